Source: an optimization exercise on an open RTL-to-GDS flow (aim: small area and a short achievable clock period). Production flows keep margins and buffers that such runs may drop. At most, simulation tests tie the RTL to the original design; equivalence was not proved. The runs stand in the order in which they began. Some may have run side by side, so a run need not build on the results above it, and the first need not be the original design. The series may have gaps, and a smaller design here may also do less where the tests do not look. For runs 6, 7, 17, 20, 26, 27, 31, 33 and 34, only the layout was checked, not whether the RTL still works. No activity file was given, so power comes from the tool's default toggle rates.

### config.mk
export PLATFORM = sky130hd
export DESIGN_NAME = ahrs_rx
export DESIGN_NICKNAME = ahrs_rx
export VERILOG_FILES = /design/flow/design.v
export SDC_FILE = /design/flow/constraint.sdc
export NUM_CORES = 4
export LEC_CHECK = 0
export CAP_MARGIN = 20
export CORE_MARGIN = 2
export CORE_UTILIZATION = 40
export PLACE_DENSITY = 0.6
export SLEW_MARGIN = 20
### constraint.sdc
create_clock -name core_clock -period 6.5 [get_ports {clk}]
set_input_delay 1.3000 -clock core_clock [delete_from_list [all_inputs] [get_ports {clk}]]
set_output_delay 1.3000 -clock core_clock [all_outputs]
set_load 0.01 [all_outputs]
### design.v
module ahrs_crc16 (
    input  wire [15:0] crc_in,
    input  wire [7:0]  data,
    output reg  [15:0] crc_out
);
    integer i;
    reg [15:0] t;
    always @(*) begin
        t = crc_in ^ {data, 8'h00};
        for (i = 0; i < 8; i = i + 1) begin
            if (t[15])
                t = {t[14:0], 1'b0} ^ 16'h1021;
            else
                t = {t[14:0], 1'b0};
        end
        crc_out = t;
    end
endmodule
module ahrs_parser #(
    parameter [7:0] FRAME_ID = 8'h05
) (
    input  wire        clk,
    input  wire        rst,
    input  wire        feed,         
    input  wire        preset,       
    input  wire [7:0]  data,         
    output reg         done,         
    output reg         wr_angle,     
    output reg  [1:0]  wr_field,     
    output reg  [31:0] wr_value,
    output reg         wr_status,    
    output wire [7:0]  wr_status_value
);
    localparam [3:0] S_SYNC   = 4'd0,
                     S_COMPID = 4'd1,
                     S_ANG0   = 4'd2,
                     S_ANG1   = 4'd3,
                     S_ANG2   = 4'd4,
                     S_ANG3   = 4'd5,
                     S_STATUS = 4'd6,
                     S_CRC0   = 4'd7,
                     S_CRC1   = 4'd8;
    localparam [31:0] PREAMBLE     = {8'h00, 8'h17, FRAME_ID, 8'h04};
    localparam [7:0] ID_YAW    = 8'h05,
                     ID_PITCH  = 8'h18,
                     ID_ROLL   = 8'h19,
                     ID_STATUS = 8'h4F;
    reg [3:0]  pstate;
    reg [31:0] syncwin;
    reg [2:0]  synccnt;
    reg [15:0] crcacc;
    reg [3:0]  seen;      
    reg [7:0]  curid;
    reg [31:0] angacc;
    wire [15:0] crc_p0, crc_p1, crc_p2, crc_preamble;
    ahrs_crc16 u_pre0 (.crc_in(16'h0000), .data(PREAMBLE[31:24]), .crc_out(crc_p0));
    ahrs_crc16 u_pre1 (.crc_in(crc_p0),   .data(PREAMBLE[23:16]), .crc_out(crc_p1));
    ahrs_crc16 u_pre2 (.crc_in(crc_p1),   .data(PREAMBLE[15:8]),  .crc_out(crc_p2));
    ahrs_crc16 u_pre3 (.crc_in(crc_p2),   .data(PREAMBLE[7:0]),   .crc_out(crc_preamble));
    wire [15:0] crc_next;
    ahrs_crc16 u_crc (.crc_in(crcacc), .data(data), .crc_out(crc_next));
    wire [31:0] syncwin_next = {syncwin[23:0], data};
    wire [2:0]  synccnt_next = (synccnt == 3'd4) ? 3'd4 : synccnt + 3'd1;
    wire [31:0] ang_value    = {angacc[23:0], data};
    wire [7:0]  ang_exp      = ang_value[30:23];
    wire        ang_bad      = (ang_exp == 8'hFF) ||
                               (ang_exp == 8'h00 && ang_value[22:0] != 23'd0);
    assign wr_status_value = data;
    reg       id_known;
    reg [1:0] id_k;
    always @(*) begin
        id_known = 1'b1;
        id_k     = 2'd0;
        case (data)
            ID_YAW:    id_k = 2'd0;
            ID_PITCH:  id_k = 2'd1;
            ID_ROLL:   id_k = 2'd2;
            ID_STATUS: id_k = 2'd3;
            default:   id_known = 1'b0;
        endcase
    end
    reg [1:0] cur_field;
    always @(*) begin
        case (curid)
            ID_PITCH: cur_field = 2'd1;
            ID_ROLL:  cur_field = 2'd2;
            default:  cur_field = 2'd0;
        endcase
    end
    always @(*) begin
        done      = 1'b0;
        wr_angle  = 1'b0;
        wr_field  = cur_field;
        wr_value  = ang_value;
        wr_status = 1'b0;
        if (feed) begin
            case (pstate)
                S_ANG3:   wr_angle  = !ang_bad;
                S_STATUS: wr_status = 1'b1;
                S_CRC1:   done      = (crc_next == 16'h0000);
                default: ;
            endcase
        end
    end
    always @(posedge clk) begin
        if (rst) begin
            pstate  <= S_SYNC;
            syncwin <= 32'h0;
            synccnt <= 3'd0;
            crcacc  <= 16'h0;
            seen    <= 4'b0;
            curid   <= 8'h0;
            angacc  <= 32'h0;
        end else if (preset) begin
            pstate  <= S_SYNC;
            synccnt <= 3'd0;
        end else if (feed) begin
            if (pstate != S_SYNC)
                crcacc <= crc_next;
            case (pstate)
                S_SYNC: begin
                    syncwin <= syncwin_next;
                    synccnt <= synccnt_next;
                    if (synccnt_next == 3'd4 && syncwin_next == PREAMBLE) begin
                        pstate <= S_COMPID;
                        seen   <= 4'b0;
                        crcacc <= crc_preamble;
                    end
                end
                S_COMPID: begin
                    if (!id_known || seen[id_k]) begin
                        pstate  <= S_SYNC;
                        synccnt <= 3'd0;
                    end else begin
                        seen[id_k] <= 1'b1;
                        curid      <= data;
                        if (id_k == 2'd3) begin
                            pstate <= S_STATUS;
                        end else begin
                            angacc <= 32'h0;
                            pstate <= S_ANG0;
                        end
                    end
                end
                S_ANG0, S_ANG1, S_ANG2: begin
                    angacc <= ang_value;
                    pstate <= pstate + 4'd1;
                end
                S_ANG3: begin
                    angacc <= ang_value;
                    if (ang_bad) begin
                        pstate  <= S_SYNC;
                        synccnt <= 3'd0;
                    end else begin
                        pstate <= (seen == 4'b1111) ? S_CRC0 : S_COMPID;
                    end
                end
                S_STATUS: begin
                    pstate <= (seen == 4'b1111) ? S_CRC0 : S_COMPID;
                end
                S_CRC0: begin
                    pstate <= S_CRC1;
                end
                S_CRC1: begin
                    pstate  <= S_SYNC;
                    synccnt <= 3'd0;
                end
                default: begin
                    pstate  <= S_SYNC;
                    synccnt <= 3'd0;
                end
            endcase
        end
    end
endmodule
module ahrs_tbuf (
    input  wire       clk,
    input  wire       rst,
    input  wire       offer,
    input  wire       update,
    output wire [1:0] write_idx,
    output wire [1:0] read_idx,
    output wire       took        
);
    reg [1:0] w_idx, c_idx, r_idx;
    reg       new_f;
    wire [1:0] w_o   = offer ? c_idx : w_idx;
    wire [1:0] c_o   = offer ? w_idx : c_idx;
    wire       new_o = offer | new_f;
    assign write_idx = w_idx;
    assign read_idx  = r_idx;
    assign took      = update & new_o;
    always @(posedge clk) begin
        if (rst) begin
            w_idx <= 2'd0;
            c_idx <= 2'd1;
            r_idx <= 2'd2;
            new_f <= 1'b0;
        end else begin
            w_idx <= w_o;
            if (took) begin
                c_idx <= r_idx;
                r_idx <= c_o;
                new_f <= 1'b0;
            end else begin
                c_idx <= c_o;
                new_f <= new_o;
            end
        end
    end
endmodule
module ahrs_store (
    input  wire        clk,
    input  wire        rst,
    input  wire [1:0]  write_idx,
    input  wire        wr_angle,
    input  wire [1:0]  wr_field,    
    input  wire [31:0] wr_value,
    input  wire        wr_status,
    input  wire [7:0]  wr_status_value,
    input  wire [1:0]  read_idx,
    output wire [31:0] rd_yaw,
    output wire [31:0] rd_pitch,
    output wire [31:0] rd_roll,
    output wire [7:0]  rd_status
);
    reg [31:0] yaw    [0:2];
    reg [31:0] pitch  [0:2];
    reg [31:0] roll   [0:2];
    reg [7:0]  status [0:2];
    integer i;
    always @(posedge clk) begin
        if (rst) begin
            for (i = 0; i < 3; i = i + 1) begin
                yaw[i]    <= 32'h0;
                pitch[i]  <= 32'h0;
                roll[i]   <= 32'h0;
                status[i] <= 8'h0;
            end
        end else begin
            if (wr_angle) begin
                case (wr_field)
                    2'd0:    yaw[write_idx]   <= wr_value;
                    2'd1:    pitch[write_idx] <= wr_value;
                    default: roll[write_idx]  <= wr_value;
                endcase
            end
            if (wr_status)
                status[write_idx] <= wr_status_value;
        end
    end
    assign rd_yaw    = yaw[read_idx];
    assign rd_pitch  = pitch[read_idx];
    assign rd_roll   = roll[read_idx];
    assign rd_status = status[read_idx];
endmodule
module ahrs_rx (
    input  wire        clk,
    input  wire        rst,
    input  wire        p_valid,
    input  wire [31:0] p_cmd,
    output reg         p_resp_valid,
    output reg         p_resp_err,
    output reg  [31:0] p_resp_val,
    input  wire        c_valid,
    input  wire [31:0] c_cmd,
    output reg         c_resp_valid,
    output reg         c_resp_err,
    output reg  [31:0] c_resp_val
);
    localparam [7:0] OPC_CRC_UPDATE   = 8'h01,
                     OPC_FEED         = 8'h10,
                     OPC_PARSER_RESET = 8'h11,
                     OPC_OFFER        = 8'h20,
                     OPC_UPDATE       = 8'h21,
                     OPC_GET_PITCH    = 8'h30,
                     OPC_GET_YAW      = 8'h31,
                     OPC_GET_ROLL     = 8'h32,
                     OPC_GET_STATUS   = 8'h33;
    wire [7:0]  p_opc   = p_cmd[31:24];
    wire [15:0] p_arg16 = p_cmd[23:8];
    wire [7:0]  p_arg8  = p_cmd[7:0];
    wire [7:0]  c_opc   = c_cmd[31:24];
    wire [15:0] c_arg16 = c_cmd[23:8];
    wire [7:0]  c_arg8  = c_cmd[7:0];
    wire p_crc    = p_valid && p_opc == OPC_CRC_UPDATE;
    wire p_feed   = p_valid && p_opc == OPC_FEED         && p_arg16 == 16'h0;
    wire p_preset = p_valid && p_opc == OPC_PARSER_RESET && p_arg16 == 16'h0 && p_arg8 == 8'h0;
    wire p_offer  = p_valid && p_opc == OPC_OFFER        && p_arg16 == 16'h0 && p_arg8 == 8'h0;
    wire p_legal  = p_crc || p_feed || p_preset || p_offer;
    wire c_noarg  = c_arg16 == 16'h0 && c_arg8 == 8'h0;
    wire c_crc    = c_valid && c_opc == OPC_CRC_UPDATE;
    wire c_update = c_valid && c_opc == OPC_UPDATE     && c_noarg;
    wire c_gp     = c_valid && c_opc == OPC_GET_PITCH  && c_noarg;
    wire c_gy     = c_valid && c_opc == OPC_GET_YAW    && c_noarg;
    wire c_gr     = c_valid && c_opc == OPC_GET_ROLL   && c_noarg;
    wire c_gs     = c_valid && c_opc == OPC_GET_STATUS && c_noarg;
    wire c_legal  = c_crc || c_update || c_gp || c_gy || c_gr || c_gs;
    wire [15:0] p_crc_out, c_crc_out;
    ahrs_crc16 u_pcrc (.crc_in(p_arg16), .data(p_arg8), .crc_out(p_crc_out));
    ahrs_crc16 u_ccrc (.crc_in(c_arg16), .data(c_arg8), .crc_out(c_crc_out));
    wire        feed_done;
    wire        wr_angle, wr_status;
    wire [1:0]  wr_field;
    wire [31:0] wr_value;
    wire [7:0]  wr_status_value;
    ahrs_parser u_parser (
        .clk(clk), .rst(rst),
        .feed(p_feed), .preset(p_preset), .data(p_arg8),
        .done(feed_done),
        .wr_angle(wr_angle), .wr_field(wr_field), .wr_value(wr_value),
        .wr_status(wr_status), .wr_status_value(wr_status_value)
    );
    wire [1:0] write_idx, read_idx;
    wire       took;
    ahrs_tbuf u_tbuf (
        .clk(clk), .rst(rst),
        .offer(p_offer || feed_done),
        .update(c_update),
        .write_idx(write_idx), .read_idx(read_idx),
        .took(took)
    );
    wire [31:0] rd_yaw, rd_pitch, rd_roll;
    wire [7:0]  rd_status;
    ahrs_store u_store (
        .clk(clk), .rst(rst),
        .write_idx(write_idx),
        .wr_angle(wr_angle), .wr_field(wr_field), .wr_value(wr_value),
        .wr_status(wr_status), .wr_status_value(wr_status_value),
        .read_idx(read_idx),
        .rd_yaw(rd_yaw), .rd_pitch(rd_pitch), .rd_roll(rd_roll), .rd_status(rd_status)
    );
    reg [31:0] p_val, c_val;
    always @(*) begin
        p_val = 32'h0;
        if (p_crc)       p_val = {16'h0, p_crc_out};
        else if (p_feed) p_val = {31'h0, feed_done};
        c_val = 32'h0;
        if (c_crc)         c_val = {16'h0, c_crc_out};
        else if (c_update) c_val = {31'h0, took};
        else if (c_gp)     c_val = rd_pitch;
        else if (c_gy)     c_val = rd_yaw;
        else if (c_gr)     c_val = rd_roll;
        else if (c_gs)     c_val = {24'h0, rd_status};
    end
    always @(posedge clk) begin
        if (rst) begin
            p_resp_valid <= 1'b0;
            p_resp_err   <= 1'b0;
            p_resp_val   <= 32'h0;
            c_resp_valid <= 1'b0;
            c_resp_err   <= 1'b0;
            c_resp_val   <= 32'h0;
        end else begin
            p_resp_valid <= p_valid;
            p_resp_err   <= p_valid && !p_legal;
            p_resp_val   <= p_val;
            c_resp_valid <= c_valid;
            c_resp_err   <= c_valid && !c_legal;
            c_resp_val   <= c_val;
        end
    end
endmodule
### run.sh
#!/bin/bash
# synth_recipe.tcl (not shown) runs the flow's synth.tcl, then flattens the netlist and writes it again
# the make line also repeats each setting of config.mk as NAME=value (left out here)
make -C /OpenROAD-flow-scripts/flow DESIGN_CONFIG=/design/flow/config.mk WORK_HOME=/design/flow/orfs CLKGATE_MAP_FILE= SYNTH_SCRIPT=/design/flow/synth_recipe.tcl finish
==> impl.org, run 1 <==
** Die
- Core Box Area :: 0.06047 sq mm
- The initialized floorplan defines 90 standard-cell rows.
- X dimension of the die :: 251.4 um
- Vertical die dimension :: 251.4 um
- Effective utilization at floorplan :: 40.48%
- The die covers 0.06319 sq mm.
- Ports :: 136

** Synthesis
- Yosys mapped a number of flops with a built-in enable equal to 416.
- Synthesized instance count :: 1772
- Counting distinct cell types in the post-synthesis netlist gives 67.
- Dominant register cell in the synthesized netlist :: sky130_fd_sc_hd__edfxtp_1
- Flop and latch count out of synthesis :: 560
- The biggest area contributor in the post-synthesis netlist is sky130_fd_sc_hd__edfxtp_1.
- Post-synthesis average cell area :: 13.81 sq um
- Counting flops with an async set or reset pin after synthesis yields a share of 0%.
- Yosys attributes the largest share of cell area to sky130_fd_sc_hd__edfxtp_1 (51%), sky130_fd_sc_hd__dfxtp_1 (12%), sky130_fd_sc_hd__mux4_2 (10%).
- Fraction of the yosys area taken by sequential cells :: 62.81%
- The Yosys step of the flow raised 5 warnings.
- Share of Yosys cell area claimed by the top area cell type :: 51.04%
- Netlist Area Pre-Place :: 0.02448 sq mm

** Status
- The run finished with no timing, DRC or antenna violations.

** Route
- The detail route stage leaves a number of antenna-violating nets equal to 0.
- For this block, the via count after detailed routing is 14524.
- Dividing the detail-routed wire length by the instance count gives 22.82 um.
- The first routing iteration left 1154 violations.
- Vias per std cell :: 5.377
- Detailed-router iteration count before antenna repair :: 6
- Residual DRC :: 0
- The routed design has 61.63 mm of wire.

** Timing
- Setup violations remaining at the end of the flow were counted as 0.
- The final-report hold violation count came to 0.
- In the final timing run, aggregate negative setup slack is 0 ns.
- The worst pin sits at a relative slew slack of 24.44%.
- For the pin with the worst max-slew slack, the measured transition is 1.133 ns.
- After layout, the worst setup slack is 1.361 ns.
- Final-report max-slew violation count :: 0
- Final min period :: 5.139 ns
- Setup repair after global routing left no endpoint under its margin.
- On the final layout, the worst clock skew is 0.05078 ns.
- The worst path uses 79.06% of the clock period.
- Based on the critical path, the design can be clocked at up to 0.1946 GHz.
- Worst hold margin :: 0.4544 ns

** Clock network
- Cell at the root of the clock tree :: sky130_fd_sc_hd__clkbuf_16
- Clock-pin slew of the registers on the worst-case setup and hold paths :: 0.06 ns
- Buffers inserted during clock tree synthesis total 60.
- Number of buffers added for setup after CTS :: 0
- The tree built by TritonCTS fans out to 560 sinks.
- TritonCTS built the clock tree.
- Number of buffers on the longest clock path :: 3
- The H-tree was split into 2 levels.
- Clock latency of the later-clocked register in the worst-skew pair :: 0.64 ns
- In this run, post-CTS hold repair placed 0 buffers.
- Post_cts resized :: 0

** Global routing
- Number of global-route vias before repair :: 15009
- Remaining global-route overflow :: 0
- The number of antenna violations at the first check in global routing came to 4.
- Global-route usage over all layers :: 19.57%
- Entering global routing, the biggest net connects 90 pins.
- The first global-routing pass estimated 93.02 mm of wire.

** Worst setup path
- The worst setup path is launched from an input port.
- Origin of the worst setup path :: p_cmd[18]
- The worst setup path is captured at a register.
- CP arrival :: 5.36 ns
- Data on the critical path is required at its endpoint by 6.72 ns.
- Worst Path Class, Setup :: input port to register
- The endpoint identified for the worst register-to-register timing path is u_store.pitch[0][30].
- Of all nets on the critical path, the largest fanout is 33.
- The worst register-to-register path has a depth of 8.
- In this run the worst setup path terminates at u_store.pitch[0][30].
- Flop2flop setup slack :: 2.41 ns
- R2R Path Start :: u_parser.angacc[0]

** Power and ir drop
- Leakage power :: 9.836 nW
- VDD sags by at most 0.2408 mV.
- Cell Pwr Density :: 271.7 mW/mm^2
- Total power for the finished layout comes to 7.766 mW.

** Finish
- After the last flow step, the layout net total stands at 1939.
- Compared with the post-synthesis result, the final layout area differs by 16.79%.
- Finished layout cell area :: 0.02859 sq mm
- Layout filler cell count :: 5208
- After the flow finishes, the layout carries non-filler instances totaling 2701.
- Leaving out fill and tap cells, the most frequent cell in the layout is sky130_fd_sc_hd__edfxtp_1.
- Proportion of layout cells with a drive suffix above 1 :: 15.65%
- Utilization after layout :: 47.27%
- The library cells used most frequently in the layout, excluding fill and tap cells, are sky130_fd_sc_hd__edfxtp_1 (416), sky130_fd_sc_hd__and2_1 (335), sky130_fd_sc_hd__dfxtp_1 (142), sky130_fd_sc_hd__clkdlybuf4s50_1 (116), sky130_fd_sc_hd__mux4_2 (112).

** Min path
- Type of the tightest min-delay check :: register to register

** Place
- Summing all placed instances gives a cell area of 0.02658 sq mm.
- Weighted congestion reported at the end of routability-driven placement :: 0.8682
- Final HPWL DP :: 38.09 mm
- Prior to clock tree synthesis, the placed netlist has a worst setup slack of 0.7218 ns.
- Placed cell count :: 2585
- # port buffers :: 119

** Flow run
- Number of maximum-capacitance violations :: 0
## worst max-delay path, cell delays in order
cell	delay (ns)
sky130_fd_sc_hd__clkdlybuf4s50_1	0.45
sky130_fd_sc_hd__nor4_1	0.44
sky130_fd_sc_hd__nand3_1	0.32
sky130_fd_sc_hd__or3_1	0.59
sky130_fd_sc_hd__nor2_1	0.27
sky130_fd_sc_hd__nand4b_1	0.49
sky130_fd_sc_hd__nor3_2	0.27
sky130_fd_sc_hd__buf_4	0.38
sky130_fd_sc_hd__or2_2	0.80
## synth_stat cells, types with 6 or more instances
| master | instances |
|---|---|
| sky130_fd_sc_hd__ha_1 | 6 |
| sky130_fd_sc_hd__inv_1 | 34 |
| sky130_fd_sc_hd__xnor2_1 | 43 |
| sky130_fd_sc_hd__a22oi_1 | 10 |
| sky130_fd_sc_hd__nor2b_1 | 14 |
| sky130_fd_sc_hd__mux2i_1 | 30 |
| sky130_fd_sc_hd__buf_2 | 15 |
| sky130_fd_sc_hd__o21ai_0 | 17 |
| sky130_fd_sc_hd__nor2_1 | 82 |
| sky130_fd_sc_hd__edfxtp_1 | 416 |
| sky130_fd_sc_hd__mux4_2 | 112 |
| sky130_fd_sc_hd__a21oi_1 | 59 |
| sky130_fd_sc_hd__buf_4 | 16 |
| sky130_fd_sc_hd__dfxtp_1 | 144 |
| sky130_fd_sc_hd__nor4b_1 | 7 |
| sky130_fd_sc_hd__mux2_2 | 6 |
| sky130_fd_sc_hd__or2_2 | 9 |
| sky130_fd_sc_hd__and2_1 | 335 |
| sky130_fd_sc_hd__nand3_1 | 14 |
| sky130_fd_sc_hd__nand4_1 | 8 |
| sky130_fd_sc_hd__a22o_1 | 24 |
| sky130_fd_sc_hd__nand2b_1 | 7 |
| sky130_fd_sc_hd__nor4_1 | 25 |
| sky130_fd_sc_hd__clkbuf_1 | 108 |
| sky130_fd_sc_hd__o22ai_1 | 17 |
| sky130_fd_sc_hd__nor3_1 | 31 |
| sky130_fd_sc_hd__xor2_1 | 25 |
| sky130_fd_sc_hd__nand2_1 | 86 |
## sequential cells by signal (all words and copies together) (netlist names), 24 cells and up, named ones only
signal and cells:
u_store.status 32, u_store.pitch 128, u_store.roll 128, c_resp_val 32, u_store.yaw 128, u_parser.syncwin 24
u_parser.angacc 24
## how the worst min path moves through the flow
stage                      endpoint            startpoint  depth (start not counted)
3_5_place_dp   u_parser.syncwin[23]  u_parser.syncwin[23]                          2
2_1_floorplan  u_parser.syncwin[17]  u_parser.syncwin[17]                          2
4_1_cts        u_parser.syncwin[23]  u_parser.syncwin[23]                          2
3_3_place_gp   u_parser.syncwin[22]  u_parser.syncwin[22]                          2
5_1_grt        u_parser.syncwin[17]  u_parser.syncwin[17]                          2
6_report       u_parser.syncwin[23]  u_parser.syncwin[23]                          2
## area by class of cell
| type | count | area [sq um] | share of cell area, % |
|---|---|---|---|
| Timing Repair Buffer | 161 | 1541 | 5.392 |
| Sequential cell | 560 | 15380 | 53.81 |
| Inverter | 34 | 127.6 | 0.4464 |
| Antenna cell | 2 | 5.005 | 0.01751 |
| Multi-Input combinational cell | 1048 | 8551 | 29.91 |
| Tap cell | 782 | 978.4 | 3.423 |
| Clock inverter | 33 | 349.1 | 1.221 |
| Clock buffer | 81 | 1652 | 5.778 |
## kinds of logic (layout without fill, tap and decap cells)
kind of cell | count (synthesis) | after routing | synth area share (%)
adder cells (fa/ha/maj) | 6 | 6 | 0.3067
multiplexers | 148 | 148 | 11.81
flip-flops | 560 | 560 | 62.81
XOR/XNOR | 69 | 69 | 2.500
other | 1 | 18 | 0.01532
AND/OR/NAND/NOR | 653 | 653 | 15.12
AO/OA/AOI/OAI | 156 | 156 | 4.365
buffers and inverters | 179 | 309 | 3.072
## routing by layer
| metal | wire (um) | GRT usage, % | up-vias |
|---|---|---|---|
| li1 | - | - | 6613 |
| met1 | 26320 | 26.38 | 7392 |
| met2 | 30650 | 33.23 | 428 |
| met3 | 3327 | 2.754 | 89 |
| met4 | 1305 | 5.238 | 2 |
| met5 | 28 | 0.3861 | - |
## where the power goes
| group | internal, mW | total, mW | leakage [nW] | switching, mW |
|---|---|---|---|---|
| registers | 3.92 | 3.95 | 5.25 | 0.0274 |
| logic | 0.158 | 0.375 | 3.61 | 0.217 |
| clock network | 2.02 | 3.44 | 0.975 | 1.42 |
| total | 6.10 | 7.77 | 9.84 | 1.66 |
==> run 2: changes to the inputs <==
==> design.v (replaced) <==
module ahrs_crc16 (
    input  wire [15:0] crc_in,
    input  wire [7:0]  data,
    output reg  [15:0] crc_out
);
    integer i;
    reg [15:0] t;
    always @(*) begin
        t = crc_in ^ {data, 8'h00};
        for (i = 0; i < 8; i = i + 1) begin
            if (t[15])
                t = {t[14:0], 1'b0} ^ 16'h1021;
            else
                t = {t[14:0], 1'b0};
        end
        crc_out = t;
    end
endmodule
module ahrs_parser (
    input  wire        clk,
    input  wire        rst,
    input  wire        feed,         
    input  wire        preset,       
    input  wire [7:0]  data,         
    output wire        done,         
    output wire        wr_angle,     
    output wire [1:0]  wr_field,     
    output wire [31:0] wr_value,
    output wire        wr_status     
);
    localparam [3:0] S_SYNC0  = 4'd0,
                     S_SYNC1  = 4'd1,
                     S_SYNC2  = 4'd2,
                     S_SYNC3  = 4'd3,
                     S_COMPID = 4'd4,
                     S_STATUS = 4'd5,
                     S_CRC0   = 4'd6,
                     S_CRC1   = 4'd7,
                     S_ANG0   = 4'd8,
                     S_ANG1   = 4'd9,
                     S_ANG2   = 4'd10,
                     S_ANG3   = 4'd11;
    localparam [15:0] CRC_PREAMBLE = 16'h7982;    
    reg [3:0]  st;
    reg [15:0] crc;
    reg [3:0]  seen;      
    reg [1:0]  fld;
    reg [23:0] acc;
    wire [15:0] crc_next;
    ahrs_crc16 u_crc (.crc_in(crc), .data(data), .crc_out(crc_next));
    assign wr_value = {acc, data};
    wire [7:0] ang_exp = wr_value[30:23];
    wire       ang_bad = (ang_exp == 8'hFF) ||
                         (ang_exp == 8'h00 && wr_value[22:0] != 23'd0);
    reg       id_known;
    reg [1:0] id_k;
    always @(*) begin
        id_known = 1'b1;
        id_k     = 2'd0;
        case (data)
            8'h05:   id_k = 2'd0;
            8'h18:   id_k = 2'd1;
            8'h19:   id_k = 2'd2;
            8'h4F:   id_k = 2'd3;
            default: id_known = 1'b0;
        endcase
    end
    assign wr_field  = fld;
    assign wr_angle  = feed && st == S_ANG3 && !ang_bad;
    assign wr_status = feed && st == S_STATUS;
    assign done      = feed && st == S_CRC1 && seen[0] && data == crc[7:0];
    wire [3:0] st_after = (seen == 4'b1111) ? S_CRC0 : S_COMPID;
    always @(posedge clk) begin
        if (rst || preset) begin
            st <= S_SYNC0;
        end else if (feed) begin
            case (st)
                S_SYNC0, S_SYNC1, S_SYNC2, S_SYNC3: begin
                    if (data == (st == S_SYNC0 ? 8'h00 : st == S_SYNC1 ? 8'h17 :
                                 st == S_SYNC2 ? 8'h05 : 8'h04)) begin
                        st <= st + 4'd1;
                    end else if (data == 8'h00) begin
                        st <= S_SYNC1;
                    end else begin
                        st <= S_SYNC0;
                    end
                    seen <= 4'b0;
                    crc  <= CRC_PREAMBLE;
                end
                S_COMPID: begin
                    crc <= crc_next;
                    fld <= id_k;
                    if (!id_known || seen[id_k]) begin
                        st <= S_SYNC0;
                    end else begin
                        seen[id_k] <= 1'b1;
                        st <= (id_k == 2'd3) ? S_STATUS : S_ANG0;
                    end
                end
                S_ANG0, S_ANG1, S_ANG2: begin
                    crc <= crc_next;
                    acc <= wr_value[23:0];
                    st  <= st + 4'd1;
                end
                S_ANG3: begin
                    crc <= crc_next;
                    st  <= ang_bad ? S_SYNC0 : st_after;
                end
                S_STATUS: begin
                    crc <= crc_next;
                    st  <= st_after;
                end
                S_CRC0: begin
                    seen[0] <= (data == crc[15:8]);
                    st      <= S_CRC1;
                end
                default: begin
                    st <= S_SYNC0;
                end
            endcase
        end
    end
endmodule
module ahrs_tbuf (
    input  wire       clk,
    input  wire       rst,
    input  wire       offer,
    input  wire       update,
    output wire [1:0] write_idx,
    output wire [1:0] read_idx,
    output wire       took        
);
    reg [1:0] w_idx, c_idx, r_idx;
    reg       new_f;
    wire [1:0] w_o   = offer ? c_idx : w_idx;
    wire [1:0] c_o   = offer ? w_idx : c_idx;
    wire       new_o = offer | new_f;
    assign write_idx = w_idx;
    assign read_idx  = r_idx;
    assign took      = update & new_o;
    always @(posedge clk) begin
        if (rst) begin
            w_idx <= 2'd0;
            c_idx <= 2'd1;
            r_idx <= 2'd2;
            new_f <= 1'b0;
        end else begin
            w_idx <= w_o;
            if (took) begin
                c_idx <= r_idx;
                r_idx <= c_o;
                new_f <= 1'b0;
            end else begin
                c_idx <= c_o;
                new_f <= new_o;
            end
        end
    end
endmodule
module ahrs_store (
    input  wire        clk,
    input  wire        rst,
    input  wire [1:0]  write_idx,
    input  wire        wr_angle,
    input  wire [1:0]  wr_field,    
    input  wire [31:0] wr_value,
    input  wire        wr_status,
    input  wire [7:0]  wr_status_value,
    input  wire [1:0]  read_idx,
    output wire [31:0] rd_yaw,
    output wire [31:0] rd_pitch,
    output wire [31:0] rd_roll,
    output wire [7:0]  rd_status
);
    reg [31:0] yaw    [0:2];
    reg [31:0] pitch  [0:2];
    reg [31:0] roll   [0:2];
    reg [7:0]  status [0:2];
    reg [3:0]  valid  [0:2];    
    integer i;
    always @(posedge clk) begin
        for (i = 0; i < 3; i = i + 1) begin
            if (wr_angle && write_idx == i) begin
                case (wr_field)
                    2'd0:    yaw[i]   <= wr_value;
                    2'd1:    pitch[i] <= wr_value;
                    default: roll[i]  <= wr_value;
                endcase
            end
            if (wr_status && write_idx == i)
                status[i] <= wr_status_value;
        end
    end
    always @(posedge clk) begin
        for (i = 0; i < 3; i = i + 1) begin
            if (rst) begin
                valid[i] <= 4'b0;
            end else begin
                if (wr_angle && write_idx == i) begin
                    case (wr_field)
                        2'd0:    valid[i][0] <= 1'b1;
                        2'd1:    valid[i][1] <= 1'b1;
                        default: valid[i][2] <= 1'b1;
                    endcase
                end
                if (wr_status && write_idx == i)
                    valid[i][3] <= 1'b1;
            end
        end
    end
    wire [3:0] v = valid[read_idx];
    assign rd_yaw    = v[0] ? yaw[read_idx]    : 32'h0;
    assign rd_pitch  = v[1] ? pitch[read_idx]  : 32'h0;
    assign rd_roll   = v[2] ? roll[read_idx]   : 32'h0;
    assign rd_status = v[3] ? status[read_idx] : 8'h0;
endmodule
module ahrs_rx (
    input  wire        clk,
    input  wire        rst,
    input  wire        p_valid,
    input  wire [31:0] p_cmd,
    output reg         p_resp_valid,
    output reg         p_resp_err,
    output wire [31:0] p_resp_val,
    input  wire        c_valid,
    input  wire [31:0] c_cmd,
    output reg         c_resp_valid,
    output reg         c_resp_err,
    output wire [31:0] c_resp_val
);
    localparam [7:0] OPC_CRC_UPDATE   = 8'h01,
                     OPC_FEED         = 8'h10,
                     OPC_PARSER_RESET = 8'h11,
                     OPC_OFFER        = 8'h20,
                     OPC_UPDATE       = 8'h21,
                     OPC_GET_PITCH    = 8'h30,
                     OPC_GET_YAW      = 8'h31,
                     OPC_GET_ROLL     = 8'h32,
                     OPC_GET_STATUS   = 8'h33;
    wire [7:0]  p_opc   = p_cmd[31:24];
    wire [15:0] p_arg16 = p_cmd[23:8];
    wire [7:0]  p_arg8  = p_cmd[7:0];
    wire [7:0]  c_opc   = c_cmd[31:24];
    wire [15:0] c_arg16 = c_cmd[23:8];
    wire [7:0]  c_arg8  = c_cmd[7:0];
    wire p_crc    = p_valid && p_opc == OPC_CRC_UPDATE;
    wire p_feed   = p_valid && p_opc == OPC_FEED         && p_arg16 == 16'h0;
    wire p_preset = p_valid && p_opc == OPC_PARSER_RESET && p_arg16 == 16'h0 && p_arg8 == 8'h0;
    wire p_offer  = p_valid && p_opc == OPC_OFFER        && p_arg16 == 16'h0 && p_arg8 == 8'h0;
    wire p_legal  = p_crc || p_feed || p_preset || p_offer;
    wire c_noarg  = c_arg16 == 16'h0 && c_arg8 == 8'h0;
    wire c_crc    = c_valid && c_opc == OPC_CRC_UPDATE;
    wire c_update = c_valid && c_opc == OPC_UPDATE     && c_noarg;
    wire c_gp     = c_valid && c_opc == OPC_GET_PITCH  && c_noarg;
    wire c_gy     = c_valid && c_opc == OPC_GET_YAW    && c_noarg;
    wire c_gr     = c_valid && c_opc == OPC_GET_ROLL   && c_noarg;
    wire c_gs     = c_valid && c_opc == OPC_GET_STATUS && c_noarg;
    wire c_legal  = c_crc || c_update || c_gp || c_gy || c_gr || c_gs;
    wire [15:0] p_crc_out, c_crc_out;
    ahrs_crc16 u_pcrc (.crc_in(p_arg16), .data(p_arg8), .crc_out(p_crc_out));
    ahrs_crc16 u_ccrc (.crc_in(c_arg16), .data(c_arg8), .crc_out(c_crc_out));
    wire        feed_done;
    wire        wr_angle, wr_status;
    wire [1:0]  wr_field;
    wire [31:0] wr_value;
    ahrs_parser u_parser (
        .clk(clk), .rst(rst),
        .feed(p_feed), .preset(p_preset), .data(p_arg8),
        .done(feed_done),
        .wr_angle(wr_angle), .wr_field(wr_field), .wr_value(wr_value),
        .wr_status(wr_status)
    );
    wire [1:0] write_idx, read_idx;
    wire       took;
    ahrs_tbuf u_tbuf (
        .clk(clk), .rst(rst),
        .offer(p_offer || feed_done),
        .update(c_update),
        .write_idx(write_idx), .read_idx(read_idx),
        .took(took)
    );
    wire [31:0] rd_yaw, rd_pitch, rd_roll;
    wire [7:0]  rd_status;
    ahrs_store u_store (
        .clk(clk), .rst(rst),
        .write_idx(write_idx),
        .wr_angle(wr_angle), .wr_field(wr_field), .wr_value(wr_value),
        .wr_status(wr_status), .wr_status_value(p_arg8),
        .read_idx(read_idx),
        .rd_yaw(rd_yaw), .rd_pitch(rd_pitch), .rd_roll(rd_roll), .rd_status(rd_status)
    );
    reg [15:0] p_val;
    reg [15:0] c_crc_q;
    reg        c_crc_sel, c_took, c_gp_q, c_gy_q, c_gr_q, c_gs_q;
    always @(posedge clk) begin
        if (rst) begin
            p_resp_valid <= 1'b0;
            c_resp_valid <= 1'b0;
        end else begin
            p_resp_valid <= p_valid;
            c_resp_valid <= c_valid;
        end
        p_resp_err <= p_valid && !p_legal;
        p_val      <= p_crc ? p_crc_out : {15'h0, feed_done};
        c_resp_err <= c_valid && !c_legal;
        c_crc_q    <= c_crc_out;
        c_crc_sel  <= c_crc;
        c_took     <= took;
        c_gp_q     <= c_gp;
        c_gy_q     <= c_gy;
        c_gr_q     <= c_gr;
        c_gs_q     <= c_gs;
    end
    assign p_resp_val = {16'h0, p_val};
    assign c_resp_val = ({32{c_gp_q}} & rd_pitch) |
                        ({32{c_gy_q}} & rd_yaw) |
                        ({32{c_gr_q}} & rd_roll) |
                        {24'h0, {8{c_gs_q}} & rd_status} |
                        {16'h0, {16{c_crc_sel}} & c_crc_q} |
                        {31'h0, c_took};
endmodule
==> run 2 against run 1 <==
Compared with the run above: maximum frequency shrank 7.3%; power decreased by 29%; core utilization is 1.3 points higher; final area is 29% lower; clock power fell by about 30%; critical path type is now register to output port; critical endpoint is now c_resp_val[4]; largest cell class unchanged.
==> impl.org, run 2 <==
** Status
- The run finished with no timing, DRC or antenna violations.

** Global routing
- Global-route wire length before repair :: 66.56 mm (-28%)
- Pin count of the biggest net entering global routing :: 79 (-12%)
- Remaining global-route overflow :: 0 (unchanged)
- The global-route usage over all layers is 19.83% (+0.26 points).
- The number of global-route vias before repair was 10973 (-27%).
- Antenna violations before repair :: 0 (-4)

** Worst setup path
- The worst path arrival time is 4.24 ns (-1.12 ns).
- The signal on the critical path passes through inv_1 -> ha_4 -> buf_4 -> nand2_1 -> o21ai_0 -> and2_0 -> a221oi_1 -> nand2_1 -> clkdlybuf4s50_1.
- Cell with the largest stage delay on the worst path :: sky130_fd_sc_hd__ha_4
- Capturing point of the worst reg2reg path :: u_store.yaw[1][8]
- Origin of the worst setup path :: u_tbuf.r_idx[0]
- The maximum fanout count along the critical path is 62 (+88%).
- Timing endpoint of the critical path :: c_resp_val[4]
- The delay of the slowest cell on the worst path was 0.68 ns (-0.12 ns).
- Length in cells of the worst reg-to-reg path :: 6 (-2)
- Worst Path Class, Setup :: register to output port
- R2R Path Start :: u_parser.acc[9]
- The worst setup path is captured at an output port.
- Most frequent cell on the critical path :: sky130_fd_sc_hd__nand2_1
- The critical path required time was 5.20 ns (-1.52 ns).
- Flop2flop setup slack :: 3.07 ns (+0.66 ns)
- Worst Setup Start Kind :: register

** Timing
- Final min period :: 5.543 ns (+0.4036 ns)
- Upper clock frequency limit :: 0.1804 GHz (-7.3%)
- The final-layout setup total negative slack was 0 ns (unchanged).
- Final hold vios :: 0 (unchanged)
- The final worst-path cycle share is 85.27% (+6.2 points).
- Max_slew headroom :: 33.84% (+9.4 points)
- The total count of max-transition violations in the final report was 0 (unchanged).
- The worst clock skew on the final layout was 0.01476 ns (-0.03602 ns).
- Tightest Pin Transition :: 0.9891 ns (-0.1443 ns)
- The count of endpoints failing setup in the final report came to 0 (unchanged).
- Unrepaired setup endpoints after global routing :: no

** Die
- Effective utilization at floorplan :: 40.51% (about the same)
- The placeable core region was 0.04195 sq mm (-31%).
- X dimension of the die :: 210.1 um (-16%)
- Die Outline Area :: 0.04415 sq mm (-30%)
- The die height is 210.1 um (-16%).
- The top-level port count came to 136 (unchanged).
- Floorplan row count :: 75 (-17%)

** Synthesis
- The post-synthesis cell count is 1213 (-32%).
- Most numerous cell in the Yosys netlist :: sky130_fd_sc_hd__edfxtp_1
- The count of yosys warnings during synthesis is 10 (+5).
- Asr flop ratio synth :: 0% (unchanged)
- The register area share after synthesis came to 70.92% (+8.1 points).
- Flop and latch count out of synthesis :: 423 (-24%)
- The average cell area after synthesis is 14.01 sq um (+1.4%).
- Largest area contributor in the synthesized netlist :: sky130_fd_sc_hd__edfxtp_1
- Netlist Area Pre-Place :: 0.01699 sq mm (-31%)
- By area the synthesized netlist is led by sky130_fd_sc_hd__edfxtp_1 (63%), sky130_fd_sc_hd__dfxtp_1 (7.7%), sky130_fd_sc_hd__a22oi_1 (5.2%).
- Post-synth EDFFs :: 358 (-14%)
- Share of Yosys cell area claimed by the top area cell type :: 63.26% (+12 points)
- Synth cell types :: 61 (-9.0%)
- Most frequent cells after synthesis :: sky130_fd_sc_hd__edfxtp_1 (358), sky130_fd_sc_hd__a22oi_1 (118), sky130_fd_sc_hd__nor2_1 (96), sky130_fd_sc_hd__dfxtp_1 (65), sky130_fd_sc_hd__clkbuf_1 (53)
- In the synthesized netlist the dominant register cell turns out to be sky130_fd_sc_hd__edfxtp_1.

** Place
- The total cell area at the placement stage came to 0.01895 sq mm (-29%).
- Final HPWL DP :: 27.92 mm (-27%)
- Weighted congestion reported at the end of routability-driven placement :: 0.8907 (+2.6%)
- # port buffers :: 119 (unchanged)

** Clock network
- The clock input transition at the sequential cells of the worst setup and hold paths was 0.06 ns (about the same).
- The number of sinks driven by the clock tree is 423 (-24%).
- The maximum number of buffers from clock root to sink is 3 (unchanged).
- The insertion delay to the later sink of the worst-skew pair was 0.56 ns (-0.08 ns).
- Cell at the root of the clock tree :: sky130_fd_sc_hd__clkbuf_16
- The buffers inserted during post-CTS setup optimization is 0 (unchanged).
- Clock tree from TritonCTS :: done
- Number of CTS-inserted buffers :: 45 (-25%)
- The total of hold buffers inserted after clock tree synthesis is 0 (unchanged).
- The number of H-tree levels is 2 (unchanged).
- The number of instances resized during post-cts repair is 0 (unchanged).

** Finish
- Most common library cell in the layout ignoring fill and taps :: sky130_fd_sc_hd__edfxtp_1
- In the layout the commonest cells are sky130_fd_sc_hd__edfxtp_1 (358), sky130_fd_sc_hd__clkdlybuf4s50_1 (119), sky130_fd_sc_hd__a22oi_1 (118), sky130_fd_sc_hd__nor2_1 (89), sky130_fd_sc_hd__dfxtp_1 (65).
- The share of final-layout standard cells stronger than drive strength 1 is 8.636% (-7.0 points).
- # nets final :: 1416 (-27%)
- Antenna Cells :: 0 (-2)
- In the final layout, the registers with the most flip-flops are u_store.pitch: 96 flops, u_store.roll: 96 flops, u_store.yaw: 96 flops.
- Compared with the post-synthesis result, the final layout area differs by 19.95%.
- Finished layout cell area :: 0.02038 sq mm (-29%)

** Power and ir drop
- The part of the total power dissipated in sequential elements is 53.4% (+2.6 points).
- The internal power was 4.400 mW (-28%).
- The fraction of power consumed by combinational cells came to 3.3% (-1.5 points).
- The clock share of power was 43.3% (-1.0 points).
- Cell Pwr Density :: 271.6 mW/mm^2 (about the same)
- The cell leakage power is 6.576 nW (-33%).
- The maximum ir drop on the vdd rail was 0.1503 mV (-38%).
- The switching power came to 1.137 mW (-32%).
- Switching part of the total power :: 20.54% (-0.89 points)

** Route
- Detailed-router iteration count before antenna repair :: 6 (unchanged)
- The DRC violation count after routing is 0 (unchanged).
- The average wire per cell in the routed design came to 22.80 um (about the same).
- First DRT Iteration DRCs :: 772 (-33%)
- Total wire length after detailed routing :: 43.71 mm (-29%)
- Antenna-violating nets left :: 0 (unchanged)
- Vias per std cell :: 5.670 (+5.4%)
- Routed via count :: 10869 (-25%)

** Min path
- Type of the tightest min-delay check :: register to register
- The startpoint identified for the worst hold timing path is u_store.valid[0][0].

** Flow run
- Number of maximum-capacitance violations :: 0 (unchanged)
run 2: changes by cell type after synthesis, moves of 27 or more:
cell / before / now
sky130_fd_sc_hd__and2_1: 335 / 8
sky130_fd_sc_hd__edfxtp_1: 416 / 358
sky130_fd_sc_hd__nand2_1: 86 / 52
sky130_fd_sc_hd__mux4_2: 112 / 0
sky130_fd_sc_hd__mux2i_1: 30 / 3
sky130_fd_sc_hd__a22oi_1: 10 / 118
sky130_fd_sc_hd__clkbuf_1: 108 / 53
sky130_fd_sc_hd__dfxtp_1: 144 / 65
run 2: power groups by stage:
stage / logic, mW / clock network, mW / registers [mW]
finish: 0.184 / 2.40 / 2.96
global route: 0.200 / 2.55 / 2.95
floorplan: 0.0979 / 0 / 3.00
detailed placement: 0.184 / 0 / 3.01
CTS: 0.185 / 2.44 / 2.96
global placement: 0.185 / 0 / 3.01
run 2: worst min path at each step:
| stage | slack (ns) | cells past startpoint | endpoint |
|---|---|---|---|
| CTS | 0.46 | 2 | u_store.valid[0][0] |
| detailed placement | 0.45 | 2 | u_store.valid[0][0] |
| global placement | 0.44 | 2 | u_store.valid[0][0] |
| floorplan | 0.43 | 2 | u_store.valid[0][0] |
| finish | 0.46 | 2 | u_store.valid[0][0] |
| global route | 0.49 | 2 | u_store.valid[0][1] |
run 2: metrics by stage:
step	worst slack [ns]	hold WS, ns	util (%)	power (mW)	std cells
finish	0.9572	0.4612	48.60	5.537	1917
global route	0.7220	0.4856	48.60	5.703	1917
CTS	1.007	0.4631	48.47	5.586	1915
detailed placement	1.412	0.4492	45.18	3.198	1832
global placement	1.536	0.4414	44.95	3.198	1828
floorplan	1.285	0.4280	-	3.096	1228
run 2: kinds of logic after synthesis:
| group | count (synthesis) | synth area share (%) |
|---|---|---|
| muxes | 3 | 0.1767 |
| AOI/OAI and AO/OA | 316 | 13.14 |
| DFF | 423 | 70.92 |
| buffers and inverters | 96 | 2.474 |
| and+or+nand+nor | 290 | 8.806 |
| other | 1 | 0.02207 |
| xor gates and xnor gates | 78 | 4.020 |
| adders and majority gates | 6 | 0.4417 |
run 2: final cells by class:
class | instances | area [sq um]
Timing Repair Buffer | 151 | 1562
Multi-Input combinational cell | 709 | 4674
Fill cell | 3621 | 21560
Sequential cell | 423 | 12050
Clock inverter | 23 | 142.6
Inverter | 12 | 45.04
Tap cell | 539 | 674.4
Clock buffer | 60 | 1235
run 2: critical path: cells and delay by family, from the launching register on:
family                     cells  cell delay, ns
AOI/OAI and AO/OA              2            0.25
buffers and inverters          3            1.31
and+or+nand+nor                3            0.98
adders and majority gates      1            0.68
DFF                            1            0.38
run 2: per-layer routing:
layer	global-route usage, %	vias to the layer above	wire length [um]
li1	-	4987	-
met1	26.68	5460	18810
met2	32.86	356	21160
met3	2.995	66	2379
met4	7.043	0	1372
met5	0	-	0
==> run 3: changes to the inputs <==
--- a/design.v
+++ b/design.v
@@ -26,6 +26,6 @@
     output wire        wr_angle,     
     output wire [1:0]  wr_field,     
-    output wire [31:0] wr_value,
-    output wire        wr_status     
+    output wire        wr_status,    
+    output wire [31:0] acc_q         
 );
     localparam [3:0] S_SYNC0  = 4'd0,
@@ -46,8 +46,9 @@
     reg [3:0]  seen;      
     reg [1:0]  fld;
-    reg [23:0] acc;
+    reg [31:0] acc;
+    wire [31:0] wr_value = {acc[23:0], data};
+    assign acc_q = acc;
     wire [15:0] crc_next;
     ahrs_crc16 u_crc (.crc_in(crc), .data(data), .crc_out(crc_next));
-    assign wr_value = {acc, data};
     wire [7:0] ang_exp = wr_value[30:23];
     wire       ang_bad = (ang_exp == 8'hFF) ||
@@ -100,13 +101,15 @@
                 S_ANG0, S_ANG1, S_ANG2: begin
                     crc <= crc_next;
-                    acc <= wr_value[23:0];
+                    acc <= wr_value;
                     st  <= st + 4'd1;
                 end
                 S_ANG3: begin
                     crc <= crc_next;
+                    acc <= wr_value;
                     st  <= ang_bad ? S_SYNC0 : st_after;
                 end
                 S_STATUS: begin
                     crc <= crc_next;
+                    acc <= wr_value;
                     st  <= st_after;
                 end
@@ -164,7 +167,6 @@
     input  wire        wr_angle,
     input  wire [1:0]  wr_field,    
-    input  wire [31:0] wr_value,
     input  wire        wr_status,
-    input  wire [7:0]  wr_status_value,
+    input  wire [31:0] wr_value,    
     input  wire [1:0]  read_idx,
     output wire [31:0] rd_yaw,
@@ -178,8 +180,13 @@
     reg [7:0]  status [0:2];
     reg [3:0]  valid  [0:2];    
+    reg pend_angle, pend_status;
+    always @(posedge clk) begin
+        pend_angle  <= wr_angle  && !rst;
+        pend_status <= wr_status && !rst;
+    end
     integer i;
     always @(posedge clk) begin
         for (i = 0; i < 3; i = i + 1) begin
-            if (wr_angle && write_idx == i) begin
+            if (pend_angle && write_idx == i) begin
                 case (wr_field)
                     2'd0:    yaw[i]   <= wr_value;
@@ -188,6 +195,6 @@
                 endcase
             end
-            if (wr_status && write_idx == i)
-                status[i] <= wr_status_value;
+            if (pend_status && write_idx == i)
+                status[i] <= wr_value[7:0];
         end
     end
@@ -197,5 +204,5 @@
                 valid[i] <= 4'b0;
             end else begin
-                if (wr_angle && write_idx == i) begin
+                if (pend_angle && write_idx == i) begin
                     case (wr_field)
                         2'd0:    valid[i][0] <= 1'b1;
@@ -204,5 +211,5 @@
                     endcase
                 end
-                if (wr_status && write_idx == i)
+                if (pend_status && write_idx == i)
                     valid[i][3] <= 1'b1;
             end
@@ -268,6 +275,6 @@
         .feed(p_feed), .preset(p_preset), .data(p_arg8),
         .done(feed_done),
-        .wr_angle(wr_angle), .wr_field(wr_field), .wr_value(wr_value),
-        .wr_status(wr_status)
+        .wr_angle(wr_angle), .wr_field(wr_field),
+        .wr_status(wr_status), .acc_q(wr_value)
     );
     wire [1:0] write_idx, read_idx;
@@ -285,6 +292,6 @@
         .clk(clk), .rst(rst),
         .write_idx(write_idx),
-        .wr_angle(wr_angle), .wr_field(wr_field), .wr_value(wr_value),
-        .wr_status(wr_status), .wr_status_value(p_arg8),
+        .wr_angle(wr_angle), .wr_field(wr_field),
+        .wr_status(wr_status), .wr_value(wr_value),
         .read_idx(read_idx),
         .rd_yaw(rd_yaw), .rd_pitch(rd_pitch), .rd_roll(rd_roll), .rd_status(rd_status)
==> run 3 against run 2 <==
Compared with the run above: final cell count shrank 1.3%; register-to-register slack gained 1.0 ns; final area shrank 0.31%; critical path depth shrank 3; global-route usage shrank 1.2 points; synthesized cell count shrank 0.33%; largest cell class unchanged.
==> impl.org, run 3 <==
** Die
- X dimension of the die :: 211.1 um (+0.48%)
- The count of standard-cell rows is 75 (unchanged).
- The die height was 211.1 um (+0.48%).
- The top-level port count came to 136 (unchanged).
- The area enclosed by the die boundary was 0.04457 sq mm (+0.96%).
- The effective utilization at floorplan came to 40.73% (+0.21 points).
- Core Box Area :: 0.04213 sq mm (+0.45%)

** Finish
- The share of final-layout standard cells stronger than drive strength 1 came to 7.834% (-0.80 points).
- Most common library cell in the layout ignoring fill and taps :: sky130_fd_sc_hd__edfxtp_1
- The post-layout net count is 1394 (-1.6%).
- The largest registers in the layout are u_store.pitch: 96 flops, u_store.roll: 96 flops, u_store.yaw: 96 flops.
- Layout filler cell count :: 3584 (-1.0%)
- Layout overhead on the synthesized area :: 18.42%
- Antenna Cells :: 0 (unchanged)
- The post-layout instance count excluding filler cells came to 1892 (-1.3%).
- Most used cells in the layout excluding fill and tap cells :: sky130_fd_sc_hd__edfxtp_1 (366), sky130_fd_sc_hd__clkdlybuf4s50_1 (119), sky130_fd_sc_hd__a22oi_1 (118), sky130_fd_sc_hd__nor2_1 (81), sky130_fd_sc_hd__dfxtp_1 (67)

** Worst setup path
- The worst path arrival time is 3.85 ns (-0.39 ns).
- Worst Setup Start Kind :: register
- The delay of the slowest cell on the worst path was 0.87 ns (+0.19 ns).
- The critical path required time was 5.20 ns (about the same).
- The maximum fanout count along the critical path came to 57 (-8.1%).
- The worst setup path is captured at an output port.
- Flop2flop setup slack :: 4.09 ns (+1.02 ns)
- The slowest stage of the critical path is the sky130_fd_sc_hd__o211a_2 cell.
- Cells along the critical path :: inv_1 -> ha_4 -> o211a_2 -> a222oi_1 -> a21oi_1 -> clkdlybuf4s50_1
- Worst Path Class, Setup :: register to output port

** Power and ir drop
- The cell leakage power was 6.557 nW (-0.28%).
- Cell Pwr Density :: 276.9 mW/mm^2 (+1.9%)
- Max rail drop VDD :: 0.1492 mV (-0.77%)

** Clock network
- The total clock buffers created by CTS was 44 (-2.2%).
- The maximum number of buffers from clock root to sink is 3 (unchanged).
- The clock input transition at the sequential cells of the worst setup and hold paths is 0.06 ns (about the same).
- The number of sinks driven by the clock tree was 433 (+2.4%).
- The total of hold buffers inserted after clock tree synthesis was 0 (unchanged).
- Post_cts resized :: 0 (unchanged)
- Number of buffers added for setup after CTS :: 0 (unchanged)
- The tree is rooted in a sky130_fd_sc_hd__clkbuf_16.
- Clock latency of the later-clocked register in the worst-skew pair :: 0.57 ns (about the same)
- TritonCTS built the clock tree.
- H-tree lvl count :: 2 (unchanged)

** Timing
- Final hold vios :: 0 (unchanged)
- Post-Route Setup TNS :: 0 ns (unchanged)
- Unrepaired setup endpoints after global routing :: no
- Final setup violation count :: 0 (unchanged)
- Final clock skew :: 0.01638 ns (+0.001616 ns)
- Final critical-path share of the clock period :: 79.26% (-6.0 points)
- The total count of max-transition violations in the final report was 0 (unchanged).
- Final min period :: 5.152 ns (-0.3906 ns)
- Upper clock frequency limit :: 0.1941 GHz (+7.6%)
- Max_slew headroom :: 34.63% (+0.78 points)
- The transition time at the pin with the least slew margin came to 0.9806 ns (-0.008527 ns).

** Route
- Mean routed wirelength per cell :: 21.82 um (-4.3%)
- Total wire length after detailed routing :: 41.29 mm (-5.5%)
- The first-pass iteration count of the detailed router came to 6 (unchanged).
- Vias per std cell :: 5.628 (-0.73%)
- Residual DRC :: 0 (unchanged)
- The number of DRC markers after the initial detailed-route iteration was 1069 (+38%).
- The number of vias after detailed routing came to 10649 (-2.0%).
- Antenna-violating nets left :: 0 (unchanged)

** Synthesis
- Netlist Area Pre-Place :: 0.01716 sq mm (+0.98%)
- Post-synthesis average cell area :: 14.19 sq um (+1.3%)
- The post-synthesis cell count came to 1209 (-0.33%).
- Largest area contributor in the synthesized netlist :: sky130_fd_sc_hd__edfxtp_1
- By instance count, the leading cell after synthesis is sky130_fd_sc_hd__edfxtp_1.
- Post-synth EDFFs :: 366 (+2.2%)
- The flop and latch count out of synthesis was 433 (+2.4%).
- The share of synthesized registers carrying an async set or reset is 0% (unchanged).
- Share of Yosys cell area claimed by the top area cell type :: 64.05% (+0.79 points)
- Dominant register cell in the synthesized netlist :: sky130_fd_sc_hd__edfxtp_1
- The count of yosys warnings during synthesis was 10 (unchanged).
- By count the netlist is led by sky130_fd_sc_hd__edfxtp_1 (366), sky130_fd_sc_hd__a22oi_1 (118), sky130_fd_sc_hd__nor2_1 (87), sky130_fd_sc_hd__dfxtp_1 (67), sky130_fd_sc_hd__clkbuf_1 (60).
- Fraction of the yosys area taken by sequential cells :: 71.86% (+0.95 points)
- Synth cell types :: 65 (+6.6%)
- In the post-synthesis netlist, the biggest area contributors are sky130_fd_sc_hd__edfxtp_1 (64%), sky130_fd_sc_hd__dfxtp_1 (7.8%), sky130_fd_sc_hd__a22oi_1 (5.2%).

** Status
- The flow ran to the end and the layout has no timing, DRC or antenna violations.

** Place
- Final HPWL DP :: 25.07 mm (-10%)
- The number of port buffers was 119 (unchanged).
- The placed instance count was 1813 (-1.0%).
- The final weighted congestion in routability-driven placement is 0.7981 (-10%).

** Global routing
- The number of global-route vias before repair is 10647 (-3.0%).
- Remaining global-route overflow :: 0 (unchanged)
- Global-route usage over all layers :: 18.60% (-1.2 points)
- Global-route wire length before repair :: 62.89 mm (-5.5%)
- Pin count of the biggest net entering global routing :: 101 (+28%)
- Antenna violations before repair :: 0 (unchanged)

** Flow run
- Number of maximum-capacitance violations :: 0 (unchanged)

** Min path
- Type of the tightest min-delay check :: register to register
run 3: cell count changes in the layout (fill, tap and decap cells not counted), sizes merged, moves of 6 or more:
cell,delta
o21ai,-8
nand2b,-7
nor2,-9
edfxtp,+8
nor3,+6
buf,-13
a21oi,-8
clkinv,-6
run 3: critical path, delay by kind of cell, from the launching register on:
family / cells / cell delay (ns)
AOI/OAI and AO/OA: 3 / 1.44
DFF: 1 / 0.38
adders and majority gates: 1 / 0.72
buffers and inverters: 2 / 0.71
run 3: layout make-up:
class | instances | area (sq um) | share of cell area [%]
Sequential cell | 433 | 12330 | 60.69
Multi-Input combinational cell | 690 | 4541 | 22.34
Timing Repair Buffer | 138 | 1338 | 6.582
Clock buffer | 59 | 1179 | 5.800
Tap cell | 539 | 674.4 | 3.319
Clock inverter | 20 | 209.0 | 1.028
Inverter | 13 | 48.80 | 0.2401
run 3: power by group:
part           leakage [nW]  switching (mW)  total [mW]  internal, mW
logic                  2.01          0.0842       0.169        0.0845
registers              3.86          0.0141        3.01          2.99
clock network         0.681            1.01        2.45          1.43
total                  6.56            1.11        5.63          4.51
run 3: kinds of logic after synthesis:
group                    share of synthesized area (%)
multiplexers                                    0.1750
AND/OR/NAND/NOR                                  8.392
AO/OA/AOI/OAI                                    12.62
adder cells (fa/ha/maj)                         0.4375
flip-flops                                       71.86
XOR/XNOR                                         3.930
buffers and inverters                            2.559
other                                          0.02185
run 3: routing by layer:
layer / vias up / track usage, % / share of wire (%)
met2: 357 / 30.85 / 49
li1: 4912 / - / -
met3: 54 / 3.092 / 6.6
met5: - / 0 / 0
met4: 0 / 5.270 / 1.9
met1: 5326 / 25.34 / 43
run 3: final timing paths:
path	depth (start not counted)	end	startpoint
min reg2reg	1	u_store.valid[0][2]	u_store.valid[0][2]
max reg2reg	8	u_parser.crc[14]	u_parser.st[0]
max	6	c_resp_val[27]	u_tbuf.r_idx[0]
min	1	u_store.valid[0][2]	u_store.valid[0][2]
run 3: metrics by stage:
stage	power [mW]	setup slack, ns	cell area [sq um]	hold slack [ns]	utilization, %
finish	5.626	1.348	20320	0.4584	48.23
global route	5.797	1.076	20320	0.4915	48.23
CTS	5.675	1.281	20320	0.4617	48.22
detailed placement	3.237	1.909	18930	0.4471	44.93
global placement	3.236	1.951	18930	0.4473	44.93
floorplan	3.157	1.219	17220	0.4313	-
==> run 4: changes to the inputs <==
--- a/config.mk
+++ b/config.mk
@@ -10,3 +10,4 @@
 export CORE_UTILIZATION = 40
 export PLACE_DENSITY = 0.6
+export SETUP_SLACK_MARGIN = 3.5
 export SLEW_MARGIN = 20
==> run 4 against run 3 <==
Compared with the run above: still clean; critical path depth is 6 higher; power is 0.98% higher; via count is 9.3% higher; core utilization is 5.1 points higher; die area stayed put; hold slack better by 0.0075 ns; non-clock buffer count is 111 higher; clock skew is 0.0038 ns lower; worst setup slack better by 1.1 ns; final area is 11% higher; critical endpoint is now c_resp_val[1]; highest routed layer unchanged.
==> impl.org, run 4 <==
** Route
- The residual antenna-violating net count after detailed routing is 0 (unchanged).
- Vias per std cell :: 5.786 (+2.8%)
- The DRC violation count after routing is 0 (unchanged).
- The total wire length is 50.38 mm (+22%).
- First DRT Iteration DRCs :: 1257 (+18%)
- Mean routed wirelength per cell :: 25.04 um (+15%)
- The first-pass iteration count of the detailed router came to 5 (-1).
- The number of vias after detailed routing is 11642 (+9.3%).

** Synthesis
- Fraction of the yosys area taken by sequential cells :: 71.86% (unchanged)
- Dominant cells by area after synthesis :: sky130_fd_sc_hd__edfxtp_1 (64%), sky130_fd_sc_hd__dfxtp_1 (7.8%), sky130_fd_sc_hd__a22oi_1 (5.2%)
- The most common cell in the synthesized netlist is sky130_fd_sc_hd__edfxtp_1.
- Area share of fa/ha/maj cells after synthesis :: 0.4375% (unchanged)
- Synthesized instance count :: 1209 (unchanged)
- Proportion of synthesized area in mux cells :: 0.1750% (unchanged)
- The share of synthesized registers carrying an async set or reset was 0% (unchanged).
- The xor-xnor portion of the synthesized cell area was 3.930% (unchanged).
- After synthesis, the largest family of logic cells by area is compound AO/OA/AOI/OAI gates.
- The count of cell types in the netlist was 65 (unchanged).
- Most frequent cells after synthesis :: sky130_fd_sc_hd__edfxtp_1 (366), sky130_fd_sc_hd__a22oi_1 (118), sky130_fd_sc_hd__nor2_1 (87), sky130_fd_sc_hd__dfxtp_1 (67), sky130_fd_sc_hd__clkbuf_1 (60)
- The post-synthesis cell area is 0.01716 sq mm (unchanged).
- Yosys warning count :: 10 (unchanged)
- The number of enable flip-flop cells after synthesis came to 366 (unchanged).
- Compound-gate portion of the synthesized area :: 12.62% (unchanged)
- Share of Yosys cell area claimed by the top area cell type :: 64.05% (unchanged)
- Summed over all instances, the cell type with the most area after synthesis is sky130_fd_sc_hd__edfxtp_1.
- Dominant register cell in the synthesized netlist :: sky130_fd_sc_hd__edfxtp_1
- Flop and latch count out of synthesis :: 433 (unchanged)
- The average cell area after synthesis was 14.19 sq um (unchanged).
- The simple-gate area share of the yosys netlist is 8.392% (unchanged).

** Clock network
- Number of hold buffers added after cts :: 0 (unchanged)
- The maximum number of buffers from clock root to sink came to 3 (unchanged).
- The number of H-tree levels is 2 (unchanged).
- TritonCTS Sinks :: 433 (unchanged)
- TritonCTS built the clock tree.
- Clock-pin slew of the registers on the worst-case setup and hold paths :: 0.06 ns (about the same)
- The insertion delay to the later sink of the worst-skew pair is 0.58 ns (about the same).
- Cell at the root of the clock tree :: sky130_fd_sc_hd__clkbuf_16
- The total clock buffers created by CTS is 45 (+2.3%).

** Die
- Ports :: 136 (unchanged)
- Effective utilization at floorplan :: 40.73% (unchanged)
- The die extent in x was 211.1 um (unchanged).
- The count of standard-cell rows was 75 (unchanged).
- Core Box Area :: 0.04213 sq mm (unchanged)
- The area enclosed by the die boundary came to 0.04457 sq mm (unchanged).
- The die height came to 211.1 um (unchanged).

** Timing
- The achievable frequency is 0.2447 GHz (+26%).
- The total count of max-transition violations in the final report came to 0 (unchanged).
- Final min period :: 4.086 ns (-1.066 ns)
- The final-report hold violation count is 0 (unchanged).
- The worst max-slew margin expressed relative to the limit is 39.97% (+5.3 points).
- Final setup violation count :: 0 (unchanged)
- Unrepaired setup endpoints after global routing :: yes
- Post-Route Setup TNS :: 0 ns (unchanged)
- The final worst-path cycle share was 62.86% (-16 points).
- The worst clock skew on the final layout was 0.01259 ns (-0.003789 ns).
- Tightest Pin Transition :: 0.8992 ns (-0.08136 ns)

** Status
- The run finished with no timing, DRC or antenna violations.

** Global routing
- The pin count of the biggest net entering global routing is 85 (-16%).
- Global-route usage over all layers :: 22.25% (+3.7 points)
- Global-route wire length before repair :: 73.26 mm (+16%)
- The number of global-route vias before repair is 11537 (+8.4%).
- Remaining global-route overflow :: 0 (unchanged)
- Antenna violations before repair :: 0 (unchanged)

** Place
- Placed instance area :: 0.01898 sq mm (+0.25%)
- # port buffers :: 119 (unchanged)
- Weighted congestion reported at the end of routability-driven placement :: 0.8211 (+2.9%)
- The post-detailed-placement half-perimeter wirelength came to 24.98 mm (-0.36%).

** Worst setup path
- The worst setup path is launched from a register.
- The critical path is of the register to output port type.
- The maximum fanout count along the critical path came to 7 (-88%).
- The critical path required time is 5.20 ns (about the same).
- The worst path arrival time came to 2.79 ns (-1.06 ns).
- Length in cells of the worst reg-to-reg path :: 6 (-2)
- Worst setup EP type :: output port

** Power and ir drop
- The cell leakage power came to 7.635 nW (+16%).
- The total power after layout came to 5.681 mW (+0.98%).
- The maximum ir drop on the vdd rail is 0.1759 mV (+18%).
- Cell Pwr Density :: 252.9 mW/mm^2 (-8.6%)

** Min path
- The count of cells along the worst hold path came to 2 (+1).
- The min-delay analysis places its worst path in the category register to register.

** Finish
- The total inserted antenna cells came to 0 (unchanged).
- The cell area after layout was 0.02246 sq mm (+11%).
- Most common library cell in the layout ignoring fill and taps :: sky130_fd_sc_hd__edfxtp_1
- The final-layout fill cell count came to 3378 (-5.7%).
- # nets final :: 1511 (+8.4%)
- Proportion of layout cells with a drive suffix above 1 :: 25.53% (+18 points)
- The multi-input combinational cell area is 0.005398 sq mm (+19%).
- In the final layout, the registers with the most flip-flops are u_store.pitch: 96 flops, u_store.roll: 96 flops, u_store.yaw: 96 flops.
- The register area came to 0.01233 sq mm (about the same).
- Most used cells in the layout excluding fill and tap cells :: sky130_fd_sc_hd__edfxtp_1 (366), sky130_fd_sc_hd__a22oi_1 (103), sky130_fd_sc_hd__nor2_1 (73), sky130_fd_sc_hd__buf_4 (71), sky130_fd_sc_hd__dfxtp_1 (65)
- Layout overhead on the synthesized area :: 30.89%

** Flow run
- The count of maximum capacitance violations is 0 (unchanged).
-- run 4: cell counts after synthesis --
No cell type changed its count.
-- run 4: path summary, 6_finish.rpt --
| kind | startpoint | to | slack, ns |
|---|---|---|---|
| hold reg to reg | u_store.valid[0][3] | u_store.valid[0][3] | 0.47 |
| setup reg to reg | u_parser.acc[8] | u_parser.st[2] | 3.94 |
| setup / recovery | u_tbuf.r_idx[0] | c_resp_val[1] | 2.41 |
| hold / removal | u_store.valid[0][3] | u_store.valid[0][3] | 0.47 |
-- run 4: area by class of cell --
type,count,share of cell area [%]
Sequential cell,433,54.92
Timing Repair Buffer,249,11.45
Clock buffer,52,5.264
Tap cell,539,3.003
Inverter,13,0.2173
Multi-Input combinational cell,695,24.03
Clock inverter,31,1.114
-- run 4: per-stage QoR --
| stage | util [%] | std cells | hold WS, ns | setup WS [ns] |
|---|---|---|---|---|
| global placement | 45.04 | 1813 | 0.4481 | 1.997 |
| floorplan | - | 1224 | 0.4313 | 2.789 |
| global route | 53.31 | 2012 | 0.4934 | 2.288 |
| detailed placement | 45.04 | 1813 | 0.4528 | 1.964 |
| finish | 53.31 | 2012 | 0.4659 | 2.414 |
| CTS | 51.87 | 1983 | 0.4695 | 2.451 |
-- run 4: layer usage --
layer | share of wire, % | global-route usage [%]
met1 | 40 | 28.63
met3 | 7.2 | 3.940
met4 | 3.8 | 9.179
met2 | 49 | 37.30
met5 | 0 | 0
-- run 4: worst max-delay path: stages, from the launching register on --
cell and delay (ns):
sky130_fd_sc_hd__dfxtp_2 0.36, sky130_fd_sc_hd__inv_2 0.06, sky130_fd_sc_hd__ha_4 0.19, sky130_fd_sc_hd__a22o_1 0.21, sky130_fd_sc_hd__o211ai_1 0.31, sky130_fd_sc_hd__buf_4 0.24
sky130_fd_sc_hd__buf_12 0.12, sky130_fd_sc_hd__buf_16 0.12, sky130_fd_sc_hd__buf_8 0.11, sky130_fd_sc_hd__nor2_4 0.03, sky130_fd_sc_hd__a221oi_2 0.22, sky130_fd_sc_hd__nand2_1 0.10
sky130_fd_sc_hd__buf_2 0.16
-- run 4: cell families after synthesis --
logic type / after synthesis
compound gates: 303
mux: 3
simple gates: 285
xor+xnor: 77
flops: 433
other cells: 1
fa+ha+maj: 6
buf+inv: 101
-- run 4: where the power goes --
part	switching, mW	internal, mW
logic	0.0858	0.0807
clock network	1.07	1.43
registers	0.0179	2.99
total	1.18	4.50
-- run 4: what timing repair did --
action | CTS | global route
endpoints found under the setup margin | 100 | 89
cloned | 15 | 2
setup buffers | 72 | 27
resized for setup | 302 | 88
pin swaps | 53 | 57
==> run 5: changes to the inputs <==
--- a/config.mk
+++ b/config.mk
@@ -10,4 +10,4 @@
 export CORE_UTILIZATION = 40
 export PLACE_DENSITY = 0.6
-export SETUP_SLACK_MARGIN = 3.5
+export SETUP_SLACK_MARGIN = 2.5
 export SLEW_MARGIN = 20
==> run 5 against run 4 <==
Compared with the run above: clock skew grew 0.019 ns; sequential share of layout area grew 2.3 points; hold slack is essentially flat; sequential cell count is the same; count of clock-buffer cells in the layout grew 10; final area shrank 4.0%; critical path depth shrank 1; synthesized cell count is the same; die area is the same.
==> impl.org, run 5 <==
** Worst setup path
- R2R Path Start :: u_parser.st[0]
- Worst Path Class, Setup :: register to output port
- Origin of the worst setup path :: u_tbuf.r_idx[0]
- Largest incremental delay on the critical path :: 0.35 ns (about the same)
- Dominant delay contributor by cell family on the critical path :: compound AO/OA/AOI/OAI gates
- The count of buffer and inverter cells on the critical path came to 4 (-2).
- STA classifies the critical path startpoint as a register.
- The worst setup path is captured at an output port.
- The depth of the worst register-to-register path came to 7 (+1).
- Cell with the largest stage delay on the worst path :: sky130_fd_sc_hd__dfxtp_2
- CP Max Fanout :: 8 (+1)
- Stages on worst setup path :: 11 (-1)
- The most critical setup path has its endpoint at c_resp_val[14].
- The worst register-to-register path ends at u_parser.crc[7].
- Walking the worst path, the cells encountered are inv_2 -> ha_4 -> a22o_4 -> o211ai_1 -> buf_4 -> clkbuf_16 -> o22ai_2 -> nor2_2 -> a21oi_2 -> a221o_1 -> buf_2.
- Critical path required time :: 5.20 ns (about the same)
- The worst path arrival time was 2.74 ns (-0.05 ns).
- Flop2flop setup slack :: 3.90 ns (-0.04 ns)

** Clock network
- Clock-pin slew of the registers on the worst-case setup and hold paths :: 0.06 ns (about the same)
- Number of buffers on the longest clock path :: 3 (unchanged)
- TritonCTS built the clock tree.
- Cell at the root of the clock tree :: sky130_fd_sc_hd__clkbuf_16
- H-tree lvl count :: 2 (unchanged)
- The total clock buffers created by CTS came to 46 (+2.2%).
- Clock latency of the later-clocked register in the worst-skew pair :: 0.59 ns (about the same)
- The number of sinks driven by the clock tree came to 433 (unchanged).
- Number of hold buffers added after cts :: 0 (unchanged)

** Synthesis
- Synth cell types :: 65 (unchanged)
- sky130_fd_sc_hd__edfxtp_1 is the most common cell in the netlist.
- The largest total area in the synthesized netlist belongs to sky130_fd_sc_hd__edfxtp_1.
- Flop and latch count out of synthesis :: 433 (unchanged)
- The area share of fa/ha/maj cells after synthesis is 0.4375% (unchanged).
- The most used flip-flop cell after synthesis is sky130_fd_sc_hd__edfxtp_1.
- Synthesized instance count :: 1209 (unchanged)
- Post-synth EDFFs :: 366 (unchanged)
- Yosys warning count :: 10 (unchanged)
- The simple-gate area share of the yosys netlist is 8.392% (unchanged).
- The post-synthesis cell area is 0.01716 sq mm (unchanged).
- Post-synthesis average cell area :: 14.19 sq um (unchanged)
- Main combinational cell family by area after synthesis :: compound AO/OA/AOI/OAI gates
- The xor-xnor portion of the synthesized cell area was 3.930% (unchanged).
- Most frequent cells after synthesis :: sky130_fd_sc_hd__edfxtp_1 (366), sky130_fd_sc_hd__a22oi_1 (118), sky130_fd_sc_hd__nor2_1 (87), sky130_fd_sc_hd__dfxtp_1 (67), sky130_fd_sc_hd__clkbuf_1 (60)
- The share of synthesized registers carrying an async set or reset is 0% (unchanged).
- Fraction of the yosys area taken by sequential cells :: 71.86% (unchanged)
- The complex-gate fraction of the synthesized area came to 12.62% (unchanged).
- Share of Yosys cell area claimed by the top area cell type :: 64.05% (unchanged)
- Proportion of synthesized area in mux cells :: 0.1750% (unchanged)
- Ranked by total cell area, the synthesized netlist is headed by sky130_fd_sc_hd__edfxtp_1 (64%), sky130_fd_sc_hd__dfxtp_1 (7.8%), sky130_fd_sc_hd__a22oi_1 (5.2%).

** Die
- Core Box Area :: 0.04213 sq mm (unchanged)
- Die Outline Area :: 0.04457 sq mm (unchanged)
- Floorplan row count :: 75 (unchanged)
- Vertical die dimension :: 211.1 um (unchanged)
- Ports :: 136 (unchanged)
- Effective utilization at floorplan :: 40.73% (unchanged)
- The die extent in x was 211.1 um (unchanged).

** Place
- # port buffers :: 119 (unchanged)
- Weighted congestion reported at the end of routability-driven placement :: 0.7937 (-3.3%)
- The worst slack at placement is 1.774 ns (-0.1894 ns).
- Final HPWL DP :: 24.74 mm (-0.96%)
- The placed instance count came to 1815 (+0.11%).

** Route
- Antenna-violating nets left :: 0 (unchanged)
- The first-pass iteration count of the detailed router was 5 (unchanged).
- Total wire length after detailed routing :: 47.13 mm (-6.4%)
- The number of vias after detailed routing is 11354 (-2.5%).
- Vias per std cell :: 5.766 (-0.34%)
- The average wire per cell in the routed design was 23.94 um (-4.4%).
- First DRT Iteration DRCs :: 1182 (-6.0%)
- Residual DRC :: 0 (unchanged)

** Timing
- Final min period :: 4.044 ns (-0.04240 ns)
- Final setup violation count :: 0 (unchanged)
- The transition time at the pin with the least slew margin came to 0.9814 ns (+0.08220 ns).
- The worst clock skew on the final layout is 0.03151 ns (+0.01892 ns).
- The worst max-slew margin expressed relative to the limit was 34.48% (-5.5 points).
- The final-report hold violation count is 0 (unchanged).
- The final-layout setup total negative slack came to 0 ns (unchanged).
- Final critical-path share of the clock period :: 62.21% (-0.65 points)
- Upper clock frequency limit :: 0.2473 GHz (+1.0%)
- Setup repair after global routing could not meet its margin everywhere.
- Post-layout worst setup margin :: 2.456 ns (+0.04240 ns)
- The total count of max-transition violations in the final report came to 0 (unchanged).

** Status
- The run finished with no timing, DRC or antenna violations.

** Finish
- Layout filler cell count :: 3518 (+4.1%)
- Regs by FF count :: u_store.pitch: 96 flops, u_store.roll: 96 flops, u_store.yaw: 96 flops
- Leaving out fill and tap cells, the most frequent cells in the layout are sky130_fd_sc_hd__edfxtp_1 (366), sky130_fd_sc_hd__a22oi_1 (115), sky130_fd_sc_hd__clkdlybuf4s50_1 (87), sky130_fd_sc_hd__nor2_1 (68), sky130_fd_sc_hd__dfxtp_1 (65).
- Final cell count without fillers :: 1969 (-2.1%)
- Antenna Cells :: 0 (unchanged)
- Leaving out fill and tap cells, the most frequent cell in the layout is sky130_fd_sc_hd__edfxtp_1.
- Layout overhead on the synthesized area :: 25.69%
- The post-layout net count came to 1467 (-2.9%).
- Proportion of layout cells with a drive suffix above 1 :: 19.72% (-5.8 points)

** Power and ir drop
- Tot Pwr :: 5.754 mW (+1.3%)
- Max rail drop VDD :: 0.1835 mV (+4.3%)
- The power density over cell area was 266.8 mW/mm^2 (+5.5%).
- The cell leakage power came to 7.224 nW (-5.4%).

** Global routing
- The number of antenna violations at the first check in global routing came to 1 (+1).
- The first-pass GRT wire length was 68.34 mm (-6.7%).
- The number of global-route vias before repair is 11061 (-4.1%).
- Remaining global-route overflow :: 0 (unchanged)
- Pin count of the biggest net entering global routing :: 82 (-3.5%)
- The global-route usage over all layers is 20.41% (-1.8 points).

** Min path
- Type of the tightest min-delay check :: register to register

** Flow run
- The count of maximum capacitance violations is 0 (unchanged).
[run 5: changes by cell type in the layout (fill, tap and decap cells not counted), moves of 9 or more]
cell                              previous run  this run
sky130_fd_sc_hd__buf_12                     21        11
sky130_fd_sc_hd__nor3_4                     11         2
sky130_fd_sc_hd__buf_2                      34        25
sky130_fd_sc_hd__a22oi_1                   103       115
sky130_fd_sc_hd__buf_4                      71        53
sky130_fd_sc_hd__clkdlybuf4s50_1            56        87
sky130_fd_sc_hd__nor4_1                     10        20
sky130_fd_sc_hd__clkbuf_1                    4        15
sky130_fd_sc_hd__a22oi_2                    15         3
sky130_fd_sc_hd__nor3_1                     16        25
[run 5: repair_timing]
item,4_1_cts,5_1_grt
setup buffers,40,22
gates resized for setup,174,88
pin swaps,35,50
gates cloned,4,3
setup endpoints to repair,32,32
[run 5: area by class of cell]
cell class / count / area (sq um) / area share [%]
multi-input combinational: 692 / 4999 / 23.17
clock buffer: 62 / 1221 / 5.662
inverter: 13 / 48.80 / 0.2262
clock inverter: 23 / 259.0 / 1.201
timing repair buffer: 207 / 2033 / 9.426
tap: 539 / 674.4 / 3.127
sequential: 433 / 12330 / 57.18
[run 5: worst reg2reg max path, delay by kind of cell (launching register included)]
| family | cells | cell delay [ns] |
|---|---|---|
| AOI/OAI and AO/OA | 1 | 0.79 |
| and+or+nand+nor | 4 | 0.66 |
| DFF | 1 | 0.35 |
| adders and majority gates | 1 | 0.32 |
| buffers and inverters | 1 | 0.10 |
[run 5: cell families (layout without fill, tap and decap cells)]
kind of cell	Yosys count	in the layout
xor gates and xnor gates	77	77
and+or+nand+nor	285	285
muxes	3	3
AOI/OAI and AO/OA	303	305
DFF	433	433
adders and majority gates	6	6
buffers and inverters	101	305
other	1	16
[run 5: per-stage QoR]
| step | utilization, % | hold slack [ns] | area [sq um] |
|---|---|---|---|
| 2_1_floorplan | - | 0.4313 | 17230 |
| 3_3_place_gp | 44.98 | 0.4403 | 18950 |
| 3_5_place_dp | 44.99 | 0.4538 | 18960 |
| 4_1_cts | 49.98 | 0.4700 | 21060 |
| 5_1_grt | 51.19 | 0.4892 | 21570 |
| 6_report | 51.19 | 0.4655 | 21570 |
[run 5: worst min-delay path by stage]
stage / from / to / depth (start not counted)
2_1_floorplan: u_store.valid[0][3] / u_store.valid[0][3] / 2
3_3_place_gp: u_store.valid[0][2] / u_store.valid[0][2] / 1
3_5_place_dp: u_store.valid[2][2] / u_store.valid[2][2] / 1
4_1_cts: u_store.valid[1][1] / u_store.valid[1][1] / 1
5_1_grt: u_store.valid[1][1] / u_store.valid[1][1] / 1
6_report: u_store.valid[0][3] / u_store.valid[0][3] / 2
[run 5: power by group]
part / leakage, nW / switching, mW / internal, mW
sequential: 3.86 / 0.0184 / 2.99
clock: 0.724 / 1.08 / 1.49
combinational: 2.64 / 0.0823 / 0.0844
total: 7.22 / 1.18 / 4.57
[run 5: per-layer routing]
layer / global-route usage (%) / vias up / share of wire [%]
met2: 32.75 / 541 / 47
met5: 0 / - / 0.028
met4: 6.022 / 2 / 2.4
li1: - / 5081 / -
met3: 4.118 / 72 / 8.1
met1: 28.16 / 5658 / 42
==> run 6: changes to the inputs <==
--- a/design.v
+++ b/design.v
@@ -169,9 +169,8 @@
     input  wire        wr_status,
     input  wire [31:0] wr_value,    
-    input  wire [1:0]  read_idx,
-    output wire [31:0] rd_yaw,
-    output wire [31:0] rd_pitch,
-    output wire [31:0] rd_roll,
-    output wire [7:0]  rd_status
+    output wire [103:0] slot0,      
+    output wire [103:0] slot1,
+    output wire [103:0] slot2,
+    output wire [11:0]  written     
 );
     reg [31:0] yaw    [0:2];
@@ -216,9 +215,8 @@
         end
     end
-    wire [3:0] v = valid[read_idx];
-    assign rd_yaw    = v[0] ? yaw[read_idx]    : 32'h0;
-    assign rd_pitch  = v[1] ? pitch[read_idx]  : 32'h0;
-    assign rd_roll   = v[2] ? roll[read_idx]   : 32'h0;
-    assign rd_status = v[3] ? status[read_idx] : 8'h0;
+    assign slot0 = {status[0], roll[0], pitch[0], yaw[0]};
+    assign slot1 = {status[1], roll[1], pitch[1], yaw[1]};
+    assign slot2 = {status[2], roll[2], pitch[2], yaw[2]};
+    assign written = {valid[2], valid[1], valid[0]};
 endmodule
 module ahrs_rx (
@@ -287,6 +285,6 @@
         .took(took)
     );
-    wire [31:0] rd_yaw, rd_pitch, rd_roll;
-    wire [7:0]  rd_status;
+    wire [103:0] slot0, slot1, slot2;
+    wire [11:0]  written;
     ahrs_store u_store (
         .clk(clk), .rst(rst),
@@ -294,10 +292,14 @@
         .wr_angle(wr_angle), .wr_field(wr_field),
         .wr_status(wr_status), .wr_value(wr_value),
-        .read_idx(read_idx),
-        .rd_yaw(rd_yaw), .rd_pitch(rd_pitch), .rd_roll(rd_roll), .rd_status(rd_status)
+        .slot0(slot0), .slot1(slot1), .slot2(slot2), .written(written)
     );
+    wire [3:0] c_get = {c_gs, c_gr, c_gp, c_gy};    
+    wire [11:0] sel_d = {{4{read_idx == 2'd2}} & c_get,
+                         {4{read_idx == 2'd1}} & c_get,
+                         {4{read_idx == 2'd0}} & c_get} & written;
     reg [15:0] p_val;
     reg [15:0] c_crc_q;
-    reg        c_crc_sel, c_took, c_gp_q, c_gy_q, c_gr_q, c_gs_q;
+    reg        c_crc_sel, c_took;
+    reg [11:0] sel;
     always @(posedge clk) begin
         if (rst) begin
@@ -314,14 +316,16 @@
         c_crc_sel  <= c_crc;
         c_took     <= took;
-        c_gp_q     <= c_gp;
-        c_gy_q     <= c_gy;
-        c_gr_q     <= c_gr;
-        c_gs_q     <= c_gs;
+        sel        <= sel_d;
     end
+    function [31:0] pick;
+        input [103:0] s;
+        input [3:0]   f;
+        begin
+            pick = ({32{f[0]}} & s[31:0]) | ({32{f[1]}} & s[63:32]) |
+                   ({32{f[2]}} & s[95:64]) | {24'h0, {8{f[3]}} & s[103:96]};
+        end
+    endfunction
     assign p_resp_val = {16'h0, p_val};
-    assign c_resp_val = ({32{c_gp_q}} & rd_pitch) |
-                        ({32{c_gy_q}} & rd_yaw) |
-                        ({32{c_gr_q}} & rd_roll) |
-                        {24'h0, {8{c_gs_q}} & rd_status} |
+    assign c_resp_val = pick(slot0, sel[3:0]) | pick(slot1, sel[7:4]) | pick(slot2, sel[11:8]) |
                         {16'h0, {16{c_crc_sel}} & c_crc_q} |
                         {31'h0, c_took};
--- a/config.mk
+++ b/config.mk
@@ -8,6 +8,7 @@
 export CAP_MARGIN = 20
 export CORE_MARGIN = 2
-export CORE_UTILIZATION = 40
-export PLACE_DENSITY = 0.6
-export SETUP_SLACK_MARGIN = 2.5
+export CORE_UTILIZATION = 60
+export CTS_BUF_LIST = sky130_fd_sc_hd__clkbuf_4 sky130_fd_sc_hd__clkbuf_8
+export PLACE_DENSITY = 0.7
+export SETUP_SLACK_MARGIN = 3.0
 export SLEW_MARGIN = 20
==> run 6 against run 5 <==
Compared with the run above: count of clock-buffer cells in the layout up 40; synthesized cell count down 11%; global-route usage up 7.5 points; sequential share of layout area up 5.3 points; still clean on timing, DRC and antenna; power down 4.2%; final area down 7.3%; clock power down 11%; clock skew up 0.0060 ns.
==> impl.org, run 6 <==
** Clock network
- Number of buffers on the longest clock path :: 3 (unchanged)
- The number of H-tree levels is 3 (+1).
- TritonCTS Sinks :: 441 (+1.8%)
- The insertion delay to the later sink of the worst-skew pair is 0.58 ns (about the same).
- Number of CTS-inserted buffers :: 69 (+50%)
- The cell sitting at the root of the clock tree is a sky130_fd_sc_hd__clkbuf_8.
- The clock input transition at the sequential cells of the worst setup and hold paths is 0.06 ns (about the same).
- The total of hold buffers inserted after clock tree synthesis is 0 (unchanged).
- TritonCTS built the clock tree.

** Synthesis
- Synthesized instance count :: 1080 (-11%)
- The post-synthesis cell area was 0.01679 sq mm (-2.1%).
- The register area share after synthesis was 74.38% (+2.5 points).
- The share of synthesized registers carrying an async set or reset is 0% (unchanged).
- Most frequent cells after synthesis :: sky130_fd_sc_hd__edfxtp_1 (366), sky130_fd_sc_hd__dfxtp_1 (75), sky130_fd_sc_hd__nor2_1 (59), sky130_fd_sc_hd__a22oi_1 (56), sky130_fd_sc_hd__xnor2_1 (56)
- The number of enable flip-flop cells after synthesis was 366 (unchanged).
- Dominant cells by area after synthesis :: sky130_fd_sc_hd__edfxtp_1 (65%), sky130_fd_sc_hd__dfxtp_1 (8.9%), sky130_fd_sc_hd__xnor2_1 (2.9%)
- The count of yosys warnings during synthesis is 10 (unchanged).
- Largest area contributor in the synthesized netlist :: sky130_fd_sc_hd__edfxtp_1
- Flop and latch count out of synthesis :: 441 (+1.8%)
- Post-synthesis average cell area :: 15.55 sq um (+9.6%)
- The count of cell types in the netlist came to 61 (-6.2%).
- Most numerous cell in the Yosys netlist :: sky130_fd_sc_hd__edfxtp_1
- The share of the synthesized area in the top cell type came to 65.44% (+1.4 points).
- The most used flip-flop cell after synthesis is sky130_fd_sc_hd__edfxtp_1.

** Place
- Placed instance area :: 0.01839 sq mm (-3.0%)
- # port buffers :: 119 (unchanged)
- The post-detailed-placement half-perimeter wirelength came to 23.43 mm (-5.3%).
- The worst slack at placement was 2.167 ns (+0.3922 ns).
- The final weighted congestion in routability-driven placement is 0.8725 (+9.9%).

** Timing
- Setup repair after global routing could not meet its margin everywhere.
- Final min period :: 3.405 ns (-0.6392 ns)
- The final-layout setup total negative slack was 0 ns (unchanged).
- Tightest Pin Transition :: 1.121 ns (+0.1396 ns)
- Final-report max-slew violation count :: 0 (unchanged)
- Final critical-path share of the clock period :: 52.38% (-9.8 points)
- Worst hold margin :: 0.4569 ns (-0.008620 ns)
- The worst max-slew margin expressed relative to the limit is 24.47% (-10 points).
- Upper clock frequency limit :: 0.2937 GHz (+19%)
- Final clock skew :: 0.03749 ns (+0.005982 ns)
- Final setup violation count :: 0 (unchanged)
- The final-report hold violation count is 0 (unchanged).
- Post-layout worst setup margin :: 3.095 ns (+0.6392 ns)

** Worst setup path
- Largest incremental delay on the critical path :: 0.32 ns (-0.03 ns)
- Dominant delay contributor by cell family on the critical path :: buffers and inverters
- CP Buf/Inv Count :: 2 (-2)
- Worst Setup Start Kind :: register
- Worst setup EP type :: output port
- Critical path required time :: 5.20 ns (about the same)
- For this design, the slowest cell found on the critical path is sky130_fd_sc_hd__dlygate4sd2_1.
- The signal on the critical path passes through buf_8 -> a22oi_2 -> nand2_1 -> a221oi_2 -> nand3_1 -> dlygate4sd2_1.
- The critical path is of the register to output port type.
- CP arrival :: 2.10 ns (-0.64 ns)
- The maximum fanout count along the critical path is 32 (+24).

** Global routing
- Pin count of the biggest net entering global routing :: 34 (-59%)
- The overall overflow remaining after global route is 0 (unchanged).
- Number of global-route vias before repair :: 10254 (-7.3%)
- The number of antenna violations at the first check in global routing was 0 (-1).
- Global-route wire length before repair :: 60.22 mm (-12%)
- The global-route usage over all layers is 27.92% (+7.5 points).

** Power and ir drop
- The maximum ir drop on the vdd rail was 0.1449 mV (-21%).
- The part of the total power dissipated in sequential elements was 55.4% (+3.1 points).
- Cell Pwr Density :: 275.6 mW/mm^2 (+3.3%)
- The fraction of power consumed by combinational cells came to 3.1% (+0.2 points).
- The total power after layout came to 5.513 mW (-4.2%).
- Leakage power :: 6.842 nW (-5.3%)
- The clock share of power came to 41.5% (-3.3 points).
- The net switching share of the total power was 20.68% (+0.11 points).
- Cell Int Power :: 4.373 mW (-4.3%)
- The switching power was 1.140 mW (-3.7%).

** Route
- The residual antenna-violating net count after detailed routing is 0 (unchanged).
- First DRT Iteration DRCs :: 1237 (+4.7%)
- The total wire length is 40.57 mm (-14%).
- The DRC violation count after routing is 0 (unchanged).
- The number of vias after detailed routing was 10452 (-7.9%).
- The post-detailed-route via-to-cell ratio came to 6.229 (+8.0%).
- Mean routed wirelength per cell :: 24.18 um (+1.0%)
- Detailed-router iteration count before antenna repair :: 6 (+1)

** Die
- The count of standard-cell rows was 61 (-19%).
- The die extent in x was 171.3 um (-19%).
- The area enclosed by the die boundary came to 0.02935 sq mm (-34%).
- Vertical die dimension :: 171.3 um (-19%)
- The placeable core region was 0.02771 sq mm (-34%).
- The effective utilization at floorplan was 60.62% (+20 points).
- Ports :: 136 (unchanged)

** Finish
- Regs by FF count :: u_store.pitch: 96 flops, u_store.roll: 96 flops, u_store.yaw: 96 flops
- The library cells used most frequently in the layout, excluding fill and tap cells, are sky130_fd_sc_hd__edfxtp_1 (366), sky130_fd_sc_hd__clkdlybuf4s50_1 (83), sky130_fd_sc_hd__clkbuf_8 (78), sky130_fd_sc_hd__dfxtp_1 (72), sky130_fd_sc_hd__xnor2_1 (56).
- Finished layout cell area :: 0.02000 sq mm (-7.3%)
- The post-layout net count came to 1319 (-10%).
- Proportion of layout cells with a drive suffix above 1 :: 14.31% (-5.4 points)
- Layout overhead on the synthesized area :: 19.11%
- The final-layout fill cell count came to 1881 (-47%).
- The total inserted antenna cells was 0 (unchanged).
- Most common library cell in the layout ignoring fill and taps :: sky130_fd_sc_hd__edfxtp_1

** Min path
- The worst hold path belongs to the class register to register.

** Status
- Run status :: complete, no violations

** Flow run
- The count of maximum capacitance violations was 0 (unchanged).
[run 6: cell count changes in the layout (fill, tap and decap cells not counted), moves of 18 or more]
cell                            delta
sky130_fd_sc_hd__a22o_1           +30
sky130_fd_sc_hd__clkbuf_4         +24
sky130_fd_sc_hd__nand2_1          -18
sky130_fd_sc_hd__a21oi_1          -18
sky130_fd_sc_hd__buf_4            -38
sky130_fd_sc_hd__a22oi_1          -63
sky130_fd_sc_hd__a221oi_1         +28
sky130_fd_sc_hd__buf_2            -25
sky130_fd_sc_hd__clkbuf_16        -50
sky130_fd_sc_hd__dlygate4sd2_1    +27
sky130_fd_sc_hd__clkbuf_8         +77
sky130_fd_sc_hd__nand3_1          +29
[run 6: per-stage QoR]
stage	std cells	utilization, %
floorplan	1095	-
global placement	1548	66.38
detailed placement	1548	66.38
CTS	1675	71.79
global route	1678	72.20
finish	1678	72.20
[run 6: cell type report]
| class | count | area [sq um] | share of cell area [%] |
|---|---|---|---|
| clock inverter | 22 | 130.1 | 0.6505 |
| inverter | 12 | 45.04 | 0.2252 |
| clock buffer | 102 | 1254 | 6.267 |
| tap | 378 | 473.0 | 2.364 |
| sequential | 441 | 12500 | 62.49 |
| timing repair buffer | 145 | 1441 | 7.205 |
| multi-input combinational | 578 | 4160 | 20.80 |
[run 6: routing by layer]
layer,part of all wire (%),vias up,GRT usage [%]
met5,0,-,0
met4,2.1,0,8.217
met3,8.9,74,5.844
met2,48,555,46.25
met1,41,5198,37.78
li1,-,4625,-
[run 6: path summary, 6_finish.rpt]
check	startpoint	to	slack (ns)	cells after the start
setup / recovery	sel[9]	c_resp_val[0]	3.10	6
hold / removal	u_store.valid[2][2]	u_store.valid[2][2]	0.46	1
setup reg to reg	u_parser.st[0]	u_parser.crc[2]	3.29	6
hold reg to reg	u_store.valid[2][2]	u_store.valid[2][2]	0.46	1
[run 6: what timing repair did]
item | CTS | global route
setup buffers | 2 | 3
resized for setup | 62 | 20
gates cloned | 1 | 0
endpoints found under the setup margin | 68 | 46
pin swaps | 6 | 2
[run 6: cell families (layout without fill, tap and decap cells)]
group,count (synthesis),in the layout,synth area share [%]
AO/OA/AOI/OAI,213,214,10.09
XOR/XNOR,78,78,4.068
adder cells (fa/ha/maj),4,4,0.2980
buffers and inverters,77,281,2.414
flip-flops,441,441,74.38
multiplexers,4,4,0.2384
other,1,16,0.02233
AND/OR/NAND/NOR,262,262,8.493
[run 6: power by group through the flow]
stage / Clock, mW / Sequential, mW / Combinational [mW]
6_report: 2.29 / 3.06 / 0.171
5_1_grt: 2.44 / 3.05 / 0.185
4_1_cts: 2.32 / 3.06 / 0.172
3_5_place_dp: 0 / 3.12 / 0.172
3_3_place_gp: 0 / 3.12 / 0.171
2_1_floorplan: 0 / 3.11 / 0.106
==> run 7: changes to the inputs <==
--- a/config.mk
+++ b/config.mk
@@ -8,7 +8,6 @@
 export CAP_MARGIN = 20
 export CORE_MARGIN = 2
-export CORE_UTILIZATION = 60
-export CTS_BUF_LIST = sky130_fd_sc_hd__clkbuf_4 sky130_fd_sc_hd__clkbuf_8
-export PLACE_DENSITY = 0.7
+export CORE_UTILIZATION = 40
+export PLACE_DENSITY = 0.6
 export SETUP_SLACK_MARGIN = 3.0
 export SLEW_MARGIN = 20
==> run 7 against run 6 <==
Compared with the run above: final cell count grew 7.2%; die area grew 49%; clock skew decreased by 0.0012 ns; highest routed layer unchanged; sequential cell count stayed put; synthesized cell count did not move; via count decreased by 3.7%; routed wire length grew 6.3%; global-route usage down 8.1 points; maximum frequency decreased by 2.1%; worst setup slack got worse by 0.073 ns; final area rose by 1.4%; clock power grew 6%.
==> impl.org, run 7 <==
** Worst setup path
- The worst setup path is captured at a register.
- In this run the worst setup path terminates at c_took.
- The worst setup path is launched from an input port.
- Length in cells of the worst reg-to-reg path :: 6 (unchanged)
- The delay of the slowest cell on the worst path was 0.66 ns (+0.34 ns).
- The critical path required time came to 6.95 ns (+1.75 ns).
- Cells along the critical path :: clkdlybuf4s50_1 -> or4_4 -> or4b_4 -> nor3_4 -> o21a_2 -> nor2_1 -> nor3b_1
- The slowest stage of the critical path is the sky130_fd_sc_hd__clkdlybuf4s50_1 cell.
- Flop2flop setup slack :: 3.25 ns (-0.04 ns)
- R2R Path Start :: u_parser.st[0]
- Worst Path Class, Setup :: input port to register
- CP Max Fanout :: 8 (-75%)
- The endpoint identified for the worst register-to-register timing path is u_parser.crc[3].
- In this run the worst setup path begins at p_cmd[5].
- The worst path arrival time is 3.92 ns (+1.82 ns).

** Min path
- The min-delay analysis places its worst path in the category register to register.

** Timing
- Post-layout worst setup margin :: 3.022 ns (-0.07304 ns)
- The achievable frequency came to 0.2876 GHz (-2.1%).
- Final-report max-slew violation count :: 0 (unchanged)
- Setup repair after global routing left no endpoint under its margin.
- Final critical-path share of the clock period :: 53.50% (+1.1 points)
- Max_slew headroom :: 21.19% (-3.3 points)
- The final-report hold violation count was 0 (unchanged).
- The minimum period implied by the final worst setup slack was 3.478 ns (+0.07304 ns).
- The worst clock skew on the final layout is 0.03631 ns (-0.001178 ns).
- The count of endpoints failing setup in the final report is 0 (unchanged).
- Tightest Pin Transition :: 1.170 ns (+0.04871 ns)
- The final-layout setup total negative slack is 0 ns (unchanged).

** Synthesis
- The number of enable flip-flop cells after synthesis is 366 (unchanged).
- Most frequent cells after synthesis :: sky130_fd_sc_hd__edfxtp_1 (366), sky130_fd_sc_hd__dfxtp_1 (75), sky130_fd_sc_hd__nor2_1 (59), sky130_fd_sc_hd__a22oi_1 (56), sky130_fd_sc_hd__xnor2_1 (56)
- Summed over all instances, the cell type with the most area after synthesis is sky130_fd_sc_hd__edfxtp_1.
- Post-synthesis average cell area :: 15.55 sq um (unchanged)
- Synthesized instance count :: 1080 (unchanged)
- The post-synthesis cell area is 0.01679 sq mm (unchanged).
- Fraction of the yosys area taken by sequential cells :: 74.38% (unchanged)
- Flop and latch count out of synthesis :: 441 (unchanged)
- After synthesis, the cell types taking the most area are sky130_fd_sc_hd__edfxtp_1 (65%), sky130_fd_sc_hd__dfxtp_1 (8.9%), sky130_fd_sc_hd__xnor2_1 (2.9%).
- Synth cell types :: 61 (unchanged)
- The count of yosys warnings during synthesis is 10 (unchanged).
- The share of the synthesized area in the top cell type is 65.44% (unchanged).
- Yosys instantiated no cell more often than sky130_fd_sc_hd__edfxtp_1.
- For this run, the leading register cell type out of synthesis is sky130_fd_sc_hd__edfxtp_1.
- The share of synthesized registers carrying an async set or reset was 0% (unchanged).

** Place
- The number of port buffers is 119 (unchanged).
- Placed cell count :: 1706 (+10%)
- The final weighted congestion in routability-driven placement came to 0.8375 (-4.0%).
- The post-detailed-placement half-perimeter wirelength is 24.94 mm (+6.4%).
- Post-Place Worst Slack :: 2.172 ns (+0.005620 ns)
- The total cell area at the placement stage was 0.01857 sq mm (+0.99%).

** Route
- Residual DRC :: 0 (unchanged)
- The average wire per cell in the routed design was 23.97 um (-0.88%).
- Total wire length after detailed routing :: 43.12 mm (+6.3%)
- Detailed-router iteration count before antenna repair :: 5 (-1)
- The residual antenna-violating net count after detailed routing was 0 (unchanged).
- First DRT Iteration DRCs :: 956 (-23%)
- Vias per std cell :: 5.594 (-10%)
- Routed via count :: 10063 (-3.7%)

** Finish
- Final cell count without fillers :: 1799 (+7.2%)
- The library cells used most frequently in the layout, excluding fill and tap cells, are sky130_fd_sc_hd__edfxtp_1 (366), sky130_fd_sc_hd__clkdlybuf4s50_1 (84), sky130_fd_sc_hd__dfxtp_1 (67), sky130_fd_sc_hd__xnor2_1 (56), sky130_fd_sc_hd__a22oi_1 (54).
- Antenna Cells :: 0 (unchanged)
- The core utilization of the finished layout is 48.67% (-24 points).
- Layout filler cell count :: 3605 (+92%)
- Regs by FF count :: u_store.pitch: 96 flops, u_store.roll: 96 flops, u_store.yaw: 96 flops
- Layout overhead on the synthesized area :: 20.73%
- Most common library cell in the layout ignoring fill and taps :: sky130_fd_sc_hd__edfxtp_1
- The cell area after layout is 0.02028 sq mm (+1.4%).
- The post-layout net count came to 1299 (-1.5%).
- Sequential cell area :: 0.01251 sq mm (+0.11%)
- Proportion of layout cells with a drive suffix above 1 :: 11.35% (-3.0 points)
- Area occupied by multi-input gates :: 0.004145 sq mm (-0.36%)

** Die
- Effective utilization at floorplan :: 40.31% (-20 points)
- Ports :: 136 (unchanged)
- Vertical die dimension :: 208.9 um (+22%)
- Floorplan row count :: 75 (+23%)
- Die Outline Area :: 0.04364 sq mm (+49%)
- X dimension of the die :: 208.9 um (+22%)
- Core Box Area :: 0.04167 sq mm (+50%)

** Clock network
- The clock input transition at the sequential cells of the worst setup and hold paths was 0.06 ns (about the same).
- Clock latency of the later-clocked register in the worst-skew pair :: 0.59 ns (about the same)
- TritonCTS built the clock tree.
- Number of CTS-inserted buffers :: 45 (-35%)
- The number of sinks driven by the clock tree came to 441 (unchanged).
- Cell at the root of the clock tree :: sky130_fd_sc_hd__clkbuf_16
- H-tree lvl count :: 2 (-1)
- The total of hold buffers inserted after clock tree synthesis was 0 (unchanged).
- Number of buffers on the longest clock path :: 3 (unchanged)

** Global routing
- The first-pass GRT wire length was 64.48 mm (+7.1%).
- The global-route usage over all layers was 19.86% (-8.1 points).
- The overall overflow remaining after global route was 0 (unchanged).
- The number of global-route vias before repair is 10073 (-1.8%).
- The number of antenna violations at the first check in global routing came to 1 (+1).
- Pin count of the biggest net entering global routing :: 33 (-2.9%)

** Power and ir drop
- Leakage power :: 6.830 nW (-0.17%)
- The power density over cell area is 279.2 mW/mm^2 (+1.3%).
- Max rail drop VDD :: 0.1827 mV (+26%)

** Flow run
- Number of maximum-capacitance violations :: 0 (unchanged)

** Status
- Run status :: complete, no violations
run 7: cell count changes in the layout (fill, tap and decap cells not counted), sizes merged:
cell	previous run	this run
bufinv	0	1
clkinvlp	4	1
buf	26	30
dlygate4sd2	29	26
clkbuf	103	64
clkinv	16	17
clkdlybuf4s50	83	84
inv	14	12
run 7: through the flow:
stage | total power [mW] | hold slack, ns
floorplan | 3.213 | 0.4323
global route | 5.840 | 0.4816
finish | 5.662 | 0.4666
detailed placement | 3.294 | 0.4547
global placement | 3.293 | 0.4434
CTS | 5.715 | 0.4682
run 7: routing by layer:
layer | routed length, um | GRT usage [%] | share of wire (%) | up-vias
met1 | 18210 | 26.52 | 42 | 5109
met5 | 0 | 0 | 0 | -
met2 | 21070 | 33.03 | 49 | 324
met4 | 1138 | 6.059 | 2.6 | 0
met3 | 2697 | 3.787 | 6.3 | 59
li1 | - | - | - | 4571
run 7: cell type report:
cell class	count	area share [%]
timing repair buffer	149	7.399
inverter	12	0.2221
multi-input combinational	578	20.44
clock inverter	19	0.7960
sequential	441	61.72
clock buffer	61	6.097
tap	539	3.326
run 7: report_power, final:
| group | internal [mW] | total [mW] | switching, mW |
|---|---|---|---|
| logic | 0.0858 | 0.174 | 0.0879 |
| registers | 3.04 | 3.06 | 0.0179 |
| clock network | 1.38 | 2.43 | 1.05 |
run 7: cells by family (layout without fill, tap and decap cells):
| logic type | Yosys count | count (layout) | synth area share [%] |
|---|---|---|---|
| flip-flops | 441 | 441 | 74.38 |
| other | 1 | 16 | 0.02233 |
| adder cells (fa/ha/maj) | 4 | 4 | 0.2980 |
| buffers and inverters | 77 | 241 | 2.414 |
| AND/OR/NAND/NOR | 262 | 262 | 8.493 |
| AO/OA/AOI/OAI | 213 | 214 | 10.09 |
| XOR/XNOR | 78 | 78 | 4.068 |
| multiplexers | 4 | 4 | 0.2384 |
run 7: timing repair:
| item | CTS | global route |
|---|---|---|
| gates resized for setup | 64 | 20 |
| setup buffers | 11 | 1 |
| pin swaps | 5 | 6 |
| setup endpoints to repair | 68 | 75 |
| gates cloned | 1 | 0 |
run 7: how the worst min path moves through the flow:
| stage | start | to | slack (ns) | cells past startpoint |
|---|---|---|---|---|
| floorplan | u_store.valid[0][3] | u_store.valid[0][3] | 0.43 | 2 |
| detailed placement | u_store.valid[0][1] | u_store.valid[0][1] | 0.45 | 1 |
| global placement | u_store.valid[2][1] | u_store.valid[2][1] | 0.44 | 1 |
| CTS | u_store.valid[0][1] | u_store.valid[0][1] | 0.47 | 1 |
| finish | u_store.valid[1][1] | u_store.valid[1][1] | 0.47 | 1 |
| global route | u_store.valid[1][1] | u_store.valid[1][1] | 0.48 | 1 |
run 7: worst max-delay path: cells and delay by family:
family | cells | cell delay [ns]
buf+inv | 1 | 0.66
compound gates | 1 | 0.20
simple gates | 5 | 1.75
==> run 8: changes to the inputs <==
--- a/design.v
+++ b/design.v
@@ -232,5 +232,5 @@
     output reg         c_resp_valid,
     output reg         c_resp_err,
-    output wire [31:0] c_resp_val
+    output reg  [31:0] c_resp_val
 );
     localparam [7:0] OPC_CRC_UPDATE   = 8'h01,
@@ -294,12 +294,21 @@
         .slot0(slot0), .slot1(slot1), .slot2(slot2), .written(written)
     );
-    wire [3:0] c_get = {c_gs, c_gr, c_gp, c_gy};    
-    wire [11:0] sel_d = {{4{read_idx == 2'd2}} & c_get,
-                         {4{read_idx == 2'd1}} & c_get,
-                         {4{read_idx == 2'd0}} & c_get} & written;
-    reg [15:0] p_val;
-    reg [15:0] c_crc_q;
-    reg        c_crc_sel, c_took;
-    reg [11:0] sel;
+    wire [3:0]  c_get = {c_gs, c_gr, c_gp, c_gy};    
+    wire [11:0] sel = {{4{read_idx == 2'd2}} & c_get,
+                       {4{read_idx == 2'd1}} & c_get,
+                       {4{read_idx == 2'd0}} & c_get} & written;
+    function [31:0] pick;
+        input [103:0] s;
+        input [3:0]   f;
+        begin
+            pick = ({32{f[0]}} & s[31:0]) | ({32{f[1]}} & s[63:32]) |
+                   ({32{f[2]}} & s[95:64]) | {24'h0, {8{f[3]}} & s[103:96]};
+        end
+    endfunction
+    wire [15:0] p_val = p_crc ? p_crc_out : {15'h0, feed_done};
+    wire [31:0] c_val = pick(slot0, sel[3:0]) | pick(slot1, sel[7:4]) | pick(slot2, sel[11:8]) |
+                        {16'h0, {16{c_crc}} & c_crc_out} |
+                        {31'h0, took};
+    reg  [15:0] p_val_q;
     always @(posedge clk) begin
         if (rst) begin
@@ -311,22 +320,8 @@
         end
         p_resp_err <= p_valid && !p_legal;
-        p_val      <= p_crc ? p_crc_out : {15'h0, feed_done};
+        p_val_q    <= p_val;
         c_resp_err <= c_valid && !c_legal;
-        c_crc_q    <= c_crc_out;
-        c_crc_sel  <= c_crc;
-        c_took     <= took;
-        sel        <= sel_d;
+        c_resp_val <= c_val;
     end
-    function [31:0] pick;
-        input [103:0] s;
-        input [3:0]   f;
-        begin
-            pick = ({32{f[0]}} & s[31:0]) | ({32{f[1]}} & s[63:32]) |
-                   ({32{f[2]}} & s[95:64]) | {24'h0, {8{f[3]}} & s[103:96]};
-        end
-    endfunction
-    assign p_resp_val = {16'h0, p_val};
-    assign c_resp_val = pick(slot0, sel[3:0]) | pick(slot1, sel[7:4]) | pick(slot2, sel[11:8]) |
-                        {16'h0, {16{c_crc_sel}} & c_crc_q} |
-                        {31'h0, c_took};
+    assign p_resp_val = {16'h0, p_val_q};
 endmodule
--- a/config.mk
+++ b/config.mk
@@ -8,6 +8,7 @@
 export CAP_MARGIN = 20
 export CORE_MARGIN = 2
-export CORE_UTILIZATION = 40
-export PLACE_DENSITY = 0.6
-export SETUP_SLACK_MARGIN = 3.0
+export CORE_UTILIZATION = 60
+export CTS_BUF_LIST = sky130_fd_sc_hd__clkbuf_4 sky130_fd_sc_hd__clkbuf_8
+export PLACE_DENSITY = 0.7
+export SETUP_SLACK_MARGIN = 3.8
 export SLEW_MARGIN = 20
==> run 8 against run 7 <==
Compared with the run above: highest routed layer unchanged; critical path depth rose by 5; largest power group unchanged; clock power barely moved; first-iteration DRC count rose by 50%; count of clock-buffer cells in the layout rose by 52; still clean on timing, DRC and antenna; synthesized cell count rose by 6.5%; largest cell class unchanged; register-to-register slack improved by 0.71 ns; routed wire length rose by 12%.
==> impl.org, run 8 <==
** Die
- The die height came to 174.0 um (-17%).
- The effective utilization at floorplan came to 60.71% (+20 points).
- X dimension of the die :: 174.0 um (-17%)
- The area enclosed by the die boundary was 0.03026 sq mm (-31%).
- The count of standard-cell rows was 62 (-17%).
- Core Box Area :: 0.02855 sq mm (-31%)
- Ports :: 136 (unchanged)

** Route
- First DRT Iteration DRCs :: 1434 (+50%)
- Total wire length after detailed routing :: 48.36 mm (+12%)
- The first-pass iteration count of the detailed router was 5 (unchanged).
- Routed via count :: 11635 (+16%)
- Antenna-violating nets left :: 0 (unchanged)
- Mean routed wirelength per cell :: 26.26 um (+9.6%)
- Vias per std cell :: 6.317 (+13%)
- Residual DRC :: 0 (unchanged)

** Synthesis
- Dominant register cell in the synthesized netlist :: sky130_fd_sc_hd__edfxtp_1
- Yosys warning count :: 10 (unchanged)
- The count of cell types in the netlist came to 74 (+21%).
- Flop and latch count out of synthesis :: 443 (+0.45%)
- Post-synthesis average cell area :: 15.07 sq um (-3.1%)
- Largest area contributor in the synthesized netlist :: sky130_fd_sc_hd__edfxtp_1
- The number of enable flip-flop cells after synthesis was 366 (unchanged).
- Most numerous cell in the Yosys netlist :: sky130_fd_sc_hd__edfxtp_1
- The post-synthesis cell count was 1150 (+6.5%).
- The post-synthesis cell area is 0.01733 sq mm (+3.2%).
- Asr flop ratio synth :: 0% (unchanged)
- Fraction of the yosys area taken by sequential cells :: 72.31% (-2.1 points)
- The commonest cells after synthesis are sky130_fd_sc_hd__edfxtp_1 (366), sky130_fd_sc_hd__a22oi_1 (90), sky130_fd_sc_hd__dfxtp_1 (77), sky130_fd_sc_hd__nor2_1 (52), sky130_fd_sc_hd__nand2_1 (47).
- The share of the synthesized area in the top cell type was 63.42% (-2.0 points).
- After synthesis, the cell types taking the most area are sky130_fd_sc_hd__edfxtp_1 (63%), sky130_fd_sc_hd__dfxtp_1 (8.9%), sky130_fd_sc_hd__a22oi_1 (3.9%).

** Clock network
- The number of sinks driven by the clock tree was 443 (+0.45%).
- The total of hold buffers inserted after clock tree synthesis is 0 (unchanged).
- The maximum number of buffers from clock root to sink was 3 (unchanged).
- Clock tree synthesis selected as its root buffer the cell sky130_fd_sc_hd__clkbuf_8.
- The clock input transition at the sequential cells of the worst setup and hold paths is 0.06 ns (about the same).
- Clock latency of the later-clocked register in the worst-skew pair :: 0.60 ns (about the same)
- TritonCTS built the clock tree.
- The total clock buffers created by CTS came to 71 (+58%).
- The number of H-tree levels came to 3 (+1).

** Status
- The flow ran to the end and the layout has no timing, DRC or antenna violations.

** Min path
- The worst hold path terminates at u_tbuf.w_idx[0].
- Type of the tightest min-delay check :: register to register
- Startpoint of the tightest hold check path :: u_tbuf.c_idx[0]
- The count of cells along the worst hold path was 2 (+1).

** Timing
- The worst clock skew on the final layout was 0.02235 ns (-0.01396 ns).
- Upper clock frequency limit :: 0.3658 GHz (+27%)
- Tightest Pin Transition :: 0.9316 ns (-0.2382 ns)
- The worst max-slew margin expressed relative to the limit was 37.69% (+17 points).
- Final min period :: 2.734 ns (-0.7436 ns)
- The count of endpoints failing setup in the final report was 0 (unchanged).
- Post-Route Setup TNS :: 0 ns (unchanged)
- The final worst-path cycle share came to 42.06% (-11 points).
- Unrepaired setup endpoints after global routing :: yes
- The final-report hold violation count was 0 (unchanged).
- Final-report max-slew violation count :: 0 (unchanged)

** Finish
- Utilization after layout :: 77.09% (+28 points)
- The register area is 0.01253 sq mm (+0.16%).
- Most used cells in the layout excluding fill and tap cells :: sky130_fd_sc_hd__edfxtp_1 (366), sky130_fd_sc_hd__clkbuf_8 (81), sky130_fd_sc_hd__dfxtp_1 (75), sky130_fd_sc_hd__buf_4 (70), sky130_fd_sc_hd__dlygate4sd2_1 (55)
- Most common library cell in the layout ignoring fill and taps :: sky130_fd_sc_hd__edfxtp_1
- Proportion of layout cells with a drive suffix above 1 :: 28.88% (+18 points)
- # nets final :: 1473 (+13%)
- Antenna Cells :: 0 (unchanged)
- Layout overhead on the synthesized area :: 26.98%
- Regs by FF count :: u_store.pitch: 96 flops, u_store.roll: 96 flops, u_store.yaw: 96 flops
- The final-layout fill cell count was 1809 (-50%).
- The multi-input combinational cell area came to 0.005117 sq mm (+23%).

** Global routing
- Antenna violations before repair :: 0 (-1)
- Global-route usage over all layers :: 32.02% (+12 points)
- The first-pass GRT wire length is 71.79 mm (+11%).
- The overall overflow remaining after global route is 0 (unchanged).
- The pin count of the biggest net entering global routing was 34 (+3.0%).
- The number of global-route vias before repair came to 11639 (+16%).

** Worst setup path
- The worst setup path is launched from an input port.
- The maximum fanout count along the critical path came to 6 (-2).
- Critical path required time :: 7.05 ns (+0.10 ns)
- Worst setup EP type :: register
- The endpoint identified for the worst register-to-register timing path is u_parser.crc[0].
- R2R Path Start :: u_parser.st[0]
- CP arrival :: 3.28 ns (-0.64 ns)
- Length in cells of the worst reg-to-reg path :: 7 (+1)
- Flop2flop setup slack :: 3.96 ns (+0.71 ns)
- Origin of the worst setup path :: c_cmd[8]
- Worst Path Class, Setup :: input port to register

** Power and ir drop
- The maximum ir drop on the vdd rail is 0.1510 mV (-17%).
- Cell Pwr Density :: 256.8 mW/mm^2 (-8.0%)
- The cell leakage power came to 7.706 nW (+13%).

** Place
- The number of port buffers was 119 (unchanged).
- The final weighted congestion in routability-driven placement was 0.9004 (+7.5%).
- Final HPWL DP :: 27.62 mm (+11%)

** Flow run
- The count of maximum capacitance violations is 0 (unchanged).
==> run 8: cell types whose count changed after synthesis, sizes merged, moves of 8 or more <==
| cell | change |
|---|---|
| nand2 | +8 |
| a22oi | +34 |
| xor2 | +9 |
| clkbuf | -11 |
| a221oi | -39 |
| nand4 | +23 |
| o21ai | +8 |
| buf | +19 |
| and2 | +24 |
| xnor2 | -10 |
==> run 8: worst max path at each step <==
| stage | end | cells after the start |
|---|---|---|
| final | c_resp_val[5] | 12 |
| after global routing | c_resp_val[17] | 11 |
| after CTS | c_resp_val[9] | 11 |
| after detailed placement | c_resp_val[9] | 8 |
| after global placement | c_resp_val[19] | 8 |
| after floorplan | u_parser.acc[0] | 5 |
==> run 8: power breakdown <==
part / total [mW] / leakage [nW] / internal [mW] / switching [mW]
clock network: 2.43 / 0.773 / 1.33 / 1.10
registers: 3.03 / 3.93 / 3.03 / 0.000371
logic: 0.193 / 3.00 / 0.0803 / 0.112
==> run 8: stage by stage <==
stage | std cells | instance area, sq um | hold WS, ns | power [mW] | setup slack, ns
3_3_place_gp | 1623 | 19320 | 0.4386 | 3.279 | 1.847
4_1_cts | 1829 | 21820 | 0.4567 | 5.653 | 3.789
6_report | 1842 | 22010 | 0.4553 | 5.652 | 3.766
2_1_floorplan | 1165 | 17890 | 0.4320 | 3.200 | 3.263
3_5_place_dp | 1623 | 19320 | 0.4465 | 3.280 | 1.818
5_1_grt | 1842 | 22010 | 0.4849 | 5.801 | 3.706
==> run 8: cell families (layout without fill, tap and decap cells) <==
| family | Yosys count | in the layout | synth area share, % |
|---|---|---|---|
| compound gates | 230 | 230 | 10.09 |
| simple gates | 305 | 308 | 10.55 |
| other cells | 1 | 16 | 0.02164 |
| mux | 3 | 3 | 0.1805 |
| flops | 443 | 443 | 72.31 |
| xor+xnor | 77 | 77 | 3.891 |
| fa+ha+maj | 4 | 4 | 0.2888 |
| buf+inv | 87 | 377 | 2.664 |
==> run 8: critical path: stages <==
cell,delay (ns)
sky130_fd_sc_hd__buf_2,0.12
sky130_fd_sc_hd__nor4_4,0.31
sky130_fd_sc_hd__nand4_4,0.17
sky130_fd_sc_hd__buf_4,0.17
sky130_fd_sc_hd__buf_6,0.11
sky130_fd_sc_hd__nor4_4,0.18
sky130_fd_sc_hd__buf_4,0.18
sky130_fd_sc_hd__buf_12,0.12
sky130_fd_sc_hd__and2_4,0.22
sky130_fd_sc_hd__buf_12,0.16
sky130_fd_sc_hd__a22o_1,0.13
sky130_fd_sc_hd__or4_1,0.09
==> run 8: per-layer routing <==
layer / vias to the layer above / wire [um] / track usage, %
met5: - / 0 / 0
met2: 673 / 23730 / 53.15
met1: 5822 / 18940 / 43.26
met4: 0 / 1343 / 10.82
met3: 109 / 4346 / 5.774
li1: 5031 / - / -
==> run 8: timing repair <==
item	4_1_cts	5_1_grt
resized for setup	279	86
pin swaps	28	48
cloned	11	2
endpoints found under the setup margin	179	94
setup buffers	65	11
hold endpoints to repair	0	0
==> run 8: cell type report <==
cell class | instances | area share [%]
tap | 384 | 2.183
clock buffer | 113 | 6.158
multi-input combinational | 638 | 23.25
timing repair buffer | 233 | 10.72
clock inverter | 17 | 0.4662
sequential | 443 | 56.96
inverter | 14 | 0.2559
==> run 9: changes to the inputs <==
--- a/config.mk
+++ b/config.mk
@@ -11,4 +11,4 @@
 export CTS_BUF_LIST = sky130_fd_sc_hd__clkbuf_4 sky130_fd_sc_hd__clkbuf_8
 export PLACE_DENSITY = 0.7
-export SETUP_SLACK_MARGIN = 3.8
+export SETUP_SLACK_MARGIN = 4.2
 export SLEW_MARGIN = 20
==> run 9 against run 8 <==
Compared with the run above: synthesized cell count did not move; final area grew 4.6%; clock power hardly changed; highest routed layer unchanged.
==> impl.org, run 9 <==
** Timing
- The worst clock skew on the final layout came to 0.04260 ns (+0.02025 ns).
- The achievable frequency is 0.3705 GHz (+1.3%).
- Setup repair after global routing could not meet its margin everywhere.
- Final setup violation count :: 0 (unchanged)
- Final-report max-slew violation count :: 0 (unchanged)
- The worst path setup slack after routing came to 3.801 ns (+0.03519 ns).
- Max_slew headroom :: 33.28% (-4.4 points)
- The final worst-path cycle share is 41.52% (-0.54 points).
- Post-Route Setup TNS :: 0 ns (unchanged)
- Final hold vios :: 0 (unchanged)
- The transition time at the pin with the least slew margin was 0.9964 ns (+0.06480 ns).
- The minimum period implied by the final worst setup slack came to 2.699 ns (-0.03519 ns).

** Place
- The worst slack at placement came to 1.736 ns (-0.08197 ns).
- The post-detailed-placement half-perimeter wirelength was 27.50 mm (-0.43%).
- Placed cell count :: 1622 (-0.062%)
- The total cell area at the placement stage was 0.01948 sq mm (+0.84%).
- # port buffers :: 119 (unchanged)
- Weighted congestion reported at the end of routability-driven placement :: 0.8865 (-1.5%)

** Worst setup path
- Cell with the largest stage delay on the worst path :: sky130_fd_sc_hd__nor4_4
- The critical path ends at c_resp_val[28].
- CP Max Fanout :: 5 (-1)
- In this run the critical register-to-register path is captured at c_resp_val[1].
- In this run the worst setup path begins at c_cmd[21].
- The worst path arrival time is 3.22 ns (-0.06 ns).
- STA classifies the critical path startpoint as an input port.
- Traced cell by cell, the critical path runs through buf_6 -> nor4_4 -> nand4_4 -> buf_6 -> buf_12 -> nor4_4 -> buf_6 -> buf_6 -> and2_4 -> clkbuf_16 -> a22oi_1 -> nand4_1.
- By instance count, the cell type seen most on the critical path is sky130_fd_sc_hd__buf_6.
- The register-to-register setup slack was 3.85 ns (-0.11 ns).
- The critical path required time was 7.02 ns (-0.03 ns).
- The startpoint identified for the worst register-to-register timing path is u_tbuf.r_idx[1].
- Worst Path Class, Setup :: input port to register
- The depth of the worst register-to-register path is 6 (-1).
- The delay of the slowest cell on the worst path came to 0.32 ns (about the same).
- The worst setup path is captured at a register.

** Min path
- Type of the tightest min-delay check :: register to register
- In this run the most critical hold path is launched from u_store.valid[2][1].

** Power and ir drop
- The total power after layout is 5.661 mW (+0.16%).
- Leakage power :: 8.048 nW (+4.4%)
- The maximum ir drop on the vdd rail is 0.1625 mV (+7.7%).
- Cell Pwr Density :: 245.8 mW/mm^2 (-4.3%)

** Synthesis
- Post-synth EDFFs :: 366 (unchanged)
- The flop and latch count out of synthesis came to 443 (unchanged).
- Yosys warning count :: 10 (unchanged)
- Fraction of the yosys area taken by sequential cells :: 72.31% (unchanged)
- Synth cell types :: 74 (unchanged)
- Most frequent cells after synthesis :: sky130_fd_sc_hd__edfxtp_1 (366), sky130_fd_sc_hd__a22oi_1 (90), sky130_fd_sc_hd__dfxtp_1 (77), sky130_fd_sc_hd__nor2_1 (52), sky130_fd_sc_hd__nand2_1 (47)
- The average cell area after synthesis came to 15.07 sq um (unchanged).
- Asr flop ratio synth :: 0% (unchanged)
- Dominant register cell in the synthesized netlist :: sky130_fd_sc_hd__edfxtp_1
- The post-synthesis cell count is 1150 (unchanged).
- The post-synthesis cell area is 0.01733 sq mm (unchanged).
- Yosys attributes the largest share of cell area to sky130_fd_sc_hd__edfxtp_1 (63%), sky130_fd_sc_hd__dfxtp_1 (8.9%), sky130_fd_sc_hd__a22oi_1 (3.9%).
- Share of Yosys cell area claimed by the top area cell type :: 63.42% (unchanged)
- By instance count, the leading cell after synthesis is sky130_fd_sc_hd__edfxtp_1.
- Largest area contributor in the synthesized netlist :: sky130_fd_sc_hd__edfxtp_1

** Die
- Vertical die dimension :: 174.0 um (unchanged)
- The placeable core region was 0.02855 sq mm (unchanged).
- Ports :: 136 (unchanged)
- Die Outline Area :: 0.03026 sq mm (unchanged)
- Effective utilization at floorplan :: 60.71% (unchanged)
- X dimension of the die :: 174.0 um (unchanged)
- The count of standard-cell rows is 62 (unchanged).

** Clock network
- Cell at the root of the clock tree :: sky130_fd_sc_hd__clkbuf_8
- Clock-pin slew of the registers on the worst-case setup and hold paths :: 0.06 ns (about the same)
- TritonCTS Sinks :: 443 (unchanged)
- Clock tree from TritonCTS :: done
- Number of buffers on the longest clock path :: 3 (unchanged)
- H-tree lvl count :: 3 (unchanged)
- Number of CTS-inserted buffers :: 69 (-2.8%)
- Clock latency of the later-clocked register in the worst-skew pair :: 0.60 ns (about the same)

** Finish
- Finished layout cell area :: 0.02303 sq mm (+4.6%)
- The post-layout instance count excluding filler cells was 1884 (+2.3%).
- Antenna Cells :: 0 (unchanged)
- Leaving out fill and tap cells, the most frequent cell in the layout is sky130_fd_sc_hd__edfxtp_1.
- The largest registers in the layout are u_store.pitch: 96 flops, u_store.roll: 96 flops, u_store.yaw: 96 flops.
- Layout overhead on the synthesized area :: 32.87%
- The post-layout net count was 1519 (+3.1%).
- Leaving out fill and tap cells, the most frequent cells in the layout are sky130_fd_sc_hd__edfxtp_1 (366), sky130_fd_sc_hd__buf_6 (92), sky130_fd_sc_hd__buf_4 (81), sky130_fd_sc_hd__clkbuf_8 (79), sky130_fd_sc_hd__a22oi_2 (53).
- The share of final-layout standard cells stronger than drive strength 1 came to 40.67% (+12 points).

** Global routing
- Remaining global-route overflow :: 0 (unchanged)
- The number of antenna violations at the first check in global routing is 1 (+1).
- The global-route usage over all layers is 32.63% (+0.61 points).
- Global-route wire length before repair :: 72.73 mm (+1.3%)
- Pin count of the biggest net entering global routing :: 34 (unchanged)
- The number of global-route vias before repair came to 11923 (+2.4%).

** Flow run
- The count of maximum capacitance violations was 0 (unchanged).

** Route
- The DRC violation count after routing is 0 (unchanged).
- The first-pass iteration count of the detailed router is 6 (+1).
- The residual antenna-violating net count after detailed routing came to 0 (unchanged).
- The average wire per cell in the routed design was 26.78 um (+2.0%).
- The number of vias after detailed routing came to 11949 (+2.7%).
- The post-detailed-route via-to-cell ratio was 6.342 (+0.41%).
- The total wire length is 50.45 mm (+4.3%).
- The number of DRC markers after the initial detailed-route iteration was 1296 (-9.6%).

** Status
- Run status :: complete, no violations
-- run 9: worst max-delay path: cells and delay by family --
family                 cells  cell delay, ns
and+or+nand+nor            5            0.99
buffers and inverters      6            0.84
AOI/OAI and AO/OA          1            0.07
-- run 9: layout make-up --
| class | count | area [sq um] |
|---|---|---|
| flip-flops and latches | 443 | 12580 |
| inverters | 14 | 56.30 |
| fillers | 1603 | 5520 |
| well taps | 384 | 480.5 |
| multi-input cells | 636 | 5458 |
| clock buffers | 112 | 1335 |
| repair buffers | 283 | 2997 |
| clock inverters | 12 | 116.4 |
-- run 9: per-layer routing --
metal  vias to the layer above  part of all wire [%]  GRT usage, %  wire length, um
met3                       105                    11         6.124             5363
met1                      5947                    37         43.38            18640
met2                       782                    50         54.52            25150
met4                         0                   2.6         11.62             1290
met5                         -                     0             0                0
li1                       5115                     -             -                -
-- run 9: kinds of logic (layout without fill, tap and decap cells) --
| group | Yosys count | after routing | share of synthesized area (%) |
|---|---|---|---|
| buf+inv | 87 | 421 | 2.664 |
| simple gates | 305 | 306 | 10.55 |
| flops | 443 | 443 | 72.31 |
| fa+ha+maj | 4 | 4 | 0.2888 |
| xor+xnor | 77 | 77 | 3.891 |
| compound gates | 230 | 230 | 10.09 |
| mux | 3 | 3 | 0.1805 |
| other cells | 1 | 16 | 0.02164 |
-- run 9: timing repair --
item | in CTS | in global routing
setup buffers | 102 | 20
hold buffers | 0 | 0
endpoints found under the setup margin | 213 | 152
pin swaps | 73 | 40
gates resized for setup | 644 | 119
gates cloned | 10 | 6
-- run 9: power by group --
group	internal [mW]	switching, mW
clock network	1.38	1.04
logic	0.0910	0.115
registers	3.03	0.000701
total	4.50	1.16
-- run 9: metrics by stage --
stage	hold WS [ns]	util, %
after floorplan	0.4320	-
after global placement	0.4388	68.15
after detailed placement	0.4474	68.25
after CTS	0.4602	78.80
after global routing	0.4836	80.66
final	0.4595	80.66
-- run 9: worst min path at each step --
stage / to / slack [ns] / depth (start not counted)
3_5_place_dp: u_store.valid[2][0] / 0.45 / 1
4_1_cts: u_store.valid[2][0] / 0.46 / 1
6_report: u_store.valid[2][1] / 0.46 / 1
3_3_place_gp: u_store.valid[2][1] / 0.44 / 1
2_1_floorplan: c_resp_val[4] / 0.43 / 2
5_1_grt: c_resp_val[6] / 0.48 / 2
==> run 10: changes to the inputs <==
--- a/design.v
+++ b/design.v
@@ -47,11 +47,12 @@
     reg [1:0]  fld;
     reg [31:0] acc;
-    wire [31:0] wr_value = {acc[23:0], data};
+    wire [31:0] value = {acc[23:0], data};
     assign acc_q = acc;
     wire [15:0] crc_next;
     ahrs_crc16 u_crc (.crc_in(crc), .data(data), .crc_out(crc_next));
-    wire [7:0] ang_exp = wr_value[30:23];
+    wire       in_sync = (st[3:2] == 2'b00);
+    wire [7:0] ang_exp = value[30:23];
     wire       ang_bad = (ang_exp == 8'hFF) ||
-                         (ang_exp == 8'h00 && wr_value[22:0] != 23'd0);
+                         (ang_exp == 8'h00 && value[22:0] != 23'd0);
     reg       id_known;
     reg [1:0] id_k;
@@ -67,59 +68,51 @@
         endcase
     end
+    wire done_d = (st == S_CRC1) && crc[7:0] == 8'h00 && data == crc[15:8];
     assign wr_field  = fld;
     assign wr_angle  = feed && st == S_ANG3 && !ang_bad;
     assign wr_status = feed && st == S_STATUS;
-    assign done      = feed && st == S_CRC1 && seen[0] && data == crc[7:0];
+    assign done      = feed && done_d;
     wire [3:0] st_after = (seen == 4'b1111) ? S_CRC0 : S_COMPID;
+    reg [3:0] st_feed;
+    always @(*) begin
+        case (st)
+            S_SYNC0, S_SYNC1, S_SYNC2, S_SYNC3: begin
+                if (data == (st == S_SYNC0 ? 8'h00 : st == S_SYNC1 ? 8'h17 :
+                             st == S_SYNC2 ? 8'h05 : 8'h04))
+                    st_feed = st + 4'd1;
+                else if (data == 8'h00)
+                    st_feed = S_SYNC1;
+                else
+                    st_feed = S_SYNC0;
+            end
+            S_COMPID: begin
+                if (!id_known || seen[id_k])
+                    st_feed = S_SYNC0;
+                else
+                    st_feed = (id_k == 2'd3) ? S_STATUS : S_ANG0;
+            end
+            S_ANG0, S_ANG1, S_ANG2: st_feed = st + 4'd1;
+            S_ANG3:   st_feed = ang_bad ? S_SYNC0 : st_after;
+            S_STATUS: st_feed = st_after;
+            S_CRC0:   st_feed = S_CRC1;
+            default:  st_feed = S_SYNC0;
+        endcase
+    end
     always @(posedge clk) begin
-        if (rst || preset) begin
+        if (rst || preset)
             st <= S_SYNC0;
-        end else if (feed) begin
-            case (st)
-                S_SYNC0, S_SYNC1, S_SYNC2, S_SYNC3: begin
-                    if (data == (st == S_SYNC0 ? 8'h00 : st == S_SYNC1 ? 8'h17 :
-                                 st == S_SYNC2 ? 8'h05 : 8'h04)) begin
-                        st <= st + 4'd1;
-                    end else if (data == 8'h00) begin
-                        st <= S_SYNC1;
-                    end else begin
-                        st <= S_SYNC0;
-                    end
-                    seen <= 4'b0;
-                    crc  <= CRC_PREAMBLE;
-                end
-                S_COMPID: begin
-                    crc <= crc_next;
-                    fld <= id_k;
-                    if (!id_known || seen[id_k]) begin
-                        st <= S_SYNC0;
-                    end else begin
-                        seen[id_k] <= 1'b1;
-                        st <= (id_k == 2'd3) ? S_STATUS : S_ANG0;
-                    end
-                end
-                S_ANG0, S_ANG1, S_ANG2: begin
-                    crc <= crc_next;
-                    acc <= wr_value;
-                    st  <= st + 4'd1;
-                end
-                S_ANG3: begin
-                    crc <= crc_next;
-                    acc <= wr_value;
-                    st  <= ang_bad ? S_SYNC0 : st_after;
-                end
-                S_STATUS: begin
-                    crc <= crc_next;
-                    acc <= wr_value;
-                    st  <= st_after;
-                end
-                S_CRC0: begin
-                    seen[0] <= (data == crc[15:8]);
-                    st      <= S_CRC1;
-                end
-                default: begin
-                    st <= S_SYNC0;
-                end
-            endcase
+        else if (feed)
+            st <= st_feed;
+    end
+    always @(posedge clk) begin
+        if (feed) begin
+            acc <= value;
+            crc <= in_sync ? CRC_PREAMBLE : crc_next;
+            if (in_sync)
+                seen <= 4'b0;
+            else if (st == S_COMPID && id_known)
+                seen[id_k] <= 1'b1;
+            if (st == S_COMPID)
+                fld <= id_k;
         end
     end
@@ -294,18 +287,24 @@
         .slot0(slot0), .slot1(slot1), .slot2(slot2), .written(written)
     );
-    wire [3:0]  c_get = {c_gs, c_gr, c_gp, c_gy};    
-    wire [11:0] sel = {{4{read_idx == 2'd2}} & c_get,
-                       {4{read_idx == 2'd1}} & c_get,
-                       {4{read_idx == 2'd0}} & c_get} & written;
-    function [31:0] pick;
-        input [103:0] s;
-        input [3:0]   f;
-        begin
-            pick = ({32{f[0]}} & s[31:0]) | ({32{f[1]}} & s[63:32]) |
-                   ({32{f[2]}} & s[95:64]) | {24'h0, {8{f[3]}} & s[103:96]};
-        end
-    endfunction
-    wire [15:0] p_val = p_crc ? p_crc_out : {15'h0, feed_done};
-    wire [31:0] c_val = pick(slot0, sel[3:0]) | pick(slot1, sel[7:4]) | pick(slot2, sel[11:8]) |
+    wire [2:0] rsel = {read_idx == 2'd2, read_idx == 2'd1, read_idx == 2'd0};
+    wire [3:0] rok0 = {4{rsel[0]}} & written[3:0];
+    wire [3:0] rok1 = {4{rsel[1]}} & written[7:4];
+    wire [3:0] rok2 = {4{rsel[2]}} & written[11:8];
+    wire [31:0] rd_yaw    = ({32{rok0[0]}} & slot0[31:0])   | ({32{rok1[0]}} & slot1[31:0])   | ({32{rok2[0]}} & slot2[31:0]);
+    wire [31:0] rd_pitch  = ({32{rok0[1]}} & slot0[63:32])  | ({32{rok1[1]}} & slot1[63:32])  | ({32{rok2[1]}} & slot2[63:32]);
+    wire [31:0] rd_roll   = ({32{rok0[2]}} & slot0[95:64])  | ({32{rok1[2]}} & slot1[95:64])  | ({32{rok2[2]}} & slot2[95:64]);
+    wire [7:0]  rd_status = ({8{rok0[3]}}  & slot0[103:96]) | ({8{rok1[3]}}  & slot1[103:96]) | ({8{rok2[3]}}  & slot2[103:96]);
+    reg [31:0] rd_field;
+    always @(*) begin
+        case (c_opc[1:0])
+            2'd0:    rd_field = rd_pitch;
+            2'd1:    rd_field = rd_yaw;
+            2'd2:    rd_field = rd_roll;
+            default: rd_field = {24'h0, rd_status};
+        endcase
+    end
+    wire c_get = c_gp || c_gy || c_gr || c_gs;
+    wire [15:0] p_val = ({16{p_crc}} & p_crc_out) | {15'h0, feed_done};
+    wire [31:0] c_val = ({32{c_get}} & rd_field) |
                         {16'h0, {16{c_crc}} & c_crc_out} |
                         {31'h0, took};
--- a/config.mk
+++ b/config.mk
@@ -11,4 +11,4 @@
 export CTS_BUF_LIST = sky130_fd_sc_hd__clkbuf_4 sky130_fd_sc_hd__clkbuf_8
 export PLACE_DENSITY = 0.7
-export SETUP_SLACK_MARGIN = 4.2
+export SETUP_SLACK_MARGIN = 3.8
 export SLEW_MARGIN = 20
==> run 10 against run 9 <==
Compared with the run above: count of clock-buffer cells in the layout decreased by 4; clock power shrank 4%; via count shrank 8.8%; hold slack improved by 0.0061 ns; die area is 1.3% lower; power fell by 1.5%; critical path type unchanged.
==> impl.org, run 10 <==
** Global routing
- Antenna violations before repair :: 0 (-1)
- Global-route usage over all layers :: 28.93% (-3.7 points)
- Pin count of the biggest net entering global routing :: 34 (unchanged)
- The first-pass GRT wire length was 65.18 mm (-10%).
- The overall overflow remaining after global route came to 0 (unchanged).
- Number of global-route vias before repair :: 10946 (-8.2%)

** Synthesis
- Fraction of the yosys area taken by sequential cells :: 73.25% (+0.94 points)
- The post-synthesis cell count is 1107 (-3.7%).
- The count of cell types in the netlist was 65 (-12%).
- Asr flop ratio synth :: 0% (unchanged)
- Dominant cells by area after synthesis :: sky130_fd_sc_hd__edfxtp_1 (64%), sky130_fd_sc_hd__dfxtp_1 (9.0%), sky130_fd_sc_hd__a222oi_1 (4.4%)
- Dominant register cell in the synthesized netlist :: sky130_fd_sc_hd__edfxtp_1
- The flop and latch count out of synthesis was 443 (unchanged).
- Post-synthesis average cell area :: 15.45 sq um (+2.5%)
- Yosys warning count :: 10 (unchanged)
- The post-synthesis cell area is 0.01711 sq mm (-1.3%).
- The share of the synthesized area in the top cell type came to 64.24% (+0.83 points).
- The most common cell in the synthesized netlist is sky130_fd_sc_hd__edfxtp_1.
- The number of enable flip-flop cells after synthesis came to 366 (unchanged).
- The largest total area in the synthesized netlist belongs to sky130_fd_sc_hd__edfxtp_1.
- By count the netlist is led by sky130_fd_sc_hd__edfxtp_1 (366), sky130_fd_sc_hd__dfxtp_1 (77), sky130_fd_sc_hd__a222oi_1 (76), sky130_fd_sc_hd__clkbuf_1 (54), sky130_fd_sc_hd__nor2_1 (51).

** Die
- Ports :: 136 (unchanged)
- The count of standard-cell rows came to 61 (-1.6%).
- Vertical die dimension :: 172.9 um (-0.63%)
- Die Outline Area :: 0.02988 sq mm (-1.3%)
- The die extent in x came to 172.9 um (-0.63%).
- The effective utilization at floorplan came to 61.24% (+0.54 points).
- The placeable core region is 0.02793 sq mm (-2.1%).

** Min path
- Type of the tightest min-delay check :: register to register
- In this run the most critical hold path is launched from u_store.valid[2][1].

** Timing
- Unrepaired setup endpoints after global routing :: yes
- The final worst-path cycle share came to 41.05% (-0.47 points).
- Post-Route Setup TNS :: 0 ns (unchanged)
- Max_slew headroom :: 40.05% (+6.8 points)
- The count of endpoints failing setup in the final report is 0 (unchanged).
- Final clock skew :: 0.02327 ns (-0.01934 ns)
- Final hold vios :: 0 (unchanged)
- Final min period :: 2.668 ns (-0.03057 ns)
- The achievable frequency is 0.3748 GHz (+1.1%).
- Post-layout worst setup margin :: 3.832 ns (+0.03057 ns)
- The total count of max-transition violations in the final report was 0 (unchanged).
- The transition time at the pin with the least slew margin came to 0.8992 ns (-0.09721 ns).

** Clock network
- The number of H-tree levels came to 3 (unchanged).
- The total clock buffers created by CTS was 70 (+1.4%).
- Number of buffers on the longest clock path :: 3 (unchanged)
- The clock input transition at the sequential cells of the worst setup and hold paths is 0.06 ns (about the same).
- Clock tree from TritonCTS :: done
- The root buffer cell chosen for the clock tree is sky130_fd_sc_hd__clkbuf_8.
- The total of hold buffers inserted after clock tree synthesis was 0 (unchanged).
- The number of sinks driven by the clock tree came to 443 (unchanged).
- The insertion delay to the later sink of the worst-skew pair is 0.59 ns (about the same).

** Finish
- The top cell types in the final layout, fill and taps aside, are sky130_fd_sc_hd__edfxtp_1 (366), sky130_fd_sc_hd__clkbuf_8 (77), sky130_fd_sc_hd__a222oi_1 (76), sky130_fd_sc_hd__dfxtp_1 (75), sky130_fd_sc_hd__dlygate4sd2_1 (69).
- Layout filler cell count :: 1772 (+11%)
- Compared with the post-synthesis result, the final layout area differs by 22.18%.
- Regs by FF count :: u_store.pitch: 96 flops, u_store.roll: 96 flops, u_store.yaw: 96 flops
- The share of final-layout standard cells stronger than drive strength 1 was 21.70% (-19 points).
- The post-layout net count is 1366 (-10%).
- Antenna Cells :: 0 (unchanged)
- Leaving out fill and tap cells, the most frequent cell in the layout is sky130_fd_sc_hd__edfxtp_1.

** Route
- The post-detailed-route via-to-cell ratio is 6.304 (-0.60%).
- The number of vias after detailed routing is 10894 (-8.8%).
- Detailed-router iteration count before antenna repair :: 7 (+1)
- Antenna-violating nets left :: 0 (unchanged)
- Mean routed wirelength per cell :: 25.48 um (-4.8%)
- Residual DRC :: 0 (unchanged)
- Total wire length after detailed routing :: 44.04 mm (-13%)
- The number of DRC markers after the initial detailed-route iteration is 1360 (+4.9%).

** Worst setup path
- CP Max Fanout :: 7 (+2)
- Walking the worst path, the cells encountered are clkdlybuf4s15_2 -> xnor2_2 -> nand4_1 -> or4_4 -> a21o_1 -> a211o_1 -> o211a_1.
- R2R Path Start :: u_tbuf.r_idx[0]
- Broken down by cell family, the worst path's largest delay share belongs to simple AND/OR/NAND/NOR gates.
- The delay of the slowest cell on the worst path is 0.59 ns (+0.27 ns).
- The count of buffer and inverter cells on the critical path came to 1 (-5).
- Cell with the largest stage delay on the worst path :: sky130_fd_sc_hd__or4_4
- STA classifies the critical path startpoint as an input port.
- The worst path arrival time is 3.14 ns (-0.08 ns).
- The critical path is of the input port to register type.
- The critical path required time is 6.97 ns (-0.05 ns).
- Origin of the worst setup path :: p_cmd[1]
- The worst setup path is captured at a register.

** Power and ir drop
- The cell leakage power was 7.184 nW (-11%).
- The maximum ir drop on the vdd rail is 0.1681 mV (+3.4%).
- The power density over cell area came to 266.7 mW/mm^2 (+8.5%).

** Place
- Weighted congestion reported at the end of routability-driven placement :: 0.8286 (-6.5%)
- Final HPWL DP :: 23.77 mm (-14%)
- The worst slack at placement is 2.308 ns (+0.5725 ns).
- # port buffers :: 119 (unchanged)

** Status
- The run finished with no timing, DRC or antenna violations.

** Flow run
- The count of maximum capacitance violations is 0 (unchanged).
==> run 10: cell types whose count changed in the layout (fill, tap and decap cells not counted), moves of 29 or more <==
cell                            previous run  this run
sky130_fd_sc_hd__buf_6                    92         6
sky130_fd_sc_hd__a222oi_1                 17        76
sky130_fd_sc_hd__dlygate4sd2_1             2        69
sky130_fd_sc_hd__a22oi_2                  53         0
sky130_fd_sc_hd__buf_2                    36         7
sky130_fd_sc_hd__dfxtp_2                  36         2
sky130_fd_sc_hd__nand4_1                  41         8
sky130_fd_sc_hd__buf_4                    81        39
sky130_fd_sc_hd__dfxtp_1                  39        75
==> run 10: final cells by class <==
type / instances / area [sq um] / area share, %
clock buffers: 108 / 1292 / 6.184
clock inverters: 20 / 115.1 / 0.5507
inverters: 11 / 45.04 / 0.2155
multi-input cells: 584 / 4593 / 21.98
flip-flops and latches: 443 / 12530 / 59.97
well taps: 378 / 473.0 / 2.263
repair buffers: 181 / 1826 / 8.734
repair inverters: 3 / 22.52 / 0.1078
==> run 10: timing repair <==
item,CTS,global route
cloned,4,2
setup buffers,31,7
resized for setup,154,49
setup endpoints to repair,155,77
pin swaps,26,17
==> run 10: stage by stage <==
stage	util (%)	instances	cell area [sq um]	hold slack, ns	power, mW
floorplan	-	1122	17310	0.4323	3.207
global placement	67.26	1556	18790	0.4382	3.288
detailed placement	67.27	1556	18790	0.4467	3.289
CTS	74.07	1719	20690	0.4610	5.583
global route	74.82	1728	20900	0.4722	5.735
finish	74.82	1728	20900	0.4656	5.574
==> run 10: worst paths after layout <==
| check | cells past startpoint | slack, ns | end |
|---|---|---|---|
| worst max register to register | 7 | 3.85 | c_resp_val[9] |
| worst min-delay path | 1 | 0.47 | u_store.valid[2][1] |
| worst max-delay path | 7 | 3.83 | u_tbuf.c_idx[1] |
| worst min register to register | 1 | 0.47 | u_store.valid[2][1] |
==> run 10: where the power goes <==
group	internal, mW	total, mW	switching [mW]	leakage, nW
combinational	0.0943	0.212	0.118	2.51
clock	1.28	2.33	1.05	0.756
sequential	3.03	3.03	0.000336	3.92
==> run 10: metal layers <==
metal	vias up	GRT usage [%]	part of all wire (%)
li1	4805	-	-
met1	5391	37.68	38
met2	607	49.23	50
met3	91	5.827	9.4
met4	0	9.393	2.6
met5	-	0	0
==> run 10: kinds of logic after synthesis <==
logic type / Yosys count / synth area share (%)
DFF: 443 / 73.25
other: 1 / 0.02192
AOI/OAI and AO/OA: 244 / 11.36
muxes: 30 / 1.938
adders and majority gates: 4 / 0.2926
xor gates and xnor gates: 66 / 3.511
and+or+nand+nor: 224 / 7.102
buffers and inverters: 95 / 2.523
==> run 11: changes to the inputs <==
--- a/config.mk
+++ b/config.mk
@@ -9,6 +9,7 @@
 export CORE_MARGIN = 2
 export CORE_UTILIZATION = 60
-export CTS_BUF_LIST = sky130_fd_sc_hd__clkbuf_4 sky130_fd_sc_hd__clkbuf_8
+export CTS_CLUSTER_DIAMETER = 80
+export CTS_CLUSTER_SIZE = 30
 export PLACE_DENSITY = 0.7
-export SETUP_SLACK_MARGIN = 3.8
+export SETUP_SLACK_MARGIN = 3.5
 export SLEW_MARGIN = 20
==> run 11 against run 10 <==
Compared with the run above: still clean on timing, DRC and antenna; sequential share of layout area is 3.5 points higher; worst setup slack worse by 0.27 ns; clock skew is 0.0025 ns higher; count of clock-buffer cells in the layout is 79 lower; core utilization is 4.1 points lower; routed wire length is 7.7% lower; die area stayed put.
==> impl.org, run 11 <==
** Route
- Antenna-violating nets left :: 0 (unchanged)
- Met3 routed WL :: 3.023 mm (-27%)
- The DRC violation count after routing came to 0 (unchanged).
- The detailed-routing wirelength on met1 came to 16.79 mm (+0.41%).
- After detailed routing, no signal wire sits above met4.
- The total wire length came to 40.65 mm (-7.7%).
- First DRT Iteration DRCs :: 1372 (+0.88%)
- The detailed route wirelength on metal2 was 19.74 mm (-10%).
- Vias per std cell :: 6.403 (+1.6%)
- The number of vias after detailed routing is 10347 (-5.0%).
- Detailed-router iteration count before antenna repair :: 7 (unchanged)
- The average wire per cell in the routed design came to 25.16 um (-1.3%).

** Die
- The die height is 172.9 um (unchanged).
- The top-level port count is 136 (unchanged).
- Die Outline Area :: 0.02988 sq mm (unchanged)
- Effective utilization at floorplan :: 61.24% (unchanged)
- X dimension of the die :: 172.9 um (unchanged)
- The count of standard-cell rows came to 61 (unchanged).
- The placeable core region was 0.02793 sq mm (unchanged).

** Synthesis
- Sorting the synthesized cells by area gives the leading types as sky130_fd_sc_hd__edfxtp_1 (64%), sky130_fd_sc_hd__dfxtp_1 (9.0%), sky130_fd_sc_hd__a222oi_1 (4.4%).
- Yosys warning count :: 10 (unchanged)
- Synthesized instance count :: 1107 (unchanged)
- Dominant register cell in the synthesized netlist :: sky130_fd_sc_hd__edfxtp_1
- Netlist Area Pre-Place :: 0.01711 sq mm (unchanged)
- The share of synthesized registers carrying an async set or reset came to 0% (unchanged).
- Post-synthesis average cell area :: 15.45 sq um (unchanged)
- Synth cell types :: 65 (unchanged)
- Yosys instantiated no cell more often than sky130_fd_sc_hd__edfxtp_1.
- The number of enable flip-flop cells after synthesis is 366 (unchanged).
- Summed over all instances, the cell type with the most area after synthesis is sky130_fd_sc_hd__edfxtp_1.
- The register area share after synthesis was 73.25% (unchanged).
- The commonest cells after synthesis are sky130_fd_sc_hd__edfxtp_1 (366), sky130_fd_sc_hd__dfxtp_1 (77), sky130_fd_sc_hd__a222oi_1 (76), sky130_fd_sc_hd__clkbuf_1 (54), sky130_fd_sc_hd__nor2_1 (51).
- The flop and latch count out of synthesis came to 443 (unchanged).
- Share of Yosys cell area claimed by the top area cell type :: 64.24% (unchanged)

** Place
- The placed instance count came to 1559 (+0.19%).
- The total cell area at the placement stage is 0.01878 sq mm (about the same).
- # port buffers :: 119 (unchanged)
- Weighted congestion reported at the end of routability-driven placement :: 0.8177 (-1.3%)
- The post-detailed-placement half-perimeter wirelength was 23.73 mm (-0.13%).

** Power and ir drop
- The switching power was 0.9424 mW (-19%).
- Clock share of power :: 30.3% (-12 points)
- The part of the total power dissipated in sequential elements was 65.3% (+11 points).
- Comb pwr share :: 4.4% (+0.6 points)
- The maximum ir drop on the vdd rail was 0.1944 mV (+16%).
- The net switching share of the total power is 20.33% (-0.65 points).
- Leakage power :: 6.141 nW (-15%)
- The power density over cell area came to 234.7 mW/mm^2 (-12%).
- Cell Int Power :: 3.693 mW (-16%)

** Finish
- The multi-input combinational cell area was 0.004529 sq mm (-1.4%).
- # nets final :: 1297 (-5.1%)
- Proportion of layout cells with a drive suffix above 1 :: 12.84% (-8.9 points)
- The total inserted antenna cells is 0 (unchanged).
- Layout filler cell count :: 1938 (+9.4%)
- Most used cells in the layout excluding fill and tap cells :: sky130_fd_sc_hd__edfxtp_1 (366), sky130_fd_sc_hd__clkdlybuf4s50_1 (105), sky130_fd_sc_hd__a222oi_1 (76), sky130_fd_sc_hd__dfxtp_1 (76), sky130_fd_sc_hd__nor2_1 (44)
- Final cell count without fillers :: 1616 (-6.5%)
- Relative to the synthesized area, the layout overhead comes to 15.48%.
- Sequential cell area :: 0.01253 sq mm (about the same)
- Most common library cell in the layout ignoring fill and taps :: sky130_fd_sc_hd__edfxtp_1
- The cell area after layout was 0.01976 sq mm (-5.5%).
- In the final layout, the registers with the most flip-flops are u_store.pitch: 96 flops, u_store.roll: 96 flops, u_store.yaw: 96 flops.

** Worst setup path
- Worst Path Class, Setup :: input port to register
- Largest incremental delay on the critical path :: 0.45 ns (-0.14 ns)
- The worst setup path is captured at a register.
- The critical path required time was 6.92 ns (-0.05 ns).
- Worst Setup Start Kind :: input port
- The signal on the critical path passes through clkdlybuf4s50_1 -> nor4_1 -> nand4_1 -> buf_4 -> nor4_4 -> o311ai_2 -> a211oi_2 -> o21ai_1.
- Dominant delay contributor by cell family on the critical path :: simple AND/OR/NAND/NOR gates
- CP Max Fanout :: 4 (-3)
- CP Buf/Inv Count :: 2 (+1)
- Among all stages on the critical path, the largest delay is contributed by sky130_fd_sc_hd__clkdlybuf4s50_1.
- The worst path arrival time came to 3.36 ns (+0.22 ns).

** Clock network
- Clock tree from TritonCTS :: done
- The number of H-tree levels was 1 (-2).
- The number of sinks driven by the clock tree came to 443 (unchanged).
- Cell at the root of the clock tree :: sky130_fd_sc_hd__clkbuf_16
- Clock-pin slew of the registers on the worst-case setup and hold paths :: 0.11 ns (+0.05 ns)
- Number of CTS-inserted buffers :: 19 (-73%)
- Clock latency of the later-clocked register in the worst-skew pair :: 0.54 ns (-0.05 ns)
- The maximum number of buffers from clock root to sink was 3 (unchanged).

** Timing
- The final worst-path cycle share was 45.24% (+4.2 points).
- The achievable frequency came to 0.3401 GHz (-9.3%).
- Post-Route Setup TNS :: 0 ns (unchanged)
- Tightest Pin Transition :: 0.8511 ns (-0.04809 ns)
- The worst clock skew on the final layout is 0.02581 ns (+0.002543 ns).
- Setup repair after global routing could not meet its margin everywhere.
- Final min period :: 2.940 ns (+0.2721 ns)
- Max_slew headroom :: 43.26% (+3.2 points)
- Final setup violation count :: 0 (unchanged)
- The final-report hold violation count is 0 (unchanged).
- The total count of max-transition violations in the final report was 0 (unchanged).

** Status
- The flow ran to the end and the layout has no timing, DRC or antenna violations.

** Min path
- The tightest min-delay check is of the register to register type.

** Global routing
- The overall overflow remaining after global route is 0 (unchanged).
- The first-pass GRT wire length was 60.63 mm (-7.0%).
- The number of global-route vias before repair came to 10181 (-7.0%).
- Global-route usage over all layers :: 26.46% (-2.5 points)
- The pin count of the biggest net entering global routing came to 40 (+18%).
- The number of antenna violations at the first check in global routing is 0 (unchanged).

** Flow run
- The count of maximum capacitance violations was 0 (unchanged).
## run 11: cell type report
class                           instances  share of cell area (%)
Clock inverter                          5                  0.2597
Timing Repair Buffer                  166                   8.157
Clock buffer                           29                   2.597
Inverter                               11                  0.2280
Sequential cell                       443                   63.44
Tap cell                              378                   2.394
Multi-Input combinational cell        584                   22.93
## run 11: through the flow
| step | power, mW | util (%) | setup WS, ns | hold WS [ns] |
|---|---|---|---|---|
| finish | 4.636 | 70.72 | 3.560 | 0.4735 |
| global route | 4.767 | 70.72 | 3.481 | 0.4872 |
| CTS | 4.650 | 69.86 | 3.505 | 0.4779 |
| detailed placement | 3.285 | 67.23 | 2.075 | 0.4465 |
| global placement | 3.285 | 67.19 | 2.213 | 0.4385 |
| floorplan | 3.205 | - | 3.351 | 0.4323 |
## run 11: final timing paths
path / slack, ns / endpoint / startpoint / cells past startpoint
setup / recovery: 3.56 / u_tbuf.r_idx[1] / c_cmd[8] / 8
hold / removal: 0.47 / u_store.valid[0][0] / u_store.valid[0][0] / 1
setup reg to reg: 3.78 / c_resp_val[15] / u_tbuf.r_idx[0] / 7
hold reg to reg: 0.47 / u_store.valid[0][0] / u_store.valid[0][0] / 1
## run 11: logic make-up (layout without fill, tap and decap cells)
logic type	Yosys count	count (layout)	synth area share (%)
AO/OA/AOI/OAI	244	244	11.36
XOR/XNOR	66	66	3.511
adder cells (fa/ha/maj)	4	4	0.2926
buffers and inverters	95	211	2.523
flip-flops	443	443	73.25
multiplexers	30	30	1.938
other	1	16	0.02192
AND/OR/NAND/NOR	224	224	7.102
## run 11: worst reg2reg max path: stages, from the launching register on
cell,delay (ns)
sky130_fd_sc_hd__dfxtp_2,0.60
sky130_fd_sc_hd__nor2b_1,0.37
sky130_fd_sc_hd__and2_1,0.18
sky130_fd_sc_hd__buf_4,0.44
sky130_fd_sc_hd__a222oi_1,0.21
sky130_fd_sc_hd__mux2_2,0.30
sky130_fd_sc_hd__o22ai_1,0.38
sky130_fd_sc_hd__a22o_1,0.21
## run 11: power by group through the flow
stage | clock network (mW) | logic [mW] | registers (mW)
floorplan | 0 | 0.113 | 3.09
global placement | 0 | 0.194 | 3.09
detailed placement | 0 | 0.193 | 3.09
CTS | 1.42 | 0.199 | 3.03
global route | 1.52 | 0.219 | 3.03
finish | 1.41 | 0.203 | 3.03
## run 11: layer usage
metal	GRT usage, %	up-vias
li1	-	4619
met1	37.07	5209
met2	43.53	457
met5	0	-
met4	8.086	0
met3	3.848	62
## run 11: repair_timing
| action | CTS | global route |
|---|---|---|
| resized for setup | 36 | 35 |
| hold buffers | 0 | 0 |
| setup buffers | 7 | 15 |
| cloned | 0 | 0 |
| pin swaps | 10 | 11 |
| setup endpoints to repair | 85 | 66 |
==> run 12: changes to the inputs <==
--- a/config.mk
+++ b/config.mk
@@ -12,4 +12,4 @@
 export CTS_CLUSTER_SIZE = 30
 export PLACE_DENSITY = 0.7
-export SETUP_SLACK_MARGIN = 3.5
+export SETUP_SLACK_MARGIN = 4.1
 export SLEW_MARGIN = 20
==> run 12 against run 11 <==
Compared with the run above: sequential power about the same; non-clock buffer count up 42; routed wire length up 9.0%; worst setup slack better by 0.26 ns; combinational power up 3%; via count up 4.2%; hold slack better by 0.012 ns; clock skew down 0.012 ns; critical path type unchanged; highest routed layer unchanged.
==> impl.org, run 12 <==
** Status
- The flow ran to the end and the layout has no timing, DRC or antenna violations.

** Finish
- Proportion of layout cells with a drive suffix above 1 :: 26.62% (+14 points)
- # nets final :: 1341 (+3.4%)
- Most common library cell in the layout ignoring fill and taps :: sky130_fd_sc_hd__edfxtp_1
- From synthesis to final layout, the design area changed by 19.09%.
- The library cells used most frequently in the layout, excluding fill and tap cells, are sky130_fd_sc_hd__edfxtp_1 (366), sky130_fd_sc_hd__a222oi_1 (76), sky130_fd_sc_hd__dfxtp_1 (59), sky130_fd_sc_hd__buf_2 (51), sky130_fd_sc_hd__buf_4 (51).
- Regs by FF count :: u_store.pitch: 96 flops, u_store.roll: 96 flops, u_store.yaw: 96 flops
- The total inserted antenna cells was 0 (unchanged).
- Layout filler cell count :: 1841 (-5.0%)

** Timing
- Final min period :: 2.678 ns (-0.2619 ns)
- The worst clock skew on the final layout is 0.01420 ns (-0.01161 ns).
- Unrepaired setup endpoints after global routing :: yes
- The achievable frequency came to 0.3734 GHz (+9.8%).
- Max_slew headroom :: 36.45% (-6.8 points)
- The final-layout setup total negative slack came to 0 ns (unchanged).
- The count of endpoints failing setup in the final report is 0 (unchanged).
- Tightest Pin Transition :: 0.9532 ns (+0.1021 ns)
- Final hold vios :: 0 (unchanged)
- Final-report max-slew violation count :: 0 (unchanged)
- The final worst-path cycle share came to 41.21% (-4.0 points).

** Die
- X dimension of the die :: 172.9 um (unchanged)
- Floorplan row count :: 61 (unchanged)
- Ports :: 136 (unchanged)
- Core Box Area :: 0.02793 sq mm (unchanged)
- The die height was 172.9 um (unchanged).
- Die Outline Area :: 0.02988 sq mm (unchanged)
- Effective utilization at floorplan :: 61.24% (unchanged)

** Synthesis
- Synth cell types :: 65 (unchanged)
- Asr flop ratio synth :: 0% (unchanged)
- Post-synthesis average cell area :: 15.45 sq um (unchanged)
- The post-synthesis cell area came to 0.01711 sq mm (unchanged).
- Sorting the synthesized cells by how often they occur yields sky130_fd_sc_hd__edfxtp_1 (366), sky130_fd_sc_hd__dfxtp_1 (77), sky130_fd_sc_hd__a222oi_1 (76), sky130_fd_sc_hd__clkbuf_1 (54), sky130_fd_sc_hd__nor2_1 (51).
- Share of Yosys cell area claimed by the top area cell type :: 64.24% (unchanged)
- Yosys warning count :: 10 (unchanged)
- Flop and latch count out of synthesis :: 443 (unchanged)
- The number of enable flip-flop cells after synthesis came to 366 (unchanged).
- For this run, the leading register cell type out of synthesis is sky130_fd_sc_hd__edfxtp_1.
- Dominant cells by area after synthesis :: sky130_fd_sc_hd__edfxtp_1 (64%), sky130_fd_sc_hd__dfxtp_1 (9.0%), sky130_fd_sc_hd__a222oi_1 (4.4%)
- Synthesized instance count :: 1107 (unchanged)
- Most numerous cell in the Yosys netlist :: sky130_fd_sc_hd__edfxtp_1
- Summed over all instances, the cell type with the most area after synthesis is sky130_fd_sc_hd__edfxtp_1.
- Fraction of the yosys area taken by sequential cells :: 73.25% (unchanged)

** Route
- The average wire per cell in the routed design was 26.71 um (+6.2%).
- The post-detailed-route via-to-cell ratio came to 6.500 (+1.5%).
- The first-pass iteration count of the detailed router is 9 (+2).
- Residual DRC :: 0 (unchanged)
- The total wire length was 44.32 mm (+9.0%).
- The residual antenna-violating net count after detailed routing was 0 (unchanged).
- First DRT Iteration DRCs :: 1421 (+3.6%)
- Routed via count :: 10783 (+4.2%)

** Global routing
- Number of global-route vias before repair :: 10802 (+6.1%)
- Remaining global-route overflow :: 0 (unchanged)
- The first-pass GRT wire length is 66.15 mm (+9.1%).
- The pin count of the biggest net entering global routing came to 34 (-15%).
- The number of antenna violations at the first check in global routing is 1 (+1).
- The global-route usage over all layers was 29.14% (+2.7 points).

** Min path
- The worst hold path belongs to the class register to register.
- Hold Path Cell Cnt :: 1 (unchanged)
- Worst hold path endpoint :: u_store.valid[2][1]
- The startpoint identified for the worst hold timing path is u_store.valid[2][1].

** Power and ir drop
- The maximum ir drop on the vdd rail is 0.1843 mV (-5.2%).
- Tot Pwr :: 4.640 mW (about the same)
- The power density over cell area is 227.7 mW/mm^2 (-2.9%).
- The cell leakage power was 6.627 nW (+7.9%).

** Worst setup path
- The critical path required time came to 6.94 ns (+0.02 ns).
- The worst setup path is launched from an input port.
- Cell with the largest stage delay on the worst path :: sky130_fd_sc_hd__or4_4
- STA classifies the critical path endpoint as a register.
- CP Max Fanout :: 7 (+3)
- Largest incremental delay on the critical path :: 0.57 ns (+0.12 ns)
- The count of buffer and inverter cells on the critical path came to 2 (unchanged).
- The cell family contributing the most delay on the critical path is simple AND/OR/NAND/NOR gates.
- In this design, the critical path's most frequently occurring cell is sky130_fd_sc_hd__buf_4.
- In this run the critical register-to-register path is launched from u_parser.st[1].
- Cells along the critical path :: buf_4 -> xnor2_2 -> nand4_1 -> buf_4 -> or4_4 -> a21o_1 -> a211o_1 -> o211a_1
- CP arrival :: 3.12 ns (-0.24 ns)
- The depth of the worst register-to-register path is 8 (+1).
- Capturing point of the worst reg2reg path :: u_tbuf.c_idx[1]
- The critical path in this run is classified as input port to register.
- The register-to-register setup slack was 3.90 ns (+0.12 ns).

** Flow run
- The count of maximum capacitance violations was 0 (unchanged).

** Place
- # port buffers :: 119 (unchanged)
- Final HPWL DP :: 24.41 mm (+2.9%)
- The final weighted congestion in routability-driven placement is 0.8271 (+1.1%).

** Clock network
- Number of CTS-inserted buffers :: 19 (unchanged)
- The number of H-tree levels is 1 (unchanged).
- The insertion delay to the later sink of the worst-skew pair came to 0.53 ns (about the same).
- Number of buffers on the longest clock path :: 3 (unchanged)
- Clock-pin slew of the registers on the worst-case setup and hold paths :: 0.11 ns (about the same)
- The cell sitting at the root of the clock tree is a sky130_fd_sc_hd__clkbuf_16.
- The number of sinks driven by the clock tree was 443 (unchanged).
- TritonCTS built the clock tree.
run 12: cell counts after synthesis:
No cell type changed its count.
run 12: logic make-up (layout without fill, tap and decap cells):
family                     after synthesis  after routing  share of synthesized area [%]
xor gates and xnor gates                66             66                          3.511
buffers and inverters                   95            253                          2.523
AOI/OAI and AO/OA                      244            244                          11.36
DFF                                    443            443                          73.25
other                                    1             16                        0.02192
adders and majority gates                4              4                         0.2926
muxes                                   30             30                          1.938
and+or+nand+nor                        224            225                          7.102
run 12: report_power, final:
group          internal (mW)  switching (mW)  total [mW]  leakage (nW)
combinational         0.0940           0.115       0.209          2.43
sequential              3.03        0.000430        3.03          3.93
clock                  0.570           0.835        1.40         0.270
run 12: timing repair:
item	in CTS	in global routing
pin swaps	47	24
cloned	9	2
hold buffers	0	0
setup buffers	45	13
endpoints found under the setup margin	185	174
gates resized for setup	433	115
run 12: worst max-delay path by stage:
stage	to	cells after the start	from	slack, ns
4_1_cts	u_tbuf.c_idx[1]	7	p_cmd[31]	3.89
3_5_place_dp	u_tbuf.r_idx[1]	8	c_cmd[24]	1.98
3_3_place_gp	u_tbuf.r_idx[1]	8	c_cmd[24]	2.14
5_1_grt	u_tbuf.c_idx[1]	7	p_cmd[31]	3.76
2_1_floorplan	u_parser.acc[0]	5	p_cmd[10]	3.35
6_report	u_tbuf.c_idx[1]	8	p_cmd[1]	3.82
run 12: layout make-up:
type | count | area, sq um | area share [%]
Clock inverter | 4 | 48.80 | 0.2395
Tap cell | 378 | 473.0 | 2.321
Inverter | 11 | 48.80 | 0.2395
Clock buffer | 29 | 513.0 | 2.518
Multi-Input combinational cell | 585 | 4781 | 23.47
Timing Repair Buffer | 208 | 1944 | 9.544
Sequential cell | 443 | 12560 | 61.63
Timing Repair inverter | 1 | 7.507 | 0.03685
run 12: metrics by stage:
stage,instances,cell area (sq um),worst slack (ns),hold WS [ns],util (%)
after detailed placement,1557,18900,1.981,0.4459,67.66
after CTS,1644,20380,3.888,0.4723,72.96
after global routing,1659,20370,3.758,0.5005,72.93
after floorplan,1122,17440,3.351,0.4323,-
after global placement,1556,18870,2.139,0.4374,67.55
final,1659,20370,3.822,0.4850,72.93
run 12: layer usage:
metal  GRT usage (%)  part of all wire (%)  vias to the layer above
met5               0                     0                        -
met4           7.768                   2.5                        0
met3           3.496                   8.7                       68
met2           49.37                    50                      582
met1           40.55                    39                     5420
li1                -                     -                     4713
==> run 13: changes to the inputs <==
--- a/config.mk
+++ b/config.mk
@@ -12,4 +12,4 @@
 export CTS_CLUSTER_SIZE = 30
 export PLACE_DENSITY = 0.7
-export SETUP_SLACK_MARGIN = 4.1
+export SETUP_SLACK_MARGIN = 3.8
 export SLEW_MARGIN = 20
==> run 13 against run 12 <==
Compared with the run above: first-iteration DRC count increased by 6.6%; synthesized cell count did not move; clock power barely moved; register-to-register slack got worse by 0.03 ns; count of clock-buffer cells in the layout unchanged; via count shrank 2.5%; global-route usage decreased by 1.2 points; sequential cell count is the same; critical path depth decreased by 1; die area is the same; critical path type unchanged; highest routed layer unchanged.
==> impl.org, run 13 <==
** Route
- The residual antenna-violating net count after detailed routing came to 0 (unchanged).
- The number of vias after detailed routing is 10510 (-2.5%).
- The number of DRC markers after the initial detailed-route iteration came to 1515 (+6.6%).
- The post-detailed-route via-to-cell ratio came to 6.452 (-0.74%).
- The average wire per cell in the routed design is 26.23 um (-1.8%).
- Residual DRC :: 0 (unchanged)
- The first-pass iteration count of the detailed router came to 7 (-2).
- The total wire length was 42.73 mm (-3.6%).

** Clock network
- The total clock buffers created by CTS came to 19 (unchanged).
- Clock tree synthesis selected as its root buffer the cell sky130_fd_sc_hd__clkbuf_16.
- The clock input transition at the sequential cells of the worst setup and hold paths is 0.11 ns (about the same).
- Clock tree from TritonCTS :: done
- The maximum number of buffers from clock root to sink came to 3 (unchanged).
- H-tree lvl count :: 1 (unchanged)
- The number of sinks driven by the clock tree is 443 (unchanged).
- Clock latency of the later-clocked register in the worst-skew pair :: 0.54 ns (about the same)
- Number of hold buffers added after cts :: 0 (unchanged)

** Synthesis
- Share of Yosys cell area claimed by the top area cell type :: 64.24% (unchanged)
- The average cell area after synthesis is 15.45 sq um (unchanged).
- In the post-synthesis netlist, the biggest area contributors are sky130_fd_sc_hd__edfxtp_1 (64%), sky130_fd_sc_hd__dfxtp_1 (9.0%), sky130_fd_sc_hd__a222oi_1 (4.4%).
- Most numerous cell in the Yosys netlist :: sky130_fd_sc_hd__edfxtp_1
- The flop and latch count out of synthesis is 443 (unchanged).
- The number of enable flip-flop cells after synthesis came to 366 (unchanged).
- Asr flop ratio synth :: 0% (unchanged)
- The register area share after synthesis came to 73.25% (unchanged).
- The count of yosys warnings during synthesis is 10 (unchanged).
- Dominant register cell in the synthesized netlist :: sky130_fd_sc_hd__edfxtp_1
- Netlist Area Pre-Place :: 0.01711 sq mm (unchanged)
- Most frequent cells after synthesis :: sky130_fd_sc_hd__edfxtp_1 (366), sky130_fd_sc_hd__dfxtp_1 (77), sky130_fd_sc_hd__a222oi_1 (76), sky130_fd_sc_hd__clkbuf_1 (54), sky130_fd_sc_hd__nor2_1 (51)
- Summed over all instances, the cell type with the most area after synthesis is sky130_fd_sc_hd__edfxtp_1.
- The count of cell types in the netlist came to 65 (unchanged).
- The post-synthesis cell count was 1107 (unchanged).

** Timing
- The worst path setup slack after routing is 3.792 ns (-0.02941 ns).
- The final-report hold violation count was 0 (unchanged).
- Final clock skew :: 0.02961 ns (+0.01541 ns)
- Max_slew headroom :: 36.45% (about the same)
- The final-layout setup total negative slack was 0 ns (unchanged).
- Setup repair after global routing could not meet its margin everywhere.
- Final critical-path share of the clock period :: 41.66% (+0.45 points)
- The minimum period implied by the final worst setup slack came to 2.708 ns (+0.02941 ns).
- The count of endpoints failing setup in the final report is 0 (unchanged).
- Upper clock frequency limit :: 0.3693 GHz (-1.1%)
- Tightest Pin Transition :: 0.9532 ns (-0.00004566 ns)
- Final-report max-slew violation count :: 0 (unchanged)

** Finish
- Proportion of layout cells with a drive suffix above 1 :: 16.31% (-10 points)
- The post-layout net count is 1310 (-2.3%).
- Compared with the post-synthesis result, the final layout area differs by 16.89%.
- Most used cells in the layout excluding fill and tap cells :: sky130_fd_sc_hd__edfxtp_1 (366), sky130_fd_sc_hd__a222oi_1 (76), sky130_fd_sc_hd__dfxtp_1 (75), sky130_fd_sc_hd__dlygate4sd2_1 (69), sky130_fd_sc_hd__nor2_1 (40)
- In the final layout, the registers with the most flip-flops are u_store.pitch: 96 flops, u_store.roll: 96 flops, u_store.yaw: 96 flops.
- Antenna Cells :: 0 (unchanged)
- Most common library cell in the layout ignoring fill and taps :: sky130_fd_sc_hd__edfxtp_1

** Place
- Weighted congestion reported at the end of routability-driven placement :: 0.8286 (+0.18%)
- Final HPWL DP :: 23.77 mm (-2.7%)
- The worst slack at placement came to 2.308 ns (+0.3273 ns).
- The number of port buffers was 119 (unchanged).

** Global routing
- The number of antenna violations at the first check in global routing is 0 (-1).
- Global-route wire length before repair :: 63.56 mm (-3.9%)
- Number of global-route vias before repair :: 10501 (-2.8%)
- Global-route usage over all layers :: 27.93% (-1.2 points)
- The pin count of the biggest net entering global routing is 34 (unchanged).
- Remaining global-route overflow :: 0 (unchanged)

** Flow run
- Number of maximum-capacitance violations :: 0 (unchanged)

** Worst setup path
- The worst setup path is captured at a register.
- The critical path required time is 6.94 ns (about the same).
- The worst setup path is of the input port to register kind.
- CP Max Fanout :: 6 (-1)
- Worst Setup Start Kind :: input port
- CP arrival :: 3.15 ns (+0.03 ns)

** Min path
- Type of the tightest min-delay check :: register to register

** Power and ir drop
- The power density over cell area came to 232.5 mW/mm^2 (+2.1%).
- The cell leakage power was 6.661 nW (+0.50%).
- The maximum ir drop on the vdd rail came to 0.2640 mV (+43%).

** Die
- Die Outline Area :: 0.02988 sq mm (unchanged)
- The die extent in x was 172.9 um (unchanged).
- The top-level port count came to 136 (unchanged).
- Core Box Area :: 0.02793 sq mm (unchanged)
- The die height came to 172.9 um (unchanged).
- The effective utilization at floorplan is 61.24% (unchanged).
- Floorplan row count :: 61 (unchanged)

** Status
- The flow ran to the end and the layout has no timing, DRC or antenna violations.
==> run 13: final cells by class <==
type | count | area [sq um]
flip-flops and latches | 443 | 12540
fillers | 1864 | 7936
multi-input cells | 584 | 4637
repair buffers | 176 | 1717
clock buffers | 29 | 513.0
well taps | 378 | 473.0
clock inverters | 5 | 53.80
inverters | 11 | 45.04
repair inverters | 3 | 22.52
==> run 13: routing by layer <==
metal  GRT usage, %  share of wire, %
met1          37.75                39
met2          48.68                50
met3          4.112               8.0
met4          5.897               2.2
met5              0                 0
==> run 13: cells by family (layout without fill, tap and decap cells) <==
logic type                 Yosys count  count (layout)  share of synthesized area [%]
DFF                                443             443                          73.25
other                                1              16                        0.02192
muxes                               30              30                          1.938
buffers and inverters               95             224                          2.523
adders and majority gates            4               4                         0.2926
and+or+nand+nor                    224             224                          7.102
xor gates and xnor gates            66              66                          3.511
AOI/OAI and AO/OA                  244             244                          11.36
==> run 13: power breakdown <==
group          switching, mW  leakage (nW)  internal [mW]
combinational          0.118          2.46         0.0923
sequential          0.000342          3.92           3.03
clock                  0.838         0.275          0.575
==> run 13: per-stage QoR <==
stage	hold slack, ns	power (mW)	area (sq um)	cells	util (%)
after floorplan	0.4323	3.207	17310	1122	-
after global placement	0.4382	3.288	18790	1556	67.26
after detailed placement	0.4467	3.289	18790	1556	67.27
after CTS	0.4720	4.656	19780	1620	70.80
after global routing	0.4844	4.775	20000	1629	71.59
final	0.4711	4.649	20000	1629	71.59
==> run 13: path summary, 6_finish.rpt <==
kind,from,end,cells past startpoint,slack [ns]
worst min register to register,u_store.valid[2][1],u_store.valid[2][1],1,0.47
worst max register to register,u_tbuf.r_idx[1],c_resp_val[9],7,3.87
worst max-delay path,p_cmd[3],u_tbuf.c_idx[1],7,3.79
worst min-delay path,u_store.valid[2][1],u_store.valid[2][1],1,0.47
==> run 13: repair_timing <==
item                       4_1_cts  5_1_grt
setup buffers                   25        7
cloned                           5        2
gates resized for setup        179       60
setup endpoints to repair      155       86
pin swaps                       30       25
==> run 13: worst max-delay path, stage by stage <==
cell	delay, ns
sky130_fd_sc_hd__buf_2	0.18
sky130_fd_sc_hd__xnor2_2	0.24
sky130_fd_sc_hd__nand3_2	0.16
sky130_fd_sc_hd__or4_4	0.60
sky130_fd_sc_hd__a21o_1	0.23
sky130_fd_sc_hd__a211o_1	0.31
sky130_fd_sc_hd__o211a_1	0.12
==> run 14: changes to the inputs <==
--- a/design.v
+++ b/design.v
@@ -123,32 +123,29 @@
     input  wire       offer,
     input  wire       update,
-    output wire [1:0] write_idx,
-    output wire [1:0] read_idx,
+    output wire [2:0] write_oh,
+    output wire [2:0] read_oh,
     output wire       took        
 );
-    reg [1:0] w_idx, c_idx, r_idx;
+    reg [2:0] w_oh, c_oh, r_oh;
     reg       new_f;
-    wire [1:0] w_o   = offer ? c_idx : w_idx;
-    wire [1:0] c_o   = offer ? w_idx : c_idx;
-    wire       new_o = offer | new_f;
-    assign write_idx = w_idx;
-    assign read_idx  = r_idx;
-    assign took      = update & new_o;
+    assign write_oh = w_oh;
+    assign read_oh  = r_oh;
+    assign took     = update & (offer | new_f);
+    wire       swap_n = update & new_f;
+    wire [2:0] c_n    = swap_n ? r_oh : c_oh;
+    wire [2:0] r_n    = swap_n ? c_oh : r_oh;
+    wire [2:0] c_y    = update ? r_oh : w_oh;
+    wire [2:0] r_y    = update ? w_oh : r_oh;
     always @(posedge clk) begin
         if (rst) begin
-            w_idx <= 2'd0;
-            c_idx <= 2'd1;
-            r_idx <= 2'd2;
+            w_oh  <= 3'b001;
+            c_oh  <= 3'b010;
+            r_oh  <= 3'b100;
             new_f <= 1'b0;
         end else begin
-            w_idx <= w_o;
-            if (took) begin
-                c_idx <= r_idx;
-                r_idx <= c_o;
-                new_f <= 1'b0;
-            end else begin
-                c_idx <= c_o;
-                new_f <= new_o;
-            end
+            w_oh  <= offer ? c_oh : w_oh;
+            c_oh  <= offer ? c_y : c_n;
+            r_oh  <= offer ? r_y : r_n;
+            new_f <= offer ? !update : (new_f & !update);
         end
     end
@@ -157,5 +154,5 @@
     input  wire        clk,
     input  wire        rst,
-    input  wire [1:0]  write_idx,
+    input  wire [2:0]  write_oh,    
     input  wire        wr_angle,
     input  wire [1:0]  wr_field,    
@@ -180,5 +177,5 @@
     always @(posedge clk) begin
         for (i = 0; i < 3; i = i + 1) begin
-            if (pend_angle && write_idx == i) begin
+            if (pend_angle && write_oh[i]) begin
                 case (wr_field)
                     2'd0:    yaw[i]   <= wr_value;
@@ -187,5 +184,5 @@
                 endcase
             end
-            if (pend_status && write_idx == i)
+            if (pend_status && write_oh[i])
                 status[i] <= wr_value[7:0];
         end
@@ -196,5 +193,5 @@
                 valid[i] <= 4'b0;
             end else begin
-                if (pend_angle && write_idx == i) begin
+                if (pend_angle && write_oh[i]) begin
                     case (wr_field)
                         2'd0:    valid[i][0] <= 1'b1;
@@ -203,5 +200,5 @@
                     endcase
                 end
-                if (pend_status && write_idx == i)
+                if (pend_status && write_oh[i])
                     valid[i][3] <= 1'b1;
             end
@@ -269,5 +266,5 @@
         .wr_status(wr_status), .acc_q(wr_value)
     );
-    wire [1:0] write_idx, read_idx;
+    wire [2:0] write_oh, read_oh;
     wire       took;
     ahrs_tbuf u_tbuf (
@@ -275,5 +272,5 @@
         .offer(p_offer || feed_done),
         .update(c_update),
-        .write_idx(write_idx), .read_idx(read_idx),
+        .write_oh(write_oh), .read_oh(read_oh),
         .took(took)
     );
@@ -282,13 +279,12 @@
     ahrs_store u_store (
         .clk(clk), .rst(rst),
-        .write_idx(write_idx),
+        .write_oh(write_oh),
         .wr_angle(wr_angle), .wr_field(wr_field),
         .wr_status(wr_status), .wr_value(wr_value),
         .slot0(slot0), .slot1(slot1), .slot2(slot2), .written(written)
     );
-    wire [2:0] rsel = {read_idx == 2'd2, read_idx == 2'd1, read_idx == 2'd0};
-    wire [3:0] rok0 = {4{rsel[0]}} & written[3:0];
-    wire [3:0] rok1 = {4{rsel[1]}} & written[7:4];
-    wire [3:0] rok2 = {4{rsel[2]}} & written[11:8];
+    wire [3:0] rok0 = {4{read_oh[0]}} & written[3:0];
+    wire [3:0] rok1 = {4{read_oh[1]}} & written[7:4];
+    wire [3:0] rok2 = {4{read_oh[2]}} & written[11:8];
     wire [31:0] rd_yaw    = ({32{rok0[0]}} & slot0[31:0])   | ({32{rok1[0]}} & slot1[31:0])   | ({32{rok2[0]}} & slot2[31:0]);
     wire [31:0] rd_pitch  = ({32{rok0[1]}} & slot0[63:32])  | ({32{rok1[1]}} & slot1[63:32])  | ({32{rok2[1]}} & slot2[63:32]);
--- a/config.mk
+++ b/config.mk
@@ -12,4 +12,4 @@
 export CTS_CLUSTER_SIZE = 30
 export PLACE_DENSITY = 0.7
-export SETUP_SLACK_MARGIN = 3.8
+export SETUP_SLACK_MARGIN = 3.9
 export SLEW_MARGIN = 20
==> run 14 against run 13 <==
Compared with the run above: still clean on timing, DRC and antenna; die area up 2.2%; sequential power about the same; critical path depth is 3 lower; hold slack got worse by 0.0011 ns; count of clock-buffer cells in the layout shrank 1; global-route usage increased by 0.44 points; final cell count grew 7.4%; first-iteration DRC count decreased by 24%; core utilization fell by 1.5 points; worst setup slack better by 0.016 ns; maximum frequency is 0.58% higher; critical path type unchanged; largest power group unchanged.
==> impl.org, run 14 <==
** Finish
- Leaving out fill and tap cells, the most frequent cell in the layout is sky130_fd_sc_hd__edfxtp_1.
- The share of final-layout standard cells stronger than drive strength 1 is 13.63% (-2.7 points).
- The post-layout net count came to 1425 (+8.8%).
- In the layout the commonest cells are sky130_fd_sc_hd__edfxtp_1 (366), sky130_fd_sc_hd__nand2_1 (102), sky130_fd_sc_hd__dfxtp_1 (80), sky130_fd_sc_hd__nor2_1 (76), sky130_fd_sc_hd__a22oi_1 (75).
- The area growth from synthesis to layout is 14.90%.
- The largest registers in the layout are u_store.pitch: 96 flops, u_store.roll: 96 flops, u_store.yaw: 96 flops.
- The total inserted antenna cells is 0 (unchanged).
- The core utilization of the finished layout is 70.04% (-1.5 points).

** Clock network
- Clock-pin slew of the registers on the worst-case setup and hold paths :: 0.11 ns (about the same)
- Number of CTS-inserted buffers :: 19 (unchanged)
- The number of H-tree levels came to 1 (unchanged).
- TritonCTS Sinks :: 446 (+0.68%)
- Number of buffers on the longest clock path :: 3 (unchanged)
- The insertion delay to the later sink of the worst-skew pair was 0.55 ns (about the same).
- Cell at the root of the clock tree :: sky130_fd_sc_hd__clkbuf_16
- TritonCTS built the clock tree.

** Route
- Residual DRC :: 0 (unchanged)
- Antenna-violating nets left :: 0 (unchanged)
- Total wire length after detailed routing :: 43.58 mm (+2.0%)
- The number of vias after detailed routing is 11003 (+4.7%).
- The number of DRC markers after the initial detailed-route iteration is 1150 (-24%).
- Detailed-router iteration count before antenna repair :: 5 (-2)
- Mean routed wirelength per cell :: 24.92 um (-5.0%)
- Vias per std cell :: 6.291 (-2.5%)

** Status
- The flow ran to the end and the layout has no timing, DRC or antenna violations.

** Die
- Effective utilization at floorplan :: 60.96% (-0.28 points)
- The count of standard-cell rows was 62 (+1.6%).
- The top-level port count came to 136 (unchanged).
- Vertical die dimension :: 174.8 um (+1.1%)
- The area enclosed by the die boundary came to 0.03054 sq mm (+2.2%).
- The placeable core region came to 0.02870 sq mm (+2.8%).
- The die extent in x was 174.8 um (+1.1%).

** Synthesis
- Main combinational cell family by area after synthesis :: compound AO/OA/AOI/OAI gates
- The area share of fa/ha/maj cells after synthesis came to 0.2860% (-0.0065 points).
- The count of cell types in the netlist was 68 (+4.6%).
- Flop and latch count out of synthesis :: 446 (+0.68%)
- Yosys warning count :: 10 (unchanged)
- Post-synth EDFFs :: 366 (unchanged)
- Post-synthesis average cell area :: 14.16 sq um (-8.4%)
- Compound-gate portion of the synthesized area :: 12.17% (+0.81 points)
- Dominant register cell in the synthesized netlist :: sky130_fd_sc_hd__edfxtp_1
- Most frequent cells after synthesis :: sky130_fd_sc_hd__edfxtp_1 (366), sky130_fd_sc_hd__nand2_1 (105), sky130_fd_sc_hd__dfxtp_1 (80), sky130_fd_sc_hd__nor2_1 (80), sky130_fd_sc_hd__a22oi_1 (75)
- Most numerous cell in the Yosys netlist :: sky130_fd_sc_hd__edfxtp_1
- Asr flop ratio synth :: 0% (unchanged)
- Dominant cells by area after synthesis :: sky130_fd_sc_hd__edfxtp_1 (63%), sky130_fd_sc_hd__dfxtp_1 (9.2%), sky130_fd_sc_hd__a22oi_1 (3.2%)
- Largest area contributor in the synthesized netlist :: sky130_fd_sc_hd__edfxtp_1
- Netlist Area Pre-Place :: 0.01750 sq mm (+2.3%)
- Fraction of the yosys area taken by sequential cells :: 71.97% (-1.3 points)
- XOR/XNOR share of the synthesized area :: 3.525% (+0.015 points)
- The share of the synthesized area in the top cell type is 62.81% (-1.4 points).
- Fraction of the mapped netlist area in simple logic gates :: 9.218% (+2.1 points)
- Proportion of synthesized area in mux cells :: 0.2288% (-1.7 points)
- Synthesized instance count :: 1236 (+12%)

** Worst setup path
- The delay of the slowest cell on the worst path came to 0.63 ns (+0.03 ns).
- The depth of the worst register-to-register path came to 6 (-1).
- The critical path is of the input port to register type.
- CP Max Fanout :: 7 (+1)
- R2R Path Start :: u_tbuf.r_oh[1]
- The count of buffer and inverter cells on the critical path is 2 (+1).
- The kind of cell with the highest combined delay along the critical path is buffers and inverters.
- Flop2flop setup slack :: 4.07 ns (+0.20 ns)
- The signal on the critical path passes through clkdlybuf4s50_1 -> or4_4 -> buf_12 -> a211oi_4.
- The slowest stage of the critical path belongs to the cell sky130_fd_sc_hd__or4_4.
- The worst setup path is captured at a register.
- The critical path required time is 6.71 ns (-0.23 ns).
- Worst Setup Start Kind :: input port
- The worst register-to-register path ends at c_resp_val[13].
- CP arrival :: 2.91 ns (-0.24 ns)

** Timing
- The achievable frequency is 0.3715 GHz (+0.58%).
- Post-Route Setup TNS :: 0 ns (unchanged)
- Final clock skew :: 0.02005 ns (-0.009556 ns)
- The minimum period implied by the final worst setup slack came to 2.692 ns (-0.01573 ns).
- Final-report max-slew violation count :: 0 (unchanged)
- The transition time at the pin with the least slew margin is 1.137 ns (+0.1839 ns).
- Unrepaired setup endpoints after global routing :: yes
- Final hold vios :: 0 (unchanged)
- The count of endpoints failing setup in the final report came to 0 (unchanged).
- Max_slew headroom :: 24.19% (-12 points)
- Final critical-path share of the clock period :: 41.42% (-0.24 points)

** Global routing
- Most utilized layer in the global route result :: met2
- Antenna violations before repair :: 0 (unchanged)
- The global-route usage over all layers came to 28.37% (+0.44 points).
- The routing usage on met3 was 3.677% (-0.43 points).
- The pin count of the biggest net entering global routing is 47 (+38%).
- Remaining global-route overflow :: 0 (unchanged)
- The met2 global-route usage came to 47.50% (-1.2 points).
- The first-pass GRT wire length is 65.43 mm (+2.9%).
- Fraction of met1 tracks used by global routing :: 40.10% (+2.4 points)
- The number of global-route vias before repair came to 10755 (+2.4%).

** Power and ir drop
- The cell leakage power was 6.620 nW (-0.61%).
- The power density over cell area came to 235.3 mW/mm^2 (+1.2%).
- Max rail drop VDD :: 0.2746 mV (+4.0%)

** Place
- Weighted congestion reported at the end of routability-driven placement :: 0.8846 (+6.8%)
- The post-detailed-placement half-perimeter wirelength is 24.98 mm (+5.1%).
- The number of port buffers is 119 (unchanged).

** Flow run
- Number of maximum-capacitance violations :: 0 (unchanged)

** Min path
- The path class of the tightest hold or removal check is register to register.
- The worst hold path begins at u_store.valid[0][1].
- Hold Path Cell Cnt :: 1 (unchanged)
- Worst hold path endpoint :: u_store.valid[0][1]
-- run 14: changes by cell type in the layout (fill, tap and decap cells not counted), moves of 10 or more --
cell,delta
sky130_fd_sc_hd__a21oi_1,+35
sky130_fd_sc_hd__o22ai_1,-17
sky130_fd_sc_hd__mux2_2,-24
sky130_fd_sc_hd__a311oi_1,+20
sky130_fd_sc_hd__nor2_1,+36
sky130_fd_sc_hd__nand2_1,+72
sky130_fd_sc_hd__buf_2,+14
sky130_fd_sc_hd__a22o_1,+17
sky130_fd_sc_hd__nor2b_1,-10
sky130_fd_sc_hd__a22oi_1,+59
sky130_fd_sc_hd__a211oi_1,+23
sky130_fd_sc_hd__a222oi_1,-76
sky130_fd_sc_hd__dlymetal6s2s_1,-17
-- run 14: layer usage --
metal	wire length, um	share of wire [%]
met5	0	0
met4	818	1.9
met3	3595	8.2
met2	21380	49
met1	17790	41
-- run 14: kinds of logic after synthesis --
logic type | after synthesis
DFF | 446
and+or+nand+nor | 322
AOI/OAI and AO/OA | 295
buffers and inverters | 97
xor gates and xnor gates | 67
adders and majority gates | 4
muxes | 4
other | 1
-- run 14: worst max path at each step --
stage,start,cells after the start,end
CTS,p_cmd[31],6,u_parser.seen[2]
finish,p_cmd[24],4,u_parser.seen[0]
global placement,p_cmd[18],8,u_parser.st[2]
detailed placement,p_cmd[17],8,u_parser.st[2]
global route,p_cmd[31],6,u_parser.seen[1]
floorplan,p_cmd[17],7,u_parser.st[0]
-- run 14: repair_timing --
item,4_1_cts,5_1_grt
setup endpoints to repair,181,70
endpoints found under the hold margin,0,0
setup buffers,21,5
gates cloned,4,1
hold buffers,0,0
resized for setup,254,43
pin swaps,26,11
-- run 14: power breakdown --
part / switching, mW / internal (mW)
Combinational: 0.134 / 0.0906
Sequential: 0.000314 / 3.04
Clock: 0.854 / 0.609
-- run 14: area by class of cell --
class                   count  area (sq um)
flip-flops and latches    446         12590
repair inverters            1         7.507
clock buffers              28         509.2
well taps                 384         480.5
repair buffers            166          1506
multi-input cells         708          4886
clock inverters             5         76.32
fillers                  1985          8598
inverters                  11         46.29
-- run 14: worst register-to-register path, cell delays in order, from the launching register on --
cell and delay (ns):
sky130_fd_sc_hd__dfxtp_1 0.46, sky130_fd_sc_hd__and2_1 0.67, sky130_fd_sc_hd__buf_4 0.44, sky130_fd_sc_hd__a22oi_1 0.16, sky130_fd_sc_hd__a311oi_1 0.30, sky130_fd_sc_hd__nor2_1 0.14, sky130_fd_sc_hd__o22ai_1 0.17
-- run 14: stage by stage --
stage                     total power [mW]  cells  setup WS [ns]  hold slack (ns)  area [sq um]
after detailed placement             3.335   1685          2.181           0.4448         19090
after CTS                            4.740   1743          3.884           0.4718         20020
after floorplan                      3.247   1251          3.228           0.4325         17710
final                                4.732   1749          3.808           0.4700         20100
after global routing                 4.857   1749          3.819           0.4877         20100
after global placement               3.335   1684          2.281           0.4383         19080
==> run 15: changes to the inputs <==
--- a/config.mk
+++ b/config.mk
@@ -6,4 +6,5 @@
 export NUM_CORES = 4
 export LEC_CHECK = 0
+export ABC_AREA = 1
 export CAP_MARGIN = 20
 export CORE_MARGIN = 2
==> run 15 against run 14 <==
Compared with the run above: count of clock-buffer cells in the layout is the same; clock skew shrank 0.0047 ns; largest power group unchanged; still clean on timing, DRC and antenna; largest cell class unchanged; hold slack gained 0.0066 ns; synthesized cell count grew 36%; register-to-register slack gained 0.18 ns; clock power is essentially flat; first-iteration DRC count grew 8.1%; combinational power shrank 7%.
==> impl.org, run 15 <==
** Min path
- Type of the tightest min-delay check :: register to register

** Worst setup path
- STA classifies the critical path endpoint as a register.
- The signal on the critical path passes through dlygate4sd2_1 -> nor2_4 -> inv_2 -> nor3_4 -> inv_1 -> nor2_2 -> nand2_4 -> clkinvlp_4 -> buf_6 -> bufbuf_16.
- CP arrival :: 2.82 ns (-0.09 ns)
- The count of buffer and inverter cells on the critical path came to 6 (+4).
- STA classifies the critical path startpoint as an input port.
- Largest incremental delay on the critical path :: 0.26 ns (-0.37 ns)
- Broken down by cell family, the worst path's largest delay share belongs to buffers and inverters.
- The critical path required time was 6.76 ns (+0.05 ns).
- For this design, the slowest cell found on the critical path is sky130_fd_sc_hd__bufbuf_16.
- The setup path with the least slack is of type input port to register.
- The maximum fanout count along the critical path came to 5 (-2).

** Finish
- In the layout the commonest cells are sky130_fd_sc_hd__nand2_1 (489), sky130_fd_sc_hd__edfxtp_1 (366), sky130_fd_sc_hd__nand3_1 (145), sky130_fd_sc_hd__nor2_1 (117), sky130_fd_sc_hd__inv_1 (102).
- Most common library cell in the layout ignoring fill and taps :: sky130_fd_sc_hd__nand2_1
- The largest registers in the layout are u_store.pitch: 96 flops, u_store.roll: 96 flops, u_store.yaw: 96 flops.
- The share of final-layout standard cells stronger than drive strength 1 came to 11.15% (-2.5 points).
- The multi-input combinational cell area came to 0.005443 sq mm (+11%).
- The register area came to 0.01259 sq mm (unchanged).
- Layout filler cell count :: 2259 (+14%)
- Layout overhead on the synthesized area :: 15.66%
- The total inserted antenna cells is 0 (unchanged).
- # nets final :: 1899 (+33%)

** Timing
- The achievable frequency came to 0.3892 GHz (+4.8%).
- Final-report max-slew violation count :: 0 (unchanged)
- The worst max-slew margin expressed relative to the limit was 36.56% (+12 points).
- The final worst-path cycle share came to 39.53% (-1.9 points).
- The final-layout worst hold slack is 0.4766 ns (+0.006621 ns).
- Final setup violation count :: 0 (unchanged)
- The worst clock skew on the final layout is 0.01538 ns (-0.004671 ns).
- Setup repair after global routing could not meet its margin everywhere.
- Post-layout worst setup margin :: 3.931 ns (+0.1226 ns)
- The final-layout setup total negative slack came to 0 ns (unchanged).
- Final min period :: 2.569 ns (-0.1226 ns)
- Tightest Pin Transition :: 0.9494 ns (-0.1877 ns)
- Final hold vios :: 0 (unchanged)

** Synthesis
- The most common cell in the synthesized netlist is sky130_fd_sc_hd__nand2_1.
- Synthesized instance count :: 1677 (+36%)
- Synth cell types :: 45 (-34%)
- The flop and latch count out of synthesis was 446 (unchanged).
- Yosys warning count :: 10 (unchanged)
- The register area share after synthesis is 68.67% (-3.3 points).
- The biggest area contributor in the post-synthesis netlist is sky130_fd_sc_hd__edfxtp_1.
- Post-synthesis average cell area :: 10.93 sq um (-23%)
- For this run, the leading register cell type out of synthesis is sky130_fd_sc_hd__edfxtp_1.
- The commonest cells after synthesis are sky130_fd_sc_hd__nand2_1 (496), sky130_fd_sc_hd__edfxtp_1 (366), sky130_fd_sc_hd__nand3_1 (154), sky130_fd_sc_hd__nor2_1 (146), sky130_fd_sc_hd__inv_1 (119).
- The share of synthesized registers carrying an async set or reset was 0% (unchanged).
- Sorting the synthesized cells by area gives the leading types as sky130_fd_sc_hd__edfxtp_1 (60%), sky130_fd_sc_hd__nand2_1 (10%), sky130_fd_sc_hd__dfxtp_1 (8.7%).
- Netlist Area Pre-Place :: 0.01834 sq mm (+4.8%)
- Share of Yosys cell area claimed by the top area cell type :: 59.93% (-2.9 points)
- Post-synth EDFFs :: 366 (unchanged)

** Clock network
- TritonCTS built the clock tree.
- H-tree lvl count :: 1 (unchanged)
- Number of buffers on the longest clock path :: 3 (unchanged)
- Clock latency of the later-clocked register in the worst-skew pair :: 0.54 ns (about the same)
- The clock input transition at the sequential cells of the worst setup and hold paths is 0.11 ns (about the same).
- The number of sinks driven by the clock tree came to 446 (unchanged).
- The cell sitting at the root of the clock tree is a sky130_fd_sc_hd__clkbuf_16.
- The total clock buffers created by CTS is 19 (unchanged).

** Place
- The final weighted congestion in routability-driven placement was 0.9463 (+7.0%).
- Post-Place Worst Slack :: 2.305 ns (+0.1231 ns)
- The post-detailed-placement half-perimeter wirelength was 26.97 mm (+8.0%).
- # port buffers :: 119 (unchanged)

** Global routing
- The overall overflow remaining after global route was 0 (unchanged).
- The number of global-route vias before repair came to 11940 (+11%).
- The global-route usage over all layers is 29.05% (+0.68 points).
- Pin count of the biggest net entering global routing :: 34 (-28%)
- Global-route wire length before repair :: 68.96 mm (+5.4%)
- Antenna violations before repair :: 0 (unchanged)

** Die
- The area enclosed by the die boundary is 0.03198 sq mm (+4.7%).
- X dimension of the die :: 178.8 um (+2.3%)
- Effective utilization at floorplan :: 60.42% (-0.54 points)
- Ports :: 136 (unchanged)
- The count of standard-cell rows was 64 (+3.2%).
- The placeable core region was 0.03035 sq mm (+5.7%).
- The die height is 178.8 um (+2.3%).

** Power and ir drop
- Max rail drop VDD :: 0.1449 mV (-47%)
- Cell Pwr Density :: 220.9 mW/mm^2 (-6.1%)
- Leakage power :: 7.933 nW (+20%)
- The total power after layout was 4.685 mW (-0.98%).

** Route
- Routed via count :: 12871 (+17%)
- The total wire length came to 45.97 mm (+5.5%).
- Mean routed wirelength per cell :: 20.58 um (-17%)
- First DRT Iteration DRCs :: 1243 (+8.1%)
- Residual DRC :: 0 (unchanged)
- Antenna-violating nets left :: 0 (unchanged)
- The post-detailed-route via-to-cell ratio is 5.761 (-8.4%).
- The first-pass iteration count of the detailed router was 5 (unchanged).

** Status
- The run finished with no timing, DRC or antenna violations.

** Flow run
- Number of maximum-capacitance violations :: 0 (unchanged)
==> run 15: cell count changes after synthesis, moves of 24 or more <==
cell / delta
sky130_fd_sc_hd__nand2_1: +391
sky130_fd_sc_hd__nor2_1: +66
sky130_fd_sc_hd__inv_1: +109
sky130_fd_sc_hd__clkbuf_1: -24
sky130_fd_sc_hd__nand3_1: +146
sky130_fd_sc_hd__a22oi_1: -75
sky130_fd_sc_hd__and2_1: -25
sky130_fd_sc_hd__o21ai_0: +30
sky130_fd_sc_hd__a211oi_1: -33
==> run 15: metrics by stage <==
step                      util (%)  instances  instance area [sq um]
after floorplan                  -       1692                  18490
after global placement       66.05       2160                  20040
after detailed placement     66.05       2160                  20040
after CTS                    68.98       2218                  20940
after global routing         69.88       2234                  21210
final                        69.88       2234                  21210
==> run 15: kinds of logic after synthesis <==
kind of cell / count (synthesis) / synth area share, %
xor gates and xnor gates: 42 / 2.088
DFF: 446 / 68.67
AOI/OAI and AO/OA: 131 / 4.360
buffers and inverters: 188 / 4.367
and+or+nand+nor: 865 / 20.22
adders and majority gates: 4 / 0.2729
other: 1 / 0.02045
==> run 15: final cells by class <==
type	count	share of cell area, %
inverter	124	2.283
clock buffer	28	2.549
clock inverter	4	0.1770
timing repair inverter	1	0.03540
sequential	446	59.37
multi-input combinational	1059	25.66
timing repair buffer	176	7.587
tap	396	2.336
==> run 15: what timing repair did <==
item | in CTS | in global routing
hold endpoints to repair | 0 | 0
pin swaps | 20 | 29
setup buffers | 21 | 16
hold buffers | 0 | 0
endpoints found under the setup margin | 161 | 86
resized for setup | 118 | 66
cloned | 5 | 0
==> run 15: where the power goes <==
| group | internal, mW | switching [mW] |
|---|---|---|
| Clock | 0.597 | 0.835 |
| Sequential | 3.04 | 0.000346 |
| Combinational | 0.0783 | 0.130 |
==> run 15: path summary, 6_finish.rpt <==
path | end | cells past startpoint | startpoint | slack, ns
max reg2reg | c_resp_val[14] | 8 | u_tbuf.r_oh[0] | 4.25
max | u_parser.crc[3] | 10 | p_cmd[30] | 3.93
min | u_store.valid[0][2] | 1 | u_store.valid[0][2] | 0.48
min reg2reg | u_store.valid[0][2] | 1 | u_store.valid[0][2] | 0.48
==> run 15: metal layers <==
layer  GRT usage, %  share of wire [%]  vias to the layer above
met5              0                  0                        -
met1          39.13                 39                     6223
met4          7.995                2.4                        0
li1               -                  -                     5970
met3          3.944                8.3                       62
met2          49.86                 50                      616
==> run 16: changes to the inputs <==
==> flow/run.sh (new file) <==
#!/bin/bash
# The standard layout, with the port buffers made from the plain buffer
# (sky130_fd_sc_hd__buf_2) instead of the cell buffer_ports picks by itself.
set -euo pipefail
export BUFFER_PORTS_ARGS="-buffer_cell sky130_fd_sc_hd__buf_2"
bash standard.sh finish > standard.log 2>&1
==> standard.sh (new file) <==
#!/bin/bash
# synth_recipe.tcl (not shown) runs the flow's synth.tcl, then flattens the netlist and writes it again
# the make line also repeats each setting of config.mk as NAME=value (left out here)
make -C /OpenROAD-flow-scripts/flow DESIGN_CONFIG=/design/flow/config.mk WORK_HOME=/design/flow/orfs CLKGATE_MAP_FILE= SYNTH_SCRIPT=/design/flow/synth_recipe.tcl "${@:-finish}"
--- a/config.mk
+++ b/config.mk
@@ -6,5 +6,4 @@
 export NUM_CORES = 4
 export LEC_CHECK = 0
-export ABC_AREA = 1
 export CAP_MARGIN = 20
 export CORE_MARGIN = 2
removed: run.sh
==> run 16 against run 15 <==
Compared with the run above: sequential share of layout area increased by 4.9 points; register-to-register slack barely moved; maximum frequency decreased by 1.6%; routed wire length decreased by 9.0%; non-clock buffer count fell by 22; combinational power increased by 6%; via count fell by 15%; still clean on timing, DRC and antenna.
==> impl.org, run 16 <==
** Route
- Routed via count :: 10921 (-15%)
- Detailed-router iteration count before antenna repair :: 5 (unchanged)
- The post-detailed-route via-to-cell ratio is 6.269 (+8.8%).
- The number of DRC markers after the initial detailed-route iteration was 1167 (-6.1%).
- Total wire length after detailed routing :: 41.82 mm (-9.0%)
- The DRC violation count after routing was 0 (unchanged).
- The average wire per cell in the routed design came to 24.01 um (+17%).
- Antenna-violating nets left :: 0 (unchanged)

** Clock network
- TritonCTS Sinks :: 446 (unchanged)
- The tree is rooted in a sky130_fd_sc_hd__clkbuf_16.
- Clock latency of the later-clocked register in the worst-skew pair :: 0.55 ns (about the same)
- Number of buffers on the longest clock path :: 3 (unchanged)
- Clock tree from TritonCTS :: done
- The number of H-tree levels was 1 (unchanged).
- The clock input transition at the sequential cells of the worst setup and hold paths is 0.10 ns (about the same).
- The total of hold buffers inserted after clock tree synthesis came to 0 (unchanged).
- Number of CTS-inserted buffers :: 19 (unchanged)

** Min path
- Type of the tightest min-delay check :: register to register

** Status
- Run status :: complete, no violations

** Die
- The effective utilization at floorplan is 60.96% (+0.54 points).
- The placeable core region is 0.02870 sq mm (-5.4%).
- The count of standard-cell rows is 62 (-3.1%).
- Ports :: 136 (unchanged)
- The area enclosed by the die boundary is 0.03054 sq mm (-4.5%).
- The die extent in x came to 174.8 um (-2.3%).
- Vertical die dimension :: 174.8 um (-2.3%)

** Synthesis
- Most frequent cells after synthesis :: sky130_fd_sc_hd__edfxtp_1 (366), sky130_fd_sc_hd__nand2_1 (105), sky130_fd_sc_hd__dfxtp_1 (80), sky130_fd_sc_hd__nor2_1 (80), sky130_fd_sc_hd__a22oi_1 (75)
- Dominant register cell in the synthesized netlist :: sky130_fd_sc_hd__edfxtp_1
- The mux contribution to synthesized area was 0.2288% (+0.23 points).
- The flop and latch count out of synthesis was 446 (unchanged).
- The simple-gate area share of the yosys netlist was 9.218% (-11 points).
- The xor-xnor portion of the synthesized cell area came to 3.525% (+1.4 points).
- Post-synth EDFFs :: 366 (unchanged)
- Netlist Area Pre-Place :: 0.01750 sq mm (-4.6%)
- Synthesized instance count :: 1236 (-26%)
- Among all cell types in the netlist, the one instantiated most often is sky130_fd_sc_hd__edfxtp_1.
- Largest area contributor in the synthesized netlist :: sky130_fd_sc_hd__edfxtp_1
- The share of synthesized registers carrying an async set or reset is 0% (unchanged).
- Yosys warning count :: 10 (unchanged)
- The count of cell types in the netlist came to 68 (+51%).
- By area the synthesized netlist is led by sky130_fd_sc_hd__edfxtp_1 (63%), sky130_fd_sc_hd__dfxtp_1 (9.2%), sky130_fd_sc_hd__a22oi_1 (3.2%).
- Area share of fa/ha/maj cells after synthesis :: 0.2860% (+0.013 points)
- Share of Yosys cell area claimed by the top area cell type :: 62.81% (+2.9 points)
- Compound-gate portion of the synthesized area :: 12.17% (+7.8 points)
- Fraction of the yosys area taken by sequential cells :: 71.97% (+3.3 points)
- Post-synthesis average cell area :: 14.16 sq um (+29%)
- Main combinational cell family by area after synthesis :: compound AO/OA/AOI/OAI gates

** Global routing
- The first-pass GRT wire length was 63.40 mm (-8.1%).
- The number of global-route vias before repair is 10712 (-10%).
- Remaining global-route overflow :: 0 (unchanged)
- Global-route usage over all layers :: 27.50% (-1.5 points)
- The pin count of the biggest net entering global routing was 44 (+29%).
- The number of antenna violations at the first check in global routing was 0 (unchanged).

** Timing
- The worst clock skew on the final layout came to 0.01849 ns (+0.003114 ns).
- Max_slew headroom :: 25.37% (-11 points)
- Unrepaired setup endpoints after global routing :: yes
- Final setup violation count :: 0 (unchanged)
- The achievable frequency came to 0.3830 GHz (-1.6%).
- Final critical-path share of the clock period :: 40.17% (+0.64 points)
- The minimum period implied by the final worst setup slack is 2.611 ns (+0.04179 ns).
- Final-report max-slew violation count :: 0 (unchanged)
- Tightest Pin Transition :: 1.119 ns (+0.1701 ns)
- The final-report hold violation count was 0 (unchanged).
- The final-layout setup total negative slack was 0 ns (unchanged).
- Post-layout worst setup margin :: 3.889 ns (-0.04179 ns)

** Worst setup path
- In this run the critical register-to-register path is captured at u_tbuf.c_oh[2].
- Walking the worst path, the cells encountered are buf_6 -> nor4_4 -> nand3b_1 -> or4_4 -> a211oi_4.
- Tracing the worst setup path back leads to its startpoint at p_cmd[31].
- Timing endpoint of the critical path :: u_parser.seen[0]
- Worst setup EP type :: register
- Among all stages on the critical path, the largest delay is contributed by sky130_fd_sc_hd__or4_4.
- CP arrival :: 2.83 ns (about the same)
- Worst Setup Start Kind :: input port
- By startpoint and endpoint, the worst setup path is classified as input port to register.
- The startpoint identified for the worst register-to-register timing path is u_parser.st[2].
- Flop2flop setup slack :: 4.25 ns (about the same)
- Length in cells of the worst reg-to-reg path :: 7 (-1)
- Largest incremental delay on the critical path :: 0.62 ns (+0.36 ns)
- The critical path required time is 6.72 ns (-0.04 ns).
- The maximum fanout count along the critical path was 5 (unchanged).

** Finish
- Proportion of layout cells with a drive suffix above 1 :: 18.19% (+7.0 points)
- Leaving out fill and tap cells, the most frequent cell in the layout is sky130_fd_sc_hd__edfxtp_1.
- The post-layout instance count excluding filler cells was 1742 (-22%).
- The total inserted antenna cells is 0 (unchanged).
- In the layout the commonest cells are sky130_fd_sc_hd__edfxtp_1 (366), sky130_fd_sc_hd__buf_2 (104), sky130_fd_sc_hd__nand2_1 (103), sky130_fd_sc_hd__nor2_1 (80), sky130_fd_sc_hd__dfxtp_1 (80).
- The largest registers in the layout are u_store.pitch: 96 flops, u_store.roll: 96 flops, u_store.yaw: 96 flops.
- # nets final :: 1417 (-25%)
- Layout overhead on the synthesized area :: 11.92%
- The core utilization of the finished layout was 68.23% (-1.7 points).

** Place
- The final weighted congestion in routability-driven placement is 0.9067 (-4.2%).
- The post-detailed-placement half-perimeter wirelength was 24.26 mm (-10%).
- # port buffers :: 119 (unchanged)
- The placed instance count came to 1683 (-22%).
- The worst slack at placement came to 2.569 ns (+0.2645 ns).

** Power and ir drop
- Leakage power :: 6.341 nW (-20%)
- The power density over cell area is 239.6 mW/mm^2 (+8.5%).
- The total power after layout came to 4.691 mW (+0.13%).
- The maximum ir drop on the vdd rail came to 0.1915 mV (+32%).

** Flow run
- Number of maximum-capacitance violations :: 0 (unchanged)
-- run 16: cell count changes after synthesis, moves of 20 or more --
cell | before | now
sky130_fd_sc_hd__a211oi_1 | 0 | 33
sky130_fd_sc_hd__a21oi_1 | 30 | 52
sky130_fd_sc_hd__a22o_1 | 11 | 34
sky130_fd_sc_hd__a22oi_1 | 0 | 75
sky130_fd_sc_hd__a311oi_1 | 0 | 23
sky130_fd_sc_hd__and2_1 | 0 | 25
sky130_fd_sc_hd__clkbuf_1 | 32 | 56
sky130_fd_sc_hd__inv_1 | 119 | 10
sky130_fd_sc_hd__nand2_1 | 496 | 105
sky130_fd_sc_hd__nand3_1 | 154 | 8
sky130_fd_sc_hd__nor2_1 | 146 | 80
sky130_fd_sc_hd__nor4_1 | 4 | 24
sky130_fd_sc_hd__o21ai_0 | 43 | 13
sky130_fd_sc_hd__xnor2_1 | 27 | 50
-- run 16: per-stage QoR --
step                cell area [sq um]  hold WS (ns)
floorplan                       17710        0.4325
global placement                18470        0.4382
detailed placement              18480        0.4465
CTS                             19360        0.4652
global route                    19580        0.4808
finish                          19580        0.4622
-- run 16: timing repair --
item                       4_1_cts  5_1_grt
setup endpoints to repair       96       50
setup buffers                    9       11
gates resized for setup         40       22
pin swaps                       11       13
cloned                           5        0
-- run 16: area by class of cell --
class | instances | area, sq um
tap | 384 | 480.5
timing repair inverter | 4 | 30.03
timing repair buffer | 154 | 1015
fill | 2060 | 9120
clock buffer | 30 | 516.7
inverter | 11 | 45.04
multi-input combinational | 709 | 4850
clock inverter | 4 | 53.80
sequential | 446 | 12590
-- run 16: logic make-up (layout without fill, tap and decap cells) --
logic type,Yosys count,count (layout)
DFF,446,446
xor gates and xnor gates,67,67
other,1,16
AOI/OAI and AO/OA,295,295
buffers and inverters,97,203
and+or+nand+nor,322,323
muxes,4,4
adders and majority gates,4,4
-- run 16: power breakdown --
part / internal, mW / switching [mW]
Clock: 0.576 / 0.850
Sequential: 3.04 / 0.000304
Combinational: 0.0911 / 0.130
Total: 3.71 / 0.980
-- run 16: metal layers --
layer	GRT usage (%)	vias to the layer above	share of wire, %
li1	-	4918	-
met1	38.98	5386	41
met2	45.01	548	48
met3	4.025	69	8.9
met4	7.813	0	2.3
met5	0	-	0
-- run 16: worst min-delay path by stage --
stage,slack [ns],startpoint,cells after the start,endpoint
4_1_cts,0.47,u_tbuf.c_oh[2],2,u_tbuf.w_oh[2]
6_report,0.46,u_tbuf.c_oh[2],2,u_tbuf.w_oh[2]
3_3_place_gp,0.44,u_store.valid[0][1],1,u_store.valid[0][1]
2_1_floorplan,0.43,u_store.valid[2][0],1,u_store.valid[2][0]
3_5_place_dp,0.45,u_store.valid[2][3],1,u_store.valid[2][3]
5_1_grt,0.48,u_tbuf.c_oh[2],2,u_tbuf.w_oh[2]
-- run 16: critical path, delay by kind of cell --
kind | cells | cell delay, ns
and+or+nand+nor | 3 | 1.09
AOI/OAI and AO/OA | 1 | 0.34
buffers and inverters | 1 | 0.10
==> run 17: changes to the inputs <==
--- a/design.v
+++ b/design.v
@@ -73,4 +73,5 @@
     assign wr_status = feed && st == S_STATUS;
     assign done      = feed && done_d;
+    wire [3:0] seen_set = (st == S_COMPID && id_known) ? (4'b0001 << id_k) : 4'b0000;
     wire [3:0] st_after = (seen == 4'b1111) ? S_CRC0 : S_COMPID;
     reg [3:0] st_feed;
@@ -109,10 +110,6 @@
             acc <= value;
             crc <= in_sync ? CRC_PREAMBLE : crc_next;
-            if (in_sync)
-                seen <= 4'b0;
-            else if (st == S_COMPID && id_known)
-                seen[id_k] <= 1'b1;
-            if (st == S_COMPID)
-                fld <= id_k;
+            seen <= in_sync ? 4'b0 : (seen | seen_set);
+            fld  <= (st == S_COMPID) ? id_k : fld;
         end
     end
==> run 17 against run 16 <==
Compared with the run above: still clean on timing, DRC and antenna; critical path depth increased by 2; combinational power decreased by 5%; routed wire length increased by 3.8%; maximum frequency decreased by 7.8%; first-iteration DRC count increased by 20%; non-clock buffer count decreased by 1; die area increased by 0.18%; clock skew about the same; clock power about the same; sequential power about the same; worst setup slack got worse by 0.22 ns; largest cell class unchanged; highest routed layer unchanged.
==> impl.org, run 17 <==
** Status
- The run finished with no timing, DRC or antenna violations.

** Timing
- Final setup violation count :: 0 (unchanged)
- Final min period :: 2.831 ns (+0.2195 ns)
- The final-layout setup total negative slack came to 0 ns (unchanged).
- Upper clock frequency limit :: 0.3533 GHz (-7.8%)
- Setup repair after global routing could not meet its margin everywhere.
- Final critical-path share of the clock period :: 43.55% (+3.4 points)
- Final-report max-slew violation count :: 0 (unchanged)
- Tightest Pin Transition :: 1.092 ns (-0.02722 ns)
- Max_slew headroom :: 27.18% (+1.8 points)
- Final clock skew :: 0.01806 ns (-0.0004333 ns)
- Final hold vios :: 0 (unchanged)

** Place
- The number of port buffers is 119 (unchanged).
- The post-detailed-placement half-perimeter wirelength was 25.71 mm (+6.0%).
- Weighted congestion reported at the end of routability-driven placement :: 0.8993 (-0.82%)

** Synthesis
- The number of enable flip-flop cells after synthesis is 366 (unchanged).
- Share of Yosys cell area claimed by the top area cell type :: 62.70% (-0.11 points)
- Synth cell types :: 62 (-8.8%)
- Dominant register cell in the synthesized netlist :: sky130_fd_sc_hd__edfxtp_1
- Netlist Area Pre-Place :: 0.01753 sq mm (+0.18%)
- Ranked by total cell area, the synthesized netlist is headed by sky130_fd_sc_hd__edfxtp_1 (63%), sky130_fd_sc_hd__dfxtp_1 (9.1%), sky130_fd_sc_hd__a22oi_1 (3.4%).
- Most numerous cell in the Yosys netlist :: sky130_fd_sc_hd__edfxtp_1
- Largest area contributor in the synthesized netlist :: sky130_fd_sc_hd__edfxtp_1
- Fraction of the yosys area taken by sequential cells :: 71.84% (-0.13 points)
- The share of synthesized registers carrying an async set or reset came to 0% (unchanged).
- Post-synthesis average cell area :: 13.92 sq um (-1.7%)
- The flop and latch count out of synthesis is 446 (unchanged).
- Most frequent cells after synthesis :: sky130_fd_sc_hd__edfxtp_1 (366), sky130_fd_sc_hd__nand2_1 (133), sky130_fd_sc_hd__a22oi_1 (80), sky130_fd_sc_hd__dfxtp_1 (80), sky130_fd_sc_hd__clkbuf_1 (67)
- Synthesized instance count :: 1259 (+1.9%)
- Yosys warning count :: 10 (unchanged)

** Worst setup path
- The depth of the worst register-to-register path was 7 (unchanged).
- The maximum fanout count along the critical path was 3 (-2).
- Critical path required time :: 6.94 ns (+0.22 ns)
- Flop2flop setup slack :: 3.99 ns (-0.26 ns)
- The worst setup path is launched from an input port.
- The worst path arrival time was 3.27 ns (+0.44 ns).
- The worst register-to-register path ends at u_tbuf.c_oh[1].
- The startpoint identified for the worst register-to-register timing path is u_parser.st[0].
- The critical path is of the input port to register type.
- STA classifies the critical path endpoint as a register.

** Global routing
- The global routing usage on met1 was 41.33% (+2.4 points).
- Global-route wire length before repair :: 65.13 mm (+2.7%)
- Remaining global-route overflow :: 0 (unchanged)
- The pin count of the biggest net entering global routing was 34 (-23%).
- Global-route usage over all layers :: 28.13% (+0.63 points)
- Number of global-route vias before repair :: 10751 (+0.36%)
- The met2 global-route usage came to 46.26% (+1.3 points).
- The routing usage on met3 was 2.937% (-1.1 points).
- The number of antenna violations at the first check in global routing is 0 (unchanged).
- After global routing, the most crowded layer is met2.

** Finish
- Area occupied by multi-input gates :: 0.004853 sq mm (about the same)
- Regs by FF count :: u_store.pitch: 96 flops, u_store.roll: 96 flops, u_store.yaw: 96 flops
- # nets final :: 1437 (+1.4%)
- Sequential cell area :: 0.01259 sq mm (unchanged)
- Layout filler cell count :: 2100 (+1.9%)
- Layout overhead on the synthesized area :: 10.89%
- Utilization after layout :: 67.72% (-0.51 points)
- The share of final-layout standard cells stronger than drive strength 1 came to 18.17% (-0.020 points).
- The library cell used most frequently in the layout, excluding fill and tap cells, is sky130_fd_sc_hd__edfxtp_1.
- The library cells used most frequently in the layout, excluding fill and tap cells, are sky130_fd_sc_hd__edfxtp_1 (366), sky130_fd_sc_hd__nand2_1 (131), sky130_fd_sc_hd__buf_2 (116), sky130_fd_sc_hd__a22oi_1 (80), sky130_fd_sc_hd__dfxtp_1 (80).
- Antenna Cells :: 0 (unchanged)

** Route
- Vias per std cell :: 6.319 (+0.80%)
- The total wire length is 43.41 mm (+3.8%).
- The number of DRC markers after the initial detailed-route iteration came to 1402 (+20%).
- The DRC violation count after routing came to 0 (unchanged).
- The number of vias after detailed routing was 11122 (+1.8%).
- Antenna-violating nets left :: 0 (unchanged)
- Detailed-router iteration count before antenna repair :: 9 (+4)
- The average wire per cell in the routed design is 24.66 um (+2.7%).

** Clock network
- The clock input transition at the sequential cells of the worst setup and hold paths is 0.11 ns (about the same).
- Clock tree from TritonCTS :: done
- The number of sinks driven by the clock tree was 446 (unchanged).
- The number of H-tree levels is 1 (unchanged).
- The total of hold buffers inserted after clock tree synthesis came to 0 (unchanged).
- The insertion delay to the later sink of the worst-skew pair was 0.54 ns (about the same).
- Clock tree synthesis selected as its root buffer the cell sky130_fd_sc_hd__clkbuf_16.
- Number of CTS-inserted buffers :: 19 (unchanged)
- Number of buffers on the longest clock path :: 3 (unchanged)

** Power and ir drop
- The fraction of power consumed by combinational cells was 4.5% (-0.2 points).
- Tot Pwr :: 4.665 mW (-0.56%)
- The internal power came to 3.695 mW (-0.44%).
- The cell leakage power is 6.424 nW (+1.3%).
- The clock share of power came to 30.2% (-0.2 points).
- Switching part of the total power :: 20.79% (-0.10 points)
- The switching power is 0.9699 mW (-1.0%).
- The power density over cell area came to 240.0 mW/mm^2 (+0.18%).
- Max rail drop VDD :: 0.1831 mV (-4.4%)
- The part of the total power dissipated in sequential elements is 65.3% (+0.4 points).

** Flow run
- Number of maximum-capacitance violations :: 0 (unchanged)

** Die
- Effective utilization at floorplan :: 61.07% (+0.11 points)
- The die height is 174.9 um (about the same).
- Ports :: 136 (unchanged)
- Floorplan row count :: 62 (unchanged)
- Die Outline Area :: 0.03060 sq mm (+0.18%)
- The die extent in x came to 174.9 um (about the same).
- Core Box Area :: 0.02870 sq mm (unchanged)

** Min path
- Hold Path Cell Cnt :: 1 (-1)
- Type of the tightest min-delay check :: register to register
- The startpoint identified for the worst hold timing path is u_store.valid[2][2].
- The path with the worst hold slack has its endpoint at u_store.valid[2][2].
-- run 17: through the flow --
step                instances  setup slack (ns)  hold WS [ns]  instance area, sq um
floorplan                1274             3.206        0.4325                 17640
global placement         1707             2.720        0.4382                 18430
detailed placement       1707             2.665        0.4448                 18430
CTS                      1752             3.571        0.4696                 19220
global route             1760             3.614        0.4855                 19440
finish                   1760             3.669        0.4680                 19440
-- run 17: worst max-delay path by stage --
| stage | start | end | cells after the start |
|---|---|---|---|
| after floorplan | p_cmd[25] | u_parser.st[0] | 6 |
| after global placement | p_cmd[16] | u_parser.st[0] | 9 |
| after detailed placement | p_cmd[16] | u_parser.st[0] | 9 |
| after CTS | p_cmd[25] | u_parser.st[0] | 7 |
| after global routing | p_cmd[25] | u_parser.st[0] | 7 |
| final | p_cmd[25] | u_parser.st[0] | 7 |
-- run 17: area by class of cell --
| class | count | area share, % |
|---|---|---|
| sequential | 446 | 64.79 |
| clock buffer | 29 | 2.639 |
| tap | 384 | 2.472 |
| multi-input combinational | 730 | 24.97 |
| timing repair inverter | 1 | 0.03863 |
| timing repair buffer | 153 | 4.590 |
| inverter | 14 | 0.2897 |
| clock inverter | 3 | 0.2124 |
-- run 17: cell families after synthesis --
kind of cell | after synthesis | share of synthesized area (%)
DFF | 446 | 71.84
and+or+nand+nor | 374 | 10.49
AOI/OAI and AO/OA | 257 | 10.78
buffers and inverters | 99 | 2.577
xor gates and xnor gates | 66 | 3.298
muxes | 12 | 0.7067
adders and majority gates | 4 | 0.2855
other | 1 | 0.02139
-- run 17: timing repair --
action	in CTS	in global routing
setup buffers	12	7
resized for setup	25	30
pin swaps	7	9
endpoints found under the setup margin	88	90
gates cloned	1	1
-- run 17: power by group through the flow --
stage / registers, mW / clock network, mW / logic [mW]
6_report: 3.04 / 1.41 / 0.210
5_1_grt: 3.05 / 1.51 / 0.225
4_1_cts: 3.04 / 1.42 / 0.202
3_5_place_dp: 3.11 / 0 / 0.196
3_3_place_gp: 3.11 / 0 / 0.196
2_1_floorplan: 3.11 / 0 / 0.130
-- run 17: per-layer routing --
layer  vias to the layer above  routed length (um)
met4                         0                 898
met5                         -                   0
li1                       4955                   -
met1                      5607               18220
met3                        73                2895
met2                       487               21390
-- run 17: worst max-delay path: stages --
cell and delay [ns]:
sky130_fd_sc_hd__buf_6 0.09, sky130_fd_sc_hd__or4_4 0.53, sky130_fd_sc_hd__or4b_4 0.52, sky130_fd_sc_hd__o41ai_4 0.34, sky130_fd_sc_hd__nor2_2 0.09, sky130_fd_sc_hd__a22o_1 0.23, sky130_fd_sc_hd__a31o_1 0.18
==> run 18: changes to the inputs <==
--- a/design.v
+++ b/design.v
@@ -73,5 +73,4 @@
     assign wr_status = feed && st == S_STATUS;
     assign done      = feed && done_d;
-    wire [3:0] seen_set = (st == S_COMPID && id_known) ? (4'b0001 << id_k) : 4'b0000;
     wire [3:0] st_after = (seen == 4'b1111) ? S_CRC0 : S_COMPID;
     reg [3:0] st_feed;
@@ -110,6 +109,10 @@
             acc <= value;
             crc <= in_sync ? CRC_PREAMBLE : crc_next;
-            seen <= in_sync ? 4'b0 : (seen | seen_set);
-            fld  <= (st == S_COMPID) ? id_k : fld;
+            if (in_sync)
+                seen <= 4'b0;
+            else if (st == S_COMPID && id_known)
+                seen[id_k] <= 1'b1;
+            if (st == S_COMPID)
+                fld <= id_k;
         end
     end
--- a/config.mk
+++ b/config.mk
@@ -6,4 +6,5 @@
 export NUM_CORES = 4
 export LEC_CHECK = 0
+export ABC_CLOCK_PERIOD_IN_PS = 2600
 export CAP_MARGIN = 20
 export CORE_MARGIN = 2
==> run 18 against run 17 <==
Compared with the run above: still clean on timing, DRC and antenna; final cell count down 1.0%; first-iteration DRC count down 17%; worst setup slack better by 0.22 ns; critical path depth down 2; power up 0.57%; area after synthesis down 0.18%; via count down 1.8%; clock skew about the same; sequential cell count unchanged.
==> impl.org, run 18 <==
** Synthesis
- Yosys warning count :: 10 (unchanged)
- The share of synthesized registers carrying an async set or reset was 0% (unchanged).
- The mux contribution to synthesized area was 0.2288% (-0.48 points).
- The average cell area after synthesis is 14.16 sq um (+1.7%).
- The register area share after synthesis came to 71.97% (+0.13 points).
- The flop and latch count out of synthesis came to 446 (unchanged).
- The count of cell types in the netlist was 68 (+9.7%).
- Post-synth EDFFs :: 366 (unchanged)
- Fraction of the mapped netlist area in simple logic gates :: 9.218% (-1.3 points)
- The area share of fa/ha/maj cells after synthesis was 0.2860% (+0.00051 points).
- The xor-xnor portion of the synthesized cell area is 3.525% (+0.23 points).
- In the synthesized netlist the dominant register cell turns out to be sky130_fd_sc_hd__edfxtp_1.
- The share of the synthesized area in the top cell type came to 62.81% (+0.11 points).
- In the synthesized netlist, the cells that appear most often are sky130_fd_sc_hd__edfxtp_1 (366), sky130_fd_sc_hd__nand2_1 (105), sky130_fd_sc_hd__dfxtp_1 (80), sky130_fd_sc_hd__nor2_1 (80), sky130_fd_sc_hd__a22oi_1 (75).
- Largest area contributor in the synthesized netlist :: sky130_fd_sc_hd__edfxtp_1
- Compound-gate portion of the synthesized area :: 12.17% (+1.4 points)
- After synthesis, the largest family of logic cells by area is compound AO/OA/AOI/OAI gates.
- Synthesized instance count :: 1236 (-1.8%)
- Most numerous cell in the Yosys netlist :: sky130_fd_sc_hd__edfxtp_1
- Netlist Area Pre-Place :: 0.01750 sq mm (-0.18%)
- Dominant cells by area after synthesis :: sky130_fd_sc_hd__edfxtp_1 (63%), sky130_fd_sc_hd__dfxtp_1 (9.2%), sky130_fd_sc_hd__a22oi_1 (3.2%)

** Place
- The number of port buffers came to 119 (unchanged).
- Weighted congestion reported at the end of routability-driven placement :: 0.9067 (+0.82%)
- Placed cell count :: 1683 (-1.4%)
- The post-detailed-placement half-perimeter wirelength came to 24.26 mm (-5.6%).
- The total cell area at the placement stage was 0.01848 sq mm (+0.26%).

** Clock network
- Number of CTS-inserted buffers :: 19 (unchanged)
- Clock tree from TritonCTS :: done
- In this run the clock root is driven by a sky130_fd_sc_hd__clkbuf_16.
- The number of H-tree levels was 1 (unchanged).
- Clock-pin slew of the registers on the worst-case setup and hold paths :: 0.10 ns (about the same)
- The insertion delay to the later sink of the worst-skew pair came to 0.55 ns (about the same).
- Number of buffers on the longest clock path :: 3 (unchanged)
- The number of sinks driven by the clock tree came to 446 (unchanged).

** Finish
- The total inserted antenna cells came to 0 (unchanged).
- Most common library cell in the layout ignoring fill and taps :: sky130_fd_sc_hd__edfxtp_1
- The final-layout fill cell count was 2060 (-1.9%).
- Most used cells in the layout excluding fill and tap cells :: sky130_fd_sc_hd__edfxtp_1 (366), sky130_fd_sc_hd__buf_2 (104), sky130_fd_sc_hd__nand2_1 (103), sky130_fd_sc_hd__nor2_1 (80), sky130_fd_sc_hd__dfxtp_1 (80)
- The largest registers in the layout are u_store.pitch: 96 flops, u_store.roll: 96 flops, u_store.yaw: 96 flops.
- The cell area after layout is 0.01958 sq mm (+0.75%).
- The post-layout instance count excluding filler cells came to 1742 (-1.0%).
- # nets final :: 1417 (-1.4%)
- The area growth from synthesis to layout is 11.92%.
- Proportion of layout cells with a drive suffix above 1 :: 18.19% (+0.020 points)

** Flow run
- The count of maximum capacitance violations came to 0 (unchanged).

** Power and ir drop
- Cell Pwr Density :: 239.6 mW/mm^2 (-0.18%)
- The maximum ir drop on the vdd rail is 0.1915 mV (+4.6%).
- Leakage power :: 6.341 nW (-1.3%)
- The total power after layout came to 4.691 mW (+0.57%).

** Worst setup path
- Dominant delay contributor by cell family on the critical path :: simple AND/OR/NAND/NOR gates
- The worst path arrival time was 2.83 ns (-0.44 ns).
- Length in cells of the worst reg-to-reg path :: 7 (unchanged)
- The critical path required time is 6.72 ns (-0.22 ns).
- Largest incremental delay on the critical path :: 0.62 ns (+0.09 ns)
- The count of buffer and inverter cells on the critical path is 1 (unchanged).
- The startpoint identified for the worst register-to-register timing path is u_parser.st[2].
- The worst register-to-register path ends at u_tbuf.c_oh[2].
- The maximum fanout count along the critical path came to 5 (+2).
- The largest individual stage delay along the critical path comes from the cell sky130_fd_sc_hd__or4_4.
- Traced cell by cell, the critical path runs through buf_6 -> nor4_4 -> nand3b_1 -> or4_4 -> a211oi_4.
- The register-to-register setup slack is 4.25 ns (+0.26 ns).
- STA classifies the critical path endpoint as a register.
- The critical path in this run is classified as input port to register.
- Worst Setup Start Kind :: input port

** Die
- The top-level port count came to 136 (unchanged).
- The area enclosed by the die boundary came to 0.03054 sq mm (-0.18%).
- The die extent in x came to 174.8 um (about the same).
- The placeable core region was 0.02870 sq mm (unchanged).
- Vertical die dimension :: 174.8 um (about the same)
- The effective utilization at floorplan came to 60.96% (-0.11 points).
- Floorplan row count :: 62 (unchanged)

** Timing
- Upper clock frequency limit :: 0.3830 GHz (+8.4%)
- Final hold vios :: 0 (unchanged)
- The final-layout setup total negative slack is 0 ns (unchanged).
- Final critical-path share of the clock period :: 40.17% (-3.4 points)
- The worst clock skew on the final layout came to 0.01849 ns (+0.0004333 ns).
- Unrepaired setup endpoints after global routing :: yes
- The transition time at the pin with the least slew margin came to 1.119 ns (+0.02722 ns).
- The total count of max-transition violations in the final report was 0 (unchanged).
- The count of endpoints failing setup in the final report came to 0 (unchanged).
- Final min period :: 2.611 ns (-0.2195 ns)
- The worst max-slew margin expressed relative to the limit was 25.37% (-1.8 points).

** Route
- The first-pass iteration count of the detailed router came to 5 (-4).
- The residual antenna-violating net count after detailed routing was 0 (unchanged).
- Mean routed wirelength per cell :: 24.01 um (-2.6%)
- The total wire length came to 41.82 mm (-3.6%).
- Vias per std cell :: 6.269 (-0.79%)
- First DRT Iteration DRCs :: 1167 (-17%)
- The number of vias after detailed routing came to 10921 (-1.8%).
- The DRC violation count after routing is 0 (unchanged).

** Global routing
- The first-pass GRT wire length was 63.40 mm (-2.7%).
- Remaining global-route overflow :: 0 (unchanged)
- Pin count of the biggest net entering global routing :: 44 (+29%)
- The number of global-route vias before repair was 10712 (-0.36%).
- The number of antenna violations at the first check in global routing was 0 (unchanged).
- Global-route usage over all layers :: 27.50% (-0.63 points)

** Min path
- The count of cells along the worst hold path was 2 (+1).
- Worst hold path endpoint :: u_tbuf.w_oh[2]
- Type of the tightest min-delay check :: register to register
- The worst hold path begins at u_tbuf.c_oh[2].

** Status
- Run status :: complete, no violations
-- run 18: cells by family (layout without fill, tap and decap cells) --
group           after synthesis  in the layout
buf+inv                      97            203
xor+xnor                     67             67
fa+ha+maj                     4              4
mux                           4              4
other cells                   1             16
flops                       446            446
simple gates                322            323
compound gates              295            295
-- run 18: final cells by class --
| cell class | count | area (sq um) | area share [%] |
|---|---|---|---|
| clock buffers | 30 | 516.7 | 2.639 |
| clock inverters | 4 | 53.80 | 0.2747 |
| inverters | 11 | 45.04 | 0.2300 |
| multi-input cells | 709 | 4850 | 24.77 |
| flip-flops and latches | 446 | 12590 | 64.30 |
| well taps | 384 | 480.5 | 2.454 |
| repair buffers | 154 | 1015 | 5.182 |
| repair inverters | 4 | 30.03 | 0.1533 |
-- run 18: worst max path at each step --
| stage | slack, ns | depth (start not counted) | from | to |
|---|---|---|---|---|
| 5_1_grt | 3.82 | 7 | p_cmd[5] | u_parser.st[1] |
| 3_5_place_dp | 2.57 | 7 | p_cmd[18] | u_parser.st[2] |
| 3_3_place_gp | 2.65 | 8 | p_cmd[18] | u_parser.st[0] |
| 2_1_floorplan | 3.23 | 7 | p_cmd[17] | u_parser.st[0] |
| 6_report | 3.89 | 5 | p_cmd[31] | u_parser.seen[0] |
| 4_1_cts | 3.81 | 5 | p_cmd[12] | u_parser.seen[1] |
-- run 18: worst register-to-register path, stage by stage (launching register included) --
cell and delay (ns):
sky130_fd_sc_hd__dfxtp_1 0.57, sky130_fd_sc_hd__and2b_2 0.28, sky130_fd_sc_hd__nand4b_1 0.17, sky130_fd_sc_hd__nor4_4 0.45, sky130_fd_sc_hd__buf_4 0.19, sky130_fd_sc_hd__o21ai_4 0.10, sky130_fd_sc_hd__o31a_1 0.26, sky130_fd_sc_hd__o211a_1 0.11
-- run 18: report_power, final --
group	switching (mW)	internal, mW
clock network	0.850	0.576
registers	0.000304	3.04
logic	0.130	0.0911
-- run 18: what timing repair did --
item,in CTS,in global routing
gates cloned,5,0
hold buffers,0,0
setup buffers,9,11
pin swaps,11,13
gates resized for setup,40,22
endpoints found under the setup margin,96,50
-- run 18: per-layer routing --
metal	up-vias	share of wire, %	global-route usage (%)
li1	4918	-	-
met1	5386	41	38.98
met2	548	48	45.01
met3	69	8.9	4.025
met4	0	2.3	7.813
met5	-	0	0
-- run 18: per-stage QoR --
stage               utilization, %  hold WS, ns  setup WS, ns
floorplan                        -       0.4325         3.228
global placement             64.36       0.4382         2.654
detailed placement           64.39       0.4465         2.569
CTS                          67.45       0.4652         3.815
global route                 68.23       0.4808         3.819
finish                       68.23       0.4622         3.889
==> run 19: changes to the inputs <==
==> config.mk (replaced) <==
export PLATFORM = sky130hd
export DESIGN_NAME = ahrs_rx
export DESIGN_NICKNAME = ahrs_rx
export VERILOG_FILES = /design/flow/design.v
export SDC_FILE = /design/flow/constraint.sdc
export NUM_CORES = 4
export LEC_CHECK = 0
export CAP_MARGIN = 20
export CORE_MARGIN = 2
export CORE_UTILIZATION = 75
export CTS_CLUSTER_DIAMETER = 80
export CTS_CLUSTER_SIZE = 30
export PLACE_DENSITY = 0.8
export SETUP_SLACK_MARGIN = 4.0
export SLEW_MARGIN = 20
==> run 19 against run 18 <==
Compared with the run above: sequential power is essentially flat; first-iteration DRC count grew 37%; combinational power is essentially flat; hold slack gained 0.0075 ns; final cell count shrank 4.2%; critical path depth grew 2; maximum frequency shrank 1.1%; core utilization grew 18 points; synthesized cell count is the same; largest power group unchanged; highest routed layer unchanged.
==> impl.org, run 19 <==
** Worst setup path
- Flop2flop setup slack :: 4.13 ns (-0.12 ns)
- Critical path required time :: 6.78 ns (+0.06 ns)
- The count of buffer and inverter cells on the critical path came to 4 (+3).
- Dominant delay contributor by cell family on the critical path :: simple AND/OR/NAND/NOR gates
- The worst setup path is captured at a register.
- STA classifies the critical path startpoint as an input port.
- Traced cell by cell, the critical path runs through buf_2 -> nor4_4 -> nand4_1 -> or4_4 -> clkinvlp_4 -> buf_6 -> clkbuf_16.
- CP arrival :: 2.92 ns (+0.09 ns)
- The maximum fanout count along the critical path is 5 (unchanged).
- Largest incremental delay on the critical path :: 0.52 ns (-0.10 ns)
- The worst setup path is of the input port to register kind.
- Among all stages on the critical path, the largest delay is contributed by sky130_fd_sc_hd__or4_4.

** Die
- Die Outline Area :: 0.02457 sq mm (-20%)
- The placeable core region came to 0.02278 sq mm (-21%).
- The top-level port count is 136 (unchanged).
- Floorplan row count :: 55 (-11%)
- The die extent in x is 156.7 um (-10%).
- Effective utilization at floorplan :: 76.81% (+16 points)
- The die height was 156.7 um (-10%).

** Timing
- Final setup violation count :: 0 (unchanged)
- Upper clock frequency limit :: 0.3788 GHz (-1.1%)
- Final-report max-slew violation count :: 0 (unchanged)
- The worst max-slew margin expressed relative to the limit came to 26.71% (+1.3 points).
- Final critical-path share of the clock period :: 40.62% (+0.44 points)
- Unrepaired setup endpoints after global routing :: yes
- The worst clock skew on the final layout was 0.03600 ns (+0.01750 ns).
- The transition time at the pin with the least slew margin was 1.099 ns (-0.02011 ns).
- The final-layout setup total negative slack is 0 ns (unchanged).
- Final hold vios :: 0 (unchanged)
- The minimum period implied by the final worst setup slack is 2.640 ns (+0.02885 ns).

** Clock network
- Number of hold buffers added after cts :: 0 (unchanged)
- Clock tree synthesis selected as its root buffer the cell sky130_fd_sc_hd__clkbuf_16.
- Clock-pin slew of the registers on the worst-case setup and hold paths :: 0.11 ns (about the same)
- TritonCTS built the clock tree.
- H-tree lvl count :: 1 (unchanged)
- Clock latency of the later-clocked register in the worst-skew pair :: 0.56 ns (about the same)
- The number of sinks driven by the clock tree is 446 (unchanged).
- Number of buffers on the longest clock path :: 3 (unchanged)
- The total clock buffers created by CTS is 18 (-1).

** Flow run
- Number of maximum-capacitance violations :: 0 (unchanged)

** Global routing
- The number of global-route vias before repair was 10845 (+1.2%).
- Global-route wire length before repair :: 59.89 mm (-5.5%)
- Global-route usage over all layers :: 32.81% (+5.3 points)
- Pin count of the biggest net entering global routing :: 63 (+43%)
- Remaining global-route overflow :: 0 (unchanged)
- Antenna violations before repair :: 0 (unchanged)

** Finish
- Most common library cell in the layout ignoring fill and taps :: sky130_fd_sc_hd__edfxtp_1
- Most used cells in the layout excluding fill and tap cells :: sky130_fd_sc_hd__edfxtp_1 (366), sky130_fd_sc_hd__buf_2 (108), sky130_fd_sc_hd__nand2_1 (99), sky130_fd_sc_hd__dfxtp_1 (80), sky130_fd_sc_hd__nor2_1 (78)
- The total inserted antenna cells came to 0 (unchanged).
- Regs by FF count :: u_store.pitch: 96 flops, u_store.roll: 96 flops, u_store.yaw: 96 flops
- # nets final :: 1415 (-0.14%)
- The share of final-layout standard cells stronger than drive strength 1 was 18.89% (+0.70 points).
- Layout filler cell count :: 1100 (-47%)
- The area added between synthesis and finish was 11.99% (about the same).
- The core utilization of the finished layout is 86.03% (+18 points).

** Route
- The number of DRC markers after the initial detailed-route iteration came to 1599 (+37%).
- Routed via count :: 11179 (+2.4%)
- Antenna-violating nets left :: 0 (unchanged)
- The first-pass iteration count of the detailed router was 5 (unchanged).
- Mean routed wirelength per cell :: 24.62 um (+2.5%)
- The DRC violation count after routing is 0 (unchanged).
- Vias per std cell :: 6.702 (+6.9%)
- Total wire length after detailed routing :: 41.07 mm (-1.8%)

** Synthesis
- The share of synthesized registers carrying an async set or reset was 0% (unchanged).
- The post-synthesis cell count was 1236 (unchanged).
- Dominant cells by area after synthesis :: sky130_fd_sc_hd__edfxtp_1 (63%), sky130_fd_sc_hd__dfxtp_1 (9.2%), sky130_fd_sc_hd__a22oi_1 (3.2%)
- In the synthesized netlist the dominant register cell turns out to be sky130_fd_sc_hd__edfxtp_1.
- After synthesis, the most frequently instantiated cells are sky130_fd_sc_hd__edfxtp_1 (366), sky130_fd_sc_hd__nand2_1 (105), sky130_fd_sc_hd__dfxtp_1 (80), sky130_fd_sc_hd__nor2_1 (80), sky130_fd_sc_hd__a22oi_1 (75).
- The share of the synthesized area in the top cell type is 62.81% (unchanged).
- The average cell area after synthesis came to 14.16 sq um (unchanged).
- sky130_fd_sc_hd__edfxtp_1 takes more of the synthesized area than any other cell.
- The post-synthesis cell area was 0.01750 sq mm (unchanged).
- Most numerous cell in the Yosys netlist :: sky130_fd_sc_hd__edfxtp_1
- Flop and latch count out of synthesis :: 446 (unchanged)
- The register area share after synthesis came to 71.97% (unchanged).
- Post-synth EDFFs :: 366 (unchanged)
- Yosys warning count :: 10 (unchanged)
- The count of cell types in the netlist was 68 (unchanged).

** Status
- The run finished with no timing, DRC or antenna violations.

** Power and ir drop
- The maximum ir drop on the vdd rail was 0.2608 mV (+36%).
- Leakage power :: 6.392 nW (+0.81%)
- The power density over cell area is 234.8 mW/mm^2 (-2.0%).

** Place
- The number of port buffers is 119 (unchanged).
- Final HPWL DP :: 23.69 mm (-2.3%)
- The final weighted congestion in routability-driven placement is 0.8801 (-2.9%).

** Min path
- In this run the worst hold path is classified as register to register.
[run 19: cell counts after synthesis]
No cell type changed its count.
[run 19: timing repair]
action | 4_1_cts | 5_1_grt
setup endpoints to repair | 101 | 101
setup buffers | 12 | 5
pin swaps | 9 | 6
gates resized for setup | 41 | 41
gates cloned | 2 | 4
[run 19: power by group]
| part | switching (mW) | internal, mW | total [mW] |
|---|---|---|---|
| sequential | 0.000444 | 3.04 | 3.04 |
| clock | 0.799 | 0.537 | 1.34 |
| combinational | 0.131 | 0.0894 | 0.221 |
[run 19: area by class of cell]
type / count / area, sq um / area share, %
multi-input combinational: 708 / 4905 / 25.03
sequential: 446 / 12590 / 64.26
clock inverter: 2 / 21.27 / 0.1086
tap: 313 / 391.6 / 1.999
timing repair buffer: 158 / 1145 / 5.843
clock buffer: 30 / 495.5 / 2.529
inverter: 11 / 45.04 / 0.2299
[run 19: path summary, 6_finish.rpt]
kind,cells past startpoint,startpoint,endpoint
worst max-delay path,7,p_cmd[9],u_parser.acc[16]
worst min-delay path,1,u_store.valid[0][3],u_store.valid[0][3]
worst min register to register,1,u_store.valid[0][3],u_store.valid[0][3]
worst max register to register,6,u_tbuf.r_oh[2],c_resp_val[14]
[run 19: metrics by stage]
step | instance area (sq um) | total power, mW | hold slack, ns | instances | worst slack [ns]
after floorplan | 17770 | 3.249 | 0.4325 | 1251 | 3.228
after global placement | 18400 | 3.308 | 0.4374 | 1613 | 2.657
after detailed placement | 18400 | 3.310 | 0.4447 | 1613 | 2.571
after CTS | 19280 | 4.585 | 0.4696 | 1659 | 3.923
after global routing | 19600 | 4.695 | 0.4839 | 1668 | 3.831
final | 19600 | 4.601 | 0.4697 | 1668 | 3.860
[run 19: layer usage]
| layer | up-vias | routed length [um] | track usage, % |
|---|---|---|---|
| li1 | 4896 | - | - |
| met1 | 5441 | 15010 | 43.89 |
| met2 | 728 | 20440 | 54.26 |
| met3 | 114 | 4218 | 4.985 |
| met4 | 0 | 1404 | 14.55 |
| met5 | - | 0 | 0 |
[run 19: kinds of logic (layout without fill, tap and decap cells)]
logic type | after synthesis | after routing | share of synthesized area [%]
multiplexers | 4 | 4 | 0.2288
flip-flops | 446 | 446 | 71.97
buffers and inverters | 97 | 201 | 2.582
other | 1 | 16 | 0.02143
AO/OA/AOI/OAI | 295 | 295 | 12.17
adder cells (fa/ha/maj) | 4 | 4 | 0.2861
AND/OR/NAND/NOR | 322 | 322 | 9.218
XOR/XNOR | 67 | 67 | 3.525
==> run 20: changes to the inputs <==
--- a/design.v
+++ b/design.v
@@ -29,18 +29,8 @@
     output wire [31:0] acc_q         
 );
-    localparam [3:0] S_SYNC0  = 4'd0,
-                     S_SYNC1  = 4'd1,
-                     S_SYNC2  = 4'd2,
-                     S_SYNC3  = 4'd3,
-                     S_COMPID = 4'd4,
-                     S_STATUS = 4'd5,
-                     S_CRC0   = 4'd6,
-                     S_CRC1   = 4'd7,
-                     S_ANG0   = 4'd8,
-                     S_ANG1   = 4'd9,
-                     S_ANG2   = 4'd10,
-                     S_ANG3   = 4'd11;
     localparam [15:0] CRC_PREAMBLE = 16'h7982;    
-    reg [3:0]  st;
+    reg [3:0]  sy;        
+    reg        s_comp, s_status, s_crc0, s_crc1;
+    reg [3:0]  s_ang;     
     reg [15:0] crc;
     reg [3:0]  seen;      
@@ -51,5 +41,5 @@
     wire [15:0] crc_next;
     ahrs_crc16 u_crc (.crc_in(crc), .data(data), .crc_out(crc_next));
-    wire       in_sync = (st[3:2] == 2'b00);
+    wire       in_sync = |sy;
     wire [7:0] ang_exp = value[30:23];
     wire       ang_bad = (ang_exp == 8'hFF) ||
@@ -68,40 +58,40 @@
         endcase
     end
-    wire done_d = (st == S_CRC1) && crc[7:0] == 8'h00 && data == crc[15:8];
+    wire done_d = s_crc1 && crc[7:0] == 8'h00 && data == crc[15:8];
     assign wr_field  = fld;
-    assign wr_angle  = feed && st == S_ANG3 && !ang_bad;
-    assign wr_status = feed && st == S_STATUS;
+    assign wr_angle  = feed && s_ang[3] && !ang_bad;
+    assign wr_status = feed && s_status;
     assign done      = feed && done_d;
-    wire [3:0] st_after = (seen == 4'b1111) ? S_CRC0 : S_COMPID;
-    reg [3:0] st_feed;
-    always @(*) begin
-        case (st)
-            S_SYNC0, S_SYNC1, S_SYNC2, S_SYNC3: begin
-                if (data == (st == S_SYNC0 ? 8'h00 : st == S_SYNC1 ? 8'h17 :
-                             st == S_SYNC2 ? 8'h05 : 8'h04))
-                    st_feed = st + 4'd1;
-                else if (data == 8'h00)
-                    st_feed = S_SYNC1;
-                else
-                    st_feed = S_SYNC0;
-            end
-            S_COMPID: begin
-                if (!id_known || seen[id_k])
-                    st_feed = S_SYNC0;
-                else
-                    st_feed = (id_k == 2'd3) ? S_STATUS : S_ANG0;
-            end
-            S_ANG0, S_ANG1, S_ANG2: st_feed = st + 4'd1;
-            S_ANG3:   st_feed = ang_bad ? S_SYNC0 : st_after;
-            S_STATUS: st_feed = st_after;
-            S_CRC0:   st_feed = S_CRC1;
-            default:  st_feed = S_SYNC0;
-        endcase
-    end
+    wire d00      = (data == 8'h00);
+    wire id_ok    = s_comp && id_known && !seen[id_k];
+    wire comp_end = (s_ang[3] && !ang_bad) || s_status;
+    wire all_seen = &seen;
+    wire [3:0] sy_f;
+    assign sy_f[1] = in_sync && d00;
+    assign sy_f[2] = sy[1] && data == 8'h17;
+    assign sy_f[3] = sy[2] && data == 8'h05;
+    assign sy_f[0] = (in_sync && !d00 && !sy_f[2] && !sy_f[3] && !(sy[3] && data == 8'h04)) ||
+                     (s_comp && !id_ok) || (s_ang[3] && ang_bad) || s_crc1;
+    wire comp_f   = (sy[3] && data == 8'h04) || (comp_end && !all_seen);
+    wire [3:0] ang_f = {s_ang[2:0], id_ok && id_k != 2'd3};
+    wire status_f = id_ok && id_k == 2'd3;
+    wire crc0_f   = comp_end && all_seen;
+    wire crc1_f   = s_crc0;
     always @(posedge clk) begin
-        if (rst || preset)
-            st <= S_SYNC0;
-        else if (feed)
-            st <= st_feed;
+        if (rst || preset) begin
+            sy       <= 4'b0001;
+            s_comp   <= 1'b0;
+            s_ang    <= 4'b0000;
+            s_status <= 1'b0;
+            s_crc0   <= 1'b0;
+            s_crc1   <= 1'b0;
+        end else if (feed) begin
+            sy       <= sy_f;
+            s_comp   <= comp_f;
+            s_ang    <= ang_f;
+            s_status <= status_f;
+            s_crc0   <= crc0_f;
+            s_crc1   <= crc1_f;
+        end
     end
     always @(posedge clk) begin
@@ -111,7 +101,7 @@
             if (in_sync)
                 seen <= 4'b0;
-            else if (st == S_COMPID && id_known)
+            else if (s_comp && id_known)
                 seen[id_k] <= 1'b1;
-            if (st == S_COMPID)
+            if (s_comp)
                 fld <= id_k;
         end
--- a/config.mk
+++ b/config.mk
@@ -8,8 +8,8 @@
 export CAP_MARGIN = 20
 export CORE_MARGIN = 2
-export CORE_UTILIZATION = 75
+export CORE_UTILIZATION = 60
 export CTS_CLUSTER_DIAMETER = 80
 export CTS_CLUSTER_SIZE = 30
-export PLACE_DENSITY = 0.8
-export SETUP_SLACK_MARGIN = 4.0
+export PLACE_DENSITY = 0.7
+export SETUP_SLACK_MARGIN = 3.9
 export SLEW_MARGIN = 20
==> run 20 against run 19 <==
Compared with the run above: critical path type unchanged; sequential cell count grew 8; first-iteration DRC count shrank 30%; largest cell class unchanged; maximum frequency shrank 11%; highest routed layer unchanged; final cell count grew 6.1%; clock power grew 8%; die area grew 25%; register-to-register slack lost 0.41 ns; synthesized cell count grew 1.5%; largest power group unchanged; worst setup slack lost 0.33 ns; still clean on timing, DRC and antenna; sequential power grew 2%; via count shrank 1.7%.
==> impl.org, run 20 <==
** Status
- The flow ran to the end and the layout has no timing, DRC or antenna violations.

** Global routing
- Number of global-route vias before repair :: 10577 (-2.5%)
- The pin count of the biggest net entering global routing was 58 (-7.9%).
- The global-route usage over all layers came to 26.57% (-6.2 points).
- Global-route wire length before repair :: 62.01 mm (+3.5%)
- The overall overflow remaining after global route was 0 (unchanged).
- The number of antenna violations at the first check in global routing came to 0 (unchanged).

** Synthesis
- The average cell area after synthesis came to 14.02 sq um (-0.97%).
- Yosys warning count :: 10 (unchanged)
- The number of enable flip-flop cells after synthesis is 366 (unchanged).
- Flop and latch count out of synthesis :: 454 (+1.8%)
- Fraction of the yosys area taken by sequential cells :: 72.48% (+0.52 points)
- By area the synthesized netlist is led by sky130_fd_sc_hd__edfxtp_1 (62%), sky130_fd_sc_hd__dfxtp_1 (10%), sky130_fd_sc_hd__a22oi_1 (3.2%).
- The biggest area contributor in the post-synthesis netlist is sky130_fd_sc_hd__edfxtp_1.
- Netlist Area Pre-Place :: 0.01759 sq mm (+0.55%)
- The share of the synthesized area in the top cell type was 62.47% (-0.34 points).
- Most frequent cells after synthesis :: sky130_fd_sc_hd__edfxtp_1 (366), sky130_fd_sc_hd__nand2_1 (142), sky130_fd_sc_hd__dfxtp_1 (88), sky130_fd_sc_hd__a22oi_1 (74), sky130_fd_sc_hd__clkbuf_1 (62)
- Most numerous cell in the Yosys netlist :: sky130_fd_sc_hd__edfxtp_1
- Asr flop ratio synth :: 0% (unchanged)
- The count of cell types in the netlist is 62 (-8.8%).
- Dominant register cell in the synthesized netlist :: sky130_fd_sc_hd__edfxtp_1
- Synthesized instance count :: 1255 (+1.5%)

** Worst setup path
- The register-to-register setup slack came to 3.72 ns (-0.41 ns).
- The worst setup path is captured at a register.
- The critical path required time came to 6.88 ns (+0.10 ns).
- The maximum fanout count along the critical path is 6 (+1).
- Worst Setup Start Kind :: input port
- The critical path is of the input port to register type.
- CP arrival :: 3.34 ns (+0.42 ns)

** Finish
- Most common library cell in the layout ignoring fill and taps :: sky130_fd_sc_hd__edfxtp_1
- Most used cells in the layout excluding fill and tap cells :: sky130_fd_sc_hd__edfxtp_1 (366), sky130_fd_sc_hd__nand2_1 (141), sky130_fd_sc_hd__buf_2 (112), sky130_fd_sc_hd__dfxtp_1 (88), sky130_fd_sc_hd__a22oi_1 (74)
- Finished layout cell area :: 0.01985 sq mm (+1.3%)
- From synthesis to final layout, the design area changed by 12.84%.
- Antenna Cells :: 0 (unchanged)
- The post-layout net count is 1443 (+2.0%).
- The largest registers in the layout are u_store.pitch: 96 flops, u_store.roll: 96 flops, u_store.yaw: 96 flops.
- The share of final-layout standard cells stronger than drive strength 1 is 19.19% (+0.30 points).

** Power and ir drop
- Max rail drop VDD :: 0.2000 mV (-23%)
- The power density over cell area came to 239.5 mW/mm^2 (+2.0%).
- The cell leakage power came to 6.611 nW (+3.4%).

** Route
- Vias per std cell :: 6.208 (-7.4%)
- Total wire length after detailed routing :: 41.93 mm (+2.1%)
- First DRT Iteration DRCs :: 1127 (-30%)
- The average wire per cell in the routed design is 23.69 um (-3.8%).
- Routed via count :: 10988 (-1.7%)
- The residual antenna-violating net count after detailed routing is 0 (unchanged).
- Residual DRC :: 0 (unchanged)
- The first-pass iteration count of the detailed router came to 6 (+1).

** Timing
- The count of endpoints failing setup in the final report came to 0 (unchanged).
- Setup repair after global routing could not meet its margin everywhere.
- Post-Route Setup TNS :: 0 ns (unchanged)
- The final worst-path cycle share is 45.65% (+5.0 points).
- The final-report hold violation count came to 0 (unchanged).
- The minimum period implied by the final worst setup slack was 2.968 ns (+0.3274 ns).
- The transition time at the pin with the least slew margin is 1.124 ns (+0.02429 ns).
- Max_slew headroom :: 25.09% (-1.6 points)
- Upper clock frequency limit :: 0.3370 GHz (-11%)
- The worst clock skew on the final layout is 0.01881 ns (-0.01719 ns).
- Final-report max-slew violation count :: 0 (unchanged)

** Die
- The top-level port count was 136 (unchanged).
- Floorplan row count :: 62 (+13%)
- Vertical die dimension :: 175.2 um (+12%)
- The placeable core region is 0.02878 sq mm (+26%).
- The effective utilization at floorplan is 61.13% (-16 points).
- Die Outline Area :: 0.03071 sq mm (+25%)
- X dimension of the die :: 175.2 um (+12%)

** Min path
- The min-delay analysis places its worst path in the category register to register.

** Place
- Final HPWL DP :: 23.71 mm (about the same)
- The total cell area at the placement stage is 0.01852 sq mm (+0.63%).
- The final weighted congestion in routability-driven placement was 0.8555 (-2.8%).
- The number of port buffers was 119 (unchanged).

** Clock network
- The maximum number of buffers from clock root to sink is 3 (unchanged).
- Clock-pin slew of the registers on the worst-case setup and hold paths :: 0.11 ns (about the same)
- TritonCTS built the clock tree.
- H-tree lvl count :: 1 (unchanged)
- The tree is rooted in a sky130_fd_sc_hd__clkbuf_16.
- Number of hold buffers added after cts :: 0 (unchanged)
- Number of CTS-inserted buffers :: 19 (+1)
- Clock latency of the later-clocked register in the worst-skew pair :: 0.54 ns (-0.02 ns)
- TritonCTS Sinks :: 454 (+1.8%)

** Flow run
- The count of maximum capacitance violations is 0 (unchanged).
## run 20: changes by cell type in the layout (fill, tap and decap cells not counted), sizes merged, moves of 7 or more
cell   delta
a21oi    -10
a22o      -7
a31oi     -7
buf      +14
dfxtp     +8
nand2    +37
nand3    +29
nor2     -20
## run 20: per-stage QoR
step	cells	setup slack (ns)	hold slack (ns)	util (%)	total power, mW
3_5_place_dp	1702	2.551	0.4467	64.35	3.353
6_report	1770	3.533	0.4586	68.98	4.755
4_1_cts	1752	3.552	0.4582	67.54	4.750
2_1_floorplan	1270	3.090	0.4321	-	3.292
3_3_place_gp	1702	2.633	0.4384	64.35	3.353
5_1_grt	1770	3.483	0.4769	68.98	4.882
## run 20: what timing repair did
| item | in CTS | in global routing |
|---|---|---|
| gates cloned | 2 | 3 |
| setup buffers | 16 | 15 |
| endpoints found under the setup margin | 103 | 67 |
| pin swaps | 18 | 14 |
| hold endpoints to repair | 0 | 0 |
| gates resized for setup | 36 | 45 |
## run 20: cell type report
cell class	instances	area, sq um
clock buffer	28	550.5
clock inverter	4	33.78
fill	1983	8929
inverter	5	18.77
multi-input combinational	727	4846
sequential	454	12750
tap	384	480.5
timing repair buffer	168	1170
## run 20: logic make-up after synthesis
| kind of cell | count (synthesis) | share of synthesized area, % |
|---|---|---|
| AOI/OAI and AO/OA | 262 | 10.85 |
| xor gates and xnor gates | 66 | 3.286 |
| buffers and inverters | 90 | 2.475 |
| DFF | 454 | 72.48 |
| muxes | 9 | 0.5121 |
| other | 1 | 0.02132 |
| and+or+nand+nor | 373 | 10.38 |
## run 20: final timing paths
check | depth (start not counted) | start | end
max | 8 | p_cmd[2] | u_tbuf.r_oh[2]
min | 2 | u_parser.s_ang[1] | u_parser.s_ang[1]
max reg2reg | 7 | u_parser.crc[3] | u_tbuf.r_oh[2]
min reg2reg | 2 | u_parser.s_ang[1] | u_parser.s_ang[1]
## run 20: power by group
part | internal (mW) | total [mW] | switching [mW]
clock | 0.606 | 1.45 | 0.840
combinational | 0.0899 | 0.215 | 0.125
sequential | 3.09 | 3.09 | 0.000375
## run 20: routing by layer
metal,GRT usage [%],up-vias,wire length [um]
met5,0,-,0
met4,6.840,0,954
met3,3.307,52,3330
met2,43.78,493,20350
met1,38.01,5478,17290
li1,-,4965,-
## run 20: worst max-delay path, stage by stage
cell,delay (ns)
sky130_fd_sc_hd__buf_12,0.11
sky130_fd_sc_hd__or3_1,0.36
sky130_fd_sc_hd__or4_4,0.49
sky130_fd_sc_hd__or4_4,0.44
sky130_fd_sc_hd__a21oi_4,0.20
sky130_fd_sc_hd__buf_12,0.15
sky130_fd_sc_hd__mux2i_1,0.18
sky130_fd_sc_hd__o211ai_1,0.11
==> run 21: changes to the inputs <==
==> design.v: back to that of run 14 <==
--- a/config.mk
+++ b/config.mk
@@ -12,4 +12,4 @@
 export CTS_CLUSTER_SIZE = 30
 export PLACE_DENSITY = 0.7
-export SETUP_SLACK_MARGIN = 3.9
+export SETUP_SLACK_MARGIN = 4.2
 export SLEW_MARGIN = 20
==> run 21 against run 20 <==
Compared with the run above: die area shrank 0.54%; worst setup slack improved by 0.33 ns; combinational power is 13% higher; clock power about the same; critical path type unchanged; critical endpoint is now u_parser.acc[17].
==> impl.org, run 21 <==
** Worst setup path
- Traced cell by cell, the critical path runs through buf_6 -> nor4_4 -> nand3b_1 -> or4_4 -> clkinvlp_4 -> buf_12 -> buf_12 -> buf_16.
- STA classifies the critical path startpoint as an input port.
- Dominant delay contributor by cell family on the critical path :: simple AND/OR/NAND/NOR gates
- The worst path arrival time is 2.92 ns (-0.42 ns).
- The worst setup path is captured at a register.
- The critical path required time is 6.78 ns (-0.10 ns).
- CP Buf/Inv Count :: 5 (+3)
- By instance count, the cell type seen most on the critical path is sky130_fd_sc_hd__buf_12.
- CP Max Fanout :: 5 (-1)
- Cell with the largest stage delay on the worst path :: sky130_fd_sc_hd__or4_4
- The delay of the slowest cell on the worst path came to 0.57 ns (+0.08 ns).
- The critical path in this run is classified as input port to register.

** Synthesis
- Largest area contributor in the synthesized netlist :: sky130_fd_sc_hd__edfxtp_1
- The register area share after synthesis came to 71.97% (-0.52 points).
- Main combinational cell family by area after synthesis :: compound AO/OA/AOI/OAI gates
- The flop and latch count out of synthesis was 446 (-1.8%).
- Dominant cells by area after synthesis :: sky130_fd_sc_hd__edfxtp_1 (63%), sky130_fd_sc_hd__dfxtp_1 (9.2%), sky130_fd_sc_hd__a22oi_1 (3.2%)
- The share of synthesized registers carrying an async set or reset came to 0% (unchanged).
- Among all flip-flop cells after synthesis, the most frequent one is sky130_fd_sc_hd__edfxtp_1.
- The share of the synthesized area in the top cell type came to 62.81% (+0.34 points).
- The average cell area after synthesis came to 14.16 sq um (+0.98%).
- The count of yosys warnings during synthesis was 10 (unchanged).
- Yosys instantiated no cell more often than sky130_fd_sc_hd__edfxtp_1.
- The area share of fa/ha/maj cells after synthesis is 0.2860% (+0.29 points).
- Compound-gate portion of the synthesized area :: 12.17% (+1.3 points)
- The post-synthesis cell area is 0.01750 sq mm (-0.55%).
- Synth cell types :: 68 (+9.7%)
- Post-synth EDFFs :: 366 (unchanged)
- The mux contribution to synthesized area came to 0.2288% (-0.28 points).
- Sorting the synthesized cells by how often they occur yields sky130_fd_sc_hd__edfxtp_1 (366), sky130_fd_sc_hd__nand2_1 (105), sky130_fd_sc_hd__dfxtp_1 (80), sky130_fd_sc_hd__nor2_1 (80), sky130_fd_sc_hd__a22oi_1 (75).
- XOR/XNOR share of the synthesized area :: 3.525% (+0.24 points)
- The simple-gate area share of the yosys netlist is 9.218% (-1.2 points).
- The post-synthesis cell count came to 1236 (-1.5%).

** Power and ir drop
- Comb pwr share :: 5.2% (+0.7 points)
- Clock share of power :: 30.2% (-0.2 points)
- Cell Int Power :: 3.715 mW (-2.0%)
- The power density over cell area is 229.4 mW/mm^2 (-4.2%).
- Power dissipated by switching net loads :: 0.9927 mW (+2.8%)
- The cell leakage power is 6.658 nW (+0.71%).
- Max rail drop VDD :: 0.2918 mV (+46%)
- Switching part of the total power :: 21.09% (+0.78 points)
- The part of the total power dissipated in sequential elements is 64.7% (-0.4 points).

** Place
- The final weighted congestion in routability-driven placement is 0.9234 (+7.9%).
- The number of port buffers is 119 (unchanged).
- The post-detailed-placement half-perimeter wirelength was 24.04 mm (+1.4%).

** Clock network
- The maximum number of buffers from clock root to sink is 3 (unchanged).
- Number of CTS-inserted buffers :: 19 (unchanged)
- Number of hold buffers added after cts :: 0 (unchanged)
- The root buffer cell chosen for the clock tree is sky130_fd_sc_hd__clkbuf_16.
- Clock tree from TritonCTS :: done
- H-tree lvl count :: 1 (unchanged)
- The insertion delay to the later sink of the worst-skew pair is 0.54 ns (about the same).
- TritonCTS Sinks :: 446 (-1.8%)
- The clock input transition at the sequential cells of the worst setup and hold paths was 0.11 ns (about the same).

** Route
- Met3 routed WL :: 3.049 mm (-8.4%)
- Routed met2 length :: 20.87 mm (+2.5%)
- Vias per std cell :: 6.272 (+1.0%)
- The number of DRC markers after the initial detailed-route iteration was 1038 (-7.9%).
- Total wire length after detailed routing :: 42.91 mm (+2.3%)
- The highest metal layer carrying signal wires in the routed design is met4.
- The residual antenna-violating net count after detailed routing was 0 (unchanged).
- Mean routed wirelength per cell :: 24.38 um (+2.9%)
- The number of vias after detailed routing came to 11039 (+0.46%).
- Post-route met1 wirelength :: 17.86 mm (+3.3%)
- Residual DRC :: 0 (unchanged)
- Detailed-router iteration count before antenna repair :: 5 (-1)

** Min path
- Type of the tightest min-delay check :: register to register

** Timing
- Final hold vios :: 0 (unchanged)
- The final-layout worst hold slack came to 0.4702 ns (+0.01161 ns).
- The final worst-path cycle share was 40.61% (-5.0 points).
- Final setup violation count :: 0 (unchanged)
- The achievable frequency is 0.3788 GHz (+12%).
- Max_slew headroom :: 29.07% (+4.0 points)
- The total count of max-transition violations in the final report was 0 (unchanged).
- The worst clock skew on the final layout came to 0.02731 ns (+0.008494 ns).
- Unrepaired setup endpoints after global routing :: yes
- Final min period :: 2.640 ns (-0.3278 ns)
- Post-Route Setup TNS :: 0 ns (unchanged)
- The transition time at the pin with the least slew margin is 1.064 ns (-0.05962 ns).

** Global routing
- Number of global-route vias before repair :: 10717 (+1.3%)
- Global-route wire length before repair :: 64.06 mm (+3.3%)
- The pin count of the biggest net entering global routing came to 63 (+8.6%).
- Remaining global-route overflow :: 0 (unchanged)
- Antenna violations before repair :: 0 (unchanged)
- The global-route usage over all layers came to 27.61% (+1.0 points).

** Die
- Die Outline Area :: 0.03054 sq mm (-0.54%)
- Effective utilization at floorplan :: 60.96% (-0.17 points)
- The count of standard-cell rows came to 62 (unchanged).
- The die height was 174.8 um (-0.27%).
- The placeable core region was 0.02870 sq mm (-0.27%).
- The top-level port count is 136 (unchanged).
- X dimension of the die :: 174.8 um (-0.27%)

** Flow run
- The count of maximum capacitance violations is 0 (unchanged).

** Finish
- From synthesis to final layout, the design area changed by 17.29%.
- The post-layout net count came to 1436 (-0.49%).
- The library cell used most frequently in the layout, excluding fill and tap cells, is sky130_fd_sc_hd__edfxtp_1.
- Layout filler cell count :: 1908 (-3.8%)
- Regs by FF count :: u_store.pitch: 96 flops, u_store.roll: 96 flops, u_store.yaw: 96 flops
- Area occupied by multi-input gates :: 0.005299 sq mm (+9.3%)
- Sequential cell area :: 0.01261 sq mm (-1.1%)
- Antenna Cells :: 0 (unchanged)
- Most used cells in the layout excluding fill and tap cells :: sky130_fd_sc_hd__edfxtp_1 (366), sky130_fd_sc_hd__nand2_1 (95), sky130_fd_sc_hd__buf_2 (83), sky130_fd_sc_hd__a22oi_1 (75), sky130_fd_sc_hd__dfxtp_1 (62)
- The share of final-layout standard cells stronger than drive strength 1 came to 25.15% (+6.0 points).

** Status
- Run status :: complete, no violations
## run 21: changes by cell type after synthesis, sizes merged, moves of 6 or more
cell	delta
nor2	+21
nand2	-37
nand3	-29
dfxtp	-8
a211oi	+6
a22o	+7
buf	+7
a21oi	+10
a31oi	+7
clkbuf	-6
or3	-6
## run 21: cell families after synthesis
kind of cell | count (synthesis)
DFF | 446
and+or+nand+nor | 322
AOI/OAI and AO/OA | 295
buffers and inverters | 97
xor gates and xnor gates | 67
adders and majority gates | 4
muxes | 4
other | 1
## run 21: stage by stage
| step | cells | util, % | power (mW) | area (sq um) | setup WS [ns] |
|---|---|---|---|---|---|
| after global placement | 1682 | 64.81 | 3.319 | 18600 | 2.607 |
| after global routing | 1760 | 71.50 | 4.829 | 20520 | 3.817 |
| final | 1760 | 71.50 | 4.708 | 20520 | 3.860 |
| after detailed placement | 1683 | 64.88 | 3.318 | 18620 | 2.875 |
| after CTS | 1748 | 69.39 | 4.701 | 19920 | 3.843 |
| after floorplan | 1251 | - | 3.256 | 17920 | 3.228 |
## run 21: cell type report
| class | count | share of cell area, % |
|---|---|---|
| sequential | 446 | 61.47 |
| multi-input combinational | 709 | 25.82 |
| timing repair buffer | 177 | 7.395 |
| clock buffer | 28 | 2.481 |
| tap | 384 | 2.341 |
| clock inverter | 5 | 0.2744 |
| inverter | 11 | 0.2195 |
## run 21: what timing repair did
action                                  4_1_cts  5_1_grt
cloned                                        5        2
pin swaps                                    19       26
gates resized for setup                      84      109
setup buffers                                27       10
endpoints found under the hold margin         0        0
endpoints found under the setup margin      128      151
## run 21: final timing paths
path | startpoint | endpoint | slack [ns] | cells past startpoint
max | p_cmd[31] | u_parser.acc[17] | 3.86 | 8
min reg2reg | u_store.valid[1][2] | u_store.valid[1][2] | 0.47 | 1
max reg2reg | u_tbuf.r_oh[0] | c_resp_val[29] | 4.29 | 6
min | u_store.valid[1][2] | u_store.valid[1][2] | 0.47 | 1
## run 21: power groups by stage
stage                     Combinational (mW)  Sequential (mW)  Clock (mW)
after CTS                              0.224             3.04        1.43
after global routing                   0.260             3.05        1.52
after floorplan                        0.146             3.11           0
after detailed placement               0.208             3.11           0
after global placement                 0.209             3.11           0
final                                  0.243             3.04        1.42
## run 21: metal layers
metal,vias to the layer above,track usage [%]
li1,4940,-
met1,5538,40.28
met2,493,45.41
met3,68,2.698
met4,0,6.875
met5,-,0
==> run 22: changes to the inputs <==
==> flow/run.sh (replaced) <==
#!/bin/bash
# The standard layout, with two changes to the cells it may pick:
# - the port buffers are the plain buffer sky130_fd_sc_hd__buf_2 instead of
#   the cell buffer_ports picks by itself;
# - the slow wide OR gates (or3, or4 and their inverted-input forms) are
#   added to the platform's don't-use list, so synthesis and repair use
#   NAND/NOR trees instead.
set -euo pipefail
export BUFFER_PORTS_ARGS="-buffer_cell sky130_fd_sc_hd__buf_2"
slow=""
for c in or3 or3b or4 or4b or4bb; do
  for s in 1 2 4; do slow="$slow sky130_fd_sc_hd__${c}_${s}"; done
done
export DONT_USE_CELLS="${slow# }"
bash standard.sh finish > standard.log 2>&1
--- a/config.mk
+++ b/config.mk
@@ -12,4 +12,4 @@
 export CTS_CLUSTER_SIZE = 30
 export PLACE_DENSITY = 0.7
-export SETUP_SLACK_MARGIN = 4.2
+export SETUP_SLACK_MARGIN = 3.9
 export SLEW_MARGIN = 20
==> run 22 against run 21 <==
Compared with the run above: sequential share of layout area up 2.8 points; sequential power barely moved; register-to-register slack worse by 0.04 ns; clock skew is 0.0088 ns lower; worst setup slack gained 0.029 ns; power shrank 0.35%; synthesized cell count did not move; final cell count decreased by 1.0%; area after synthesis stayed put; critical endpoint is now u_parser.seen[0].
==> impl.org, run 22 <==
** Status
- The run finished with no timing, DRC or antenna violations.

** Synthesis
- The count of cell types in the netlist was 68 (unchanged).
- Compound-gate portion of the synthesized area :: 12.17% (unchanged)
- Most numerous cell in the Yosys netlist :: sky130_fd_sc_hd__edfxtp_1
- Dominant register cell in the synthesized netlist :: sky130_fd_sc_hd__edfxtp_1
- XOR/XNOR share of the synthesized area :: 3.525% (unchanged)
- The post-synthesis cell area was 0.01750 sq mm (unchanged).
- Main combinational cell family by area after synthesis :: compound AO/OA/AOI/OAI gates
- Asr flop ratio synth :: 0% (unchanged)
- Summed over all instances, the cell type with the most area after synthesis is sky130_fd_sc_hd__edfxtp_1.
- The register area share after synthesis was 71.97% (unchanged).
- The area share of fa/ha/maj cells after synthesis is 0.2860% (unchanged).
- After synthesis, the most frequently instantiated cells are sky130_fd_sc_hd__edfxtp_1 (366), sky130_fd_sc_hd__nand2_1 (105), sky130_fd_sc_hd__dfxtp_1 (80), sky130_fd_sc_hd__nor2_1 (80), sky130_fd_sc_hd__a22oi_1 (75).
- Proportion of synthesized area in mux cells :: 0.2288% (unchanged)
- Dominant cells by area after synthesis :: sky130_fd_sc_hd__edfxtp_1 (63%), sky130_fd_sc_hd__dfxtp_1 (9.2%), sky130_fd_sc_hd__a22oi_1 (3.2%)
- The average cell area after synthesis is 14.16 sq um (unchanged).
- Flop and latch count out of synthesis :: 446 (unchanged)
- The count of yosys warnings during synthesis came to 10 (unchanged).
- The share of the synthesized area in the top cell type came to 62.81% (unchanged).
- The simple-gate area share of the yosys netlist was 9.218% (unchanged).
- Synthesized instance count :: 1236 (unchanged)
- Post-synth EDFFs :: 366 (unchanged)

** Clock network
- The clock input transition at the sequential cells of the worst setup and hold paths was 0.10 ns (about the same).
- The total clock buffers created by CTS is 19 (unchanged).
- H-tree lvl count :: 1 (unchanged)
- Clock tree from TritonCTS :: done
- The insertion delay to the later sink of the worst-skew pair is 0.55 ns (about the same).
- The tree is rooted in a sky130_fd_sc_hd__clkbuf_16.
- The maximum number of buffers from clock root to sink is 3 (unchanged).
- TritonCTS Sinks :: 446 (unchanged)
- The total of hold buffers inserted after clock tree synthesis came to 0 (unchanged).

** Global routing
- Remaining global-route overflow :: 0 (unchanged)
- Number of global-route vias before repair :: 10712 (-0.047%)
- The pin count of the biggest net entering global routing was 44 (-30%).
- The first-pass GRT wire length was 63.40 mm (-1.0%).
- Antenna violations before repair :: 0 (unchanged)
- The global-route usage over all layers is 27.50% (-0.11 points).

** Finish
- The cell area after layout is 0.01958 sq mm (-4.6%).
- Antenna Cells :: 0 (unchanged)
- The largest registers in the layout are u_store.pitch: 96 flops, u_store.roll: 96 flops, u_store.yaw: 96 flops.
- The library cells used most frequently in the layout, excluding fill and tap cells, are sky130_fd_sc_hd__edfxtp_1 (366), sky130_fd_sc_hd__buf_2 (104), sky130_fd_sc_hd__nand2_1 (103), sky130_fd_sc_hd__nor2_1 (80), sky130_fd_sc_hd__dfxtp_1 (80).
- The post-layout instance count excluding filler cells came to 1742 (-1.0%).
- Proportion of layout cells with a drive suffix above 1 :: 18.19% (-7.0 points)
- The multi-input combinational cell area came to 0.004850 sq mm (-8.5%).
- Most common library cell in the layout ignoring fill and taps :: sky130_fd_sc_hd__edfxtp_1
- Layout filler cell count :: 2060 (+8.0%)
- From synthesis to final layout, the design area changed by 11.92%.
- # nets final :: 1417 (-1.3%)
- Sequential cell area :: 0.01259 sq mm (-0.18%)

** Place
- The post-detailed-placement half-perimeter wirelength came to 24.26 mm (+0.93%).
- The placed instance count is 1683 (unchanged).
- Placed instance area :: 0.01848 sq mm (-0.77%)
- # port buffers :: 119 (unchanged)
- Weighted congestion reported at the end of routability-driven placement :: 0.9067 (-1.8%)

** Timing
- Final min period :: 2.611 ns (-0.02852 ns)
- Max_slew headroom :: 25.37% (-3.7 points)
- Final hold vios :: 0 (unchanged)
- Unrepaired setup endpoints after global routing :: yes
- The transition time at the pin with the least slew margin was 1.119 ns (+0.05544 ns).
- Final setup violation count :: 0 (unchanged)
- The final-layout setup total negative slack came to 0 ns (unchanged).
- Worst hold margin :: 0.4622 ns (-0.008044 ns)
- Final critical-path share of the clock period :: 40.17% (-0.44 points)
- Final-report max-slew violation count :: 0 (unchanged)
- Final clock skew :: 0.01849 ns (-0.008812 ns)
- Upper clock frequency limit :: 0.3830 GHz (+1.1%)

** Route
- The DRC violation count after routing was 0 (unchanged).
- The residual antenna-violating net count after detailed routing was 0 (unchanged).
- The total wire length was 41.82 mm (-2.5%).
- First DRT Iteration DRCs :: 1167 (+12%)
- The post-detailed-route via-to-cell ratio is 6.269 (about the same).
- Detailed-router iteration count before antenna repair :: 5 (unchanged)
- The average wire per cell in the routed design was 24.01 um (-1.5%).
- The number of vias after detailed routing is 10921 (-1.1%).

** Power and ir drop
- Cell Pwr Density :: 239.6 mW/mm^2 (+4.4%)
- The fraction of power consumed by combinational cells was 4.7% (-0.5 points).
- Power dissipated by switching net loads :: 0.9801 mW (-1.3%)
- The internal power came to 3.711 mW (about the same).
- The part of the total power dissipated in sequential elements was 64.9% (+0.2 points).
- The cell leakage power was 6.341 nW (-4.8%).
- The maximum ir drop on the vdd rail was 0.1915 mV (-34%).
- Switching part of the total power :: 20.89% (-0.20 points)
- Clock share of power :: 30.4% (+0.2 points)

** Die
- X dimension of the die :: 174.8 um (unchanged)
- Vertical die dimension :: 174.8 um (unchanged)
- The placeable core region was 0.02870 sq mm (unchanged).
- Effective utilization at floorplan :: 60.96% (unchanged)
- The count of standard-cell rows came to 62 (unchanged).
- The area enclosed by the die boundary is 0.03054 sq mm (unchanged).
- The top-level port count is 136 (unchanged).

** Worst setup path
- The worst path arrival time came to 2.83 ns (-0.09 ns).
- Worst Setup Start Kind :: input port
- The maximum fanout count along the critical path was 5 (unchanged).
- Length in cells of the worst reg-to-reg path :: 7 (+1)
- The critical path required time came to 6.72 ns (-0.06 ns).
- Worst Path Class, Setup :: input port to register
- STA classifies the critical path endpoint as a register.

** Flow run
- Number of maximum-capacitance violations :: 0 (unchanged)

** Min path
- Hold Path Cell Cnt :: 2 (+1)
- The path class of the tightest hold or removal check is register to register.
==> run 22: logic make-up (layout without fill, tap and decap cells) <==
logic type / count (synthesis) / after routing
compound gates: 295 / 295
xor+xnor: 67 / 67
fa+ha+maj: 4 / 4
buf+inv: 97 / 203
flops: 446 / 446
mux: 4 / 4
other cells: 1 / 16
simple gates: 322 / 323
==> run 22: power groups by stage <==
stage                     clock network, mW  logic, mW  registers (mW)
after floorplan                           0      0.137            3.11
after global placement                    0      0.201            3.11
after detailed placement                  0      0.201            3.11
after CTS                              1.44      0.210            3.04
after global routing                   1.54      0.238            3.05
final                                  1.43      0.221            3.04
==> run 22: worst paths after layout <==
check / startpoint / endpoint / slack, ns
worst max-delay path: p_cmd[31] / u_parser.seen[0] / 3.89
worst min-delay path: u_tbuf.c_oh[2] / u_tbuf.w_oh[2] / 0.46
worst max register to register: u_parser.st[2] / u_tbuf.c_oh[2] / 4.25
worst min register to register: u_tbuf.c_oh[2] / u_tbuf.w_oh[2] / 0.46
==> run 22: final cells by class <==
class / instances / area share [%]
timing repair inverter: 4 / 0.1533
sequential: 446 / 64.30
tap: 384 / 2.454
clock inverter: 4 / 0.2747
timing repair buffer: 154 / 5.182
clock buffer: 30 / 2.639
multi-input combinational: 709 / 24.77
inverter: 11 / 0.2300
==> run 22: timing repair <==
item | CTS | global route
hold endpoints to repair | 0 | 0
gates resized for setup | 40 | 22
cloned | 5 | 0
setup buffers | 9 | 11
pin swaps | 11 | 13
setup endpoints to repair | 96 | 50
==> run 22: metal layers <==
metal / track usage, % / vias up / share of wire (%) / wire length, um
met5: 0 / - / 0 / 0
met4: 7.813 / 0 / 2.3 / 977
met3: 4.025 / 69 / 8.9 / 3740
met2: 45.01 / 548 / 48 / 19870
met1: 38.98 / 5386 / 41 / 17230
li1: - / 4918 / - / -
==> run 22: metrics by stage <==
stage	worst slack [ns]	total power, mW	utilization (%)
after global routing	3.819	4.822	68.23
after CTS	3.815	4.694	67.45
after detailed placement	2.569	3.311	64.39
final	3.889	4.691	68.23
after floorplan	3.228	3.247	-
after global placement	2.654	3.311	64.36
==> run 22: critical path: stages <==
cell	delay, ns
sky130_fd_sc_hd__buf_6	0.10
sky130_fd_sc_hd__nor4_4	0.25
sky130_fd_sc_hd__nand3b_1	0.22
sky130_fd_sc_hd__or4_4	0.62
sky130_fd_sc_hd__a211oi_4	0.34
==> run 23: changes to the inputs <==
==> flow/run.sh (replaced) <==
#!/bin/bash
# The standard layout, with two changes to the cells it may pick:
# - the port buffers are the plain buffer sky130_fd_sc_hd__buf_2 instead of
#   the cell buffer_ports picks by itself;
# - the slow wide OR gates (or3, or4 and their inverted-input forms) are
#   added to the platform's don't-use list, so synthesis and repair build
#   those functions from NAND/NOR gates instead.
set -euo pipefail
export BUFFER_PORTS_ARGS="-buffer_cell sky130_fd_sc_hd__buf_2"
# the platform's own don't-use list (platforms/sky130hd/config.mk)
dont_use="sky130_fd_sc_hd__probe_p_8 sky130_fd_sc_hd__probec_p_8 sky130_fd_sc_hd__lpflow_bleeder_1"
for s in 1 16 2 4 8; do
  dont_use="$dont_use sky130_fd_sc_hd__lpflow_clkbufkapwr_$s sky130_fd_sc_hd__lpflow_clkinvkapwr_$s"
done
for s in 12 3 4 6 8; do dont_use="$dont_use sky130_fd_sc_hd__lpflow_decapkapwr_$s"; done
dont_use="$dont_use sky130_fd_sc_hd__lpflow_inputiso0n_1 sky130_fd_sc_hd__lpflow_inputiso0p_1"
dont_use="$dont_use sky130_fd_sc_hd__lpflow_inputiso1n_1 sky130_fd_sc_hd__lpflow_inputiso1p_1"
dont_use="$dont_use sky130_fd_sc_hd__lpflow_inputisolatch_1"
for s in 1 16 2 4 8; do dont_use="$dont_use sky130_fd_sc_hd__lpflow_isobufsrc_$s"; done
dont_use="$dont_use sky130_fd_sc_hd__lpflow_isobufsrckapwr_16"
for s in 1 2 4; do
  dont_use="$dont_use sky130_fd_sc_hd__lpflow_lsbuf_lh_hl_isowell_tap_$s sky130_fd_sc_hd__lpflow_lsbuf_lh_isowell_tap_$s"
done
dont_use="$dont_use sky130_fd_sc_hd__lpflow_lsbuf_lh_isowell_4"
# added here
for c in or3 or3b or4 or4b or4bb; do
  for s in 1 2 4; do dont_use="$dont_use sky130_fd_sc_hd__${c}_${s}"; done
done
bash standard.sh "DONT_USE_CELLS=$dont_use" finish > standard.log 2>&1
==> run 23 against run 22 <==
Compared with the run above: maximum frequency shrank 1.9%; count of clock-buffer cells in the layout is the same; final cell count shrank 0.34%; clock skew about the same; routed wire length grew 0.29%; sequential power barely moved; non-clock buffer count did not move; sequential cell count is the same; worst setup slack got worse by 0.050 ns; area after synthesis rose by 0.34%; via count down 0.38%; combinational power increased by 5%; largest cell class unchanged; highest routed layer is now met5.
==> impl.org, run 23 <==
** Status
- The run finished with no timing, DRC or antenna violations.

** Finish
- The largest registers in the layout are u_store.pitch: 96 flops, u_store.roll: 96 flops, u_store.yaw: 96 flops.
- The total inserted antenna cells came to 0 (unchanged).
- # nets final :: 1411 (-0.42%)
- Layout overhead on the synthesized area :: 11.57%
- The share of final-layout standard cells stronger than drive strength 1 was 18.57% (+0.38 points).
- Most common library cell in the layout ignoring fill and taps :: sky130_fd_sc_hd__edfxtp_1
- Most used cells in the layout excluding fill and tap cells :: sky130_fd_sc_hd__edfxtp_1 (366), sky130_fd_sc_hd__buf_2 (117), sky130_fd_sc_hd__nand2_1 (92), sky130_fd_sc_hd__dfxtp_1 (80), sky130_fd_sc_hd__a22oi_1 (77)

** Synthesis
- The register area share after synthesis was 71.73% (-0.24 points).
- The flop and latch count out of synthesis was 446 (unchanged).
- The post-synthesis cell area is 0.01756 sq mm (+0.34%).
- The share of synthesized registers carrying an async set or reset is 0% (unchanged).
- Most numerous cell in the Yosys netlist :: sky130_fd_sc_hd__edfxtp_1
- The largest total area in the synthesized netlist belongs to sky130_fd_sc_hd__edfxtp_1.
- Yosys warning count :: 10 (unchanged)
- Synth cell types :: 68 (unchanged)
- Dominant register cell in the synthesized netlist :: sky130_fd_sc_hd__edfxtp_1
- The average cell area after synthesis came to 14.26 sq um (+0.74%).
- Post-synth EDFFs :: 366 (unchanged)
- The share of the synthesized area in the top cell type is 62.60% (-0.21 points).
- Most frequent cells after synthesis :: sky130_fd_sc_hd__edfxtp_1 (366), sky130_fd_sc_hd__nand2_1 (93), sky130_fd_sc_hd__dfxtp_1 (80), sky130_fd_sc_hd__a22oi_1 (77), sky130_fd_sc_hd__a21oi_1 (76)
- The post-synthesis cell count is 1231 (-0.40%).
- Dominant cells by area after synthesis :: sky130_fd_sc_hd__edfxtp_1 (63%), sky130_fd_sc_hd__dfxtp_1 (9.1%), sky130_fd_sc_hd__a22oi_1 (3.3%)

** Clock network
- The total of hold buffers inserted after clock tree synthesis is 0 (unchanged).
- Number of buffers on the longest clock path :: 3 (unchanged)
- Clock-pin slew of the registers on the worst-case setup and hold paths :: 0.11 ns (about the same)
- Number of CTS-inserted buffers :: 19 (unchanged)
- Clock latency of the later-clocked register in the worst-skew pair :: 0.54 ns (about the same)
- H-tree lvl count :: 1 (unchanged)
- Clock tree from TritonCTS :: done
- The number of sinks driven by the clock tree is 446 (unchanged).
- Cell at the root of the clock tree :: sky130_fd_sc_hd__clkbuf_16

** Die
- The die extent in x was 175.1 um (+0.17%).
- The die height came to 175.1 um (+0.17%).
- Core Box Area :: 0.02878 sq mm (+0.27%)
- The count of standard-cell rows is 62 (unchanged).
- Ports :: 136 (unchanged)
- Die Outline Area :: 0.03064 sq mm (+0.33%)
- Effective utilization at floorplan :: 61.00% (about the same)

** Timing
- Final hold vios :: 0 (unchanged)
- Upper clock frequency limit :: 0.3758 GHz (-1.9%)
- The worst path setup slack after routing was 3.839 ns (-0.04996 ns).
- Final setup violation count :: 0 (unchanged)
- The transition time at the pin with the least slew margin is 1.125 ns (+0.005369 ns).
- Final clock skew :: 0.01812 ns (-0.0003695 ns)
- Setup repair after global routing could not meet its margin everywhere.
- Final-report max-slew violation count :: 0 (unchanged)
- The worst max-slew margin expressed relative to the limit came to 25.01% (-0.36 points).
- The final worst-path cycle share is 40.94% (+0.77 points).
- The minimum period implied by the final worst setup slack is 2.661 ns (+0.04996 ns).
- Post-Route Setup TNS :: 0 ns (unchanged)

** Worst setup path
- Largest incremental delay on the critical path :: 0.45 ns (-0.17 ns)
- Cells along the critical path :: buf_2 -> buf_12 -> nor2b_4 -> nand2b_2 -> nor4_4 -> o311a_1 -> o21ai_0 -> a21o_1
- CP arrival :: 3.11 ns (+0.28 ns)
- Cell with the largest stage delay on the worst path :: sky130_fd_sc_hd__nor4_4
- The worst setup path is launched from an input port.
- The worst setup path is captured at a register.
- Critical path required time :: 6.95 ns (+0.23 ns)
- By startpoint and endpoint, the worst setup path is classified as input port to register.
- CP Max Fanout :: 32 (+27)

** Global routing
- Antenna violations before repair :: 1 (+1)
- Global-route wire length before repair :: 62.50 mm (-1.4%)
- The number of global-route vias before repair was 10313 (-3.7%).
- The overall overflow remaining after global route was 0 (unchanged).
- The pin count of the biggest net entering global routing was 34 (-23%).
- The global-route usage over all layers came to 27.19% (-0.31 points).

** Route
- First DRT Iteration DRCs :: 1170 (+0.26%)
- Routed via count :: 10880 (-0.38%)
- Detailed-router iteration count before antenna repair :: 6 (+1)
- Vias per std cell :: 6.267 (about the same)
- Mean routed wirelength per cell :: 24.16 um (+0.64%)
- Residual DRC :: 0 (unchanged)
- Total wire length after detailed routing :: 41.95 mm (+0.29%)
- Antenna-violating nets left :: 0 (unchanged)

** Power and ir drop
- The power density over cell area is 240.0 mW/mm^2 (+0.17%).
- Max rail drop VDD :: 0.2658 mV (+39%)
- The cell leakage power came to 6.414 nW (+1.2%).

** Place
- Final HPWL DP :: 23.85 mm (-1.7%)
- The number of port buffers is 119 (unchanged).
- The worst slack at placement came to 2.715 ns (+0.1462 ns).
- The final weighted congestion in routability-driven placement was 0.8608 (-5.1%).

** Min path
- The min-delay analysis places its worst path in the category register to register.

** Flow run
- The count of maximum capacitance violations came to 0 (unchanged).
[run 23: changes by cell type after synthesis, moves of 4 or more]
cell                       change
sky130_fd_sc_hd__nor2_1       -22
sky130_fd_sc_hd__nor2b_1       +4
sky130_fd_sc_hd__nor4_1        -6
sky130_fd_sc_hd__nand2_1      -12
sky130_fd_sc_hd__o31ai_1       +4
sky130_fd_sc_hd__a31oi_1      +21
sky130_fd_sc_hd__buf_2         -7
sky130_fd_sc_hd__o21ai_0       +5
sky130_fd_sc_hd__a311oi_1     -23
sky130_fd_sc_hd__a21oi_1      +24
[run 23: final timing paths]
kind | startpoint | endpoint | slack [ns] | depth (start not counted)
worst max-delay path | c_cmd[24] | u_tbuf.r_oh[2] | 3.84 | 8
worst min-delay path | u_store.valid[2][2] | u_store.valid[2][2] | 0.47 | 1
worst max register to register | u_parser.st[0] | u_parser.st[1] | 4.05 | 8
worst min register to register | u_store.valid[2][2] | u_store.valid[2][2] | 0.47 | 1
[run 23: cell families (layout without fill, tap and decap cells)]
logic type / count (synthesis) / count (layout) / synth area share [%]
AND/OR/NAND/NOR: 291 / 291 / 9.037
flip-flops: 446 / 446 / 71.73
adder cells (fa/ha/maj): 4 / 4 / 0.2851
XOR/XNOR: 66 / 66 / 3.464
other: 1 / 16 / 0.02136
multiplexers: 8 / 8 / 0.4633
AO/OA/AOI/OAI: 318 / 318 / 12.44
buffers and inverters: 97 / 203 / 2.566
[run 23: layout make-up]
class | instances | area (sq um)
Multi-Input combinational cell | 703 | 4966
Clock inverter | 4 | 53.80
Timing Repair Buffer | 154 | 900.9
Clock buffer | 30 | 516.7
Fill cell | 2019 | 9193
Inverter | 14 | 68.82
Timing Repair inverter | 1 | 8.758
Sequential cell | 446 | 12590
Tap cell | 384 | 480.5
[run 23: layer usage]
layer  GRT usage, %  share of wire (%)  up-vias
met5              0              0.024        -
met4          8.160                2.9        2
met3          4.547                8.0       76
met2          44.37                 48      507
met1          38.06                 41     5393
li1               -                  -     4902
[run 23: stage by stage]
stage | power (mW) | area, sq um | cells | hold slack, ns | util, %
after global routing | 4.819 | 19590 | 1736 | 0.4938 | 68.06
after floorplan | 3.247 | 17820 | 1246 | 0.4325 | -
after global placement | 3.323 | 18590 | 1677 | 0.4385 | 64.61
final | 4.700 | 19590 | 1736 | 0.4665 | 68.06
after detailed placement | 3.322 | 18590 | 1677 | 0.4448 | 64.61
after CTS | 4.707 | 19310 | 1720 | 0.4706 | 67.10
[run 23: report_power, final]
part	total (mW)	internal (mW)	switching, mW
Combinational	0.231	0.0913	0.140
Sequential	3.04	3.04	0.000377
Clock	1.42	0.576	0.849
Total	4.70	3.71	0.989
[run 23: repair_timing]
item	CTS	global route
pin swaps	6	12
cloned	2	0
gates resized for setup	11	22
setup buffers	7	16
hold endpoints to repair	0	0
endpoints found under the setup margin	93	67
[run 23: critical path, delay by kind of cell]
family	cells	cell delay [ns]
buf+inv	2	0.39
simple gates	3	0.84
compound gates	3	0.54
==> run 24: changes to the inputs <==
--- a/flow/run.sh
+++ b/flow/run.sh
@@ -3,5 +3,5 @@
 # - the port buffers are the plain buffer sky130_fd_sc_hd__buf_2 instead of
 #   the cell buffer_ports picks by itself;
-# - the slow wide OR gates (or3, or4 and their inverted-input forms) are
+# - the slow wide gates (or3, or4, nor4, and4 and their inverted-input forms) are
 #   added to the platform's don't-use list, so synthesis and repair build
 #   those functions from NAND/NOR gates instead.
@@ -24,5 +24,5 @@
 dont_use="$dont_use sky130_fd_sc_hd__lpflow_lsbuf_lh_isowell_4"
 # added here
-for c in or3 or3b or4 or4b or4bb; do
+for c in or3 or3b or4 or4b or4bb nor4 nor4b nor4bb and4 and4b and4bb; do
   for s in 1 2 4; do dont_use="$dont_use sky130_fd_sc_hd__${c}_${s}"; done
 done
==> run 24 against run 23 <==
Compared with the run above: first-iteration DRC count decreased by 1.2%; die area about the same; core utilization decreased by 1.3 points; register-to-register slack improved by 0.14 ns; sequential power about the same; largest cell class unchanged.
==> impl.org, run 24 <==
** Status
- The flow ran to the end and the layout has no timing, DRC or antenna violations.

** Clock network
- The root buffer cell chosen for the clock tree is sky130_fd_sc_hd__clkbuf_16.
- The number of H-tree levels is 1 (unchanged).
- Clock-pin slew of the registers on the worst-case setup and hold paths :: 0.11 ns (about the same)
- The total clock buffers created by CTS is 19 (unchanged).
- The maximum number of buffers from clock root to sink is 3 (unchanged).
- The insertion delay to the later sink of the worst-skew pair is 0.55 ns (about the same).
- TritonCTS Sinks :: 446 (unchanged)
- Number of hold buffers added after cts :: 0 (unchanged)
- Clock tree from TritonCTS :: done

** Route
- First DRT Iteration DRCs :: 1156 (-1.2%)
- Detailed-router iteration count before antenna repair :: 7 (+1)
- The post-detailed-route via-to-cell ratio is 6.113 (-2.5%).
- Antenna-violating nets left :: 0 (unchanged)
- Total wire length after detailed routing :: 40.92 mm (-2.5%)
- The DRC violation count after routing came to 0 (unchanged).
- Routed via count :: 10789 (-0.84%)
- The average wire per cell in the routed design came to 23.18 um (-4.1%).

** Finish
- Layout overhead on the synthesized area :: 9.418%
- The total inserted antenna cells is 0 (unchanged).
- The library cell used most frequently in the layout, excluding fill and tap cells, is sky130_fd_sc_hd__edfxtp_1.
- The post-layout net count was 1440 (+2.1%).
- In the final layout, the registers with the most flip-flops are u_store.pitch: 96 flops, u_store.roll: 96 flops, u_store.yaw: 96 flops.
- The cell area after layout is 0.01920 sq mm (-2.0%).
- The library cells used most frequently in the layout, excluding fill and tap cells, are sky130_fd_sc_hd__edfxtp_1 (366), sky130_fd_sc_hd__nor2_1 (152), sky130_fd_sc_hd__buf_2 (117), sky130_fd_sc_hd__nand2_1 (84), sky130_fd_sc_hd__dfxtp_1 (80).
- The share of final-layout standard cells stronger than drive strength 1 came to 14.70% (-3.9 points).

** Synthesis
- Synth cell types :: 55 (-19%)
- The number of enable flip-flop cells after synthesis was 366 (unchanged).
- The count of yosys warnings during synthesis is 10 (unchanged).
- Flop and latch count out of synthesis :: 446 (unchanged)
- The post-synthesis cell count came to 1281 (+4.1%).
- The most used flip-flop cell after synthesis is sky130_fd_sc_hd__edfxtp_1.
- Post-synthesis average cell area :: 13.70 sq um (-3.9%)
- The share of the synthesized area in the top cell type is 62.63% (about the same).
- Asr flop ratio synth :: 0% (unchanged)
- The post-synthesis cell area is 0.01755 sq mm (about the same).
- In the post-synthesis netlist, the biggest area contributors are sky130_fd_sc_hd__edfxtp_1 (63%), sky130_fd_sc_hd__dfxtp_1 (9.1%), sky130_fd_sc_hd__a22oi_1 (3.4%).
- Sorting the synthesized cells by how often they occur yields sky130_fd_sc_hd__edfxtp_1 (366), sky130_fd_sc_hd__nor2_1 (157), sky130_fd_sc_hd__nand2_1 (85), sky130_fd_sc_hd__dfxtp_1 (80), sky130_fd_sc_hd__a22oi_1 (79).
- By instance count, the leading cell after synthesis is sky130_fd_sc_hd__edfxtp_1.
- Largest area contributor in the synthesized netlist :: sky130_fd_sc_hd__edfxtp_1
- The register area share after synthesis was 71.75% (about the same).

** Place
- Placed instance area :: 0.01847 sq mm (-0.65%)
- The number of port buffers was 119 (unchanged).
- Weighted congestion reported at the end of routability-driven placement :: 0.8613 (about the same)
- Final HPWL DP :: 24.49 mm (+2.7%)
- Post-Place Worst Slack :: 3.002 ns (+0.2872 ns)

** Global routing
- The number of antenna violations at the first check in global routing was 0 (-1).
- The first-pass GRT wire length is 61.02 mm (-2.4%).
- Remaining global-route overflow :: 0 (unchanged)
- The number of global-route vias before repair was 10458 (+1.4%).
- The global-route usage over all layers is 26.38% (-0.81 points).
- Pin count of the biggest net entering global routing :: 58 (+71%)

** Timing
- The final-report hold violation count was 0 (unchanged).
- Unrepaired setup endpoints after global routing :: yes
- Final setup violation count :: 0 (unchanged)
- Max_slew headroom :: 27.78% (+2.8 points)
- Final min period :: 2.513 ns (-0.1485 ns)
- Final critical-path share of the clock period :: 38.66% (-2.3 points)
- The transition time at the pin with the least slew margin came to 1.083 ns (-0.04153 ns).
- Upper clock frequency limit :: 0.3980 GHz (+5.9%)
- Final-report max-slew violation count :: 0 (unchanged)
- The worst path setup slack after routing was 3.987 ns (+0.1485 ns).
- The final-layout setup total negative slack was 0 ns (unchanged).
- The worst clock skew on the final layout came to 0.03382 ns (+0.01569 ns).

** Flow run
- Number of maximum-capacitance violations :: 0 (unchanged)

** Worst setup path
- CP Buf/Inv Count :: 2 (unchanged)
- The worst path arrival time was 2.99 ns (-0.12 ns).
- The worst setup path is captured at a register.
- The maximum fanout count along the critical path came to 33 (+3.1%).
- The worst setup path is launched from an input port.
- Cells along the critical path :: buf_2 -> nor2b_1 -> nand4_1 -> nor2_1 -> nand4_1 -> buf_4 -> nor2_1 -> a221o_1
- The critical path required time is 6.98 ns (+0.03 ns).
- Worst Path Class, Setup :: input port to register
- Grouping stages by cell kind, the critical path spends the most delay in simple AND/OR/NAND/NOR gates.
- Cell with the largest stage delay on the worst path :: sky130_fd_sc_hd__buf_4
- Largest incremental delay on the critical path :: 0.32 ns (-0.13 ns)

** Die
- Ports :: 136 (unchanged)
- The area enclosed by the die boundary is 0.03063 sq mm (about the same).
- The effective utilization at floorplan came to 60.98% (about the same).
- Vertical die dimension :: 175.0 um (about the same)
- The die extent in x was 175.0 um (about the same).
- Floorplan row count :: 62 (unchanged)
- The placeable core region was 0.02878 sq mm (unchanged).

** Power and ir drop
- Cell Pwr Density :: 246.3 mW/mm^2 (+2.6%)
- The maximum ir drop on the vdd rail came to 0.1994 mV (-25%).
- Leakage power :: 6.251 nW (-2.5%)

** Min path
- The min-delay analysis places its worst path in the category register to register.
[run 24: layer usage]
| metal | vias up | global-route usage (%) | share of wire [%] |
|---|---|---|---|
| met1 | 5383 | 37.72 | 42 |
| met3 | 50 | 2.241 | 6.6 |
| met5 | - | 0 | 0 |
| li1 | 4947 | - | - |
| met2 | 409 | 44.53 | 49 |
| met4 | 0 | 6.319 | 1.8 |
[run 24: what timing repair did]
item	in CTS	in global routing
endpoints found under the setup margin	28	25
pin swaps	0	4
resized for setup	4	14
setup buffers	0	3
[run 24: power breakdown]
group | internal [mW] | leakage [nW] | switching, mW | total [mW]
registers | 3.04 | 3.94 | 0.000404 | 3.04
clock network | 0.631 | 0.291 | 0.846 | 1.48
logic | 0.0850 | 2.02 | 0.123 | 0.208
total | 3.76 | 6.25 | 0.970 | 4.73
[run 24: metrics by stage]
step | total power [mW] | instances | util (%) | hold WS, ns
final | 4.730 | 1765 | 66.72 | 0.4715
after detailed placement | 3.312 | 1728 | 64.19 | 0.4512
after global routing | 4.857 | 1765 | 66.72 | 0.4983
after global placement | 3.311 | 1728 | 64.19 | 0.4409
after CTS | 4.739 | 1762 | 66.32 | 0.4767
after floorplan | 3.249 | 1296 | - | 0.4317
[run 24: logic make-up after synthesis]
kind of cell | count (synthesis) | share of synthesized area [%]
DFF | 446 | 71.75
and+or+nand+nor | 373 | 9.867
AOI/OAI and AO/OA | 289 | 11.81
buffers and inverters | 96 | 2.460
xor gates and xnor gates | 67 | 3.515
muxes | 5 | 0.2852
adders and majority gates | 4 | 0.2852
other | 1 | 0.02137
[run 24: cell type report]
class / count / area (sq um)
Clock buffer: 28 / 530.5
Clock inverter: 6 / 71.32
Fill cell: 2102 / 9578
Inverter: 12 / 61.31
Multi-Input combinational cell: 754 / 4738
Sequential cell: 446 / 12590
Tap cell: 384 / 480.5
Timing Repair Buffer: 135 / 728.2
[run 24: path summary, 6_finish.rpt]
kind                                          start                   to  slack, ns  cells past startpoint
worst max-delay path                      c_cmd[29]        c_resp_val[0]       3.99                      8
worst min-delay path            u_store.valid[0][0]  u_store.valid[0][0]       0.47                      2
worst max register to register       u_tbuf.r_oh[0]        c_resp_val[6]       4.19                      5
worst min register to register  u_store.valid[0][0]  u_store.valid[0][0]       0.47                      2
[run 24: tightest hold or removal path, stage by stage (launching register included)]
cell and delay [ns]:
sky130_fd_sc_hd__dfxtp_1 0.34, sky130_fd_sc_hd__nor2_1 0.04, sky130_fd_sc_hd__nor2_1 0.06
==> run 25: changes to the inputs <==
--- a/config.mk
+++ b/config.mk
@@ -12,4 +12,4 @@
 export CTS_CLUSTER_SIZE = 30
 export PLACE_DENSITY = 0.7
-export SETUP_SLACK_MARGIN = 3.9
+export SETUP_SLACK_MARGIN = 4.2
 export SLEW_MARGIN = 20
==> run 25 against run 24 <==
Compared with the run above: critical path type unchanged; sequential share of layout area down 3.0 points; final cell count rose by 2.2%; critical endpoint is now u_tbuf.r_oh[1]; clock skew shrank 0.0032 ns; combinational power rose by 19%.
==> impl.org, run 25 <==
** Worst setup path
- R2R Path Start :: u_tbuf.r_oh[1]
- Worst Path Class, Setup :: input port to register
- STA classifies the critical path endpoint as a register.
- The worst setup path is launched from an input port.
- CP arrival :: 2.79 ns (-0.20 ns)
- The critical path required time came to 6.92 ns (-0.06 ns).
- Tracing the worst setup path back leads to its startpoint at p_cmd[4].
- The maximum fanout count along the critical path was 7 (-79%).

** Finish
- Most common library cell in the layout ignoring fill and taps :: sky130_fd_sc_hd__edfxtp_1
- Proportion of layout cells with a drive suffix above 1 :: 21.42% (+6.7 points)
- From synthesis to final layout, the design area changed by 14.95%.
- Layout filler cell count :: 1976 (-6.0%)
- The post-layout net count is 1478 (+2.6%).
- The total inserted antenna cells is 0 (unchanged).
- Most used cells in the layout excluding fill and tap cells :: sky130_fd_sc_hd__edfxtp_1 (366), sky130_fd_sc_hd__nor2_1 (145), sky130_fd_sc_hd__nand2_1 (83), sky130_fd_sc_hd__a22oi_1 (78), sky130_fd_sc_hd__buf_2 (77)
- Final cell count without fillers :: 1803 (+2.2%)
- The register area is 0.01263 sq mm (+0.28%).
- Regs by FF count :: u_store.pitch: 96 flops, u_store.roll: 96 flops, u_store.yaw: 96 flops
- The multi-input combinational cell area was 0.004985 sq mm (+5.2%).

** Die
- The die height was 175.0 um (unchanged).
- The placeable core region is 0.02878 sq mm (unchanged).
- Ports :: 136 (unchanged)
- Floorplan row count :: 62 (unchanged)
- The area enclosed by the die boundary is 0.03063 sq mm (unchanged).
- The die extent in x was 175.0 um (unchanged).
- The effective utilization at floorplan was 60.98% (unchanged).

** Route
- Vias per std cell :: 6.151 (+0.63%)
- The residual antenna-violating net count after detailed routing was 0 (unchanged).
- The DRC violation count after routing is 0 (unchanged).
- Routed via count :: 11091 (+2.8%)
- The average wire per cell in the routed design was 23.33 um (+0.65%).
- Detailed-router iteration count before antenna repair :: 5 (-2)
- First DRT Iteration DRCs :: 1185 (+2.5%)
- The total wire length is 42.07 mm (+2.8%).

** Synthesis
- The register area share after synthesis was 71.75% (unchanged).
- The number of enable flip-flop cells after synthesis is 366 (unchanged).
- The share of the synthesized area in the top cell type came to 62.63% (unchanged).
- The xor-xnor portion of the synthesized cell area was 3.515% (unchanged).
- The count of cell types in the netlist was 55 (unchanged).
- The post-synthesis cell count is 1281 (unchanged).
- Area share of fa/ha/maj cells after synthesis :: 0.2852% (unchanged)
- Largest area contributor in the synthesized netlist :: sky130_fd_sc_hd__edfxtp_1
- The flop and latch count out of synthesis came to 446 (unchanged).
- The share of synthesized registers carrying an async set or reset came to 0% (unchanged).
- The mux contribution to synthesized area is 0.2852% (unchanged).
- The simple-gate area share of the yosys netlist was 9.867% (unchanged).
- Compound-gate portion of the synthesized area :: 11.81% (unchanged)
- Sorting the synthesized cells by area gives the leading types as sky130_fd_sc_hd__edfxtp_1 (63%), sky130_fd_sc_hd__dfxtp_1 (9.1%), sky130_fd_sc_hd__a22oi_1 (3.4%).
- Most numerous cell in the Yosys netlist :: sky130_fd_sc_hd__edfxtp_1
- By count the netlist is led by sky130_fd_sc_hd__edfxtp_1 (366), sky130_fd_sc_hd__nor2_1 (157), sky130_fd_sc_hd__nand2_1 (85), sky130_fd_sc_hd__dfxtp_1 (80), sky130_fd_sc_hd__a22oi_1 (79).
- The post-synthesis cell area is 0.01755 sq mm (unchanged).
- Yosys warning count :: 10 (unchanged)
- For this run, the leading register cell type out of synthesis is sky130_fd_sc_hd__edfxtp_1.
- Main combinational cell family by area after synthesis :: compound AO/OA/AOI/OAI gates
- Post-synthesis average cell area :: 13.70 sq um (unchanged)

** Power and ir drop
- Max rail drop VDD :: 0.1895 mV (-4.9%)
- The power density over cell area was 234.6 mW/mm^2 (-4.8%).
- The cell leakage power was 6.613 nW (+5.8%).

** Global routing
- The layer flagged by global routing as most heavily used is met2.
- Number of global-route vias before repair :: 10652 (+1.9%)
- The global routing usage on met1 is 38.48% (+0.76 points).
- Pin count of the biggest net entering global routing :: 34 (-41%)
- Met3 track utilization from global routing :: 2.654% (+0.41 points)
- The global-route usage over all layers came to 26.82% (+0.44 points).
- M2 GR Usage :: 45.21% (+0.68 points)
- Remaining global-route overflow :: 0 (unchanged)
- The number of antenna violations at the first check in global routing was 0 (unchanged).
- The first-pass GRT wire length was 62.35 mm (+2.2%).

** Flow run
- The count of maximum capacitance violations was 0 (unchanged).

** Timing
- The worst max-slew margin expressed relative to the limit came to 31.41% (+3.6 points).
- Final critical-path share of the clock period :: 36.52% (-2.1 points)
- Tightest Pin Transition :: 1.029 ns (-0.05440 ns)
- The minimum period implied by the final worst setup slack is 2.374 ns (-0.1389 ns).
- Final hold vios :: 0 (unchanged)
- Final setup violation count :: 0 (unchanged)
- The final-layout setup total negative slack is 0 ns (unchanged).
- Final clock skew :: 0.03065 ns (-0.003165 ns)
- The total count of max-transition violations in the final report came to 0 (unchanged).
- Unrepaired setup endpoints after global routing :: yes
- Upper clock frequency limit :: 0.4213 GHz (+5.9%)

** Clock network
- Clock latency of the later-clocked register in the worst-skew pair :: 0.55 ns (about the same)
- Number of buffers on the longest clock path :: 3 (unchanged)
- Clock-pin slew of the registers on the worst-case setup and hold paths :: 0.11 ns (about the same)
- H-tree lvl count :: 1 (unchanged)
- Cell at the root of the clock tree :: sky130_fd_sc_hd__clkbuf_16
- Number of CTS-inserted buffers :: 19 (unchanged)
- TritonCTS Sinks :: 446 (unchanged)
- Clock tree from TritonCTS :: done

** Place
- The final weighted congestion in routability-driven placement was 0.8813 (+2.3%).
- Final HPWL DP :: 24.17 mm (-1.3%)
- The number of port buffers is 119 (unchanged).
- Placed cell count :: 1728 (unchanged)

** Min path
- Type of the tightest min-delay check :: register to register
- Startpoint of the tightest hold check path :: u_store.valid[2][1]

** Status
- Run status :: complete, no violations
-- run 25: cell counts after synthesis --
No cell type changed its count.
-- run 25: cells by family after synthesis --
family / count (synthesis)
mux: 5
other cells: 1
fa+ha+maj: 4
simple gates: 373
flops: 446
compound gates: 289
buf+inv: 96
xor+xnor: 67
-- run 25: worst paths after layout --
path                                             to  slack (ns)  depth (start not counted)
worst max-delay path                 u_tbuf.r_oh[1]        4.13                          9
worst min-delay path            u_store.valid[2][1]        0.47                          2
worst max register to register       c_resp_val[15]        4.28                          6
worst min register to register  u_store.valid[2][1]        0.47                          2
-- run 25: final cells by class --
class / instances / area share [%]
clock buffer: 30 / 2.661
clock inverter: 4 / 0.2233
inverter: 12 / 0.3039
multi-input combinational: 755 / 24.71
sequential: 446 / 62.59
tap: 384 / 2.382
timing repair buffer: 170 / 6.990
timing repair inverter: 2 / 0.1365
-- run 25: repair_timing --
action / in CTS / in global routing
gates resized for setup: 71 / 85
setup buffers: 22 / 14
pin swaps: 21 / 30
cloned: 4 / 1
endpoints found under the setup margin: 120 / 117
hold buffers: 0 / 0
-- run 25: critical path, stage by stage --
cell,delay [ns]
sky130_fd_sc_hd__buf_12,0.12
sky130_fd_sc_hd__nor2_4,0.12
sky130_fd_sc_hd__nand4_1,0.20
sky130_fd_sc_hd__nor3b_2,0.26
sky130_fd_sc_hd__a21o_1,0.21
sky130_fd_sc_hd__and2_4,0.18
sky130_fd_sc_hd__buf_6,0.12
sky130_fd_sc_hd__mux2i_1,0.20
sky130_fd_sc_hd__a21oi_1,0.09
-- run 25: per-stage QoR --
| step | area [sq um] | total power, mW | util, % | setup slack, ns | hold WS, ns |
|---|---|---|---|---|---|
| after floorplan | 17850 | 3.258 | - | 3.746 | 0.4317 |
| after global placement | 18590 | 3.317 | 64.61 | 2.823 | 0.4415 |
| after detailed placement | 18590 | 3.317 | 64.61 | 2.758 | 0.4538 |
| after CTS | 19690 | 4.722 | 68.42 | 4.181 | 0.4774 |
| after global routing | 20170 | 4.856 | 70.09 | 4.072 | 0.5025 |
| final | 20170 | 4.732 | 70.09 | 4.126 | 0.4737 |
-- run 25: power breakdown --
group | internal, mW | switching (mW)
Sequential | 3.04 | 0.000361
Combinational | 0.113 | 0.135
Clock | 0.593 | 0.846
Total | 3.75 | 0.981
-- run 25: routing by layer --
layer / vias up / wire length (um) / part of all wire, %
li1: 5026 / - / -
met1: 5541 / 17500 / 42
met2: 477 / 20810 / 49
met3: 47 / 3078 / 7.3
met4: 0 / 680 / 1.6
met5: - / 0 / 0
==> run 26: changes to the inputs <==
==> design.v: back to that of run 20 <==
--- a/config.mk
+++ b/config.mk
@@ -12,4 +12,4 @@
 export CTS_CLUSTER_SIZE = 30
 export PLACE_DENSITY = 0.7
-export SETUP_SLACK_MARGIN = 4.2
+export SETUP_SLACK_MARGIN = 3.9
 export SLEW_MARGIN = 20
==> run 26 against run 25 <==
Compared with the run above: count of clock-buffer cells in the layout stayed put; sequential power is 2% higher; maximum frequency is 8.0% lower; final cell count is 1.4% lower; register-to-register slack worse by 0.36 ns; worst setup slack worse by 0.21 ns; global-route usage is 0.39 points lower; sequential share of layout area is 3.0 points higher; clock power hardly changed; combinational power is 16% lower; critical path depth is 3 lower.
==> impl.org, run 26 <==
** Status
- Run status :: complete, no violations

** Clock network
- The insertion delay to the later sink of the worst-skew pair came to 0.54 ns (about the same).
- The tree is rooted in a sky130_fd_sc_hd__clkbuf_16.
- Number of buffers on the longest clock path :: 3 (unchanged)
- TritonCTS built the clock tree.
- The number of sinks driven by the clock tree is 454 (+1.8%).
- The total clock buffers created by CTS is 19 (unchanged).
- The number of H-tree levels came to 1 (unchanged).
- Clock-pin slew of the registers on the worst-case setup and hold paths :: 0.11 ns (about the same)

** Finish
- Regs by FF count :: u_store.pitch: 96 flops, u_store.roll: 96 flops, u_store.yaw: 96 flops
- The share of final-layout standard cells stronger than drive strength 1 came to 15.94% (-5.5 points).
- Final cell count without fillers :: 1777 (-1.4%)
- The core utilization of the finished layout was 67.37% (-2.7 points).
- # nets final :: 1448 (-2.0%)
- Most used cells in the layout excluding fill and tap cells :: sky130_fd_sc_hd__edfxtp_1 (366), sky130_fd_sc_hd__nand2_1 (145), sky130_fd_sc_hd__buf_2 (110), sky130_fd_sc_hd__nor2_1 (105), sky130_fd_sc_hd__dfxtp_1 (88)
- From synthesis to final layout, the design area changed by 10.27%.
- The total inserted antenna cells is 0 (unchanged).
- Layout filler cell count :: 2073 (+4.9%)
- Sequential cell area :: 0.01275 sq mm (+0.99%)
- Area occupied by multi-input gates :: 0.004791 sq mm (-3.9%)
- Finished layout cell area :: 0.01944 sq mm (-3.6%)
- Most common library cell in the layout ignoring fill and taps :: sky130_fd_sc_hd__edfxtp_1

** Route
- Routed via count :: 10844 (-2.2%)
- The post-detailed-route via-to-cell ratio is 6.102 (-0.80%).
- Total wire length after detailed routing :: 40.84 mm (-2.9%)
- Detailed-router iteration count before antenna repair :: 5 (unchanged)
- Mean routed wirelength per cell :: 22.98 um (-1.5%)
- The number of DRC markers after the initial detailed-route iteration was 1130 (-4.6%).
- The residual antenna-violating net count after detailed routing came to 0 (unchanged).
- The DRC violation count after routing is 0 (unchanged).

** Timing
- Post-Route Setup TNS :: 0 ns (unchanged)
- Upper clock frequency limit :: 0.3874 GHz (-8.0%)
- Final-report max-slew violation count :: 0 (unchanged)
- The worst path setup slack after routing was 3.919 ns (-0.2073 ns).
- The final-report hold violation count is 0 (unchanged).
- Final setup violation count :: 0 (unchanged)
- Final min period :: 2.581 ns (+0.2073 ns)
- The worst clock skew on the final layout is 0.02379 ns (-0.006864 ns).
- Final critical-path share of the clock period :: 39.71% (+3.2 points)
- Unrepaired setup endpoints after global routing :: yes
- The final-layout worst hold slack was 0.4611 ns (-0.01250 ns).
- Tightest Pin Transition :: 1.078 ns (+0.04942 ns)
- The worst max-slew margin expressed relative to the limit was 28.11% (-3.3 points).

** Global routing
- The number of global-route vias before repair was 10431 (-2.1%).
- Pin count of the biggest net entering global routing :: 60 (+76%)
- Global-route wire length before repair :: 61.51 mm (-1.4%)
- The global-route usage over all layers came to 26.43% (-0.39 points).
- Remaining global-route overflow :: 0 (unchanged)
- Antenna violations before repair :: 0 (unchanged)

** Synthesis
- The share of synthesized registers carrying an async set or reset came to 0% (unchanged).
- The synthesized design spends more area on one cell type than any other, namely sky130_fd_sc_hd__edfxtp_1.
- Flop and latch count out of synthesis :: 454 (+1.8%)
- The average cell area after synthesis is 13.68 sq um (-0.15%).
- The register area share after synthesis came to 72.32% (+0.57 points).
- The count of cell types in the netlist was 55 (unchanged).
- Dominant cells by area after synthesis :: sky130_fd_sc_hd__edfxtp_1 (62%), sky130_fd_sc_hd__dfxtp_1 (10%), sky130_fd_sc_hd__a22oi_1 (3.2%)
- The share of the synthesized area in the top cell type was 62.33% (-0.29 points).
- Synthesized instance count :: 1289 (+0.62%)
- Dominant register cell in the synthesized netlist :: sky130_fd_sc_hd__edfxtp_1
- Yosys warning count :: 10 (unchanged)
- Most frequent cells after synthesis :: sky130_fd_sc_hd__edfxtp_1 (366), sky130_fd_sc_hd__nand2_1 (145), sky130_fd_sc_hd__nor2_1 (111), sky130_fd_sc_hd__dfxtp_1 (88), sky130_fd_sc_hd__a22oi_1 (75)
- Most numerous cell in the Yosys netlist :: sky130_fd_sc_hd__edfxtp_1
- Netlist Area Pre-Place :: 0.01763 sq mm (+0.47%)
- The number of enable flip-flop cells after synthesis came to 366 (unchanged).

** Power and ir drop
- Power dissipated by switching net loads :: 0.9636 mW (-1.8%)
- Max rail drop VDD :: 0.2130 mV (+12%)
- The part of the total power dissipated in sequential elements was 65.6% (+1.3 points).
- Clock share of power :: 29.9% (-0.5 points)
- The internal power was 3.750 mW (about the same).
- Tot Pwr :: 4.713 mW (-0.39%)
- Switching part of the total power :: 20.45% (-0.29 points)
- The cell leakage power came to 6.369 nW (-3.7%).
- The fraction of power consumed by combinational cells is 4.4% (-0.8 points).
- The power density over cell area came to 242.4 mW/mm^2 (+3.4%).

** Place
- The post-detailed-placement half-perimeter wirelength came to 24.38 mm (+0.87%).
- The placed instance count came to 1735 (+0.41%).
- The worst slack at placement came to 2.917 ns (+0.1592 ns).
- The final weighted congestion in routability-driven placement came to 0.8368 (-5.0%).
- The number of port buffers was 119 (unchanged).
- Placed instance area :: 0.01864 sq mm (+0.26%)

** Worst setup path
- The critical path required time came to 6.95 ns (+0.03 ns).
- Flop2flop setup slack :: 3.92 ns (-0.36 ns)
- Worst Setup Start Kind :: register
- Worst setup EP type :: register
- The maximum fanout count along the critical path was 24 (+17).
- Worst Path Class, Setup :: register to register
- CP arrival :: 3.03 ns (+0.24 ns)

** Die
- The top-level port count is 136 (unchanged).
- Core Box Area :: 0.02886 sq mm (+0.27%)
- The die height is 175.4 um (+0.23%).
- Floorplan row count :: 62 (unchanged)
- The effective utilization at floorplan was 61.10% (+0.12 points).
- Die Outline Area :: 0.03077 sq mm (+0.46%)
- X dimension of the die :: 175.4 um (+0.23%)

** Flow run
- The count of maximum capacitance violations came to 0 (unchanged).

** Min path
- The min-delay analysis places its worst path in the category register to register.
run 26: changes by cell type in the layout (fill, tap and decap cells not counted), sizes merged, moves of 6 or more:
cell,delta
nor2b,-6
o21a,+11
dfxtp,+8
nor2,-45
nand3,+20
a22o,-6
buf,-32
nand2,+60
a21oi,-16
run 26: cells by family after synthesis:
group                  after synthesis  share of synthesized area, %
flip-flops                         454                         72.32
AO/OA/AOI/OAI                      263                         10.86
AND/OR/NAND/NOR                    401                         10.48
other                                1                       0.02127
XOR/XNOR                            66                         3.364
buffers and inverters               95                         2.434
multiplexers                         9                        0.5180
run 26: final cells by class:
| class | instances | share of cell area (%) |
|---|---|---|
| timing repair buffer | 140 | 4.112 |
| inverter | 10 | 0.3282 |
| tap | 384 | 2.471 |
| clock buffer | 30 | 2.658 |
| sequential | 454 | 65.59 |
| clock inverter | 4 | 0.1995 |
| multi-input combinational | 755 | 24.64 |
run 26: worst max-delay path, cell delays in order, from the launching register on:
cell and delay, ns:
sky130_fd_sc_hd__dfxtp_1 0.48, sky130_fd_sc_hd__and2_1 0.44, sky130_fd_sc_hd__buf_4 0.46, sky130_fd_sc_hd__a22oi_1 0.15, sky130_fd_sc_hd__a311oi_1 0.65, sky130_fd_sc_hd__a21oi_1 0.13
sky130_fd_sc_hd__o22ai_1 0.18
run 26: final timing paths:
check,from,end,depth (start not counted)
min reg2reg,u_parser.s_crc0,u_parser.s_crc0,2
max,u_tbuf.r_oh[1],c_resp_val[12],6
max reg2reg,u_tbuf.r_oh[1],c_resp_val[12],6
min,u_parser.s_crc0,u_parser.s_crc0,2
run 26: repair_timing:
action | CTS | global route
endpoints found under the hold margin | 0 | 0
gates cloned | 0 | 0
resized for setup | 14 | 26
pin swaps | 8 | 10
hold buffers | 0 | 0
setup endpoints to repair | 90 | 18
setup buffers | 3 | 5
run 26: layer usage:
| metal | wire length, um | GRT usage [%] |
|---|---|---|
| met1 | 17200 | 37.69 |
| met2 | 19650 | 43.27 |
| met3 | 2758 | 3.290 |
| met4 | 1236 | 7.955 |
| met5 | 0 | 0 |
run 26: power by group through the flow:
stage	combinational, mW	sequential (mW)	clock (mW)
floorplan	0.136	3.16	0
global placement	0.198	3.16	0
detailed placement	0.197	3.16	0
CTS	0.201	3.09	1.43
global route	0.224	3.09	1.52
finish	0.208	3.09	1.41
==> run 27: changes to the inputs <==
==> design.v: back to that of run 17 <==
==> run 27 against run 26 <==
Compared with the run above: highest routed layer unchanged; area after synthesis barely moved; clock skew down 0.0029 ns; critical path type is now input port to register; via count is 2.5% higher; still clean; final area rose by 0.13%.
==> impl.org, run 27 <==
** Status
- Run status :: complete, no violations

** Power and ir drop
- Clock share of power :: 30.5% (+0.6 points)
- Leakage power :: 6.502 nW (+2.1%)
- Switching part of the total power :: 20.98% (+0.53 points)
- Cell Int Power :: 3.704 mW (-1.2%)
- The fraction of power consumed by combinational cells was 4.6% (+0.2 points).
- Cell Pwr Density :: 240.8 mW/mm^2 (-0.67%)
- The switching power is 0.9834 mW (+2.1%).
- The part of the total power dissipated in sequential elements is 65.0% (-0.6 points).
- The maximum ir drop on the vdd rail came to 0.2324 mV (+9.1%).

** Global routing
- Number of global-route vias before repair :: 10620 (+1.8%)
- The first-pass GRT wire length is 62.72 mm (+2.0%).
- The number of antenna violations at the first check in global routing came to 0 (unchanged).
- Remaining global-route overflow :: 0 (unchanged)
- Global-route usage over all layers :: 26.82% (+0.39 points)
- The pin count of the biggest net entering global routing was 56 (-6.7%).

** Place
- # port buffers :: 119 (unchanged)
- Final HPWL DP :: 24.45 mm (+0.29%)
- Weighted congestion reported at the end of routability-driven placement :: 0.8759 (+4.7%)

** Timing
- Post-Route Setup TNS :: 0 ns (unchanged)
- The count of endpoints failing setup in the final report came to 0 (unchanged).
- Unrepaired setup endpoints after global routing :: yes
- Final hold vios :: 0 (unchanged)
- Max_slew headroom :: 26.97% (-1.1 points)
- Tightest Pin Transition :: 1.095 ns (+0.01712 ns)
- Final-report max-slew violation count :: 0 (unchanged)
- Final clock skew :: 0.02093 ns (-0.002859 ns)
- The final worst-path cycle share was 39.06% (-0.64 points).
- Final min period :: 2.539 ns (-0.04192 ns)
- Upper clock frequency limit :: 0.3938 GHz (+1.7%)

** Synthesis
- Asr flop ratio synth :: 0% (unchanged)
- The count of yosys warnings during synthesis was 10 (unchanged).
- The post-synthesis cell count came to 1310 (+1.6%).
- The share of the synthesized area in the top cell type was 62.34% (about the same).
- The number of enable flip-flop cells after synthesis came to 366 (unchanged).
- The flop and latch count out of synthesis came to 446 (-1.8%).
- Dominant cells by area after synthesis :: sky130_fd_sc_hd__edfxtp_1 (62%), sky130_fd_sc_hd__dfxtp_1 (9.1%), sky130_fd_sc_hd__a22oi_1 (3.3%)
- Most frequent cells after synthesis :: sky130_fd_sc_hd__edfxtp_1 (366), sky130_fd_sc_hd__nand2_1 (139), sky130_fd_sc_hd__nor2_1 (136), sky130_fd_sc_hd__dfxtp_1 (80), sky130_fd_sc_hd__a22oi_1 (78)
- The average cell area after synthesis is 13.46 sq um (-1.6%).
- The count of cell types in the netlist came to 57 (+3.6%).
- Largest area contributor in the synthesized netlist :: sky130_fd_sc_hd__edfxtp_1
- The register area share after synthesis was 71.43% (-0.90 points).
- Netlist Area Pre-Place :: 0.01763 sq mm (about the same)
- Dominant register cell in the synthesized netlist :: sky130_fd_sc_hd__edfxtp_1
- Most numerous cell in the Yosys netlist :: sky130_fd_sc_hd__edfxtp_1

** Clock network
- The tree is rooted in a sky130_fd_sc_hd__clkbuf_16.
- Clock latency of the later-clocked register in the worst-skew pair :: 0.55 ns (about the same)
- Clock-pin slew of the registers on the worst-case setup and hold paths :: 0.11 ns (about the same)
- TritonCTS Sinks :: 446 (-1.8%)
- Clock tree from TritonCTS :: done
- Number of buffers on the longest clock path :: 3 (unchanged)
- The total of hold buffers inserted after clock tree synthesis is 0 (unchanged).
- The number of H-tree levels was 1 (unchanged).
- The total clock buffers created by CTS came to 19 (unchanged).

** Min path
- Type of the tightest min-delay check :: register to register

** Finish
- Antenna Cells :: 0 (unchanged)
- The top cell types in the final layout, fill and taps aside, are sky130_fd_sc_hd__edfxtp_1 (366), sky130_fd_sc_hd__nand2_1 (138), sky130_fd_sc_hd__nor2_1 (125), sky130_fd_sc_hd__buf_2 (116), sky130_fd_sc_hd__dfxtp_1 (80).
- The multi-input combinational cell area was 0.004861 sq mm (+1.5%).
- Layout overhead on the synthesized area :: 10.43%
- Most common library cell in the layout ignoring fill and taps :: sky130_fd_sc_hd__edfxtp_1
- Proportion of layout cells with a drive suffix above 1 :: 16.36% (+0.43 points)
- The core utilization of the finished layout came to 67.64% (+0.27 points).
- # nets final :: 1489 (+2.8%)
- The largest registers in the layout are u_store.pitch: 96 flops, u_store.roll: 96 flops, u_store.yaw: 96 flops.
- The register area came to 0.01259 sq mm (-1.3%).
- The final-layout fill cell count came to 2068 (-0.24%).

** Worst setup path
- The maximum fanout count along the critical path is 8 (-67%).
- Cells along the critical path :: clkbuf_4 -> xnor2_4 -> buf_12 -> nand4_1 -> nor3_1 -> and2_1 -> o221ai_1 -> nor2b_1 -> a211oi_2
- CP arrival :: 3.02 ns (about the same)
- Largest incremental delay on the critical path :: 0.29 ns (-0.36 ns)
- Worst setup EP type :: register
- Worst Setup Start Kind :: input port
- Cell with the largest stage delay on the worst path :: sky130_fd_sc_hd__and2_1
- The critical path required time is 6.98 ns (+0.03 ns).
- The worst setup path is of the input port to register kind.

** Die
- Die Outline Area :: 0.03077 sq mm (about the same)
- The die extent in x was 175.4 um (about the same).
- The placeable core region came to 0.02878 sq mm (-0.27%).
- The count of standard-cell rows is 62 (unchanged).
- Ports :: 136 (unchanged)
- Vertical die dimension :: 175.4 um (about the same)
- The effective utilization at floorplan was 61.26% (+0.16 points).

** Route
- Uppermost layer routed :: met4
- The detailed-routing wirelength on met1 came to 17.41 mm (+1.3%).
- The first-pass iteration count of the detailed router was 6 (+1).
- The number of vias after detailed routing came to 11110 (+2.5%).
- The residual antenna-violating net count after detailed routing came to 0 (unchanged).
- Residual DRC :: 0 (unchanged)
- The post-detailed-route via-to-cell ratio came to 6.125 (+0.36%).
- The number of DRC markers after the initial detailed-route iteration came to 1151 (+1.9%).
- The total wire length is 41.76 mm (+2.3%).
- Routed met2 length :: 19.80 mm (+0.78%)
- Met3 routed WL :: 3.681 mm (+33%)
- The average wire per cell in the routed design is 23.02 um (+0.17%).

** Flow run
- Number of maximum-capacitance violations :: 0 (unchanged)
## run 27: cell types whose count changed after synthesis, moves of 5 or more
| cell | change |
|---|---|
| sky130_fd_sc_hd__dfxtp_1 | -8 |
| sky130_fd_sc_hd__a21oi_1 | -6 |
| sky130_fd_sc_hd__a31oi_1 | -5 |
| sky130_fd_sc_hd__nand4_1 | +6 |
| sky130_fd_sc_hd__buf_2 | -6 |
| sky130_fd_sc_hd__nor2b_1 | +6 |
| sky130_fd_sc_hd__nor2_1 | +25 |
| sky130_fd_sc_hd__nand3_1 | +6 |
| sky130_fd_sc_hd__o21a_1 | -11 |
| sky130_fd_sc_hd__nor3_1 | +6 |
| sky130_fd_sc_hd__nand2_1 | -6 |
## run 27: worst max-delay path, delay by kind of cell
family	cells	cell delay (ns)
simple gates	4	0.73
compound gates	2	0.39
buf+inv	2	0.33
xor+xnor	1	0.25
## run 27: final cells by class
cell class / instances / area share (%)
Sequential cell: 446 / 64.68
Multi-Input combinational cell: 783 / 24.97
Timing Repair Buffer: 154 / 4.705
Clock buffer: 30 / 2.654
Tap cell: 384 / 2.468
Inverter: 13 / 0.2699
Clock inverter: 4 / 0.2507
## run 27: worst paths after layout
| path | start | slack [ns] | depth (start not counted) | to |
|---|---|---|---|---|
| max | p_cmd[4] | 3.96 | 9 | u_tbuf.r_oh[0] |
| min | u_store.valid[0][3] | 0.47 | 2 | u_store.valid[0][3] |
| max reg2reg | u_tbuf.r_oh[2] | 3.98 | 6 | c_resp_val[14] |
| min reg2reg | u_store.valid[0][3] | 0.47 | 2 | u_store.valid[0][3] |
## run 27: power groups by stage
stage / registers [mW] / clock network [mW] / logic [mW]
2_1_floorplan: 3.11 / 0 / 0.138
3_3_place_gp: 3.11 / 0 / 0.204
3_5_place_dp: 3.11 / 0 / 0.202
4_1_cts: 3.04 / 1.43 / 0.207
5_1_grt: 3.05 / 1.53 / 0.232
6_report: 3.04 / 1.43 / 0.215
## run 27: layer usage
layer  GRT usage (%)  vias up
li1                -     5043
met1           39.09     5482
met2           43.23      525
met3           4.113       60
met4           6.198        0
met5          0.3205        -
## run 27: stage by stage
step / hold WS [ns] / setup WS [ns] / power [mW] / instances / instance area [sq um]
after floorplan: 0.4317 / 3.397 / 3.249 / 1325 / 17810
after global placement: 0.4403 / 2.870 / 3.313 / 1759 / 18600
after detailed placement: 0.4496 / 2.778 / 3.312 / 1759 / 18600
after CTS: 0.4723 / 3.902 / 4.681 / 1806 / 19310
after global routing: 0.5046 / 3.859 / 4.810 / 1814 / 19470
final: 0.4708 / 3.961 / 4.687 / 1814 / 19470
## run 27: timing repair
item / in CTS / in global routing
endpoints found under the setup margin: 82 / 14
pin swaps: 4 / 6
setup buffers: 13 / 7
gates cloned: 0 / 1
resized for setup: 11 / 13
## run 27: kinds of logic after synthesis
kind of cell	count (synthesis)	share of synthesized area [%]
and+or+nand+nor	447	11.73
DFF	446	71.43
AOI/OAI and AO/OA	242	10.06
buffers and inverters	96	2.505
xor gates and xnor gates	67	3.563
muxes	7	0.4116
adders and majority gates	4	0.2839
other	1	0.02127
==> run 28: changes to the inputs <==
--- a/design.v
+++ b/design.v
@@ -73,5 +73,4 @@
     assign wr_status = feed && st == S_STATUS;
     assign done      = feed && done_d;
-    wire [3:0] seen_set = (st == S_COMPID && id_known) ? (4'b0001 << id_k) : 4'b0000;
     wire [3:0] st_after = (seen == 4'b1111) ? S_CRC0 : S_COMPID;
     reg [3:0] st_feed;
@@ -110,6 +109,10 @@
             acc <= value;
             crc <= in_sync ? CRC_PREAMBLE : crc_next;
-            seen <= in_sync ? 4'b0 : (seen | seen_set);
-            fld  <= (st == S_COMPID) ? id_k : fld;
+            if (in_sync)
+                seen <= 4'b0;
+            else if (st == S_COMPID && id_known)
+                seen[id_k] <= 1'b1;
+            if (st == S_COMPID)
+                fld <= id_k;
         end
     end
--- a/flow/run.sh
+++ b/flow/run.sh
@@ -3,5 +3,6 @@
 # - the port buffers are the plain buffer sky130_fd_sc_hd__buf_2 instead of
 #   the cell buffer_ports picks by itself;
-# - the slow wide gates (or3, or4, nor4, and4 and their inverted-input forms) are
+# - the slow wide gates (or3, or4, nor4, and4, nand4, a311oi, a2111oi,
+#   o2111ai, a41oi, o41ai and their inverted-input forms) are
 #   added to the platform's don't-use list, so synthesis and repair build
 #   those functions from NAND/NOR gates instead.
@@ -24,6 +25,7 @@
 dont_use="$dont_use sky130_fd_sc_hd__lpflow_lsbuf_lh_isowell_4"
 # added here
-for c in or3 or3b or4 or4b or4bb nor4 nor4b nor4bb and4 and4b and4bb; do
+for c in or3 or3b or4 or4b or4bb nor4 nor4b nor4bb and4 and4b and4bb nand4 nand4b nand4bb a311oi a2111oi o2111ai a41oi o41ai; do
   for s in 1 2 4; do dont_use="$dont_use sky130_fd_sc_hd__${c}_${s}"; done
 done
+dont_use="$dont_use sky130_fd_sc_hd__a2111oi_0"
 bash standard.sh "DONT_USE_CELLS=$dont_use" finish > standard.log 2>&1
==> run 28 against run 27 <==
Compared with the run above: still clean on timing, DRC and antenna; core utilization is 0.73 points lower; sequential share of layout area is 0.53 points higher; sequential cell count stayed put; synthesized cell count is 1.8% lower; die area is 0.13% higher; via count is 2.7% lower; final area is 0.82% lower; worst setup slack worse by 0.11 ns; clock skew is 0.0033 ns lower; clock power hardly changed; maximum frequency is 4.1% lower; routed wire length is 1.4% lower.
==> impl.org, run 28 <==
** Synthesis
- The synthesized design spends more area on one cell type than any other, namely sky130_fd_sc_hd__edfxtp_1.
- Yosys warning count :: 10 (unchanged)
- The share of the synthesized area in the top cell type is 62.26% (-0.080 points).
- Synth cell types :: 55 (-3.5%)
- The commonest cells after synthesis are sky130_fd_sc_hd__edfxtp_1 (366), sky130_fd_sc_hd__nor2_1 (117), sky130_fd_sc_hd__nand2_1 (108), sky130_fd_sc_hd__dfxtp_1 (80), sky130_fd_sc_hd__a21oi_1 (69).
- sky130_fd_sc_hd__edfxtp_1 is the most common cell in the netlist.
- The flop and latch count out of synthesis is 446 (unchanged).
- The post-synthesis cell area came to 0.01765 sq mm (+0.13%).
- After synthesis, the cell types taking the most area are sky130_fd_sc_hd__edfxtp_1 (62%), sky130_fd_sc_hd__dfxtp_1 (9.1%), sky130_fd_sc_hd__a22o_1 (2.6%).
- Asr flop ratio synth :: 0% (unchanged)
- Synthesized instance count :: 1286 (-1.8%)
- The register area share after synthesis is 71.34% (-0.091 points).
- The average cell area after synthesis came to 13.73 sq um (+2.0%).
- In the synthesized netlist the dominant register cell turns out to be sky130_fd_sc_hd__edfxtp_1.
- Post-synth EDFFs :: 366 (unchanged)

** Clock network
- TritonCTS Sinks :: 446 (unchanged)
- The clock input transition at the sequential cells of the worst setup and hold paths was 0.11 ns (about the same).
- Number of buffers on the longest clock path :: 3 (unchanged)
- Number of CTS-inserted buffers :: 19 (unchanged)
- Clock tree from TritonCTS :: done
- The number of H-tree levels is 1 (unchanged).
- The insertion delay to the later sink of the worst-skew pair is 0.55 ns (about the same).
- Number of hold buffers added after cts :: 0 (unchanged)
- Cell at the root of the clock tree :: sky130_fd_sc_hd__clkbuf_16

** Finish
- The post-layout net count came to 1447 (-2.8%).
- The total inserted antenna cells came to 0 (unchanged).
- Layout overhead on the synthesized area :: 9.385%
- The share of final-layout standard cells stronger than drive strength 1 is 15.57% (-0.79 points).
- The register area came to 0.01259 sq mm (unchanged).
- The library cell used most frequently in the layout, excluding fill and tap cells, is sky130_fd_sc_hd__edfxtp_1.
- Regs by FF count :: u_store.pitch: 96 flops, u_store.roll: 96 flops, u_store.yaw: 96 flops
- The final-layout fill cell count was 2094 (+1.3%).
- Most used cells in the layout excluding fill and tap cells :: sky130_fd_sc_hd__edfxtp_1 (366), sky130_fd_sc_hd__buf_2 (117), sky130_fd_sc_hd__nor2_1 (114), sky130_fd_sc_hd__nand2_1 (108), sky130_fd_sc_hd__dfxtp_1 (80)
- Area occupied by multi-input gates :: 0.004823 sq mm (-0.77%)
- The post-layout instance count excluding filler cells was 1771 (-2.4%).

** Route
- Mean routed wirelength per cell :: 23.26 um (+1.0%)
- Residual DRC :: 0 (unchanged)
- Vias per std cell :: 6.103 (-0.36%)
- The total wire length was 41.20 mm (-1.4%).
- The residual antenna-violating net count after detailed routing came to 0 (unchanged).
- The number of vias after detailed routing was 10808 (-2.7%).
- The first-pass iteration count of the detailed router was 5 (-1).
- The number of DRC markers after the initial detailed-route iteration was 1026 (-11%).

** Timing
- Final min period :: 2.648 ns (+0.1087 ns)
- The worst path setup slack after routing was 3.852 ns (-0.1087 ns).
- Tightest Pin Transition :: 1.105 ns (+0.009746 ns)
- The final-report hold violation count is 0 (unchanged).
- The final-layout setup total negative slack is 0 ns (unchanged).
- Max_slew headroom :: 26.32% (-0.65 points)
- The count of endpoints failing setup in the final report came to 0 (unchanged).
- The achievable frequency was 0.3777 GHz (-4.1%).
- Final clock skew :: 0.01764 ns (-0.003289 ns)
- Setup repair after global routing could not meet its margin everywhere.
- Final critical-path share of the clock period :: 40.74% (+1.7 points)
- Final-report max-slew violation count :: 0 (unchanged)

** Global routing
- Antenna violations before repair :: 0 (unchanged)
- Remaining global-route overflow :: 0 (unchanged)
- Pin count of the biggest net entering global routing :: 58 (+3.6%)
- The first-pass GRT wire length came to 61.64 mm (-1.7%).
- The global-route usage over all layers was 26.59% (-0.23 points).
- Number of global-route vias before repair :: 10549 (-0.67%)

** Die
- Effective utilization at floorplan :: 61.17% (-0.087 points)
- Die Outline Area :: 0.03081 sq mm (+0.13%)
- Floorplan row count :: 62 (unchanged)
- The placeable core region is 0.02886 sq mm (+0.27%).
- The top-level port count is 136 (unchanged).
- X dimension of the die :: 175.5 um (about the same)
- Vertical die dimension :: 175.5 um (about the same)

** Worst setup path
- STA classifies the critical path endpoint as a register.
- The worst register-to-register path begins at u_tbuf.r_oh[0].
- The depth of the worst register-to-register path was 7 (+1).
- The maximum fanout count along the critical path is 53 (+45).
- Among the stages of the critical path, the cell type that occurs most often is sky130_fd_sc_hd__a211oi_1.
- Worst Path Class, Setup :: input port to register
- CP Buf/Inv Count :: 2 (unchanged)
- CP arrival :: 3.11 ns (+0.09 ns)
- Capturing point of the worst reg2reg path :: c_resp_val[10]
- Largest incremental delay on the critical path :: 0.58 ns (+0.29 ns)
- Dominant delay contributor by cell family on the critical path :: compound AO/OA/AOI/OAI gates
- Critical path required time :: 6.96 ns (-0.02 ns)
- Worst Setup Start Kind :: input port
- Flop2flop setup slack :: 4.06 ns (+0.08 ns)
- Cells along the critical path :: buf_2 -> buf_6 -> a211oi_1 -> a211oi_1 -> a21oi_1 -> o21ai_0
- Cell with the largest stage delay on the worst path :: sky130_fd_sc_hd__a211oi_1

** Place
- Final HPWL DP :: 23.99 mm (-1.9%)
- The worst slack at placement is 3.042 ns (+0.2634 ns).
- The final weighted congestion in routability-driven placement came to 0.8711 (-0.55%).
- The placed instance count is 1730 (-1.6%).
- The number of port buffers was 119 (unchanged).

** Status
- Run status :: complete, no violations

** Min path
- Hold Path Cell Cnt :: 2 (unchanged)
- Type of the tightest min-delay check :: register to register
- Worst hold path endpoint :: u_store.valid[2][1]
- In this run the most critical hold path is launched from u_store.valid[2][1].

** Power and ir drop
- The total power after layout was 4.668 mW (-0.41%).
- The power density over cell area came to 241.8 mW/mm^2 (+0.41%).
- The maximum ir drop on the vdd rail is 0.1847 mV (-21%).
- Leakage power :: 6.537 nW (+0.53%)

** Flow run
- The count of maximum capacitance violations was 0 (unchanged).
## run 28: cell count changes after synthesis, moves of 22 or more
cell / change
sky130_fd_sc_hd__nand2_1: -31
sky130_fd_sc_hd__a21oi_1: +35
sky130_fd_sc_hd__a311oi_1: -24
sky130_fd_sc_hd__a211oi_1: +26
sky130_fd_sc_hd__nand4_1: -22
sky130_fd_sc_hd__a22o_1: +27
sky130_fd_sc_hd__a22oi_1: -30
## run 28: cell type report
cell class              count  share of cell area, %
inverters                  14                 0.4082
multi-input cells         756                  24.98
clock inverters             5                 0.2786
repair buffers            137                  3.933
clock buffers              28                  2.637
flip-flops and latches    446                  65.22
repair inverters            1                0.05832
well taps                 384                  2.488
## run 28: power breakdown
part	switching, mW	leakage [nW]	internal [mW]
clock	0.853	0.271	0.570
sequential	0.000352	3.95	3.04
combinational	0.120	2.31	0.0813
total	0.972	6.54	3.70
## run 28: repair_timing
item / 4_1_cts / 5_1_grt
setup buffers: 5 / 1
endpoints found under the setup margin: 15 / 14
cloned: 0 / 2
pin swaps: 1 / 3
gates resized for setup: 10 / 14
## run 28: how the worst max path moves through the flow
stage	startpoint	endpoint	slack (ns)	cells after the start
finish	c_cmd[24]	c_resp_val[11]	3.85	6
floorplan	p_cmd[11]	u_parser.fld[0]	3.61	8
CTS	p_cmd[11]	u_parser.fld[1]	3.90	8
detailed placement	c_cmd[25]	u_tbuf.r_oh[2]	3.04	9
global route	p_cmd[5]	u_tbuf.r_oh[1]	3.87	9
global placement	c_cmd[25]	u_tbuf.r_oh[2]	3.06	9
## run 28: kinds of logic (layout without fill, tap and decap cells)
kind of cell,after synthesis,count (layout),synth area share [%]
AO/OA/AOI/OAI,302,302,12.26
XOR/XNOR,71,71,3.650
adder cells (fa/ha/maj),4,4,0.2835
buffers and inverters,100,185,2.693
flip-flops,446,446,71.34
multiplexers,8,8,0.4537
other,1,16,0.02124
AND/OR/NAND/NOR,354,355,9.300
## run 28: metrics by stage
stage	instance area, sq um	utilization [%]	hold WS (ns)
floorplan	17790	-	0.4317
global placement	18540	64.24	0.4406
detailed placement	18540	64.24	0.4529
CTS	19190	66.51	0.4792
global route	19310	66.91	0.5146
finish	19310	66.91	0.4823
## run 28: worst min-delay path: cells and delay by family, from the launching register on
kind | cells | cell delay [ns]
flip-flops | 1 | 0.34
AND/OR/NAND/NOR | 2 | 0.12
## run 28: per-layer routing
metal / vias to the layer above / GRT usage [%] / wire, um
met3: 52 / 4.892 / 3499
met2: 476 / 44.42 / 19960
met4: 2 / 5.923 / 692
met5: - / 0.8013 / 28
li1: 4940 / - / -
met1: 5338 / 36.78 / 17020
==> run 29: changes to the inputs <==
--- a/flow/run.sh
+++ b/flow/run.sh
@@ -3,6 +3,5 @@
 # - the port buffers are the plain buffer sky130_fd_sc_hd__buf_2 instead of
 #   the cell buffer_ports picks by itself;
-# - the slow wide gates (or3, or4, nor4, and4, nand4, a311oi, a2111oi,
-#   o2111ai, a41oi, o41ai and their inverted-input forms) are
+# - the slow wide gates (or3, or4, nor4, and4 and their inverted-input forms) are
 #   added to the platform's don't-use list, so synthesis and repair build
 #   those functions from NAND/NOR gates instead.
@@ -25,7 +24,6 @@
 dont_use="$dont_use sky130_fd_sc_hd__lpflow_lsbuf_lh_isowell_4"
 # added here
-for c in or3 or3b or4 or4b or4bb nor4 nor4b nor4bb and4 and4b and4bb nand4 nand4b nand4bb a311oi a2111oi o2111ai a41oi o41ai; do
+for c in or3 or3b or4 or4b or4bb nor4 nor4b nor4bb and4 and4b and4bb; do
   for s in 1 2 4; do dont_use="$dont_use sky130_fd_sc_hd__${c}_${s}"; done
 done
-dont_use="$dont_use sky130_fd_sc_hd__a2111oi_0"
 bash standard.sh "DONT_USE_CELLS=$dont_use" finish > standard.log 2>&1
--- a/config.mk
+++ b/config.mk
@@ -8,8 +8,8 @@
 export CAP_MARGIN = 20
 export CORE_MARGIN = 2
-export CORE_UTILIZATION = 60
+export CORE_UTILIZATION = 70
 export CTS_CLUSTER_DIAMETER = 80
 export CTS_CLUSTER_SIZE = 30
-export PLACE_DENSITY = 0.7
+export PLACE_DENSITY = 0.75
 export SETUP_SLACK_MARGIN = 3.9
 export SLEW_MARGIN = 20
==> run 29 against run 28 <==
Compared with the run above: still clean; final area shrank 0.91%; synthesized cell count shrank 0.39%; sequential cell count is the same; die area shrank 14%; clock power is essentially flat; register-to-register slack gained 0.08 ns; power grew 0.24%; sequential power is essentially flat; clock skew grew 0.0074 ns; sequential share of layout area grew 0.60 points; hold slack lost 0.0060 ns; critical endpoint is now u_parser.st[1]; largest cell class unchanged.
==> impl.org, run 29 <==
** Die
- The die height came to 162.3 um (-7.5%).
- The effective utilization at floorplan is 71.74% (+11 points).
- The area enclosed by the die boundary is 0.02635 sq mm (-14%).
- Core Box Area :: 0.02446 sq mm (-15%)
- The die extent in x was 162.3 um (-7.5%).
- Floorplan row count :: 57 (-8.1%)
- The top-level port count is 136 (unchanged).

** Timing
- The transition time at the pin with the least slew margin came to 1.061 ns (-0.04460 ns).
- Upper clock frequency limit :: 0.4036 GHz (+6.9%)
- The count of endpoints failing setup in the final report came to 0 (unchanged).
- Setup repair after global routing could not meet its margin everywhere.
- Final-report max-slew violation count :: 0 (unchanged)
- The final-layout setup total negative slack was 0 ns (unchanged).
- The minimum period implied by the final worst setup slack came to 2.478 ns (-0.1700 ns).
- Final critical-path share of the clock period :: 38.12% (-2.6 points)
- Final hold vios :: 0 (unchanged)
- The worst clock skew on the final layout came to 0.02503 ns (+0.007391 ns).
- The worst max-slew margin expressed relative to the limit was 29.29% (+3.0 points).
- Worst hold margin :: 0.4763 ns (-0.006017 ns)

** Finish
- Proportion of layout cells with a drive suffix above 1 :: 14.97% (-0.61 points)
- # nets final :: 1442 (-0.35%)
- Leaving out fill and tap cells, the most frequent cells in the layout are sky130_fd_sc_hd__edfxtp_1 (366), sky130_fd_sc_hd__nor2_1 (150), sky130_fd_sc_hd__buf_2 (119), sky130_fd_sc_hd__nand2_1 (84), sky130_fd_sc_hd__dfxtp_1 (80).
- The multi-input combinational cell area was 0.004721 sq mm (-2.1%).
- The total inserted antenna cells was 0 (unchanged).
- Regs by FF count :: u_store.pitch: 96 flops, u_store.roll: 96 flops, u_store.yaw: 96 flops
- Utilization after layout :: 78.21% (+11 points)
- The area growth from synthesis to layout is 9.019%.
- The final-layout fill cell count is 1451 (-31%).
- Leaving out fill and tap cells, the most frequent cell in the layout is sky130_fd_sc_hd__edfxtp_1.
- Sequential cell area :: 0.01259 sq mm (unchanged)

** Synthesis
- Asr flop ratio synth :: 0% (unchanged)
- Sorting the synthesized cells by how often they occur yields sky130_fd_sc_hd__edfxtp_1 (366), sky130_fd_sc_hd__nor2_1 (157), sky130_fd_sc_hd__nand2_1 (85), sky130_fd_sc_hd__dfxtp_1 (80), sky130_fd_sc_hd__a22oi_1 (79).
- The post-synthesis cell area is 0.01755 sq mm (-0.58%).
- The post-synthesis cell count was 1281 (-0.39%).
- The average cell area after synthesis came to 13.70 sq um (-0.19%).
- Share of Yosys cell area claimed by the top area cell type :: 62.63% (+0.36 points)
- Largest area contributor in the synthesized netlist :: sky130_fd_sc_hd__edfxtp_1
- The flop and latch count out of synthesis is 446 (unchanged).
- Yosys warning count :: 10 (unchanged)
- Dominant register cell in the synthesized netlist :: sky130_fd_sc_hd__edfxtp_1
- Synth cell types :: 55 (unchanged)
- Post-synth EDFFs :: 366 (unchanged)
- Most numerous cell in the Yosys netlist :: sky130_fd_sc_hd__edfxtp_1
- After synthesis, the cell types taking the most area are sky130_fd_sc_hd__edfxtp_1 (63%), sky130_fd_sc_hd__dfxtp_1 (9.1%), sky130_fd_sc_hd__a22oi_1 (3.4%).
- The register area share after synthesis came to 71.75% (+0.42 points).

** Clock network
- TritonCTS Sinks :: 446 (unchanged)
- The maximum number of buffers from clock root to sink came to 3 (unchanged).
- The number of H-tree levels was 1 (unchanged).
- TritonCTS built the clock tree.
- Clock latency of the later-clocked register in the worst-skew pair :: 0.54 ns (about the same)
- Cell at the root of the clock tree :: sky130_fd_sc_hd__clkbuf_16
- The total clock buffers created by CTS was 19 (unchanged).
- The clock input transition at the sequential cells of the worst setup and hold paths was 0.11 ns (about the same).

** Global routing
- The overall overflow remaining after global route came to 0 (unchanged).
- The first-pass GRT wire length was 61.11 mm (-0.85%).
- Pin count of the biggest net entering global routing :: 64 (+10%)
- Global-route usage over all layers :: 30.81% (+4.2 points)
- The number of global-route vias before repair is 10738 (+1.8%).
- The number of antenna violations at the first check in global routing was 0 (unchanged).

** Route
- Routed via count :: 11074 (+2.5%)
- Vias per std cell :: 6.487 (+6.3%)
- The average wire per cell in the routed design came to 23.90 um (+2.7%).
- First DRT Iteration DRCs :: 1200 (+17%)
- The first-pass iteration count of the detailed router came to 5 (unchanged).
- The total wire length was 40.79 mm (-0.98%).
- Antenna-violating nets left :: 0 (unchanged)
- The DRC violation count after routing is 0 (unchanged).

** Power and ir drop
- The maximum ir drop on the vdd rail is 0.2043 mV (+11%).
- Leakage power :: 6.255 nW (-4.3%)
- Cell Pwr Density :: 244.6 mW/mm^2 (+1.2%)

** Worst setup path
- The maximum fanout count along the critical path was 7 (-87%).
- CP arrival :: 2.95 ns (-0.16 ns)
- STA classifies the critical path startpoint as an input port.
- STA classifies the critical path endpoint as a register.
- Worst Path Class, Setup :: input port to register
- Critical path required time :: 6.97 ns (about the same)

** Place
- Weighted congestion reported at the end of routability-driven placement :: 0.8678 (-0.38%)
- Final HPWL DP :: 23.82 mm (-0.75%)
- The number of port buffers came to 119 (unchanged).

** Flow run
- Number of maximum-capacitance violations :: 0 (unchanged)

** Status
- The run finished with no timing, DRC or antenna violations.

** Min path
- In this run the worst hold path is classified as register to register.
-- run 29: changes by cell type after synthesis, moves of 8 or more --
cell,before,now
sky130_fd_sc_hd__a211oi_1,55,31
sky130_fd_sc_hd__a21oi_1,69,56
sky130_fd_sc_hd__a311oi_1,0,23
sky130_fd_sc_hd__a22oi_1,48,79
sky130_fd_sc_hd__nor2_1,117,157
sky130_fd_sc_hd__nand2_1,108,85
sky130_fd_sc_hd__nand4_1,0,20
sky130_fd_sc_hd__a22o_1,53,33
sky130_fd_sc_hd__nor2b_1,9,17
-- run 29: path summary, 6_finish.rpt --
kind                       startpoint                  end  slack, ns  depth (start not counted)
setup reg to reg       u_tbuf.r_oh[2]        c_resp_val[5]       4.14                          5
hold reg to reg   u_store.valid[2][1]  u_store.valid[2][1]       0.48                          2
hold / removal    u_store.valid[2][1]  u_store.valid[2][1]       0.48                          2
setup / recovery             p_cmd[4]       u_parser.st[1]       4.02                          9
-- run 29: repair_timing --
item                                    CTS  global route
cloned                                    0             2
endpoints found under the setup margin   44            16
hold buffers                              0             0
pin swaps                                 2             1
resized for setup                         6            12
setup buffers                             3             0
hold endpoints to repair                  0             0
-- run 29: routing by layer --
| metal | up-vias | track usage [%] | routed length, um |
|---|---|---|---|
| li1 | 4953 | - | - |
| met3 | 81 | 3.056 | 3403 |
| met5 | - | 0 | 0 |
| met1 | 5450 | 42.93 | 15970 |
| met4 | 0 | 10.02 | 1168 |
| met2 | 590 | 52.26 | 20250 |
-- run 29: stage by stage --
step | cell area, sq um | setup WS [ns] | power [mW] | instances
4_1_cts | 19020 | 3.926 | 4.672 | 1705
2_1_floorplan | 17690 | 3.745 | 3.249 | 1296
3_5_place_dp | 18400 | 2.956 | 3.313 | 1668
6_report | 19130 | 4.022 | 4.679 | 1707
5_1_grt | 19130 | 3.879 | 4.791 | 1707
3_3_place_gp | 18400 | 3.066 | 3.313 | 1668
-- run 29: cell families (layout without fill, tap and decap cells) --
kind of cell | Yosys count | count (layout) | synth area share (%)
AO/OA/AOI/OAI | 289 | 289 | 11.81
XOR/XNOR | 67 | 67 | 3.515
adder cells (fa/ha/maj) | 4 | 4 | 0.2852
buffers and inverters | 96 | 183 | 2.460
flip-flops | 446 | 446 | 71.75
multiplexers | 5 | 5 | 0.2852
other | 1 | 16 | 0.02137
AND/OR/NAND/NOR | 373 | 373 | 9.867
-- run 29: layout make-up --
class                           instances  share of cell area [%]
Tap cell                              324                   2.119
Sequential cell                       446                   65.82
Clock buffer                           30                   2.753
Clock inverter                          4                  0.2485
Timing Repair Buffer                  137                   4.068
Inverter                               12                  0.3204
Multi-Input combinational cell        754                   24.67
-- run 29: worst max-delay path: stages --
cell and delay [ns]:
sky130_fd_sc_hd__buf_2 0.19, sky130_fd_sc_hd__nor2_2 0.18, sky130_fd_sc_hd__nand4_1 0.18, sky130_fd_sc_hd__buf_4 0.20
sky130_fd_sc_hd__nor3_1 0.25, sky130_fd_sc_hd__o21ai_1 0.15, sky130_fd_sc_hd__a221oi_1 0.28, sky130_fd_sc_hd__a21oi_1 0.07
sky130_fd_sc_hd__a21oi_1 0.14
-- run 29: power by group --
group          switching [mW]  internal [mW]  total (mW)
Combinational           0.129         0.0877       0.217
Sequential           0.000458           3.04        3.04
Clock                   0.834          0.584        1.42
==> run 30: changes to the inputs <==
--- a/config.mk
+++ b/config.mk
@@ -8,8 +8,8 @@
 export CAP_MARGIN = 20
 export CORE_MARGIN = 2
-export CORE_UTILIZATION = 70
+export CORE_UTILIZATION = 60
 export CTS_CLUSTER_DIAMETER = 80
 export CTS_CLUSTER_SIZE = 30
-export PLACE_DENSITY = 0.75
-export SETUP_SLACK_MARGIN = 3.9
+export PLACE_DENSITY = 0.7
+export SETUP_SLACK_MARGIN = 4.0
 export SLEW_MARGIN = 20
==> run 30 against run 29 <==
Compared with the run above: critical endpoint is now u_tbuf.w_oh[0]; combinational power is 2% lower; sequential cell count stayed put; count of clock-buffer cells in the layout is 3 lower; final area is 0.73% higher; final cell count is 3.7% higher; die area is 16% higher; clock skew is 0.011 ns lower; worst setup slack better by 0.032 ns; hold slack worse by 0.0030 ns.
==> impl.org, run 30 <==
** Finish
- The top cell types in the final layout, fill and taps aside, are sky130_fd_sc_hd__edfxtp_1 (366), sky130_fd_sc_hd__nor2_1 (151), sky130_fd_sc_hd__buf_2 (119), sky130_fd_sc_hd__nand2_1 (84), sky130_fd_sc_hd__dfxtp_1 (80).
- Proportion of layout cells with a drive suffix above 1 :: 15.43% (+0.46 points)
- Final cell count without fillers :: 1771 (+3.7%)
- Layout filler cell count :: 2090 (+44%)
- The total inserted antenna cells was 0 (unchanged).
- The post-layout net count came to 1447 (+0.35%).
- Compared with the post-synthesis result, the final layout area differs by 9.810%.
- Area occupied by multi-input gates :: 0.004763 sq mm (+0.90%)
- Sequential cell area :: 0.01259 sq mm (unchanged)
- The library cell used most frequently in the layout, excluding fill and tap cells, is sky130_fd_sc_hd__edfxtp_1.
- Regs by FF count :: u_store.pitch: 96 flops, u_store.roll: 96 flops, u_store.yaw: 96 flops

** Worst setup path
- The signal on the critical path passes through buf_2 -> xnor2_2 -> nand4_1 -> nor2_1 -> a21o_1 -> and2_4 -> nor2_1 -> a211o_1.
- In this run the critical register-to-register path is launched from u_tbuf.r_oh[2].
- STA classifies the critical path endpoint as a register.
- Critical path required time :: 6.93 ns (-0.04 ns)
- Dominant delay contributor by cell family on the critical path :: simple AND/OR/NAND/NOR gates
- Worst Path Class, Setup :: input port to register
- CP arrival :: 2.88 ns (-0.07 ns)
- Cell with the largest stage delay on the worst path :: sky130_fd_sc_hd__buf_2
- CP Buf/Inv Count :: 1 (-1)
- The worst setup path is launched from an input port.
- Largest incremental delay on the critical path :: 0.30 ns (+0.02 ns)
- Origin of the worst setup path :: p_cmd[0]
- The maximum fanout count along the critical path came to 13 (+6).
- Among the stages of the critical path, the cell type that occurs most often is sky130_fd_sc_hd__nor2_1.

** Timing
- Final critical-path share of the clock period :: 37.62% (-0.50 points)
- The final-layout setup total negative slack came to 0 ns (unchanged).
- Unrepaired setup endpoints after global routing :: yes
- Final setup violation count :: 0 (unchanged)
- Upper clock frequency limit :: 0.4089 GHz (+1.3%)
- Post-layout worst setup margin :: 4.054 ns (+0.03233 ns)
- Final min period :: 2.446 ns (-0.03233 ns)
- Max_slew headroom :: 29.07% (-0.23 points)
- Final-report max-slew violation count :: 0 (unchanged)
- Final hold vios :: 0 (unchanged)
- Tightest Pin Transition :: 1.064 ns (+0.003382 ns)
- The worst clock skew on the final layout came to 0.01408 ns (-0.01095 ns).

** Clock network
- The total clock buffers created by CTS came to 19 (unchanged).
- Cell at the root of the clock tree :: sky130_fd_sc_hd__clkbuf_16
- The total of hold buffers inserted after clock tree synthesis was 0 (unchanged).
- The number of sinks driven by the clock tree is 446 (unchanged).
- Number of buffers on the longest clock path :: 3 (unchanged)
- TritonCTS built the clock tree.
- Clock latency of the later-clocked register in the worst-skew pair :: 0.54 ns (about the same)
- H-tree lvl count :: 1 (unchanged)
- Clock-pin slew of the registers on the worst-case setup and hold paths :: 0.11 ns (about the same)

** Global routing
- Global-route wire length before repair :: 61.64 mm (+0.86%)
- Remaining global-route overflow :: 0 (unchanged)
- Global-route usage over all layers :: 26.56% (-4.3 points)
- The number of global-route vias before repair came to 10558 (-1.7%).
- Pin count of the biggest net entering global routing :: 60 (-6.3%)
- Antenna violations before repair :: 0 (unchanged)

** Status
- Run status :: complete, no violations

** Min path
- Startpoint of the tightest hold check path :: u_store.valid[0][3]
- In this run the worst hold path is classified as register to register.

** Power and ir drop
- The maximum ir drop on the vdd rail was 0.1614 mV (-21%).
- Leakage power :: 6.288 nW (+0.52%)
- The power density over cell area was 244.3 mW/mm^2 (-0.12%).

** Die
- The top-level port count was 136 (unchanged).
- The die height was 175.0 um (+7.8%).
- Floorplan row count :: 62 (+8.8%)
- Die Outline Area :: 0.03063 sq mm (+16%)
- The placeable core region was 0.02878 sq mm (+18%).
- Effective utilization at floorplan :: 60.98% (-11 points)
- X dimension of the die :: 175.0 um (+7.8%)

** Place
- The final weighted congestion in routability-driven placement was 0.8739 (+0.70%).
- # port buffers :: 119 (unchanged)
- Placed cell count :: 1729 (+3.7%)
- The worst slack at placement was 2.896 ns (-0.06014 ns).
- The post-detailed-placement half-perimeter wirelength was 24.45 mm (+2.7%).

** Synthesis
- Synth cell types :: 55 (unchanged)
- Ranked by instance count, the synthesized netlist is headed by sky130_fd_sc_hd__edfxtp_1 (366), sky130_fd_sc_hd__nor2_1 (157), sky130_fd_sc_hd__nand2_1 (85), sky130_fd_sc_hd__dfxtp_1 (80), sky130_fd_sc_hd__a22oi_1 (79).
- Dominant cells by area after synthesis :: sky130_fd_sc_hd__edfxtp_1 (63%), sky130_fd_sc_hd__dfxtp_1 (9.1%), sky130_fd_sc_hd__a22oi_1 (3.4%)
- The largest total area in the synthesized netlist belongs to sky130_fd_sc_hd__edfxtp_1.
- Fraction of the yosys area taken by sequential cells :: 71.75% (unchanged)
- Asr flop ratio synth :: 0% (unchanged)
- Yosys warning count :: 10 (unchanged)
- The average cell area after synthesis came to 13.70 sq um (unchanged).
- The flop and latch count out of synthesis is 446 (unchanged).
- For this run, the leading register cell type out of synthesis is sky130_fd_sc_hd__edfxtp_1.
- Share of Yosys cell area claimed by the top area cell type :: 62.63% (unchanged)
- The number of enable flip-flop cells after synthesis is 366 (unchanged).
- Synthesized instance count :: 1281 (unchanged)
- By instance count, the leading cell after synthesis is sky130_fd_sc_hd__edfxtp_1.
- Netlist Area Pre-Place :: 0.01755 sq mm (unchanged)

** Route
- The total wire length is 40.86 mm (+0.17%).
- Mean routed wirelength per cell :: 23.07 um (-3.5%)
- The post-detailed-route via-to-cell ratio came to 6.162 (-5.0%).
- Detailed-router iteration count before antenna repair :: 5 (unchanged)
- The number of DRC markers after the initial detailed-route iteration is 1136 (-5.3%).
- Residual DRC :: 0 (unchanged)
- Antenna-violating nets left :: 0 (unchanged)
- The number of vias after detailed routing was 10913 (-1.5%).

** Flow run
- Number of maximum-capacitance violations :: 0 (unchanged)
-- run 30: cell counts after synthesis --
Identical to the previous run, type by type.
-- run 30: layout make-up --
class                   count  share of cell area [%]
multi-input cells         755                   24.72
clock buffers              27                   2.623
well taps                 384                   2.493
repair buffers            141                   4.032
flip-flops and latches    446                   65.34
clock inverters             6                  0.4220
inverters                  12                  0.3701
-- run 30: path summary, 6_finish.rpt --
| kind | endpoint | slack, ns | cells after the start |
|---|---|---|---|
| setup / recovery | u_tbuf.w_oh[0] | 4.05 | 8 |
| setup reg to reg | c_resp_val[5] | 4.07 | 5 |
| hold / removal | u_store.valid[0][3] | 0.47 | 2 |
| hold reg to reg | u_store.valid[0][3] | 0.47 | 2 |
-- run 30: metal layers --
layer | global-route usage, % | up-vias | part of all wire, % | wire length [um]
met5 | 0 | - | 0 | 0
met4 | 7.639 | 0 | 2.6 | 1075
met3 | 3.460 | 60 | 7.2 | 2952
met2 | 43.96 | 491 | 48 | 19740
met1 | 37.40 | 5396 | 42 | 17090
li1 | - | 4966 | - | -
-- run 30: worst reg2reg max path, delay by kind of cell, from the launching register on --
family / cells / cell delay, ns
AOI/OAI and AO/OA: 3 / 0.70
DFF: 1 / 0.51
buffers and inverters: 1 / 0.43
and+or+nand+nor: 1 / 0.72
-- run 30: repair_timing --
action	in CTS	in global routing
gates cloned	0	1
resized for setup	8	13
pin swaps	4	3
setup buffers	7	1
endpoints found under the setup margin	50	26
-- run 30: kinds of logic after synthesis --
logic type      share of synthesized area (%)
simple gates                            9.867
fa+ha+maj                              0.2852
flops                                   71.75
compound gates                          11.81
mux                                    0.2852
xor+xnor                                3.515
buf+inv                                 2.460
other cells                           0.02137
-- run 30: report_power, final --
part | internal, mW | switching (mW)
clock | 0.607 | 0.844
combinational | 0.0867 | 0.125
sequential | 3.04 | 0.000356
total | 3.74 | 0.970
-- run 30: stage by stage --
stage                     hold WS (ns)  power, mW  util [%]  area (sq um)
after floorplan                 0.4317      3.250         -         17720
after global placement          0.4414      3.313     64.29         18500
after detailed placement        0.4506      3.314     64.29         18500
after CTS                       0.4757      4.715     66.65         19180
after global routing            0.5034      4.840     66.96         19270
final                           0.4734      4.708     66.96         19270
==> run 31: changes to the inputs <==
--- a/design.v
+++ b/design.v
@@ -127,5 +127,6 @@
     output wire       took        
 );
-    reg [2:0] w_oh, c_oh, r_oh;
+    reg [2:0] w_oh, c_oh;
+    wire [2:0] r_oh = ~(w_oh | c_oh);
     reg       new_f;
     assign write_oh = w_oh;
@@ -134,17 +135,13 @@
     wire       swap_n = update & new_f;
     wire [2:0] c_n    = swap_n ? r_oh : c_oh;
-    wire [2:0] r_n    = swap_n ? c_oh : r_oh;
     wire [2:0] c_y    = update ? r_oh : w_oh;
-    wire [2:0] r_y    = update ? w_oh : r_oh;
     always @(posedge clk) begin
         if (rst) begin
             w_oh  <= 3'b001;
             c_oh  <= 3'b010;
-            r_oh  <= 3'b100;
             new_f <= 1'b0;
         end else begin
             w_oh  <= offer ? c_oh : w_oh;
             c_oh  <= offer ? c_y : c_n;
-            r_oh  <= offer ? r_y : r_n;
             new_f <= offer ? !update : (new_f & !update);
         end
==> run 31 against run 30 <==
Compared with the run above: via count is 2.6% lower; area after synthesis is 2.1% lower; count of clock-buffer cells in the layout is 2 lower; still clean on timing, DRC and antenna; highest routed layer unchanged; combinational power hardly changed; power is 1.5% lower.
==> impl.org, run 31 <==
** Route
- The DRC violation count after routing was 0 (unchanged).
- The first-pass iteration count of the detailed router was 8 (+3).
- Total wire length after detailed routing :: 43.09 mm (+5.5%)
- The post-detailed-route via-to-cell ratio came to 6.479 (+5.1%).
- The average wire per cell in the routed design is 26.28 um (+14%).
- Antenna-violating nets left :: 0 (unchanged)
- Routed via count :: 10625 (-2.6%)
- First DRT Iteration DRCs :: 1684 (+48%)

** Synthesis
- Most numerous cell in the Yosys netlist :: sky130_fd_sc_hd__edfxtp_1
- The number of enable flip-flop cells after synthesis was 366 (unchanged).
- Share of Yosys cell area claimed by the top area cell type :: 64.00% (+1.4 points)
- Dominant cells by area after synthesis :: sky130_fd_sc_hd__edfxtp_1 (64%), sky130_fd_sc_hd__dfxtp_1 (9.0%), sky130_fd_sc_hd__a222oi_1 (4.7%)
- The count of yosys warnings during synthesis came to 10 (unchanged).
- Synthesized instance count :: 1130 (-12%)
- The register area share after synthesis was 72.97% (+1.2 points).
- Synth cell types :: 65 (+18%)
- Most frequent cells after synthesis :: sky130_fd_sc_hd__edfxtp_1 (366), sky130_fd_sc_hd__nor2_1 (93), sky130_fd_sc_hd__a222oi_1 (80), sky130_fd_sc_hd__dfxtp_1 (77), sky130_fd_sc_hd__xnor2_1 (52)
- Among all flip-flop cells after synthesis, the most frequent one is sky130_fd_sc_hd__edfxtp_1.
- The average cell area after synthesis came to 15.20 sq um (+11%).
- The flop and latch count out of synthesis was 443 (-0.67%).
- Netlist Area Pre-Place :: 0.01717 sq mm (-2.1%)
- The largest total area in the synthesized netlist belongs to sky130_fd_sc_hd__edfxtp_1.
- Asr flop ratio synth :: 0% (unchanged)

** Worst setup path
- Largest incremental delay on the critical path :: 0.48 ns (+0.18 ns)
- The worst setup path is launched from an input port.
- The critical path starts at c_cmd[25].
- Flop2flop setup slack :: 4.19 ns (+0.12 ns)
- The critical path goes through buf_4 -> nand2_1 -> a211oi_1 -> a2111oi_0 -> a21o_1.
- The maximum fanout count along the critical path is 32 (+19).
- In this run the critical register-to-register path is captured at c_resp_val[13].
- The critical path required time is 6.94 ns (about the same).
- The depth of the worst register-to-register path was 7 (+2).
- The worst path arrival time came to 2.91 ns (+0.03 ns).
- Timing endpoint of the critical path :: c_resp_val[1]
- R2R Path Start :: u_tbuf.w_oh[0]
- The slowest stage of the critical path is the sky130_fd_sc_hd__a211oi_1 cell.
- STA classifies the critical path endpoint as a register.
- Worst Path Class, Setup :: input port to register

** Timing
- The final worst-path cycle share came to 37.93% (+0.31 points).
- Final setup violation count :: 0 (unchanged)
- The final-layout setup total negative slack came to 0 ns (unchanged).
- The minimum period implied by the final worst setup slack is 2.466 ns (+0.02020 ns).
- Post-layout worst setup margin :: 4.034 ns (-0.02020 ns)
- The total count of max-transition violations in the final report is 0 (unchanged).
- Upper clock frequency limit :: 0.4056 GHz (-0.82%)
- The worst max-slew margin expressed relative to the limit came to 22.37% (-6.7 points).
- Final hold vios :: 0 (unchanged)
- Final clock skew :: 0.02343 ns (+0.009354 ns)
- Setup repair after global routing left no endpoint under its margin.
- The transition time at the pin with the least slew margin was 1.164 ns (+0.1005 ns).

** Die
- Ports :: 136 (unchanged)
- Die Outline Area :: 0.02999 sq mm (-2.1%)
- The effective utilization at floorplan was 61.31% (+0.34 points).
- X dimension of the die :: 173.2 um (-1.1%)
- Vertical die dimension :: 173.2 um (-1.1%)
- The placeable core region was 0.02801 sq mm (-2.7%).
- Floorplan row count :: 61 (-1.6%)

** Finish
- The share of final-layout standard cells stronger than drive strength 1 was 21.47% (+6.0 points).
- Final cell count without fillers :: 1640 (-7.4%)
- The library cells used most frequently in the layout, excluding fill and tap cells, are sky130_fd_sc_hd__edfxtp_1 (366), sky130_fd_sc_hd__buf_2 (113), sky130_fd_sc_hd__nor2_1 (88), sky130_fd_sc_hd__a222oi_1 (80), sky130_fd_sc_hd__dfxtp_1 (77).
- The core utilization of the finished layout came to 68.67% (+1.7 points).
- Antenna Cells :: 0 (unchanged)
- Layout overhead on the synthesized area :: 12.00%
- The final-layout fill cell count is 1973 (-5.6%).
- The post-layout net count is 1325 (-8.4%).
- Leaving out fill and tap cells, the most frequent cell in the layout is sky130_fd_sc_hd__edfxtp_1.
- Regs by FF count :: u_store.pitch: 96 flops, u_store.roll: 96 flops, u_store.yaw: 96 flops

** Clock network
- The number of sinks driven by the clock tree came to 443 (-0.67%).
- The total clock buffers created by CTS was 19 (unchanged).
- Clock latency of the later-clocked register in the worst-skew pair :: 0.54 ns (about the same)
- Number of hold buffers added after cts :: 0 (unchanged)
- The clock input transition at the sequential cells of the worst setup and hold paths came to 0.10 ns (about the same).
- In this run the clock root is driven by a sky130_fd_sc_hd__clkbuf_16.
- H-tree lvl count :: 1 (unchanged)
- TritonCTS built the clock tree.
- The maximum number of buffers from clock root to sink came to 3 (unchanged).

** Power and ir drop
- The power density over cell area came to 241.1 mW/mm^2 (-1.3%).
- Tot Pwr :: 4.637 mW (-1.5%)
- The maximum ir drop on the vdd rail is 0.2913 mV (+81%).
- Leakage power :: 6.264 nW (-0.38%)

** Place
- The final weighted congestion in routability-driven placement is 0.8876 (+1.6%).
- The placed instance count is 1576 (-8.8%).
- The worst slack at placement is 2.660 ns (-0.2359 ns).
- The number of port buffers is 119 (unchanged).
- Final HPWL DP :: 24.79 mm (+1.4%)

** Status
- The flow ran to the end and the layout has no timing, DRC or antenna violations.

** Global routing
- Remaining global-route overflow :: 0 (unchanged)
- Antenna violations before repair :: 0 (unchanged)
- Pin count of the biggest net entering global routing :: 34 (-43%)
- The number of global-route vias before repair is 10328 (-2.2%).
- Global-route usage over all layers :: 28.36% (+1.8 points)
- Global-route wire length before repair :: 63.86 mm (+3.6%)

** Min path
- The worst hold path belongs to the class register to register.

** Flow run
- The count of maximum capacitance violations is 0 (unchanged).
run 31: cell count changes after synthesis, moves of 27 or more:
cell,change
sky130_fd_sc_hd__a22oi_1,-57
sky130_fd_sc_hd__nor2_1,-64
sky130_fd_sc_hd__a222oi_1,+80
sky130_fd_sc_hd__a22o_1,-28
sky130_fd_sc_hd__nand2_1,-45
sky130_fd_sc_hd__a21oi_1,-27
run 31: cell families after synthesis:
group | after synthesis | synth area share (%)
and+or+nand+nor | 252 | 7.286
buffers and inverters | 95 | 2.688
other | 1 | 0.02184
AOI/OAI and AO/OA | 236 | 11.15
DFF | 443 | 72.97
adders and majority gates | 4 | 0.2914
muxes | 32 | 2.040
xor gates and xnor gates | 67 | 3.548
run 31: worst max-delay path, delay by kind of cell:
kind / cells / cell delay [ns]
compound gates: 3 / 0.79
buf+inv: 1 / 0.44
simple gates: 1 / 0.37
run 31: area by class of cell:
type	count	area, sq um	area share [%]
repair inverters	3	22.52	0.1171
repair buffers	165	1080	5.614
clock inverters	5	46.29	0.2407
multi-input cells	607	4527	23.53
inverters	14	56.30	0.2927
clock buffers	25	498.0	2.589
well taps	378	473.0	2.459
flip-flops and latches	443	12530	65.15
run 31: worst min-delay path by stage:
stage | start | to | slack (ns) | cells after the start
floorplan | u_store.valid[0][0] | u_store.valid[0][0] | 0.43 | 1
global placement | u_store.valid[0][1] | u_store.valid[0][1] | 0.44 | 1
detailed placement | u_store.valid[1][0] | u_store.valid[1][0] | 0.44 | 1
CTS | u_store.valid[1][0] | u_store.valid[1][0] | 0.47 | 1
global route | u_store.valid[1][0] | u_store.valid[1][0] | 0.50 | 1
finish | u_store.valid[1][2] | u_store.valid[1][2] | 0.47 | 1
run 31: through the flow:
stage	hold WS, ns	cell area (sq um)
5_1_grt	0.4955	19230
2_1_floorplan	0.4325	17350
6_report	0.4666	19230
3_3_place_gp	0.4387	18100
3_5_place_dp	0.4448	18100
4_1_cts	0.4698	18930
run 31: timing repair:
item                       CTS  global route
setup buffers               10            19
pin swaps                    5            19
setup endpoints to repair   98            48
gates resized for setup     31            28
cloned                       3             2
run 31: report_power, final:
group | total, mW | internal [mW] | switching (mW)
Sequential | 3.03 | 3.03 | 0.000721
Clock | 1.40 | 0.562 | 0.839
Combinational | 0.210 | 0.0843 | 0.125
run 31: metal layers:
metal  track usage, %  part of all wire (%)
met1            42.25                    41
met2            44.98                    47
met5                0                     0
met4            6.568                   1.9
met3            4.024                    10
==> run 32: changes to the inputs <==
--- a/design.v
+++ b/design.v
@@ -127,6 +127,5 @@
     output wire       took        
 );
-    reg [2:0] w_oh, c_oh;
-    wire [2:0] r_oh = ~(w_oh | c_oh);
+    reg [2:0] w_oh, c_oh, r_oh;
     reg       new_f;
     assign write_oh = w_oh;
@@ -135,13 +134,17 @@
     wire       swap_n = update & new_f;
     wire [2:0] c_n    = swap_n ? r_oh : c_oh;
+    wire [2:0] r_n    = swap_n ? c_oh : r_oh;
     wire [2:0] c_y    = update ? r_oh : w_oh;
+    wire [2:0] r_y    = update ? w_oh : r_oh;
     always @(posedge clk) begin
         if (rst) begin
             w_oh  <= 3'b001;
             c_oh  <= 3'b010;
+            r_oh  <= 3'b100;
             new_f <= 1'b0;
         end else begin
             w_oh  <= offer ? c_oh : w_oh;
             c_oh  <= offer ? c_y : c_n;
+            r_oh  <= offer ? r_y : r_n;
             new_f <= offer ? !update : (new_f & !update);
         end
--- a/config.mk
+++ b/config.mk
@@ -6,5 +6,5 @@
 export NUM_CORES = 4
 export LEC_CHECK = 0
-export CAP_MARGIN = 20
+export CAP_MARGIN = 5
 export CORE_MARGIN = 2
 export CORE_UTILIZATION = 60
@@ -13,3 +13,3 @@
 export PLACE_DENSITY = 0.7
 export SETUP_SLACK_MARGIN = 4.0
-export SLEW_MARGIN = 20
+export SLEW_MARGIN = 5
==> run 32 against run 31 <==
Compared with the run above: still clean; non-clock buffer count fell by 24; worst setup slack better by 0.020 ns; via count grew 2.7%; critical path type unchanged.
==> impl.org, run 32 <==
** Clock network
- Number of hold buffers added after cts :: 0 (unchanged)
- The maximum number of buffers from clock root to sink came to 3 (unchanged).
- The clock input transition at the sequential cells of the worst setup and hold paths came to 0.11 ns (about the same).
- The number of sinks driven by the clock tree came to 446 (+0.68%).
- Clock latency of the later-clocked register in the worst-skew pair :: 0.54 ns (about the same)
- Number of CTS-inserted buffers :: 19 (unchanged)
- Clock tree from TritonCTS :: done
- The number of H-tree levels is 1 (unchanged).
- Cell at the root of the clock tree :: sky130_fd_sc_hd__clkbuf_16

** Timing
- The worst max-slew margin expressed relative to the limit is 29.07% (+6.7 points).
- Final min period :: 2.446 ns (-0.02020 ns)
- Final hold vios :: 0 (unchanged)
- The final-layout setup total negative slack came to 0 ns (unchanged).
- The worst clock skew on the final layout was 0.01408 ns (-0.009354 ns).
- The final worst-path cycle share is 37.62% (-0.31 points).
- Final setup violation count :: 0 (unchanged)
- Post-layout worst setup margin :: 4.054 ns (+0.02020 ns)
- The achievable frequency came to 0.4089 GHz (+0.83%).
- Unrepaired setup endpoints after global routing :: yes
- The transition time at the pin with the least slew margin came to 1.064 ns (-0.1005 ns).
- Final-report max-slew violation count :: 0 (unchanged)

** Global routing
- Remaining global-route overflow :: 0 (unchanged)
- The number of antenna violations at the first check in global routing came to 0 (unchanged).
- Global-route usage over all layers :: 26.56% (-1.8 points)
- The number of global-route vias before repair is 10558 (+2.2%).
- The pin count of the biggest net entering global routing is 60 (+76%).
- Global-route wire length before repair :: 61.64 mm (-3.5%)

** Finish
- The largest registers in the layout are u_store.pitch: 96 flops, u_store.roll: 96 flops, u_store.yaw: 96 flops.
- Antenna Cells :: 0 (unchanged)
- Most used cells in the layout excluding fill and tap cells :: sky130_fd_sc_hd__edfxtp_1 (366), sky130_fd_sc_hd__nor2_1 (151), sky130_fd_sc_hd__buf_2 (119), sky130_fd_sc_hd__nand2_1 (84), sky130_fd_sc_hd__dfxtp_1 (80)
- Leaving out fill and tap cells, the most frequent cell in the layout is sky130_fd_sc_hd__edfxtp_1.
- The share of final-layout standard cells stronger than drive strength 1 is 15.43% (-6.0 points).
- The post-layout net count was 1447 (+9.2%).
- Compared with the post-synthesis result, the final layout area differs by 9.810%.

** Min path
- In this run the worst hold path is classified as register to register.

** Status
- The run finished with no timing, DRC or antenna violations.

** Place
- The number of port buffers was 119 (unchanged).
- The post-detailed-placement half-perimeter wirelength was 24.45 mm (-1.4%).
- The worst slack at placement came to 2.896 ns (+0.2359 ns).
- Weighted congestion reported at the end of routability-driven placement :: 0.8739 (-1.5%)

** Worst setup path
- The delay of the slowest cell on the worst path came to 0.30 ns (-0.18 ns).
- The count of buffer and inverter cells on the critical path is 1 (unchanged).
- Flop2flop setup slack :: 4.07 ns (-0.12 ns)
- The worst setup path is of the input port to register kind.
- Dominant delay contributor by cell family on the critical path :: simple AND/OR/NAND/NOR gates
- The critical path required time was 6.93 ns (about the same).
- Cell with the largest stage delay on the worst path :: sky130_fd_sc_hd__buf_2
- The worst path arrival time is 2.88 ns (-0.03 ns).
- Cells along the critical path :: buf_2 -> xnor2_2 -> nand4_1 -> nor2_1 -> a21o_1 -> and2_4 -> nor2_1 -> a211o_1
- Worst Setup Start Kind :: input port
- Worst setup EP type :: register
- The maximum fanout count along the critical path was 13 (-59%).
- By instance count, the cell type seen most on the critical path is sky130_fd_sc_hd__nor2_1.

** Die
- Effective utilization at floorplan :: 60.98% (-0.34 points)
- Vertical die dimension :: 175.0 um (+1.1%)
- Core Box Area :: 0.02878 sq mm (+2.7%)
- X dimension of the die :: 175.0 um (+1.1%)
- The top-level port count was 136 (unchanged).
- Die Outline Area :: 0.03063 sq mm (+2.1%)
- Floorplan row count :: 62 (+1.6%)

** Power and ir drop
- Cell Pwr Density :: 244.3 mW/mm^2 (+1.3%)
- Max rail drop VDD :: 0.1614 mV (-45%)
- The cell leakage power came to 6.288 nW (+0.38%).

** Synthesis
- Proportion of synthesized area in mux cells :: 0.2852% (-1.8 points)
- By area the synthesized netlist is led by sky130_fd_sc_hd__edfxtp_1 (63%), sky130_fd_sc_hd__dfxtp_1 (9.1%), sky130_fd_sc_hd__a22oi_1 (3.4%).
- Asr flop ratio synth :: 0% (unchanged)
- Compound-gate portion of the synthesized area :: 11.81% (+0.66 points)
- The post-synthesis cell count was 1281 (+13%).
- By instance count, the leading cell after synthesis is sky130_fd_sc_hd__edfxtp_1.
- Main combinational cell family by area after synthesis :: compound AO/OA/AOI/OAI gates
- The count of yosys warnings during synthesis is 10 (unchanged).
- Post-synth EDFFs :: 366 (unchanged)
- By count the netlist is led by sky130_fd_sc_hd__edfxtp_1 (366), sky130_fd_sc_hd__nor2_1 (157), sky130_fd_sc_hd__nand2_1 (85), sky130_fd_sc_hd__dfxtp_1 (80), sky130_fd_sc_hd__a22oi_1 (79).
- The most used flip-flop cell after synthesis is sky130_fd_sc_hd__edfxtp_1.
- The register area share after synthesis is 71.75% (-1.2 points).
- The xor-xnor portion of the synthesized cell area is 3.515% (-0.033 points).
- Share of Yosys cell area claimed by the top area cell type :: 62.63% (-1.4 points)
- The area share of fa/ha/maj cells after synthesis is 0.2852% (-0.0062 points).
- Synth cell types :: 55 (-15%)
- Fraction of the mapped netlist area in simple logic gates :: 9.867% (+2.6 points)
- Netlist Area Pre-Place :: 0.01755 sq mm (+2.2%)
- Post-synthesis average cell area :: 13.70 sq um (-9.9%)
- Largest area contributor in the synthesized netlist :: sky130_fd_sc_hd__edfxtp_1
- The flop and latch count out of synthesis came to 446 (+0.68%).

** Route
- The number of vias after detailed routing is 10913 (+2.7%).
- The post-detailed-route via-to-cell ratio is 6.162 (-4.9%).
- The total wire length was 40.86 mm (-5.2%).
- First DRT Iteration DRCs :: 1136 (-33%)
- The average wire per cell in the routed design is 23.07 um (-12%).
- The DRC violation count after routing is 0 (unchanged).
- Antenna-violating nets left :: 0 (unchanged)
- The first-pass iteration count of the detailed router was 5 (-3).

** Flow run
- The count of maximum capacitance violations came to 0 (unchanged).
-- run 32: final timing paths --
kind	start	to	cells past startpoint
max reg2reg	u_tbuf.r_oh[2]	c_resp_val[5]	5
min reg2reg	u_store.valid[0][3]	u_store.valid[0][3]	2
max	p_cmd[0]	u_tbuf.w_oh[0]	8
min	u_store.valid[0][3]	u_store.valid[0][3]	2
-- run 32: worst register-to-register path, stage by stage (launching register included) --
cell and delay (ns):
sky130_fd_sc_hd__dfxtp_1 0.51, sky130_fd_sc_hd__and2_1 0.72, sky130_fd_sc_hd__buf_4 0.43, sky130_fd_sc_hd__a22oi_1 0.18, sky130_fd_sc_hd__a22o_1 0.27, sky130_fd_sc_hd__o32ai_1 0.25
-- run 32: layout make-up --
cell class | instances | area [sq um]
tap | 384 | 480.5
clock inverter | 6 | 81.33
sequential | 446 | 12590
fill | 2090 | 9509
multi-input combinational | 755 | 4763
timing repair buffer | 141 | 777.0
clock buffer | 27 | 505.5
inverter | 12 | 71.32
-- run 32: layer usage --
layer | GRT usage [%] | share of wire (%) | vias up
li1 | - | - | 4966
met5 | 0 | 0 | -
met1 | 37.40 | 42 | 5396
met3 | 3.460 | 7.2 | 60
met4 | 7.639 | 2.6 | 0
met2 | 43.96 | 48 | 491
-- run 32: logic make-up (layout without fill, tap and decap cells) --
family                   after synthesis  in the layout
AO/OA/AOI/OAI                        289            289
XOR/XNOR                              67             67
adder cells (fa/ha/maj)                4              4
buffers and inverters                 96            186
flip-flops                           446            446
multiplexers                           5              5
other                                  1             16
AND/OR/NAND/NOR                      373            374
-- run 32: power by group --
part / total (mW) / internal, mW / switching [mW]
Combinational: 0.212 / 0.0867 / 0.125
Sequential: 3.04 / 3.04 / 0.000356
Clock: 1.45 / 0.607 / 0.844
-- run 32: repair_timing --
| item | in CTS | in global routing |
|---|---|---|
| setup buffers | 7 | 1 |
| pin swaps | 4 | 3 |
| setup endpoints to repair | 50 | 26 |
| gates cloned | 0 | 1 |
| resized for setup | 8 | 13 |
| endpoints found under the hold margin | 0 | 0 |
-- run 32: stage by stage --
step	cell area, sq um	utilization, %	power, mW	hold slack, ns	instances
after floorplan	17720	-	3.250	0.4317	1296
after global placement	18500	64.29	3.313	0.4414	1729
after detailed placement	18500	64.29	3.314	0.4506	1729
after CTS	19180	66.65	4.715	0.4757	1769
after global routing	19270	66.96	4.840	0.5034	1771
final	19270	66.96	4.708	0.4734	1771
==> run 33: changes to the inputs <==
--- a/design.v
+++ b/design.v
@@ -27,5 +27,5 @@
     output wire [1:0]  wr_field,     
     output wire        wr_status,    
-    output wire [31:0] acc_q         
+    output wire [31:0] wr_value      
 );
     localparam [3:0] S_SYNC0  = 4'd0,
@@ -46,7 +46,7 @@
     reg [3:0]  seen;      
     reg [1:0]  fld;
-    reg [31:0] acc;
-    wire [31:0] value = {acc[23:0], data};
-    assign acc_q = acc;
+    reg [23:0] acc;
+    wire [31:0] value = {acc, data};
+    assign wr_value = value;
     wire [15:0] crc_next;
     ahrs_crc16 u_crc (.crc_in(crc), .data(data), .crc_out(crc_next));
@@ -107,5 +107,5 @@
     always @(posedge clk) begin
         if (feed) begin
-            acc <= value;
+            acc <= value[23:0];
             crc <= in_sync ? CRC_PREAMBLE : crc_next;
             if (in_sync)
@@ -169,13 +169,8 @@
     reg [7:0]  status [0:2];
     reg [3:0]  valid  [0:2];    
-    reg pend_angle, pend_status;
-    always @(posedge clk) begin
-        pend_angle  <= wr_angle  && !rst;
-        pend_status <= wr_status && !rst;
-    end
     integer i;
     always @(posedge clk) begin
         for (i = 0; i < 3; i = i + 1) begin
-            if (pend_angle && write_oh[i]) begin
+            if (wr_angle && write_oh[i]) begin
                 case (wr_field)
                     2'd0:    yaw[i]   <= wr_value;
@@ -184,5 +179,5 @@
                 endcase
             end
-            if (pend_status && write_oh[i])
+            if (wr_status && write_oh[i])
                 status[i] <= wr_value[7:0];
         end
@@ -193,5 +188,5 @@
                 valid[i] <= 4'b0;
             end else begin
-                if (pend_angle && write_oh[i]) begin
+                if (wr_angle && write_oh[i]) begin
                     case (wr_field)
                         2'd0:    valid[i][0] <= 1'b1;
@@ -200,5 +195,5 @@
                     endcase
                 end
-                if (pend_status && write_oh[i])
+                if (wr_status && write_oh[i])
                     valid[i][3] <= 1'b1;
             end
@@ -264,5 +259,5 @@
         .done(feed_done),
         .wr_angle(wr_angle), .wr_field(wr_field),
-        .wr_status(wr_status), .acc_q(wr_value)
+        .wr_status(wr_status), .wr_value(wr_value)
     );
     wire [2:0] write_oh, read_oh;
--- a/config.mk
+++ b/config.mk
@@ -6,5 +6,5 @@
 export NUM_CORES = 4
 export LEC_CHECK = 0
-export CAP_MARGIN = 5
+export CAP_MARGIN = 20
 export CORE_MARGIN = 2
 export CORE_UTILIZATION = 60
@@ -12,4 +12,4 @@
 export CTS_CLUSTER_SIZE = 30
 export PLACE_DENSITY = 0.7
-export SETUP_SLACK_MARGIN = 4.0
-export SLEW_MARGIN = 5
+export SETUP_SLACK_MARGIN = 4.2
+export SLEW_MARGIN = 20
==> run 33 against run 32 <==
Compared with the run above: critical path depth is 1 higher; still clean on timing, DRC and antenna; routed wire length is 15% higher; first-iteration DRC count is 16% higher; clock skew is 0.013 ns higher; largest cell class unchanged; final area is 9.7% higher.
==> impl.org, run 33 <==
** Synthesis
- The share of the synthesized area in the top cell type is 61.32% (-1.3 points).
- Yosys warning count :: 10 (unchanged)
- The count of cell types in the netlist is 73 (+33%).
- The post-synthesis cell area is 0.01753 sq mm (about the same).
- Fraction of the yosys area taken by sequential cells :: 70.23% (-1.5 points)
- The number of enable flip-flop cells after synthesis is 358 (-2.2%).
- The flop and latch count out of synthesis is 436 (-2.2%).
- Most frequent cells after synthesis :: sky130_fd_sc_hd__edfxtp_1 (358), sky130_fd_sc_hd__nor2_1 (136), sky130_fd_sc_hd__nand2_1 (81), sky130_fd_sc_hd__dfxtp_1 (78), sky130_fd_sc_hd__a22oi_1 (73)
- Dominant cells by area after synthesis :: sky130_fd_sc_hd__edfxtp_1 (61%), sky130_fd_sc_hd__dfxtp_1 (8.9%), sky130_fd_sc_hd__a22oi_1 (3.1%)
- Dominant register cell in the synthesized netlist :: sky130_fd_sc_hd__edfxtp_1
- sky130_fd_sc_hd__edfxtp_1 is the most common cell in the netlist.
- The post-synthesis cell count came to 1279 (-0.16%).
- The share of synthesized registers carrying an async set or reset is 0% (unchanged).
- Post-synthesis average cell area :: 13.71 sq um (about the same)
- Largest area contributor in the synthesized netlist :: sky130_fd_sc_hd__edfxtp_1

** Finish
- The library cell used most frequently in the layout, excluding fill and tap cells, is sky130_fd_sc_hd__edfxtp_1.
- The largest registers in the layout are u_store.pitch: 96 flops, u_store.roll: 96 flops, u_store.yaw: 96 flops.
- Proportion of layout cells with a drive suffix above 1 :: 27.06% (+12 points)
- Most used cells in the layout excluding fill and tap cells :: sky130_fd_sc_hd__edfxtp_1 (358), sky130_fd_sc_hd__nor2_1 (126), sky130_fd_sc_hd__buf_2 (84), sky130_fd_sc_hd__nand2_1 (81), sky130_fd_sc_hd__a22oi_1 (73)
- Antenna Cells :: 0 (unchanged)
- From synthesis to final layout, the design area changed by 20.58%.
- The final-layout fill cell count came to 1821 (-13%).
- The post-layout net count is 1526 (+5.5%).

** Status
- Run status :: complete, no violations

** Die
- The die extent in x came to 174.9 um (about the same).
- The die height was 174.9 um (about the same).
- The placeable core region came to 0.02870 sq mm (-0.27%).
- The effective utilization at floorplan came to 61.08% (+0.10 points).
- The count of standard-cell rows came to 62 (unchanged).
- Ports :: 136 (unchanged)
- The area enclosed by the die boundary is 0.03060 sq mm (-0.10%).

** Route
- The number of vias after detailed routing is 11685 (+7.1%).
- The DRC violation count after routing came to 0 (unchanged).
- The number of DRC markers after the initial detailed-route iteration was 1322 (+16%).
- Detailed-router iteration count before antenna repair :: 6 (+1)
- The residual antenna-violating net count after detailed routing was 0 (unchanged).
- The total wire length is 46.97 mm (+15%).
- Mean routed wirelength per cell :: 25.37 um (+10%)
- Vias per std cell :: 6.313 (+2.4%)

** Global routing
- The number of antenna violations at the first check in global routing came to 1 (+1).
- The number of global-route vias before repair came to 11046 (+4.6%).
- The pin count of the biggest net entering global routing came to 34 (-43%).
- The global-route usage over all layers was 29.76% (+3.2 points).
- Remaining global-route overflow :: 0 (unchanged)
- Global-route wire length before repair :: 67.72 mm (+9.9%)

** Worst setup path
- The maximum fanout count along the critical path came to 8 (-5).
- Capturing point of the worst reg2reg path :: u_store.pitch[1][1]
- Length in cells of the worst reg-to-reg path :: 7 (+2)
- Worst Path Class, Setup :: input port to register
- Dominant delay contributor by cell family on the critical path :: simple AND/OR/NAND/NOR gates
- The register-to-register setup slack was 3.87 ns (-0.20 ns).
- CP Buf/Inv Count :: 3 (+2)
- The largest individual stage delay along the critical path comes from the cell sky130_fd_sc_hd__and3_4.
- The worst register-to-register path begins at u_parser.acc[12].
- Largest incremental delay on the critical path :: 0.27 ns (-0.03 ns)
- The critical path required time is 6.77 ns (-0.16 ns).
- STA classifies the critical path startpoint as an input port.
- Worst setup EP type :: register
- The worst path arrival time was 2.96 ns (+0.08 ns).
- Cells along the critical path :: buf_8 -> or2_4 -> nor3_4 -> nand3_2 -> nor3_4 -> buf_12 -> and3_4 -> and3_4 -> buf_12

** Timing
- Final-report max-slew violation count :: 0 (unchanged)
- Final setup violation count :: 0 (unchanged)
- The worst path setup slack after routing is 3.816 ns (-0.2381 ns).
- The final-layout setup total negative slack is 0 ns (unchanged).
- Final clock skew :: 0.02727 ns (+0.01319 ns)
- The final-layout worst hold slack came to 0.4743 ns (+0.0009790 ns).
- The achievable frequency was 0.3726 GHz (-8.9%).
- Final critical-path share of the clock period :: 41.29% (+3.7 points)
- Final min period :: 2.684 ns (+0.2381 ns)
- The transition time at the pin with the least slew margin is 1.264 ns (+0.2004 ns).
- Setup repair after global routing could not meet its margin everywhere.
- Final hold vios :: 0 (unchanged)
- Max_slew headroom :: 15.54% (-14 points)

** Flow run
- The count of maximum capacitance violations came to 0 (unchanged).

** Clock network
- Cell at the root of the clock tree :: sky130_fd_sc_hd__clkbuf_16
- H-tree lvl count :: 1 (unchanged)
- The clock input transition at the sequential cells of the worst setup and hold paths is 0.11 ns (about the same).
- The number of sinks driven by the clock tree came to 436 (-2.2%).
- The total of hold buffers inserted after clock tree synthesis came to 0 (unchanged).
- Clock tree from TritonCTS :: done
- Clock latency of the later-clocked register in the worst-skew pair :: 0.56 ns (+0.02 ns)
- The maximum number of buffers from clock root to sink came to 3 (unchanged).
- The total clock buffers created by CTS came to 19 (unchanged).

** Min path
- Worst hold path endpoint :: u_store.valid[1][1]
- The worst hold path begins at u_store.valid[1][1].
- The worst hold path belongs to the class register to register.
- Hold Path Cell Cnt :: 2 (unchanged)

** Place
- The post-detailed-placement half-perimeter wirelength came to 25.79 mm (+5.4%).
- The number of port buffers is 119 (unchanged).
- Post-Place Worst Slack :: 2.304 ns (-0.5914 ns)
- The final weighted congestion in routability-driven placement came to 0.8400 (-3.9%).

** Power and ir drop
- The power density over cell area was 221.9 mW/mm^2 (-9.2%).
- Leakage power :: 7.074 nW (+13%)
- The total power after layout is 4.690 mW (-0.38%).
- The maximum ir drop on the vdd rail is 0.2921 mV (+81%).
run 33: cell types whose count changed in the layout (fill, tap and decap cells not counted), moves of 10 or more:
cell	change
sky130_fd_sc_hd__a211oi_2	+10
sky130_fd_sc_hd__buf_6	+43
sky130_fd_sc_hd__buf_2	-35
sky130_fd_sc_hd__and3_4	+37
sky130_fd_sc_hd__a211oi_1	-10
sky130_fd_sc_hd__buf_12	+16
sky130_fd_sc_hd__dfxtp_1	-23
sky130_fd_sc_hd__dfxtp_2	+21
sky130_fd_sc_hd__nor2_1	-25
sky130_fd_sc_hd__buf_4	+24
run 33: report_power, final:
group	internal [mW]	total (mW)	switching, mW
clock network	0.587	1.44	0.854
registers	2.99	2.99	0.000360
logic	0.111	0.263	0.151
run 33: timing repair:
action                                  CTS  global route
resized for setup                       110           116
setup buffers                            37            29
pin swaps                                24            41
cloned                                   31             4
endpoints found under the setup margin  451           459
run 33: stage by stage:
step           instances  cell area (sq um)  util [%]
3_3_place_gp        1716              18550     64.62
5_1_grt             1851              21140     73.65
2_1_floorplan       1294              17950         -
4_1_cts             1818              20340     70.87
3_5_place_dp        1716              18550     64.62
6_report            1851              21140     73.65
run 33: cell type report:
| cell class | instances | area [sq um] | share of cell area [%] |
|---|---|---|---|
| multi-input combinational | 771 | 5642 | 26.69 |
| clock inverter | 5 | 61.31 | 0.2900 |
| tap | 384 | 480.5 | 2.273 |
| sequential | 436 | 12340 | 58.36 |
| clock buffer | 29 | 523.0 | 2.474 |
| timing repair buffer | 209 | 2032 | 9.612 |
| inverter | 17 | 63.81 | 0.3018 |
run 33: routing by layer:
layer	global-route usage [%]	vias to the layer above	routed length, um
li1	-	5207	-
met1	42.51	5831	18810
met2	46.87	579	22130
met3	7.006	68	4888
met4	7.257	0	1136
met5	0	-	0
run 33: cell families (layout without fill, tap and decap cells):
| kind of cell | Yosys count | after routing | share of synthesized area, % |
|---|---|---|---|
| compound gates | 301 | 301 | 12.48 |
| xor+xnor | 66 | 66 | 3.533 |
| fa+ha+maj | 4 | 4 | 0.2855 |
| buf+inv | 112 | 260 | 3.054 |
| flops | 436 | 436 | 70.23 |
| mux | 7 | 7 | 0.4068 |
| other cells | 1 | 16 | 0.02139 |
| simple gates | 352 | 377 | 9.999 |
run 33: tightest hold or removal path, delay by kind of cell, from the launching register on:
family,cells,cell delay (ns)
flops,1,0.34
simple gates,1,0.07
compound gates,1,0.04
run 33: worst max path at each step:
stage	cells after the start	startpoint	endpoint	slack (ns)
final	9	p_cmd[13]	u_store.pitch[1][1]	3.82
after CTS	9	p_cmd[13]	u_store.yaw[0][2]	3.86
after detailed placement	8	p_cmd[13]	u_store.yaw[1][18]	2.30
after global placement	8	p_cmd[13]	u_store.yaw[1][18]	2.36
after floorplan	7	p_cmd[13]	u_store.roll[0][0]	2.31
after global routing	9	p_cmd[13]	u_store.yaw[0][7]	3.79
==> run 34: changes to the inputs <==
--- a/config.mk
+++ b/config.mk
@@ -12,4 +12,4 @@
 export CTS_CLUSTER_SIZE = 30
 export PLACE_DENSITY = 0.7
-export SETUP_SLACK_MARGIN = 4.2
+export SETUP_SLACK_MARGIN = 4.0
 export SLEW_MARGIN = 20
==> run 34 against run 33 <==
Compared with the run above: largest cell class unchanged; maximum frequency decreased by 1.8%; count of clock-buffer cells in the layout is 1 lower; worst setup slack got worse by 0.049 ns; core utilization decreased by 2.2 points; largest power group unchanged; critical endpoint is now u_store.yaw[1][19]; final cell count shrank 0.97%; global-route usage down 0.74 points; still clean on timing, DRC and antenna.
==> impl.org, run 34 <==
** Status
- Run status :: complete, no violations

** Synthesis
- Share of Yosys cell area claimed by the top area cell type :: 61.32% (unchanged)
- Synth cell types :: 73 (unchanged)
- The number of enable flip-flop cells after synthesis was 358 (unchanged).
- Asr flop ratio synth :: 0% (unchanged)
- By instance count, the leading cell after synthesis is sky130_fd_sc_hd__edfxtp_1.
- Dominant register cell in the synthesized netlist :: sky130_fd_sc_hd__edfxtp_1
- Synthesized instance count :: 1279 (unchanged)
- Flop and latch count out of synthesis :: 436 (unchanged)
- The average cell area after synthesis came to 13.71 sq um (unchanged).
- Fraction of the yosys area taken by sequential cells :: 70.23% (unchanged)
- Yosys warning count :: 10 (unchanged)
- The post-synthesis cell area was 0.01753 sq mm (unchanged).
- After synthesis, the most frequently instantiated cells are sky130_fd_sc_hd__edfxtp_1 (358), sky130_fd_sc_hd__nor2_1 (136), sky130_fd_sc_hd__nand2_1 (81), sky130_fd_sc_hd__dfxtp_1 (78), sky130_fd_sc_hd__a22oi_1 (73).
- Largest area contributor in the synthesized netlist :: sky130_fd_sc_hd__edfxtp_1
- Ranked by total cell area, the synthesized netlist is headed by sky130_fd_sc_hd__edfxtp_1 (61%), sky130_fd_sc_hd__dfxtp_1 (8.9%), sky130_fd_sc_hd__a22oi_1 (3.1%).

** Worst setup path
- By startpoint and endpoint, the worst setup path is classified as input port to register.
- Worst setup EP type :: register
- The worst path arrival time came to 3.01 ns (+0.05 ns).
- On the critical path, the stage with the largest delay is an instance of sky130_fd_sc_hd__or2_4.
- Largest incremental delay on the critical path :: 0.26 ns (about the same)
- Cells along the critical path :: buf_8 -> or2_4 -> nor3_4 -> nand3_2 -> nor3_4 -> buf_6 -> and3_4 -> and3_4 -> clkbuf_16
- The maximum fanout count along the critical path was 5 (-3).
- The worst setup path is launched from an input port.
- Critical path required time :: 6.77 ns (about the same)

** Place
- # port buffers :: 119 (unchanged)
- Weighted congestion reported at the end of routability-driven placement :: 0.8515 (+1.4%)
- Post-Place Worst Slack :: 2.668 ns (+0.3639 ns)
- The total cell area at the placement stage was 0.01846 sq mm (-0.48%).
- Final HPWL DP :: 23.96 mm (-7.1%)

** Timing
- The final-report hold violation count came to 0 (unchanged).
- Final clock skew :: 0.03799 ns (+0.01072 ns)
- The final worst-path cycle share is 42.04% (+0.76 points).
- Upper clock frequency limit :: 0.3659 GHz (-1.8%)
- The final-layout setup total negative slack was 0 ns (unchanged).
- The worst max-slew margin expressed relative to the limit came to 39.72% (+24 points).
- The worst path setup slack after routing came to 3.767 ns (-0.04919 ns).
- Final min period :: 2.733 ns (+0.04919 ns)
- The count of endpoints failing setup in the final report was 0 (unchanged).
- The total count of max-transition violations in the final report was 0 (unchanged).
- Tightest Pin Transition :: 0.9008 ns (-0.3635 ns)
- Setup repair after global routing could not meet its margin everywhere.

** Global routing
- The pin count of the biggest net entering global routing was 34 (unchanged).
- Antenna violations before repair :: 0 (-1)
- Global-route usage over all layers :: 29.02% (-0.74 points)
- Number of global-route vias before repair :: 11138 (+0.83%)
- Remaining global-route overflow :: 0 (unchanged)
- The first-pass GRT wire length came to 66.97 mm (-1.1%).

** Route
- The total wire length is 44.94 mm (-4.3%).
- First DRT Iteration DRCs :: 1383 (+4.6%)
- Residual DRC :: 0 (unchanged)
- Mean routed wirelength per cell :: 24.52 um (-3.4%)
- Vias per std cell :: 6.279 (-0.53%)
- The residual antenna-violating net count after detailed routing came to 0 (unchanged).
- Detailed-router iteration count before antenna repair :: 6 (unchanged)
- Routed via count :: 11510 (-1.5%)

** Die
- Ports :: 136 (unchanged)
- Core Box Area :: 0.02870 sq mm (unchanged)
- Floorplan row count :: 62 (unchanged)
- Vertical die dimension :: 174.9 um (unchanged)
- The effective utilization at floorplan was 61.08% (unchanged).
- X dimension of the die :: 174.9 um (unchanged)
- The area enclosed by the die boundary is 0.03060 sq mm (unchanged).

** Finish
- # nets final :: 1509 (-1.1%)
- The total inserted antenna cells came to 0 (unchanged).
- Proportion of layout cells with a drive suffix above 1 :: 21.88% (-5.2 points)
- Finished layout cell area :: 0.02050 sq mm (-3.0%)
- Regs by FF count :: u_store.pitch: 96 flops, u_store.roll: 96 flops, u_store.yaw: 96 flops
- Most used cells in the layout excluding fill and tap cells :: sky130_fd_sc_hd__edfxtp_1 (358), sky130_fd_sc_hd__nor2_1 (127), sky130_fd_sc_hd__buf_2 (108), sky130_fd_sc_hd__nand2_1 (81), sky130_fd_sc_hd__dfxtp_1 (78)
- The core utilization of the finished layout is 71.43% (-2.2 points).
- The area growth from synthesis to layout is 16.95%.
- Leaving out fill and tap cells, the most frequent cell in the layout is sky130_fd_sc_hd__edfxtp_1.

** Clock network
- Number of buffers on the longest clock path :: 3 (unchanged)
- TritonCTS built the clock tree.
- Number of hold buffers added after cts :: 0 (unchanged)
- The clock input transition at the sequential cells of the worst setup and hold paths was 0.11 ns (about the same).
- CTS placed an instance of sky130_fd_sc_hd__clkbuf_16 at the clock tree root.
- The number of sinks driven by the clock tree is 436 (unchanged).
- H-tree lvl count :: 1 (unchanged)
- Number of CTS-inserted buffers :: 19 (unchanged)
- Clock latency of the later-clocked register in the worst-skew pair :: 0.55 ns (about the same)

** Power and ir drop
- The power density over cell area was 225.9 mW/mm^2 (+1.8%).
- Leakage power :: 6.881 nW (-2.7%)
- The maximum ir drop on the vdd rail is 0.1910 mV (-35%).
- The total power after layout was 4.632 mW (-1.2%).

** Flow run
- Number of maximum-capacitance violations :: 0 (unchanged)

** Min path
- Type of the tightest min-delay check :: register to register
==> run 34: cell count changes in the layout (fill, tap and decap cells not counted), sizes merged <==
cell      previous run  this run
buf                204       195
clkbuf              33        34
and3                41        31
inv                 20        19
clkinvlp             0         1
==> run 34: logic make-up after synthesis <==
logic type	count (synthesis)	share of synthesized area, %
compound gates	301	12.48
xor+xnor	66	3.533
fa+ha+maj	4	0.2855
buf+inv	112	3.054
flops	436	70.23
mux	7	0.4068
other cells	1	0.02139
simple gates	352	9.999
==> run 34: area by class of cell <==
| cell class | count | area [sq um] |
|---|---|---|
| multi-input combinational | 761 | 5244 |
| timing repair buffer | 202 | 1822 |
| inverter | 17 | 63.81 |
| clock inverter | 5 | 62.56 |
| fill | 1908 | 8199 |
| sequential | 436 | 12310 |
| clock buffer | 28 | 519.2 |
| tap | 384 | 480.5 |
==> run 34: metal layers <==
| layer | track usage [%] | routed length (um) | up-vias |
|---|---|---|---|
| met5 | 0 | 0 | - |
| met4 | 8.507 | 1399 | 0 |
| met3 | 3.895 | 3992 | 87 |
| met2 | 48.30 | 21610 | 590 |
| met1 | 40.48 | 17940 | 5682 |
| li1 | - | - | 5151 |
==> run 34: where the power goes <==
part	total [mW]	internal [mW]	leakage, nW	switching (mW)
logic	0.231	0.0936	2.74	0.138
registers	2.99	2.99	3.86	0.000537
clock network	1.41	0.582	0.276	0.831
==> run 34: worst max-delay path: cells and delay by family <==
kind | cells | cell delay [ns]
buffers and inverters | 3 | 0.43
AND/OR/NAND/NOR | 6 | 1.26
==> run 34: path summary, 6_finish.rpt <==
path                             from                  end  slack, ns  depth (start not counted)
hold / removal    u_store.valid[0][0]  u_store.valid[0][0]       0.47                          2
setup reg to reg     u_parser.acc[13]   u_store.yaw[1][19]       3.85                          7
setup / recovery            p_cmd[13]   u_store.yaw[1][19]       3.77                          9
hold reg to reg   u_store.valid[0][0]  u_store.valid[0][0]       0.47                          2
==> run 34: repair_timing <==
action,in CTS,in global routing
cloned,18,6
setup buffers,52,7
setup endpoints to repair,413,380
pin swaps,20,4
gates resized for setup,93,11
==> run 34: stage by stage <==
stage	instances	hold WS (ns)
detailed placement	1717	0.4481
floorplan	1294	0.4285
global placement	1717	0.4405
global route	1833	0.5004
finish	1833	0.4712
CTS	1820	0.4735
==> run 35: changes to the inputs <==
--- a/design.v
+++ b/design.v
@@ -27,5 +27,5 @@
     output wire [1:0]  wr_field,     
     output wire        wr_status,    
-    output wire [31:0] wr_value      
+    output wire [31:0] acc_q         
 );
     localparam [3:0] S_SYNC0  = 4'd0,
@@ -46,7 +46,7 @@
     reg [3:0]  seen;      
     reg [1:0]  fld;
-    reg [23:0] acc;
-    wire [31:0] value = {acc, data};
-    assign wr_value = value;
+    reg [31:0] acc;
+    wire [31:0] value = {acc[23:0], data};
+    assign acc_q = acc;
     wire [15:0] crc_next;
     ahrs_crc16 u_crc (.crc_in(crc), .data(data), .crc_out(crc_next));
@@ -107,5 +107,5 @@
     always @(posedge clk) begin
         if (feed) begin
-            acc <= value[23:0];
+            acc <= value;
             crc <= in_sync ? CRC_PREAMBLE : crc_next;
             if (in_sync)
@@ -169,8 +169,13 @@
     reg [7:0]  status [0:2];
     reg [3:0]  valid  [0:2];    
+    reg pend_angle, pend_status;
+    always @(posedge clk) begin
+        pend_angle  <= wr_angle  && !rst;
+        pend_status <= wr_status && !rst;
+    end
     integer i;
     always @(posedge clk) begin
         for (i = 0; i < 3; i = i + 1) begin
-            if (wr_angle && write_oh[i]) begin
+            if (pend_angle && write_oh[i]) begin
                 case (wr_field)
                     2'd0:    yaw[i]   <= wr_value;
@@ -179,5 +184,5 @@
                 endcase
             end
-            if (wr_status && write_oh[i])
+            if (pend_status && write_oh[i])
                 status[i] <= wr_value[7:0];
         end
@@ -188,5 +193,5 @@
                 valid[i] <= 4'b0;
             end else begin
-                if (wr_angle && write_oh[i]) begin
+                if (pend_angle && write_oh[i]) begin
                     case (wr_field)
                         2'd0:    valid[i][0] <= 1'b1;
@@ -195,5 +200,5 @@
                     endcase
                 end
-                if (wr_status && write_oh[i])
+                if (pend_status && write_oh[i])
                     valid[i][3] <= 1'b1;
             end
@@ -259,5 +264,5 @@
         .done(feed_done),
         .wr_angle(wr_angle), .wr_field(wr_field),
-        .wr_status(wr_status), .wr_value(wr_value)
+        .wr_status(wr_status), .acc_q(wr_value)
     );
     wire [2:0] write_oh, read_oh;
--- a/config.mk
+++ b/config.mk
@@ -9,6 +9,6 @@
 export CORE_MARGIN = 2
 export CORE_UTILIZATION = 60
-export CTS_CLUSTER_DIAMETER = 80
-export CTS_CLUSTER_SIZE = 30
+export CTS_CLUSTER_DIAMETER = 60
+export CTS_CLUSTER_SIZE = 25
 export PLACE_DENSITY = 0.7
 export SETUP_SLACK_MARGIN = 4.0
==> run 35 against run 34 <==
Compared with the run above: largest cell class unchanged; final area shrank 3.9%; final cell count is 2.3% lower; critical endpoint is now c_resp_val[0]; largest power group unchanged; synthesized cell count rose by 0.16%; count of clock-buffer cells in the layout is 6 higher; hold slack worse by 0.0070 ns; via count fell by 4.9%.
==> impl.org, run 35 <==
** Worst setup path
- CP Buf/Inv Count :: 1 (-2)
- Worst Setup Start Kind :: input port
- The setup path with the least slack is of type input port to register.
- The worst register-to-register path begins at u_tbuf.r_oh[2].
- STA classifies the critical path endpoint as a register.
- CP Max Fanout :: 13 (+8)
- Cells along the critical path :: buf_2 -> xnor2_2 -> nand4_1 -> nor2_1 -> a21o_2 -> and2_4 -> o21a_1 -> a221o_1
- The most critical setup path has its startpoint at p_cmd[0].
- CP arrival :: 2.94 ns (-0.07 ns)
- Largest incremental delay on the critical path :: 0.30 ns (+0.04 ns)
- The largest individual stage delay along the critical path comes from the cell sky130_fd_sc_hd__buf_2.
- Critical path required time :: 6.96 ns (+0.19 ns)
- Flop2flop setup slack :: 4.09 ns (+0.24 ns)
- Dominant delay contributor by cell family on the critical path :: compound AO/OA/AOI/OAI gates

** Power and ir drop
- Leakage power :: 6.498 nW (-5.6%)
- Power dissipated by switching net loads :: 1.167 mW (+20%)
- Clock share of power :: 38.0% (+7.5 points)
- Switching part of the total power :: 22.24% (+1.3 points)
- Cell Int Power :: 4.081 mW (+11%)
- The power density over cell area came to 266.2 mW/mm^2 (+18%).
- The fraction of power consumed by combinational cells is 4.0% (-1.0 points).
- The part of the total power dissipated in sequential elements came to 58.0% (-6.5 points).
- The maximum ir drop on the vdd rail was 0.2098 mV (+9.8%).

** Clock network
- The clock input transition at the sequential cells of the worst setup and hold paths came to 0.08 ns (-0.03 ns).
- The number of sinks driven by the clock tree is 446 (+2.3%).
- Cell at the root of the clock tree :: sky130_fd_sc_hd__clkbuf_16
- TritonCTS built the clock tree.
- H-tree lvl count :: 1 (unchanged)
- The maximum number of buffers from clock root to sink was 3 (unchanged).
- The total of hold buffers inserted after clock tree synthesis is 0 (unchanged).
- Clock latency of the later-clocked register in the worst-skew pair :: 0.58 ns (+0.03 ns)
- The total clock buffers created by CTS was 30 (+11).

** Timing
- Tightest Pin Transition :: 1.084 ns (+0.1834 ns)
- Final clock skew :: 0.01833 ns (-0.01966 ns)
- Final critical-path share of the clock period :: 38.16% (-3.9 points)
- The final-layout setup total negative slack is 0 ns (unchanged).
- Final setup violation count :: 0 (unchanged)
- The total count of max-transition violations in the final report was 0 (unchanged).
- Upper clock frequency limit :: 0.4032 GHz (+10%)
- Post-layout worst setup margin :: 4.020 ns (+0.2524 ns)
- Max_slew headroom :: 27.72% (-12 points)
- Final min period :: 2.480 ns (-0.2524 ns)
- Final hold vios :: 0 (unchanged)
- Setup repair after global routing could not meet its margin everywhere.

** Finish
- The post-layout net count came to 1455 (-3.6%).
- Layout overhead on the synthesized area :: 12.33%
- Most used cells in the layout excluding fill and tap cells :: sky130_fd_sc_hd__edfxtp_1 (366), sky130_fd_sc_hd__nor2_1 (151), sky130_fd_sc_hd__buf_2 (119), sky130_fd_sc_hd__nand2_1 (84), sky130_fd_sc_hd__dfxtp_1 (80)
- Most common library cell in the layout ignoring fill and taps :: sky130_fd_sc_hd__edfxtp_1
- The share of final-layout standard cells stronger than drive strength 1 was 17.20% (-4.7 points).
- The total inserted antenna cells was 0 (unchanged).
- Layout filler cell count :: 2010 (+5.3%)
- Regs by FF count :: u_store.pitch: 96 flops, u_store.roll: 96 flops, u_store.yaw: 96 flops

** Die
- The placeable core region came to 0.02878 sq mm (+0.27%).
- The die height came to 175.0 um (about the same).
- X dimension of the die :: 175.0 um (about the same)
- Die Outline Area :: 0.03063 sq mm (+0.10%)
- The count of standard-cell rows came to 62 (unchanged).
- Effective utilization at floorplan :: 60.98% (-0.10 points)
- Ports :: 136 (unchanged)

** Synthesis
- Yosys warning count :: 10 (unchanged)
- Dominant register cell in the synthesized netlist :: sky130_fd_sc_hd__edfxtp_1
- After synthesis, the most frequently instantiated cells are sky130_fd_sc_hd__edfxtp_1 (366), sky130_fd_sc_hd__nor2_1 (157), sky130_fd_sc_hd__nand2_1 (85), sky130_fd_sc_hd__dfxtp_1 (80), sky130_fd_sc_hd__a22oi_1 (79).
- Largest area contributor in the synthesized netlist :: sky130_fd_sc_hd__edfxtp_1
- In the post-synthesis netlist, the cell with the most instances is sky130_fd_sc_hd__edfxtp_1.
- After synthesis, the cell types taking the most area are sky130_fd_sc_hd__edfxtp_1 (63%), sky130_fd_sc_hd__dfxtp_1 (9.1%), sky130_fd_sc_hd__a22oi_1 (3.4%).
- The share of synthesized registers carrying an async set or reset came to 0% (unchanged).
- Synth cell types :: 55 (-25%)
- The share of the synthesized area in the top cell type was 62.63% (+1.3 points).
- Synthesized instance count :: 1281 (+0.16%)
- Post-synth EDFFs :: 366 (+2.2%)
- The register area share after synthesis was 71.75% (+1.5 points).
- The average cell area after synthesis was 13.70 sq um (about the same).
- Flop and latch count out of synthesis :: 446 (+2.3%)
- The post-synthesis cell area came to 0.01755 sq mm (about the same).

** Route
- Antenna-violating nets left :: 0 (unchanged)
- Routed via count :: 10951 (-4.9%)
- The number of DRC markers after the initial detailed-route iteration came to 1157 (-16%).
- Residual DRC :: 0 (unchanged)
- The first-pass iteration count of the detailed router is 5 (-1).
- The total wire length was 40.85 mm (-9.1%).
- The post-detailed-route via-to-cell ratio was 6.114 (-2.6%).
- Mean routed wirelength per cell :: 22.81 um (-7.0%)

** Place
- The final weighted congestion in routability-driven placement came to 0.8739 (+2.6%).
- Final HPWL DP :: 24.45 mm (+2.0%)
- The worst slack at placement was 2.896 ns (+0.2275 ns).
- # port buffers :: 119 (unchanged)

** Global routing
- Global-route usage over all layers :: 26.63% (-2.4 points)
- The number of antenna violations at the first check in global routing came to 0 (unchanged).
- The number of global-route vias before repair is 10684 (-4.1%).
- The first-pass GRT wire length is 61.89 mm (-7.6%).
- The overall overflow remaining after global route is 0 (unchanged).
- The pin count of the biggest net entering global routing was 60 (+76%).

** Min path
- Startpoint of the tightest hold check path :: u_store.valid[0][3]
- In this run the worst hold path is classified as register to register.

** Status
- The run finished with no timing, DRC or antenna violations.

** Flow run
- Number of maximum-capacitance violations :: 0 (unchanged)
-- run 35: changes by cell type after synthesis, sizes merged, moves of 5 or more --
cell / delta
o22ai: -9
nor2: +21
and2: +6
a221o: -5
clkbuf: -9
and3: -10
edfxtp: +8
a21oi: -5
o2bb2ai: +5
inv: -5
a22oi: +6
-- run 35: cell type report --
cell class	instances	area [sq um]	area share (%)
Clock inverter	22	257.7	1.307
Tap cell	384	480.5	2.437
Multi-Input combinational cell	754	4753	24.11
Inverter	12	71.32	0.3618
Clock buffer	34	797.0	4.043
Sequential cell	446	12590	63.87
Timing Repair Buffer	139	762.0	3.865
-- run 35: per-layer routing --
metal | vias to the layer above | global-route usage (%) | routed length, um
met5 | - | 0 | 0
met1 | 5445 | 37.36 | 17090
met4 | 0 | 7.743 | 1060
li1 | 5002 | - | -
met2 | 448 | 44.24 | 19820
met3 | 56 | 3.394 | 2879
-- run 35: path summary, 6_finish.rpt --
kind / end / cells after the start
worst max-delay path: c_resp_val[0] / 8
worst max register to register: c_resp_val[5] / 5
worst min register to register: u_store.valid[0][3] / 2
worst min-delay path: u_store.valid[0][3] / 2
-- run 35: timing repair --
action,4_1_cts,5_1_grt
gates resized for setup,7,17
setup endpoints to repair,46,19
pin swaps,3,2
setup buffers,5,1
-- run 35: worst register-to-register path, stage by stage (launching register included) --
cell                      delay [ns]
sky130_fd_sc_hd__dfxtp_1        0.50
sky130_fd_sc_hd__and2_1         0.69
sky130_fd_sc_hd__buf_4          0.44
sky130_fd_sc_hd__a22oi_1        0.19
sky130_fd_sc_hd__a22o_1         0.27
sky130_fd_sc_hd__o32ai_1        0.24
-- run 35: per-stage QoR --
stage | area (sq um) | hold slack (ns) | total power [mW] | cells | util (%)
after global routing | 19710 | 0.4961 | 5.390 | 1791 | 68.50
after floorplan | 17720 | 0.4317 | 3.250 | 1296 | -
after global placement | 18500 | 0.4414 | 3.313 | 1729 | 64.29
after CTS | 19620 | 0.4701 | 5.264 | 1790 | 68.17
after detailed placement | 18500 | 0.4506 | 3.314 | 1729 | 64.29
final | 19710 | 0.4643 | 5.247 | 1791 | 68.50
-- run 35: logic make-up after synthesis --
kind of cell	count (synthesis)	synth area share, %
AOI/OAI and AO/OA	289	11.81
other	1	0.02137
buffers and inverters	96	2.460
adders and majority gates	4	0.2852
DFF	446	71.75
and+or+nand+nor	373	9.867
muxes	5	0.2852
xor gates and xnor gates	67	3.515
-- run 35: power by group through the flow --
stage	registers (mW)	clock network [mW]	logic [mW]
after floorplan	3.11	0	0.139
after global placement	3.11	0	0.203
after detailed placement	3.11	0	0.204
after CTS	3.04	2.01	0.206
after global routing	3.04	2.12	0.229
final	3.04	1.99	0.211
==> run 36: changes to the inputs <==
--- a/config.mk
+++ b/config.mk
@@ -9,7 +9,7 @@
 export CORE_MARGIN = 2
 export CORE_UTILIZATION = 60
-export CTS_CLUSTER_DIAMETER = 60
-export CTS_CLUSTER_SIZE = 25
-export PLACE_DENSITY = 0.7
+export CTS_CLUSTER_DIAMETER = 80
+export CTS_CLUSTER_SIZE = 30
+export PLACE_DENSITY = 0.6
 export SETUP_SLACK_MARGIN = 4.0
 export SLEW_MARGIN = 20
==> run 36 against run 35 <==
Compared with the run above: still clean on timing, DRC and antenna; synthesized cell count did not move; sequential power hardly changed; global-route usage grew 0.54 points; power down 11%; hold slack improved by 0.0070 ns; clock power is 28% lower; non-clock buffer count is 1 higher; first-iteration DRC count shrank 2.6%; via count is 1.7% lower; critical path type unchanged; critical endpoint is now u_tbuf.r_oh[1]; highest routed layer unchanged.
==> impl.org, run 36 <==
** Status
- Run status :: complete, no violations

** Worst setup path
- The count of buffer and inverter cells on the critical path is 2 (+1).
- The delay of the slowest cell on the worst path came to 0.23 ns (-0.07 ns).
- Worst Setup Start Kind :: input port
- Flop2flop setup slack :: 4.08 ns (about the same)
- The critical path required time is 6.91 ns (-0.05 ns).
- CP arrival :: 2.86 ns (-0.08 ns)
- The maximum fanout count along the critical path is 6 (-7).
- The slowest stage of the critical path belongs to the cell sky130_fd_sc_hd__a21o_1.
- The signal on the critical path passes through buf_2 -> nor2_4 -> nand4_1 -> buf_4 -> nor3b_4 -> a21o_1 -> and2_4 -> mux2i_1 -> a21oi_1.
- Dominant delay contributor by cell family on the critical path :: simple AND/OR/NAND/NOR gates
- The critical path in this run is classified as input port to register.
- The worst setup path is captured at a register.

** Finish
- Regs by FF count :: u_store.pitch: 96 flops, u_store.roll: 96 flops, u_store.yaw: 96 flops
- Proportion of layout cells with a drive suffix above 1 :: 15.35% (-1.9 points)
- # nets final :: 1447 (-0.55%)
- The area growth from synthesis to layout is 9.960%.
- The total inserted antenna cells was 0 (unchanged).
- Leaving out fill and tap cells, the most frequent cell in the layout is sky130_fd_sc_hd__edfxtp_1.
- Most used cells in the layout excluding fill and tap cells :: sky130_fd_sc_hd__edfxtp_1 (366), sky130_fd_sc_hd__nor2_1 (150), sky130_fd_sc_hd__buf_2 (112), sky130_fd_sc_hd__nand2_1 (84), sky130_fd_sc_hd__dfxtp_1 (80)

** Global routing
- Number of global-route vias before repair :: 10374 (-2.9%)
- The number of antenna violations at the first check in global routing is 0 (unchanged).
- Remaining global-route overflow :: 0 (unchanged)
- Global-route usage over all layers :: 27.17% (+0.54 points)
- The global routing usage on met1 came to 38.93% (+1.6 points).
- Met3 track utilization from global routing :: 3.111% (-0.28 points)
- The met2 global-route usage came to 45.85% (+1.6 points).
- The first-pass GRT wire length came to 62.33 mm (+0.71%).
- In this run the most used layer during global routing was met2.
- The pin count of the biggest net entering global routing came to 58 (-3.3%).

** Timing
- Tightest Pin Transition :: 1.106 ns (+0.02224 ns)
- Unrepaired setup endpoints after global routing :: yes
- Final setup violation count :: 0 (unchanged)
- The final-layout worst hold slack was 0.4713 ns (+0.007041 ns).
- The achievable frequency was 0.4098 GHz (+1.6%).
- Final clock skew :: 0.02142 ns (+0.003090 ns)
- The final worst-path cycle share came to 37.54% (-0.62 points).
- Final hold vios :: 0 (unchanged)
- The final-layout setup total negative slack came to 0 ns (unchanged).
- The total count of max-transition violations in the final report was 0 (unchanged).
- The minimum period implied by the final worst setup slack is 2.440 ns (-0.04005 ns).
- The worst max-slew margin expressed relative to the limit is 26.23% (-1.5 points).

** Die
- The die height is 175.0 um (unchanged).
- The placeable core region is 0.02878 sq mm (unchanged).
- The effective utilization at floorplan is 60.98% (unchanged).
- Ports :: 136 (unchanged)
- Die Outline Area :: 0.03063 sq mm (unchanged)
- Floorplan row count :: 62 (unchanged)
- X dimension of the die :: 175.0 um (unchanged)

** Synthesis
- Dominant cells by area after synthesis :: sky130_fd_sc_hd__edfxtp_1 (63%), sky130_fd_sc_hd__dfxtp_1 (9.1%), sky130_fd_sc_hd__a22oi_1 (3.4%)
- The flop and latch count out of synthesis is 446 (unchanged).
- The mux contribution to synthesized area was 0.2852% (unchanged).
- Fraction of the mapped netlist area in simple logic gates :: 9.867% (unchanged)
- The average cell area after synthesis is 13.70 sq um (unchanged).
- The share of the synthesized area in the top cell type is 62.63% (unchanged).
- Area share of fa/ha/maj cells after synthesis :: 0.2852% (unchanged)
- The post-synthesis cell area came to 0.01755 sq mm (unchanged).
- Most frequent cells after synthesis :: sky130_fd_sc_hd__edfxtp_1 (366), sky130_fd_sc_hd__nor2_1 (157), sky130_fd_sc_hd__nand2_1 (85), sky130_fd_sc_hd__dfxtp_1 (80), sky130_fd_sc_hd__a22oi_1 (79)
- Among all cell types in the netlist, the one instantiated most often is sky130_fd_sc_hd__edfxtp_1.
- The number of enable flip-flop cells after synthesis came to 366 (unchanged).
- Largest area contributor in the synthesized netlist :: sky130_fd_sc_hd__edfxtp_1
- Fraction of the yosys area taken by sequential cells :: 71.75% (unchanged)
- The xor-xnor portion of the synthesized cell area was 3.515% (unchanged).
- Synthesized instance count :: 1281 (unchanged)
- The count of cell types in the netlist is 55 (unchanged).
- Compound-gate portion of the synthesized area :: 11.81% (unchanged)
- The count of yosys warnings during synthesis came to 10 (unchanged).
- Dominant register cell in the synthesized netlist :: sky130_fd_sc_hd__edfxtp_1
- Main combinational cell family by area after synthesis :: compound AO/OA/AOI/OAI gates
- The share of synthesized registers carrying an async set or reset was 0% (unchanged).

** Power and ir drop
- The total power after layout was 4.683 mW (-11%).
- The cell leakage power came to 6.290 nW (-3.2%).
- Max rail drop VDD :: 0.2292 mV (+9.3%)
- Cell Pwr Density :: 242.7 mW/mm^2 (-8.8%)

** Route
- The number of DRC markers after the initial detailed-route iteration came to 1127 (-2.6%).
- The residual antenna-violating net count after detailed routing is 0 (unchanged).
- The post-detailed-route via-to-cell ratio is 6.077 (-0.61%).
- The DRC violation count after routing is 0 (unchanged).
- Mean routed wirelength per cell :: 23.67 um (+3.8%)
- Detailed-router iteration count before antenna repair :: 5 (unchanged)
- Routed via count :: 10769 (-1.7%)
- Total wire length after detailed routing :: 41.94 mm (+2.7%)

** Clock network
- Number of CTS-inserted buffers :: 19 (-37%)
- Clock latency of the later-clocked register in the worst-skew pair :: 0.54 ns (-0.04 ns)
- The cell sitting at the root of the clock tree is a sky130_fd_sc_hd__clkbuf_16.
- The number of H-tree levels came to 1 (unchanged).
- The number of sinks driven by the clock tree was 446 (unchanged).
- Number of buffers on the longest clock path :: 3 (unchanged)
- Number of hold buffers added after cts :: 0 (unchanged)
- The clock input transition at the sequential cells of the worst setup and hold paths was 0.10 ns (+0.02 ns).
- TritonCTS built the clock tree.

** Place
- Weighted congestion reported at the end of routability-driven placement :: 0.8204 (-6.1%)
- Final HPWL DP :: 25.16 mm (+2.9%)
- # port buffers :: 119 (unchanged)

** Min path
- The path class of the tightest hold or removal check is register to register.

** Flow run
- Number of maximum-capacitance violations :: 0 (unchanged)
==> run 36: cell counts after synthesis <==
No cell type changed its count.
==> run 36: layout make-up <==
class	count	area (sq um)
Timing Repair Buffer	140	787.0
Clock inverter	5	50.05
Fill cell	2129	9483
Clock buffer	29	523.0
Inverter	12	71.32
Sequential cell	446	12590
Multi-Input combinational cell	755	4782
Timing Repair inverter	1	11.26
Tap cell	384	480.5
==> run 36: worst paths after layout <==
| kind | from | endpoint | cells past startpoint |
|---|---|---|---|
| hold / removal | u_store.valid[2][1] | u_store.valid[2][1] | 2 |
| setup reg to reg | u_tbuf.r_oh[1] | c_resp_val[7] | 7 |
| setup / recovery | p_cmd[7] | u_tbuf.r_oh[1] | 9 |
| hold reg to reg | u_store.valid[2][1] | u_store.valid[2][1] | 2 |
==> run 36: timing repair <==
action | 4_1_cts | 5_1_grt
cloned | 0 | 2
endpoints found under the setup margin | 50 | 28
pin swaps | 3 | 8
setup buffers | 5 | 3
resized for setup | 6 | 28
==> run 36: logic make-up (layout without fill, tap and decap cells) <==
group / after synthesis / in the layout
adders and majority gates: 4 / 4
and+or+nand+nor: 373 / 374
AOI/OAI and AO/OA: 289 / 289
DFF: 446 / 446
xor gates and xnor gates: 67 / 67
buffers and inverters: 96 / 187
muxes: 5 / 5
other: 1 / 16
==> run 36: report_power, final <==
part | switching, mW | internal, mW | leakage (nW) | total, mW
combinational | 0.125 | 0.0879 | 2.08 | 0.213
clock | 0.845 | 0.581 | 0.273 | 1.43
sequential | 0.000329 | 3.04 | 3.94 | 3.04
total | 0.970 | 3.71 | 6.29 | 4.68
==> run 36: layer usage <==
layer	part of all wire (%)	wire [um]	vias up
li1	-	-	4961
met1	42	17660	5342
met2	49	20640	424
met3	7.0	2956	42
met4	1.6	685	0
met5	0	0	-
==> run 36: metrics by stage <==
stage	std cells	area, sq um	setup slack, ns	util, %
after detailed placement	1728	18490	3.121	64.26
after CTS	1767	19130	4.020	66.47
after global placement	1728	18490	3.142	64.26
after global routing	1772	19300	3.959	67.05
final	1772	19300	4.060	67.05
after floorplan	1296	17720	3.745	-
==> run 36: tightest hold or removal path: cells and delay by family (launching register included) <==
family | cells | cell delay (ns)
flops | 1 | 0.34
simple gates | 2 | 0.10
==> run 37: changes to the inputs <==
--- a/flow/run.sh
+++ b/flow/run.sh
@@ -3,5 +3,5 @@
 # - the port buffers are the plain buffer sky130_fd_sc_hd__buf_2 instead of
 #   the cell buffer_ports picks by itself;
-# - the slow wide gates (or3, or4, nor4, and4 and their inverted-input forms) are
+# - the slow wide gates (or3, or4, nor4, and4 and their inverted-input forms, and a311oi) are
 #   added to the platform's don't-use list, so synthesis and repair build
 #   those functions from NAND/NOR gates instead.
@@ -24,5 +24,5 @@
 dont_use="$dont_use sky130_fd_sc_hd__lpflow_lsbuf_lh_isowell_4"
 # added here
-for c in or3 or3b or4 or4b or4bb nor4 nor4b nor4bb and4 and4b and4bb; do
+for c in or3 or3b or4 or4b or4bb nor4 nor4b nor4bb and4 and4b and4bb a311oi; do
   for s in 1 2 4; do dont_use="$dont_use sky130_fd_sc_hd__${c}_${s}"; done
 done
--- a/config.mk
+++ b/config.mk
@@ -11,5 +11,5 @@
 export CTS_CLUSTER_DIAMETER = 80
 export CTS_CLUSTER_SIZE = 30
-export PLACE_DENSITY = 0.6
+export PLACE_DENSITY = 0.7
 export SETUP_SLACK_MARGIN = 4.0
 export SLEW_MARGIN = 20
==> run 37 against run 36 <==
Compared with the run above: count of clock-buffer cells in the layout decreased by 1; non-clock buffer count unchanged; global-route usage decreased by 0.18 points; critical path type unchanged; final area increased by 0.60%; routed wire length increased by 0.72%; hold slack got worse by 0.0017 ns; still clean; final cell count decreased by 0.45%; power increased by 0.49%; sequential share of layout area decreased by 0.39 points; worst setup slack got worse by 0.024 ns; via count increased by 1.7%; largest cell class unchanged.
==> impl.org, run 37 <==
** Worst setup path
- The total stage count of the critical path was 8 (-1).
- STA classifies the critical path startpoint as an input port.
- The critical path required time came to 6.93 ns (+0.02 ns).
- The maximum fanout count along the critical path came to 6 (unchanged).
- Cell with the largest stage delay on the worst path :: sky130_fd_sc_hd__xnor2_2
- Largest incremental delay on the critical path :: 0.37 ns (+0.14 ns)
- The register-to-register setup slack is 4.07 ns (about the same).
- Dominant delay contributor by cell family on the critical path :: simple AND/OR/NAND/NOR gates
- Length in cells of the worst reg-to-reg path :: 7 (unchanged)
- Walking the worst path, the cells encountered are buf_2 -> xnor2_2 -> nand4_1 -> nor3_1 -> a211oi_1 -> nor3b_4 -> o21a_1 -> o21ai_1.
- STA classifies the critical path endpoint as a register.
- CP arrival :: 2.90 ns (+0.04 ns)
- CP Buf/Inv Count :: 1 (-1)
- The worst setup path is of the input port to register kind.

** Finish
- The total inserted antenna cells came to 0 (unchanged).
- The final-layout fill cell count came to 2059 (-3.3%).
- The share of final-layout standard cells stronger than drive strength 1 came to 16.67% (+1.3 points).
- The top cell types in the final layout, fill and taps aside, are sky130_fd_sc_hd__edfxtp_1 (366), sky130_fd_sc_hd__buf_2 (118), sky130_fd_sc_hd__nand2_1 (107), sky130_fd_sc_hd__nor2_1 (96), sky130_fd_sc_hd__dfxtp_1 (80).
- # nets final :: 1440 (-0.48%)
- From synthesis to final layout, the design area changed by 10.33%.
- Regs by FF count :: u_store.pitch: 96 flops, u_store.roll: 96 flops, u_store.yaw: 96 flops
- Most common library cell in the layout ignoring fill and taps :: sky130_fd_sc_hd__edfxtp_1

** Timing
- Final critical-path share of the clock period :: 37.91% (+0.36 points)
- The final-layout worst hold slack came to 0.4696 ns (-0.001667 ns).
- Upper clock frequency limit :: 0.4059 GHz (-0.95%)
- Final clock skew :: 0.01802 ns (-0.003399 ns)
- The transition time at the pin with the least slew margin is 1.086 ns (-0.02085 ns).
- The final-layout setup total negative slack is 0 ns (unchanged).
- Final setup violation count :: 0 (unchanged)
- Setup repair after global routing could not meet its margin everywhere.
- The worst max-slew margin expressed relative to the limit came to 27.63% (+1.4 points).
- Final hold vios :: 0 (unchanged)
- The minimum period implied by the final worst setup slack was 2.464 ns (+0.02351 ns).
- The total count of max-transition violations in the final report is 0 (unchanged).

** Clock network
- The insertion delay to the later sink of the worst-skew pair was 0.54 ns (about the same).
- Number of hold buffers added after cts :: 0 (unchanged)
- The number of sinks driven by the clock tree is 446 (unchanged).
- The number of H-tree levels is 1 (unchanged).
- The clock input transition at the sequential cells of the worst setup and hold paths was 0.11 ns (about the same).
- Number of buffers on the longest clock path :: 3 (unchanged)
- Number of CTS-inserted buffers :: 19 (unchanged)
- Clock tree from TritonCTS :: done
- CTS placed an instance of sky130_fd_sc_hd__clkbuf_16 at the clock tree root.

** Min path
- The count of cells along the worst hold path was 1 (-1).
- Type of the tightest min-delay check :: register to register

** Status
- Run status :: complete, no violations

** Synthesis
- Post-synthesis average cell area :: 13.80 sq um (+0.74%)
- Asr flop ratio synth :: 0% (unchanged)
- Synthesized instance count :: 1275 (-0.47%)
- The biggest area contributor in the post-synthesis netlist is sky130_fd_sc_hd__edfxtp_1.
- Dominant register cell in the synthesized netlist :: sky130_fd_sc_hd__edfxtp_1
- The flop and latch count out of synthesis was 446 (unchanged).
- The register area share after synthesis came to 71.56% (-0.19 points).
- The count of cell types in the netlist was 55 (unchanged).
- The number of enable flip-flop cells after synthesis is 366 (unchanged).
- Share of Yosys cell area claimed by the top area cell type :: 62.46% (-0.16 points)
- Sorting the synthesized cells by how often they occur yields sky130_fd_sc_hd__edfxtp_1 (366), sky130_fd_sc_hd__nand2_1 (110), sky130_fd_sc_hd__nor2_1 (105), sky130_fd_sc_hd__dfxtp_1 (80), sky130_fd_sc_hd__a22oi_1 (69).
- In the post-synthesis netlist, the cell with the most instances is sky130_fd_sc_hd__edfxtp_1.
- The count of yosys warnings during synthesis was 10 (unchanged).
- The post-synthesis cell area came to 0.01760 sq mm (+0.26%).
- Sorting the synthesized cells by area gives the leading types as sky130_fd_sc_hd__edfxtp_1 (62%), sky130_fd_sc_hd__dfxtp_1 (9.1%), sky130_fd_sc_hd__a22oi_1 (2.9%).

** Place
- The final weighted congestion in routability-driven placement was 0.8742 (+6.6%).
- Final HPWL DP :: 24.72 mm (-1.7%)
- The number of port buffers was 119 (unchanged).

** Flow run
- The count of maximum capacitance violations is 0 (unchanged).

** Power and ir drop
- The maximum ir drop on the vdd rail was 0.1915 mV (-16%).
- The power density over cell area was 242.5 mW/mm^2 (-0.10%).
- Leakage power :: 6.511 nW (+3.5%)

** Die
- Die Outline Area :: 0.03071 sq mm (+0.26%)
- Floorplan row count :: 62 (unchanged)
- X dimension of the die :: 175.3 um (+0.13%)
- The effective utilization at floorplan came to 61.14% (+0.16 points).
- The top-level port count was 136 (unchanged).
- The placeable core region came to 0.02878 sq mm (unchanged).
- Vertical die dimension :: 175.3 um (+0.13%)

** Global routing
- The first-pass GRT wire length came to 62.57 mm (+0.38%).
- The global-route usage over all layers was 26.99% (-0.18 points).
- The pin count of the biggest net entering global routing is 37 (-36%).
- Number of global-route vias before repair :: 10377 (+0.029%)
- The number of antenna violations at the first check in global routing came to 0 (unchanged).
- Remaining global-route overflow :: 0 (unchanged)

** Route
- The residual antenna-violating net count after detailed routing was 0 (unchanged).
- Mean routed wirelength per cell :: 23.95 um (+1.2%)
- First DRT Iteration DRCs :: 1343 (+19%)
- Routed via count :: 10955 (+1.7%)
- The total wire length came to 42.24 mm (+0.72%).
- The DRC violation count after routing is 0 (unchanged).
- The first-pass iteration count of the detailed router is 7 (+2).
- Vias per std cell :: 6.210 (+2.2%)
[run 37: changes by cell type after synthesis, moves of 8 or more]
| cell | change |
|---|---|
| sky130_fd_sc_hd__a22oi_1 | -10 |
| sky130_fd_sc_hd__a311oi_1 | -23 |
| sky130_fd_sc_hd__a211oi_1 | +9 |
| sky130_fd_sc_hd__nor2_1 | -52 |
| sky130_fd_sc_hd__a311o_1 | +16 |
| sky130_fd_sc_hd__nand2_1 | +25 |
| sky130_fd_sc_hd__a22o_1 | +8 |
| sky130_fd_sc_hd__o21a_1 | +12 |
[run 37: what timing repair did]
action	CTS	global route
setup buffers	2	3
pin swaps	1	3
resized for setup	9	17
cloned	2	2
endpoints found under the setup margin	34	43
[run 37: routing by layer]
layer | track usage [%] | routed length, um | vias up
met2 | 43.64 | 20290 | 465
li1 | - | - | 4939
met5 | 0 | 0 | -
met1 | 39.38 | 17760 | 5483
met4 | 7.535 | 1097 | 0
met3 | 3.095 | 3091 | 68
[run 37: worst register-to-register path, cell delays in order (launching register included)]
cell and delay (ns):
sky130_fd_sc_hd__dfxtp_1 0.42, sky130_fd_sc_hd__and2_2 0.41, sky130_fd_sc_hd__buf_4 0.42, sky130_fd_sc_hd__a22o_1 0.19, sky130_fd_sc_hd__a21oi_1 0.05, sky130_fd_sc_hd__a211oi_1 0.58
sky130_fd_sc_hd__nor2_1 0.13, sky130_fd_sc_hd__o22ai_1 0.16
[run 37: final timing paths]
check,startpoint,to
max,p_cmd[5],u_tbuf.r_oh[2]
min reg2reg,u_store.valid[2][1],u_store.valid[2][1]
min,u_store.valid[2][1],u_store.valid[2][1]
max reg2reg,u_tbuf.r_oh[2],c_resp_val[14]
[run 37: cell families (layout without fill, tap and decap cells)]
logic type                 count (synthesis)  after routing  synth area share (%)
buffers and inverters                     99            188                 2.560
xor gates and xnor gates                  65             65                 3.278
adders and majority gates                  4              4                0.2844
DFF                                      446            446                 71.56
and+or+nand+nor                          350            351                 9.450
muxes                                      7              7                0.3982
other                                      1             16               0.02131
AOI/OAI and AO/OA                        303            303                 12.44
[run 37: power breakdown]
part / internal (mW) / leakage (nW) / switching, mW
logic: 0.0923 / 2.29 / 0.125
clock network: 0.600 / 0.286 / 0.844
registers: 3.04 / 3.94 / 0.000452
total: 3.74 / 6.51 / 0.970
[run 37: area by class of cell]
class	instances	area, sq um	area share [%]
clock buffer	28	540.5	2.784
clock inverter	5	47.55	0.2449
inverter	14	65.06	0.3352
multi-input combinational	746	4863	25.05
sequential	446	12590	64.87
tap	384	480.5	2.475
timing repair buffer	140	814.5	4.196
timing repair inverter	1	8.758	0.04512
[run 37: stage by stage]
stage               area (sq um)  power (mW)  utilization [%]  setup WS [ns]  instances
CTS                        19260       4.715            66.93          3.982       1759
floorplan                  17800       3.252                -          3.737       1290
finish                     19410       4.707            67.45          4.036       1764
global placement           18580       3.313            64.56          3.066       1722
global route               19410       4.835            67.45          3.973       1764
detailed placement         18580       3.313            64.56          3.030       1722
==> run 38: changes to the inputs <==
--- a/flow/run.sh
+++ b/flow/run.sh
@@ -3,5 +3,5 @@
 # - the port buffers are the plain buffer sky130_fd_sc_hd__buf_2 instead of
 #   the cell buffer_ports picks by itself;
-# - the slow wide gates (or3, or4, nor4, and4 and their inverted-input forms, and a311oi) are
+# - the slow wide gates (or3, or4, nor4, and4, nand4 and their inverted-input forms) are
 #   added to the platform's don't-use list, so synthesis and repair build
 #   those functions from NAND/NOR gates instead.
@@ -24,5 +24,5 @@
 dont_use="$dont_use sky130_fd_sc_hd__lpflow_lsbuf_lh_isowell_4"
 # added here
-for c in or3 or3b or4 or4b or4bb nor4 nor4b nor4bb and4 and4b and4bb a311oi; do
+for c in or3 or3b or4 or4b or4bb nor4 nor4b nor4bb and4 and4b and4bb nand4 nand4b nand4bb; do
   for s in 1 2 4; do dont_use="$dont_use sky130_fd_sc_hd__${c}_${s}"; done
 done
==> run 38 against run 37 <==
Compared with the run above: still clean on timing, DRC and antenna; via count up 0.75%; sequential cell count unchanged; sequential power about the same; worst setup slack worse by 0.21 ns; register-to-register slack better by 0.10 ns; global-route usage about the same; combinational power down 3%; critical path depth up 3; hold slack better by 0.0013 ns; routed wire length up 0.13%.
==> impl.org, run 38 <==
** Timing
- The achievable frequency is 0.3737 GHz (-7.9%).
- The transition time at the pin with the least slew margin is 1.148 ns (+0.06190 ns).
- The count of endpoints failing setup in the final report was 0 (unchanged).
- Final hold vios :: 0 (unchanged)
- Setup repair after global routing could not meet its margin everywhere.
- Final critical-path share of the clock period :: 41.17% (+3.3 points)
- The worst clock skew on the final layout is 0.03079 ns (+0.01277 ns).
- The total count of max-transition violations in the final report came to 0 (unchanged).
- Max_slew headroom :: 23.50% (-4.1 points)
- Post-Route Setup TNS :: 0 ns (unchanged)
- The final-layout worst hold slack came to 0.4709 ns (+0.001280 ns).
- The minimum period implied by the final worst setup slack is 2.676 ns (+0.2123 ns).

** Synthesis
- The post-synthesis cell count is 1274 (-0.078%).
- The simple-gate area share of the yosys netlist was 9.183% (-0.27 points).
- The count of yosys warnings during synthesis came to 10 (unchanged).
- Among all flip-flop cells after synthesis, the most frequent one is sky130_fd_sc_hd__edfxtp_1.
- The average cell area after synthesis came to 13.81 sq um (about the same).
- Largest area contributor in the synthesized netlist :: sky130_fd_sc_hd__edfxtp_1
- The complex-gate fraction of the synthesized area is 12.45% (about the same).
- Netlist Area Pre-Place :: 0.01759 sq mm (about the same)
- The flop and latch count out of synthesis is 446 (unchanged).
- Post-synth EDFFs :: 366 (unchanged)
- The share of synthesized registers carrying an async set or reset was 0% (unchanged).
- The register area share after synthesis came to 71.58% (about the same).
- Proportion of synthesized area in mux cells :: 0.4552% (+0.057 points)
- The count of cell types in the netlist came to 55 (unchanged).
- By area, the combinational part of the netlist is dominated by compound AO/OA/AOI/OAI gates.
- Share of Yosys cell area claimed by the top area cell type :: 62.48% (about the same)
- By count the netlist is led by sky130_fd_sc_hd__edfxtp_1 (366), sky130_fd_sc_hd__nand2_1 (123), sky130_fd_sc_hd__nor2_1 (100), sky130_fd_sc_hd__dfxtp_1 (80), sky130_fd_sc_hd__a22oi_1 (72).
- Dominant cells by area after synthesis :: sky130_fd_sc_hd__edfxtp_1 (62%), sky130_fd_sc_hd__dfxtp_1 (9.1%), sky130_fd_sc_hd__a22oi_1 (3.1%)
- The xor-xnor portion of the synthesized cell area came to 3.464% (+0.19 points).
- Area share of fa/ha/maj cells after synthesis :: 0.2845% (about the same)
- In the post-synthesis netlist, the cell with the most instances is sky130_fd_sc_hd__edfxtp_1.

** Route
- Antenna-violating nets left :: 0 (unchanged)
- The DRC violation count after routing came to 0 (unchanged).
- The total wire length is 42.30 mm (+0.13%).
- Routed via count :: 11037 (+0.75%)
- The average wire per cell in the routed design is 23.52 um (-1.8%).
- Vias per std cell :: 6.138 (-1.2%)
- Detailed-router iteration count before antenna repair :: 5 (-2)
- The number of DRC markers after the initial detailed-route iteration was 1054 (-22%).

** Global routing
- The first-pass GRT wire length is 62.74 mm (+0.27%).
- Remaining global-route overflow :: 0 (unchanged)
- Antenna violations before repair :: 0 (unchanged)
- The global-route usage over all layers is 27.04% (+0.048 points).
- Number of global-route vias before repair :: 10561 (+1.8%)
- The pin count of the biggest net entering global routing is 63 (+70%).

** Worst setup path
- The depth of the worst register-to-register path was 6 (-1).
- Cell with the largest stage delay on the worst path :: sky130_fd_sc_hd__or2_4
- Worst Path Class, Setup :: input port to register
- The worst setup path is launched from an input port.
- Most frequent cell on the critical path :: sky130_fd_sc_hd__buf_12
- R2R Path Start :: u_tbuf.r_oh[2]
- CP Buf/Inv Count :: 6 (+5)
- The critical path goes through buf_6 -> or2_1 -> nor3_2 -> and3_4 -> nand3_4 -> or2_4 -> clkinvlp_4 -> buf_12 -> buf_12 -> buf_12 -> buf_16.
- Among cell families on the critical path, the largest total delay comes from simple AND/OR/NAND/NOR gates.
- Largest incremental delay on the critical path :: 0.26 ns (-0.11 ns)
- CP Max Fanout :: 6 (unchanged)
- Worst setup EP type :: register
- CP arrival :: 2.96 ns (+0.06 ns)
- Critical path required time :: 6.78 ns (-0.15 ns)
- The register-to-register setup slack was 4.17 ns (+0.10 ns).
- The worst register-to-register path ends at c_resp_val[15].

** Clock network
- TritonCTS Sinks :: 446 (unchanged)
- Number of CTS-inserted buffers :: 19 (unchanged)
- Clock latency of the later-clocked register in the worst-skew pair :: 0.55 ns (about the same)
- Clock-pin slew of the registers on the worst-case setup and hold paths :: 0.11 ns (about the same)
- Clock tree from TritonCTS :: done
- Cell at the root of the clock tree :: sky130_fd_sc_hd__clkbuf_16
- The number of H-tree levels is 1 (unchanged).
- Number of buffers on the longest clock path :: 3 (unchanged)

** Min path
- The worst hold path terminates at u_store.valid[1][1].
- The count of cells along the worst hold path came to 1 (unchanged).
- In this run the most critical hold path is launched from u_store.valid[1][1].
- Type of the tightest min-delay check :: register to register

** Finish
- Layout overhead on the synthesized area :: 13.71%
- The register area is 0.01259 sq mm (unchanged).
- The total inserted antenna cells was 0 (unchanged).
- The share of final-layout standard cells stronger than drive strength 1 was 18.53% (+1.9 points).
- Leaving out fill and tap cells, the most frequent cell in the layout is sky130_fd_sc_hd__edfxtp_1.
- The multi-input combinational cell area was 0.004941 sq mm (+1.6%).
- Regs by FF count :: u_store.pitch: 96 flops, u_store.roll: 96 flops, u_store.yaw: 96 flops
- The post-layout instance count excluding filler cells is 1798 (+1.9%).
- The final-layout fill cell count was 1972 (-4.2%).
- The library cells used most frequently in the layout, excluding fill and tap cells, are sky130_fd_sc_hd__edfxtp_1 (366), sky130_fd_sc_hd__nand2_1 (123), sky130_fd_sc_hd__buf_2 (112), sky130_fd_sc_hd__nor2_1 (94), sky130_fd_sc_hd__dfxtp_1 (80).
- The post-layout net count came to 1474 (+2.4%).

** Place
- # port buffers :: 119 (unchanged)
- The post-detailed-placement half-perimeter wirelength was 23.52 mm (-4.9%).
- The placed instance count came to 1722 (unchanged).
- The final weighted congestion in routability-driven placement was 0.8292 (-5.1%).

** Status
- Run status :: complete, no violations

** Die
- Floorplan row count :: 62 (unchanged)
- The effective utilization at floorplan came to 61.12% (about the same).
- The die extent in x was 175.2 um (about the same).
- Ports :: 136 (unchanged)
- Vertical die dimension :: 175.2 um (about the same)
- The placeable core region came to 0.02878 sq mm (unchanged).
- Die Outline Area :: 0.03070 sq mm (about the same)

** Flow run
- The count of maximum capacitance violations came to 0 (unchanged).

** Power and ir drop
- The maximum ir drop on the vdd rail is 0.2012 mV (+5.1%).
- Cell Pwr Density :: 235.7 mW/mm^2 (-2.8%)
- The cell leakage power was 6.717 nW (+3.2%).
- Tot Pwr :: 4.715 mW (+0.19%)
run 38: cell types whose count changed after synthesis, moves of 8 or more:
| cell | previous run | this run |
|---|---|---|
| sky130_fd_sc_hd__a311oi_1 | 0 | 26 |
| sky130_fd_sc_hd__nand4_1 | 19 | 0 |
| sky130_fd_sc_hd__a311o_1 | 16 | 0 |
| sky130_fd_sc_hd__a21oi_1 | 61 | 46 |
| sky130_fd_sc_hd__nand2_1 | 110 | 123 |
| sky130_fd_sc_hd__a22o_1 | 41 | 29 |
| sky130_fd_sc_hd__nor3_1 | 17 | 25 |
run 38: worst max-delay path by stage:
stage / startpoint / end / slack (ns) / cells after the start
6_report: p_cmd[15] / u_parser.acc[25] / 3.82 / 11
5_1_grt: p_cmd[15] / u_parser.acc[23] / 3.78 / 11
4_1_cts: p_cmd[12] / u_parser.acc[23] / 3.83 / 11
3_5_place_dp: p_cmd[11] / u_parser.st[0] / 2.82 / 10
3_3_place_gp: p_cmd[14] / u_parser.st[0] / 2.91 / 10
2_1_floorplan: p_cmd[11] / u_parser.fld[0] / 3.20 / 7
run 38: power breakdown:
| part | internal, mW | switching, mW |
|---|---|---|
| clock | 0.608 | 0.850 |
| sequential | 3.04 | 0.000323 |
| combinational | 0.0909 | 0.121 |
| total | 3.74 | 0.972 |
run 38: routing by layer:
| layer | track usage [%] | vias to the layer above | wire length (um) |
|---|---|---|---|
| met4 | 6.910 | 0 | 924 |
| met2 | 45.19 | 474 | 20830 |
| met3 | 3.938 | 61 | 3224 |
| met1 | 37.71 | 5494 | 17320 |
| li1 | - | 5008 | - |
| met5 | 0 | - | 0 |
run 38: what timing repair did:
| action | 4_1_cts | 5_1_grt |
|---|---|---|
| setup endpoints to repair | 76 | 70 |
| endpoints found under the hold margin | 0 | 0 |
| gates resized for setup | 49 | 32 |
| cloned | 9 | 0 |
| hold buffers | 0 | 0 |
| setup buffers | 23 | 11 |
| pin swaps | 15 | 15 |
run 38: worst register-to-register path, cell delays in order, from the launching register on:
cell	delay (ns)
sky130_fd_sc_hd__dfxtp_1	0.47
sky130_fd_sc_hd__and2_1	0.73
sky130_fd_sc_hd__buf_4	0.45
sky130_fd_sc_hd__a22oi_1	0.15
sky130_fd_sc_hd__nand2_1	0.09
sky130_fd_sc_hd__a21oi_1	0.17
sky130_fd_sc_hd__o22ai_1	0.21
run 38: per-stage QoR:
step / utilization (%) / setup WS (ns) / area [sq um]
2_1_floorplan: - / 3.196 / 17710
3_3_place_gp: 64.25 / 2.914 / 18490
3_5_place_dp: 64.25 / 2.817 / 18490
4_1_cts: 68.66 / 3.834 / 19760
5_1_grt: 69.50 / 3.784 / 20000
6_report: 69.50 / 3.824 / 20000
run 38: cell families (layout without fill, tap and decap cells):
family,Yosys count,count (layout)
other cells,1,16
flops,446,446
mux,8,8
compound gates,299,300
simple gates,351,351
xor+xnor,67,67
buf+inv,98,222
fa+ha+maj,4,4
run 38: final cells by class:
type	instances	share of cell area, %
sequential	446	62.95
inverter	13	0.2627
multi-input combinational	746	24.70
tap	384	2.402
clock inverter	4	0.3565
clock buffer	29	2.565
timing repair buffer	176	6.762

==> afterwards: timing with drivers on the ports <==
In the flow no input, the clock included, has a driving cell. The finished layouts below were timed again as built, in two steps.
Step 1: set_driving_cell puts a clkbuf_16 on clk and a buf_2 on each other input, an assumption about the parent block.
Step 2, shift: input delay + t, output delay - t, t = (earliest + latest rising clock arrival at the registers) / 2. This alone moves slack from input paths to output paths.
a / b / c = ideal / step 1 / step 2; a / b = the first two.
run	shift t [ns]	setup WS [ns]	latest minus earliest clock arrival (ns)	worst data-port slew with drivers (ns)	pins driven straight from the clock port
run 1	0.678	1.361 / 1.394 / 0.715	0.051 / 0.051	0.07	1
run 2	0.605	0.957 / 0.906 / 1.445	0.015 / 0.015	0.05	1
run 3	0.609	1.348 / 1.297 / 1.906	0.021 / 0.021	0.04	1
run 4	0.621	2.414 / 2.362 / 2.929	0.014 / 0.014	0.04	1
run 5	0.625	2.456 / 2.405 / 2.304	0.032 / 0.032	0.05	1
run 6	0.607	3.095 / 3.053 / 2.510	0.038 / 0.037	0.04	1
run 7	0.619	3.022 / 3.023 / 2.434	0.038 / 0.039	0.06	1
run 8	0.641	3.766 / 3.780 / 3.138	0.023 / 0.023	0.05	1
run 9	0.621	3.801 / 3.807 / 3.185	0.043 / 0.043	0.05	1
run 10	0.631	3.832 / 3.853 / 3.227	0.026 / 0.025	0.04	1
run 11	0.580	3.560 / 3.572 / 2.992	0.026 / 0.026	0.05	1
run 12	0.578	3.822 / 3.840 / 3.262	0.016 / 0.016	0.08	1
run 13	0.582	3.792 / 3.774 / 3.240	0.036 / 0.036	0.04	1
run 14	0.595	3.808 / 3.817 / 3.222	0.025 / 0.026	0.05	1
run 15	0.585	3.931 / 3.940 / 3.377	0.020 / 0.021	0.06	1
run 16	0.591	3.889 / 3.908 / 3.317	0.019 / 0.020	0.06	1
run 17	0.579	3.669 / 3.689 / 3.111	0.018 / 0.019	0.05	1
run 18	0.591	3.889 / 3.908 / 3.317	0.019 / 0.020	0.06	1
run 19	0.586	3.860 / 3.869 / 3.283	0.037 / 0.038	0.08	1
run 20	0.585	3.532 / 3.542 / 2.957	0.022 / 0.021	0.08	1
run 21	0.581	3.860 / 3.878 / 3.297	0.029 / 0.030	0.05	1
run 22	0.591	3.889 / 3.908 / 3.317	0.019 / 0.020	0.06	1
run 23	0.583	3.839 / 3.865 / 3.282	0.021 / 0.021	0.04	1
run 24	0.587	3.987 / 4.018 / 3.431	0.037 / 0.037	0.05	1
run 25	0.589	4.126 / 4.088 / 3.499	0.035 / 0.034	0.19	1
run 26	0.581	3.919 / 3.919 / 3.360	0.024 / 0.025	0.07	1
run 27	0.589	3.961 / 3.978 / 3.402	0.024 / 0.024	0.04	1
run 28	0.592	3.852 / 3.869 / 3.277	0.025 / 0.024	0.04	1
run 29	0.579	4.022 / 4.020 / 3.469	0.026 / 0.027	0.04	1
run 30	0.587	4.054 / 4.042 / 3.497	0.015 / 0.016	0.06	1
run 31	0.581	4.034 / 4.040 / 3.478	0.026 / 0.027	0.04	1
run 32	0.587	4.054 / 4.042 / 3.497	0.015 / 0.016	0.06	1
run 33	0.595	3.816 / 3.787 / 3.192	0.028 / 0.028	0.16	1
run 34	0.580	3.767 / 3.774 / 3.194	0.038 / 0.038	0.06	1
run 35	0.617	4.020 / 4.041 / 3.432	0.020 / 0.020	0.06	1
run 36	0.585	4.060 / 4.061 / 3.476	0.024 / 0.024	0.07	1
run 37	0.591	4.036 / 4.069 / 3.478	0.023 / 0.022	0.04	1
run 38	0.581	3.824 / 3.840 / 3.259	0.037 / 0.037	0.04	1
After both steps every run listed still meets setup and hold. For run 1, which loses most, drivers alone change the setup slack by +0.033 ns; drivers and shift together by -0.646 ns.
